Context: an optimization exercise on an open-source flow, tuned for small area, a short achievable clock period and few clock cycles. The choices shown serve that exercise and are no tape-out recipe.
Function was checked by simulation only, so behaviour that the tests miss may differ from the original.
The runs stand in the order in which they began. Some may have run side by side, so a run need not build on the results above it, and the first need not be the original design.
Some runs may be left out. An edit can pass the tests and still lose a function that they never use.
Power figures rest on the tool's default switching activity, not on a simulated workload.

`flow/run.sh`:
```
#!/bin/bash
# synth_recipe.tcl (not shown) runs the flow's synth.tcl, then flattens the netlist and writes it again
# the make line also repeats each setting of config.mk as NAME=value (left out here)
make -C /OpenROAD-flow-scripts/flow DESIGN_CONFIG=/design/flow/config.mk WORK_HOME=/design/flow/orfs CLKGATE_MAP_FILE= SYNTH_SCRIPT=/design/flow/synth_recipe.tcl finish
```
`flow/config.mk`:
```
export PLATFORM = sky130hd
export DESIGN_NAME = felics_enc
export DESIGN_NICKNAME = felics_enc
export VERILOG_FILES = /design/flow/design.v
export SDC_FILE = /design/flow/constraint.sdc
export NUM_CORES = 4
export LEC_CHECK = 0
export CAP_MARGIN = 20
export CORE_MARGIN = 2
export CORE_UTILIZATION = 40
export PLACE_DENSITY = 0.6
export SLEW_MARGIN = 20
```
`flow/constraint.sdc`:
```
create_clock -name core_clock -period 20.0 [get_ports {clk}]
set_input_delay 4.0000 -clock core_clock [delete_from_list [all_inputs] [get_ports {clk}]]
set_output_delay 4.0000 -clock core_clock [all_outputs]
set_load 0.01 [all_outputs]
```
`flow/design.v`:
```
module felics_phased (
    input  wire [7:0] v,
    input  wire [7:0] dlt,
    output reg  [8:0] code,
    output reg  [3:0] len
);
    reg [8:0] n;
    reg [3:0] m;
    reg [9:0] pow;       
    reg [9:0] bn;        
    reg [9:0] an;        
    reg [9:0] vr;        
    integer i;
    always @* begin
        n = {1'b0, dlt} + 9'd1;
        m = 4'd0;
        for (i = 0; i < 9; i = i + 1)
            if (n[i]) m = i[3:0];
        pow = 10'd1 << m;
        bn  = (pow << 1) - {1'b0, n};
        an  = {1'b0, n} - bn;
        vr  = {2'b00, v} + ({1'b0, n} - pow);
        if (vr >= {1'b0, n})
            vr = vr - {1'b0, n};
        if (vr < an) begin
            code = vr[8:0] + {bn[7:0], 1'b0};
            len  = m + 4'd1;
        end else begin
            code = vr[8:0] - an[8:0];
            len  = m;
        end
    end
endmodule
module felics_ksel (
    input  wire [119:0] row,     
    output reg  [2:0]   k
);
    reg [19:0] best;
    integer i;
    always @* begin
        k    = 3'd0;
        best = row[19:0];
        for (i = 1; i < 6; i = i + 1) begin
            if (row[20*i +: 20] <= best) begin
                best = row[20*i +: 20];
                k    = i[2:0];
            end
        end
    end
endmodule
module felics_update (
    input  wire [119:0] row,
    input  wire [7:0]   v,
    output reg  [119:0] row_new
);
    reg [19:0] sum [0:5];
    reg [19:0] mn;
    integer i;
    always @* begin
        for (i = 0; i < 6; i = i + 1)
            sum[i] = row[20*i +: 20] + {12'd0, v >> i} + 20'd1 + i[19:0];
        mn = sum[0];
        for (i = 1; i < 6; i = i + 1)
            if (sum[i] < mn) mn = sum[i];
        for (i = 0; i < 6; i = i + 1)
            row_new[20*i +: 20] = (mn >= 20'd1024) ? (sum[i] >> 1) : sum[i];
    end
endmodule
module felics_enc (
    input  wire         clk,
    input  wire         rst,
    input  wire         start,
    input  wire [7:0]   width,       
    input  wire [15:0]  height,      
    output wire         idle,
    input  wire         pix_valid,
    input  wire [7:0]   pix_data,
    output wire         pix_ready,
    output wire         tbl_re,
    output wire [7:0]   tbl_raddr,
    input  wire [119:0] tbl_rdata,
    output wire         tbl_we,
    output wire [7:0]   tbl_waddr,
    output wire [119:0] tbl_wdata,
    output reg          out_valid,
    output reg  [7:0]   out_data
);
    localparam S_IDLE  = 4'd0;
    localparam S_CLEAR = 4'd1;
    localparam S_HDR   = 4'd2;
    localparam S_PIX   = 4'd3;
    localparam S_CODE  = 4'd4;
    localparam S_TCALC = 4'd6;
    localparam S_EMIT1 = 4'd7;
    localparam S_EMITZ = 4'd8;
    localparam S_EMIT2 = 4'd9;
    localparam S_NEXT  = 4'd10;
    localparam S_PAD   = 4'd11;
    reg [3:0]  state;
    reg [7:0]  w_r;
    reg [15:0] h_r;
    reg [15:0] row;
    reg [7:0]  col;
    reg [1:0]  seen;         
    reg [7:0]  cnt;          
    reg [7:0]  hist [0:127];
    reg [6:0]  wp;
    reg [7:0]  p_r, l_r, h_lim;
    reg [9:0]  f1_val;
    reg [3:0]  f1_len;
    reg [7:0]  zrun;
    reg [5:0]  f2_val;
    reg [2:0]  f2_len;
    reg [6:0]  acc;
    reg [2:0]  bcnt;
    assign idle      = (state == S_IDLE);
    assign pix_ready = (state == S_PIX);
    wire [7:0] back1  = hist[wp - 7'd1];
    wire [7:0] back2  = hist[wp - 7'd2];
    wire [7:0] backw  = hist[wp - w_r[6:0]];
    wire [7:0] backw1 = hist[wp - w_r[6:0] + 7'd1];
    reg [7:0] nb_a, nb_b;
    always @* begin
        if (row == 16'd0 || w_r == 8'd1) begin
            nb_a = back1;
            nb_b = back2;
        end else if (col == 8'd0) begin
            nb_a = backw;
            nb_b = backw1;
        end else begin
            nb_a = backw;
            nb_b = back1;
        end
    end
    wire [7:0] dlt = h_lim - l_r;
    wire [8:0] ph_code;
    wire [3:0] ph_len;
    felics_phased u_phased (
        .v    (p_r - l_r),
        .dlt  (dlt),
        .code (ph_code),
        .len  (ph_len)
    );
    wire       below_c = (p_r < l_r);
    wire [7:0] mag_c   = below_c ? (l_r - p_r - 8'd1) : (p_r - h_lim - 8'd1);
    reg        below;
    reg  [7:0] mag;
    always @(posedge clk) begin
        if (state == S_CODE) begin
            below <= below_c;
            mag   <= mag_c;
        end
    end
    wire [2:0]   k_sel;
    wire [119:0] row_new;
    felics_ksel u_ksel (
        .row (tbl_rdata),
        .k   (k_sel)
    );
    felics_update u_update (
        .row     (tbl_rdata),
        .v       (mag),
        .row_new (row_new)
    );
    wire [7:0] rice_q = mag >> k_sel;
    wire [4:0] rice_r = mag[4:0] & ((5'd1 << k_sel) - 5'd1);
    assign tbl_re    = (state == S_CODE) && !(p_r >= l_r && p_r <= h_lim);
    assign tbl_raddr = dlt;
    reg          wb_pend;
    reg  [7:0]   wb_addr;
    reg  [119:0] wb_row;
    always @(posedge clk) begin
        if (rst)
            wb_pend <= 1'b0;
        else
            wb_pend <= (state == S_TCALC);
        if (state == S_TCALC) begin
            wb_addr <= dlt;
            wb_row  <= row_new;
        end
    end
    assign tbl_we    = (state == S_CLEAR) || wb_pend;
    assign tbl_waddr = (state == S_CLEAR) ? cnt : wb_addr;
    assign tbl_wdata = (state == S_CLEAR) ? 120'd0 : wb_row;
    reg [7:0] hdr_byte;
    always @* begin
        case (cnt[3:0])
            4'd0:    hdr_byte = 8'h46;
            4'd1:    hdr_byte = 8'h4C;
            4'd2:    hdr_byte = 8'h43;
            4'd3:    hdr_byte = 8'h53;
            4'd9:    hdr_byte = w_r;
            4'd12:   hdr_byte = h_r[15:8];
            4'd13:   hdr_byte = h_r[7:0];
            default: hdr_byte = 8'h00;
        endcase
    end
    reg emit_bit;
    always @* begin
        case (state)
            S_EMIT1: emit_bit = f1_val[f1_len - 4'd1];
            S_EMIT2: emit_bit = f2_val[f2_len - 3'd1];
            default: emit_bit = 1'b0;
        endcase
    end
    wire emitting = (state == S_EMIT1) || (state == S_EMITZ) || (state == S_EMIT2);
    wire last_sample = (row == h_r - 16'd1) && (col == w_r - 8'd1);
    always @(posedge clk) begin
        if (state == S_PIX && pix_valid)
            hist[wp] <= pix_data;
    end
    always @(posedge clk) begin
        if (rst) begin
            state     <= S_IDLE;
            out_valid <= 1'b0;
            out_data  <= 8'd0;
            acc       <= 7'd0;
            bcnt      <= 3'd0;
            wp        <= 7'd0;
            cnt       <= 8'd0;
            row       <= 16'd0;
            col       <= 8'd0;
            seen      <= 2'd0;
            w_r       <= 8'd1;
            h_r       <= 16'd1;
        end else begin
            out_valid <= 1'b0;
            if (emitting) begin
                if (bcnt == 3'd7) begin
                    out_valid <= 1'b1;
                    out_data  <= {acc, emit_bit};
                end
                acc  <= {acc[5:0], emit_bit};
                bcnt <= bcnt + 3'd1;
            end
            case (state)
                S_IDLE: begin
                    if (start) begin
                        w_r   <= width;
                        h_r   <= height;
                        row   <= 16'd0;
                        col   <= 8'd0;
                        seen  <= 2'd0;
                        cnt   <= 8'd0;
                        state <= S_CLEAR;
                    end
                end
                S_CLEAR: begin
                    cnt <= cnt + 8'd1;
                    if (cnt == 8'd255)
                        state <= S_HDR;
                end
                S_HDR: begin
                    out_valid <= 1'b1;
                    out_data  <= hdr_byte;
                    if (cnt[3:0] == 4'd13)
                        state <= S_PIX;
                    cnt <= cnt + 8'd1;
                end
                S_PIX: begin
                    if (pix_valid) begin
                        p_r   <= pix_data;
                        l_r   <= (nb_a < nb_b) ? nb_a : nb_b;
                        h_lim <= (nb_a < nb_b) ? nb_b : nb_a;
                        wp    <= wp + 7'd1;
                        if (seen != 2'd2) begin
                            seen   <= seen + 2'd1;
                            f1_val <= {2'b00, pix_data};
                            f1_len <= 4'd8;
                            zrun   <= 8'd0;
                            f2_len <= 3'd0;
                            state  <= S_EMIT1;
                        end else begin
                            state  <= S_CODE;
                        end
                    end
                end
                S_CODE: begin
                    if (p_r >= l_r && p_r <= h_lim) begin
                        f1_val <= (10'd1 << ph_len) | {1'b0, ph_code};
                        f1_len <= ph_len + 4'd1;
                        zrun   <= 8'd0;
                        f2_len <= 3'd0;
                        state  <= S_EMIT1;
                    end else begin
                        state  <= S_TCALC;
                    end
                end
                S_TCALC: begin
                    f1_val <= {8'd0, 1'b0, ~below};
                    f1_len <= 4'd2;
                    zrun   <= rice_q;
                    f2_val <= (6'd1 << k_sel) | {1'b0, rice_r};
                    f2_len <= k_sel + 3'd1;
                    state  <= S_EMIT1;
                end
                S_EMIT1: begin
                    f1_len <= f1_len - 4'd1;
                    if (f1_len == 4'd1) begin
                        if (zrun != 8'd0)
                            state <= S_EMITZ;
                        else if (f2_len != 3'd0)
                            state <= S_EMIT2;
                        else
                            state <= S_NEXT;
                    end
                end
                S_EMITZ: begin
                    zrun <= zrun - 8'd1;
                    if (zrun == 8'd1)
                        state <= S_EMIT2;
                end
                S_EMIT2: begin
                    f2_len <= f2_len - 3'd1;
                    if (f2_len == 3'd1)
                        state <= S_NEXT;
                end
                S_NEXT: begin
                    if (last_sample) begin
                        state <= S_PAD;
                    end else begin
                        if (col == w_r - 8'd1) begin
                            col <= 8'd0;
                            row <= row + 16'd1;
                        end else begin
                            col <= col + 8'd1;
                        end
                        state <= S_PIX;
                    end
                end
                S_PAD: begin
                    if (bcnt != 3'd0) begin
                        out_valid <= 1'b1;
                        out_data  <= {acc, 1'b0} << (3'd7 - bcnt);
                    end
                    acc   <= 7'd0;
                    bcnt  <= 3'd0;
                    state <= S_IDLE;
                end
                default: state <= S_IDLE;
            endcase
        end
    end
endmodule
```
==> summary.txt, run 1 <==
Run status
  – Status: finished clean

Worst hold path
  – Hold Path Depth: 2
  – Worst hold path type: reg -> reg
  – Worst Hold End: acc[5]$_SDFFE_PP0N_
  – Hold wc startpoint: acc[5]$_SDFFE_PP0N_

Floorplanning
  – Core Area: 231900 µm²
  – Die footprint: 236400 µm²
  – Die W: 486.2 µm
  – Die Y-Extent: 486.2 µm
  – Initial core utilization: 40.10%
  – Std cell rows: 177
  – # IOs: 305

Synthesis
  – EDFF count, synth: 1216
  – Cells after Synth: 6437
  – Synth warn: 5
  – Syn Std Cell Area: 92990 µm²
  – Avg Cell Area, Syn: 14.45 µm²
  – Netlist cell types: 94
  – Primary FF master, synth: edfxtp_1
  – Register area share after synthesis: 41.18%
  – Asr flop ratio synth: 0%
  – Yosys reg bits: 1305

Route
  – Highest routed layer: met5
  – Drt via density: 6.542
  – DRT iter0 DRCs: 7582
  – Post-route ant nets: 0
  – Met2 wire length: 149.8 mm
  – Post-route met1 wirelength: 120.6 mm
  – 1st-pass router iterations: 6
  – Final wirelength: 319.2 mm
  – DRC errors left: 0
  – Total number of vias: 64510
  – Met3 wire length: 34.11 mm
  – Post-DR wirelength/cell: 32.37 µm

STA
  – Peak Freq: 0.05207 GHz
  – Period utilization: 96.03%
  – Setup tns final: 0 ps
  – RSZ-0062 raised after global routing: no
  – Setup violators final: 0
  – Final Hold Viols: 0
  – Clock Skew: 48.78 ps
  – Slew Viols, Final: 0
  – Worst hold slack: 495.3 ps
  – Worst slew margin: 18.85%
  – Min Tclk post-route: 19210 ps
  – Worst Tran Pin Value: 1213 ps

Clock tree
  – H-Tree Level Count: 4
  – CTS Buf Count: 153
  – Worst-path clk slew: 60 ps
  – CTS tree: done
  – Post-CTS Setup Inserts: 0
  – Post-cts resize count: 0
  – Worst skew pair latency: 840 ps
  – Root Driver: clkbuf_16
  – Hold-fix buffers, CTS: 0
  – Clk sinks: 1305
  – Clk buf depth: 3

Setup path
  – Critical path arrival: 19750 ps
  – Crit path kind: in -> reg
  – Crit path max fanout: 26
  – Required time worst endpoint: 20540 ps
  – Setup crit end kind: register
  – CP startpoint kind: input port
  – R2R Path End: wb_row[98]$_DFFE_PP_
  – Most used cell, CP: ha_1
  – Worst Reg-to-Reg Cells: 69
  – Worst R2R Start: mag[2]$_DFFE_PP_
  – Slowest stage delay, CP: 600 ps
  – Critical path's slowest cell: clkdlybuf4s50_1
  – Worst R2R Setup Slack: 3570 ps

Global route
  – Global Route Usage Sum: 26.74%
  – First-pass GRT wire length: 460.0 mm
  – Vias in the first global route: 63410
  – Pin count of the biggest net entering global routing: 121
  – Initial antenna violation count: 17
  – Overflow left after global routing: 0

Finish
  – Finished Cell Area: 105400 µm²
  – P&R area growth vs syn: 13.35%
  – Most frequent cells in the layout: mux4_2, edfxtp_1, ha_1
  – Layout Nets: 7249
  – Fraction of layout cells with a size suffix above 1: 28.05%
  – # fillers: 20070
  – Most common cell after layout, fill and taps aside: mux4_2
  – Non-filler instance count after layout: 9861

Pwr
  – Logic gate share of total power: 55.3%
  – Net switching power figure: 5.368 mW
  – Clock power frac: 21.5%
  – Total power: 13.26 mW
  – Switching Fraction: 40.48%
  – Worst VDD drop: 0.2243 mV
  – Pwr dens: 125.8 nW/µm²
  – P_leak: 35.58 nW
  – Internal Power: 7.892 mW
  – Register share of total power: 23.2%

Place
  – Placed Cells: 9573
  – # port buffers: 304
  – HPWL Detailed: 227.4 mm
  – Placed Area: 100300 µm²
  – Gpl congestion: 0.9714

Run
  – Max Cap Violations: 0
[worst max path at each step]
stage                        from              endpoint
CTS                 tbl_rdata[21]  wb_row[98]$_DFFE_PP_
global route        tbl_rdata[21]  wb_row[98]$_DFFE_PP_
finish              tbl_rdata[21]  wb_row[98]$_DFFE_PP_
detailed placement  tbl_rdata[21]  wb_row[98]$_DFFE_PP_
global placement     tbl_rdata[5]   f2_val[2]$_DFFE_PP_
floorplan            tbl_rdata[5]   f2_val[2]$_DFFE_PP_
[cell type report]
class	count	area [µm²]	area share, %
multi-input combinational	4390	52120	49.45
antenna	2	5.005	0.004748
sequential	1305	38300	36.34
clock inverter	93	1035	0.9817
timing repair buffer	533	4925	4.672
tap	3043	3807	3.612
clock buffer	189	4046	3.839
inverter	306	1161	1.102
[sequential cells by signal (all words and copies together), names as in the netlist, 8 cells and up]
| register | cells |
|---|---|
| row | 16 |
| out_data | 8 |
| wb_addr | 8 |
| zrun | 8 |
| h_r | 16 |
| cnt | 8 |
| mag | 8 |
| h_lim | 8 |
| wb_row | 120 |
| w_r | 8 |
| hist | 1024 |
| f1_val | 10 |
| col | 8 |
| l_r | 8 |
| p_r | 8 |
[per-layer routing]
layer,track usage [%],vias to the layer above
li1,-,26810
met3,6.720,628
met1,34.97,33140
met4,11.06,12
met5,0,-
met2,42.54,3921
[logic make-up after synthesis]
| logic type | count (synthesis) | share of synthesized area, % |
|---|---|---|
| AO/OA/AOI/OAI | 821 | 5.574 |
| flip-flops | 1305 | 41.18 |
| multiplexers | 1627 | 35.36 |
| adder cells (fa/ha/maj) | 406 | 5.619 |
| XOR/XNOR | 251 | 2.387 |
| AND/OR/NAND/NOR | 1284 | 6.777 |
| buffers and inverters | 742 | 3.100 |
| other | 1 | 0.004033 |
[synthesized netlist by cell type (20+ instances only)]
| cell type | n | area [µm²] |
|---|---|---|
| nand3_1 | 86 | 430.4 |
| nand2_1 | 299 | 1122 |
| edfxtp_1 | 1216 | 36520 |
| fa_1 | 20 | 400.4 |
| mux2_2 | 62 | 698.2 |
| nand4_1 | 76 | 475.5 |
| ha_1 | 384 | 4805 |
| a21oi_1 | 283 | 1416 |
| a211oi_1 | 48 | 360.4 |
| nand2b_1 | 46 | 287.8 |
| nor3_1 | 47 | 235.2 |
| inv_1 | 305 | 1145 |
| xor2_1 | 98 | 858.3 |
| nor2_1 | 377 | 1415 |
| mux4_2 | 1316 | 29640 |
| clkbuf_1 | 297 | 1115 |
| and3_1 | 33 | 206.5 |
| nor2b_1 | 203 | 1270 |
| dfxtp_1 | 89 | 1782 |
| o211ai_1 | 22 | 165.2 |
| o21a_1 | 20 | 150.1 |
| o21ai_0 | 169 | 845.8 |
| o22ai_1 | 20 | 125.1 |
| mux2i_1 | 213 | 2132 |
| a21o_1 | 85 | 638.1 |
| mux2_1 | 35 | 394.1 |
| buf_1 | 113 | 424.2 |
| xnor2_1 | 151 | 1323 |
| o21bai_1 | 23 | 172.7 |
[critical path, delay by kind of cell]
| family | cells | cell delay [ps] |
|---|---|---|
| compound gates | 26 | 5360 |
| xor+xnor | 1 | 160 |
| fa+ha+maj | 8 | 2650 |
| buf+inv | 9 | 2270 |
| mux | 3 | 870 |
| simple gates | 23 | 4340 |
[power by group through the flow]
stage / logic (mW) / registers, mW / clock network, mW
final: 7.34 / 3.07 / 2.85
after global routing: 7.72 / 3.07 / 3.00
after CTS: 7.26 / 3.07 / 2.90
after detailed placement: 7.21 / 3.13 / 0
after global placement: 7.17 / 3.13 / 0
after floorplan: 4.84 / 3.10 / 0
[stage by stage]
stage	setup WS, ps	util, %
global route	3.036	45.46
finish	793.5	45.46
global placement	334.0	43.24
floorplan	1679	-
CTS	1169	45.44
detailed placement	332.4	43.25
Testbench counts, summed over its fixed seeds: cycles 349,078.
==> run 2: changes to the inputs <==
==> flow/design.v (replaced) <==
module felics_phased (
    input  wire [7:0] off,
    input  wire [7:0] dlt,
    output reg  [8:0] val,
    output reg  [3:0] len
);
    reg [8:0] n;
    reg [3:0] m;
    reg [8:0] pow;       
    reg [8:0] bn;        
    reg [8:0] an;        
    reg [8:0] vr;        
    reg [8:0] code;
    integer i;
    always @* begin
        n = {1'b0, dlt} + 9'd1;
        m = 4'd0;
        for (i = 0; i < 9; i = i + 1)
            if (n[i]) m = i[3:0];
        pow = 9'd1 << m;
        bn  = (pow << 1) - n;
        an  = n - bn;
        vr  = {1'b0, off} + (n - pow);
        if (vr >= n)
            vr = vr - n;
        if (vr < an) begin
            code = vr + {bn[7:0], 1'b0};
            len  = m + 4'd2;
            val  = code | (9'd1 << (m + 4'd1));
        end else begin
            code = vr - an;
            len  = m + 4'd1;
            val  = code | (9'd1 << m);
        end
    end
endmodule
module felics_ksel (
    input  wire [89:0] row,     
    output reg  [2:0]  k
);
    reg [5:0] win;
    integer i, j;
    always @* begin
        for (i = 0; i < 6; i = i + 1) begin
            win[i] = 1'b1;
            for (j = 0; j < 6; j = j + 1) begin
                if (j < i && !(row[15*i +: 15] <= row[15*j +: 15])) win[i] = 1'b0;
                if (j > i && !(row[15*i +: 15] <  row[15*j +: 15])) win[i] = 1'b0;
            end
        end
        k = 3'd0;
        for (i = 1; i < 6; i = i + 1)
            if (win[i]) k = i[2:0];
    end
endmodule
module felics_update (
    input  wire [89:0] row,
    input  wire [7:0]  v,
    output reg  [89:0] row_new
);
    reg [14:0] sum [0:5];
    reg        halve;
    integer i;
    always @* begin
        halve = 1'b1;
        for (i = 0; i < 6; i = i + 1) begin
            sum[i] = row[15*i +: 15] + {7'd0, v >> i} + 15'd1 + i[14:0];
            if (sum[i][14:10] == 5'd0) halve = 1'b0;
        end
        for (i = 0; i < 6; i = i + 1)
            row_new[15*i +: 15] = halve ? {1'b0, sum[i][14:1]} : sum[i];
    end
endmodule
module felics_enc (
    input  wire         clk,
    input  wire         rst,
    input  wire         start,
    input  wire [7:0]   width,       
    input  wire [15:0]  height,      
    output wire         idle,
    input  wire         pix_valid,
    input  wire [7:0]   pix_data,
    output wire         pix_ready,
    output wire         tbl_re,
    output wire [7:0]   tbl_raddr,
    input  wire [119:0] tbl_rdata,
    output wire         tbl_we,
    output wire [7:0]   tbl_waddr,
    output wire [119:0] tbl_wdata,
    output reg          out_valid,
    output reg  [7:0]   out_data
);
    localparam ST_IDLE = 2'd0;
    localparam ST_HDR  = 2'd1;
    localparam ST_RUN  = 2'd2;
    localparam DEPTH = 5;
    reg [1:0]  st;
    reg [7:0]  w_r;
    reg [15:0] h_r;
    reg [6:0]  wm1;          
    reg        w1, w2;       
    reg [3:0]  hcnt;
    assign idle = (st == ST_IDLE);
    reg [7:0]  lb [0:127];   
    reg [7:0]  prev;
    reg [6:0]  col, coln;    
    reg        row0;         
    reg [15:0] rows_left;    
    reg [1:0]  ncnt;         
    reg        done_in;
    reg [7:0]  l_pre, h_pre, d_pre;
    reg        ready_r;
    reg [8:0]  clr_ptr;
    reg [2:0]  occ;
    wire vnext  = (ncnt != 2'd2);
    wire ctx_ok = vnext | clr_ptr[8] | (d_pre < clr_ptr[7:0]);
    assign pix_ready = ready_r & ctx_ok;
    wire acc = pix_valid & pix_ready;
    wire lastcol = (col == wm1);
    wire nr0     = row0 & ~lastcol;
    wire [7:0] lbn = lb[coln];
    wire [7:0] nb_a = (nr0 | w1) ? pix_data : lbn;
    wire [7:0] nb_b = (nr0 | w1) ? prev :
                      ((coln == 7'd0) && !w2) ? lb[1] : pix_data;
    wire       a_lt = (nb_a < nb_b);
    wire [7:0] nl   = a_lt ? nb_a : nb_b;
    wire [7:0] nh   = a_lt ? nb_b : nb_a;
    wire [7:0] nd   = a_lt ? (nb_b - nb_a) : (nb_a - nb_b);
    always @(posedge clk) begin
        if (acc)
            lb[col] <= pix_data;
    end
    reg        s1_v, s1_verb, s1_last, s1_blw, s1_abv;
    reg [7:0]  s1_p, s1_d, s1_off, s1_oa;
    wire s1_out = s1_v & ~s1_verb & (s1_blw | s1_abv);
    assign tbl_re    = s1_out;
    assign tbl_raddr = s1_d;
    wire [8:0] ph_val;
    wire [3:0] ph_len;
    felics_phased u_phased (
        .off (s1_off),
        .dlt (s1_d),
        .val (ph_val),
        .len (ph_len)
    );
    reg        s2_v, s2_last;
    reg [1:0]  s2_kind;
    reg [8:0]  s2_val;
    reg [3:0]  s2_len;
    reg [7:0]  s2_d;
    reg        s3_v, s3_last;
    reg [1:0]  s3_kind;
    reg [8:0]  s3_val;
    reg [3:0]  s3_len;
    reg [7:0]  s3_d;
    reg [89:0] s3_row;
    reg        wb_v, wb2_v;
    reg [7:0]  wb_a, wb2_a;
    reg [89:0] wb_row, wb2_row;
    wire [89:0] s3_cur = (wb_v && wb_a == s3_d) ? wb_row : s3_row;
    wire [2:0]  k_sel;
    wire [89:0] row_new;
    felics_ksel u_ksel (
        .row (s3_cur),
        .k   (k_sel)
    );
    felics_update u_update (
        .row     (s3_cur),
        .v       (s3_val[7:0]),
        .row_new (row_new)
    );
    wire s3_out = s3_v & (s3_kind == 2'd2);
    wire clr_en = (st != ST_IDLE) & ~clr_ptr[8] & ~wb_v;
    assign tbl_we    = wb_v | clr_en;
    assign tbl_waddr = wb_v ? wb_a : clr_ptr[7:0];
    assign tbl_wdata = {30'd0, wb_v ? wb_row : 90'd0};
    reg [15:0] fq [0:DEPTH-1];
    reg [2:0]  f_rd, f_wr;
    reg [2:0]  f_cnt;
    wire [15:0] fh = fq[f_rd];
    wire        f_last = fh[15];
    wire [1:0]  f_kind = fh[14:13];
    wire [8:0]  f_val  = fh[12:4];
    wire [3:0]  f_len  = fh[3:0];
    always @(posedge clk) begin
        if (s3_v)
            fq[f_wr] <= {s3_last, s3_kind, s3_val, s3_out ? {1'b0, k_sel} : s3_len};
    end
    reg [23:0] pa;           
    reg [4:0]  pc;           
    reg        lng;          
    reg [7:0]  zr;           
    reg        fin;          
    wire [7:0] f_mag = f_val[7:0];
    wire [2:0] f_k   = f_len[2:0];
    wire [7:0] f_q   = f_mag >> f_k;
    wire [5:0] f_kmask = (6'd1 << f_k) - 6'd1;
    wire [5:0] f_tail  = (6'd1 << f_k) | ({1'b0, f_mag[4:0]} & f_kmask);
    wire [3:0] f_tl    = {1'b0, f_k} + 4'd1;
    wire [8:0] f_tot   = {1'b0, f_q} + {5'd0, f_tl} + 9'd2;    
    wire [8:0] f_rem   = {1'b0, zr} + {5'd0, f_tl};             
    wire [4:0] f_zn    = (zr >= 8'd16) ? 5'd16 : zr[4:0];          
    wire [3:0] f_z1    = (f_q >= 8'd14) ? 4'd14 : f_q[3:0];        
    reg [15:0] sym_v;
    reg [4:0]  sym_l;
    reg        sym_pop;      
    always @* begin
        sym_v   = 16'd0;
        sym_l   = 5'd0;
        sym_pop = 1'b1;
        if (f_kind != 2'd2) begin
            sym_v = {7'd0, f_val};
            sym_l = {1'b0, f_len};
        end else if (lng) begin
            if (f_rem <= 9'd16) begin
                sym_v = {10'd0, f_tail};
                sym_l = f_rem[4:0];
            end else begin
                sym_l   = f_zn;
                sym_pop = 1'b0;
            end
        end else if (f_tot <= 9'd16) begin
            sym_v = ({15'd0, f_val[8]} << (f_q[3:0] + f_tl)) | {10'd0, f_tail};
            sym_l = f_tot[4:0];
        end else begin
            sym_v   = {15'd0, f_val[8]} << f_z1;
            sym_l   = {1'b0, f_z1} + 5'd2;
            sym_pop = 1'b0;
        end
    end
    wire       run     = (st == ST_RUN);
    wire       p_out   = run & (pc >= 5'd8);
    wire [4:0] pc_aft  = p_out ? (pc - 5'd8) : pc;
    wire       p_app   = (f_cnt != 3'd0) & (pc_aft <= 5'd8);
    wire       pop     = p_app & sym_pop;
    wire [31:0] p_ext  = {pa, 8'd0} >> pc;
    wire       p_end   = run & fin & (pc <= 5'd8);
    reg [7:0] hdr_byte;
    always @* begin
        case (hcnt)
            4'd0:    hdr_byte = 8'h46;
            4'd1:    hdr_byte = 8'h4C;
            4'd2:    hdr_byte = 8'h43;
            4'd3:    hdr_byte = 8'h53;
            4'd9:    hdr_byte = w_r;
            4'd12:   hdr_byte = h_r[15:8];
            4'd13:   hdr_byte = h_r[7:0];
            default: hdr_byte = 8'h00;
        endcase
    end
    wire       done_nx = done_in | (acc & (rows_left == 16'd1) & lastcol);
    wire [2:0] occ_nx  = occ + {2'd0, acc} - {2'd0, pop};
    always @(posedge clk) begin
        if (acc) begin
            prev    <= pix_data;
            l_pre   <= nl;
            h_pre   <= nh;
            d_pre   <= nd;
            s1_verb <= vnext;
            s1_last <= (rows_left == 16'd1) & lastcol;
            s1_d    <= d_pre;
            s1_p    <= pix_data;
            s1_blw  <= (pix_data < l_pre);
            s1_abv  <= (pix_data > h_pre);
            s1_off  <= pix_data - l_pre;
            s1_oa   <= pix_data - h_pre - 8'd1;
        end
        s2_last <= s1_last;
        s2_d    <= s1_d;
        if (s1_verb) begin
            s2_kind <= 2'd0;
            s2_val  <= {1'b0, s1_p};
            s2_len  <= 4'd8;
        end else if (s1_blw | s1_abv) begin
            s2_kind <= 2'd2;
            s2_val  <= {s1_abv, s1_blw ? ~s1_off : s1_oa};
            s2_len  <= 4'd0;
        end else begin
            s2_kind <= 2'd1;
            s2_val  <= ph_val;
            s2_len  <= ph_len;
        end
        s3_last <= s2_last;
        s3_kind <= s2_kind;
        s3_val  <= s2_val;
        s3_len  <= s2_len;
        s3_d    <= s2_d;
        if (wb_v && wb_a == s2_d)
            s3_row <= wb_row;
        else if (wb2_v && wb2_a == s2_d)
            s3_row <= wb2_row;
        else
            s3_row <= tbl_rdata[89:0];
        wb_a    <= s3_d;
        wb_row  <= row_new;
        wb2_a   <= wb_a;
        wb2_row <= wb_row;
        if (rst) begin
            st        <= ST_IDLE;
            out_valid <= 1'b0;
            out_data  <= 8'd0;
            w_r       <= 8'd1;
            h_r       <= 16'd1;
            ready_r   <= 1'b0;
            done_in   <= 1'b0;
            clr_ptr   <= 9'd256;
            occ       <= 3'd0;
            s1_v      <= 1'b0;
            s2_v      <= 1'b0;
            s3_v      <= 1'b0;
            wb_v      <= 1'b0;
            wb2_v     <= 1'b0;
            f_rd      <= 3'd0;
            f_wr      <= 3'd0;
            f_cnt     <= 3'd0;
            pc        <= 5'd0;
            lng       <= 1'b0;
            fin       <= 1'b0;
        end else begin
            s1_v  <= acc;
            s2_v  <= s1_v;
            s3_v  <= s2_v;
            wb_v  <= s3_out;
            wb2_v <= wb_v;
            occ   <= occ_nx;
            done_in <= done_nx;
            ready_r <= (st != ST_IDLE) & ~done_nx & (occ_nx < DEPTH);
            if (clr_en)
                clr_ptr <= clr_ptr + 9'd1;
            if (s3_v)
                f_wr <= (f_wr == DEPTH - 1) ? 3'd0 : f_wr + 3'd1;
            if (pop)
                f_rd <= (f_rd == DEPTH - 1) ? 3'd0 : f_rd + 3'd1;
            f_cnt <= f_cnt + {2'd0, s3_v} - {2'd0, pop};
            if (acc) begin
                col <= coln;
                coln <= (coln == wm1) ? 7'd0 : coln + 7'd1;
                if (lastcol) begin
                    row0      <= 1'b0;
                    rows_left <= rows_left - 16'd1;
                end
                if (ncnt != 2'd2)
                    ncnt <= ncnt + 2'd1;
            end
            out_valid <= 1'b0;
            if (p_app) begin
                pa <= (pa << sym_l) | {8'd0, sym_v};
                pc <= pc_aft + sym_l;
                if (sym_pop) begin
                    lng <= 1'b0;
                    if (f_last)
                        fin <= 1'b1;
                end else begin
                    lng <= 1'b1;
                    zr  <= lng ? (zr - {3'd0, f_zn}) : (f_q - {4'd0, f_z1});
                end
            end else begin
                pc <= pc_aft;
            end
            if (p_out) begin
                out_valid <= 1'b1;
                out_data  <= p_ext[7:0];
            end
            case (st)
                ST_IDLE: begin
                    if (start) begin
                        st        <= ST_HDR;
                        w_r       <= width;
                        h_r       <= height;
                        wm1       <= width[6:0] - 7'd1;
                        w1        <= (width == 8'd1);
                        w2        <= (width == 8'd2);
                        hcnt      <= 4'd0;
                        col       <= 7'd0;
                        coln      <= (width == 8'd1) ? 7'd0 : 7'd1;
                        row0      <= 1'b1;
                        rows_left <= height;
                        ncnt      <= 2'd0;
                        done_in   <= 1'b0;
                        ready_r   <= 1'b1;
                        clr_ptr   <= 9'd0;
                        fin       <= 1'b0;
                        pc        <= 5'd0;
                    end
                end
                ST_HDR: begin
                    out_valid <= 1'b1;
                    out_data  <= hdr_byte;
                    hcnt      <= hcnt + 4'd1;
                    if (hcnt == 4'd13)
                        st <= ST_RUN;
                end
                default: begin
                    if (p_end) begin
                        if (pc != 5'd0) begin
                            out_valid <= 1'b1;
                            out_data  <= p_ext[7:0];
                        end
                        pc  <= 5'd0;
                        fin <= 1'b0;
                        st  <= ST_IDLE;
                    end
                end
            endcase
        end
    end
endmodule
==> run 2 against run 1 <==
Effect of this change: still clean on timing, DRC and antenna; die area down 13%; combinational power shrank 35%; worst hold slack got worse by 180 ps; via count is 23% lower; sequential power is about 40% higher; critical path depth shrank 34; critical path type is now reg -> reg; largest cell class is now sequential cells.
==> summary.txt, run 2 <==
Run status
  – Status: finished clean

Synthesis
  – Asr flop ratio synth: 0% (unchanged)
  – Synth warn: 5 (unchanged)
  – EDFF count, synth: 1242 (+2.1%)
  – Syn Std Cell Area: 80610 µm² (-13%)
  – Register area share after synthesis: 56.55% (+15 points)
  – Avg Cell Area, Syn: 13.54 µm² (-6.3%)
  – Primary FF master, synth: edfxtp_1
  – Most frequent cell after synthesis: edfxtp_1
  – Netlist cell types: 101 (+7.4%)
  – Synth top cells by count: edfxtp_1, nor2_1, ha_1
  – Yosys top cell area share: 46.27% (+7.0 points)
  – Dominant cell type by area after synthesis: edfxtp_1
  – Ranking of synthesized cells by area: edfxtp_1, dfxtp_1, mux4_2
  – Yosys reg bits: 1656 (+27%)
  – Cells after Synth: 5954 (-7.5%)

STA
  – Slew Viols, Final: 0 (unchanged)
  – Peak Freq: 0.1015 GHz (+95%)
  – Setup tns final: 0 ps (unchanged)
  – PnR worst setup slack: 10140 ps (+9349 ps)
  – Worst slew margin: 17.66% (-1.2 points)
  – Final Hold Viols: 0 (unchanged)
  – Min Tclk post-route: 9857 ps (-9349 ps)
  – Clock Skew: 58.66 ps (+9.883 ps)
  – RSZ-0062 raised after global routing: no
  – Worst Tran Pin Value: 1235 ps (+22.36 ps)
  – Period utilization: 49.29% (-47 points)
  – Setup violators final: 0 (unchanged)

Global route
  – Global Route Usage Sum: 20.78% (-6.0 points)
  – First-pass GRT wire length: 321.8 mm (-30%)
  – Overflow left after global routing: 0 (unchanged)
  – Initial antenna violation count: 3 (-14)
  – Vias in the first global route: 50140 (-21%)
  – Pin count of the biggest net entering global routing: 181 (+50%)

Place
  – HPWL Detailed: 150.1 mm (-34%)
  – Gpl congestion: 0.9097 (-6.4%)
  – Place WS: 10230 ps (+9894 ps)
  – # port buffers: 244 (-20%)
  – Placed Cells: 8693 (-9.2%)

Worst hold path
  – Worst hold path type: reg -> reg
  – Hold Path Depth: 0 (-2)

Floorplanning
  – Die W: 452.9 µm (-6.8%)
  – Std cell rows: 164 (-7.3%)
  – Die Y-Extent: 452.9 µm (-6.8%)
  – Die footprint: 205100 µm² (-13%)
  – # IOs: 305 (unchanged)
  – Initial core utilization: 40.29% (+0.19 points)
  – Core Area: 200100 µm² (-14%)

Finish
  – Fraction of layout cells with a size suffix above 1: 13.54% (-15 points)
  – Most common cell after layout, fill and taps aside: edfxtp_1
  – Largest register FFs: 1024 (unchanged)
  – Biggest register: lb
  – P&R area growth vs syn: 13.70%
  – Fin util: 45.81% (+0.35 points)
  – Most frequent cells in the layout: edfxtp_1, nor2_1, ha_1
  – Layout Nets: 6811 (-6.0%)
  – Sequential cell area: 45600 µm² (+19%)
  – Non-filler instance count after layout: 9018 (-8.5%)
  – Multi-input gate area: 32740 µm² (-37%)
  – # fillers: 17750 (-12%)

Run
  – Max Cap Violations: 0 (unchanged)

Clock tree
  – Clk sinks: 1656 (+27%)
  – Hold-fix buffers, CTS: 0 (unchanged)
  – Clk buf depth: 3 (unchanged)
  – Root Driver: clkbuf_16
  – Worst-path clk slew: 60 ps (about the same)
  – H-Tree Level Count: 4 (unchanged)
  – CTS Buf Count: 174 (+14%)
  – CTS tree: done
  – Post-CTS Setup Inserts: 0 (unchanged)
  – Worst skew pair latency: 840 ps (about the same)
  – Post-cts resize count: 0 (unchanged)

Setup path
  – Worst R2R Start: s1_d[0]$_DFFE_PP_
  – Required time worst endpoint: 20710 ps (+170 ps)
  – Worst Setup EP: s2_val[6]$_DFF_P_
  – Critical Path Start: s1_d[0]$_DFFE_PP_
  – Most used cell, CP: nor2_1
  – R2R Path End: s2_val[6]$_DFF_P_
  – Critical path's slowest cell: o21ai_0
  – CP startpoint kind: register
  – Worst R2R Setup Slack: 10140 ps (+6570 ps)
  – Crit path kind: reg -> reg
  – Setup crit end kind: register
  – Crit path max fanout: 20 (-23%)
  – Critical path arrival: 10560 ps (-9190 ps)
  – Worst Reg-to-Reg Cells: 36 (-48%)
  – Slowest stage delay, CP: 700 ps (+100 ps)

Route
  – 1st-pass router iterations: 7 (+1)
  – DRC errors left: 0 (unchanged)
  – Total number of vias: 49850 (-23%)
  – Post-route ant nets: 0 (unchanged)
  – Post-DR wirelength/cell: 23.95 µm (-26%)
  – DRT iter0 DRCs: 4374 (-42%)
  – Final wirelength: 216.0 mm (-32%)
  – Drt via density: 5.528 (-15%)

Pwr
  – Pwr dens: 133.5 nW/µm² (+6.1%)
  – P_leak: 32.40 nW (-8.9%)
  – Worst VDD drop: 0.1959 mV (-13%)
## run 2: cell count changes in the layout (fill, tap and decap cells not counted), sizes merged, moves of 84 or more
cell   delta
and2     +94
nor2     +84
nor2b   -142
mux2i   +139
dfxtp   +325
buf     -116
mux4    -954
## run 2: worst max-delay path, delay by kind of cell, from the launching register on
kind,cells,cell delay [ps]
xor+xnor,2,800
fa+ha+maj,6,2430
simple gates,14,2390
compound gates,12,3180
flops,1,630
buf+inv,2,270
## run 2: where the power goes
part           leakage [nW]  internal, mW  switching [mW]
sequential             14.7          4.04           0.263
clock                  2.72          1.75            1.39
combinational          15.0          2.01            2.78
total                  32.4          7.80            4.43
## run 2: routing by layer
layer / up-vias / GRT usage, % / share of wire, %
met5: - / 0 / 0.0074
met4: 2 / 6.938 / 3.3
met3: 315 / 3.081 / 5.2
met2: 1440 / 35.11 / 49
met1: 25070 / 27.37 / 42
li1: 23030 / - / -
## run 2: worst min-delay path by stage
stage | from | end | slack [ps]
CTS | s2_len[0]$_SDFF_PP0_ | s3_len[0]$_DFF_P_ | 320
global route | s2_val[6]$_DFF_P_ | s3_val[6]$_DFF_P_ | 320
finish | s2_val[6]$_DFF_P_ | s3_val[6]$_DFF_P_ | 320
global placement | s2_kind[1]$_SDFF_PP0_ | s3_kind[1]$_DFF_P_ | 310
detailed placement | s2_last$_DFF_P_ | s3_last$_DFF_P_ | 310
floorplan | s2_kind[0]$_SDFF_PP0_ | s3_kind[0]$_DFF_P_ | 310
## run 2: cells by family after synthesis
family | synth area share (%)
fa+ha+maj | 7.182
flops | 56.55
other cells | 0.009316
simple gates | 7.558
compound gates | 7.727
mux | 15.39
buf+inv | 3.086
xor+xnor | 2.504
## run 2: cell type report
class | instances | area share, %
antenna | 1 | 0.002730
inverter | 294 | 1.208
tap | 2656 | 3.626
clock inverter | 101 | 1.009
sequential | 1656 | 49.75
multi-input combinational | 3730 | 35.72
clock buffer | 223 | 5.078
timing repair buffer | 357 | 3.604
## run 2: through the flow
stage / hold slack, ps / instance area [µm²] / power, mW
floorplan: 309.6 / 80720 / 7.899
global placement: 312.5 / 86060 / 9.073
detailed placement: 313.6 / 86070 / 9.111
CTS: 324.3 / 91640 / 12.29
global route: 322.9 / 91650 / 12.91
finish: 317.5 / 91650 / 12.23
Testbench counts for the RTL of run 2, summed over its fixed seeds: cycles 42,430.
==> run 3: changes to the inputs <==
--- a/flow/design.v
+++ b/flow/design.v
@@ -99,42 +99,57 @@
     reg [15:0] h_r;
     reg [6:0]  wm1;          
     reg        w1, w2;       
+    reg        smw;        
+    reg [5:0]  mm1;          
     reg [3:0]  hcnt;
+    reg [5:0]  epoch;
+    reg        dirty;        
+    reg [8:0]  rf_left;      
+    reg [7:0]  rf_ptr;
     assign idle = (st == ST_IDLE);
-    reg [7:0]  lb [0:127];   
+    reg [7:0]  cb [0:8];     
+    reg [7:0]  ab [0:8];     
+    reg [2:0]  ab_v;
     reg [7:0]  prev;
     reg [6:0]  col, coln;    
+    reg [1:0]  cpos, npos;   
+    reg [1:0]  cslot, nslot; 
     reg        row0;         
     reg [15:0] rows_left;    
     reg [1:0]  ncnt;         
     reg        done_in;
     reg [7:0]  l_pre, h_pre, d_pre;
     reg        ready_r;
-    reg [8:0]  clr_ptr;
     reg [2:0]  occ;
-    wire vnext  = (ncnt != 2'd2);
-    wire ctx_ok = vnext | clr_ptr[8] | (d_pre < clr_ptr[7:0]);
-    assign pix_ready = ready_r & ctx_ok;
+    wire vnext    = (ncnt != 2'd2);
+    wire lastcol  = (col == wm1);
+    wire last_pix = (rows_left == 16'd1) & lastcol;
+    wire ab_ok    = smw | last_pix | ab_v[nslot];
+    assign pix_ready = ready_r & ab_ok;
     wire acc = pix_valid & pix_ready;
-    wire lastcol = (col == wm1);
-    wire nr0     = row0 & ~lastcol;
-    wire [7:0] lbn = lb[coln];
+    wire [3:0] nidx = {nslot, 1'b0} + {2'd0, nslot} + {2'd0, npos};
+    wire [3:0] cidx = {cslot, 1'b0} + {2'd0, cslot} + {2'd0, cpos};
+    wire [3:0] n1idx = {nslot, 1'b0} + {2'd0, nslot} + 4'd1;
+    wire [7:0] lbn  = smw ? cb[nidx] : ab[nidx];
+    wire [7:0] lb1  = smw ? cb[1] : ab[n1idx];
+    wire nr0 = row0 & ~lastcol;
     wire [7:0] nb_a = (nr0 | w1) ? pix_data : lbn;
     wire [7:0] nb_b = (nr0 | w1) ? prev :
-                      ((coln == 7'd0) && !w2) ? lb[1] : pix_data;
+                      ((coln == 7'd0) && !w2) ? lb1 : pix_data;
     wire       a_lt = (nb_a < nb_b);
     wire [7:0] nl   = a_lt ? nb_a : nb_b;
     wire [7:0] nh   = a_lt ? nb_b : nb_a;
     wire [7:0] nd   = a_lt ? (nb_b - nb_a) : (nb_a - nb_b);
+    wire blk_done = acc & ((cpos == 2'd2) | lastcol);     
+    wire nblk_end = (npos == 2'd2) | (coln == wm1);        
+    wire [1:0] nslot_inc = (nslot == 2'd2) ? 2'd0 : nslot + 2'd1;
     always @(posedge clk) begin
         if (acc)
-            lb[col] <= pix_data;
+            cb[cidx] <= pix_data;
     end
     reg        s1_v, s1_verb, s1_last, s1_blw, s1_abv;
     reg [7:0]  s1_p, s1_d, s1_off, s1_oa;
     wire s1_out = s1_v & ~s1_verb & (s1_blw | s1_abv);
-    assign tbl_re    = s1_out;
-    assign tbl_raddr = s1_d;
     wire [8:0] ph_val;
     wire [3:0] ph_len;
     felics_phased u_phased (
@@ -143,37 +158,57 @@
         .val (ph_val),
         .len (ph_len)
     );
+    reg        running;      
+    reg [1:0]  ahead;        
+    reg [1:0]  g_slot;       
+    reg [5:0]  g_word;       
+    wire op_can   = running & ~smw & ~done_in & (ahead != 2'd3) & ~ab_v[g_slot];
+    wire op_issue = op_can & ~s1_out;
+    assign tbl_re    = s1_out | op_issue;
+    assign tbl_raddr = s1_out ? s1_d : {2'd0, g_word};
     reg        s2_v, s2_last;
     reg [1:0]  s2_kind;
     reg [8:0]  s2_val;
     reg [3:0]  s2_len;
-    reg [7:0]  s2_d;
+    reg        c_v, c_line;
+    reg [7:0]  c_a;
+    reg [1:0]  c_slot;
     reg        s3_v, s3_last;
     reg [1:0]  s3_kind;
     reg [8:0]  s3_val;
     reg [3:0]  s3_len;
-    reg [7:0]  s3_d;
-    reg [89:0] s3_row;
+    reg        m_v, m_line;
+    reg [7:0]  m_a;
+    reg [1:0]  m_slot;
+    reg [119:0] m_row;
     reg        wb_v, wb2_v;
     reg [7:0]  wb_a, wb2_a;
-    reg [89:0] wb_row, wb2_row;
-    wire [89:0] s3_cur = (wb_v && wb_a == s3_d) ? wb_row : s3_row;
+    reg [119:0] wb_row, wb2_row;
+    wire [119:0] m_cur = (wb_v && wb_a == m_a) ? wb_row : m_row;
     wire [2:0]  k_sel;
     wire [89:0] row_new;
     felics_ksel u_ksel (
-        .row (s3_cur),
+        .row (m_cur[89:0]),
         .k   (k_sel)
     );
     felics_update u_update (
-        .row     (s3_cur),
+        .row     (m_cur[89:0]),
         .v       (s3_val[7:0]),
         .row_new (row_new)
     );
+    wire [3:0] m_base = {m_slot, 1'b0} + {2'd0, m_slot};
+    wire [119:0] m_new = m_line ?
+        {epoch, cb[m_base + 4'd2], cb[m_base + 4'd1], cb[m_base], m_cur[89:0]} :
+        {epoch, m_cur[113:90], row_new};
     wire s3_out = s3_v & (s3_kind == 2'd2);
-    wire clr_en = (st != ST_IDLE) & ~clr_ptr[8] & ~wb_v;
-    assign tbl_we    = wb_v | clr_en;
-    assign tbl_waddr = wb_v ? wb_a : clr_ptr[7:0];
-    assign tbl_wdata = {30'd0, wb_v ? wb_row : 90'd0};
+    wire rf_en  = (rf_left != 9'd0) & ~wb_v;
+    assign tbl_we    = wb_v | rf_en;
+    assign tbl_waddr = wb_v ? wb_a : rf_ptr;
+    assign tbl_wdata = wb_v ? wb_row : {epoch, 114'd0};
+    wire         rd_ok  = (tbl_rdata[119:114] == epoch);
+    wire [119:0] rd_row = {tbl_rdata[119:90], rd_ok ? tbl_rdata[89:0] : 90'd0};
+    wire [119:0] c_cap  = (wb_v && wb_a == c_a) ? wb_row :
+                          (wb2_v && wb2_a == c_a) ? wb2_row : rd_row;
     reg [15:0] fq [0:DEPTH-1];
     reg [2:0]  f_rd, f_wr;
     reg [2:0]  f_cnt;
@@ -199,8 +234,8 @@
     wire [3:0] f_tl    = {1'b0, f_k} + 4'd1;
     wire [8:0] f_tot   = {1'b0, f_q} + {5'd0, f_tl} + 9'd2;    
     wire [8:0] f_rem   = {1'b0, zr} + {5'd0, f_tl};             
-    wire [4:0] f_zn    = (zr >= 8'd16) ? 5'd16 : zr[4:0];          
-    wire [3:0] f_z1    = (f_q >= 8'd14) ? 4'd14 : f_q[3:0];        
+    wire [4:0] f_zn    = (zr >= 8'd16) ? 5'd16 : zr[4:0];       
+    wire [3:0] f_z1    = (f_q >= 8'd14) ? 4'd14 : f_q[3:0];     
     reg [15:0] sym_v;
     reg [4:0]  sym_l;
     reg        sym_pop;      
@@ -248,8 +283,11 @@
             default: hdr_byte = 8'h00;
         endcase
     end
-    wire       done_nx = done_in | (acc & (rows_left == 16'd1) & lastcol);
+    wire [15:0] nb_mul = ({8'd0, w_r} + 16'd2) * 16'd171;
+    wire [6:0]  nb_w   = nb_mul[15:9];
+    wire       done_nx = done_in | (acc & last_pix);
     wire [2:0] occ_nx  = occ + {2'd0, acc} - {2'd0, pop};
+    wire [8:0] rf_nx   = rf_left - {8'd0, rf_en};
     always @(posedge clk) begin
         if (acc) begin
             prev    <= pix_data;
@@ -257,7 +295,7 @@
             h_pre   <= nh;
             d_pre   <= nd;
             s1_verb <= vnext;
-            s1_last <= (rows_left == 16'd1) & lastcol;
+            s1_last <= last_pix;
             s1_d    <= d_pre;
             s1_p    <= pix_data;
             s1_blw  <= (pix_data < l_pre);
@@ -266,7 +304,6 @@
             s1_oa   <= pix_data - h_pre - 8'd1;
         end
         s2_last <= s1_last;
-        s2_d    <= s1_d;
         if (s1_verb) begin
             s2_kind <= 2'd0;
             s2_val  <= {1'b0, s1_p};
@@ -280,21 +317,27 @@
             s2_val  <= ph_val;
             s2_len  <= ph_len;
         end
+        c_line <= ~s1_out;
+        c_a    <= tbl_raddr;
+        c_slot <= g_slot;
         s3_last <= s2_last;
         s3_kind <= s2_kind;
         s3_val  <= s2_val;
         s3_len  <= s2_len;
-        s3_d    <= s2_d;
-        if (wb_v && wb_a == s2_d)
-            s3_row <= wb_row;
-        else if (wb2_v && wb2_a == s2_d)
-            s3_row <= wb2_row;
-        else
-            s3_row <= tbl_rdata[89:0];
-        wb_a    <= s3_d;
-        wb_row  <= row_new;
+        m_line  <= c_line;
+        m_a     <= c_a;
+        m_slot  <= c_slot;
+        m_row   <= c_cap;
+        wb_a    <= m_a;
+        wb_row  <= m_new;
         wb2_a   <= wb_a;
         wb2_row <= wb_row;
+        if (m_v & m_line) begin
+            ab[m_base]        <= m_cur[97:90];
+            ab[m_base + 4'd1] <= m_cur[105:98];
+            ab[m_base + 4'd2] <= m_cur[113:106];
+        end
+        mm1 <= nb_w[5:0] - 6'd4;
         if (rst) begin
             st        <= ST_IDLE;
             out_valid <= 1'b0;
@@ -303,11 +346,19 @@
             h_r       <= 16'd1;
             ready_r   <= 1'b0;
             done_in   <= 1'b0;
-            clr_ptr   <= 9'd256;
+            running   <= 1'b0;
+            dirty     <= 1'b1;
+            rf_left   <= 9'd0;
+            rf_ptr    <= 8'd0;
+            epoch     <= 6'd0;
             occ       <= 3'd0;
+            ab_v      <= 3'd0;
+            ahead     <= 2'd0;
             s1_v      <= 1'b0;
             s2_v      <= 1'b0;
             s3_v      <= 1'b0;
+            c_v       <= 1'b0;
+            m_v       <= 1'b0;
             wb_v      <= 1'b0;
             wb2_v     <= 1'b0;
             f_rd      <= 3'd0;
@@ -320,21 +371,46 @@
             s1_v  <= acc;
             s2_v  <= s1_v;
             s3_v  <= s2_v;
-            wb_v  <= s3_out;
+            c_v   <= tbl_re;
+            m_v   <= c_v;
+            wb_v  <= m_v;
             wb2_v <= wb_v;
             occ   <= occ_nx;
             done_in <= done_nx;
-            ready_r <= (st != ST_IDLE) & ~done_nx & (occ_nx < DEPTH);
-            if (clr_en)
-                clr_ptr <= clr_ptr + 9'd1;
+            rf_left <= rf_nx;
+            if (rf_en)
+                rf_ptr <= rf_ptr + 8'd1;
+            if (rf_en && rf_nx == 9'd0)
+                dirty <= 1'b0;
+            running <= (st != ST_IDLE) & (rf_nx == 9'd0);
+            ready_r <= (st != ST_IDLE) & (rf_nx == 9'd0) & ~done_nx & (occ_nx < DEPTH);
+            ahead <= ahead + {1'b0, op_issue} - {1'b0, blk_done};
+            if (op_issue) begin
+                g_slot <= (g_slot == 2'd2) ? 2'd0 : g_slot + 2'd1;
+                g_word <= (g_word == mm1) ? 6'd0 : g_word + 6'd1;
+            end
+            if (m_v & m_line)
+                ab_v[m_slot] <= 1'b1;
+            if (acc & nblk_end & ~last_pix)
+                ab_v[nslot] <= 1'b0;
             if (s3_v)
                 f_wr <= (f_wr == DEPTH - 1) ? 3'd0 : f_wr + 3'd1;
             if (pop)
                 f_rd <= (f_rd == DEPTH - 1) ? 3'd0 : f_rd + 3'd1;
             f_cnt <= f_cnt + {2'd0, s3_v} - {2'd0, pop};
             if (acc) begin
-                col <= coln;
-                coln <= (coln == wm1) ? 7'd0 : coln + 7'd1;
+                col   <= coln;
+                cpos  <= npos;
+                cslot <= nslot;
+                if (coln == wm1) begin
+                    coln  <= 7'd0;
+                    npos  <= 2'd0;
+                    nslot <= smw ? 2'd0 : nslot_inc;
+                end else begin
+                    coln  <= coln + 7'd1;
+                    npos  <= (npos == 2'd2) ? 2'd0 : npos + 2'd1;
+                    nslot <= (npos == 2'd2) ? nslot_inc : nslot;
+                end
                 if (lastcol) begin
                     row0      <= 1'b0;
                     rows_left <= rows_left - 16'd1;
@@ -370,15 +446,26 @@
                         wm1       <= width[6:0] - 7'd1;
                         w1        <= (width == 8'd1);
                         w2        <= (width == 8'd2);
+                        smw     <= (width < 8'd10);
                         hcnt      <= 4'd0;
                         col       <= 7'd0;
+                        cpos      <= 2'd0;
+                        cslot     <= 2'd0;
                         coln      <= (width == 8'd1) ? 7'd0 : 7'd1;
+                        npos      <= (width == 8'd1) ? 2'd0 : 2'd1;
+                        nslot     <= 2'd0;
                         row0      <= 1'b1;
                         rows_left <= height;
                         ncnt      <= 2'd0;
                         done_in   <= 1'b0;
-                        ready_r   <= 1'b1;
-                        clr_ptr   <= 9'd0;
+                        ready_r   <= 1'b0;
+                        running   <= 1'b0;
+                        rf_left   <= dirty ? 9'd256 : 9'd5;
+                        epoch     <= epoch + 6'd1;
+                        ab_v      <= 3'd0;
+                        ahead     <= 2'd0;
+                        g_slot    <= 2'd0;
+                        g_word    <= 6'd0;
                         fin       <= 1'b0;
                         pc        <= 5'd0;
                     end
==> run 3 against run 2 <==
Effect of this change: still clean; setup slack worse by 42 ps; area after synthesis is 29% lower; cell count is 9.3% lower; cell area is 28% lower; critical path type unchanged; largest power group unchanged.
==> summary.txt, run 3 <==
Global route
  – GRT met1 Usage: 33.40% (+6.0 points)
  – Vias in the first global route: 45210 (-9.8%)
  – Overflow left after global routing: 0 (unchanged)
  – First-pass GRT wire length: 276.8 mm (-14%)
  – Pin count of the biggest net entering global routing: 109 (-40%)
  – Global route hottest layer: met2
  – Global Route Usage Sum: 24.19% (+3.4 points)
  – Met2 Use GR: 38.35% (+3.2 points)
  – M3 GR Usage: 3.589% (+0.51 points)
  – Initial antenna violation count: 6 (+3)

Clock tree
  – Clk buf depth: 3 (unchanged)
  – Worst-path clk slew: 60 ps (about the same)
  – Clk sinks: 899 (-46%)
  – Post-cts resize count: 0 (unchanged)
  – H-Tree Level Count: 3 (-1)
  – Root Driver: clkbuf_16
  – Hold-fix buffers, CTS: 0 (unchanged)
  – CTS tree: done
  – Post-CTS Setup Inserts: 0 (unchanged)
  – Worst skew pair latency: 750 ps (-90 ps)
  – CTS Buf Count: 101 (-42%)

Pwr
  – Net switching power figure: 2.447 mW (-45%)
  – Clock power frac: 28.6% (+2.9 points)
  – Register share of total power: 33.2% (-1.9 points)
  – Logic gate share of total power: 38.2% (-0.9 points)
  – Worst VDD drop: 0.09937 mV (-49%)
  – Switching Fraction: 36.86% (+0.63 points)
  – P_leak: 26.41 nW (-18%)
  – Internal Power: 4.191 mW (-46%)
  – Pwr dens: 100.6 nW/µm² (-25%)

Route
  – Post-route ant nets: 0 (unchanged)
  – Total number of vias: 46620 (-6.5%)
  – DRT iter0 DRCs: 4101 (-6.2%)
  – Post-DR wirelength/cell: 22.32 µm (-6.8%)
  – Drt via density: 5.703 (+3.2%)
  – Final wirelength: 182.4 mm (-16%)
  – DRC errors left: 0 (unchanged)
  – 1st-pass router iterations: 6 (-1)

Run status
  – Status: finished clean

Floorplanning
  – Core Area: 143300 µm² (-28%)
  – Initial core utilization: 40.19% (-0.098 points)
  – Die W: 383.5 µm (-15%)
  – Die Y-Extent: 383.5 µm (-15%)
  – # IOs: 305 (unchanged)
  – Die footprint: 147100 µm² (-28%)
  – Std cell rows: 139 (-15%)

Setup path
  – Critical path arrival: 10510 ps (-50 ps)
  – Required time worst endpoint: 20610 ps (-100 ps)
  – Setup crit end kind: register
  – CP startpoint kind: register
  – Crit path kind: reg -> reg
  – Critical path's slowest cell: nor2_1
  – Crit path max fanout: 19 (-5.0%)
  – Most used cell, CP: ha_1
  – Slowest stage delay, CP: 730 ps (+30 ps)

Synthesis
  – Cells after Synth: 5991 (+0.62%)
  – Syn Std Cell Area: 57600 µm² (-29%)
  – EDFF count, synth: 379 (-69%)
  – Register area share after synthesis: 37.83% (-19 points)
  – Ranking of synthesized cells by area: edfxtp_1, dfxtp_1, ha_1
  – Yosys reg bits: 899 (-46%)
  – Synth top cells by count: nand2_1, dfxtp_1, ha_1
  – Dominant cell type by area after synthesis: edfxtp_1
  – Most frequent cell after synthesis: nand2_1
  – Synth warn: 5 (unchanged)
  – Primary FF master, synth: dfxtp_1
  – Asr flop ratio synth: 0% (unchanged)
  – Netlist cell types: 112 (+11%)
  – Avg Cell Area, Syn: 9.614 µm² (-29%)
  – Yosys top cell area share: 19.76% (-27 points)

STA
  – Clock Skew: 43.81 ps (-14.86 ps)
  – Worst hold slack: 319.0 ps (+1.489 ps)
  – Setup tns final: 0 ps (unchanged)
  – PnR worst setup slack: 10100 ps (-41.90 ps)
  – Worst slew margin: 21.96% (+4.3 points)
  – RSZ-0062 raised after global routing: no
  – Peak Freq: 0.1010 GHz (-0.42%)
  – Min Tclk post-route: 9899 ps (+41.90 ps)
  – Period utilization: 49.50% (+0.21 points)
  – Slew Viols, Final: 0 (unchanged)
  – Final Hold Viols: 0 (unchanged)
  – Worst Tran Pin Value: 1138 ps (-97.08 ps)
  – Setup violators final: 0 (unchanged)

Finish
  – P&R area growth vs syn: 14.52%
  – Largest register FFs: 120 (-88%)
  – Non-filler instance count after layout: 8175 (-9.3%)
  – Biggest register: wb_row
  – Layout Nets: 6859 (+0.70%)
  – # fillers: 13690 (-23%)
  – Fraction of layout cells with a size suffix above 1: 8.771% (-4.8 points)
  – Most frequent cells in the layout: nand2_1, dfxtp_1, ha_1
  – Most common cell after layout, fill and taps aside: nand2_1

Place
  – Placed Cells: 7984 (-8.2%)
  – HPWL Detailed: 136.6 mm (-9.0%)
  – Place WS: 10210 ps (-15.50 ps)
  – Gpl congestion: 0.9791 (+7.6%)
  – # port buffers: 304 (+25%)

Worst hold path
  – Worst hold path type: reg -> reg

Run
  – Max Cap Violations: 0 (unchanged)
==> run 3: cell types whose count changed in the layout (fill, tap and decap cells not counted), sizes merged, moves of 58 or more <==
cell	delta
nor2	-126
o21ai	+182
mux4	-258
nand2	+298
clkbuf	-80
clkdlybuf4s50	+68
edfxtp	-863
and3	+97
a21oi	+127
dfxtp	+106
ha	+58
==> run 3: critical path, delay by kind of cell, from the launching register on <==
kind                     cells  cell delay, ps
multiplexers                 1             450
AND/OR/NAND/NOR              7            2270
adder cells (fa/ha/maj)      6            2270
flip-flops                   1             610
buffers and inverters        4             740
AO/OA/AOI/OAI               15            3120
XOR/XNOR                     2             330
==> run 3: logic make-up after synthesis <==
family / share of synthesized area [%]
mux: 11.87
fa+ha+maj: 11.81
other cells: 0.006510
buf+inv: 4.501
xor+xnor: 3.893
flops: 37.83
simple gates: 14.03
compound gates: 16.06
==> run 3: worst paths after layout <==
path	startpoint	to	slack, ps	cells after the start
worst max register to register	s1_d[0]$_DFFE_PP_	s2_val[7]$_DFF_P_	10100	35
worst max-delay path	s1_d[0]$_DFFE_PP_	s2_val[7]$_DFF_P_	10100	35
worst min-delay path	s2_val[0]$_DFF_P_	s3_val[0]$_DFF_P_	320	0
worst min register to register	s2_val[0]$_DFF_P_	s3_val[0]$_DFF_P_	320	0
==> run 3: metal layers <==
layer,share of wire (%),vias up
li1,-,22200
met1,45,22490
met2,45,1591
met3,6.7,332
met4,3.7,4
met5,0.016,-
==> run 3: power by group through the flow <==
stage | Clock (mW) | Combinational [mW] | Sequential, mW
after floorplan | 0 | 1.91 | 2.18
after CTS | 1.93 | 2.51 | 2.20
after global routing | 2.00 | 2.78 | 2.22
final | 1.90 | 2.54 | 2.21
after detailed placement | 0 | 2.49 | 2.24
after global placement | 0 | 2.48 | 2.24
==> run 3: area by class of cell <==
cell class                 count  area [µm²]  area share [%]
tap                         1903        2381           3.610
timing repair buffer         393        3714           5.630
sequential                   899       21800           33.05
clock inverter                46       494.2          0.7492
antenna                        1       2.502        0.003794
inverter                     345        1299           1.969
multi-input combinational   4446       33370           50.59
clock buffer                 142        2903           4.401
==> run 3: metrics by stage <==
step           cell area (µm²)  util [%]  power (mW)
2_1_floorplan            57600         -       4.089
3_3_place_gp             62550     43.64       4.718
3_5_place_dp             62550     43.64       4.733
4_1_cts                  65940     46.01       6.646
5_1_grt                  65960     46.03       7.005
6_report                 65960     46.03       6.637
Testbench counts for the RTL of run 3, summed over its fixed seeds: cycles 47,855.
==> run 4: changes to the inputs <==
--- a/flow/design.v
+++ b/flow/design.v
@@ -1,38 +1,28 @@
 module felics_phased (
     input  wire [7:0] off,
     input  wire [7:0] dlt,
-    output reg  [8:0] val,
-    output reg  [3:0] len
+    output wire [8:0] c,
+    output wire [3:0] len
 );
-    reg [8:0] n;
-    reg [3:0] m;
-    reg [8:0] pow;       
-    reg [8:0] bn;        
-    reg [8:0] an;        
-    reg [8:0] vr;        
-    reg [8:0] code;
+    wire [8:0] n = {1'b0, dlt} + 9'd1;
+    reg  [3:0] m;
     integer i;
     always @* begin
-        n = {1'b0, dlt} + 9'd1;
         m = 4'd0;
         for (i = 0; i < 9; i = i + 1)
             if (n[i]) m = i[3:0];
-        pow = 9'd1 << m;
-        bn  = (pow << 1) - n;
-        an  = n - bn;
-        vr  = {1'b0, off} + (n - pow);
-        if (vr >= n)
-            vr = vr - n;
-        if (vr < an) begin
-            code = vr + {bn[7:0], 1'b0};
-            len  = m + 4'd2;
-            val  = code | (9'd1 << (m + 4'd1));
-        end else begin
-            code = vr - an;
-            len  = m + 4'd1;
-            val  = code | (9'd1 << m);
-        end
     end
+    wire [9:0] p   = 10'd1 << m;
+    wire [8:0] np  = n & ~p[8:0];
+    wire       ge_p  = ({2'b00, off} >= p);
+    wire       ge_np = ({1'b0, off} >= np);
+    wire [9:0] p5  = (p << 2) + p;
+    wire [9:0] c1  = p5 - {n, 1'b0};
+    wire [9:0] c2  = (p << 1) - {1'b0, n};
+    wire [9:0] c3  = p5 - {1'b0, n};
+    wire [9:0] cs  = ge_p ? c1 : ge_np ? c2 : c3;
+    assign c = cs[8:0];
+    assign len = (ge_np & ~ge_p) ? (m + 4'd1) : (m + 4'd2);
 endmodule
 module felics_ksel (
     input  wire [89:0] row,     
@@ -118,14 +108,18 @@
     reg [15:0] rows_left;    
     reg [1:0]  ncnt;         
     reg        done_in;
-    reg [7:0]  l_pre, h_pre, d_pre;
+    reg [7:0]  a_r, b_r;     
+    reg [3:0]  dhi_r;        
+    reg        lastc_r;      
+    reg        last_r;       
     reg        ready_r;
     reg [2:0]  occ;
     wire vnext    = (ncnt != 2'd2);
-    wire lastcol  = (col == wm1);
-    wire last_pix = (rows_left == 16'd1) & lastcol;
+    wire lastcol  = lastc_r;
+    wire last_pix = last_r;
     wire ab_ok    = smw | last_pix | ab_v[nslot];
-    assign pix_ready = ready_r & ab_ok;
+    wire ctx_ok   = vnext | ~dirty | (dhi_r < rf_ptr[7:4]);
+    assign pix_ready = ready_r & ab_ok & ctx_ok;
     wire acc = pix_valid & pix_ready;
     wire [3:0] nidx = {nslot, 1'b0} + {2'd0, nslot} + {2'd0, npos};
     wire [3:0] cidx = {cslot, 1'b0} + {2'd0, cslot} + {2'd0, cpos};
@@ -136,26 +130,28 @@
     wire [7:0] nb_a = (nr0 | w1) ? pix_data : lbn;
     wire [7:0] nb_b = (nr0 | w1) ? prev :
                       ((coln == 7'd0) && !w2) ? lb1 : pix_data;
-    wire       a_lt = (nb_a < nb_b);
-    wire [7:0] nl   = a_lt ? nb_a : nb_b;
-    wire [7:0] nh   = a_lt ? nb_b : nb_a;
-    wire [7:0] nd   = a_lt ? (nb_b - nb_a) : (nb_a - nb_b);
+    wire [3:0] ndh  = (nb_a[7:4] < nb_b[7:4]) ? (nb_b[7:4] - nb_a[7:4]) : (nb_a[7:4] - nb_b[7:4]);
+    wire       a_lt  = (a_r < b_r);
+    wire [7:0] l_pre = a_lt ? a_r : b_r;
+    wire [7:0] h_pre = a_lt ? b_r : a_r;
+    wire [7:0] d_pre = a_lt ? (b_r - a_r) : (a_r - b_r);
+    wire       rows1 = lastcol ? (rows_left == 16'd2) : (rows_left == 16'd1);
     wire blk_done = acc & ((cpos == 2'd2) | lastcol);     
     wire nblk_end = (npos == 2'd2) | (coln == wm1);        
     wire [1:0] nslot_inc = (nslot == 2'd2) ? 2'd0 : nslot + 2'd1;
     always @(posedge clk) begin
-        if (acc)
+        if (pix_ready)
             cb[cidx] <= pix_data;
     end
     reg        s1_v, s1_verb, s1_last, s1_blw, s1_abv;
     reg [7:0]  s1_p, s1_d, s1_off, s1_oa;
     wire s1_out = s1_v & ~s1_verb & (s1_blw | s1_abv);
-    wire [8:0] ph_val;
+    wire [8:0] ph_c;
     wire [3:0] ph_len;
     felics_phased u_phased (
         .off (s1_off),
         .dlt (s1_d),
-        .val (ph_val),
+        .c   (ph_c),
         .len (ph_len)
     );
     reg        running;      
@@ -169,6 +165,7 @@
     reg        s2_v, s2_last;
     reg [1:0]  s2_kind;
     reg [8:0]  s2_val;
+    reg [8:0]  s2_c;         
     reg [3:0]  s2_len;
     reg        c_v, c_line;
     reg [7:0]  c_a;
@@ -181,34 +178,36 @@
     reg [7:0]  m_a;
     reg [1:0]  m_slot;
     reg [119:0] m_row;
+    reg        m_tok;        
     reg        wb_v, wb2_v;
     reg [7:0]  wb_a, wb2_a;
     reg [119:0] wb_row, wb2_row;
-    wire [119:0] m_cur = (wb_v && wb_a == m_a) ? wb_row : m_row;
+    reg          m_hit;      
+    wire [119:0] m_cur = m_hit ? wb_row : m_row;
+    wire [89:0]  m_cnt = (m_hit | m_tok) ? m_cur[89:0] : 90'd0;
     wire [2:0]  k_sel;
     wire [89:0] row_new;
     felics_ksel u_ksel (
-        .row (m_cur[89:0]),
+        .row (m_cnt),
         .k   (k_sel)
     );
     felics_update u_update (
-        .row     (m_cur[89:0]),
+        .row     (m_cnt),
         .v       (s3_val[7:0]),
         .row_new (row_new)
     );
     wire [3:0] m_base = {m_slot, 1'b0} + {2'd0, m_slot};
     wire [119:0] m_new = m_line ?
-        {epoch, cb[m_base + 4'd2], cb[m_base + 4'd1], cb[m_base], m_cur[89:0]} :
+        {epoch, cb[m_base + 4'd2], cb[m_base + 4'd1], cb[m_base], m_cnt} :
         {epoch, m_cur[113:90], row_new};
     wire s3_out = s3_v & (s3_kind == 2'd2);
     wire rf_en  = (rf_left != 9'd0) & ~wb_v;
     assign tbl_we    = wb_v | rf_en;
     assign tbl_waddr = wb_v ? wb_a : rf_ptr;
     assign tbl_wdata = wb_v ? wb_row : {epoch, 114'd0};
-    wire         rd_ok  = (tbl_rdata[119:114] == epoch);
-    wire [119:0] rd_row = {tbl_rdata[119:90], rd_ok ? tbl_rdata[89:0] : 90'd0};
-    wire [119:0] c_cap  = (wb_v && wb_a == c_a) ? wb_row :
-                          (wb2_v && wb2_a == c_a) ? wb2_row : rd_row;
+    reg          c_hit1, c_hit2;
+    wire [119:0] c_cap  = c_hit1 ? wb_row : c_hit2 ? wb2_row : tbl_rdata;
+    wire         c_tok  = c_hit1 | c_hit2 | (tbl_rdata[119:114] == epoch);
     reg [15:0] fq [0:DEPTH-1];
     reg [2:0]  f_rd, f_wr;
     reg [2:0]  f_cnt;
@@ -226,6 +225,10 @@
     reg        lng;          
     reg [7:0]  zr;           
     reg        fin;          
+    reg        ch_v;         
+    reg [15:0] ch_val;
+    reg [4:0]  ch_len;
+    reg        ch_last;
     wire [7:0] f_mag = f_val[7:0];
     wire [2:0] f_k   = f_len[2:0];
     wire [7:0] f_q   = f_mag >> f_k;
@@ -266,7 +269,8 @@
     wire       run     = (st == ST_RUN);
     wire       p_out   = run & (pc >= 5'd8);
     wire [4:0] pc_aft  = p_out ? (pc - 5'd8) : pc;
-    wire       p_app   = (f_cnt != 3'd0) & (pc_aft <= 5'd8);
+    wire       ch_take = ch_v & (pc_aft <= 5'd8);
+    wire       p_app   = (f_cnt != 3'd0) & (~ch_v | ch_take);
     wire       pop     = p_app & sym_pop;
     wire [31:0] p_ext  = {pa, 8'd0} >> pc;
     wire       p_end   = run & fin & (pc <= 5'd8);
@@ -291,18 +295,20 @@
     always @(posedge clk) begin
         if (acc) begin
             prev    <= pix_data;
-            l_pre   <= nl;
-            h_pre   <= nh;
-            d_pre   <= nd;
-            s1_verb <= vnext;
-            s1_last <= last_pix;
-            s1_d    <= d_pre;
-            s1_p    <= pix_data;
-            s1_blw  <= (pix_data < l_pre);
-            s1_abv  <= (pix_data > h_pre);
-            s1_off  <= pix_data - l_pre;
-            s1_oa   <= pix_data - h_pre - 8'd1;
+            a_r     <= nb_a;
+            b_r     <= nb_b;
+            dhi_r   <= ndh;
+            lastc_r <= (coln == wm1);
+            last_r  <= (coln == wm1) & rows1;
         end
+        s1_verb <= vnext;
+        s1_last <= last_pix;
+        s1_d    <= d_pre;
+        s1_p    <= pix_data;
+        s1_blw  <= (pix_data < l_pre);
+        s1_abv  <= (pix_data > h_pre);
+        s1_off  <= pix_data - l_pre;
+        s1_oa   <= pix_data - h_pre - 8'd1;
         s2_last <= s1_last;
         if (s1_verb) begin
             s2_kind <= 2'd0;
@@ -314,7 +320,7 @@
             s2_len  <= 4'd0;
         end else begin
             s2_kind <= 2'd1;
-            s2_val  <= ph_val;
+            s2_val  <= {1'b0, s1_off};
             s2_len  <= ph_len;
         end
         c_line <= ~s1_out;
@@ -322,12 +328,17 @@
         c_slot <= g_slot;
         s3_last <= s2_last;
         s3_kind <= s2_kind;
-        s3_val  <= s2_val;
+        s3_val  <= (s2_kind == 2'd1) ? (s2_val + s2_c) : s2_val;
+        s2_c    <= ph_c;
         s3_len  <= s2_len;
         m_line  <= c_line;
         m_a     <= c_a;
         m_slot  <= c_slot;
         m_row   <= c_cap;
+        m_hit   <= m_v && (m_a == c_a);
+        c_hit1  <= m_v && (m_a == tbl_raddr);
+        c_hit2  <= wb_v && (wb_a == tbl_raddr);
+        m_tok   <= c_tok;
         wb_a    <= m_a;
         wb_row  <= m_new;
         wb2_a   <= wb_a;
@@ -348,7 +359,7 @@
             done_in   <= 1'b0;
             running   <= 1'b0;
             dirty     <= 1'b1;
-            rf_left   <= 9'd0;
+            rf_left   <= 9'd256;
             rf_ptr    <= 8'd0;
             epoch     <= 6'd0;
             occ       <= 3'd0;
@@ -367,6 +378,7 @@
             pc        <= 5'd0;
             lng       <= 1'b0;
             fin       <= 1'b0;
+            ch_v      <= 1'b0;
         end else begin
             s1_v  <= acc;
             s2_v  <= s1_v;
@@ -382,8 +394,9 @@
                 rf_ptr <= rf_ptr + 8'd1;
             if (rf_en && rf_nx == 9'd0)
                 dirty <= 1'b0;
-            running <= (st != ST_IDLE) & (rf_nx == 9'd0);
-            ready_r <= (st != ST_IDLE) & (rf_nx == 9'd0) & ~done_nx & (occ_nx < DEPTH);
+            running <= (st != ST_IDLE) & ((rf_nx == 9'd0) | (dirty & (rf_ptr[7:6] != 2'd0)));
+            ready_r <= (st != ST_IDLE) & ((rf_nx == 9'd0) | (dirty & (rf_ptr[7:6] != 2'd0))) &
+                       ~done_nx & (occ_nx < DEPTH);
             ahead <= ahead + {1'b0, op_issue} - {1'b0, blk_done};
             if (op_issue) begin
                 g_slot <= (g_slot == 2'd2) ? 2'd0 : g_slot + 2'd1;
@@ -419,19 +432,27 @@
                     ncnt <= ncnt + 2'd1;
             end
             out_valid <= 1'b0;
+            if (ch_take) begin
+                pa <= (pa << ch_len) | {8'd0, ch_val};
+                pc <= pc_aft + ch_len;
+                if (ch_last)
+                    fin <= 1'b1;
+            end else begin
+                pc <= pc_aft;
+            end
             if (p_app) begin
-                pa <= (pa << sym_l) | {8'd0, sym_v};
-                pc <= pc_aft + sym_l;
+                ch_v    <= 1'b1;
+                ch_val  <= sym_v;
+                ch_len  <= sym_l;
+                ch_last <= sym_pop & f_last;
                 if (sym_pop) begin
                     lng <= 1'b0;
-                    if (f_last)
-                        fin <= 1'b1;
                 end else begin
                     lng <= 1'b1;
                     zr  <= lng ? (zr - {3'd0, f_zn}) : (f_q - {4'd0, f_z1});
                 end
-            end else begin
-                pc <= pc_aft;
+            end else if (ch_take) begin
+                ch_v <= 1'b0;
             end
             if (p_out) begin
                 out_valid <= 1'b1;
@@ -444,6 +465,8 @@
                         w_r       <= width;
                         h_r       <= height;
                         wm1       <= width[6:0] - 7'd1;
+                        lastc_r   <= (width == 8'd1);
+                        last_r    <= (width == 8'd1) & (height == 16'd1);
                         w1        <= (width == 8'd1);
                         w2        <= (width == 8'd2);
                         smw     <= (width < 8'd10);
@@ -460,7 +483,8 @@
                         done_in   <= 1'b0;
                         ready_r   <= 1'b0;
                         running   <= 1'b0;
-                        rf_left   <= dirty ? 9'd256 : 9'd5;
+                        if (!dirty)
+                            rf_left <= 9'd5;
                         epoch     <= epoch + 6'd1;
                         ab_v      <= 3'd0;
                         ahead     <= 2'd0;
==> run 4 against run 3 <==
Effect of this change: highest routed layer unchanged; non-clock buffer count grew 2; critical path depth decreased by 28; combinational power fell by 31%; largest cell class unchanged; largest power group is now registers; clock power is essentially flat; cell count fell by 1.6%; register-to-register slack gained 2400 ps; flip-flop and latch count increased by 26.
==> summary.txt, run 4 <==
Run status
  – Status: finished clean

Pwr
  – Register share of total power: 38.2% (+5.0 points)
  – Pwr dens: 90.34 nW/µm² (-10%)
  – Clock power frac: 31.9% (+3.3 points)
  – Net switching power figure: 1.965 mW (-20%)
  – Total power: 5.894 mW (-11%)
  – P_leak: 26.06 nW (-1.3%)
  – Internal Power: 3.929 mW (-6.2%)
  – Logic gate share of total power: 29.9% (-8.3 points)
  – Switching Fraction: 33.34% (-3.5 points)
  – Worst VDD drop: 0.06331 mV (-36%)

Setup path
  – Worst R2R Start: m_hit$_DFF_P_
  – Slowest stage delay, CP: 580 ps (-150 ps)
  – R2R Path End: wb_row[20]$_DFF_P_
  – Worst Reg-to-Reg Cells: 18 (-49%)
  – Most used cell, CP: nor2_1
  – CP startpoint kind: register
  – Critical path arrival: 3520 ps (-6990 ps)
  – Crit path kind: reg -> out
  – Critical path's slowest cell: nor2_1
  – Crit path max fanout: 11 (-8)
  – Setup crit end kind: output port
  – Worst R2R Setup Slack: 12550 ps (+2450 ps)
  – Required time worst endpoint: 16000 ps (-4610 ps)
  – Worst-path cell chain: nor2_1 > nor2_1 > and2_1 > inv_2 > mux2i_1 > inv_1 > clkdlybuf4s50_1

Floorplanning
  – # IOs: 305 (unchanged)
  – Std cell rows: 138 (-0.72%)
  – Die footprint: 145100 µm² (-1.3%)
  – Core Area: 141200 µm² (-1.4%)
  – Die Y-Extent: 380.9 µm (-0.66%)
  – Die W: 380.9 µm (-0.66%)
  – Initial core utilization: 40.24% (+0.046 points)

Finish
  – Most frequent cells in the layout: nand2_1, dfxtp_1, ha_1
  – Sequential cell area: 22160 µm² (+1.7%)
  – P&R area growth vs syn: 14.80%
  – Largest register FFs: 120 (unchanged)
  – Non-filler instance count after layout: 8043 (-1.6%)
  – Most common cell after layout, fill and taps aside: nand2_1
  – # fillers: 13390 (-2.2%)
  – Biggest register: wb_row
  – Layout Nets: 6753 (-1.5%)
  – Fin util: 46.19% (+0.16 points)
  – Multi-input gate area: 32430 µm² (-2.8%)
  – Fraction of layout cells with a size suffix above 1: 8.436% (-0.33 points)
  – Finished Cell Area: 65240 µm² (-1.1%)

Synthesis
  – Most frequent cell after synthesis: nand2_1
  – Syn Std Cell Area: 56830 µm² (-1.3%)
  – Netlist cell types: 94 (-16%)
  – Synth warn: 5 (unchanged)
  – EDFF count, synth: 362 (-4.5%)
  – Yosys reg bits: 925 (+2.9%)
  – Dominant cell type by area after synthesis: dfxtp_1
  – Ranking of synthesized cells by area: dfxtp_1, edfxtp_1, ha_1
  – Synth top cells by count: nand2_1, dfxtp_1, ha_1
  – Avg Cell Area, Syn: 9.690 µm² (+0.79%)
  – Cells after Synth: 5865 (-2.1%)
  – Yosys top cell area share: 19.83% (+0.072 points)
  – Primary FF master, synth: dfxtp_1
  – Asr flop ratio synth: 0% (unchanged)
  – Register area share after synthesis: 38.96% (+1.1 points)

STA
  – Setup violators final: 0 (unchanged)
  – Clock Skew: 27.44 ps (-16.36 ps)
  – Period utilization: 37.60% (-12 points)
  – Worst slew margin: 19.25% (-2.7 points)
  – Final Hold Viols: 0 (unchanged)
  – Peak Freq: 0.1330 GHz (+32%)
  – RSZ-0062 raised after global routing: no
  – Setup tns final: 0 ps (unchanged)
  – Worst Tran Pin Value: 1178 ps (+39.51 ps)
  – Min Tclk post-route: 7519 ps (-2380 ps)
  – Slew Viols, Final: 0 (unchanged)

Place
  – Placed Cells: 7853 (-1.6%)
  – Gpl congestion: 0.9193 (-6.1%)
  – HPWL Detailed: 131.4 mm (-3.8%)
  – # port buffers: 304 (unchanged)
  – Placed Area: 61860 µm² (-1.1%)

Global route
  – Pin count of the biggest net entering global routing: 99 (-9.2%)
  – Global Route Usage Sum: 23.89% (-0.29 points)
  – First-pass GRT wire length: 270.5 mm (-2.3%)
  – Vias in the first global route: 43670 (-3.4%)
  – Initial antenna violation count: 6 (unchanged)
  – Overflow left after global routing: 0 (unchanged)

Worst hold path
  – Worst Hold End: s3_len[2]$_DFF_P_
  – Worst hold path type: reg -> reg
  – Hold wc startpoint: s2_len[2]$_SDFF_PP0_
  – Hold Path Depth: 0 (unchanged)

Route
  – DRT iter0 DRCs: 4084 (-0.41%)
  – 1st-pass router iterations: 6 (unchanged)
  – Post-DR wirelength/cell: 22.18 µm (-0.63%)
  – Drt via density: 5.662 (-0.71%)
  – Post-route ant nets: 0 (unchanged)
  – DRC errors left: 0 (unchanged)
  – Final wirelength: 178.4 mm (-2.2%)
  – Total number of vias: 45540 (-2.3%)

Clock tree
  – Post-cts resize count: 0 (unchanged)
  – Clk sinks: 925 (+2.9%)
  – CTS tree: done
  – Post-CTS Setup Inserts: 0 (unchanged)
  – H-Tree Level Count: 3 (unchanged)
  – Hold-fix buffers, CTS: 0 (unchanged)
  – CTS Buf Count: 100 (-0.99%)
  – Root Driver: clkbuf_16
  – Clk buf depth: 3 (unchanged)
  – Worst skew pair latency: 710 ps (-40 ps)
  – Worst-path clk slew: 60 ps (about the same)

Run
  – Max Cap Violations: 0 (unchanged)
[run 4: cell types whose count changed after synthesis, sizes merged, moves of 25 or more]
| cell | delta |
|---|---|
| xnor2 | -25 |
| o21ai | +55 |
| mux2 | -40 |
| o221ai | -25 |
| and3 | -90 |
| a22oi | +39 |
| dfxtp | +43 |
| a21oi | -70 |
| inv | -26 |
[run 4: cells by family (layout without fill, tap and decap cells)]
logic type	count (synthesis)	after routing	share of synthesized area, %
compound gates	1476	1476	16.16
xor+xnor	238	238	3.668
fa+ha+maj	532	532	12.22
buf+inv	614	900	4.222
flops	925	925	38.96
mux	496	496	11.54
other cells	1	3	0.006598
simple gates	1583	1583	13.22
[run 4: per-layer routing]
metal / part of all wire (%) / up-vias / global-route usage [%]
met5: 0.015 / - / 0
met4: 2.4 / 4 / 6.412
met3: 6.9 / 244 / 3.402
met2: 44 / 1560 / 36.67
met1: 47 / 21970 / 34.99
li1: - / 21770 / -
[run 4: per-stage QoR]
step / setup WS [ps] / hold slack [ps]
after floorplan: 13520 / 309.6
after global placement: 12800 / 314.8
after detailed placement: 12680 / 312.1
after CTS: 12500 / 311.0
after global routing: 12160 / 316.8
final: 12480 / 317.4
[run 4: worst max-delay path by stage]
stage | end | startpoint | cells past startpoint | slack [ps]
after floorplan | ready_r$_SDFF_PP0_ | register | 25 | 13520
after global placement | wb_row[20]$_DFF_P_ | m_hit$_DFF_P_ | 18 | 12800
after detailed placement | wb_row[20]$_DFF_P_ | m_hit$_DFF_P_ | 18 | 12680
after CTS | tbl_raddr[1] | s1_blw$_DFF_P_ | 7 | 12500
after global routing | wb_row[20]$_DFF_P_ | m_hit$_DFF_P_ | 18 | 12160
final | tbl_raddr[1] | s1_blw$_DFF_P_ | 7 | 12480
[run 4: final cells by class]
type                    count  share of cell area [%]
multi-input cells        4327                   49.70
flip-flops and latches    925                   33.97
repair buffers            395                   5.734
clock buffers             148                   4.570
well taps                1890                   3.625
inverters                 317                   1.828
clock inverters            40                  0.5676
diodes                      1                0.003835
[run 4: critical path: cells and delay by family, from the launching register on]
family	cells	cell delay, ps
muxes	1	450
and+or+nand+nor	3	1010
buffers and inverters	3	970
DFF	1	390
[run 4: power by group through the flow]
| stage | clock, mW | combinational (mW) | sequential [mW] |
|---|---|---|---|
| 6_report | 1.88 | 1.76 | 2.25 |
| 2_1_floorplan | 0 | 1.30 | 2.22 |
| 5_1_grt | 1.99 | 1.95 | 2.27 |
| 3_5_place_dp | 0 | 1.74 | 2.29 |
| 3_3_place_gp | 0 | 1.73 | 2.29 |
| 4_1_cts | 1.92 | 1.75 | 2.25 |
Testbench counts for the RTL of run 4, summed over its fixed seeds: cycles 46,330.
==> run 5: changes to the inputs <==
--- a/flow/design.v
+++ b/flow/design.v
@@ -95,11 +95,13 @@
     reg [5:0]  epoch;
     reg        dirty;        
     reg [8:0]  rf_left;      
+    reg        rf_z;         
     reg [7:0]  rf_ptr;
-    assign idle = (st == ST_IDLE);
-    reg [7:0]  cb [0:8];     
-    reg [7:0]  ab [0:8];     
-    reg [2:0]  ab_v;
+    reg        idle_r;
+    assign idle = idle_r;
+    reg [7:0]  cb0 [0:3], cb1 [0:3], cb2 [0:3];     
+    reg [7:0]  ab0 [0:3], ab1 [0:3], ab2 [0:3];     
+    reg [3:0]  ab_v;
     reg [7:0]  prev;
     reg [6:0]  col, coln;    
     reg [1:0]  cpos, npos;   
@@ -109,28 +111,23 @@
     reg [1:0]  ncnt;         
     reg        done_in;
     reg [7:0]  a_r, b_r;     
-    reg [3:0]  dhi_r;        
     reg        lastc_r;      
     reg        last_r;       
-    reg        ready_r;
+    reg        pr_r;         
     reg [2:0]  occ;
     wire vnext    = (ncnt != 2'd2);
     wire lastcol  = lastc_r;
     wire last_pix = last_r;
-    wire ab_ok    = smw | last_pix | ab_v[nslot];
-    wire ctx_ok   = vnext | ~dirty | (dhi_r < rf_ptr[7:4]);
-    assign pix_ready = ready_r & ab_ok & ctx_ok;
-    wire acc = pix_valid & pix_ready;
-    wire [3:0] nidx = {nslot, 1'b0} + {2'd0, nslot} + {2'd0, npos};
-    wire [3:0] cidx = {cslot, 1'b0} + {2'd0, cslot} + {2'd0, cpos};
-    wire [3:0] n1idx = {nslot, 1'b0} + {2'd0, nslot} + 4'd1;
-    wire [7:0] lbn  = smw ? cb[nidx] : ab[nidx];
-    wire [7:0] lb1  = smw ? cb[1] : ab[n1idx];
+    assign pix_ready = pr_r;
+    wire acc = pix_valid & pr_r;
+    wire [7:0] cbn  = (npos == 2'd0) ? cb0[nslot] : (npos == 2'd1) ? cb1[nslot] : cb2[nslot];
+    wire [7:0] abn  = (npos == 2'd0) ? ab0[nslot] : (npos == 2'd1) ? ab1[nslot] : ab2[nslot];
+    wire [7:0] lbn  = smw ? cbn : abn;
+    wire [7:0] lb1  = smw ? cb1[0] : ab1[nslot];
     wire nr0 = row0 & ~lastcol;
     wire [7:0] nb_a = (nr0 | w1) ? pix_data : lbn;
     wire [7:0] nb_b = (nr0 | w1) ? prev :
                       ((coln == 7'd0) && !w2) ? lb1 : pix_data;
-    wire [3:0] ndh  = (nb_a[7:4] < nb_b[7:4]) ? (nb_b[7:4] - nb_a[7:4]) : (nb_a[7:4] - nb_b[7:4]);
     wire       a_lt  = (a_r < b_r);
     wire [7:0] l_pre = a_lt ? a_r : b_r;
     wire [7:0] h_pre = a_lt ? b_r : a_r;
@@ -138,14 +135,19 @@
     wire       rows1 = lastcol ? (rows_left == 16'd2) : (rows_left == 16'd1);
     wire blk_done = acc & ((cpos == 2'd2) | lastcol);     
     wire nblk_end = (npos == 2'd2) | (coln == wm1);        
-    wire [1:0] nslot_inc = (nslot == 2'd2) ? 2'd0 : nslot + 2'd1;
+    wire [1:0] nslot_inc = nslot + 2'd1;
     always @(posedge clk) begin
-        if (pix_ready)
-            cb[cidx] <= pix_data;
+        if (pix_ready) begin
+            case (cpos)
+                2'd0:    cb0[cslot] <= pix_data;
+                2'd1:    cb1[cslot] <= pix_data;
+                default: cb2[cslot] <= pix_data;
+            endcase
+        end
     end
     reg        s1_v, s1_verb, s1_last, s1_blw, s1_abv;
     reg [7:0]  s1_p, s1_d, s1_off, s1_oa;
-    wire s1_out = s1_v & ~s1_verb & (s1_blw | s1_abv);
+    wire s1_out = s1o_r;      
     wire [8:0] ph_c;
     wire [3:0] ph_len;
     felics_phased u_phased (
@@ -155,13 +157,14 @@
         .len (ph_len)
     );
     reg        running;      
-    reg [1:0]  ahead;        
+    reg [2:0]  ahead;        
     reg [1:0]  g_slot;       
     reg [5:0]  g_word;       
-    wire op_can   = running & ~smw & ~done_in & (ahead != 2'd3) & ~ab_v[g_slot];
-    wire op_issue = op_can & ~s1_out;
-    assign tbl_re    = s1_out | op_issue;
-    assign tbl_raddr = s1_out ? s1_d : {2'd0, g_word};
+    reg        re_r, op_r, s1o_r;
+    reg [7:0]  raddr_r;
+    wire op_issue = op_r;
+    assign tbl_re    = re_r;
+    assign tbl_raddr = raddr_r;
     reg        s2_v, s2_last;
     reg [1:0]  s2_kind;
     reg [8:0]  s2_val;
@@ -182,9 +185,8 @@
     reg        wb_v, wb2_v;
     reg [7:0]  wb_a, wb2_a;
     reg [119:0] wb_row, wb2_row;
-    reg          m_hit;      
-    wire [119:0] m_cur = m_hit ? wb_row : m_row;
-    wire [89:0]  m_cnt = (m_hit | m_tok) ? m_cur[89:0] : 90'd0;
+    wire [119:0] m_cur = m_row;
+    wire [89:0]  m_cnt = m_tok ? m_cur[89:0] : 90'd0;
     wire [2:0]  k_sel;
     wire [89:0] row_new;
     felics_ksel u_ksel (
@@ -196,29 +198,38 @@
         .v       (s3_val[7:0]),
         .row_new (row_new)
     );
-    wire [3:0] m_base = {m_slot, 1'b0} + {2'd0, m_slot};
     wire [119:0] m_new = m_line ?
-        {epoch, cb[m_base + 4'd2], cb[m_base + 4'd1], cb[m_base], m_cnt} :
+        {epoch, cb2[m_slot], cb1[m_slot], cb0[m_slot], m_cnt} :
         {epoch, m_cur[113:90], row_new};
     wire s3_out = s3_v & (s3_kind == 2'd2);
-    wire rf_en  = (rf_left != 9'd0) & ~wb_v;
-    assign tbl_we    = wb_v | rf_en;
-    assign tbl_waddr = wb_v ? wb_a : rf_ptr;
-    assign tbl_wdata = wb_v ? wb_row : {epoch, 114'd0};
+    wire rf_en  = ~rf_z & ~m_v;
+    reg  we_r;
+    assign tbl_we    = we_r;
+    assign tbl_waddr = wb_a;
+    assign tbl_wdata = wb_row;
     reg          c_hit1, c_hit2;
+    wire         c_hitm = m_v && (m_a == c_a);
     wire [119:0] c_cap  = c_hit1 ? wb_row : c_hit2 ? wb2_row : tbl_rdata;
     wire         c_tok  = c_hit1 | c_hit2 | (tbl_rdata[119:114] == epoch);
-    reg [15:0] fq [0:DEPTH-1];
+    reg [16:0] fq [0:DEPTH-1];
     reg [2:0]  f_rd, f_wr;
     reg [2:0]  f_cnt;
-    wire [15:0] fh = fq[f_rd];
+    wire [16:0] fh = fq[f_rd];
+    wire        f_short = fh[16];        
     wire        f_last = fh[15];
     wire [1:0]  f_kind = fh[14:13];
     wire [8:0]  f_val  = fh[12:4];
     wire [3:0]  f_len  = fh[3:0];
+    reg [5:0] s3_short;
+    integer j;
+    always @* begin
+        for (j = 0; j < 6; j = j + 1)
+            s3_short[j] = ({1'b0, s3_val[7:0] >> j} + j[8:0] + 9'd3) <= 9'd16;
+    end
     always @(posedge clk) begin
         if (s3_v)
-            fq[f_wr] <= {s3_last, s3_kind, s3_val, s3_out ? {1'b0, k_sel} : s3_len};
+            fq[f_wr] <= {~s3_out | s3_short[k_sel], s3_last, s3_kind, s3_val,
+                         s3_out ? {1'b0, k_sel} : s3_len};
     end
     reg [23:0] pa;           
     reg [4:0]  pc;           
@@ -235,7 +246,7 @@
     wire [5:0] f_kmask = (6'd1 << f_k) - 6'd1;
     wire [5:0] f_tail  = (6'd1 << f_k) | ({1'b0, f_mag[4:0]} & f_kmask);
     wire [3:0] f_tl    = {1'b0, f_k} + 4'd1;
-    wire [8:0] f_tot   = {1'b0, f_q} + {5'd0, f_tl} + 9'd2;    
+    wire [4:0] f_tot   = f_q[4:0] + {1'b0, f_tl} + 5'd2;       
     wire [8:0] f_rem   = {1'b0, zr} + {5'd0, f_tl};             
     wire [4:0] f_zn    = (zr >= 8'd16) ? 5'd16 : zr[4:0];       
     wire [3:0] f_z1    = (f_q >= 8'd14) ? 4'd14 : f_q[3:0];     
@@ -257,9 +268,9 @@
                 sym_l   = f_zn;
                 sym_pop = 1'b0;
             end
-        end else if (f_tot <= 9'd16) begin
+        end else if (f_short) begin
             sym_v = ({15'd0, f_val[8]} << (f_q[3:0] + f_tl)) | {10'd0, f_tail};
-            sym_l = f_tot[4:0];
+            sym_l = f_tot;
         end else begin
             sym_v   = {15'd0, f_val[8]} << f_z1;
             sym_l   = {1'b0, f_z1} + 5'd2;
@@ -292,15 +303,50 @@
     wire       done_nx = done_in | (acc & last_pix);
     wire [2:0] occ_nx  = occ + {2'd0, acc} - {2'd0, pop};
     wire [8:0] rf_nx   = rf_left - {8'd0, rf_en};
+    wire       rf_z_nx = rf_z | (rf_en & (rf_left == 9'd1));
+    wire [7:0] rf_ptr_nx = rf_ptr + {7'd0, rf_en};
+    wire       dirty_nx  = dirty & ~rf_z_nx;
+    wire       nwrap    = (coln == wm1);
+    wire [1:0] npos_nx  = ~acc ? npos : nwrap ? 2'd0 : (npos == 2'd2) ? 2'd0 : npos + 2'd1;
+    wire [1:0] nslot_nx = ~acc ? nslot : nwrap ? (smw ? 2'd0 : nslot_inc) :
+                          (npos == 2'd2) ? nslot_inc : nslot;
+    wire       last_nx  = acc ? (nwrap & rows1) : last_r;
+    wire [1:0] ncnt_nx  = (acc && ncnt != 2'd2) ? ncnt + 2'd1 : ncnt;
+    reg  [3:0] ab_v_nx;
+    always @* begin
+        ab_v_nx = ab_v;
+        if (m_v & m_line)
+            ab_v_nx[m_slot] = 1'b1;
+        if (acc & nblk_end & ~last_pix)
+            ab_v_nx[nslot] = 1'b0;
+    end
+    wire       running_nx = (st != ST_IDLE) & (rf_z_nx | (dirty & (rf_ptr > {2'd0, mm1})));
+    wire [2:0] ahead_nx   = ahead + {2'd0, op_issue} - {2'd0, blk_done};
+    wire [1:0] g_slot_nx  = g_slot + {1'b0, op_issue};
+    wire [5:0] g_word_nx  = ~op_issue ? g_word : (g_word == mm1) ? 6'd0 : g_word + 6'd1;
+    wire s1o_nx  = acc & ~vnext & ((pix_data < l_pre) | (pix_data > h_pre));
+    wire op_nx   = running_nx & ~smw & ~done_nx & (ahead_nx != 3'd4) &
+                   ~ab_v_nx[g_slot_nx] & ~s1o_nx;
+    wire ab_ok_nx  = smw | last_nx | ab_v_nx[nslot_nx];
+    wire [3:0] rr    = rf_ptr[7:4];
+    wire [3:0] dhi_c = (a_r[7:4] < b_r[7:4]) ? (b_r[7:4] - a_r[7:4]) : (a_r[7:4] - b_r[7:4]);
+    wire [3:0] xh    = (nr0 | w1) ? prev[7:4] : lbn[7:4];
+    wire [4:0] x_lo  = (rr > xh) ? 5'd0 : {1'b0, xh} - {1'b0, rr} + 5'd1;
+    wire [4:0] x_hi  = {1'b0, xh} + {1'b0, rr};
+    wire       both_reg = ~(nr0 | w1) & (coln == 7'd0) & ~w2;
+    wire [3:0] dhi_b = (lbn[7:4] < lb1[7:4]) ? (lb1[7:4] - lbn[7:4]) : (lbn[7:4] - lb1[7:4]);
+    wire       ctx_new = both_reg ? (dhi_b < rr) :
+                         ((rr != 4'd0) & ({1'b0, pix_data[7:4]} >= x_lo) & ({1'b0, pix_data[7:4]} < x_hi));
+    wire ctx_ok_nx = (ncnt_nx != 2'd2) | ~dirty_nx | (acc ? ctx_new : (dhi_c < rr));
+    wire pr_nx     = running_nx & ~done_nx & (occ_nx < DEPTH) & ab_ok_nx & ctx_ok_nx;
     always @(posedge clk) begin
         if (acc) begin
             prev    <= pix_data;
             a_r     <= nb_a;
             b_r     <= nb_b;
-            dhi_r   <= ndh;
-            lastc_r <= (coln == wm1);
-            last_r  <= (coln == wm1) & rows1;
+            lastc_r <= nwrap;
         end
+        last_r  <= last_nx;
         s1_verb <= vnext;
         s1_last <= last_pix;
         s1_d    <= d_pre;
@@ -324,7 +370,8 @@
             s2_len  <= ph_len;
         end
         c_line <= ~s1_out;
-        c_a    <= tbl_raddr;
+        c_a    <= raddr_r;
+        raddr_r <= s1o_nx ? d_pre : {2'd0, g_word_nx};
         c_slot <= g_slot;
         s3_last <= s2_last;
         s3_kind <= s2_kind;
@@ -334,37 +381,42 @@
         m_line  <= c_line;
         m_a     <= c_a;
         m_slot  <= c_slot;
-        m_row   <= c_cap;
-        m_hit   <= m_v && (m_a == c_a);
+        m_row   <= c_hitm ? m_new : c_cap;
         c_hit1  <= m_v && (m_a == tbl_raddr);
         c_hit2  <= wb_v && (wb_a == tbl_raddr);
-        m_tok   <= c_tok;
-        wb_a    <= m_a;
-        wb_row  <= m_new;
+        m_tok   <= c_hitm | c_tok;
+        wb_a    <= m_v ? m_a : rf_ptr;
+        wb_row  <= m_v ? m_new : {epoch, 114'd0};
         wb2_a   <= wb_a;
         wb2_row <= wb_row;
         if (m_v & m_line) begin
-            ab[m_base]        <= m_cur[97:90];
-            ab[m_base + 4'd1] <= m_cur[105:98];
-            ab[m_base + 4'd2] <= m_cur[113:106];
+            ab0[m_slot] <= m_cur[97:90];
+            ab1[m_slot] <= m_cur[105:98];
+            ab2[m_slot] <= m_cur[113:106];
         end
-        mm1 <= nb_w[5:0] - 6'd4;
+        mm1 <= nb_w[5:0] - 6'd5;
         if (rst) begin
             st        <= ST_IDLE;
             out_valid <= 1'b0;
             out_data  <= 8'd0;
             w_r       <= 8'd1;
             h_r       <= 16'd1;
-            ready_r   <= 1'b0;
+            pr_r      <= 1'b0;
+            idle_r    <= 1'b1;
+            re_r      <= 1'b0;
+            op_r      <= 1'b0;
+            s1o_r     <= 1'b0;
+            we_r      <= 1'b0;
             done_in   <= 1'b0;
             running   <= 1'b0;
             dirty     <= 1'b1;
             rf_left   <= 9'd256;
+            rf_z      <= 1'b0;
             rf_ptr    <= 8'd0;
             epoch     <= 6'd0;
             occ       <= 3'd0;
-            ab_v      <= 3'd0;
-            ahead     <= 2'd0;
+            ab_v      <= 4'd0;
+            ahead     <= 3'd0;
             s1_v      <= 1'b0;
             s2_v      <= 1'b0;
             s3_v      <= 1'b0;
@@ -390,46 +442,36 @@
             occ   <= occ_nx;
             done_in <= done_nx;
             rf_left <= rf_nx;
-            if (rf_en)
-                rf_ptr <= rf_ptr + 8'd1;
-            if (rf_en && rf_nx == 9'd0)
-                dirty <= 1'b0;
-            running <= (st != ST_IDLE) & ((rf_nx == 9'd0) | (dirty & (rf_ptr[7:6] != 2'd0)));
-            ready_r <= (st != ST_IDLE) & ((rf_nx == 9'd0) | (dirty & (rf_ptr[7:6] != 2'd0))) &
-                       ~done_nx & (occ_nx < DEPTH);
-            ahead <= ahead + {1'b0, op_issue} - {1'b0, blk_done};
-            if (op_issue) begin
-                g_slot <= (g_slot == 2'd2) ? 2'd0 : g_slot + 2'd1;
-                g_word <= (g_word == mm1) ? 6'd0 : g_word + 6'd1;
-            end
-            if (m_v & m_line)
-                ab_v[m_slot] <= 1'b1;
-            if (acc & nblk_end & ~last_pix)
-                ab_v[nslot] <= 1'b0;
+            rf_z    <= rf_z_nx;
+            rf_ptr  <= rf_ptr_nx;
+            dirty   <= dirty_nx;
+            we_r    <= m_v | rf_en;
+            running <= running_nx;
+            pr_r    <= pr_nx;
+            s1o_r   <= s1o_nx;
+            op_r    <= op_nx;
+            re_r    <= s1o_nx | op_nx;
+            ahead  <= ahead_nx;
+            g_slot <= g_slot_nx;
+            g_word <= g_word_nx;
+            ab_v   <= ab_v_nx;
             if (s3_v)
                 f_wr <= (f_wr == DEPTH - 1) ? 3'd0 : f_wr + 3'd1;
             if (pop)
                 f_rd <= (f_rd == DEPTH - 1) ? 3'd0 : f_rd + 3'd1;
             f_cnt <= f_cnt + {2'd0, s3_v} - {2'd0, pop};
+            npos  <= npos_nx;
+            nslot <= nslot_nx;
+            ncnt  <= ncnt_nx;
             if (acc) begin
                 col   <= coln;
                 cpos  <= npos;
                 cslot <= nslot;
-                if (coln == wm1) begin
-                    coln  <= 7'd0;
-                    npos  <= 2'd0;
-                    nslot <= smw ? 2'd0 : nslot_inc;
-                end else begin
-                    coln  <= coln + 7'd1;
-                    npos  <= (npos == 2'd2) ? 2'd0 : npos + 2'd1;
-                    nslot <= (npos == 2'd2) ? nslot_inc : nslot;
-                end
+                coln  <= nwrap ? 7'd0 : coln + 7'd1;
                 if (lastcol) begin
                     row0      <= 1'b0;
                     rows_left <= rows_left - 16'd1;
                 end
-                if (ncnt != 2'd2)
-                    ncnt <= ncnt + 2'd1;
             end
             out_valid <= 1'b0;
             if (ch_take) begin
@@ -469,7 +511,7 @@
                         last_r    <= (width == 8'd1) & (height == 16'd1);
                         w1        <= (width == 8'd1);
                         w2        <= (width == 8'd2);
-                        smw     <= (width < 8'd10);
+                        smw     <= (width < 8'd13);
                         hcnt      <= 4'd0;
                         col       <= 7'd0;
                         cpos      <= 2'd0;
@@ -481,13 +523,19 @@
                         rows_left <= height;
                         ncnt      <= 2'd0;
                         done_in   <= 1'b0;
-                        ready_r   <= 1'b0;
+                        pr_r      <= 1'b0;
+                        idle_r    <= 1'b0;
+                        re_r      <= 1'b0;
+                        op_r      <= 1'b0;
                         running   <= 1'b0;
                         if (!dirty)
+                        begin
                             rf_left <= 9'd5;
+                            rf_z    <= 1'b0;
+                        end
                         epoch     <= epoch + 6'd1;
-                        ab_v      <= 3'd0;
-                        ahead     <= 2'd0;
+                        ab_v      <= 4'd0;
+                        ahead     <= 3'd0;
                         g_slot    <= 2'd0;
                         g_word    <= 6'd0;
                         fin       <= 1'b0;
@@ -510,6 +558,7 @@
                         pc  <= 5'd0;
                         fin <= 1'b0;
                         st  <= ST_IDLE;
+                        idle_r <= 1'b1;
                     end
                 end
             endcase
==> run 5 against run 4 <==
Effect of this change: cell count is 0.22% lower; first-iteration DRC count up 0.61%; utilization increased by 0.40 points; critical path type is now reg -> reg.
==> summary.txt, run 5 <==
Run status
  – Status: finished clean

Floorplanning
  – # IOs: 305 (unchanged)
  – Core Area: 141800 µm² (+0.37%)
  – Initial core utilization: 40.39% (+0.15 points)
  – Die W: 382.3 µm (+0.36%)
  – Die Y-Extent: 382.3 µm (+0.36%)
  – Die footprint: 146200 µm² (+0.73%)
  – Std cell rows: 138 (unchanged)

Pwr
  – Clock power frac: 35.4% (+3.5 points)
  – Pwr dens: 90.69 nW/µm² (+0.39%)
  – Internal Power: 4.104 mW (+4.4%)
  – Net switching power figure: 1.887 mW (-4.0%)
  – Register share of total power: 39.4% (+1.2 points)
  – Switching Fraction: 31.49% (-1.8 points)
  – Logic gate share of total power: 25.2% (-4.7 points)
  – Total power: 5.990 mW (+1.6%)
  – P_leak: 26.80 nW (+2.8%)
  – Worst VDD drop: 0.08260 mV (+30%)

Clock tree
  – Post-CTS Setup Inserts: 0 (unchanged)
  – Worst skew pair latency: 780 ps (+70 ps)
  – H-Tree Level Count: 3 (unchanged)
  – Root Driver: clkbuf_16
  – CTS Buf Count: 109 (+9.0%)
  – Worst-path clk slew: 60 ps (about the same)
  – Clk sinks: 990 (+7.0%)
  – Post-cts resize count: 0 (unchanged)
  – CTS tree: done
  – Clk buf depth: 3 (unchanged)
  – Hold-fix buffers, CTS: 0 (unchanged)

STA
  – Slew Viols, Final: 0 (unchanged)
  – Worst Tran Pin Value: 1208 ps (+29.92 ps)
  – Clock Skew: 72.21 ps (+44.77 ps)
  – Period utilization: 35.92% (-1.7 points)
  – Setup tns final: 0 ps (unchanged)
  – Setup violators final: 0 (unchanged)
  – Min Tclk post-route: 7183 ps (-335.9 ps)
  – Peak Freq: 0.1392 GHz (+4.7%)
  – RSZ-0062 raised after global routing: no
  – Final Hold Viols: 0 (unchanged)
  – Worst slew margin: 19.50% (+0.25 points)

Route
  – Post-route ant nets: 0 (unchanged)
  – DRT iter0 DRCs: 4109 (+0.61%)
  – 1st-pass router iterations: 7 (+1)
  – Final wirelength: 174.1 mm (-2.4%)
  – Post-DR wirelength/cell: 21.70 µm (-2.2%)
  – Total number of vias: 45220 (-0.70%)
  – Drt via density: 5.635 (-0.48%)
  – DRC errors left: 0 (unchanged)

Setup path
  – CP startpoint kind: register
  – Crit path kind: reg -> reg
  – Crit path max fanout: 17 (+6)
  – Setup crit end kind: register
  – Critical path arrival: 7810 ps (+4290 ps)
  – Required time worst endpoint: 20630 ps (+4630 ps)

Synthesis
  – Largest family of logic cells by synthesized area: compound AO/OA/AOI/OAI gates
  – Cells after Synth: 5830 (-0.60%)
  – Asr flop ratio synth: 0% (unchanged)
  – Register area share after synthesis: 41.80% (+2.8 points)
  – Most frequent cell after synthesis: nand2_1
  – Simple-Gate Fraction of Synth Area: 13.10% (-0.12 points)
  – Ranking of synthesized cells by area: edfxtp_1, dfxtp_1, ha_1
  – Synth top cells by count: nand2_1, dfxtp_1, ha_1
  – Primary FF master, synth: dfxtp_1
  – XOR/XNOR Fraction of Synth Area: 3.853% (+0.19 points)
  – Yosys reg bits: 990 (+7.0%)
  – Netlist cell types: 102 (+8.5%)
  – Adder-Cell Fraction of Synth Area: 12.81% (+0.58 points)
  – Yosys top cell area share: 21.56% (+1.7 points)
  – Complex-gate fraction of the synthesized area: 14.09% (-2.1 points)
  – Synth warn: 5 (unchanged)
  – Avg Cell Area, Syn: 9.821 µm² (+1.3%)
  – Mux share of post-synthesis cell area: 10.24% (-1.3 points)
  – Dominant cell type by area after synthesis: edfxtp_1
  – EDFF count, synth: 411 (+14%)
  – Syn Std Cell Area: 57250 µm² (+0.74%)

Global route
  – First-pass GRT wire length: 263.6 mm (-2.5%)
  – Vias in the first global route: 43450 (-0.49%)
  – Overflow left after global routing: 0 (unchanged)
  – Pin count of the biggest net entering global routing: 185 (+87%)
  – Global Route Usage Sum: 23.24% (-0.65 points)
  – Initial antenna violation count: 7 (+1)

Finish
  – Most common cell after layout, fill and taps aside: nand2_1
  – Layout Nets: 6757 (+0.059%)
  – Most frequent cells in the layout: nand2_1, dfxtp_1, ha_1
  – Fraction of layout cells with a size suffix above 1: 7.710% (-0.73 points)
  – Biggest register: wb_row
  – Antenna Cells: 0 (-1)
  – Largest register FFs: 120 (unchanged)
  – P&R area growth vs syn: 15.36%

Place
  – HPWL Detailed: 130.3 mm (-0.89%)
  – # port buffers: 304 (unchanged)
  – Gpl congestion: 0.9697 (+5.5%)

Worst hold path
  – Hold wc startpoint: s2_len[0]$_SDFF_PP0_
  – Worst hold path type: reg -> reg

Run
  – Max Cap Violations: 0 (unchanged)
-- run 5: cell count changes after synthesis, moves of 47 or more --
| cell | before | now |
|---|---|---|
| a22oi_1 | 77 | 23 |
| and2_1 | 140 | 42 |
| edfxtp_1 | 362 | 411 |
| nand2_1 | 564 | 633 |
| nor2_1 | 343 | 461 |
| o211ai_1 | 73 | 26 |
| o21ai_0 | 418 | 368 |
-- run 5: logic make-up (layout without fill, tap and decap cells) --
| kind of cell | Yosys count | count (layout) |
|---|---|---|
| AOI/OAI and AO/OA | 1320 | 1320 |
| xor gates and xnor gates | 251 | 251 |
| adders and majority gates | 561 | 561 |
| buffers and inverters | 602 | 906 |
| DFF | 990 | 990 |
| muxes | 453 | 453 |
| other | 1 | 2 |
| and+or+nand+nor | 1652 | 1652 |
-- run 5: metal layers --
layer	track usage [%]	up-vias	part of all wire [%]
li1	-	21450	-
met4	5.585	6	1.8
met2	35.81	1478	44
met3	4.273	194	7.6
met5	0	-	0.022
met1	33.61	22090	46
-- run 5: power by group through the flow --
stage	Clock, mW	Sequential, mW	Combinational (mW)
3_3_place_gp	0	2.40	1.46
4_1_cts	2.16	2.36	1.50
6_report	2.12	2.36	1.51
3_5_place_dp	0	2.40	1.48
2_1_floorplan	0	2.34	1.12
5_1_grt	2.24	2.38	1.67
-- run 5: metrics by stage --
stage	hold slack, ps	util [%]	std cells	cell area [µm²]	worst slack [ps]
final	319.8	46.59	8025	66050	12820
after global placement	313.1	43.85	7820	62160	12210
after detailed placement	314.4	43.85	7820	62160	12160
after CTS	322.1	46.58	8025	66030	12810
after global routing	330.0	46.59	8025	66050	12180
after floorplan	309.6	-	5831	57260	13450
-- run 5: critical path, cell delays in order (launching register included) --
cell	delay, ps
dfxtp_1	880
mux4_2	440
mux2i_4	390
inv_2	220
ha_1	240
ha_1	270
inv_1	80
ha_1	300
nand3_1	120
a21boi_0	260
o21ai_0	180
or3_1	360
a41oi_1	580
mux2i_1	340
nand2_1	230
nand2_1	130
inv_1	240
ha_1	280
inv_1	60
ha_1	140
inv_1	50
fa_1	370
xor2_1	160
xnor2_1	220
a21oi_1	80
a2111oi_0	370
-- run 5: layout make-up --
cell class / count / area [µm²]
fill: 13250 / 75710
timing repair buffer: 363 / 3508
clock buffer: 151 / 3216
tap: 1890 / 2365
inverter: 338 / 1271
sequential: 990 / 23960
multi-input combinational: 4239 / 31080
clock inverter: 54 / 653.1
-- run 5: final timing paths --
| path | slack [ps] | cells past startpoint | endpoint |
|---|---|---|---|
| min reg2reg | 320 | 0 | s3_len[0]$_DFF_P_ |
| min | 320 | 0 | s3_len[0]$_DFF_P_ |
| max reg2reg | 12820 | 25 | pr_r$_SDFF_PP0_ |
| max | 12820 | 25 | pr_r$_SDFF_PP0_ |
Testbench counts for the RTL of run 5, summed over its fixed seeds: cycles 43,453.
==> run 6: changes to the inputs <==
--- a/flow/design.v
+++ b/flow/design.v
@@ -26,22 +26,22 @@
 endmodule
 module felics_ksel (
     input  wire [89:0] row,     
-    output reg  [2:0]  k
+    output wire [2:0]  k
 );
-    reg [5:0] win;
-    integer i, j;
-    always @* begin
-        for (i = 0; i < 6; i = i + 1) begin
-            win[i] = 1'b1;
-            for (j = 0; j < 6; j = j + 1) begin
-                if (j < i && !(row[15*i +: 15] <= row[15*j +: 15])) win[i] = 1'b0;
-                if (j > i && !(row[15*i +: 15] <  row[15*j +: 15])) win[i] = 1'b0;
-            end
-        end
-        k = 3'd0;
-        for (i = 1; i < 6; i = i + 1)
-            if (win[i]) k = i[2:0];
-    end
+    wire [14:0] t0 = row[14:0],  t1 = row[29:15], t2 = row[44:30];
+    wire [14:0] t3 = row[59:45], t4 = row[74:60], t5 = row[89:75];
+    wire        p0 = (t1 <= t0);
+    wire        p1 = (t3 <= t2);
+    wire        p2 = (t5 <= t4);
+    wire [14:0] w0 = p0 ? t1 : t0;
+    wire [14:0] w1 = p1 ? t3 : t2;
+    wire [14:0] w2 = p2 ? t5 : t4;
+    wire        a  = (w1 <= w0);
+    wire        b  = (w2 <= w0);
+    wire        c  = (w2 <= w1);
+    wire        g2 = b & c;
+    wire        g1 = a & ~c;
+    assign k = g2 ? {2'b10, p2} : g1 ? {2'b01, p1} : {2'b00, p0};
 endmodule
 module felics_update (
     input  wire [89:0] row,
@@ -99,8 +99,7 @@
     reg [7:0]  rf_ptr;
     reg        idle_r;
     assign idle = idle_r;
-    reg [7:0]  cb0 [0:3], cb1 [0:3], cb2 [0:3];     
-    reg [7:0]  ab0 [0:3], ab1 [0:3], ab2 [0:3];     
+    reg [7:0]  cb0 [0:3], cb1 [0:3], cb2 [0:3];
     reg [3:0]  ab_v;
     reg [7:0]  prev;
     reg [6:0]  col, coln;    
@@ -120,10 +119,8 @@
     wire last_pix = last_r;
     assign pix_ready = pr_r;
     wire acc = pix_valid & pr_r;
-    wire [7:0] cbn  = (npos == 2'd0) ? cb0[nslot] : (npos == 2'd1) ? cb1[nslot] : cb2[nslot];
-    wire [7:0] abn  = (npos == 2'd0) ? ab0[nslot] : (npos == 2'd1) ? ab1[nslot] : ab2[nslot];
-    wire [7:0] lbn  = smw ? cbn : abn;
-    wire [7:0] lb1  = smw ? cb1[0] : ab1[nslot];
+    wire [7:0] lbn  = (npos == 2'd0) ? cb0[nslot] : (npos == 2'd1) ? cb1[nslot] : cb2[nslot];
+    wire [7:0] lb1  = smw ? cb1[0] : cb1[nslot];
     wire nr0 = row0 & ~lastcol;
     wire [7:0] nb_a = (nr0 | w1) ? pix_data : lbn;
     wire [7:0] nb_b = (nr0 | w1) ? prev :
@@ -136,15 +133,6 @@
     wire blk_done = acc & ((cpos == 2'd2) | lastcol);     
     wire nblk_end = (npos == 2'd2) | (coln == wm1);        
     wire [1:0] nslot_inc = nslot + 2'd1;
-    always @(posedge clk) begin
-        if (pix_ready) begin
-            case (cpos)
-                2'd0:    cb0[cslot] <= pix_data;
-                2'd1:    cb1[cslot] <= pix_data;
-                default: cb2[cslot] <= pix_data;
-            endcase
-        end
-    end
     reg        s1_v, s1_verb, s1_last, s1_blw, s1_abv;
     reg [7:0]  s1_p, s1_d, s1_off, s1_oa;
     wire s1_out = s1o_r;      
@@ -201,6 +189,20 @@
     wire [119:0] m_new = m_line ?
         {epoch, cb2[m_slot], cb1[m_slot], cb0[m_slot], m_cnt} :
         {epoch, m_cur[113:90], row_new};
+    always @(posedge clk) begin
+        if (pix_ready) begin
+            case (cpos)
+                2'd0:    cb0[cslot] <= pix_data;
+                2'd1:    cb1[cslot] <= pix_data;
+                default: cb2[cslot] <= pix_data;
+            endcase
+        end
+        if (m_v & m_line) begin
+            cb0[m_slot] <= m_cur[97:90];
+            cb1[m_slot] <= m_cur[105:98];
+            cb2[m_slot] <= m_cur[113:106];
+        end
+    end
     wire s3_out = s3_v & (s3_kind == 2'd2);
     wire rf_en  = ~rf_z & ~m_v;
     reg  we_r;
@@ -389,11 +391,6 @@
         wb_row  <= m_v ? m_new : {epoch, 114'd0};
         wb2_a   <= wb_a;
         wb2_row <= wb_row;
-        if (m_v & m_line) begin
-            ab0[m_slot] <= m_cur[97:90];
-            ab1[m_slot] <= m_cur[105:98];
-            ab2[m_slot] <= m_cur[113:106];
-        end
         mm1 <= nb_w[5:0] - 6'd5;
         if (rst) begin
             st        <= ST_IDLE;
==> run 6 against run 5 <==
Effect of this change: critical path type unchanged; highest routed layer unchanged; utilization hardly changed; first-iteration DRC count fell by 6.8%; via count shrank 6.3%.
==> summary.txt, run 6 <==
Run status
  – Status: finished clean

Setup path
  – Critical path arrival: 7860 ps (+50 ps)
  – Crit path max fanout: 61 (+44)
  – CP startpoint kind: register
  – Crit path kind: reg -> reg
  – Setup crit end kind: register
  – Required time worst endpoint: 20450 ps (-180 ps)

Clock tree
  – Root Driver: clkbuf_16
  – Post-CTS Setup Inserts: 0 (unchanged)
  – H-Tree Level Count: 3 (unchanged)
  – Post-cts resize count: 0 (unchanged)
  – CTS Buf Count: 97 (-11%)
  – Clk buf depth: 3 (unchanged)
  – CTS tree: done
  – Clk sinks: 894 (-9.7%)
  – Worst skew pair latency: 740 ps (-40 ps)
  – Worst-path clk slew: 60 ps (about the same)
  – Hold-fix buffers, CTS: 0 (unchanged)

Finish
  – P&R area growth vs syn: 15.90%
  – Most frequent cells in the layout: nand2_1, dfxtp_1, nor2_1
  – # fillers: 12210 (-7.8%)
  – Most common cell after layout, fill and taps aside: nand2_1
  – Largest register FFs: 120 (unchanged)
  – Non-filler instance count after layout: 7676 (-4.3%)
  – Fin util: 46.64% (about the same)
  – Fraction of layout cells with a size suffix above 1: 7.198% (-0.51 points)
  – Finished Cell Area: 60310 µm² (-8.7%)
  – Layout Nets: 6429 (-4.9%)
  – Biggest register: wb_row

STA
  – Min Tclk post-route: 7407 ps (+223.2 ps)
  – Period utilization: 37.03% (+1.1 points)
  – Setup violators final: 0 (unchanged)
  – Worst slew margin: 28.64% (+9.1 points)
  – Peak Freq: 0.1350 GHz (-3.0%)
  – Worst hold slack: 327.1 ps (+7.322 ps)
  – Final Hold Viols: 0 (unchanged)
  – RSZ-0062 raised after global routing: no
  – Clock Skew: 47.82 ps (-24.39 ps)
  – Worst Tran Pin Value: 1070 ps (-137.1 ps)
  – PnR worst setup slack: 12590 ps (-223.2 ps)
  – Setup tns final: 0 ps (unchanged)
  – Slew Viols, Final: 0 (unchanged)

Pwr
  – Net switching power figure: 1.783 mW (-5.5%)
  – Switching Fraction: 32.15% (+0.66 points)
  – Register share of total power: 38.7% (-0.7 points)
  – Worst VDD drop: 0.06913 mV (-16%)
  – P_leak: 24.38 nW (-9.0%)
  – Pwr dens: 91.95 nW/µm² (+1.4%)
  – Clock power frac: 34.9% (-0.5 points)
  – Logic gate share of total power: 26.4% (+1.2 points)
  – Internal Power: 3.763 mW (-8.3%)
  – Total power: 5.546 mW (-7.4%)

Global route
  – Pin count of the biggest net entering global routing: 102 (-45%)
  – Vias in the first global route: 40590 (-6.6%)
  – Global Route Usage Sum: 23.83% (+0.59 points)
  – Overflow left after global routing: 0 (unchanged)
  – Initial antenna violation count: 12 (+5)
  – First-pass GRT wire length: 244.9 mm (-7.1%)

Synthesis
  – Synth top cells by count: nand2_1, dfxtp_1, nor2_1
  – Primary FF master, synth: dfxtp_1
  – Adder-Cell Fraction of Synth Area: 10.83% (-2.0 points)
  – Avg Cell Area, Syn: 9.212 µm² (-6.2%)
  – EDFF count, synth: 315 (-23%)
  – Netlist cell types: 103 (+0.98%)
  – Syn Std Cell Area: 52040 µm² (-9.1%)
  – Yosys reg bits: 894 (-9.7%)
  – Synth warn: 4 (-1)
  – Cells after Synth: 5649 (-3.1%)
  – Yosys top cell area share: 22.27% (+0.72 points)
  – Most frequent cell after synthesis: nand2_1
  – XOR/XNOR Fraction of Synth Area: 4.174% (+0.32 points)
  – Asr flop ratio synth: 0% (unchanged)
  – Mux share of post-synthesis cell area: 9.577% (-0.66 points)
  – Register area share after synthesis: 40.45% (-1.3 points)
  – Complex-gate fraction of the synthesized area: 14.78% (+0.69 points)
  – Largest family of logic cells by synthesized area: simple AND/OR/NAND/NOR gates
  – Ranking of synthesized cells by area: dfxtp_1, edfxtp_1, ha_1
  – Simple-Gate Fraction of Synth Area: 15.62% (+2.5 points)
  – Dominant cell type by area after synthesis: dfxtp_1

Route
  – Post-DR wirelength/cell: 21.10 µm (-2.8%)
  – DRC errors left: 0 (unchanged)
  – DRT iter0 DRCs: 3829 (-6.8%)
  – Post-route ant nets: 0 (unchanged)
  – Drt via density: 5.517 (-2.1%)
  – Total number of vias: 42350 (-6.3%)
  – Final wirelength: 161.9 mm (-7.0%)
  – 1st-pass router iterations: 8 (+1)

Place
  – # port buffers: 304 (unchanged)
  – Gpl congestion: 0.9244 (-4.7%)
  – Placed Area: 56810 µm² (-8.6%)
  – HPWL Detailed: 120.2 mm (-7.7%)
  – Placed Cells: 7489 (-4.2%)
  – Place WS: 12680 ps (+525.3 ps)

Floorplanning
  – Std cell rows: 132 (-4.3%)
  – Core Area: 129300 µm² (-8.8%)
  – Die footprint: 133000 µm² (-9.0%)
  – # IOs: 305 (unchanged)
  – Initial core utilization: 40.24% (-0.15 points)
  – Die Y-Extent: 364.7 µm (-4.6%)
  – Die W: 364.7 µm (-4.6%)

Run
  – Max Cap Violations: 0 (unchanged)

Worst hold path
  – Worst hold path type: reg -> reg
## run 6: routing by layer
layer,share of wire [%],global-route usage (%)
met5,0.054,0
met4,3.1,8.135
met3,7.3,4.025
met2,46,38.23
met1,44,32.43
## run 6: layout make-up
cell class	instances	area, µm²	area share [%]
clock inverter	46	539.3	0.8941
sequential	894	21070	34.93
timing repair buffer	381	3646	6.045
multi-input combinational	4152	28730	47.64
clock buffer	137	2932	4.861
antenna	2	5.005	0.008298
tap	1742	2180	3.614
inverter	322	1209	2.004
## run 6: power groups by stage
stage | logic, mW | registers (mW) | clock network [mW]
CTS | 1.45 | 2.15 | 1.97
finish | 1.46 | 2.15 | 1.94
floorplan | 1.09 | 2.13 | 0
global placement | 1.42 | 2.19 | 0
detailed placement | 1.44 | 2.19 | 0
global route | 1.63 | 2.17 | 2.04
## run 6: worst max-delay path, cell delays in order, from the launching register on
cell and delay [ps]:
dfxtp_4 830, buf_4 690, nand2_1 330, ha_1 400
nor2b_1 130, o21a_1 110, o21a_1 90, o21ai_0 80
a2111oi_0 720, o31ai_4 200, buf_8 210, o21ai_0 430
inv_1 110, ha_1 310, nor2b_1 140, o21a_1 110
o21ai_0 80, a211oi_1 270, o31ai_1 110, nor4bb_1 160
nor4_1 760, mux2_2 300, mux2i_1 60, o21ai_0 460
## run 6: worst paths after layout
path | slack, ps | to | cells past startpoint | startpoint
max | 12590 | fq[0][0]$_DFFE_PP_ | 23 | m_tok$_DFF_P_
min | 330 | s3_len[1]$_DFF_P_ | 0 | s2_len[1]$_SDFF_PP0_
max reg2reg | 12590 | fq[0][0]$_DFFE_PP_ | 23 | m_tok$_DFF_P_
min reg2reg | 330 | s3_len[1]$_DFF_P_ | 0 | s2_len[1]$_SDFF_PP0_
## run 6: cell families after synthesis
kind of cell	after synthesis
buffers and inverters	604
AO/OA/AOI/OAI	1252
multiplexers	392
other	1
adder cells (fa/ha/maj)	426
flip-flops	894
AND/OR/NAND/NOR	1832
XOR/XNOR	248
Testbench counts for the RTL of run 6, summed over its fixed seeds: cycles 43,453.
==> run 7: changes to the inputs <==
--- a/flow/design.v
+++ b/flow/design.v
@@ -4,6 +4,27 @@
     output wire [8:0] c,
     output wire [3:0] len
 );
+    function automatic lt8(input [7:0] x, input [7:0] y);
+        reg [7:0] l, g;
+        reg [3:0] l2, g2;
+        reg [1:0] l4, g4;
+        integer i;
+        begin
+            for (i = 0; i < 8; i = i + 1) begin
+                l[i] = ~x[i] & y[i];
+                g[i] = x[i] & ~y[i];
+            end
+            for (i = 0; i < 4; i = i + 1) begin
+                l2[i] = l[2*i+1] | (~g[2*i+1] & l[2*i]);
+                g2[i] = g[2*i+1] | (~l[2*i+1] & g[2*i]);
+            end
+            for (i = 0; i < 2; i = i + 1) begin
+                l4[i] = l2[2*i+1] | (~g2[2*i+1] & l2[2*i]);
+                g4[i] = g2[2*i+1] | (~l2[2*i+1] & g2[2*i]);
+            end
+            lt8 = l4[1] | (~g4[1] & l4[0]);
+        end
+    endfunction
     wire [8:0] n = {1'b0, dlt} + 9'd1;
     reg  [3:0] m;
     integer i;
@@ -14,8 +35,8 @@
     end
     wire [9:0] p   = 10'd1 << m;
     wire [8:0] np  = n & ~p[8:0];
-    wire       ge_p  = ({2'b00, off} >= p);
-    wire       ge_np = ({1'b0, off} >= np);
+    wire       ge_p  = |({2'b00, off} & ~(p - 10'd1));     
+    wire       ge_np = ~lt8(off, np[7:0]);
     wire [9:0] p5  = (p << 2) + p;
     wire [9:0] c1  = p5 - {n, 1'b0};
     wire [9:0] c2  = (p << 1) - {1'b0, n};
@@ -28,22 +49,49 @@
     input  wire [89:0] row,     
     output wire [2:0]  k
 );
+    function automatic le15(input [14:0] x, input [14:0] y);
+        reg [15:0] l, g;
+        reg [7:0]  l2, g2;
+        reg [3:0]  l4, g4;
+        reg [1:0]  l8, g8;
+        integer i;
+        begin
+            for (i = 0; i < 16; i = i + 1) begin
+                l[i] = (i < 15) ? (~x[i] & y[i]) : 1'b0;
+                g[i] = (i < 15) ? (x[i] & ~y[i]) : 1'b0;
+            end
+            for (i = 0; i < 8; i = i + 1) begin
+                l2[i] = l[2*i+1] | (~g[2*i+1] & l[2*i]);
+                g2[i] = g[2*i+1] | (~l[2*i+1] & g[2*i]);
+            end
+            for (i = 0; i < 4; i = i + 1) begin
+                l4[i] = l2[2*i+1] | (~g2[2*i+1] & l2[2*i]);
+                g4[i] = g2[2*i+1] | (~l2[2*i+1] & g2[2*i]);
+            end
+            for (i = 0; i < 2; i = i + 1) begin
+                l8[i] = l4[2*i+1] | (~g4[2*i+1] & l4[2*i]);
+                g8[i] = g4[2*i+1] | (~l4[2*i+1] & g4[2*i]);
+            end
+            le15 = ~(g8[1] | (~l8[1] & g8[0]));
+        end
+    endfunction
     wire [14:0] t0 = row[14:0],  t1 = row[29:15], t2 = row[44:30];
     wire [14:0] t3 = row[59:45], t4 = row[74:60], t5 = row[89:75];
-    wire        p0 = (t1 <= t0);
-    wire        p1 = (t3 <= t2);
-    wire        p2 = (t5 <= t4);
+    wire        p0 = le15(t1, t0);
+    wire        p1 = le15(t3, t2);
+    wire        p2 = le15(t5, t4);
     wire [14:0] w0 = p0 ? t1 : t0;
     wire [14:0] w1 = p1 ? t3 : t2;
     wire [14:0] w2 = p2 ? t5 : t4;
-    wire        a  = (w1 <= w0);
-    wire        b  = (w2 <= w0);
-    wire        c  = (w2 <= w1);
+    wire        a  = le15(w1, w0);
+    wire        b  = le15(w2, w0);
+    wire        c  = le15(w2, w1);
     wire        g2 = b & c;
     wire        g1 = a & ~c;
     assign k = g2 ? {2'b10, p2} : g1 ? {2'b01, p1} : {2'b00, p0};
 endmodule
 module felics_update (
+    input  wire        en,      
     input  wire [89:0] row,
     input  wire [7:0]  v,
     output reg  [89:0] row_new
@@ -54,7 +102,7 @@
     always @* begin
         halve = 1'b1;
         for (i = 0; i < 6; i = i + 1) begin
-            sum[i] = row[15*i +: 15] + {7'd0, v >> i} + 15'd1 + i[14:0];
+            sum[i] = row[15*i +: 15] + (en ? ({7'd0, v >> i} + 15'd1 + i[14:0]) : 15'd0);
             if (sum[i][14:10] == 5'd0) halve = 1'b0;
         end
         for (i = 0; i < 6; i = i + 1)
@@ -84,6 +132,27 @@
     localparam ST_HDR  = 2'd1;
     localparam ST_RUN  = 2'd2;
     localparam DEPTH = 5;
+    function automatic lt8(input [7:0] x, input [7:0] y);
+        reg [7:0] l, g;
+        reg [3:0] l2, g2;
+        reg [1:0] l4, g4;
+        integer i;
+        begin
+            for (i = 0; i < 8; i = i + 1) begin
+                l[i] = ~x[i] & y[i];
+                g[i] = x[i] & ~y[i];
+            end
+            for (i = 0; i < 4; i = i + 1) begin
+                l2[i] = l[2*i+1] | (~g[2*i+1] & l[2*i]);
+                g2[i] = g[2*i+1] | (~l[2*i+1] & g[2*i]);
+            end
+            for (i = 0; i < 2; i = i + 1) begin
+                l4[i] = l2[2*i+1] | (~g2[2*i+1] & l2[2*i]);
+                g4[i] = g2[2*i+1] | (~l2[2*i+1] & g2[2*i]);
+            end
+            lt8 = l4[1] | (~g4[1] & l4[0]);
+        end
+    endfunction
     reg [1:0]  st;
     reg [7:0]  w_r;
     reg [15:0] h_r;
@@ -119,13 +188,12 @@
     wire last_pix = last_r;
     assign pix_ready = pr_r;
     wire acc = pix_valid & pr_r;
-    wire [7:0] lbn  = (npos == 2'd0) ? cb0[nslot] : (npos == 2'd1) ? cb1[nslot] : cb2[nslot];
-    wire [7:0] lb1  = smw ? cb1[0] : cb1[nslot];
+    reg  [7:0] lbn, lb1;
     wire nr0 = row0 & ~lastcol;
     wire [7:0] nb_a = (nr0 | w1) ? pix_data : lbn;
     wire [7:0] nb_b = (nr0 | w1) ? prev :
                       ((coln == 7'd0) && !w2) ? lb1 : pix_data;
-    wire       a_lt  = (a_r < b_r);
+    wire       a_lt  = lt8(a_r, b_r);
     wire [7:0] l_pre = a_lt ? a_r : b_r;
     wire [7:0] h_pre = a_lt ? b_r : a_r;
     wire [7:0] d_pre = a_lt ? (b_r - a_r) : (a_r - b_r);
@@ -182,13 +250,14 @@
         .k   (k_sel)
     );
     felics_update u_update (
+        .en      (~m_line),
         .row     (m_cnt),
         .v       (s3_val[7:0]),
         .row_new (row_new)
     );
-    wire [119:0] m_new = m_line ?
-        {epoch, cb2[m_slot], cb1[m_slot], cb0[m_slot], m_cnt} :
-        {epoch, m_cur[113:90], row_new};
+    wire [119:0] m_new = {epoch,
+                          m_line ? {cb2[m_slot], cb1[m_slot], cb0[m_slot]} : m_cur[113:90],
+                          row_new};
     always @(posedge clk) begin
         if (pix_ready) begin
             case (cpos)
@@ -213,13 +282,13 @@
     wire         c_hitm = m_v && (m_a == c_a);
     wire [119:0] c_cap  = c_hit1 ? wb_row : c_hit2 ? wb2_row : tbl_rdata;
     wire         c_tok  = c_hit1 | c_hit2 | (tbl_rdata[119:114] == epoch);
-    reg [16:0] fq [0:DEPTH-1];
+    reg [15:0] fq [0:DEPTH-1];
     reg [2:0]  f_rd, f_wr;
     reg [2:0]  f_cnt;
-    wire [16:0] fh = fq[f_rd];
-    wire        f_short = fh[16];        
-    wire        f_last = fh[15];
-    wire [1:0]  f_kind = fh[14:13];
+    wire [15:0] fh = fq[f_rd];
+    wire        f_short = fh[15];        
+    wire        f_last = fh[14];
+    wire        f_rice = fh[13];         
     wire [8:0]  f_val  = fh[12:4];
     wire [3:0]  f_len  = fh[3:0];
     reg [5:0] s3_short;
@@ -230,7 +299,7 @@
     end
     always @(posedge clk) begin
         if (s3_v)
-            fq[f_wr] <= {~s3_out | s3_short[k_sel], s3_last, s3_kind, s3_val,
+            fq[f_wr] <= {~s3_out | s3_short[k_sel], s3_last, s3_out, s3_val,
                          s3_out ? {1'b0, k_sel} : s3_len};
     end
     reg [23:0] pa;           
@@ -259,7 +328,7 @@
         sym_v   = 16'd0;
         sym_l   = 5'd0;
         sym_pop = 1'b1;
-        if (f_kind != 2'd2) begin
+        if (!f_rice) begin
             sym_v = {7'd0, f_val};
             sym_l = {1'b0, f_len};
         end else if (lng) begin
@@ -322,12 +391,25 @@
         if (acc & nblk_end & ~last_pix)
             ab_v_nx[nslot] = 1'b0;
     end
+    wire [1:0] ls    = nslot_nx;
+    wire [1:0] ls1   = smw ? 2'd0 : nslot_nx;
+    wire       mld   = m_v & m_line & (m_slot == ls);
+    wire       mld1  = m_v & m_line & (m_slot == ls1);
+    wire       pw    = pr_r & (cslot == ls) & (cpos == npos_nx);
+    wire       pw1   = pr_r & (cslot == ls1) & (cpos == 2'd1);
+    wire [7:0] cbv   = (npos_nx == 2'd0) ? cb0[ls] : (npos_nx == 2'd1) ? cb1[ls] : cb2[ls];
+    wire [7:0] mlv   = (npos_nx == 2'd0) ? m_cur[97:90] : (npos_nx == 2'd1) ? m_cur[105:98] : m_cur[113:106];
+    wire [7:0] lbn_nx = pw ? pix_data : mld ? mlv : cbv;
+    wire [7:0] lb1_nx = pw1 ? pix_data : mld1 ? m_cur[105:98] : cb1[ls1];
     wire       running_nx = (st != ST_IDLE) & (rf_z_nx | (dirty & (rf_ptr > {2'd0, mm1})));
     wire [2:0] ahead_nx   = ahead + {2'd0, op_issue} - {2'd0, blk_done};
     wire [1:0] g_slot_nx  = g_slot + {1'b0, op_issue};
     wire [5:0] g_word_nx  = ~op_issue ? g_word : (g_word == mm1) ? 6'd0 : g_word + 6'd1;
-    wire s1o_nx  = acc & ~vnext & ((pix_data < l_pre) | (pix_data > h_pre));
-    wire op_nx   = running_nx & ~smw & ~done_nx & (ahead_nx != 3'd4) &
+    wire p_blw   = lt8(pix_data, l_pre);
+    wire p_abv   = lt8(h_pre, pix_data);
+    wire s1o_nx  = acc & ~vnext & (p_blw | p_abv);
+    wire ahead_ok = blk_done | ~(((ahead == 3'd4) & ~op_issue) | ((ahead == 3'd3) & op_issue));
+    wire op_nx   = running_nx & ~smw & ~done_nx & ahead_ok &
                    ~ab_v_nx[g_slot_nx] & ~s1o_nx;
     wire ab_ok_nx  = smw | last_nx | ab_v_nx[nslot_nx];
     wire [3:0] rr    = rf_ptr[7:4];
@@ -340,7 +422,8 @@
     wire       ctx_new = both_reg ? (dhi_b < rr) :
                          ((rr != 4'd0) & ({1'b0, pix_data[7:4]} >= x_lo) & ({1'b0, pix_data[7:4]} < x_hi));
     wire ctx_ok_nx = (ncnt_nx != 2'd2) | ~dirty_nx | (acc ? ctx_new : (dhi_c < rr));
-    wire pr_nx     = running_nx & ~done_nx & (occ_nx < DEPTH) & ab_ok_nx & ctx_ok_nx;
+    wire occ_ok    = acc ? ((occ <= 3'd3) | (pop & (occ <= 3'd4))) : ((occ <= 3'd4) | pop);
+    wire pr_nx     = running_nx & ~done_nx & occ_ok & ab_ok_nx & ctx_ok_nx;
     always @(posedge clk) begin
         if (acc) begin
             prev    <= pix_data;
@@ -349,12 +432,14 @@
             lastc_r <= nwrap;
         end
         last_r  <= last_nx;
+        lbn     <= lbn_nx;
+        lb1     <= lb1_nx;
         s1_verb <= vnext;
         s1_last <= last_pix;
         s1_d    <= d_pre;
         s1_p    <= pix_data;
-        s1_blw  <= (pix_data < l_pre);
-        s1_abv  <= (pix_data > h_pre);
+        s1_blw  <= p_blw;
+        s1_abv  <= p_abv;
         s1_off  <= pix_data - l_pre;
         s1_oa   <= pix_data - h_pre - 8'd1;
         s2_last <= s1_last;
@@ -388,7 +473,7 @@
         c_hit2  <= wb_v && (wb_a == tbl_raddr);
         m_tok   <= c_hitm | c_tok;
         wb_a    <= m_v ? m_a : rf_ptr;
-        wb_row  <= m_v ? m_new : {epoch, 114'd0};
+        wb_row  <= {m_v ? epoch : epoch - 6'd1, m_new[113:0]};
         wb2_a   <= wb_a;
         wb2_row <= wb_row;
         mm1 <= nb_w[5:0] - 6'd5;
==> run 7 against run 6 <==
Effect of this change: die area barely moved; first-iteration DRC count fell by 22%; cell count fell by 2.1%; via count fell by 4.5%.
==> summary.txt, run 7 <==
Pwr
  – Worst VDD drop: 0.07296 mV (+5.5%)
  – P_leak: 23.69 nW (-2.9%)
  – Pwr dens: 85.27 nW/µm² (-7.3%)
  – Total power: 5.129 mW (-7.5%)

STA
  – Final Hold Viols: 0 (unchanged)
  – Period utilization: 34.99% (-2.0 points)
  – Worst hold slack: 325.3 ps (-1.860 ps)
  – RSZ-0062 raised after global routing: no
  – Slew Viols, Final: 0 (unchanged)
  – Clock Skew: 34.58 ps (-13.24 ps)
  – Setup tns final: 0 ps (unchanged)
  – Setup violators final: 0 (unchanged)
  – Worst slew margin: 22.67% (-6.0 points)
  – Worst Tran Pin Value: 1152 ps (+81.83 ps)
  – Peak Freq: 0.1429 GHz (+5.8%)
  – Min Tclk post-route: 6998 ps (-408.6 ps)

Setup path
  – Required time worst endpoint: 20540 ps (+90 ps)
  – Crit path max fanout: 40 (-34%)
  – Slowest stage delay, CP: 570 ps (-260 ps)
  – Critical path's top delay family: buffers and inverters
  – WP buf/inv: 3 (unchanged)
  – Critical path arrival: 7540 ps (-320 ps)
  – Critical path's slowest cell: buf_4
  – CP startpoint kind: input port
  – Worst-path cell chain: clkdlybuf4s50_1 > nand2_1 > buf_4 > nor2_1 > mux2i_4 > buf_4 > nor2_1 > xnor2_1 > nand3_1 > mux2i_1 > a21oi_1
  – Crit path kind: in -> reg
  – Setup crit end kind: register

Synthesis
  – Cells after Synth: 5478 (-3.0%)
  – Primary FF master, synth: dfxtp_1
  – Mux share of post-synthesis cell area: 14.00% (+4.4 points)
  – Avg Cell Area, Syn: 9.502 µm² (+3.2%)
  – Netlist cell types: 100 (-2.9%)
  – Yosys reg bits: 903 (+1.0%)
  – Adder-Cell Fraction of Synth Area: 9.089% (-1.7 points)
  – Most frequent cell after synthesis: nand2_1
  – Largest family of logic cells by synthesized area: multiplexers
  – Complex-gate fraction of the synthesized area: 13.05% (-1.7 points)
  – Ranking of synthesized cells by area: dfxtp_1, edfxtp_1, ha_1
  – Dominant cell type by area after synthesis: dfxtp_1
  – Synth warn: 5 (+1)
  – XOR/XNOR Fraction of Synth Area: 5.014% (+0.84 points)
  – Syn Std Cell Area: 52050 µm² (about the same)
  – EDFF count, synth: 310 (-1.6%)
  – Synth top cells by count: nand2_1, dfxtp_1, o21ai_0
  – Register area share after synthesis: 40.69% (+0.24 points)
  – Yosys top cell area share: 22.81% (+0.53 points)
  – Simple-Gate Fraction of Synth Area: 13.79% (-1.8 points)
  – Asr flop ratio synth: 0% (unchanged)

Finish
  – Fin util: 46.51% (-0.12 points)
  – Layout Nets: 6178 (-3.9%)
  – Most frequent cells in the layout: nand2_1, dfxtp_1, o21ai_0, nor2_1, inv_1
  – Most common cell after layout, fill and taps aside: nand2_1
  – Largest register FFs: 120 (unchanged)
  – Fraction of layout cells with a size suffix above 1: 10.21% (+3.0 points)
  – P&R area growth vs syn: 15.56%
  – Non-filler instance count after layout: 7514 (-2.1%)
  – Biggest register: wb_row

Route
  – Post-route ant nets: 0 (unchanged)
  – DRT iter0 DRCs: 2986 (-22%)
  – Drt via density: 5.382 (-2.5%)
  – Post-DR wirelength/cell: 19.45 µm (-7.8%)
  – Final wirelength: 146.1 mm (-9.8%)
  – DRC errors left: 0 (unchanged)
  – 1st-pass router iterations: 6 (-2)
  – Total number of vias: 40440 (-4.5%)

Floorplanning
  – Die footprint: 133000 µm² (about the same)
  – Initial core utilization: 40.25% (about the same)
  – Std cell rows: 132 (unchanged)
  – # IOs: 305 (unchanged)
  – Die W: 364.7 µm (about the same)
  – Core Area: 129300 µm² (unchanged)
  – Die Y-Extent: 364.7 µm (about the same)

Place
  – # port buffers: 304 (unchanged)
  – Placed Cells: 7332 (-2.1%)
  – HPWL Detailed: 108.9 mm (-9.4%)
  – Gpl congestion: 0.8828 (-4.5%)

Global route
  – Vias in the first global route: 39560 (-2.6%)
  – Overflow left after global routing: 0 (unchanged)
  – M3 GR Usage: 2.983% (-1.0 points)
  – First-pass GRT wire length: 227.4 mm (-7.1%)
  – Global route hottest layer: met2
  – GRT met1 Usage: 29.31% (-3.1 points)
  – Met2 Use GR: 35.06% (-3.2 points)
  – Global Route Usage Sum: 21.62% (-2.2 points)
  – Pin count of the biggest net entering global routing: 102 (unchanged)
  – Initial antenna violation count: 6 (-6)

Run
  – Max Cap Violations: 0 (unchanged)

Clock tree
  – CTS tree: done
  – Worst skew pair latency: 700 ps (-40 ps)
  – Clk sinks: 903 (+1.0%)
  – Worst-path clk slew: 60 ps (about the same)
  – H-Tree Level Count: 3 (unchanged)
  – Post-CTS Setup Inserts: 0 (unchanged)
  – CTS Buf Count: 96 (-1.0%)
  – Clk buf depth: 3 (unchanged)
  – Root Driver: clkbuf_16
  – Hold-fix buffers, CTS: 0 (unchanged)
  – Post-cts resize count: 0 (unchanged)

Run status
  – Status: finished clean

Worst hold path
  – Worst hold path type: reg -> reg
[run 7: cell types whose count changed in the layout (fill, tap and decap cells not counted), moves of 28 or more]
cell | before | now
xnor2_1 | 164 | 201
mux2i_1 | 267 | 301
mux2_2 | 44 | 242
a211oi_1 | 83 | 45
a21oi_1 | 372 | 287
nor3_1 | 90 | 62
nor2_1 | 466 | 358
ha_1 | 384 | 292
nand2_1 | 840 | 761
[run 7: metrics by stage]
stage	setup WS, ps	cell area, µm²
after floorplan	13390	52070
after global placement	12370	56800
after detailed placement	12230	56810
after CTS	12940	60110
after global routing	12380	60150
final	13000	60150
[run 7: worst paths after layout]
path                   start              end  slack [ps]  depth (start not counted)
max                pix_valid   lb1[6]$_DFF_P_       13000                         11
min          s1_last$_DFF_P_  s2_last$_DFF_P_         330                          0
max reg2reg  s1_d[0]$_DFF_P_  s2_c[8]$_DFF_P_       13190                         29
min reg2reg  s1_last$_DFF_P_  s2_last$_DFF_P_         330                          0
[run 7: cells by family after synthesis]
kind of cell | Yosys count
xor+xnor | 298
flops | 903
buf+inv | 588
mux | 614
other cells | 2
fa+ha+maj | 358
simple gates | 1609
compound gates | 1106
[run 7: cell type report]
| cell class | instances | area (µm²) |
|---|---|---|
| sequential | 903 | 21190 |
| inverter | 329 | 1235 |
| timing repair buffer | 367 | 3531 |
| antenna | 2 | 5.005 |
| multi-input combinational | 3992 | 28720 |
| clock buffer | 137 | 2846 |
| clock inverter | 42 | 445.4 |
| fill | 12180 | 69170 |
| tap | 1742 | 2180 |
[run 7: per-layer routing]
metal / vias up / wire [µm]
met5: - / 27
met4: 4 / 4644
met3: 236 / 8508
met2: 1106 / 67390
met1: 19350 / 65570
li1: 19740 / -
[run 7: power by group]
part	switching [mW]	internal [mW]	leakage [nW]
Combinational	0.643	0.492	14.3
Sequential	0.124	2.04	7.77
Clock	0.769	1.06	1.61
Total	1.54	3.59	23.7
Testbench counts for the RTL of run 7, summed over its fixed seeds: cycles 43,453.
==> run 8: changes to the inputs <==
--- a/flow/design.v
+++ b/flow/design.v
@@ -155,7 +155,7 @@
     endfunction
     reg [1:0]  st;
     reg [7:0]  w_r;
-    reg [15:0] h_r;
+    reg [15:0] h_r;          
     reg [6:0]  wm1;          
     reg        w1, w2;       
     reg        smw;        
@@ -163,7 +163,7 @@
     reg [3:0]  hcnt;
     reg [5:0]  epoch;
     reg        dirty;        
-    reg [8:0]  rf_left;      
+    reg [2:0]  rf_cnt;       
     reg        rf_z;         
     reg [7:0]  rf_ptr;
     reg        idle_r;
@@ -171,11 +171,10 @@
     reg [7:0]  cb0 [0:3], cb1 [0:3], cb2 [0:3];
     reg [3:0]  ab_v;
     reg [7:0]  prev;
-    reg [6:0]  col, coln;    
+    reg [6:0]  coln;         
     reg [1:0]  cpos, npos;   
     reg [1:0]  cslot, nslot; 
     reg        row0;         
-    reg [15:0] rows_left;    
     reg [1:0]  ncnt;         
     reg        done_in;
     reg [7:0]  a_r, b_r;     
@@ -197,7 +196,7 @@
     wire [7:0] l_pre = a_lt ? a_r : b_r;
     wire [7:0] h_pre = a_lt ? b_r : a_r;
     wire [7:0] d_pre = a_lt ? (b_r - a_r) : (a_r - b_r);
-    wire       rows1 = lastcol ? (rows_left == 16'd2) : (rows_left == 16'd1);
+    wire       rows1 = lastcol ? (h_r == 16'd2) : (h_r == 16'd1);
     wire blk_done = acc & ((cpos == 2'd2) | lastcol);     
     wire nblk_end = (npos == 2'd2) | (coln == wm1);        
     wire [1:0] nslot_inc = nslot + 2'd1;
@@ -237,12 +236,11 @@
     reg [7:0]  m_a;
     reg [1:0]  m_slot;
     reg [119:0] m_row;
-    reg        m_tok;        
     reg        wb_v, wb2_v;
     reg [7:0]  wb_a, wb2_a;
     reg [119:0] wb_row, wb2_row;
     wire [119:0] m_cur = m_row;
-    wire [89:0]  m_cnt = m_tok ? m_cur[89:0] : 90'd0;
+    wire [89:0]  m_cnt = m_cur[89:0];
     wire [2:0]  k_sel;
     wire [89:0] row_new;
     felics_ksel u_ksel (
@@ -280,8 +278,9 @@
     assign tbl_wdata = wb_row;
     reg          c_hit1, c_hit2;
     wire         c_hitm = m_v && (m_a == c_a);
-    wire [119:0] c_cap  = c_hit1 ? wb_row : c_hit2 ? wb2_row : tbl_rdata;
-    wire         c_tok  = c_hit1 | c_hit2 | (tbl_rdata[119:114] == epoch);
+    wire         rd_tok = (tbl_rdata[119:114] == epoch);
+    wire [119:0] rd_row = {tbl_rdata[119:90], rd_tok ? tbl_rdata[89:0] : 90'd0};
+    wire [119:0] c_cap  = c_hit1 ? wb_row : c_hit2 ? wb2_row : rd_row;
     reg [15:0] fq [0:DEPTH-1];
     reg [2:0]  f_rd, f_wr;
     reg [2:0]  f_cnt;
@@ -373,8 +372,7 @@
     wire [6:0]  nb_w   = nb_mul[15:9];
     wire       done_nx = done_in | (acc & last_pix);
     wire [2:0] occ_nx  = occ + {2'd0, acc} - {2'd0, pop};
-    wire [8:0] rf_nx   = rf_left - {8'd0, rf_en};
-    wire       rf_z_nx = rf_z | (rf_en & (rf_left == 9'd1));
+    wire       rf_z_nx = rf_z | (rf_en & (dirty ? (rf_ptr == 8'd255) : (rf_cnt == 3'd1)));
     wire [7:0] rf_ptr_nx = rf_ptr + {7'd0, rf_en};
     wire       dirty_nx  = dirty & ~rf_z_nx;
     wire       nwrap    = (coln == wm1);
@@ -423,7 +421,8 @@
                          ((rr != 4'd0) & ({1'b0, pix_data[7:4]} >= x_lo) & ({1'b0, pix_data[7:4]} < x_hi));
     wire ctx_ok_nx = (ncnt_nx != 2'd2) | ~dirty_nx | (acc ? ctx_new : (dhi_c < rr));
     wire occ_ok    = acc ? ((occ <= 3'd3) | (pop & (occ <= 3'd4))) : ((occ <= 3'd4) | pop);
-    wire pr_nx     = running_nx & ~done_nx & occ_ok & ab_ok_nx & ctx_ok_nx;
+    wire pr_nx     = running_nx & ~done_nx & occ_ok & ab_ok_nx & ctx_ok_nx &
+                     (~smw | (st == ST_RUN));
     always @(posedge clk) begin
         if (acc) begin
             prev    <= pix_data;
@@ -471,7 +470,6 @@
         m_row   <= c_hitm ? m_new : c_cap;
         c_hit1  <= m_v && (m_a == tbl_raddr);
         c_hit2  <= wb_v && (wb_a == tbl_raddr);
-        m_tok   <= c_hitm | c_tok;
         wb_a    <= m_v ? m_a : rf_ptr;
         wb_row  <= {m_v ? epoch : epoch - 6'd1, m_new[113:0]};
         wb2_a   <= wb_a;
@@ -492,7 +490,6 @@
             done_in   <= 1'b0;
             running   <= 1'b0;
             dirty     <= 1'b1;
-            rf_left   <= 9'd256;
             rf_z      <= 1'b0;
             rf_ptr    <= 8'd0;
             epoch     <= 6'd0;
@@ -523,7 +520,8 @@
             wb2_v <= wb_v;
             occ   <= occ_nx;
             done_in <= done_nx;
-            rf_left <= rf_nx;
+            if (rf_en)
+                rf_cnt <= rf_cnt - 3'd1;
             rf_z    <= rf_z_nx;
             rf_ptr  <= rf_ptr_nx;
             dirty   <= dirty_nx;
@@ -546,13 +544,12 @@
             nslot <= nslot_nx;
             ncnt  <= ncnt_nx;
             if (acc) begin
-                col   <= coln;
                 cpos  <= npos;
                 cslot <= nslot;
                 coln  <= nwrap ? 7'd0 : coln + 7'd1;
                 if (lastcol) begin
                     row0      <= 1'b0;
-                    rows_left <= rows_left - 16'd1;
+                    h_r       <= h_r - 16'd1;
                 end
             end
             out_valid <= 1'b0;
@@ -595,14 +592,12 @@
                         w2        <= (width == 8'd2);
                         smw     <= (width < 8'd13);
                         hcnt      <= 4'd0;
-                        col       <= 7'd0;
                         cpos      <= 2'd0;
                         cslot     <= 2'd0;
                         coln      <= (width == 8'd1) ? 7'd0 : 7'd1;
                         npos      <= (width == 8'd1) ? 2'd0 : 2'd1;
                         nslot     <= 2'd0;
                         row0      <= 1'b1;
-                        rows_left <= height;
                         ncnt      <= 2'd0;
                         done_in   <= 1'b0;
                         pr_r      <= 1'b0;
@@ -612,7 +607,7 @@
                         running   <= 1'b0;
                         if (!dirty)
                         begin
-                            rf_left <= 9'd5;
+                            rf_cnt  <= 3'd5;
                             rf_z    <= 1'b0;
                         end
                         epoch     <= epoch + 6'd1;
==> run 8 against run 7 <==
Effect of this change: still clean on timing, DRC and antenna; first-iteration DRC count is 16% higher; utilization is 0.19 points higher; flip-flop and latch count is 23 lower; critical path type is now reg -> reg; critical endpoint is now occ[2]$_SDFF_PP0_; highest routed layer unchanged.
==> summary.txt, run 8 <==
Floorplanning
  – Std cell rows: 130 (-1.5%)
  – # IOs: 305 (unchanged)
  – Die W: 360.5 µm (-1.2%)
  – Die footprint: 129900 µm² (-2.3%)
  – Initial core utilization: 40.38% (+0.13 points)
  – Die Y-Extent: 360.5 µm (-1.2%)
  – Core Area: 125900 µm² (-2.6%)

Place
  – Placed Cells: 7202 (-1.8%)
  – HPWL Detailed: 115.0 mm (+5.6%)
  – Placed Area: 55460 µm² (-2.4%)
  – # port buffers: 304 (unchanged)
  – Gpl congestion: 0.9301 (+5.4%)

Finish
  – Fraction of layout cells with a size suffix above 1: 9.131% (-1.1 points)
  – Layout Nets: 6138 (-0.65%)
  – Fin util: 46.70% (+0.19 points)
  – Largest register FFs: 120 (unchanged)
  – Non-filler instance count after layout: 7380 (-1.8%)
  – Finished Cell Area: 58790 µm² (-2.3%)
  – Sequential cell area: 20600 µm² (-2.8%)
  – Multi-input gate area: 28110 µm² (-2.1%)
  – Biggest register: wb_row
  – # fillers: 11950 (-1.9%)
  – Most common cell after layout, fill and taps aside: nand2_1
  – P&R area growth vs syn: 15.66% (about the same)
  – Most frequent cells in the layout: nand2_1, dfxtp_1, nor2_1

Setup path
  – Crit path kind: reg -> reg
  – Setup crit end kind: register
  – Required time worst endpoint: 20540 ps (about the same)
  – Critical path arrival: 8150 ps (+610 ps)
  – Crit path max fanout: 16 (-60%)
  – CP startpoint kind: register

STA
  – Worst Tran Pin Value: 1156 ps (+3.779 ps)
  – Final Hold Viols: 0 (unchanged)
  – RSZ-0062 raised after global routing: no
  – Slew Viols, Final: 0 (unchanged)
  – Clock Skew: 28.05 ps (-6.537 ps)
  – Period utilization: 38.05% (+3.1 points)
  – Peak Freq: 0.1314 GHz (-8.1%)
  – Setup violators final: 0 (unchanged)
  – Setup tns final: 0 ps (unchanged)
  – Min Tclk post-route: 7611 ps (+612.9 ps)
  – Worst slew margin: 22.22% (-0.45 points)

Pwr
  – Net switching power figure: 1.471 mW (-4.3%)
  – Pwr dens: 84.37 nW/µm² (-1.0%)
  – Worst VDD drop: 0.08109 mV (+11%)
  – Internal Power: 3.490 mW (-2.9%)
  – Clock power frac: 37.5% (+1.7 points)
  – P_leak: 23.20 nW (-2.1%)
  – Logic gate share of total power: 20.7% (-1.4 points)
  – Register share of total power: 41.9% (-0.2 points)
  – Total power: 4.961 mW (-3.3%)
  – Switching Fraction: 29.65% (-0.31 points)

Global route
  – Vias in the first global route: 39710 (+0.38%)
  – Initial antenna violation count: 10 (+4)
  – First-pass GRT wire length: 236.2 mm (+3.9%)
  – Met2 Use GR: 36.76% (+1.7 points)
  – Global Route Usage Sum: 23.05% (+1.4 points)
  – Overflow left after global routing: 0 (unchanged)
  – Pin count of the biggest net entering global routing: 99 (-2.9%)
  – GRT met1 Usage: 30.65% (+1.3 points)
  – Global route hottest layer: met2
  – M3 GR Usage: 5.101% (+2.1 points)

Route
  – Drt via density: 5.546 (+3.1%)
  – Post-route ant nets: 0 (unchanged)
  – DRT iter0 DRCs: 3465 (+16%)
  – Post-DR wirelength/cell: 20.80 µm (+6.9%)
  – Final wirelength: 153.5 mm (+5.0%)
  – Total number of vias: 40930 (+1.2%)
  – DRC errors left: 0 (unchanged)
  – 1st-pass router iterations: 5 (-1)

Synthesis
  – Primary FF master, synth: dfxtp_1
  – Asr flop ratio synth: 0% (unchanged)
  – Ranking of synthesized cells by area: dfxtp_1, edfxtp_1, ha_1
  – Register area share after synthesis: 40.51% (-0.19 points)
  – Yosys reg bits: 880 (-2.5%)
  – Avg Cell Area, Syn: 9.330 µm² (-1.8%)
  – Synth warn: 5 (unchanged)
  – Syn Std Cell Area: 50830 µm² (-2.3%)
  – EDFF count, synth: 297 (-4.2%)
  – Synth top cells by count: nand2_1, dfxtp_1, nor2_1
  – Most frequent cell after synthesis: nand2_1
  – Cells after Synth: 5448 (-0.55%)
  – Dominant cell type by area after synthesis: dfxtp_1
  – Yosys top cell area share: 22.96% (+0.15 points)
  – Netlist cell types: 108 (+8.0%)

Clock tree
  – Clk buf depth: 3 (unchanged)
  – CTS tree: done
  – H-Tree Level Count: 3 (unchanged)
  – Hold-fix buffers, CTS: 0 (unchanged)
  – Clk sinks: 880 (-2.5%)
  – Post-CTS Setup Inserts: 0 (unchanged)
  – Root Driver: clkbuf_16
  – Worst skew pair latency: 710 ps (about the same)
  – Worst-path clk slew: 60 ps (about the same)
  – Post-cts resize count: 0 (unchanged)
  – CTS Buf Count: 93 (-3.1%)

Run
  – Max Cap Violations: 0 (unchanged)

Worst hold path
  – Worst hold path type: reg -> reg

Run status
  – Status: finished clean
run 8: layer usage:
| layer | up-vias | share of wire [%] |
|---|---|---|
| met5 | - | 0.057 |
| met3 | 274 | 7.3 |
| met4 | 14 | 3.3 |
| met1 | 19590 | 44 |
| met2 | 1272 | 46 |
| li1 | 19780 | - |
run 8: area by class of cell:
class	count	area share, %
Inverter	315	2.011
Antenna cell	2	0.008513
Timing Repair Buffer	367	5.972
Clock buffer	125	4.627
Multi-Input combinational cell	3990	47.81
Tap cell	1650	3.511
Clock inverter	51	1.024
Sequential cell	880	35.04
run 8: power by group through the flow:
stage	combinational, mW	clock [mW]	sequential (mW)
2_1_floorplan	0.756	0	2.06
3_3_place_gp	1.00	0	2.11
3_5_place_dp	1.01	0	2.11
4_1_cts	1.02	1.90	2.08
5_1_grt	1.15	1.96	2.09
6_report	1.02	1.86	2.08
run 8: kinds of logic after synthesis:
kind of cell	share of synthesized area (%)
multiplexers	10.11
AND/OR/NAND/NOR	14.30
adder cells (fa/ha/maj)	9.287
AO/OA/AOI/OAI	16.22
buffers and inverters	4.396
flip-flops	40.51
XOR/XNOR	5.169
other	0.007377
run 8: worst paths after layout:
path                            slack (ps)  cells past startpoint           endpoint           start
worst max-delay path                 12390                     26  occ[2]$_SDFF_PP0_        register
worst max register to register       12390                     26  occ[2]$_SDFF_PP0_        register
worst min-delay path                   310                      0     m_line$_DFF_P_  c_line$_DFF_P_
worst min register to register         310                      0     m_line$_DFF_P_  c_line$_DFF_P_
run 8: per-stage QoR:
step,setup WS [ps],hold WS [ps]
after floorplan,13720,309.6
after global placement,12550,310.5
after detailed placement,12410,312.1
after CTS,12390,325.9
after global routing,11650,328.8
final,12390,314.7
run 8: worst max-delay path, stage by stage, from the launching register on:
cell and delay (ps):
dfxtp_1 310, buf_4 310, mux4_2 540, mux2i_1 610, inv_1 400, ha_1 300
ha_1 270, inv_1 140, ha_1 280, a21oi_1 180, nand2_1 130, a2111oi_0 440
a31oi_1 110, nor4b_1 490, nor2_1 110, nor3_1 540, nand2_1 140, o21ai_0 270
nor2_1 230, nor2_1 510, ha_1 340, inv_1 60, ha_1 140, inv_1 50
fa_1 370, xor2_1 140, nor2_1 60
Testbench counts for the RTL of run 8, summed over its fixed seeds: cycles 43,453.
==> run 9: changes to the inputs <==
--- a/flow/design.v
+++ b/flow/design.v
@@ -1,6 +1,7 @@
 module felics_phased (
     input  wire [7:0] off,
     input  wire [7:0] dlt,
+    input  wire [3:0] m,         
     output wire [8:0] c,
     output wire [3:0] len
 );
@@ -26,13 +27,6 @@
         end
     endfunction
     wire [8:0] n = {1'b0, dlt} + 9'd1;
-    reg  [3:0] m;
-    integer i;
-    always @* begin
-        m = 4'd0;
-        for (i = 0; i < 9; i = i + 1)
-            if (n[i]) m = i[3:0];
-    end
     wire [9:0] p   = 10'd1 << m;
     wire [8:0] np  = n & ~p[8:0];
     wire       ge_p  = |({2'b00, off} & ~(p - 10'd1));     
@@ -45,6 +39,18 @@
     assign c = cs[8:0];
     assign len = (ge_np & ~ge_p) ? (m + 4'd1) : (m + 4'd2);
 endmodule
+module felics_plog (
+    input  wire [7:0] dlt,
+    output reg  [3:0] m
+);
+    wire [8:0] n = {1'b0, dlt} + 9'd1;
+    integer i;
+    always @* begin
+        m = 4'd0;
+        for (i = 0; i < 9; i = i + 1)
+            if (n[i]) m = i[3:0];
+    end
+endmodule
 module felics_ksel (
     input  wire [89:0] row,     
     output wire [2:0]  k
@@ -131,7 +137,7 @@
     localparam ST_IDLE = 2'd0;
     localparam ST_HDR  = 2'd1;
     localparam ST_RUN  = 2'd2;
-    localparam DEPTH = 5;
+    localparam DEPTH = 6;
     function automatic lt8(input [7:0] x, input [7:0] y);
         reg [7:0] l, g;
         reg [3:0] l2, g2;
@@ -157,6 +163,7 @@
     reg [7:0]  w_r;
     reg [15:0] h_r;          
     reg [6:0]  wm1;          
+    reg [6:0]  wm2;          
     reg        w1, w2;       
     reg        smw;        
     reg [5:0]  mm1;          
@@ -179,35 +186,51 @@
     reg        done_in;
     reg [7:0]  a_r, b_r;     
     reg        lastc_r;      
+    reg        nwr_r;        
     reg        last_r;       
     reg        pr_r;         
-    reg [2:0]  occ;
+    reg [2:0]  occ;          
+    reg        i_v;
+    reg [7:0]  i_d;
+    reg        ctx_q;        
+    wire acc_in = pix_valid & pr_r;
+    wire acc    = i_v;
+    wire [7:0] pix = i_d;
     wire vnext    = (ncnt != 2'd2);
     wire lastcol  = lastc_r;
     wire last_pix = last_r;
     assign pix_ready = pr_r;
-    wire acc = pix_valid & pr_r;
     reg  [7:0] lbn, lb1;
     wire nr0 = row0 & ~lastcol;
-    wire [7:0] nb_a = (nr0 | w1) ? pix_data : lbn;
+    wire [7:0] nb_a = (nr0 | w1) ? pix : lbn;
     wire [7:0] nb_b = (nr0 | w1) ? prev :
-                      ((coln == 7'd0) && !w2) ? lb1 : pix_data;
+                      ((coln == 7'd0) && !w2) ? lb1 : pix;
     wire       a_lt  = lt8(a_r, b_r);
     wire [7:0] l_pre = a_lt ? a_r : b_r;
     wire [7:0] h_pre = a_lt ? b_r : a_r;
     wire [7:0] d_pre = a_lt ? (b_r - a_r) : (a_r - b_r);
-    wire       rows1 = lastcol ? (h_r == 16'd2) : (h_r == 16'd1);
+    wire       h_eq1 = (h_r == 16'd1);
+    wire       h_eq2 = (h_r == 16'd2);
+    wire       h_eq3 = (h_r == 16'd3);
+    wire       rows1 = lastcol ? h_eq2 : h_eq1;
+    wire [3:0] m_pre;
+    felics_plog u_plog (
+        .dlt (d_pre),
+        .m   (m_pre)
+    );
     wire blk_done = acc & ((cpos == 2'd2) | lastcol);     
-    wire nblk_end = (npos == 2'd2) | (coln == wm1);        
+    wire nblk_end = (npos == 2'd2) | nwr_r;               
     wire [1:0] nslot_inc = nslot + 2'd1;
     reg        s1_v, s1_verb, s1_last, s1_blw, s1_abv;
     reg [7:0]  s1_p, s1_d, s1_off, s1_oa;
+    reg [3:0]  s1_m;
     wire s1_out = s1o_r;      
     wire [8:0] ph_c;
     wire [3:0] ph_len;
     felics_phased u_phased (
         .off (s1_off),
         .dlt (s1_d),
+        .m   (s1_m),
         .c   (ph_c),
         .len (ph_len)
     );
@@ -257,11 +280,11 @@
                           m_line ? {cb2[m_slot], cb1[m_slot], cb0[m_slot]} : m_cur[113:90],
                           row_new};
     always @(posedge clk) begin
-        if (pix_ready) begin
+        if (acc) begin
             case (cpos)
-                2'd0:    cb0[cslot] <= pix_data;
-                2'd1:    cb1[cslot] <= pix_data;
-                default: cb2[cslot] <= pix_data;
+                2'd0:    cb0[cslot] <= pix;
+                2'd1:    cb1[cslot] <= pix;
+                default: cb2[cslot] <= pix;
             endcase
         end
         if (m_v & m_line) begin
@@ -304,6 +327,7 @@
     reg [23:0] pa;           
     reg [4:0]  pc;           
     reg        lng;          
+    reg        lng_t;        
     reg [7:0]  zr;           
     reg        fin;          
     reg        ch_v;         
@@ -320,6 +344,7 @@
     wire [8:0] f_rem   = {1'b0, zr} + {5'd0, f_tl};             
     wire [4:0] f_zn    = (zr >= 8'd16) ? 5'd16 : zr[4:0];       
     wire [3:0] f_z1    = (f_q >= 8'd14) ? 4'd14 : f_q[3:0];     
+    wire [7:0] f_zr_nx = lng ? (zr - {3'd0, f_zn}) : (f_q - {4'd0, f_z1});
     reg [15:0] sym_v;
     reg [4:0]  sym_l;
     reg        sym_pop;      
@@ -331,7 +356,7 @@
             sym_v = {7'd0, f_val};
             sym_l = {1'b0, f_len};
         end else if (lng) begin
-            if (f_rem <= 9'd16) begin
+            if (lng_t) begin
                 sym_v = {10'd0, f_tail};
                 sym_l = f_rem[4:0];
             end else begin
@@ -371,11 +396,11 @@
     wire [15:0] nb_mul = ({8'd0, w_r} + 16'd2) * 16'd171;
     wire [6:0]  nb_w   = nb_mul[15:9];
     wire       done_nx = done_in | (acc & last_pix);
-    wire [2:0] occ_nx  = occ + {2'd0, acc} - {2'd0, pop};
+    wire [2:0] occ_nx  = occ + {2'd0, acc_in} - {2'd0, pop};
     wire       rf_z_nx = rf_z | (rf_en & (dirty ? (rf_ptr == 8'd255) : (rf_cnt == 3'd1)));
     wire [7:0] rf_ptr_nx = rf_ptr + {7'd0, rf_en};
     wire       dirty_nx  = dirty & ~rf_z_nx;
-    wire       nwrap    = (coln == wm1);
+    wire       nwrap    = nwr_r;           
     wire [1:0] npos_nx  = ~acc ? npos : nwrap ? 2'd0 : (npos == 2'd2) ? 2'd0 : npos + 2'd1;
     wire [1:0] nslot_nx = ~acc ? nslot : nwrap ? (smw ? 2'd0 : nslot_inc) :
                           (npos == 2'd2) ? nslot_inc : nslot;
@@ -393,42 +418,66 @@
     wire [1:0] ls1   = smw ? 2'd0 : nslot_nx;
     wire       mld   = m_v & m_line & (m_slot == ls);
     wire       mld1  = m_v & m_line & (m_slot == ls1);
-    wire       pw    = pr_r & (cslot == ls) & (cpos == npos_nx);
-    wire       pw1   = pr_r & (cslot == ls1) & (cpos == 2'd1);
+    wire       pw    = acc & (cslot == ls) & (cpos == npos_nx);
+    wire       pw1   = acc & (cslot == ls1) & (cpos == 2'd1);
     wire [7:0] cbv   = (npos_nx == 2'd0) ? cb0[ls] : (npos_nx == 2'd1) ? cb1[ls] : cb2[ls];
     wire [7:0] mlv   = (npos_nx == 2'd0) ? m_cur[97:90] : (npos_nx == 2'd1) ? m_cur[105:98] : m_cur[113:106];
-    wire [7:0] lbn_nx = pw ? pix_data : mld ? mlv : cbv;
-    wire [7:0] lb1_nx = pw1 ? pix_data : mld1 ? m_cur[105:98] : cb1[ls1];
+    wire [7:0] lbn_nx = pw ? pix : mld ? mlv : cbv;
+    wire [7:0] lb1_nx = pw1 ? pix : mld1 ? m_cur[105:98] : cb1[ls1];
     wire       running_nx = (st != ST_IDLE) & (rf_z_nx | (dirty & (rf_ptr > {2'd0, mm1})));
     wire [2:0] ahead_nx   = ahead + {2'd0, op_issue} - {2'd0, blk_done};
     wire [1:0] g_slot_nx  = g_slot + {1'b0, op_issue};
     wire [5:0] g_word_nx  = ~op_issue ? g_word : (g_word == mm1) ? 6'd0 : g_word + 6'd1;
-    wire p_blw   = lt8(pix_data, l_pre);
-    wire p_abv   = lt8(h_pre, pix_data);
+    wire p_blw   = lt8(pix, l_pre);
+    wire p_abv   = lt8(h_pre, pix);
     wire s1o_nx  = acc & ~vnext & (p_blw | p_abv);
     wire ahead_ok = blk_done | ~(((ahead == 3'd4) & ~op_issue) | ((ahead == 3'd3) & op_issue));
     wire op_nx   = running_nx & ~smw & ~done_nx & ahead_ok &
                    ~ab_v_nx[g_slot_nx] & ~s1o_nx;
-    wire ab_ok_nx  = smw | last_nx | ab_v_nx[nslot_nx];
-    wire [3:0] rr    = rf_ptr[7:4];
-    wire [3:0] dhi_c = (a_r[7:4] < b_r[7:4]) ? (b_r[7:4] - a_r[7:4]) : (a_r[7:4] - b_r[7:4]);
-    wire [3:0] xh    = (nr0 | w1) ? prev[7:4] : lbn[7:4];
-    wire [4:0] x_lo  = (rr > xh) ? 5'd0 : {1'b0, xh} - {1'b0, rr} + 5'd1;
-    wire [4:0] x_hi  = {1'b0, xh} + {1'b0, rr};
-    wire       both_reg = ~(nr0 | w1) & (coln == 7'd0) & ~w2;
-    wire [3:0] dhi_b = (lbn[7:4] < lb1[7:4]) ? (lb1[7:4] - lbn[7:4]) : (lbn[7:4] - lb1[7:4]);
-    wire       ctx_new = both_reg ? (dhi_b < rr) :
-                         ((rr != 4'd0) & ({1'b0, pix_data[7:4]} >= x_lo) & ({1'b0, pix_data[7:4]} < x_hi));
-    wire ctx_ok_nx = (ncnt_nx != 2'd2) | ~dirty_nx | (acc ? ctx_new : (dhi_c < rr));
-    wire occ_ok    = acc ? ((occ <= 3'd3) | (pop & (occ <= 3'd4))) : ((occ <= 3'd4) | pop);
-    wire pr_nx     = running_nx & ~done_nx & occ_ok & ab_ok_nx & ctx_ok_nx &
+    wire [1:0] ncnt2   = (acc_in && ncnt_nx != 2'd2) ? ncnt_nx + 2'd1 : ncnt_nx;
+    wire [3:0] ab_v2   = ab_v_nx | ((c_v & c_line) ? (4'd1 << c_slot) : 4'd0);
+    wire [3:0] rr      = rf_ptr[7:4];
+    function automatic [3:0] adh(input [3:0] x, input [3:0] y);
+        adh = (x < y) ? (y - x) : (x - y);
+    endfunction
+    wire [6:0]  coln_nx  = acc ? (nwrap ? 7'd0 : coln + 7'd1) : coln;
+    wire        lastc_nx = acc ? nwrap : lastc_r;
+    wire        row0_nx  = row0 & ~(acc & lastcol);
+    wire [15:0] h_r_nx   = (acc & lastcol) ? h_r - 16'd1 : h_r;
+    wire [7:0]  a_r_nx   = acc ? nb_a : a_r;
+    wire [7:0]  b_r_nx   = acc ? nb_b : b_r;
+    wire [7:0]  prev_nx  = acc ? pix : prev;
+    wire ctx_b = (ncnt_nx != 2'd2) | ~dirty_nx | ctx_q | (~acc & (adh(a_r[7:4], b_r[7:4]) < rr));
+    wire ok_b  = ~done_nx & (smw | last_nx | ab_v2[nslot_nx]) & ctx_b;
+    wire        nwrap2   = acc ? (nwrap ? w1 : (coln == wm2)) : nwrap;
+    wire [1:0]  nslot2   = nwrap2 ? (smw ? 2'd0 : nslot_nx + 2'd1) :
+                           (npos_nx == 2'd2) ? nslot_nx + 2'd1 : nslot_nx;
+    wire        hdec     = acc & lastcol;      
+    wire        rows1_2  = lastc_nx ? (hdec ? h_eq3 : h_eq2) : (hdec ? h_eq2 : h_eq1);
+    wire        last2    = nwrap2 & rows1_2;
+    wire        nr0_2    = row0_nx & ~lastc_nx;
+    wire [3:0]  xh       = (nr0_2 | w1) ? prev_nx[7:4] : lbn_nx[7:4];
+    wire [4:0]  x_lo     = (rr > xh) ? 5'd0 : {1'b0, xh} - {1'b0, rr} + 5'd1;
+    wire [4:0]  x_hi     = {1'b0, xh} + {1'b0, rr};
+    wire        both_reg = ~(nr0_2 | w1) & (coln_nx == 7'd0) & ~w2;
+    wire        ctx_a    = (ncnt2 != 2'd2) | ~dirty_nx |
+                           (both_reg ? (adh(lbn_nx[7:4], lb1_nx[7:4]) < rr) :
+                            ((rr != 4'd0) & ({1'b0, pix_data[7:4]} >= x_lo) &
+                             ({1'b0, pix_data[7:4]} < x_hi)));
+    wire ok_a  = ~done_nx & ~last_nx & (smw | last2 | ab_v2[nslot2]) & ctx_a;
+    wire occ_ok    = acc_in ? ((occ <= 3'd4) | (pop & (occ <= 3'd5))) : ((occ <= 3'd5) | pop);
+    wire pr_nx     = running_nx & occ_ok & (acc_in ? ok_a : ok_b) &
                      (~smw | (st == ST_RUN));
     always @(posedge clk) begin
+        i_d     <= pix_data;
+        if (acc_in)
+            ctx_q <= ctx_a;
         if (acc) begin
-            prev    <= pix_data;
+            prev    <= pix;
             a_r     <= nb_a;
             b_r     <= nb_b;
             lastc_r <= nwrap;
+            nwr_r   <= nwrap ? w1 : (coln == wm2);
         end
         last_r  <= last_nx;
         lbn     <= lbn_nx;
@@ -436,11 +485,12 @@
         s1_verb <= vnext;
         s1_last <= last_pix;
         s1_d    <= d_pre;
-        s1_p    <= pix_data;
+        s1_m    <= m_pre;
+        s1_p    <= pix;
         s1_blw  <= p_blw;
         s1_abv  <= p_abv;
-        s1_off  <= pix_data - l_pre;
-        s1_oa   <= pix_data - h_pre - 8'd1;
+        s1_off  <= pix - l_pre;
+        s1_oa   <= pix - h_pre - 8'd1;
         s2_last <= s1_last;
         if (s1_verb) begin
             s2_kind <= 2'd0;
@@ -482,6 +532,7 @@
             w_r       <= 8'd1;
             h_r       <= 16'd1;
             pr_r      <= 1'b0;
+            i_v       <= 1'b0;
             idle_r    <= 1'b1;
             re_r      <= 1'b0;
             op_r      <= 1'b0;
@@ -519,6 +570,7 @@
             wb_v  <= m_v;
             wb2_v <= wb_v;
             occ   <= occ_nx;
+            i_v   <= acc_in;
             done_in <= done_nx;
             if (rf_en)
                 rf_cnt <= rf_cnt - 3'd1;
@@ -569,8 +621,9 @@
                 if (sym_pop) begin
                     lng <= 1'b0;
                 end else begin
-                    lng <= 1'b1;
-                    zr  <= lng ? (zr - {3'd0, f_zn}) : (f_q - {4'd0, f_z1});
+                    lng   <= 1'b1;
+                    zr    <= f_zr_nx;
+                    lng_t <= ({1'b0, f_zr_nx} + {5'd0, f_tl}) <= 9'd16;
                 end
             end else if (ch_take) begin
                 ch_v <= 1'b0;
@@ -586,7 +639,9 @@
                         w_r       <= width;
                         h_r       <= height;
                         wm1       <= width[6:0] - 7'd1;
+                        wm2       <= width[6:0] - 7'd2;
                         lastc_r   <= (width == 8'd1);
+                        nwr_r     <= (width <= 8'd2);
                         last_r    <= (width == 8'd1) & (height == 16'd1);
                         w1        <= (width == 8'd1);
                         w2        <= (width == 8'd2);
==> run 9 against run 8 <==
Effect of this change: clock power rose by 5%; still clean; sequential share of layout area rose by 0.091 points; worst hold slack improved by 10 ps; total power rose by 10%; highest routed layer is now met4; flip-flop and latch count rose by 32.
==> summary.txt, run 9 <==
Pwr
  – Clock power frac: 35.7% (-1.8 points)
  – Worst VDD drop: 0.06652 mV (-18%)
  – Switching Fraction: 31.20% (+1.6 points)
  – Internal Power: 3.760 mW (+7.7%)
  – Pwr dens: 89.79 nW/µm² (+6.4%)
  – P_leak: 24.25 nW (+4.5%)
  – Logic gate share of total power: 24.5% (+3.8 points)
  – Net switching power figure: 1.705 mW (+16%)
  – Register share of total power: 39.8% (-2.1 points)

Synthesis
  – Netlist cell types: 107 (-0.93%)
  – Register area share after synthesis: 40.62% (+0.12 points)
  – Synth top cells by count: nand2_1, dfxtp_1, nor2_1
  – Dominant cell type by area after synthesis: dfxtp_1
  – Avg Cell Area, Syn: 9.327 µm² (about the same)
  – Most frequent cell after synthesis: nand2_1
  – Yosys top cell area share: 22.87% (-0.089 points)
  – Ranking of synthesized cells by area: dfxtp_1, edfxtp_1, ha_1
  – Asr flop ratio synth: 0% (unchanged)
  – Synth warn: 6 (+1)
  – Syn Std Cell Area: 52610 µm² (+3.5%)
  – Cells after Synth: 5640 (+3.5%)
  – Primary FF master, synth: dfxtp_1
  – Yosys reg bits: 912 (+3.6%)
  – EDFF count, synth: 311 (+4.7%)

Route
  – DRC errors left: 0 (unchanged)
  – Met2 wire length: 72.66 mm (+3.9%)
  – 1st-pass router iterations: 6 (+1)
  – Highest routed layer: met4
  – Post-DR wirelength/cell: 20.18 µm (-3.0%)
  – Total number of vias: 42060 (+2.7%)
  – Post-route ant nets: 0 (unchanged)
  – Drt via density: 5.482 (-1.2%)
  – Final wirelength: 154.8 mm (+0.87%)
  – DRT iter0 DRCs: 3647 (+5.3%)
  – Post-route met1 wirelength: 68.57 mm (+2.2%)
  – Met3 wire length: 8.835 mm (-22%)

Finish
  – Finished Cell Area: 60870 µm² (+3.5%)
  – Non-filler instance count after layout: 7672 (+4.0%)
  – Biggest register: wb_row
  – Fraction of layout cells with a size suffix above 1: 9.941% (+0.81 points)
  – # fillers: 12430 (+4.0%)
  – Most frequent cells in the layout: nand2_1, dfxtp_1, nor2_1
  – Layout Nets: 6327 (+3.1%)
  – P&R area growth vs syn: 15.71% (about the same)
  – Largest register FFs: 120 (unchanged)
  – Most common cell after layout, fill and taps aside: nand2_1

Setup path
  – Critical path arrival: 7530 ps (-620 ps)
  – Critical path's top delay family: compound AO/OA/AOI/OAI gates
  – Required time worst endpoint: 20600 ps (+60 ps)
  – WP buf/inv: 3 (-2)
  – Crit path kind: reg -> reg
  – Setup crit end kind: register
  – Slowest stage delay, CP: 950 ps (+340 ps)
  – Worst-path cell chain: clkinv_1 > ha_1 > xnor2_1 > nand2b_1 > inv_1 > ha_1 > a21o_1 > a21oi_1 > o21bai_1 > a21oi_1 > nor2_1 > nand4_1 > xor2_1 > and3_1 > a31oi_1 > o2111a_1 > nand2_4 > buf_4 > mux2_2 > mux2_2
  – Crit path max fanout: 72 (+56)
  – Critical path's slowest cell: dfxtp_1
  – CP startpoint kind: register

STA
  – Peak Freq: 0.1443 GHz (+9.8%)
  – Setup violators final: 0 (unchanged)
  – Slew Viols, Final: 0 (unchanged)
  – Worst slew margin: 19.60% (-2.6 points)
  – Setup tns final: 0 ps (unchanged)
  – Final Hold Viols: 0 (unchanged)
  – Min Tclk post-route: 6932 ps (-678.5 ps)
  – Period utilization: 34.66% (-3.4 points)
  – Worst Tran Pin Value: 1198 ps (+41.89 ps)
  – RSZ-0062 raised after global routing: no
  – Worst hold slack: 324.9 ps (+10.22 ps)
  – Clock Skew: 21.26 ps (-6.783 ps)

Clock tree
  – Worst skew pair latency: 720 ps (about the same)
  – Worst-path clk slew: 60 ps (about the same)
  – Clk sinks: 912 (+3.6%)
  – CTS tree: done
  – H-Tree Level Count: 3 (unchanged)
  – Root Driver: clkbuf_16
  – Post-cts resize count: 0 (unchanged)
  – Post-CTS Setup Inserts: 0 (unchanged)
  – Hold-fix buffers, CTS: 0 (unchanged)
  – Clk buf depth: 3 (unchanged)
  – CTS Buf Count: 102 (+9.7%)

Floorplanning
  – # IOs: 305 (unchanged)
  – Die Y-Extent: 366.7 µm (+1.7%)
  – Core Area: 131000 µm² (+4.0%)
  – Die footprint: 134400 µm² (+3.4%)
  – Std cell rows: 133 (+2.3%)
  – Initial core utilization: 40.17% (-0.21 points)
  – Die W: 366.7 µm (+1.7%)

Run status
  – Status: finished clean

Place
  – # port buffers: 304 (unchanged)
  – HPWL Detailed: 114.4 mm (-0.50%)
  – Gpl congestion: 0.9088 (-2.3%)
  – Placed Cells: 7479 (+3.8%)
  – Placed Area: 57330 µm² (+3.4%)

Global route
  – Global Route Usage Sum: 22.50% (-0.55 points)
  – Pin count of the biggest net entering global routing: 96 (-3.0%)
  – Initial antenna violation count: 4 (-6)
  – Overflow left after global routing: 0 (unchanged)
  – Vias in the first global route: 40670 (+2.4%)
  – First-pass GRT wire length: 240.5 mm (+1.8%)

Worst hold path
  – Worst hold path type: reg -> reg

Run
  – Max Cap Violations: 0 (unchanged)
## run 9: cell types whose count changed in the layout (fill, tap and decap cells not counted), moves of 15 or more
cell and delta:
a21oi_1 -58, dfxtp_1 +16, mux2_2 +58, nand2_1 +128
nand3_1 +15, nor2_1 -44
## run 9: metal layers
metal  up-vias  GRT usage [%]
li1      20370              -
met1     20180          30.31
met2      1268          37.15
met3       242          2.956
met4         0          7.574
met5         -              0
## run 9: path summary, 6_finish.rpt
kind              slack [ps]                 to  depth (start not counted)            startpoint
hold reg to reg          320  s3_len[1]$_DFF_P_                          0  s2_len[1]$_SDFF_PP0_
setup / recovery       13070  m_cur[28]$_DFF_P_                         20     s3_val[5]$_DFF_P_
setup reg to reg       13070  m_cur[28]$_DFF_P_                         20     s3_val[5]$_DFF_P_
hold / removal           320  s3_len[1]$_DFF_P_                          0  s2_len[1]$_SDFF_PP0_
## run 9: power by group through the flow
stage          logic (mW)  registers (mW)  clock network, mW
3_5_place_dp         1.33            2.21                  0
4_1_cts              1.34            2.17               1.99
2_1_floorplan        1.00            2.15                  0
6_report             1.34            2.17               1.95
3_3_place_gp         1.32            2.21                  0
5_1_grt              1.50            2.19               2.06
## run 9: stage by stage
step | setup WS, ps | utilization [%] | power [mW]
after global placement | 13040 | 43.78 | 3.526
final | 13070 | 46.48 | 5.465
after global routing | 12380 | 46.47 | 5.750
after detailed placement | 13030 | 43.78 | 3.539
after CTS | 13140 | 46.46 | 5.504
after floorplan | 13760 | - | 3.156
## run 9: worst reg2reg max path: stages, from the launching register on
cell	delay [ps]
dfxtp_1	950
clkinv_1	640
ha_1	490
xnor2_1	130
nand2b_1	160
inv_1	60
ha_1	270
a21o_1	180
a21oi_1	230
o21bai_1	110
a21oi_1	610
nor2_1	140
nand4_1	140
xor2_1	250
and3_1	220
a31oi_1	70
o2111a_1	310
nand2_4	340
buf_4	730
mux2_2	510
mux2_2	260
## run 9: cell families after synthesis
| kind of cell | after synthesis | share of synthesized area (%) |
|---|---|---|
| AO/OA/AOI/OAI | 1253 | 15.24 |
| XOR/XNOR | 295 | 4.912 |
| adder cells (fa/ha/maj) | 368 | 9.255 |
| buffers and inverters | 601 | 4.455 |
| flip-flops | 912 | 40.62 |
| multiplexers | 460 | 10.67 |
| other | 2 | 0.01428 |
| AND/OR/NAND/NOR | 1749 | 14.84 |
## run 9: area by class of cell
| class | count | area, µm² | share of cell area [%] |
|---|---|---|---|
| repair buffers | 370 | 3548 | 5.830 |
| diodes | 2 | 5.005 | 0.008222 |
| clock inverters | 38 | 407.9 | 0.6701 |
| well taps | 1755 | 2196 | 3.607 |
| multi-input cells | 4131 | 29050 | 47.73 |
| clock buffers | 153 | 3112 | 5.112 |
| flip-flops and latches | 912 | 21380 | 35.13 |
| inverters | 311 | 1167 | 1.918 |
Testbench counts for the RTL of run 9, summed over its fixed seeds: cycles 43,456.
==> run 10: changes to the inputs <==
--- a/flow/config.mk
+++ b/flow/config.mk
@@ -8,5 +8,7 @@
 export CAP_MARGIN = 20
 export CORE_MARGIN = 2
 export CORE_UTILIZATION = 40
+export CTS_CLUSTER_DIAMETER = 100
+export CTS_CLUSTER_SIZE = 30
 export PLACE_DENSITY = 0.6
 export SLEW_MARGIN = 20
==> run 10 against run 9 <==
Effect of this change: global-route usage shrank 0.42 points; flip-flop and latch count is the same; area after synthesis is the same; maximum frequency grew 0.34%; setup slack gained 24 ps; critical path type unchanged; largest cell class unchanged.
==> summary.txt, run 10 <==
Finish
  – Layout Nets: 6267 (-0.95%)
  – Fraction of layout cells with a size suffix above 1: 8.296% (-1.6 points)
  – Largest register FFs: 120 (unchanged)
  – Biggest register: wb_row
  – Most frequent cells in the layout: nand2_1, dfxtp_1, nor2_1
  – P&R area growth vs syn: 11.74%
  – Most common cell after layout, fill and taps aside: nand2_1

STA
  – Setup tns final: 0 ps (unchanged)
  – Worst Tran Pin Value: 1173 ps (-24.84 ps)
  – RSZ-0062 raised after global routing: no
  – Clock Skew: 36.90 ps (+15.63 ps)
  – Final Hold Viols: 0 (unchanged)
  – Min Tclk post-route: 6909 ps (-23.50 ps)
  – Worst slew margin: 21.27% (+1.7 points)
  – Setup violators final: 0 (unchanged)
  – Slew Viols, Final: 0 (unchanged)
  – Peak Freq: 0.1447 GHz (+0.34%)
  – Period utilization: 34.54% (-0.12 points)

Synthesis
  – Yosys top cell area share: 22.87% (unchanged)
  – Synth top cells by count: nand2_1, dfxtp_1, nor2_1
  – Yosys reg bits: 912 (unchanged)
  – EDFF count, synth: 311 (unchanged)
  – Avg Cell Area, Syn: 9.327 µm² (unchanged)
  – Register area share after synthesis: 40.62% (unchanged)
  – Syn Std Cell Area: 52610 µm² (unchanged)
  – Netlist cell types: 107 (unchanged)
  – Primary FF master, synth: dfxtp_1
  – Synth warn: 6 (unchanged)
  – Cells after Synth: 5640 (unchanged)
  – Asr flop ratio synth: 0% (unchanged)
  – Ranking of synthesized cells by area: dfxtp_1, edfxtp_1, ha_1
  – Dominant cell type by area after synthesis: dfxtp_1
  – Most frequent cell after synthesis: nand2_1

Route
  – 1st-pass router iterations: 8 (+2)
  – Final wirelength: 152.4 mm (-1.5%)
  – Post-route ant nets: 0 (unchanged)
  – Total number of vias: 41550 (-1.2%)
  – Drt via density: 5.501 (+0.34%)
  – DRC errors left: 0 (unchanged)
  – Post-DR wirelength/cell: 20.18 µm (about the same)
  – DRT iter0 DRCs: 3444 (-5.6%)

Clock tree
  – Root Driver: clkbuf_16
  – Worst skew pair latency: 680 ps (-40 ps)
  – Hold-fix buffers, CTS: 0 (unchanged)
  – Post-cts resize count: 0 (unchanged)
  – H-Tree Level Count: 2 (-1)
  – CTS Buf Count: 42 (-59%)
  – Clk sinks: 912 (unchanged)
  – Worst-path clk slew: 110 ps (+50 ps)
  – Post-CTS Setup Inserts: 0 (unchanged)
  – Clk buf depth: 3 (unchanged)
  – CTS tree: done

Run status
  – Status: finished clean

Pwr
  – Pwr dens: 78.48 nW/µm² (-13%)
  – P_leak: 23.21 nW (-4.3%)
  – Total power: 4.613 mW (-16%)
  – Worst VDD drop: 0.06862 mV (+3.1%)

Global route
  – Vias in the first global route: 39740 (-2.3%)
  – First-pass GRT wire length: 236.9 mm (-1.5%)
  – Pin count of the biggest net entering global routing: 96 (unchanged)
  – Overflow left after global routing: 0 (unchanged)
  – Global Route Usage Sum: 22.08% (-0.42 points)
  – Initial antenna violation count: 4 (unchanged)

Place
  – Gpl congestion: 0.9088 (unchanged)
  – HPWL Detailed: 114.4 mm (unchanged)
  – # port buffers: 304 (unchanged)

Floorplanning
  – # IOs: 305 (unchanged)
  – Die Y-Extent: 366.7 µm (unchanged)
  – Core Area: 131000 µm² (unchanged)
  – Die W: 366.7 µm (unchanged)
  – Initial core utilization: 40.17% (unchanged)
  – Die footprint: 134400 µm² (unchanged)
  – Std cell rows: 133 (unchanged)

Setup path
  – CP startpoint kind: register
  – Critical path arrival: 7490 ps (-40 ps)
  – Critical path's slowest cell: buf_4
  – Required time worst endpoint: 20580 ps (-20 ps)
  – Slowest stage delay, CP: 510 ps (-440 ps)
  – Setup crit end kind: register
  – Crit path kind: reg -> reg
  – Crit path max fanout: 50 (-31%)
  – Most used cell, CP: a21oi_1

Run
  – Max Cap Violations: 0 (unchanged)

Worst hold path
  – Worst hold path type: reg -> reg
-- run 10: cell count changes in the layout (fill, tap and decap cells not counted), sizes merged --
| cell | change |
|---|---|
| clkbuf | -97 |
| clkinv | -15 |
| clkinvlp | -5 |
| bufinv | -4 |
| inv | +4 |
| diode | -1 |
-- run 10: cell families after synthesis --
logic type / share of synthesized area, %
buf+inv: 4.455
mux: 10.67
xor+xnor: 4.912
other cells: 0.01428
flops: 40.62
compound gates: 15.24
fa+ha+maj: 9.255
simple gates: 14.84
-- run 10: critical path, delay by kind of cell, from the launching register on --
family                     cells  cell delay [ps]
AOI/OAI and AO/OA             13             3050
xor gates and xnor gates       2              350
adders and majority gates      2              680
buffers and inverters          4             1340
DFF                            1              340
and+or+nand+nor                6             1020
-- run 10: layout make-up --
type | instances | area [µm²]
timing repair buffer | 370 | 3548
clock buffer | 56 | 1166
antenna | 1 | 2.502
inverter | 311 | 1167
tap | 1755 | 2196
fill | 12650 | 72180
multi-input combinational | 4131 | 29050
clock inverter | 18 | 266.5
sequential | 912 | 21380
-- run 10: metal layers --
metal	global-route usage (%)	routed length (µm)	vias to the layer above
li1	-	-	20190
met1	30.17	68090	19950
met2	36.69	71250	1210
met3	2.578	8313	207
met4	6.363	4790	0
met5	0	0	-
-- run 10: worst paths after layout --
kind | startpoint | end | slack, ps | cells past startpoint
worst min register to register | s2_len[1]$_SDFF_PP0_ | s3_len[1]$_DFF_P_ | 330 | 0
worst max register to register | i_v$_SDFF_PP0_ | pr_r$_SDFF_PP0_ | 13090 | 27
worst min-delay path | s2_len[1]$_SDFF_PP0_ | s3_len[1]$_DFF_P_ | 330 | 0
worst max-delay path | i_v$_SDFF_PP0_ | pr_r$_SDFF_PP0_ | 13090 | 27
-- run 10: metrics by stage --
step | instance area [µm²] | cells | setup slack [ps] | util [%] | hold slack (ps)
floorplan | 52620 | 5644 | 13760 | - | 309.6
global placement | 57330 | 7479 | 13040 | 43.78 | 310.0
detailed placement | 57330 | 7479 | 13030 | 43.78 | 314.4
CTS | 58770 | 7553 | 13110 | 44.87 | 335.6
global route | 58780 | 7553 | 12400 | 44.88 | 341.7
finish | 58780 | 7554 | 13090 | 44.88 | 327.4
-- run 10: power breakdown --
| part | internal [mW] | switching [mW] |
|---|---|---|
| clock network | 0.451 | 0.651 |
| registers | 2.05 | 0.125 |
| logic | 0.568 | 0.773 |
==> run 11: changes to the inputs <==
--- a/flow/design.v
+++ b/flow/design.v
@@ -102,17 +102,48 @@
     input  wire [7:0]  v,
     output reg  [89:0] row_new
 );
+    function automatic [14:0] add15(input [14:0] a, input [14:0] b);
+        reg [14:0] g, p, x;
+        reg [14:0] gg, pp, gn, pn;
+        integer i, d;
+        begin
+            x = a ^ b;
+            g = a & b;
+            p = a | b;
+            gg = g;
+            pp = p;
+            for (d = 1; d < 15; d = d * 2) begin
+                gn = gg;
+                pn = pp;
+                for (i = 0; i < 15; i = i + 1) begin
+                    if ((i / d) % 2 == 1) begin
+                        gn[i] = gg[i] | (pp[i] & gg[(i / d) * d - 1]);
+                        pn[i] = pp[i] & pp[(i / d) * d - 1];
+                    end
+                end
+                gg = gn;
+                pp = pn;
+            end
+            add15 = x ^ {gg[13:0], 1'b0};
+        end
+    endfunction
+    reg [14:0] t, u, c3, s0, cy;
     reg [14:0] sum [0:5];
     reg        halve;
-    integer i;
+    integer k;
     always @* begin
         halve = 1'b1;
-        for (i = 0; i < 6; i = i + 1) begin
-            sum[i] = row[15*i +: 15] + (en ? ({7'd0, v >> i} + 15'd1 + i[14:0]) : 15'd0);
-            if (sum[i][14:10] == 5'd0) halve = 1'b0;
+        for (k = 0; k < 6; k = k + 1) begin
+            t  = row[15*k +: 15];
+            u  = en ? {7'd0, v >> k} : 15'd0;
+            c3 = en ? (k + 1) : 15'd0;
+            s0 = t ^ u ^ c3;
+            cy = {(t[13:0] & u[13:0]) | (t[13:0] & c3[13:0]) | (u[13:0] & c3[13:0]), 1'b0};
+            sum[k] = add15(s0, cy);
+            if (sum[k][14:10] == 5'd0) halve = 1'b0;
         end
-        for (i = 0; i < 6; i = i + 1)
-            row_new[15*i +: 15] = halve ? {1'b0, sum[i][14:1]} : sum[i];
+        for (k = 0; k < 6; k = k + 1)
+            row_new[15*k +: 15] = halve ? {1'b0, sum[k][14:1]} : sum[k];
     end
 endmodule
 module felics_enc (
@@ -259,11 +290,12 @@
     reg [7:0]  m_a;
     reg [1:0]  m_slot;
     reg [119:0] m_row;
+    reg        m_tok;        
     reg        wb_v, wb2_v;
     reg [7:0]  wb_a, wb2_a;
     reg [119:0] wb_row, wb2_row;
     wire [119:0] m_cur = m_row;
-    wire [89:0]  m_cnt = m_cur[89:0];
+    wire [89:0]  m_cnt = m_tok ? m_cur[89:0] : 90'd0;
     wire [2:0]  k_sel;
     wire [89:0] row_new;
     felics_ksel u_ksel (
@@ -302,8 +334,7 @@
     reg          c_hit1, c_hit2;
     wire         c_hitm = m_v && (m_a == c_a);
     wire         rd_tok = (tbl_rdata[119:114] == epoch);
-    wire [119:0] rd_row = {tbl_rdata[119:90], rd_tok ? tbl_rdata[89:0] : 90'd0};
-    wire [119:0] c_cap  = c_hit1 ? wb_row : c_hit2 ? wb2_row : rd_row;
+    wire [119:0] c_cap  = c_hit1 ? wb_row : c_hit2 ? wb2_row : tbl_rdata;
     reg [15:0] fq [0:DEPTH-1];
     reg [2:0]  f_rd, f_wr;
     reg [2:0]  f_cnt;
@@ -518,6 +549,7 @@
         m_a     <= c_a;
         m_slot  <= c_slot;
         m_row   <= c_hitm ? m_new : c_cap;
+        m_tok   <= c_hitm | c_hit1 | c_hit2 | rd_tok;
         c_hit1  <= m_v && (m_a == tbl_raddr);
         c_hit2  <= wb_v && (wb_a == tbl_raddr);
         wb_a    <= m_v ? m_a : rf_ptr;
--- a/flow/config.mk
+++ b/flow/config.mk
@@ -8,7 +8,7 @@
 export CAP_MARGIN = 20
 export CORE_MARGIN = 2
 export CORE_UTILIZATION = 40
-export CTS_CLUSTER_DIAMETER = 100
-export CTS_CLUSTER_SIZE = 30
+export CTS_CLUSTER_DIAMETER = 80
+export CTS_CLUSTER_SIZE = 24
 export PLACE_DENSITY = 0.6
 export SLEW_MARGIN = 20
==> run 11 against run 10 <==
Effect of this change: highest routed layer unchanged; maximum frequency decreased by 8.3%; critical path type unchanged; cell count increased by 1.0%; synthesized cell count grew 0.94%; total power rose by 2.0%; critical endpoint unchanged; cell area up 1.2%; non-clock buffer count down 3; area after synthesis is 0.63% higher; clock skew up 10 ps; setup slack worse by 630 ps; utilization up 0.36 points; register-to-register slack got worse by 630 ps; still clean on timing, DRC and antenna; wire length fell by 1.8%.
==> summary.txt, run 11 <==
Synthesis
  – Primary FF master, synth: dfxtp_1
  – Avg Cell Area, Syn: 9.298 µm² (-0.31%)
  – Most frequent cell after synthesis: nand2_1
  – EDFF count, synth: 311 (unchanged)
  – Netlist cell types: 98 (-8.4%)
  – Dominant cell type by area after synthesis: dfxtp_1
  – Synth warn: 6 (unchanged)
  – Register area share after synthesis: 40.41% (-0.22 points)
  – Yosys top cell area share: 22.77% (-0.10 points)
  – Cells after Synth: 5693 (+0.94%)
  – Asr flop ratio synth: 0% (unchanged)
  – Yosys reg bits: 913 (+0.11%)
  – Syn Std Cell Area: 52940 µm² (+0.63%)
  – Synth top cells by count: nand2_1, dfxtp_1, nor2_1
  – Ranking of synthesized cells by area: dfxtp_1, edfxtp_1, ha_1

Pwr
  – P_leak: 23.59 nW (+1.7%)
  – Worst VDD drop: 0.06371 mV (-7.2%)
  – Pwr dens: 79.08 nW/µm² (+0.76%)

Clock tree
  – Clk buf depth: 3 (unchanged)
  – Post-cts resize count: 0 (unchanged)
  – CTS Buf Count: 54 (+29%)
  – Worst-path clk slew: 90 ps (-20 ps)
  – Worst skew pair latency: 700 ps (+20 ps)
  – Root Driver: clkbuf_16
  – Hold-fix buffers, CTS: 0 (unchanged)
  – Clk sinks: 913 (+0.11%)
  – H-Tree Level Count: 2 (unchanged)
  – Post-CTS Setup Inserts: 0 (unchanged)
  – CTS tree: done

STA
  – Peak Freq: 0.1327 GHz (-8.3%)
  – Clock Skew: 47.19 ps (+10.29 ps)
  – Worst Tran Pin Value: 1178 ps (+4.974 ps)
  – RSZ-0062 raised after global routing: no
  – Final Hold Viols: 0 (unchanged)
  – Min Tclk post-route: 7537 ps (+627.9 ps)
  – Setup tns final: 0 ps (unchanged)
  – Worst hold slack: 332.1 ps (+4.698 ps)
  – Setup violators final: 0 (unchanged)
  – Period utilization: 37.68% (+3.1 points)
  – Slew Viols, Final: 0 (unchanged)
  – Worst slew margin: 20.94% (-0.33 points)

Finish
  – Most common cell after layout, fill and taps aside: nand2_1
  – Sequential cell area: 21410 µm² (+0.11%)
  – Layout Nets: 6369 (+1.6%)
  – Biggest register: wb_row
  – Fraction of layout cells with a size suffix above 1: 8.258% (-0.038 points)
  – Multi-input gate area: 29230 µm² (+0.61%)
  – Most frequent cells in the layout: nand2_1, dfxtp_1, nor2_1
  – P&R area growth vs syn: 12.36%
  – Finished Cell Area: 59480 µm² (+1.2%)
  – # fillers: 12740 (+0.70%)
  – Largest register FFs: 120 (unchanged)

Setup path
  – Most used cell, CP: a21oi_1
  – Worst Setup EP: pr_r$_SDFF_PP0_
  – R2R Path End: pr_r$_SDFF_PP0_
  – Worst R2R Setup Slack: 12460 ps (-630 ps)
  – Critical path's slowest cell: o21ai_1
  – Critical Path Start: i_v$_SDFF_PP0_
  – Crit path kind: reg -> reg
  – CP startpoint kind: register
  – Crit path max fanout: 54 (+8.0%)
  – Worst R2R Start: i_v$_SDFF_PP0_
  – Worst Reg-to-Reg Cells: 26 (-3.7%)
  – Required time worst endpoint: 20640 ps (+60 ps)
  – Slowest stage delay, CP: 840 ps (+330 ps)
  – Setup crit end kind: register
  – Critical path arrival: 8180 ps (+690 ps)

Floorplanning
  – # IOs: 305 (unchanged)
  – Std cell rows: 133 (unchanged)
  – Initial core utilization: 40.27% (+0.099 points)
  – Core Area: 131500 µm² (+0.38%)
  – Die Y-Extent: 367.8 µm (+0.31%)
  – Die footprint: 135300 µm² (+0.62%)
  – Die W: 367.8 µm (+0.31%)

Route
  – 1st-pass router iterations: 7 (-1)
  – Post-route ant nets: 0 (unchanged)
  – DRC errors left: 0 (unchanged)
  – Final wirelength: 149.7 mm (-1.8%)
  – Drt via density: 5.414 (-1.6%)
  – Total number of vias: 41310 (-0.59%)
  – Post-DR wirelength/cell: 19.62 µm (-2.8%)
  – DRT iter0 DRCs: 3675 (+6.7%)

Worst hold path
  – Hold Path Depth: 0 (unchanged)
  – Worst hold path type: reg -> reg
  – Hold wc startpoint: s2_len[1]$_SDFF_PP0_

Place
  – Placed Area: 57660 µm² (+0.56%)
  – HPWL Detailed: 112.2 mm (-1.9%)
  – # port buffers: 304 (unchanged)
  – Gpl congestion: 0.9141 (+0.58%)

Global route
  – Pin count of the biggest net entering global routing: 114 (+19%)
  – Initial antenna violation count: 3 (-1)
  – Global Route Usage Sum: 21.46% (-0.63 points)
  – Vias in the first global route: 39780 (+0.12%)
  – First-pass GRT wire length: 232.0 mm (-2.1%)
  – Overflow left after global routing: 0 (unchanged)

Run status
  – Status: finished clean

Run
  – Max Cap Violations: 0 (unchanged)
==> run 11: changes by cell type after synthesis, sizes merged, moves of 9 or more <==
cell   before  now
o21ai     394  404
a22oi     115   17
a21o       86   60
inv       307  352
ha        300  333
o22ai      24   33
nand2     839  855
xor2       91  104
mux2i     190  253
xnor2     204  154
mux2      213  198
a22o        8   17
and2       38   55
==> run 11: per-stage QoR <==
stage	worst slack [ps]	instances	total power, mW	util (%)
after floorplan	13500	5694	3.099	-
final	12460	7630	4.703	45.24
after global routing	11810	7629	4.962	45.24
after detailed placement	12640	7529	3.478	43.86
after CTS	12560	7627	4.739	45.22
after global placement	12980	7529	3.463	43.85
==> run 11: worst min-delay path by stage <==
stage | slack [ps] | endpoint
after floorplan | 310 | s2_last$_DFF_P_
after global placement | 310 | s3_len[3]$_DFF_P_
after detailed placement | 310 | s3_len[2]$_DFF_P_
after CTS | 330 | s3_len[2]$_DFF_P_
after global routing | 340 | s3_len[1]$_DFF_P_
final | 330 | s3_len[1]$_DFF_P_
==> run 11: where the power goes <==
group / internal, mW / total (mW) / switching, mW
combinational: 0.533 / 1.25 / 0.716
clock: 0.557 / 1.26 / 0.700
sequential: 2.06 / 2.20 / 0.142
total: 3.14 / 4.70 / 1.56
==> run 11: worst max-delay path, delay by kind of cell (launching register included) <==
kind            cells  cell delay (ps)
compound gates     12             3880
buf+inv             4             1360
flops               1              320
fa+ha+maj           3              790
xor+xnor            1              150
simple gates        6              970
==> run 11: kinds of logic (layout without fill, tap and decap cells) <==
logic type / after synthesis / after routing / share of synthesized area (%)
muxes: 510 / 510 / 11.52
AOI/OAI and AO/OA: 1167 / 1167 / 13.86
and+or+nand+nor: 1799 / 1799 / 15.15
xor gates and xnor gates: 258 / 258 / 4.269
other: 1 / 4 / 0.007084
DFF: 913 / 913 / 40.41
buffers and inverters: 641 / 820 / 4.635
adders and majority gates: 404 / 404 / 10.16
==> run 11: final cells by class <==
cell class | instances | area share, %
Antenna cell | 2 | 0.008414
Clock buffer | 68 | 2.430
Clock inverter | 30 | 0.5827
Inverter | 355 | 2.240
Multi-Input combinational cell | 4140 | 49.14
Sequential cell | 913 | 35.99
Tap cell | 1755 | 3.692
Timing Repair Buffer | 367 | 5.915
==> run 11: per-layer routing <==
metal	wire, µm	global-route usage (%)	vias up
met4	3551	5.369	0
met1	67430	29.41	19690
met5	0	0	-
li1	-	-	20180
met2	70090	35.88	1229
met3	8591	2.583	201
Testbench counts for the RTL of run 11, summed over its fixed seeds: cycles 43,456.
==> run 12: changes to the inputs <==
--- a/flow/config.mk
+++ b/flow/config.mk
@@ -8,7 +8,5 @@
 export CAP_MARGIN = 20
 export CORE_MARGIN = 2
 export CORE_UTILIZATION = 40
-export CTS_CLUSTER_DIAMETER = 80
-export CTS_CLUSTER_SIZE = 24
 export PLACE_DENSITY = 0.6
 export SLEW_MARGIN = 20
==> run 12 against run 11 <==
Effect of this change: still clean on timing, DRC and antenna; combinational power hardly changed; critical endpoint unchanged; maximum frequency up 0.70%; sequential power about the same; largest power group unchanged; flip-flop and latch count did not move; register-to-register slack better by 50 ps; wire length grew 1.1%; cell area is 2.9% higher.
==> summary.txt, run 12 <==
Setup path
  – Worst Reg-to-Reg Cells: 26 (unchanged)
  – CP startpoint kind: register
  – Worst R2R Setup Slack: 12520 ps (+50 ps)
  – R2R Path End: pr_r$_SDFF_PP0_
  – Crit path max fanout: 54 (unchanged)
  – Critical path arrival: 8150 ps (-30 ps)
  – Required time worst endpoint: 20660 ps (+20 ps)
  – Setup crit end kind: register
  – Crit path kind: reg -> reg
  – Worst R2R Start: i_v$_SDFF_PP0_

Clock tree
  – Post-CTS Setup Inserts: 0 (unchanged)
  – Root Driver: clkbuf_16
  – Worst-path clk slew: 60 ps (-30 ps)
  – Worst skew pair latency: 710 ps (about the same)
  – Hold-fix buffers, CTS: 0 (unchanged)
  – Clk buf depth: 3 (unchanged)
  – CTS Buf Count: 101 (+87%)
  – Post-cts resize count: 0 (unchanged)
  – Clk sinks: 913 (unchanged)
  – H-Tree Level Count: 3 (+1)
  – CTS tree: done

Route
  – Drt via density: 5.422 (+0.15%)
  – Total number of vias: 41850 (+1.3%)
  – DRT iter0 DRCs: 3590 (-2.3%)
  – Post-DR wirelength/cell: 19.60 µm (-0.10%)
  – Post-route ant nets: 0 (unchanged)
  – DRC errors left: 0 (unchanged)
  – 1st-pass router iterations: 7 (unchanged)
  – Final wirelength: 151.3 mm (+1.1%)

Finish
  – Fraction of layout cells with a size suffix above 1: 9.524% (+1.3 points)
  – Antenna Cells: 0 (-2)
  – P&R area growth vs syn: 15.59%
  – Most common cell after layout, fill and taps aside: nand2_1
  – Largest register FFs: 120 (unchanged)
  – Layout Nets: 6416 (+0.74%)
  – Non-filler instance count after layout: 7719 (+1.2%)
  – Fin util: 46.54% (+1.3 points)
  – Biggest register: wb_row
  – Most frequent cells in the layout: nand2_1, dfxtp_1, nor2_1

Worst hold path
  – Hold Path Depth: 0 (unchanged)
  – Worst hold path type: reg -> reg
  – Worst Hold End: s3_len[3]$_DFF_P_
  – Hold wc startpoint: s2_len[3]$_SDFF_PP1_

Synthesis
  – Synth top cells by count: nand2_1, dfxtp_1, nor2_1
  – Yosys top cell area share: 22.77% (unchanged)
  – Asr flop ratio synth: 0% (unchanged)
  – Netlist cell types: 98 (unchanged)
  – Mux share of post-synthesis cell area: 11.52% (unchanged)
  – Most frequent cell after synthesis: nand2_1
  – XOR/XNOR Fraction of Synth Area: 4.269% (unchanged)
  – Largest family of logic cells by synthesized area: simple AND/OR/NAND/NOR gates
  – Synth warn: 6 (unchanged)
  – Adder-Cell Fraction of Synth Area: 10.16% (unchanged)
  – Complex-gate fraction of the synthesized area: 13.86% (unchanged)
  – Avg Cell Area, Syn: 9.298 µm² (unchanged)
  – Ranking of synthesized cells by area: dfxtp_1, edfxtp_1, ha_1
  – Simple-Gate Fraction of Synth Area: 15.15% (unchanged)
  – Cells after Synth: 5693 (unchanged)
  – Register area share after synthesis: 40.41% (unchanged)
  – Yosys reg bits: 913 (unchanged)
  – Dominant cell type by area after synthesis: dfxtp_1
  – Syn Std Cell Area: 52940 µm² (unchanged)
  – EDFF count, synth: 311 (unchanged)
  – Primary FF master, synth: dfxtp_1

STA
  – Peak Freq: 0.1336 GHz (+0.70%)
  – Clock Skew: 18.03 ps (-29.15 ps)
  – Worst slew margin: 21.34% (+0.41 points)
  – Setup tns final: 0 ps (unchanged)
  – Setup violators final: 0 (unchanged)
  – Worst hold slack: 326.1 ps (-5.972 ps)
  – Worst Tran Pin Value: 1172 ps (-6.074 ps)
  – RSZ-0062 raised after global routing: no
  – Period utilization: 37.42% (-0.26 points)
  – Min Tclk post-route: 7485 ps (-52.20 ps)
  – Final Hold Viols: 0 (unchanged)
  – Slew Viols, Final: 0 (unchanged)
  – PnR worst setup slack: 12520 ps (+52.20 ps)

Run
  – Max Cap Violations: 0 (unchanged)

Floorplanning
  – Die W: 367.8 µm (unchanged)
  – Std cell rows: 133 (unchanged)
  – Initial core utilization: 40.27% (unchanged)
  – # IOs: 305 (unchanged)
  – Die Y-Extent: 367.8 µm (unchanged)
  – Die footprint: 135300 µm² (unchanged)
  – Core Area: 131500 µm² (unchanged)

Global route
  – Global Route Usage Sum: 21.81% (+0.35 points)
  – Initial antenna violation count: 4 (+1)
  – Overflow left after global routing: 0 (unchanged)
  – Pin count of the biggest net entering global routing: 114 (unchanged)
  – First-pass GRT wire length: 234.9 mm (+1.3%)
  – Vias in the first global route: 40470 (+1.7%)

Run status
  – Status: finished clean

Place
  – Place WS: 12640 ps (unchanged)
  – Placed Cells: 7529 (unchanged)
  – Gpl congestion: 0.9141 (unchanged)
  – # port buffers: 304 (unchanged)
  – HPWL Detailed: 112.2 mm (unchanged)

Pwr
  – P_leak: 24.45 nW (+3.7%)
  – Worst VDD drop: 0.06273 mV (-1.5%)
  – Pwr dens: 88.39 nW/µm² (+12%)
[run 12: cell counts after synthesis]
Identical to the previous run, type by type.
[run 12: power by group]
group,internal [mW],switching [mW],leakage (nW)
clock network,1.16,0.799,1.74
logic,0.533,0.717,14.9
registers,2.06,0.142,7.84
[run 12: cell families after synthesis]
logic type	after synthesis
AND/OR/NAND/NOR	1799
AO/OA/AOI/OAI	1167
flip-flops	913
buffers and inverters	641
multiplexers	510
adder cells (fa/ha/maj)	404
XOR/XNOR	258
other	1
[run 12: worst max-delay path by stage]
stage	start	endpoint	slack, ps	depth (start not counted)
global route	i_v$_SDFF_PP0_	pr_r$_SDFF_PP0_	11840	26
detailed placement	i_v$_SDFF_PP0_	pr_r$_SDFF_PP0_	12640	26
finish	i_v$_SDFF_PP0_	pr_r$_SDFF_PP0_	12520	26
floorplan	m_tok$_DFF_P_	m_cur[37]$_DFF_P_	13500	30
global placement	i_v$_SDFF_PP0_	pr_r$_SDFF_PP0_	12980	26
CTS	i_v$_SDFF_PP0_	pr_r$_SDFF_PP0_	12610	26
[run 12: cell type report]
| cell class | count | area (µm²) |
|---|---|---|
| clock inverter | 44 | 476.7 |
| inverter | 355 | 1333 |
| clock buffer | 145 | 3030 |
| fill | 12570 | 70270 |
| multi-input combinational | 4140 | 29230 |
| sequential | 913 | 21410 |
| tap | 1755 | 2196 |
| timing repair buffer | 367 | 3518 |
[run 12: worst max-delay path, cell delays in order (launching register included)]
cell      delay, ps
dfxtp_2         310
buf_4           520
inv_1           500
nor2_1          350
a22oi_2          80
buf_4           270
a21oi_1         750
nor3_1          100
o21ai_1         800
nor2_1           90
a21oi_1         170
a21o_1          180
ha_1            150
inv_1            60
fa_1            390
a21o_1          170
a21oi_1         480
a21oi_1         140
a221o_1         310
a21oi_1         190
xnor2_1         150
ha_1            250
nor2b_1         120
o311ai_0        430
nand4b_1        140
o21ai_0         150
and3_1          170
[run 12: layer usage]
| metal | wire (µm) | up-vias | track usage (%) |
|---|---|---|---|
| met5 | 32 | - | 0 |
| met4 | 3946 | 4 | 6.350 |
| met3 | 9197 | 250 | 3.150 |
| met2 | 70530 | 1328 | 36.04 |
| met1 | 67550 | 19940 | 29.56 |
| li1 | - | 20330 | - |
[run 12: through the flow]
| stage | power [mW] | area, µm² |
|---|---|---|
| after floorplan | 3.099 | 52940 |
| after global placement | 3.463 | 57650 |
| after detailed placement | 3.478 | 57660 |
| after CTS | 5.440 | 61160 |
| after global routing | 5.680 | 61190 |
| final | 5.408 | 61190 |
==> run 13: changes to the inputs <==
==> flow/design.v: back to that of run 7 <==
--- a/flow/config.mk
+++ b/flow/config.mk
@@ -8,5 +8,7 @@
 export CAP_MARGIN = 20
 export CORE_MARGIN = 2
 export CORE_UTILIZATION = 40
+export CTS_CLUSTER_DIAMETER = 80
+export CTS_CLUSTER_SIZE = 24
 export PLACE_DENSITY = 0.6
 export SLEW_MARGIN = 20
==> run 13 against run 12 <==
Effect of this change: highest routed layer unchanged; maximum frequency rose by 6.9%; still clean; sequential share of layout area up 1.3 points; cell count decreased by 3.8%; largest power group unchanged; global-route usage fell by 0.39 points; area after synthesis down 1.7%.
==> summary.txt, run 13 <==
Synthesis
  – Avg Cell Area, Syn: 9.502 µm² (+2.2%)
  – Primary FF master, synth: dfxtp_1
  – Ranking of synthesized cells by area: dfxtp_1, edfxtp_1, ha_1
  – Most frequent cell after synthesis: nand2_1
  – Dominant cell type by area after synthesis: dfxtp_1
  – Yosys top cell area share: 22.81% (+0.040 points)
  – EDFF count, synth: 310 (-0.32%)
  – Register area share after synthesis: 40.69% (+0.28 points)
  – Cells after Synth: 5478 (-3.8%)
  – Syn Std Cell Area: 52050 µm² (-1.7%)
  – Synth warn: 5 (-1)
  – Synth top cells by count: nand2_1, dfxtp_1, o21ai_0
  – Netlist cell types: 100 (+2.0%)
  – Yosys reg bits: 903 (-1.1%)
  – Asr flop ratio synth: 0% (unchanged)

Finish
  – Largest register FFs: 120 (unchanged)
  – Sequential cell area: 21190 µm² (-0.99%)
  – Layout Nets: 6132 (-4.4%)
  – Fraction of layout cells with a size suffix above 1: 8.908% (-0.62 points)
  – P&R area growth vs syn: 12.36%
  – Finished Cell Area: 58490 µm² (-4.4%)
  – # fillers: 12340 (-1.8%)
  – Most common cell after layout, fill and taps aside: nand2_1
  – Multi-input gate area: 28720 µm² (-1.8%)
  – Biggest register: wb_row
  – Most frequent cells in the layout: nand2_1, dfxtp_1, o21ai_0, nor2_1, inv_1

Global route
  – Vias in the first global route: 39000 (-3.6%)
  – Overflow left after global routing: 0 (unchanged)
  – Pin count of the biggest net entering global routing: 102 (-11%)
  – Global Route Usage Sum: 21.42% (-0.39 points)
  – Initial antenna violation count: 5 (+1)
  – First-pass GRT wire length: 225.6 mm (-4.0%)

STA
  – Worst Tran Pin Value: 1201 ps (+29.17 ps)
  – Setup violators final: 0 (unchanged)
  – Min Tclk post-route: 7000 ps (-484.9 ps)
  – Period utilization: 35.00% (-2.4 points)
  – Setup tns final: 0 ps (unchanged)
  – Worst slew margin: 19.39% (-2.0 points)
  – Final Hold Viols: 0 (unchanged)
  – RSZ-0062 raised after global routing: no
  – Clock Skew: 26.59 ps (+8.553 ps)
  – Slew Viols, Final: 0 (unchanged)
  – Peak Freq: 0.1429 GHz (+6.9%)

Clock tree
  – Root Driver: clkbuf_16
  – Worst-path clk slew: 100 ps (+40 ps)
  – Worst skew pair latency: 680 ps (-30 ps)
  – Clk buf depth: 3 (unchanged)
  – Hold-fix buffers, CTS: 0 (unchanged)
  – Clk sinks: 903 (-1.1%)
  – Post-cts resize count: 0 (unchanged)
  – CTS Buf Count: 50 (-50%)
  – H-Tree Level Count: 2 (-1)
  – CTS tree: done
  – Post-CTS Setup Inserts: 0 (unchanged)

Worst hold path
  – Hold wc startpoint: c_slot[1]$_DFF_P_
  – Worst hold path type: reg -> reg

Floorplanning
  – Die W: 364.7 µm (-0.83%)
  – Core Area: 129300 µm² (-1.6%)
  – Initial core utilization: 40.25% (about the same)
  – # IOs: 305 (unchanged)
  – Die Y-Extent: 364.7 µm (-0.83%)
  – Std cell rows: 132 (-0.75%)
  – Die footprint: 133000 µm² (-1.7%)

Route
  – Total number of vias: 40140 (-4.1%)
  – DRT iter0 DRCs: 3155 (-12%)
  – 1st-pass router iterations: 5 (-2)
  – Post-route ant nets: 0 (unchanged)
  – DRC errors left: 0 (unchanged)
  – Post-DR wirelength/cell: 19.58 µm (about the same)
  – Final wirelength: 145.4 mm (-3.9%)
  – Drt via density: 5.407 (-0.28%)

Setup path
  – Worst R2R Start: s1_d[0]$_DFF_P_
  – Setup crit end kind: register
  – Crit path max fanout: 40 (-26%)
  – Crit path kind: in -> reg
  – Critical path arrival: 7550 ps (-600 ps)
  – Slowest stage delay, CP: 580 ps (-220 ps)
  – Required time worst endpoint: 20550 ps (-110 ps)
  – CP startpoint kind: input port
  – Worst-path cell chain: clkdlybuf4s50_1 > nand2_1 > buf_4 > nor2_1 > mux2i_4 > buf_4 > nor2_1 > xnor2_1 > nand3_1 > mux2i_1 > a21oi_1
  – Critical Path Start: pix_valid
  – Worst R2R Setup Slack: 13180 ps (+660 ps)
  – Critical path's slowest cell: buf_4

Pwr
  – Register share of total power: 48.3% (+7.6 points)
  – P_leak: 22.88 nW (-6.4%)
  – Logic gate share of total power: 25.4% (+2.3 points)
  – Internal Power: 3.040 mW (-19%)
  – Clock power frac: 26.3% (-9.9 points)
  – Total power: 4.467 mW (-17%)
  – Switching Fraction: 31.94% (+1.3 points)
  – Net switching power figure: 1.426 mW (-14%)
  – Pwr dens: 76.37 nW/µm² (-14%)
  – Worst VDD drop: 0.05575 mV (-11%)

Place
  – Gpl congestion: 0.8828 (-3.4%)
  – # port buffers: 304 (unchanged)
  – Placed Area: 56810 µm² (-1.5%)
  – HPWL Detailed: 108.9 mm (-3.0%)

Run status
  – Status: finished clean

Run
  – Max Cap Violations: 0 (unchanged)
==> run 13: changes by cell type after synthesis, sizes merged, moves of 30 or more <==
cell	delta
mux2	+47
mux2i	+51
nor2	-33
nand2	-94
ha	-41
xnor2	+47
inv	-30
==> run 13: layer usage <==
metal / up-vias / track usage, % / part of all wire, %
met5: - / 0 / 0.019
met4: 4 / 7.122 / 3.2
met3: 209 / 2.646 / 5.4
met2: 1039 / 35.02 / 46
met1: 19290 / 29.28 / 45
li1: 19600 / - / -
==> run 13: worst paths after layout <==
check | endpoint | cells after the start
worst min-delay path | m_slot[1]$_DFF_P_ | 0
worst max-delay path | lb1[0]$_DFF_P_ | 11
worst max register to register | s2_c[8]$_DFF_P_ | 29
worst min register to register | m_slot[1]$_DFF_P_ | 0
==> run 13: critical path: cells and delay by family <==
| kind | cells | cell delay, ps |
|---|---|---|
| buffers and inverters | 3 | 1300 |
| and+or+nand+nor | 4 | 1210 |
| muxes | 2 | 660 |
| xor gates and xnor gates | 1 | 240 |
| AOI/OAI and AO/OA | 1 | 90 |
==> run 13: final cells by class <==
class                           instances  area share (%)
Multi-Input combinational cell       3992           49.10
Inverter                              329           2.111
Clock inverter                         19          0.3701
Antenna cell                            3         0.01284
Tap cell                             1742           3.727
Sequential cell                       903           36.24
Timing Repair Buffer                  367           6.037
Clock buffer                           70           2.411
==> run 13: power groups by stage <==
stage,clock [mW],combinational [mW],sequential (mW)
2_1_floorplan,0,0.841,2.15
3_3_place_gp,0,1.11,2.20
3_5_place_dp,0,1.12,2.20
4_1_cts,1.21,1.13,2.16
5_1_grt,1.27,1.27,2.17
6_report,1.17,1.13,2.16
==> run 13: logic make-up after synthesis <==
family | share of synthesized area (%)
AO/OA/AOI/OAI | 13.05
XOR/XNOR | 5.014
adder cells (fa/ha/maj) | 9.088
buffers and inverters | 4.360
flip-flops | 40.69
multiplexers | 14.00
other | 0.01443
AND/OR/NAND/NOR | 13.79
==> run 13: per-stage QoR <==
step	hold WS, ps	std cells	util [%]	worst slack (ps)
final	317.8	7425	45.23	13000
after global routing	318.5	7423	45.22	12370
after CTS	319.8	7421	45.19	12940
after detailed placement	312.1	7332	43.93	12230
after global placement	311.5	7332	43.92	12370
after floorplan	309.6	5483	-	13390
Testbench counts for the RTL of run 13, summed over its fixed seeds: cycles 43,453.
==> run 14: changes to the inputs <==
--- a/flow/design.v
+++ b/flow/design.v
@@ -1,6 +1,7 @@
 module felics_phased (
     input  wire [7:0] off,
     input  wire [7:0] dlt,
+    input  wire [3:0] m,         
     output wire [8:0] c,
     output wire [3:0] len
 );
@@ -26,13 +27,6 @@
         end
     endfunction
     wire [8:0] n = {1'b0, dlt} + 9'd1;
-    reg  [3:0] m;
-    integer i;
-    always @* begin
-        m = 4'd0;
-        for (i = 0; i < 9; i = i + 1)
-            if (n[i]) m = i[3:0];
-    end
     wire [9:0] p   = 10'd1 << m;
     wire [8:0] np  = n & ~p[8:0];
     wire       ge_p  = |({2'b00, off} & ~(p - 10'd1));     
@@ -45,6 +39,18 @@
     assign c = cs[8:0];
     assign len = (ge_np & ~ge_p) ? (m + 4'd1) : (m + 4'd2);
 endmodule
+module felics_plog (
+    input  wire [7:0] dlt,
+    output reg  [3:0] m
+);
+    wire [8:0] n = {1'b0, dlt} + 9'd1;
+    integer i;
+    always @* begin
+        m = 4'd0;
+        for (i = 0; i < 9; i = i + 1)
+            if (n[i]) m = i[3:0];
+    end
+endmodule
 module felics_ksel (
     input  wire [89:0] row,     
     output wire [2:0]  k
@@ -96,17 +102,48 @@
     input  wire [7:0]  v,
     output reg  [89:0] row_new
 );
+    function automatic [14:0] add15(input [14:0] a, input [14:0] b);
+        reg [14:0] g, p, x;
+        reg [14:0] gg, pp, gn, pn;
+        integer i, d;
+        begin
+            x = a ^ b;
+            g = a & b;
+            p = a | b;
+            gg = g;
+            pp = p;
+            for (d = 1; d < 15; d = d * 2) begin
+                gn = gg;
+                pn = pp;
+                for (i = 0; i < 15; i = i + 1) begin
+                    if ((i / d) % 2 == 1) begin
+                        gn[i] = gg[i] | (pp[i] & gg[(i / d) * d - 1]);
+                        pn[i] = pp[i] & pp[(i / d) * d - 1];
+                    end
+                end
+                gg = gn;
+                pp = pn;
+            end
+            add15 = x ^ {gg[13:0], 1'b0};
+        end
+    endfunction
+    reg [14:0] t, u, c3, s0, cy;
     reg [14:0] sum [0:5];
     reg        halve;
-    integer i;
+    integer k;
     always @* begin
         halve = 1'b1;
-        for (i = 0; i < 6; i = i + 1) begin
-            sum[i] = row[15*i +: 15] + (en ? ({7'd0, v >> i} + 15'd1 + i[14:0]) : 15'd0);
-            if (sum[i][14:10] == 5'd0) halve = 1'b0;
+        for (k = 0; k < 6; k = k + 1) begin
+            t  = row[15*k +: 15];
+            u  = en ? {7'd0, v >> k} : 15'd0;
+            c3 = en ? (k + 1) : 15'd0;
+            s0 = t ^ u ^ c3;
+            cy = {(t[13:0] & u[13:0]) | (t[13:0] & c3[13:0]) | (u[13:0] & c3[13:0]), 1'b0};
+            sum[k] = add15(s0, cy);
+            if (sum[k][14:10] == 5'd0) halve = 1'b0;
         end
-        for (i = 0; i < 6; i = i + 1)
-            row_new[15*i +: 15] = halve ? {1'b0, sum[i][14:1]} : sum[i];
+        for (k = 0; k < 6; k = k + 1)
+            row_new[15*k +: 15] = halve ? {1'b0, sum[k][14:1]} : sum[k];
     end
 endmodule
 module felics_enc (
@@ -131,7 +168,7 @@
     localparam ST_IDLE = 2'd0;
     localparam ST_HDR  = 2'd1;
     localparam ST_RUN  = 2'd2;
-    localparam DEPTH = 5;
+    localparam DEPTH = 6;
     function automatic lt8(input [7:0] x, input [7:0] y);
         reg [7:0] l, g;
         reg [3:0] l2, g2;
@@ -155,15 +192,16 @@
     endfunction
     reg [1:0]  st;
     reg [7:0]  w_r;
-    reg [15:0] h_r;
+    reg [15:0] h_r;          
     reg [6:0]  wm1;          
+    reg [6:0]  wm2;          
     reg        w1, w2;       
     reg        smw;        
     reg [5:0]  mm1;          
     reg [3:0]  hcnt;
     reg [5:0]  epoch;
     reg        dirty;        
-    reg [8:0]  rf_left;      
+    reg [2:0]  rf_cnt;       
     reg        rf_z;         
     reg [7:0]  rf_ptr;
     reg        idle_r;
@@ -171,44 +209,59 @@
     reg [7:0]  cb0 [0:3], cb1 [0:3], cb2 [0:3];
     reg [3:0]  ab_v;
     reg [7:0]  prev;
-    reg [6:0]  col, coln;    
+    reg [6:0]  coln;         
     reg [1:0]  cpos, npos;   
     reg [1:0]  cslot, nslot; 
     reg        row0;         
-    reg [15:0] rows_left;    
     reg [1:0]  ncnt;         
     reg        done_in;
     reg [7:0]  a_r, b_r;     
     reg        lastc_r;      
+    reg        nwr_r;        
     reg        last_r;       
     reg        pr_r;         
-    reg [2:0]  occ;
+    reg [2:0]  occ;          
+    reg        i_v;
+    reg [7:0]  i_d;
+    reg        ctx_q;        
+    wire acc_in = pix_valid & pr_r;
+    wire acc    = i_v;
+    wire [7:0] pix = i_d;
     wire vnext    = (ncnt != 2'd2);
     wire lastcol  = lastc_r;
     wire last_pix = last_r;
     assign pix_ready = pr_r;
-    wire acc = pix_valid & pr_r;
     reg  [7:0] lbn, lb1;
     wire nr0 = row0 & ~lastcol;
-    wire [7:0] nb_a = (nr0 | w1) ? pix_data : lbn;
+    wire [7:0] nb_a = (nr0 | w1) ? pix : lbn;
     wire [7:0] nb_b = (nr0 | w1) ? prev :
-                      ((coln == 7'd0) && !w2) ? lb1 : pix_data;
+                      ((coln == 7'd0) && !w2) ? lb1 : pix;
     wire       a_lt  = lt8(a_r, b_r);
     wire [7:0] l_pre = a_lt ? a_r : b_r;
     wire [7:0] h_pre = a_lt ? b_r : a_r;
     wire [7:0] d_pre = a_lt ? (b_r - a_r) : (a_r - b_r);
-    wire       rows1 = lastcol ? (rows_left == 16'd2) : (rows_left == 16'd1);
+    wire       h_eq1 = (h_r == 16'd1);
+    wire       h_eq2 = (h_r == 16'd2);
+    wire       h_eq3 = (h_r == 16'd3);
+    wire       rows1 = lastcol ? h_eq2 : h_eq1;
+    wire [3:0] m_pre;
+    felics_plog u_plog (
+        .dlt (d_pre),
+        .m   (m_pre)
+    );
     wire blk_done = acc & ((cpos == 2'd2) | lastcol);     
-    wire nblk_end = (npos == 2'd2) | (coln == wm1);        
+    wire nblk_end = (npos == 2'd2) | nwr_r;               
     wire [1:0] nslot_inc = nslot + 2'd1;
     reg        s1_v, s1_verb, s1_last, s1_blw, s1_abv;
     reg [7:0]  s1_p, s1_d, s1_off, s1_oa;
+    reg [3:0]  s1_m;
     wire s1_out = s1o_r;      
     wire [8:0] ph_c;
     wire [3:0] ph_len;
     felics_phased u_phased (
         .off (s1_off),
         .dlt (s1_d),
+        .m   (s1_m),
         .c   (ph_c),
         .len (ph_len)
     );
@@ -259,11 +312,11 @@
                           m_line ? {cb2[m_slot], cb1[m_slot], cb0[m_slot]} : m_cur[113:90],
                           row_new};
     always @(posedge clk) begin
-        if (pix_ready) begin
+        if (acc) begin
             case (cpos)
-                2'd0:    cb0[cslot] <= pix_data;
-                2'd1:    cb1[cslot] <= pix_data;
-                default: cb2[cslot] <= pix_data;
+                2'd0:    cb0[cslot] <= pix;
+                2'd1:    cb1[cslot] <= pix;
+                default: cb2[cslot] <= pix;
             endcase
         end
         if (m_v & m_line) begin
@@ -280,8 +333,8 @@
     assign tbl_wdata = wb_row;
     reg          c_hit1, c_hit2;
     wire         c_hitm = m_v && (m_a == c_a);
+    wire         rd_tok = (tbl_rdata[119:114] == epoch);
     wire [119:0] c_cap  = c_hit1 ? wb_row : c_hit2 ? wb2_row : tbl_rdata;
-    wire         c_tok  = c_hit1 | c_hit2 | (tbl_rdata[119:114] == epoch);
     reg [15:0] fq [0:DEPTH-1];
     reg [2:0]  f_rd, f_wr;
     reg [2:0]  f_cnt;
@@ -305,6 +358,7 @@
     reg [23:0] pa;           
     reg [4:0]  pc;           
     reg        lng;          
+    reg        lng_t;        
     reg [7:0]  zr;           
     reg        fin;          
     reg        ch_v;         
@@ -321,6 +375,7 @@
     wire [8:0] f_rem   = {1'b0, zr} + {5'd0, f_tl};             
     wire [4:0] f_zn    = (zr >= 8'd16) ? 5'd16 : zr[4:0];       
     wire [3:0] f_z1    = (f_q >= 8'd14) ? 4'd14 : f_q[3:0];     
+    wire [7:0] f_zr_nx = lng ? (zr - {3'd0, f_zn}) : (f_q - {4'd0, f_z1});
     reg [15:0] sym_v;
     reg [4:0]  sym_l;
     reg        sym_pop;      
@@ -332,7 +387,7 @@
             sym_v = {7'd0, f_val};
             sym_l = {1'b0, f_len};
         end else if (lng) begin
-            if (f_rem <= 9'd16) begin
+            if (lng_t) begin
                 sym_v = {10'd0, f_tail};
                 sym_l = f_rem[4:0];
             end else begin
@@ -372,12 +427,11 @@
     wire [15:0] nb_mul = ({8'd0, w_r} + 16'd2) * 16'd171;
     wire [6:0]  nb_w   = nb_mul[15:9];
     wire       done_nx = done_in | (acc & last_pix);
-    wire [2:0] occ_nx  = occ + {2'd0, acc} - {2'd0, pop};
-    wire [8:0] rf_nx   = rf_left - {8'd0, rf_en};
-    wire       rf_z_nx = rf_z | (rf_en & (rf_left == 9'd1));
+    wire [2:0] occ_nx  = occ + {2'd0, acc_in} - {2'd0, pop};
+    wire       rf_z_nx = rf_z | (rf_en & (dirty ? (rf_ptr == 8'd255) : (rf_cnt == 3'd1)));
     wire [7:0] rf_ptr_nx = rf_ptr + {7'd0, rf_en};
     wire       dirty_nx  = dirty & ~rf_z_nx;
-    wire       nwrap    = (coln == wm1);
+    wire       nwrap    = nwr_r;           
     wire [1:0] npos_nx  = ~acc ? npos : nwrap ? 2'd0 : (npos == 2'd2) ? 2'd0 : npos + 2'd1;
     wire [1:0] nslot_nx = ~acc ? nslot : nwrap ? (smw ? 2'd0 : nslot_inc) :
                           (npos == 2'd2) ? nslot_inc : nslot;
@@ -395,41 +449,92 @@
     wire [1:0] ls1   = smw ? 2'd0 : nslot_nx;
     wire       mld   = m_v & m_line & (m_slot == ls);
     wire       mld1  = m_v & m_line & (m_slot == ls1);
-    wire       pw    = pr_r & (cslot == ls) & (cpos == npos_nx);
-    wire       pw1   = pr_r & (cslot == ls1) & (cpos == 2'd1);
+    wire       pw    = acc & (cslot == ls) & (cpos == npos_nx);
+    wire       pw1   = acc & (cslot == ls1) & (cpos == 2'd1);
     wire [7:0] cbv   = (npos_nx == 2'd0) ? cb0[ls] : (npos_nx == 2'd1) ? cb1[ls] : cb2[ls];
     wire [7:0] mlv   = (npos_nx == 2'd0) ? m_cur[97:90] : (npos_nx == 2'd1) ? m_cur[105:98] : m_cur[113:106];
-    wire [7:0] lbn_nx = pw ? pix_data : mld ? mlv : cbv;
-    wire [7:0] lb1_nx = pw1 ? pix_data : mld1 ? m_cur[105:98] : cb1[ls1];
+    wire [7:0] lbn_nx = pw ? pix : mld ? mlv : cbv;
+    wire [7:0] lb1_nx = pw1 ? pix : mld1 ? m_cur[105:98] : cb1[ls1];
     wire       running_nx = (st != ST_IDLE) & (rf_z_nx | (dirty & (rf_ptr > {2'd0, mm1})));
     wire [2:0] ahead_nx   = ahead + {2'd0, op_issue} - {2'd0, blk_done};
     wire [1:0] g_slot_nx  = g_slot + {1'b0, op_issue};
     wire [5:0] g_word_nx  = ~op_issue ? g_word : (g_word == mm1) ? 6'd0 : g_word + 6'd1;
-    wire p_blw   = lt8(pix_data, l_pre);
-    wire p_abv   = lt8(h_pre, pix_data);
+    wire p_blw   = lt8(pix, l_pre);
+    wire p_abv   = lt8(h_pre, pix);
     wire s1o_nx  = acc & ~vnext & (p_blw | p_abv);
     wire ahead_ok = blk_done | ~(((ahead == 3'd4) & ~op_issue) | ((ahead == 3'd3) & op_issue));
     wire op_nx   = running_nx & ~smw & ~done_nx & ahead_ok &
                    ~ab_v_nx[g_slot_nx] & ~s1o_nx;
-    wire ab_ok_nx  = smw | last_nx | ab_v_nx[nslot_nx];
-    wire [3:0] rr    = rf_ptr[7:4];
-    wire [3:0] dhi_c = (a_r[7:4] < b_r[7:4]) ? (b_r[7:4] - a_r[7:4]) : (a_r[7:4] - b_r[7:4]);
-    wire [3:0] xh    = (nr0 | w1) ? prev[7:4] : lbn[7:4];
-    wire [4:0] x_lo  = (rr > xh) ? 5'd0 : {1'b0, xh} - {1'b0, rr} + 5'd1;
-    wire [4:0] x_hi  = {1'b0, xh} + {1'b0, rr};
-    wire       both_reg = ~(nr0 | w1) & (coln == 7'd0) & ~w2;
-    wire [3:0] dhi_b = (lbn[7:4] < lb1[7:4]) ? (lb1[7:4] - lbn[7:4]) : (lbn[7:4] - lb1[7:4]);
-    wire       ctx_new = both_reg ? (dhi_b < rr) :
-                         ((rr != 4'd0) & ({1'b0, pix_data[7:4]} >= x_lo) & ({1'b0, pix_data[7:4]} < x_hi));
-    wire ctx_ok_nx = (ncnt_nx != 2'd2) | ~dirty_nx | (acc ? ctx_new : (dhi_c < rr));
-    wire occ_ok    = acc ? ((occ <= 3'd3) | (pop & (occ <= 3'd4))) : ((occ <= 3'd4) | pop);
-    wire pr_nx     = running_nx & ~done_nx & occ_ok & ab_ok_nx & ctx_ok_nx;
+    wire [1:0] ncnt2   = (acc_in && ncnt_nx != 2'd2) ? ncnt_nx + 2'd1 : ncnt_nx;
+    wire [3:0] ab_v2   = ab_v_nx | ((c_v & c_line) ? (4'd1 << c_slot) : 4'd0);
+    wire [3:0] rr      = rf_ptr[7:4];
+    function automatic [3:0] adh(input [3:0] x, input [3:0] y);
+        adh = (x < y) ? (y - x) : (x - y);
+    endfunction
+    wire [6:0]  coln_nx  = acc ? (nwrap ? 7'd0 : coln + 7'd1) : coln;
+    wire        lastc_nx = acc ? nwrap : lastc_r;
+    wire        row0_nx  = row0 & ~(acc & lastcol);
+    wire [15:0] h_r_nx   = (acc & lastcol) ? h_r - 16'd1 : h_r;
+    wire [7:0]  a_r_nx   = acc ? nb_a : a_r;
+    wire [7:0]  b_r_nx   = acc ? nb_b : b_r;
+    wire [7:0]  prev_nx  = acc ? pix : prev;
+    wire ctx_b = (ncnt_nx != 2'd2) | ~dirty_nx | ctx_q | (~acc & (adh(a_r[7:4], b_r[7:4]) < rr));
+    wire ok_b  = ~done_nx & (smw | last_nx | ab_v2[nslot_nx]) & ctx_b;
+    wire        nwrap2   = acc ? (nwrap ? w1 : (coln == wm2)) : nwrap;
+    wire [1:0]  nslot2   = nwrap2 ? (smw ? 2'd0 : nslot_nx + 2'd1) :
+                           (npos_nx == 2'd2) ? nslot_nx + 2'd1 : nslot_nx;
+    wire        hdec     = acc & lastcol;      
+    wire        rows1_2  = lastc_nx ? (hdec ? h_eq3 : h_eq2) : (hdec ? h_eq2 : h_eq1);
+    wire        last2    = nwrap2 & rows1_2;
+    wire [1:0]  npos_a1  = nwrap ? 2'd0 : (npos == 2'd2) ? 2'd0 : npos + 2'd1;
+    wire [1:0]  nslot_a1 = nwrap ? (smw ? 2'd0 : nslot_inc) : (npos == 2'd2) ? nslot_inc : nslot;
+    wire [1:0]  ls1_a1   = smw ? 2'd0 : nslot_a1;
+    function automatic [3:0] slot_hi(input [1:0] sl, input [1:0] ps);
+        begin
+            if (m_v & m_line & (m_slot == sl))
+                slot_hi = (ps == 2'd0) ? m_cur[97:94] : (ps == 2'd1) ? m_cur[105:102] : m_cur[113:110];
+            else
+                slot_hi = (ps == 2'd0) ? cb0[sl][7:4] : (ps == 2'd1) ? cb1[sl][7:4] : cb2[sl][7:4];
+        end
+    endfunction
+    wire [3:0]  lbn_h0   = (m_v & m_line & (m_slot == nslot)) ? slot_hi(nslot, npos) : lbn[7:4];
+    wire [3:0]  lb1_h0   = (m_v & m_line & (m_slot == (smw ? 2'd0 : nslot))) ? m_cur[105:102] : lb1[7:4];
+    wire [3:0]  lbn_h1   = ((cslot == nslot_a1) & (cpos == npos_a1)) ? pix[7:4] : slot_hi(nslot_a1, npos_a1);
+    wire [3:0]  lb1_h1   = ((cslot == ls1_a1) & (cpos == 2'd1)) ? pix[7:4] : slot_hi(ls1_a1, 2'd1);
+    wire        nr0_c0   = row0 & ~lastc_r;
+    wire        nr0_c1   = row0 & ~lastcol & ~nwrap;
+    wire [3:0]  xh0      = (nr0_c0 | w1) ? prev[7:4] : lbn_h0;
+    wire [3:0]  xh1      = (nr0_c1 | w1) ? pix[7:4] : lbn_h1;
+    wire [4:0]  x_lo0    = (rr > xh0) ? 5'd0 : {1'b0, xh0} - {1'b0, rr} + 5'd1;
+    wire [4:0]  x_hi0    = {1'b0, xh0} + {1'b0, rr};
+    wire [4:0]  x_lo1    = (rr > xh1) ? 5'd0 : {1'b0, xh1} - {1'b0, rr} + 5'd1;
+    wire [4:0]  x_hi1    = {1'b0, xh1} + {1'b0, rr};
+    wire        breg0    = ~(nr0_c0 | w1) & (coln == 7'd0) & ~w2;
+    wire        breg1    = ~(nr0_c1 | w1) & nwrap & ~w2;
+    wire        bok0     = adh(lbn_h0, lb1_h0) < rr;
+    wire        bok1     = adh(lbn_h1, lb1_h1) < rr;
+    wire [4:0]  x_lo     = acc ? x_lo1 : x_lo0;
+    wire [4:0]  x_hi     = acc ? x_hi1 : x_hi0;
+    wire        both_reg = acc ? breg1 : breg0;
+    wire        both_ok  = acc ? bok1 : bok0;
+    wire        ctx_a    = (ncnt2 != 2'd2) | ~dirty_nx |
+                           (both_reg ? both_ok :
+                            ((rr != 4'd0) & ({1'b0, pix_data[7:4]} >= x_lo) &
+                             ({1'b0, pix_data[7:4]} < x_hi)));
+    wire ok_a  = ~done_nx & ~last_nx & (smw | last2 | ab_v2[nslot2]) & ctx_a;
+    wire occ_ok    = acc_in ? ((occ <= 3'd4) | (pop & (occ <= 3'd5))) : ((occ <= 3'd5) | pop);
+    wire pr_nx     = running_nx & occ_ok & (acc_in ? ok_a : ok_b) &
+                     (~smw | (st == ST_RUN));
     always @(posedge clk) begin
+        i_d     <= pix_data;
+        if (acc_in)
+            ctx_q <= ctx_a;
         if (acc) begin
-            prev    <= pix_data;
+            prev    <= pix;
             a_r     <= nb_a;
             b_r     <= nb_b;
             lastc_r <= nwrap;
+            nwr_r   <= nwrap ? w1 : (coln == wm2);
         end
         last_r  <= last_nx;
         lbn     <= lbn_nx;
@@ -437,11 +542,12 @@
         s1_verb <= vnext;
         s1_last <= last_pix;
         s1_d    <= d_pre;
-        s1_p    <= pix_data;
+        s1_m    <= m_pre;
+        s1_p    <= pix;
         s1_blw  <= p_blw;
         s1_abv  <= p_abv;
-        s1_off  <= pix_data - l_pre;
-        s1_oa   <= pix_data - h_pre - 8'd1;
+        s1_off  <= pix - l_pre;
+        s1_oa   <= pix - h_pre - 8'd1;
         s2_last <= s1_last;
         if (s1_verb) begin
             s2_kind <= 2'd0;
@@ -469,9 +575,9 @@
         m_a     <= c_a;
         m_slot  <= c_slot;
         m_row   <= c_hitm ? m_new : c_cap;
+        m_tok   <= c_hitm | c_hit1 | c_hit2 | rd_tok;
         c_hit1  <= m_v && (m_a == tbl_raddr);
         c_hit2  <= wb_v && (wb_a == tbl_raddr);
-        m_tok   <= c_hitm | c_tok;
         wb_a    <= m_v ? m_a : rf_ptr;
         wb_row  <= {m_v ? epoch : epoch - 6'd1, m_new[113:0]};
         wb2_a   <= wb_a;
@@ -484,6 +590,7 @@
             w_r       <= 8'd1;
             h_r       <= 16'd1;
             pr_r      <= 1'b0;
+            i_v       <= 1'b0;
             idle_r    <= 1'b1;
             re_r      <= 1'b0;
             op_r      <= 1'b0;
@@ -492,7 +599,6 @@
             done_in   <= 1'b0;
             running   <= 1'b0;
             dirty     <= 1'b1;
-            rf_left   <= 9'd256;
             rf_z      <= 1'b0;
             rf_ptr    <= 8'd0;
             epoch     <= 6'd0;
@@ -522,8 +628,10 @@
             wb_v  <= m_v;
             wb2_v <= wb_v;
             occ   <= occ_nx;
+            i_v   <= acc_in;
             done_in <= done_nx;
-            rf_left <= rf_nx;
+            if (rf_en)
+                rf_cnt <= rf_cnt - 3'd1;
             rf_z    <= rf_z_nx;
             rf_ptr  <= rf_ptr_nx;
             dirty   <= dirty_nx;
@@ -546,13 +654,12 @@
             nslot <= nslot_nx;
             ncnt  <= ncnt_nx;
             if (acc) begin
-                col   <= coln;
                 cpos  <= npos;
                 cslot <= nslot;
                 coln  <= nwrap ? 7'd0 : coln + 7'd1;
                 if (lastcol) begin
                     row0      <= 1'b0;
-                    rows_left <= rows_left - 16'd1;
+                    h_r       <= h_r - 16'd1;
                 end
             end
             out_valid <= 1'b0;
@@ -572,8 +679,9 @@
                 if (sym_pop) begin
                     lng <= 1'b0;
                 end else begin
-                    lng <= 1'b1;
-                    zr  <= lng ? (zr - {3'd0, f_zn}) : (f_q - {4'd0, f_z1});
+                    lng   <= 1'b1;
+                    zr    <= f_zr_nx;
+                    lng_t <= ({1'b0, f_zr_nx} + {5'd0, f_tl}) <= 9'd16;
                 end
             end else if (ch_take) begin
                 ch_v <= 1'b0;
@@ -589,20 +697,20 @@
                         w_r       <= width;
                         h_r       <= height;
                         wm1       <= width[6:0] - 7'd1;
+                        wm2       <= width[6:0] - 7'd2;
                         lastc_r   <= (width == 8'd1);
+                        nwr_r     <= (width <= 8'd2);
                         last_r    <= (width == 8'd1) & (height == 16'd1);
                         w1        <= (width == 8'd1);
                         w2        <= (width == 8'd2);
                         smw     <= (width < 8'd13);
                         hcnt      <= 4'd0;
-                        col       <= 7'd0;
                         cpos      <= 2'd0;
                         cslot     <= 2'd0;
                         coln      <= (width == 8'd1) ? 7'd0 : 7'd1;
                         npos      <= (width == 8'd1) ? 2'd0 : 2'd1;
                         nslot     <= 2'd0;
                         row0      <= 1'b1;
-                        rows_left <= height;
                         ncnt      <= 2'd0;
                         done_in   <= 1'b0;
                         pr_r      <= 1'b0;
@@ -612,7 +720,7 @@
                         running   <= 1'b0;
                         if (!dirty)
                         begin
-                            rf_left <= 9'd5;
+                            rf_cnt  <= 3'd5;
                             rf_z    <= 1'b0;
                         end
                         epoch     <= epoch + 6'd1;
==> run 14 against run 13 <==
Effect of this change: still clean on timing, DRC and antenna; register-to-register slack better by 170 ps; critical path depth rose by 9; setup slack improved by 350 ps; global-route usage rose by 1.5 points; flip-flop and latch count up 10; via count rose by 8.3%; cell count is 6.8% higher; non-clock buffer count grew 12; sequential power about the same; clock skew increased by 20 ps; cell area rose by 5.1%; critical endpoint is now m_cur[66]$_DFF_P_; largest cell class unchanged.
==> summary.txt, run 14 <==
Global route
  – Pin count of the biggest net entering global routing: 175 (+72%)
  – Overflow left after global routing: 0 (unchanged)
  – Global Route Usage Sum: 22.87% (+1.5 points)
  – Vias in the first global route: 41970 (+7.6%)
  – Initial antenna violation count: 4 (-1)
  – First-pass GRT wire length: 252.1 mm (+12%)

Clock tree
  – Post-cts resize count: 0 (unchanged)
  – H-Tree Level Count: 2 (unchanged)
  – Clk buf depth: 3 (unchanged)
  – Post-CTS Setup Inserts: 0 (unchanged)
  – Worst-path clk slew: 90 ps (about the same)
  – Worst skew pair latency: 720 ps (+40 ps)
  – Hold-fix buffers, CTS: 0 (unchanged)
  – Root Driver: clkbuf_16
  – CTS tree: done
  – CTS Buf Count: 59 (+18%)
  – Clk sinks: 913 (+1.1%)

Route
  – Post-route ant nets: 0 (unchanged)
  – Drt via density: 5.485 (+1.5%)
  – Final wirelength: 163.6 mm (+13%)
  – Total number of vias: 43480 (+8.3%)
  – DRT iter0 DRCs: 3987 (+26%)
  – DRC errors left: 0 (unchanged)
  – Post-DR wirelength/cell: 20.63 µm (+5.4%)
  – 1st-pass router iterations: 9 (+4)

STA
  – Setup tns final: 0 ps (unchanged)
  – Min Tclk post-route: 6647 ps (-352.9 ps)
  – Worst Tran Pin Value: 1071 ps (-130.6 ps)
  – Slew Viols, Final: 0 (unchanged)
  – RSZ-0062 raised after global routing: no
  – Setup violators final: 0 (unchanged)
  – Final Hold Viols: 0 (unchanged)
  – Worst hold slack: 327.0 ps (+9.246 ps)
  – Clock Skew: 46.59 ps (+20.01 ps)
  – Period utilization: 33.23% (-1.8 points)
  – Peak Freq: 0.1504 GHz (+5.3%)
  – Worst slew margin: 28.36% (+9.0 points)

Place
  – HPWL Detailed: 122.2 mm (+12%)
  – Placed Cells: 7814 (+6.6%)
  – Gpl congestion: 0.9467 (+7.2%)
  – # port buffers: 304 (unchanged)

Setup path
  – R2R Path End: m_cur[66]$_DFF_P_
  – Worst Setup EP: m_cur[66]$_DFF_P_
  – Worst R2R Start: s3_val[5]$_DFF_P_
  – Worst Reg-to-Reg Cells: 20 (-31%)
  – Critical path arrival: 7260 ps (-290 ps)
  – Crit path kind: reg -> reg
  – Worst R2R Setup Slack: 13350 ps (+170 ps)
  – CP startpoint kind: register
  – Critical Path Start: s3_val[5]$_DFF_P_
  – Setup crit end kind: register
  – Required time worst endpoint: 20610 ps (+60 ps)
  – Crit path max fanout: 85 (+110%)

Floorplanning
  – # IOs: 305 (unchanged)
  – Die Y-Extent: 373.4 µm (+2.4%)
  – Std cell rows: 135 (+2.3%)
  – Die W: 373.4 µm (+2.4%)
  – Core Area: 135500 µm² (+4.8%)
  – Initial core utilization: 40.29% (+0.041 points)
  – Die footprint: 139400 µm² (+4.8%)

Synthesis
  – Synth top cells by count: nand2_1, dfxtp_1, nor2_1
  – Yosys reg bits: 913 (+1.1%)
  – Most frequent cell after synthesis: nand2_1
  – Dominant cell type by area after synthesis: dfxtp_1
  – Avg Cell Area, Syn: 9.137 µm² (-3.8%)
  – Yosys top cell area share: 21.93% (-0.87 points)
  – Netlist cell types: 115 (+15%)
  – Synth warn: 6 (+1)
  – Syn Std Cell Area: 54580 µm² (+4.9%)
  – Register area share after synthesis: 39.26% (-1.4 points)
  – Primary FF master, synth: dfxtp_1
  – Ranking of synthesized cells by area: dfxtp_1, edfxtp_1, ha_1
  – Asr flop ratio synth: 0% (unchanged)
  – EDFF count, synth: 315 (+1.6%)
  – Cells after Synth: 5974 (+9.1%)

Finish
  – P&R area growth vs syn: 12.64%
  – Non-filler instance count after layout: 7927 (+6.8%)
  – Most frequent cells in the layout: nand2_1, dfxtp_1, nor2_1
  – Largest register FFs: 120 (unchanged)
  – Fraction of layout cells with a size suffix above 1: 8.073% (-0.84 points)
  – Layout Nets: 6659 (+8.6%)
  – Biggest register: wb_row
  – Most common cell after layout, fill and taps aside: nand2_1

Run status
  – Status: finished clean

Run
  – Max Cap Violations: 0 (unchanged)

Worst hold path
  – Worst hold path type: reg -> reg

Pwr
  – P_leak: 24.63 nW (+7.7%)
  – Worst VDD drop: 0.08605 mV (+54%)
  – Pwr dens: 76.72 nW/µm² (+0.46%)
-- run 14: cell count changes after synthesis, sizes merged, moves of 20 or more --
cell    delta
nand2    +228
mux2     -102
ha        +64
inv       +54
nor2      +47
buf       +40
xnor2     -36
a211oi    +34
nor3      +30
o21ai     +28
a21oi     +23
clkbuf    +20
-- run 14: kinds of logic after synthesis --
kind of cell	share of synthesized area, %
and+or+nand+nor	15.37
AOI/OAI and AO/OA	14.37
DFF	39.26
buffers and inverters	4.919
muxes	11.36
adders and majority gates	10.44
xor gates and xnor gates	4.268
other	0.006870
-- run 14: where the power goes --
| group | switching, mW | leakage (nW) | internal [mW] | total [mW] |
|---|---|---|---|---|
| clock | 0.749 | 1.04 | 0.642 | 1.39 |
| sequential | 0.128 | 7.83 | 2.04 | 2.17 |
| combinational | 0.661 | 15.8 | 0.495 | 1.16 |
| total | 1.54 | 24.6 | 3.18 | 4.72 |
-- run 14: critical path: stages (launching register included) --
cell      delay [ps]
dfxtp_1          760
inv_1            270
nor2_1           800
ha_1             380
xnor2_1          200
inv_1            110
ha_1             210
nor2b_1          120
o21bai_1          90
a21oi_1          160
o21bai_1         110
a211o_1          420
nor3_1           440
and3_1           300
nand2_1           60
and4_1           280
o211ai_1         140
buf_4            670
nor3_1           110
or4_1            550
mux2_2           270
-- run 14: through the flow --
| stage | utilization (%) | total power [mW] | worst slack (ps) | cell area [µm²] |
|---|---|---|---|---|
| 2_1_floorplan | - | 3.009 | 13660 | 54590 |
| 3_3_place_gp | 43.77 | 3.344 | 13060 | 59290 |
| 3_5_place_dp | 43.77 | 3.358 | 12980 | 59290 |
| 4_1_cts | 45.35 | 4.746 | 12970 | 61440 |
| 5_1_grt | 45.38 | 4.968 | 12650 | 61480 |
| 6_report | 45.38 | 4.717 | 13350 | 61480 |
-- run 14: layout make-up --
cell class	count	area [µm²]
sequential	913	21450
tap	1781	2228
multi-input combinational	4364	30610
timing repair buffer	379	3625
fill	13000	73990
clock inverter	35	498.0
inverter	379	1423
clock buffer	74	1648
antenna	2	5.005
-- run 14: how the worst min path moves through the flow --
stage / from / to / slack, ps / cells after the start
after global placement: s1_last$_DFF_P_ / s2_last$_DFF_P_ / 310 / 0
final: s2_len[3]$_SDFF_PP1_ / s3_len[3]$_DFF_P_ / 330 / 0
after CTS: s2_len[3]$_SDFF_PP1_ / s3_len[3]$_DFF_P_ / 330 / 0
after floorplan: s1_last$_DFF_P_ / s2_last$_DFF_P_ / 310 / 0
after detailed placement: s1_last$_DFF_P_ / s2_last$_DFF_P_ / 310 / 0
after global routing: s2_len[3]$_SDFF_PP1_ / s3_len[3]$_DFF_P_ / 340 / 0
-- run 14: metal layers --
layer | vias to the layer above | track usage [%] | part of all wire, %
met5 | - | 0 | 0.0079
met2 | 1255 | 37.55 | 46
met4 | 2 | 6.310 | 2.9
met3 | 253 | 3.705 | 6.6
met1 | 20890 | 31.09 | 44
li1 | 21080 | - | -
Testbench counts for the RTL of run 14, summed over its fixed seeds: cycles 43,456.
==> run 15: changes to the inputs <==
--- a/flow/design.v
+++ b/flow/design.v
@@ -99,7 +99,7 @@
 module felics_update (
     input  wire        en,      
     input  wire [89:0] row,
-    input  wire [7:0]  v,
+    input  wire [7:0]  v,       
     output reg  [89:0] row_new
 );
     function automatic [14:0] add15(input [14:0] a, input [14:0] b);
@@ -135,7 +135,7 @@
         halve = 1'b1;
         for (k = 0; k < 6; k = k + 1) begin
             t  = row[15*k +: 15];
-            u  = en ? {7'd0, v >> k} : 15'd0;
+            u  = {7'd0, v >> k};                  
             c3 = en ? (k + 1) : 15'd0;
             s0 = t ^ u ^ c3;
             cy = {(t[13:0] & u[13:0]) | (t[13:0] & c3[13:0]) | (u[13:0] & c3[13:0]), 1'b0};
@@ -290,12 +290,12 @@
     reg [7:0]  m_a;
     reg [1:0]  m_slot;
     reg [119:0] m_row;
-    reg        m_tok;        
+    reg [7:0]  m_v8;         
     reg        wb_v, wb2_v;
     reg [7:0]  wb_a, wb2_a;
     reg [119:0] wb_row, wb2_row;
     wire [119:0] m_cur = m_row;
-    wire [89:0]  m_cnt = m_tok ? m_cur[89:0] : 90'd0;
+    wire [89:0]  m_cnt = m_cur[89:0];
     wire [2:0]  k_sel;
     wire [89:0] row_new;
     felics_ksel u_ksel (
@@ -305,7 +305,7 @@
     felics_update u_update (
         .en      (~m_line),
         .row     (m_cnt),
-        .v       (s3_val[7:0]),
+        .v       (m_v8),
         .row_new (row_new)
     );
     wire [119:0] m_new = {epoch,
@@ -334,7 +334,8 @@
     reg          c_hit1, c_hit2;
     wire         c_hitm = m_v && (m_a == c_a);
     wire         rd_tok = (tbl_rdata[119:114] == epoch);
-    wire [119:0] c_cap  = c_hit1 ? wb_row : c_hit2 ? wb2_row : tbl_rdata;
+    wire [119:0] rd_row = {tbl_rdata[119:90], rd_tok ? tbl_rdata[89:0] : 90'd0};
+    wire [119:0] c_cap  = c_hit1 ? wb_row : c_hit2 ? wb2_row : rd_row;
     reg [15:0] fq [0:DEPTH-1];
     reg [2:0]  f_rd, f_wr;
     reg [2:0]  f_cnt;
@@ -575,7 +576,7 @@
         m_a     <= c_a;
         m_slot  <= c_slot;
         m_row   <= c_hitm ? m_new : c_cap;
-        m_tok   <= c_hitm | c_hit1 | c_hit2 | rd_tok;
+        m_v8    <= c_line ? 8'd0 : s2_val[7:0];
         c_hit1  <= m_v && (m_a == tbl_raddr);
         c_hit2  <= wb_v && (wb_a == tbl_raddr);
         wb_a    <= m_v ? m_a : rf_ptr;
==> run 15 against run 14 <==
Effect of this change: sequential power barely moved; via count fell by 1.4%; sequential share of layout area rose by 0.68 points; largest power group unchanged; critical path type unchanged.
==> summary.txt, run 15 <==
STA
  – Period utilization: 34.15% (+0.92 points)
  – Clock Skew: 43.47 ps (-3.119 ps)
  – Setup violators final: 0 (unchanged)
  – Setup tns final: 0 ps (unchanged)
  – Peak Freq: 0.1464 GHz (-2.7%)
  – Min Tclk post-route: 6831 ps (+183.9 ps)
  – Slew Viols, Final: 0 (unchanged)
  – RSZ-0062 raised after global routing: no
  – Worst Tran Pin Value: 1061 ps (-9.843 ps)
  – Final Hold Viols: 0 (unchanged)
  – Worst slew margin: 28.94% (+0.58 points)

Finish
  – Fraction of layout cells with a size suffix above 1: 8.729% (+0.66 points)
  – Layout Nets: 6468 (-2.9%)
  – Finished Cell Area: 60680 µm² (-1.3%)
  – Most common cell after layout, fill and taps aside: nand2_1
  – P&R area growth vs syn: 12.11%
  – Largest register FFs: 120 (unchanged)
  – Non-filler instance count after layout: 7715 (-2.7%)
  – Biggest register: wb_row
  – # fillers: 12760 (-1.8%)
  – Most frequent cells in the layout: nand2_1, dfxtp_1, nor2_1
  – Fin util: 45.30% (-0.084 points)

Pwr
  – Switching Fraction: 32.35% (-0.25 points)
  – Logic gate share of total power: 25.3% (+0.8 points)
  – Internal Power: 3.107 mW (-2.3%)
  – P_leak: 24.24 nW (-1.6%)
  – Pwr dens: 75.67 nW/µm² (-1.4%)
  – Register share of total power: 47.2% (+1.2 points)
  – Worst VDD drop: 0.06701 mV (-22%)
  – Total power: 4.592 mW (-2.6%)
  – Clock power frac: 27.5% (-2.0 points)
  – Net switching power figure: 1.485 mW (-3.4%)

Setup path
  – CP startpoint kind: register
  – Required time worst endpoint: 20630 ps (+20 ps)
  – Crit path kind: reg -> reg
  – Setup crit end kind: register
  – Worst R2R Start: npos[0]$_DFFE_PN_
  – Worst Reg-to-Reg Cells: 27 (+35%)
  – Critical path arrival: 7460 ps (+200 ps)
  – Worst R2R Setup Slack: 13170 ps (-180 ps)
  – R2R Path End: pr_r$_SDFF_PP0_
  – Crit path max fanout: 19 (-78%)
  – Critical Path Start: npos[0]$_DFFE_PN_
  – Worst Setup EP: pr_r$_SDFF_PP0_

Run
  – Max Cap Violations: 0 (unchanged)

Clock tree
  – Clk sinks: 920 (+0.77%)
  – Root Driver: clkbuf_16
  – Post-CTS Setup Inserts: 0 (unchanged)
  – Hold-fix buffers, CTS: 0 (unchanged)
  – CTS tree: done
  – CTS Buf Count: 55 (-6.8%)
  – H-Tree Level Count: 2 (unchanged)
  – Clk buf depth: 3 (unchanged)
  – Worst skew pair latency: 710 ps (about the same)
  – Worst-path clk slew: 100 ps (about the same)
  – Post-cts resize count: 0 (unchanged)

Route
  – Drt via density: 5.558 (+1.3%)
  – DRC errors left: 0 (unchanged)
  – DRT iter0 DRCs: 3716 (-6.8%)
  – 1st-pass router iterations: 5 (-4)
  – Post-DR wirelength/cell: 20.54 µm (-0.45%)
  – Total number of vias: 42880 (-1.4%)
  – Post-route ant nets: 0 (unchanged)
  – Final wirelength: 158.5 mm (-3.1%)

Floorplanning
  – # IOs: 305 (unchanged)
  – Die Y-Extent: 371.9 µm (-0.41%)
  – Die footprint: 138300 µm² (-0.82%)
  – Std cell rows: 134 (-0.74%)
  – Initial core utilization: 40.41% (+0.11 points)
  – Die W: 371.9 µm (-0.41%)
  – Core Area: 134000 µm² (-1.1%)

Global route
  – Overflow left after global routing: 0 (unchanged)
  – Pin count of the biggest net entering global routing: 118 (-33%)
  – First-pass GRT wire length: 241.2 mm (-4.3%)
  – Initial antenna violation count: 5 (+1)
  – Vias in the first global route: 40890 (-2.6%)
  – Global Route Usage Sum: 22.24% (-0.64 points)

Synthesis
  – Ranking of synthesized cells by area: dfxtp_1, edfxtp_1, ha_1
  – EDFF count, synth: 315 (unchanged)
  – Avg Cell Area, Syn: 9.367 µm² (+2.5%)
  – Yosys reg bits: 920 (+0.77%)
  – Yosys top cell area share: 22.38% (+0.44 points)
  – Register area share after synthesis: 39.85% (+0.59 points)
  – Primary FF master, synth: dfxtp_1
  – Dominant cell type by area after synthesis: dfxtp_1
  – Most frequent cell after synthesis: nand2_1
  – Cells after Synth: 5779 (-3.3%)
  – Netlist cell types: 111 (-3.5%)
  – Synth top cells by count: nand2_1, dfxtp_1, nor2_1
  – Asr flop ratio synth: 0% (unchanged)
  – Syn Std Cell Area: 54130 µm² (-0.83%)
  – Synth warn: 6 (unchanged)

Worst hold path
  – Worst hold path type: reg -> reg
  – Hold Path Depth: 0 (unchanged)

Place
  – # port buffers: 304 (unchanged)
  – Placed Cells: 7615 (-2.5%)
  – Gpl congestion: 0.9220 (-2.6%)
  – Placed Area: 58820 µm² (-0.80%)
  – HPWL Detailed: 116.5 mm (-4.7%)

Run status
  – Status: finished clean
==> run 15: logic make-up after synthesis <==
group                      after synthesis  synth area share [%]
muxes                                  471                 10.93
other                                    1              0.006928
buffers and inverters                  655                 4.732
AOI/OAI and AO/OA                     1332                 15.91
adders and majority gates              431                 10.70
xor gates and xnor gates               243                 3.932
DFF                                    920                 39.85
and+or+nand+nor                       1726                 13.94
==> run 15: worst max-delay path, stage by stage, from the launching register on <==
cell and delay [ps]:
edfxtp_1 800, inv_1 360, a21oi_1 480, a22oi_1 160, buf_4 250, xnor2_1 150
nor3_1 700, a211oi_1 110, a21oi_1 250, a21oi_1 150, inv_1 80, ha_1 140
inv_1 60, fa_1 390, a21o_1 170, a21oi_1 490, mux2_2 410, ha_1 260
a21boi_0 120, o21ai_0 170, nand2b_1 80, a21oi_1 180, a22o_1 190, nand2_1 60
nand3_1 100, nand2_1 50, a221o_1 260, a21oi_1 130
==> run 15: cell type report <==
| cell class | instances | area (µm²) | area share [%] |
|---|---|---|---|
| multi-input cells | 4205 | 30140 | 49.67 |
| flip-flops and latches | 920 | 21580 | 35.57 |
| repair buffers | 376 | 3611 | 5.950 |
| well taps | 1768 | 2212 | 3.645 |
| clock buffers | 67 | 1473 | 2.427 |
| inverters | 347 | 1303 | 2.146 |
| clock inverters | 31 | 360.3 | 0.5938 |
| diodes | 1 | 2.502 | 0.004124 |
==> run 15: through the flow <==
| stage | setup slack, ps | hold slack (ps) |
|---|---|---|
| 2_1_floorplan | 13660 | 309.6 |
| 3_3_place_gp | 12760 | 313.2 |
| 3_5_place_dp | 12790 | 315.0 |
| 4_1_cts | 12930 | 337.1 |
| 5_1_grt | 12780 | 344.2 |
| 6_report | 13170 | 336.5 |
==> run 15: how the worst min path moves through the flow <==
stage,slack [ps],end,from
finish,340,s2_last$_DFF_P_,s1_last$_DFF_P_
global route,340,s3_len[1]$_DFF_P_,s2_len[1]$_SDFF_PP0_
CTS,340,s3_len[0]$_DFF_P_,s2_len[0]$_SDFF_PP0_
detailed placement,310,s3_len[0]$_DFF_P_,s2_len[0]$_SDFF_PP0_
global placement,310,s2_last$_DFF_P_,s1_last$_DFF_P_
floorplan,310,s2_last$_DFF_P_,s1_last$_DFF_P_
==> run 15: layer usage <==
metal	share of wire, %	vias up	GRT usage, %	wire length, µm
met5	0	-	0	0
met2	48	1265	38.07	76220
li1	-	20710	-	-
met1	44	20670	29.64	68990
met4	2.8	0	6.157	4487
met3	5.5	230	2.472	8769
==> run 15: power by group through the flow <==
stage	combinational (mW)	sequential, mW	clock [mW]
3_5_place_dp	1.15	2.21	0
2_1_floorplan	0.871	2.15	0
4_1_cts	1.16	2.17	1.30
6_report	1.16	2.17	1.26
3_3_place_gp	1.13	2.21	0
5_1_grt	1.29	2.18	1.36
Testbench counts for the RTL of run 15, summed over its fixed seeds: cycles 43,456.
==> run 16: changes to the inputs <==
--- a/flow/design.v
+++ b/flow/design.v
@@ -520,8 +520,7 @@
     wire        both_ok  = acc ? bok1 : bok0;
     wire        ctx_a    = (ncnt2 != 2'd2) | ~dirty_nx |
                            (both_reg ? both_ok :
-                            ((rr != 4'd0) & ({1'b0, pix_data[7:4]} >= x_lo) &
-                             ({1'b0, pix_data[7:4]} < x_hi)));
+                            ((rr != 4'd0) & (pix_data[7:4] == (acc ? xh1 : xh0))));
     wire ok_a  = ~done_nx & ~last_nx & (smw | last2 | ab_v2[nslot2]) & ctx_a;
     wire occ_ok    = acc_in ? ((occ <= 3'd4) | (pop & (occ <= 3'd5))) : ((occ <= 3'd5) | pop);
     wire pr_nx     = running_nx & occ_ok & (acc_in ? ok_a : ok_b) &
==> run 16 against run 15 <==
Effect of this change: sequential power is essentially flat; critical path type unchanged; still clean on timing, DRC and antenna; clock power hardly changed; synthesized cell count down 2.0%.
==> summary.txt, run 16 <==
Run status
  – Status: finished clean

Floorplanning
  – Die Y-Extent: 369.7 µm (-0.60%)
  – # IOs: 305 (unchanged)
  – Die W: 369.7 µm (-0.60%)
  – Std cell rows: 134 (unchanged)
  – Initial core utilization: 40.17% (-0.23 points)
  – Core Area: 133100 µm² (-0.63%)
  – Die footprint: 136600 µm² (-1.2%)

Route
  – DRT iter0 DRCs: 3468 (-6.7%)
  – 1st-pass router iterations: 8 (+3)
  – Post-route ant nets: 0 (unchanged)
  – DRC errors left: 0 (unchanged)
  – Total number of vias: 42170 (-1.7%)
  – Final wirelength: 158.7 mm (+0.12%)
  – Drt via density: 5.538 (-0.35%)
  – Post-DR wirelength/cell: 20.84 µm (+1.5%)

Global route
  – Overflow left after global routing: 0 (unchanged)
  – Pin count of the biggest net entering global routing: 139 (+18%)
  – First-pass GRT wire length: 241.9 mm (+0.29%)
  – Global Route Usage Sum: 22.52% (+0.29 points)
  – Initial antenna violation count: 5 (unchanged)
  – GRT met1 Usage: 30.49% (+0.85 points)
  – Met2 Use GR: 37.08% (-0.99 points)
  – M3 GR Usage: 2.883% (+0.41 points)
  – Global route hottest layer: met2
  – Vias in the first global route: 40470 (-1.0%)

Synthesis
  – Simple-Gate Fraction of Synth Area: 13.20% (-0.74 points)
  – Mux share of post-synthesis cell area: 12.07% (+1.1 points)
  – XOR/XNOR Fraction of Synth Area: 3.914% (-0.018 points)
  – Synth warn: 6 (unchanged)
  – Syn Std Cell Area: 53480 µm² (-1.2%)
  – Ranking of synthesized cells by area: dfxtp_1, edfxtp_1, ha_1
  – Adder-Cell Fraction of Synth Area: 9.873% (-0.82 points)
  – Cells after Synth: 5661 (-2.0%)
  – Complex-gate fraction of the synthesized area: 15.79% (-0.12 points)
  – Netlist cell types: 103 (-7.2%)
  – Asr flop ratio synth: 0% (unchanged)
  – Synth top cells by count: nand2_1, dfxtp_1, o21ai_0
  – Dominant cell type by area after synthesis: dfxtp_1
  – EDFF count, synth: 315 (unchanged)
  – Register area share after synthesis: 40.33% (+0.48 points)
  – Avg Cell Area, Syn: 9.447 µm² (+0.86%)
  – Yosys top cell area share: 22.65% (+0.27 points)
  – Primary FF master, synth: dfxtp_1
  – Yosys reg bits: 920 (unchanged)
  – Most frequent cell after synthesis: nand2_1
  – Largest family of logic cells by synthesized area: compound AO/OA/AOI/OAI gates

Pwr
  – Clock power frac: 26.6% (-0.9 points)
  – Worst VDD drop: 0.08280 mV (+24%)
  – Internal Power: 3.192 mW (+2.7%)
  – Pwr dens: 80.02 nW/µm² (+5.7%)
  – P_leak: 23.50 nW (-3.1%)
  – Net switching power figure: 1.622 mW (+9.2%)
  – Register share of total power: 45.6% (-1.6 points)
  – Logic gate share of total power: 27.9% (+2.6 points)
  – Switching Fraction: 33.70% (+1.3 points)

Finish
  – Layout Nets: 6332 (-2.1%)
  – Most frequent cells in the layout: nand2_1, dfxtp_1, nor2_1
  – # fillers: 12780 (+0.13%)
  – Biggest register: wb_row
  – Multi-input gate area: 29490 µm² (-2.1%)
  – P&R area growth vs syn: 12.49%
  – Finished Cell Area: 60160 µm² (-0.87%)
  – Largest register FFs: 120 (unchanged)
  – Most common cell after layout, fill and taps aside: nand2_1
  – Fraction of layout cells with a size suffix above 1: 8.914% (+0.19 points)
  – Sequential cell area: 21580 µm² (unchanged)

STA
  – Period utilization: 34.18% (about the same)
  – PnR worst setup slack: 13160 ps (-5.300 ps)
  – Final Hold Viols: 0 (unchanged)
  – Worst Tran Pin Value: 1267 ps (+206.2 ps)
  – Peak Freq: 0.1463 GHz (about the same)
  – Min Tclk post-route: 6836 ps (+5.300 ps)
  – Worst slew margin: 14.65% (-14 points)
  – Slew Viols, Final: 0 (unchanged)
  – RSZ-0062 raised after global routing: no
  – Clock Skew: 41.09 ps (-2.389 ps)
  – Setup violators final: 0 (unchanged)
  – Setup tns final: 0 ps (unchanged)

Place
  – Gpl congestion: 0.9252 (+0.35%)
  – HPWL Detailed: 117.2 mm (+0.59%)
  – Place WS: 12910 ps (+115.1 ps)
  – # port buffers: 304 (unchanged)
  – Placed Area: 58290 µm² (-0.90%)

Clock tree
  – CTS Buf Count: 55 (unchanged)
  – Clk sinks: 920 (unchanged)
  – Clk buf depth: 3 (unchanged)
  – CTS tree: done
  – Post-cts resize count: 0 (unchanged)
  – Hold-fix buffers, CTS: 0 (unchanged)
  – Worst-path clk slew: 90 ps (about the same)
  – Post-CTS Setup Inserts: 0 (unchanged)
  – H-Tree Level Count: 2 (unchanged)
  – Worst skew pair latency: 710 ps (about the same)
  – Root Driver: clkbuf_16

Worst hold path
  – Worst hold path type: reg -> reg
  – Hold Path Depth: 0 (unchanged)

Setup path
  – Slowest stage delay, CP: 800 ps (about the same)
  – Crit path kind: reg -> reg
  – CP startpoint kind: register
  – Critical path's slowest cell: nand2_1
  – Critical path arrival: 7450 ps (about the same)
  – Worst Reg-to-Reg Cells: 27 (unchanged)
  – Crit path max fanout: 20 (+1)
  – Setup crit end kind: register
  – Required time worst endpoint: 20610 ps (-20 ps)

Run
  – Max Cap Violations: 0 (unchanged)
run 16: cell count changes after synthesis, moves of 12 or more:
cell      delta
a211oi_1    +12
a21oi_1     -15
and3_1      -14
ha_1        -31
inv_1       +34
mux2_2      +17
mux2i_1     +34
nand2_1     -86
nand3_1     +14
nor2_1      -69
o211ai_1    -18
o21ai_0     +37
run 16: path summary, 6_finish.rpt:
kind | from | to | slack, ps
setup / recovery | npos[0]$_DFFE_PN_ | pr_r$_SDFF_PP0_ | 13160
hold / removal | s2_len[3]$_SDFF_PP1_ | s3_len[3]$_DFF_P_ | 330
setup reg to reg | npos[0]$_DFFE_PN_ | pr_r$_SDFF_PP0_ | 13160
hold reg to reg | s2_len[3]$_SDFF_PP1_ | s3_len[3]$_DFF_P_ | 330
run 16: layer usage:
layer	part of all wire (%)	vias up
met3	5.9	236
met2	46	1268
met4	3.4	0
met1	44	20290
met5	0	-
li1	-	20380
run 16: cell type report:
cell class	instances	area share (%)
multi-input cells	4071	49.03
flip-flops and latches	920	35.88
repair buffers	374	5.969
well taps	1768	3.677
clock buffers	67	2.450
inverters	381	2.377
clock inverters	32	0.6156
diodes	1	0.004160
run 16: worst max-delay path, delay by kind of cell, from the launching register on:
kind | cells | cell delay [ps]
muxes | 1 | 140
adders and majority gates | 3 | 880
DFF | 1 | 740
AOI/OAI and AO/OA | 13 | 2200
xor gates and xnor gates | 1 | 150
and+or+nand+nor | 9 | 2630
run 16: cells by family (layout without fill, tap and decap cells):
group / after synthesis / after routing
compound gates: 1327 / 1327
buf+inv: 671 / 854
fa+ha+maj: 391 / 391
flops: 920 / 920
simple gates: 1590 / 1590
xor+xnor: 239 / 239
mux: 522 / 522
other cells: 1 / 3
run 16: stage by stage:
| step | cells | power [mW] | utilization, % | hold slack (ps) |
|---|---|---|---|---|
| 6_report | 7614 | 4.814 | 45.19 | 332.1 |
| 5_1_grt | 7614 | 5.075 | 45.19 | 336.9 |
| 4_1_cts | 7612 | 4.838 | 45.17 | 323.8 |
| 3_5_place_dp | 7513 | 3.557 | 43.79 | 312.8 |
| 3_3_place_gp | 7512 | 3.539 | 43.77 | 313.6 |
| 2_1_floorplan | 5662 | 3.184 | - | 309.6 |
run 16: power groups by stage:
stage	logic [mW]	registers, mW	clock network (mW)
after global placement	1.30	2.24	0
after floorplan	1.02	2.17	0
after CTS	1.33	2.20	1.31
after detailed placement	1.31	2.24	0
after global routing	1.50	2.21	1.37
final	1.34	2.19	1.28
Testbench counts for the RTL of run 16, summed over its fixed seeds: cycles 44,758.
==> run 17: changes to the inputs <==
--- a/flow/design.v
+++ b/flow/design.v
@@ -168,7 +168,7 @@
     localparam ST_IDLE = 2'd0;
     localparam ST_HDR  = 2'd1;
     localparam ST_RUN  = 2'd2;
-    localparam DEPTH = 6;
+    localparam DEPTH = 5;
     function automatic lt8(input [7:0] x, input [7:0] y);
         reg [7:0] l, g;
         reg [3:0] l2, g2;
@@ -194,7 +194,6 @@
     reg [7:0]  w_r;
     reg [15:0] h_r;          
     reg [6:0]  wm1;          
-    reg [6:0]  wm2;          
     reg        w1, w2;       
     reg        smw;        
     reg [5:0]  mm1;          
@@ -217,40 +216,31 @@
     reg        done_in;
     reg [7:0]  a_r, b_r;     
     reg        lastc_r;      
-    reg        nwr_r;        
     reg        last_r;       
     reg        pr_r;         
-    reg [2:0]  occ;          
-    reg        i_v;
-    reg [7:0]  i_d;
-    reg        ctx_q;        
-    wire acc_in = pix_valid & pr_r;
-    wire acc    = i_v;
-    wire [7:0] pix = i_d;
+    reg [2:0]  occ;
     wire vnext    = (ncnt != 2'd2);
     wire lastcol  = lastc_r;
     wire last_pix = last_r;
     assign pix_ready = pr_r;
+    wire acc = pix_valid & pr_r;
     reg  [7:0] lbn, lb1;
     wire nr0 = row0 & ~lastcol;
-    wire [7:0] nb_a = (nr0 | w1) ? pix : lbn;
+    wire [7:0] nb_a = (nr0 | w1) ? pix_data : lbn;
     wire [7:0] nb_b = (nr0 | w1) ? prev :
-                      ((coln == 7'd0) && !w2) ? lb1 : pix;
+                      ((coln == 7'd0) && !w2) ? lb1 : pix_data;
     wire       a_lt  = lt8(a_r, b_r);
     wire [7:0] l_pre = a_lt ? a_r : b_r;
     wire [7:0] h_pre = a_lt ? b_r : a_r;
     wire [7:0] d_pre = a_lt ? (b_r - a_r) : (a_r - b_r);
-    wire       h_eq1 = (h_r == 16'd1);
-    wire       h_eq2 = (h_r == 16'd2);
-    wire       h_eq3 = (h_r == 16'd3);
-    wire       rows1 = lastcol ? h_eq2 : h_eq1;
+    wire       rows1 = lastcol ? (h_r == 16'd2) : (h_r == 16'd1);
     wire [3:0] m_pre;
     felics_plog u_plog (
         .dlt (d_pre),
         .m   (m_pre)
     );
     wire blk_done = acc & ((cpos == 2'd2) | lastcol);     
-    wire nblk_end = (npos == 2'd2) | nwr_r;               
+    wire nblk_end = (npos == 2'd2) | (coln == wm1);        
     wire [1:0] nslot_inc = nslot + 2'd1;
     reg        s1_v, s1_verb, s1_last, s1_blw, s1_abv;
     reg [7:0]  s1_p, s1_d, s1_off, s1_oa;
@@ -291,11 +281,12 @@
     reg [1:0]  m_slot;
     reg [119:0] m_row;
     reg [7:0]  m_v8;         
+    reg        m_tok;        
     reg        wb_v, wb2_v;
     reg [7:0]  wb_a, wb2_a;
     reg [119:0] wb_row, wb2_row;
     wire [119:0] m_cur = m_row;
-    wire [89:0]  m_cnt = m_cur[89:0];
+    wire [89:0]  m_cnt = m_tok ? m_cur[89:0] : 90'd0;
     wire [2:0]  k_sel;
     wire [89:0] row_new;
     felics_ksel u_ksel (
@@ -312,11 +303,11 @@
                           m_line ? {cb2[m_slot], cb1[m_slot], cb0[m_slot]} : m_cur[113:90],
                           row_new};
     always @(posedge clk) begin
-        if (acc) begin
+        if (pix_ready) begin
             case (cpos)
-                2'd0:    cb0[cslot] <= pix;
-                2'd1:    cb1[cslot] <= pix;
-                default: cb2[cslot] <= pix;
+                2'd0:    cb0[cslot] <= pix_data;
+                2'd1:    cb1[cslot] <= pix_data;
+                default: cb2[cslot] <= pix_data;
             endcase
         end
         if (m_v & m_line) begin
@@ -333,9 +324,8 @@
     assign tbl_wdata = wb_row;
     reg          c_hit1, c_hit2;
     wire         c_hitm = m_v && (m_a == c_a);
-    wire         rd_tok = (tbl_rdata[119:114] == epoch);
-    wire [119:0] rd_row = {tbl_rdata[119:90], rd_tok ? tbl_rdata[89:0] : 90'd0};
-    wire [119:0] c_cap  = c_hit1 ? wb_row : c_hit2 ? wb2_row : rd_row;
+    wire [119:0] c_cap  = c_hit1 ? wb_row : c_hit2 ? wb2_row : tbl_rdata;
+    wire         c_tok  = c_hit1 | c_hit2 | (tbl_rdata[119:114] == epoch);
     reg [15:0] fq [0:DEPTH-1];
     reg [2:0]  f_rd, f_wr;
     reg [2:0]  f_cnt;
@@ -428,11 +418,11 @@
     wire [15:0] nb_mul = ({8'd0, w_r} + 16'd2) * 16'd171;
     wire [6:0]  nb_w   = nb_mul[15:9];
     wire       done_nx = done_in | (acc & last_pix);
-    wire [2:0] occ_nx  = occ + {2'd0, acc_in} - {2'd0, pop};
+    wire [2:0] occ_nx  = occ + {2'd0, acc} - {2'd0, pop};
     wire       rf_z_nx = rf_z | (rf_en & (dirty ? (rf_ptr == 8'd255) : (rf_cnt == 3'd1)));
     wire [7:0] rf_ptr_nx = rf_ptr + {7'd0, rf_en};
     wire       dirty_nx  = dirty & ~rf_z_nx;
-    wire       nwrap    = nwr_r;           
+    wire       nwrap    = (coln == wm1);
     wire [1:0] npos_nx  = ~acc ? npos : nwrap ? 2'd0 : (npos == 2'd2) ? 2'd0 : npos + 2'd1;
     wire [1:0] nslot_nx = ~acc ? nslot : nwrap ? (smw ? 2'd0 : nslot_inc) :
                           (npos == 2'd2) ? nslot_inc : nslot;
@@ -450,91 +440,42 @@
     wire [1:0] ls1   = smw ? 2'd0 : nslot_nx;
     wire       mld   = m_v & m_line & (m_slot == ls);
     wire       mld1  = m_v & m_line & (m_slot == ls1);
-    wire       pw    = acc & (cslot == ls) & (cpos == npos_nx);
-    wire       pw1   = acc & (cslot == ls1) & (cpos == 2'd1);
+    wire       pw    = pr_r & (cslot == ls) & (cpos == npos_nx);
+    wire       pw1   = pr_r & (cslot == ls1) & (cpos == 2'd1);
     wire [7:0] cbv   = (npos_nx == 2'd0) ? cb0[ls] : (npos_nx == 2'd1) ? cb1[ls] : cb2[ls];
     wire [7:0] mlv   = (npos_nx == 2'd0) ? m_cur[97:90] : (npos_nx == 2'd1) ? m_cur[105:98] : m_cur[113:106];
-    wire [7:0] lbn_nx = pw ? pix : mld ? mlv : cbv;
-    wire [7:0] lb1_nx = pw1 ? pix : mld1 ? m_cur[105:98] : cb1[ls1];
+    wire [7:0] lbn_nx = pw ? pix_data : mld ? mlv : cbv;
+    wire [7:0] lb1_nx = pw1 ? pix_data : mld1 ? m_cur[105:98] : cb1[ls1];
     wire       running_nx = (st != ST_IDLE) & (rf_z_nx | (dirty & (rf_ptr > {2'd0, mm1})));
     wire [2:0] ahead_nx   = ahead + {2'd0, op_issue} - {2'd0, blk_done};
     wire [1:0] g_slot_nx  = g_slot + {1'b0, op_issue};
     wire [5:0] g_word_nx  = ~op_issue ? g_word : (g_word == mm1) ? 6'd0 : g_word + 6'd1;
-    wire p_blw   = lt8(pix, l_pre);
-    wire p_abv   = lt8(h_pre, pix);
+    wire p_blw   = lt8(pix_data, l_pre);
+    wire p_abv   = lt8(h_pre, pix_data);
     wire s1o_nx  = acc & ~vnext & (p_blw | p_abv);
     wire ahead_ok = blk_done | ~(((ahead == 3'd4) & ~op_issue) | ((ahead == 3'd3) & op_issue));
     wire op_nx   = running_nx & ~smw & ~done_nx & ahead_ok &
                    ~ab_v_nx[g_slot_nx] & ~s1o_nx;
-    wire [1:0] ncnt2   = (acc_in && ncnt_nx != 2'd2) ? ncnt_nx + 2'd1 : ncnt_nx;
-    wire [3:0] ab_v2   = ab_v_nx | ((c_v & c_line) ? (4'd1 << c_slot) : 4'd0);
-    wire [3:0] rr      = rf_ptr[7:4];
-    function automatic [3:0] adh(input [3:0] x, input [3:0] y);
-        adh = (x < y) ? (y - x) : (x - y);
-    endfunction
-    wire [6:0]  coln_nx  = acc ? (nwrap ? 7'd0 : coln + 7'd1) : coln;
-    wire        lastc_nx = acc ? nwrap : lastc_r;
-    wire        row0_nx  = row0 & ~(acc & lastcol);
-    wire [15:0] h_r_nx   = (acc & lastcol) ? h_r - 16'd1 : h_r;
-    wire [7:0]  a_r_nx   = acc ? nb_a : a_r;
-    wire [7:0]  b_r_nx   = acc ? nb_b : b_r;
-    wire [7:0]  prev_nx  = acc ? pix : prev;
-    wire ctx_b = (ncnt_nx != 2'd2) | ~dirty_nx | ctx_q | (~acc & (adh(a_r[7:4], b_r[7:4]) < rr));
-    wire ok_b  = ~done_nx & (smw | last_nx | ab_v2[nslot_nx]) & ctx_b;
-    wire        nwrap2   = acc ? (nwrap ? w1 : (coln == wm2)) : nwrap;
-    wire [1:0]  nslot2   = nwrap2 ? (smw ? 2'd0 : nslot_nx + 2'd1) :
-                           (npos_nx == 2'd2) ? nslot_nx + 2'd1 : nslot_nx;
-    wire        hdec     = acc & lastcol;      
-    wire        rows1_2  = lastc_nx ? (hdec ? h_eq3 : h_eq2) : (hdec ? h_eq2 : h_eq1);
-    wire        last2    = nwrap2 & rows1_2;
-    wire [1:0]  npos_a1  = nwrap ? 2'd0 : (npos == 2'd2) ? 2'd0 : npos + 2'd1;
-    wire [1:0]  nslot_a1 = nwrap ? (smw ? 2'd0 : nslot_inc) : (npos == 2'd2) ? nslot_inc : nslot;
-    wire [1:0]  ls1_a1   = smw ? 2'd0 : nslot_a1;
-    function automatic [3:0] slot_hi(input [1:0] sl, input [1:0] ps);
-        begin
-            if (m_v & m_line & (m_slot == sl))
-                slot_hi = (ps == 2'd0) ? m_cur[97:94] : (ps == 2'd1) ? m_cur[105:102] : m_cur[113:110];
-            else
-                slot_hi = (ps == 2'd0) ? cb0[sl][7:4] : (ps == 2'd1) ? cb1[sl][7:4] : cb2[sl][7:4];
-        end
-    endfunction
-    wire [3:0]  lbn_h0   = (m_v & m_line & (m_slot == nslot)) ? slot_hi(nslot, npos) : lbn[7:4];
-    wire [3:0]  lb1_h0   = (m_v & m_line & (m_slot == (smw ? 2'd0 : nslot))) ? m_cur[105:102] : lb1[7:4];
-    wire [3:0]  lbn_h1   = ((cslot == nslot_a1) & (cpos == npos_a1)) ? pix[7:4] : slot_hi(nslot_a1, npos_a1);
-    wire [3:0]  lb1_h1   = ((cslot == ls1_a1) & (cpos == 2'd1)) ? pix[7:4] : slot_hi(ls1_a1, 2'd1);
-    wire        nr0_c0   = row0 & ~lastc_r;
-    wire        nr0_c1   = row0 & ~lastcol & ~nwrap;
-    wire [3:0]  xh0      = (nr0_c0 | w1) ? prev[7:4] : lbn_h0;
-    wire [3:0]  xh1      = (nr0_c1 | w1) ? pix[7:4] : lbn_h1;
-    wire [4:0]  x_lo0    = (rr > xh0) ? 5'd0 : {1'b0, xh0} - {1'b0, rr} + 5'd1;
-    wire [4:0]  x_hi0    = {1'b0, xh0} + {1'b0, rr};
-    wire [4:0]  x_lo1    = (rr > xh1) ? 5'd0 : {1'b0, xh1} - {1'b0, rr} + 5'd1;
-    wire [4:0]  x_hi1    = {1'b0, xh1} + {1'b0, rr};
-    wire        breg0    = ~(nr0_c0 | w1) & (coln == 7'd0) & ~w2;
-    wire        breg1    = ~(nr0_c1 | w1) & nwrap & ~w2;
-    wire        bok0     = adh(lbn_h0, lb1_h0) < rr;
-    wire        bok1     = adh(lbn_h1, lb1_h1) < rr;
-    wire [4:0]  x_lo     = acc ? x_lo1 : x_lo0;
-    wire [4:0]  x_hi     = acc ? x_hi1 : x_hi0;
-    wire        both_reg = acc ? breg1 : breg0;
-    wire        both_ok  = acc ? bok1 : bok0;
-    wire        ctx_a    = (ncnt2 != 2'd2) | ~dirty_nx |
-                           (both_reg ? both_ok :
-                            ((rr != 4'd0) & (pix_data[7:4] == (acc ? xh1 : xh0))));
-    wire ok_a  = ~done_nx & ~last_nx & (smw | last2 | ab_v2[nslot2]) & ctx_a;
-    wire occ_ok    = acc_in ? ((occ <= 3'd4) | (pop & (occ <= 3'd5))) : ((occ <= 3'd5) | pop);
-    wire pr_nx     = running_nx & occ_ok & (acc_in ? ok_a : ok_b) &
+    wire ab_ok_nx  = smw | last_nx | ab_v_nx[nslot_nx];
+    wire [3:0] rr    = rf_ptr[7:4];
+    wire [3:0] dhi_c = (a_r[7:4] < b_r[7:4]) ? (b_r[7:4] - a_r[7:4]) : (a_r[7:4] - b_r[7:4]);
+    wire [3:0] xh    = (nr0 | w1) ? prev[7:4] : lbn[7:4];
+    wire [4:0] x_lo  = (rr > xh) ? 5'd0 : {1'b0, xh} - {1'b0, rr} + 5'd1;
+    wire [4:0] x_hi  = {1'b0, xh} + {1'b0, rr};
+    wire       both_reg = ~(nr0 | w1) & (coln == 7'd0) & ~w2;
+    wire [3:0] dhi_b = (lbn[7:4] < lb1[7:4]) ? (lb1[7:4] - lbn[7:4]) : (lbn[7:4] - lb1[7:4]);
+    wire       ctx_new = both_reg ? (dhi_b < rr) :
+                         ((rr != 4'd0) & ({1'b0, pix_data[7:4]} >= x_lo) & ({1'b0, pix_data[7:4]} < x_hi));
+    wire ctx_ok_nx = (ncnt_nx != 2'd2) | ~dirty_nx | (acc ? ctx_new : (dhi_c < rr));
+    wire occ_ok    = acc ? ((occ <= 3'd3) | (pop & (occ <= 3'd4))) : ((occ <= 3'd4) | pop);
+    wire pr_nx     = running_nx & ~done_nx & occ_ok & ab_ok_nx & ctx_ok_nx &
                      (~smw | (st == ST_RUN));
     always @(posedge clk) begin
-        i_d     <= pix_data;
-        if (acc_in)
-            ctx_q <= ctx_a;
         if (acc) begin
-            prev    <= pix;
+            prev    <= pix_data;
             a_r     <= nb_a;
             b_r     <= nb_b;
             lastc_r <= nwrap;
-            nwr_r   <= nwrap ? w1 : (coln == wm2);
         end
         last_r  <= last_nx;
         lbn     <= lbn_nx;
@@ -543,11 +484,11 @@
         s1_last <= last_pix;
         s1_d    <= d_pre;
         s1_m    <= m_pre;
-        s1_p    <= pix;
+        s1_p    <= pix_data;
         s1_blw  <= p_blw;
         s1_abv  <= p_abv;
-        s1_off  <= pix - l_pre;
-        s1_oa   <= pix - h_pre - 8'd1;
+        s1_off  <= pix_data - l_pre;
+        s1_oa   <= pix_data - h_pre - 8'd1;
         s2_last <= s1_last;
         if (s1_verb) begin
             s2_kind <= 2'd0;
@@ -578,6 +519,7 @@
         m_v8    <= c_line ? 8'd0 : s2_val[7:0];
         c_hit1  <= m_v && (m_a == tbl_raddr);
         c_hit2  <= wb_v && (wb_a == tbl_raddr);
+        m_tok   <= c_hitm | c_tok;
         wb_a    <= m_v ? m_a : rf_ptr;
         wb_row  <= {m_v ? epoch : epoch - 6'd1, m_new[113:0]};
         wb2_a   <= wb_a;
@@ -590,7 +532,6 @@
             w_r       <= 8'd1;
             h_r       <= 16'd1;
             pr_r      <= 1'b0;
-            i_v       <= 1'b0;
             idle_r    <= 1'b1;
             re_r      <= 1'b0;
             op_r      <= 1'b0;
@@ -628,7 +569,6 @@
             wb_v  <= m_v;
             wb2_v <= wb_v;
             occ   <= occ_nx;
-            i_v   <= acc_in;
             done_in <= done_nx;
             if (rf_en)
                 rf_cnt <= rf_cnt - 3'd1;
@@ -697,9 +637,7 @@
                         w_r       <= width;
                         h_r       <= height;
                         wm1       <= width[6:0] - 7'd1;
-                        wm2       <= width[6:0] - 7'd2;
                         lastc_r   <= (width == 8'd1);
-                        nwr_r     <= (width <= 8'd2);
                         last_r    <= (width == 8'd1) & (height == 16'd1);
                         w1        <= (width == 8'd1);
                         w2        <= (width == 8'd2);
==> run 17 against run 16 <==
Effect of this change: still clean on timing, DRC and antenna; flip-flop and latch count down 26; maximum frequency up 0.53%; global-route usage down 0.59 points; area after synthesis down 3.5%; sequential share of layout area about the same; wire length down 6.8%; largest power group unchanged.
==> summary.txt, run 17 <==
Run status
  – Status: finished clean

Setup path
  – Crit path kind: in -> reg
  – Crit path max fanout: 42 (+110%)
  – Critical path arrival: 7410 ps (-40 ps)
  – CP startpoint kind: input port
  – Required time worst endpoint: 20610 ps (about the same)
  – Setup crit end kind: register

Synthesis
  – Avg Cell Area, Syn: 9.134 µm² (-3.3%)
  – Cells after Synth: 5648 (-0.23%)
  – Primary FF master, synth: dfxtp_1
  – EDFF count, synth: 298 (-5.4%)
  – Syn Std Cell Area: 51590 µm² (-3.5%)
  – Most frequent cell after synthesis: nand2_1
  – Synth top cells by count: nand2_1, dfxtp_1, nor2_1
  – Ranking of synthesized cells by area: dfxtp_1, edfxtp_1, ha_1
  – Yosys reg bits: 894 (-2.8%)
  – Synth warn: 6 (unchanged)
  – Register area share after synthesis: 40.47% (+0.14 points)
  – Dominant cell type by area after synthesis: dfxtp_1
  – Yosys top cell area share: 23.13% (+0.48 points)
  – Asr flop ratio synth: 0% (unchanged)
  – Netlist cell types: 107 (+3.9%)

Pwr
  – Clock power frac: 28.5% (+1.9 points)
  – Internal Power: 3.104 mW (-2.7%)
  – Switching Fraction: 33.17% (-0.53 points)
  – Worst VDD drop: 0.07200 mV (-13%)
  – Net switching power figure: 1.541 mW (-5.0%)
  – P_leak: 23.13 nW (-1.6%)
  – Pwr dens: 79.76 nW/µm² (-0.33%)
  – Register share of total power: 46.2% (+0.6 points)
  – Logic gate share of total power: 25.3% (-2.6 points)

STA
  – Min Tclk post-route: 6800 ps (-36.00 ps)
  – Worst slew margin: 25.87% (+11 points)
  – Final Hold Viols: 0 (unchanged)
  – Clock Skew: 48.62 ps (+7.539 ps)
  – Setup tns final: 0 ps (unchanged)
  – RSZ-0062 raised after global routing: no
  – Peak Freq: 0.1471 GHz (+0.53%)
  – Setup violators final: 0 (unchanged)
  – PnR worst setup slack: 13200 ps (+36.00 ps)
  – Worst Tran Pin Value: 1105 ps (-162.3 ps)
  – Slew Viols, Final: 0 (unchanged)
  – Period utilization: 34.00% (-0.18 points)

Route
  – Drt via density: 5.447 (-1.6%)
  – DRC errors left: 0 (unchanged)
  – Post-route ant nets: 0 (unchanged)
  – Post-DR wirelength/cell: 19.69 µm (-5.5%)
  – Total number of vias: 40900 (-3.0%)
  – Final wirelength: 147.9 mm (-6.8%)
  – DRT iter0 DRCs: 3205 (-7.6%)
  – 1st-pass router iterations: 6 (-2)

Worst hold path
  – Worst hold path type: reg -> reg

Clock tree
  – CTS tree: done
  – Worst-path clk slew: 90 ps (about the same)
  – H-Tree Level Count: 2 (unchanged)
  – Clk sinks: 894 (-2.8%)
  – Clk buf depth: 3 (unchanged)
  – Worst skew pair latency: 720 ps (about the same)
  – CTS Buf Count: 56 (+1.8%)
  – Post-CTS Setup Inserts: 0 (unchanged)
  – Post-cts resize count: 0 (unchanged)
  – Hold-fix buffers, CTS: 0 (unchanged)
  – Root Driver: clkbuf_16

Place
  – HPWL Detailed: 110.8 mm (-5.4%)
  – Gpl congestion: 0.9428 (+1.9%)
  – Place WS: 12500 ps (-406.4 ps)
  – # port buffers: 304 (unchanged)

Run
  – Max Cap Violations: 0 (unchanged)

Floorplanning
  – Die footprint: 131900 µm² (-3.5%)
  – Die Y-Extent: 363.1 µm (-1.8%)
  – # IOs: 305 (unchanged)
  – Initial core utilization: 40.35% (+0.18 points)
  – Die W: 363.1 µm (-1.8%)
  – Std cell rows: 131 (-2.2%)
  – Core Area: 127800 µm² (-4.0%)

Global route
  – Global Route Usage Sum: 21.93% (-0.59 points)
  – Initial antenna violation count: 6 (+1)
  – Pin count of the biggest net entering global routing: 95 (-32%)
  – Vias in the first global route: 39510 (-2.4%)
  – Overflow left after global routing: 0 (unchanged)
  – First-pass GRT wire length: 229.2 mm (-5.3%)

Finish
  – P&R area growth vs syn: 12.89%
  – Largest register FFs: 120 (unchanged)
  – Most common cell after layout, fill and taps aside: nand2_1
  – Most frequent cells in the layout: nand2_1, dfxtp_1, nor2_1
  – Layout Nets: 6341 (+0.14%)
  – Biggest register: wb_row
  – Fraction of layout cells with a size suffix above 1: 6.742% (-2.2 points)
## run 17: cell count changes in the layout (fill, tap and decap cells not counted), sizes merged, moves of 13 or more
cell	previous run	this run
nor2	388	451
a22oi	115	20
edfxtp	315	298
mux2	203	86
nor2b	76	63
a211oi	83	49
o21ai	397	412
mux2i	243	263
a21oi	310	344
nand3	91	74
nand2	715	862
o211ai	32	45
## run 17: final timing paths
| kind | from | to | slack (ps) | cells after the start |
|---|---|---|---|---|
| min | s2_len[0]$_SDFF_PP0_ | s3_len[0]$_DFF_P_ | 320 | 0 |
| max | pix_valid | lbn[4]$_DFF_P_ | 13200 | 13 |
| max reg2reg | m_tok$_DFF_P_ | m_cur[39]$_DFF_P_ | 13210 | 19 |
| min reg2reg | s2_len[0]$_SDFF_PP0_ | s3_len[0]$_DFF_P_ | 320 | 0 |
## run 17: logic make-up after synthesis
| group | synth area share (%) |
|---|---|
| AND/OR/NAND/NOR | 15.18 |
| AO/OA/AOI/OAI | 14.59 |
| flip-flops | 40.47 |
| buffers and inverters | 4.870 |
| multiplexers | 9.893 |
| adder cells (fa/ha/maj) | 10.73 |
| XOR/XNOR | 4.261 |
| other | 0.007269 |
## run 17: cell type report
| type | count | area (µm²) |
|---|---|---|
| timing repair buffer | 370 | 3553 |
| sequential | 894 | 20890 |
| multi-input combinational | 4099 | 28320 |
| fill | 12270 | 69610 |
| tap | 1662 | 2079 |
| antenna | 3 | 7.507 |
| clock buffer | 70 | 1506 |
| clock inverter | 33 | 456.7 |
| inverter | 378 | 1421 |
## run 17: metrics by stage
step	cells	utilization, %	power [mW]	area, µm²	hold WS [ps]
after CTS	7505	45.52	4.674	58190	320.2
after global routing	7507	45.55	4.903	58230	338.8
after global placement	7402	43.98	3.338	56230	312.0
after floorplan	5649	-	3.008	51590	309.6
after detailed placement	7402	43.98	3.348	56230	312.1
final	7509	45.55	4.645	58240	318.7
## run 17: layer usage
| layer | share of wire [%] | vias to the layer above | track usage, % |
|---|---|---|---|
| met2 | 46 | 1166 | 36.32 |
| met4 | 2.9 | 2 | 6.810 |
| met3 | 6.3 | 222 | 3.180 |
| met1 | 44 | 19540 | 29.53 |
| met5 | 0.0074 | - | 0 |
| li1 | - | 19970 | - |
## run 17: power by group through the flow
stage                     logic [mW]  registers (mW)  clock network, mW
after floorplan                0.894            2.11                  0
after global placement          1.15            2.19                  0
after detailed placement        1.16            2.19                  0
after CTS                       1.16            2.15               1.36
after global routing            1.32            2.16               1.42
final                           1.17            2.15               1.32
## run 17: critical path: stages
cell             delay (ps)
clkdlybuf4s50_1         450
nand2_1                  50
buf_4                   260
nor2_1                  500
nand2_1                 180
o21ai_4                 110
buf_4                   530
xnor2_1                 180
and3_1                  600
o211ai_1                190
o21ai_0                 120
nand2_1                  80
o21ai_0                 100
Testbench counts for the RTL of run 17, summed over its fixed seeds: cycles 43,453.
==> run 18: changes to the inputs <==
--- a/flow/design.v
+++ b/flow/design.v
@@ -436,16 +436,26 @@
         if (acc & nblk_end & ~last_pix)
             ab_v_nx[nslot] = 1'b0;
     end
-    wire [1:0] ls    = nslot_nx;
-    wire [1:0] ls1   = smw ? 2'd0 : nslot_nx;
-    wire       mld   = m_v & m_line & (m_slot == ls);
-    wire       mld1  = m_v & m_line & (m_slot == ls1);
-    wire       pw    = pr_r & (cslot == ls) & (cpos == npos_nx);
-    wire       pw1   = pr_r & (cslot == ls1) & (cpos == 2'd1);
-    wire [7:0] cbv   = (npos_nx == 2'd0) ? cb0[ls] : (npos_nx == 2'd1) ? cb1[ls] : cb2[ls];
-    wire [7:0] mlv   = (npos_nx == 2'd0) ? m_cur[97:90] : (npos_nx == 2'd1) ? m_cur[105:98] : m_cur[113:106];
-    wire [7:0] lbn_nx = pw ? pix_data : mld ? mlv : cbv;
-    wire [7:0] lb1_nx = pw1 ? pix_data : mld1 ? m_cur[105:98] : cb1[ls1];
+    function automatic [7:0] slotv(input [1:0] sl, input [1:0] ps);
+        begin
+            if (m_v & m_line & (m_slot == sl))
+                slotv = (ps == 2'd0) ? m_cur[97:90] : (ps == 2'd1) ? m_cur[105:98] : m_cur[113:106];
+            else
+                slotv = (ps == 2'd0) ? cb0[sl] : (ps == 2'd1) ? cb1[sl] : cb2[sl];
+        end
+    endfunction
+    wire [1:0] npos_a1  = nwrap ? 2'd0 : (npos == 2'd2) ? 2'd0 : npos + 2'd1;
+    wire [1:0] nslot_a1 = nwrap ? (smw ? 2'd0 : nslot_inc) : (npos == 2'd2) ? nslot_inc : nslot;
+    wire [1:0] ls1_a1   = smw ? 2'd0 : nslot_a1;
+    wire [1:0] ls1_n1   = smw ? 2'd0 : nslot;
+    wire       pw_a     = (cslot == nslot_a1) & (cpos == npos_a1);
+    wire       pw1_a    = (cslot == ls1_a1) & (cpos == 2'd1);
+    wire [7:0] lbn_a    = slotv(nslot_a1, npos_a1);
+    wire [7:0] lb1_a    = slotv(ls1_a1, 2'd1);
+    wire [7:0] lbn_n    = (m_v & m_line & (m_slot == nslot)) ? slotv(nslot, npos) : lbn;
+    wire [7:0] lb1_n    = (m_v & m_line & (m_slot == ls1_n1)) ? m_cur[105:98] : lb1;
+    wire [7:0] lbn_nx   = ~acc ? lbn_n : pw_a ? pix_data : lbn_a;
+    wire [7:0] lb1_nx   = ~acc ? lb1_n : pw1_a ? pix_data : lb1_a;
     wire       running_nx = (st != ST_IDLE) & (rf_z_nx | (dirty & (rf_ptr > {2'd0, mm1})));
     wire [2:0] ahead_nx   = ahead + {2'd0, op_issue} - {2'd0, blk_done};
     wire [1:0] g_slot_nx  = g_slot + {1'b0, op_issue};
==> run 18 against run 17 <==
Effect of this change: global-route usage shrank 0.27 points; total power is 1.4% higher; maximum frequency shrank 0.96%; critical endpoint is now m_cur[69]$_DFF_P_; highest routed layer unchanged.
==> summary.txt, run 18 <==
Finish
  – Layout Nets: 6216 (-2.0%)
  – Biggest register: wb_row
  – Largest register FFs: 120 (unchanged)
  – Fraction of layout cells with a size suffix above 1: 9.229% (+2.5 points)
  – Most common cell after layout, fill and taps aside: nand2_1
  – Most frequent cells in the layout: nand2_1, dfxtp_1, o21ai_0
  – P&R area growth vs syn: 13.05%
  – Fin util: 45.64% (+0.083 points)

Synthesis
  – Synth top cells by count: nand2_1, dfxtp_1, o21ai_0
  – Cells after Synth: 5531 (-2.1%)
  – Yosys reg bits: 894 (unchanged)
  – Ranking of synthesized cells by area: dfxtp_1, edfxtp_1, ha_1
  – Synth warn: 6 (unchanged)
  – Avg Cell Area, Syn: 9.474 µm² (+3.7%)
  – Dominant cell type by area after synthesis: dfxtp_1
  – Primary FF master, synth: dfxtp_1
  – Most frequent cell after synthesis: nand2_1
  – Yosys top cell area share: 22.16% (-0.97 points)
  – Syn Std Cell Area: 52400 µm² (+1.6%)
  – Register area share after synthesis: 40.15% (-0.32 points)
  – EDFF count, synth: 314 (+5.4%)
  – Asr flop ratio synth: 0% (unchanged)
  – Netlist cell types: 103 (-3.7%)

Clock tree
  – CTS tree: done
  – Root Driver: clkbuf_16
  – H-Tree Level Count: 2 (unchanged)
  – Hold-fix buffers, CTS: 0 (unchanged)
  – Clk sinks: 894 (unchanged)
  – Post-CTS Setup Inserts: 0 (unchanged)
  – Clk buf depth: 3 (unchanged)
  – Worst-path clk slew: 90 ps (about the same)
  – CTS Buf Count: 59 (+5.4%)
  – Worst skew pair latency: 700 ps (-20 ps)
  – Post-cts resize count: 0 (unchanged)

Floorplanning
  – Die Y-Extent: 366.0 µm (+0.78%)
  – Core Area: 129800 µm² (+1.5%)
  – # IOs: 305 (unchanged)
  – Initial core utilization: 40.37% (about the same)
  – Std cell rows: 132 (+0.76%)
  – Die W: 366.0 µm (+0.78%)
  – Die footprint: 133900 µm² (+1.6%)

Pwr
  – Pwr dens: 79.48 nW/µm² (-0.34%)
  – P_leak: 23.37 nW (+1.1%)
  – Worst VDD drop: 0.07401 mV (+2.8%)
  – Total power: 4.709 mW (+1.4%)

Global route
  – Pin count of the biggest net entering global routing: 116 (+22%)
  – First-pass GRT wire length: 230.7 mm (+0.69%)
  – Vias in the first global route: 38920 (-1.5%)
  – Initial antenna violation count: 9 (+3)
  – Overflow left after global routing: 0 (unchanged)
  – Global Route Usage Sum: 21.66% (-0.27 points)

Route
  – 1st-pass router iterations: 8 (+2)
  – Total number of vias: 40670 (-0.58%)
  – Final wirelength: 149.6 mm (+1.1%)
  – DRC errors left: 0 (unchanged)
  – Drt via density: 5.448 (about the same)
  – Post-route ant nets: 0 (unchanged)
  – DRT iter0 DRCs: 3261 (+1.7%)
  – Post-DR wirelength/cell: 20.04 µm (+1.7%)

Setup path
  – Setup crit end kind: register
  – Slowest stage delay, CP: 820 ps (+220 ps)
  – Critical path's slowest cell: dfxtp_4
  – Crit path kind: reg -> reg
  – Crit path max fanout: 72 (+71%)
  – Required time worst endpoint: 20580 ps (-30 ps)
  – Critical path arrival: 7450 ps (+40 ps)
  – Worst R2R Setup Slack: 13130 ps (-80 ps)
  – Worst-path cell chain: buf_4 > nand2_1 > fa_1 > ha_1 > nand2b_1 > a21oi_1 > o21bai_1 > a211oi_1 > o21ai_0 > a221o_1 > a211oi_1 > nand4_1 > a211oi_4 > buf_4 > or3_1 > o21ai_0 > a32o_1 > mux2_2
  – CP startpoint kind: register

STA
  – Final Hold Viols: 0 (unchanged)
  – RSZ-0062 raised after global routing: no
  – Worst slew margin: 32.83% (+7.0 points)
  – Min Tclk post-route: 6866 ps (+65.60 ps)
  – Peak Freq: 0.1457 GHz (-0.96%)
  – Setup violators final: 0 (unchanged)
  – Slew Viols, Final: 0 (unchanged)
  – Worst hold slack: 333.6 ps (+14.93 ps)
  – Period utilization: 34.33% (+0.33 points)
  – Clock Skew: 38.79 ps (-9.830 ps)
  – Setup tns final: 0 ps (unchanged)
  – Worst Tran Pin Value: 1006 ps (-98.17 ps)

Place
  – # port buffers: 304 (unchanged)
  – Gpl congestion: 0.9139 (-3.1%)
  – HPWL Detailed: 111.1 mm (+0.23%)

Worst hold path
  – Worst hold path type: reg -> reg

Run
  – Max Cap Violations: 0 (unchanged)

Run status
  – Status: finished clean
## run 18: cell types whose count changed after synthesis, sizes merged, moves of 15 or more
| cell | delta |
|---|---|
| mux2 | +115 |
| nor2 | -102 |
| nand2 | -62 |
| a21oi | -51 |
| o21ai | -28 |
| xor2 | +23 |
| inv | -22 |
| mux4 | +20 |
| clkbuf | +16 |
| dfxtp | -16 |
| edfxtp | +16 |
| mux2i | -16 |
| xnor2 | -15 |
## run 18: worst paths after layout
path,start,end,cells past startpoint
max,m_tok$_DFF_P_,m_cur[69]$_DFF_P_,18
min,s2_len[3]$_SDFF_PP1_,s3_len[3]$_DFF_P_,0
max reg2reg,m_tok$_DFF_P_,m_cur[69]$_DFF_P_,18
min reg2reg,s2_len[3]$_SDFF_PP1_,s3_len[3]$_DFF_P_,0
## run 18: report_power, final
group          total, mW  switching, mW  internal (mW)
clock network       1.39          0.751          0.639
registers           2.14          0.129           2.01
logic               1.18          0.672          0.509
## run 18: through the flow
stage,area (µm²),worst slack (ps),instances
after floorplan,52410,13360,5532
after global placement,57090,12600,7355
after detailed placement,57090,12620,7355
after CTS,59210,13210,7462
after global routing,59240,12430,7463
final,59240,13130,7465
## run 18: cell families (layout without fill, tap and decap cells)
| family | after synthesis | in the layout | synth area share (%) |
|---|---|---|---|
| and+or+nand+nor | 1667 | 1667 | 14.25 |
| muxes | 534 | 534 | 12.79 |
| adders and majority gates | 416 | 416 | 10.63 |
| DFF | 894 | 894 | 40.15 |
| AOI/OAI and AO/OA | 1117 | 1117 | 13.13 |
| xor gates and xnor gates | 259 | 259 | 4.329 |
| other | 1 | 4 | 0.007156 |
| buffers and inverters | 643 | 832 | 4.711 |
## run 18: worst max-delay path: cells and delay by family (launching register included)
kind	cells	cell delay, ps
AOI/OAI and AO/OA	9	2630
adders and majority gates	2	770
buffers and inverters	2	1380
DFF	1	820
muxes	1	250
and+or+nand+nor	4	820
## run 18: per-layer routing
| metal | GRT usage (%) | share of wire, % | vias to the layer above |
|---|---|---|---|
| li1 | - | - | 19730 |
| met1 | 30.47 | 46 | 19520 |
| met2 | 34.89 | 46 | 1214 |
| met3 | 2.960 | 6.1 | 198 |
| met4 | 5.753 | 2.3 | 10 |
| met5 | 0 | 0.042 | - |
## run 18: layout make-up
| cell class | count | area [µm²] |
|---|---|---|
| multi-input cells | 3995 | 29020 |
| diodes | 2 | 5.005 |
| clock inverters | 35 | 500.5 |
| fillers | 12470 | 70570 |
| flip-flops and latches | 894 | 21050 |
| inverters | 359 | 1348 |
| repair buffers | 366 | 3520 |
| well taps | 1742 | 2180 |
| clock buffers | 72 | 1620 |
Testbench counts for the RTL of run 18, summed over its fixed seeds: cycles 43,453.
==> run 19: changes to the inputs <==
--- a/flow/design.v
+++ b/flow/design.v
@@ -243,6 +243,7 @@
     wire nblk_end = (npos == 2'd2) | (coln == wm1);        
     wire [1:0] nslot_inc = nslot + 2'd1;
     reg        s1_v, s1_verb, s1_last, s1_blw, s1_abv;
+    reg [1:0]  wr_slot, wr_pos;    
     reg [7:0]  s1_p, s1_d, s1_off, s1_oa;
     reg [3:0]  s1_m;
     wire s1_out = s1o_r;      
@@ -286,28 +287,36 @@
     reg [7:0]  wb_a, wb2_a;
     reg [119:0] wb_row, wb2_row;
     wire [119:0] m_cur = m_row;
-    wire [89:0]  m_cnt = m_tok ? m_cur[89:0] : 90'd0;
-    wire [2:0]  k_sel;
-    wire [89:0] row_new;
+    wire [89:0]  m_cnt = m_cur[89:0];
+    wire [2:0]  k_raw;
+    wire [89:0] row_raw;
     felics_ksel u_ksel (
         .row (m_cnt),
-        .k   (k_sel)
+        .k   (k_raw)
     );
     felics_update u_update (
         .en      (~m_line),
         .row     (m_cnt),
         .v       (m_v8),
-        .row_new (row_new)
+        .row_new (row_raw)
     );
+    reg  [89:0] row_zero;
+    integer z;
+    always @* begin
+        for (z = 0; z < 6; z = z + 1)
+            row_zero[15*z +: 15] = m_line ? 15'd0 : ({7'd0, m_v8 >> z} + 15'd1 + z[14:0]);
+    end
+    wire [2:0]  k_sel   = m_tok ? k_raw : 3'd5;
+    wire [89:0] row_new = m_tok ? row_raw : row_zero;
     wire [119:0] m_new = {epoch,
                           m_line ? {cb2[m_slot], cb1[m_slot], cb0[m_slot]} : m_cur[113:90],
                           row_new};
     always @(posedge clk) begin
-        if (pix_ready) begin
-            case (cpos)
-                2'd0:    cb0[cslot] <= pix_data;
-                2'd1:    cb1[cslot] <= pix_data;
-                default: cb2[cslot] <= pix_data;
+        if (s1_v) begin
+            case (wr_pos)
+                2'd0:    cb0[wr_slot] <= s1_p;
+                2'd1:    cb1[wr_slot] <= s1_p;
+                default: cb2[wr_slot] <= s1_p;
             endcase
         end
         if (m_v & m_line) begin
@@ -438,7 +447,9 @@
     end
     function automatic [7:0] slotv(input [1:0] sl, input [1:0] ps);
         begin
-            if (m_v & m_line & (m_slot == sl))
+            if (s1_v & (wr_slot == sl) & (wr_pos == ps))
+                slotv = s1_p;
+            else if (m_v & m_line & (m_slot == sl))
                 slotv = (ps == 2'd0) ? m_cur[97:90] : (ps == 2'd1) ? m_cur[105:98] : m_cur[113:106];
             else
                 slotv = (ps == 2'd0) ? cb0[sl] : (ps == 2'd1) ? cb1[sl] : cb2[sl];
@@ -491,6 +502,8 @@
         lbn     <= lbn_nx;
         lb1     <= lb1_nx;
         s1_verb <= vnext;
+        wr_slot <= cslot;
+        wr_pos  <= cpos;
         s1_last <= last_pix;
         s1_d    <= d_pre;
         s1_m    <= m_pre;
==> run 19 against run 18 <==
Effect of this change: still clean; via count is 4.4% higher; clock power decreased by 12%; worst hold slack gained 1.9 ps; flip-flop and latch count up 4; critical path depth rose by 3; wire length up 4.9%; maximum frequency grew 2.5%; die area rose by 1.0%; cell count increased by 3.8%; combinational power up 11%; non-clock buffer count grew 7.
==> summary.txt, run 19 <==
Run status
  – Status: finished clean

Clock tree
  – Post-CTS Setup Inserts: 0 (unchanged)
  – Worst-path clk slew: 100 ps (about the same)
  – Clk sinks: 898 (+0.45%)
  – Hold-fix buffers, CTS: 0 (unchanged)
  – CTS Buf Count: 52 (-12%)
  – H-Tree Level Count: 2 (unchanged)
  – Clk buf depth: 3 (unchanged)
  – Root Driver: clkbuf_16
  – Post-cts resize count: 0 (unchanged)
  – Worst skew pair latency: 720 ps (+20 ps)
  – CTS tree: done

STA
  – Worst hold slack: 335.5 ps (+1.915 ps)
  – Period utilization: 33.48% (-0.85 points)
  – RSZ-0062 raised after global routing: no
  – Slew Viols, Final: 0 (unchanged)
  – Setup violators final: 0 (unchanged)
  – Worst slew margin: 24.65% (-8.2 points)
  – Min Tclk post-route: 6695 ps (-170.3 ps)
  – Clock Skew: 50.39 ps (+11.60 ps)
  – Peak Freq: 0.1494 GHz (+2.5%)
  – Worst Tran Pin Value: 1123 ps (+116.3 ps)
  – Setup tns final: 0 ps (unchanged)
  – Final Hold Viols: 0 (unchanged)

Place
  – Placed Area: 57650 µm² (+0.98%)
  – # port buffers: 304 (unchanged)
  – Gpl congestion: 0.9193 (+0.59%)
  – HPWL Detailed: 116.6 mm (+5.0%)

Route
  – 1st-pass router iterations: 6 (-2)
  – Post-route ant nets: 0 (unchanged)
  – DRC errors left: 0 (unchanged)
  – Final wirelength: 156.9 mm (+4.9%)
  – Drt via density: 5.479 (+0.58%)
  – Post-DR wirelength/cell: 20.25 µm (+1.1%)
  – Total number of vias: 42450 (+4.4%)
  – DRT iter0 DRCs: 3418 (+4.8%)

Finish
  – Most frequent cells in the layout: nand2_1, dfxtp_1, nor2_1
  – P&R area growth vs syn: 12.26%
  – Largest register FFs: 120 (unchanged)
  – Fraction of layout cells with a size suffix above 1: 6.026% (-3.2 points)
  – Layout Nets: 6505 (+4.6%)
  – Biggest register: wb_row
  – Most common cell after layout, fill and taps aside: nand2_1
  – Finished Cell Area: 59430 µm² (+0.32%)

Setup path
  – CP startpoint kind: register
  – Setup crit end kind: register
  – WP buf/inv: 3 (+1)
  – Most used cell, CP: nor2_1
  – R2R Path End: m_cur[28]$_DFF_P_
  – Worst R2R Setup Slack: 13300 ps (+170 ps)
  – Critical path arrival: 7320 ps (-130 ps)
  – Slowest stage delay, CP: 680 ps (-140 ps)
  – Crit path max fanout: 54 (-25%)
  – Crit path kind: reg -> reg
  – Worst Reg-to-Reg Cells: 21 (+3)
  – CP Depth: 21 (+3)
  – Worst-path cell chain: clkinv_1 > fa_1 > ha_1 > nor2b_1 > o21bai_1 > a21oi_1 > o211ai_1 > nor3_1 > and3_1 > nand4_1 > o311ai_0 > nor2_1 > o2111ai_4 > buf_4 > buf_4 > nor2_1 > a21oi_1 > nor2_1 > a2111oi_0 > nand2_1 > o21ai_1
  – Worst R2R Start: m_v8[6]$_SDFF_PP0_
  – Required time worst endpoint: 20630 ps (+50 ps)
  – Critical path's top delay family: simple AND/OR/NAND/NOR gates
  – Critical path's slowest cell: dfxtp_1

Floorplanning
  – Core Area: 131500 µm² (+1.3%)
  – Die Y-Extent: 367.8 µm (+0.51%)
  – Die footprint: 135300 µm² (+1.0%)
  – Initial core utilization: 40.27% (-0.097 points)
  – # IOs: 305 (unchanged)
  – Std cell rows: 133 (+0.76%)
  – Die W: 367.8 µm (+0.51%)

Global route
  – Initial antenna violation count: 0 (-9)
  – First-pass GRT wire length: 240.4 mm (+4.2%)
  – Vias in the first global route: 41280 (+6.0%)
  – Global Route Usage Sum: 22.45% (+0.79 points)
  – Overflow left after global routing: 0 (unchanged)
  – Pin count of the biggest net entering global routing: 223 (+92%)

Worst hold path
  – Hold wc startpoint: c_slot[1]$_DFF_P_
  – Worst hold path type: reg -> reg
  – Worst Hold End: m_slot[1]$_DFF_P_
  – Hold Path Depth: 0 (unchanged)

Pwr
  – Worst VDD drop: 0.06428 mV (-13%)
  – P_leak: 23.51 nW (+0.60%)
  – Pwr dens: 78.93 nW/µm² (-0.69%)

Synthesis
  – Cells after Synth: 5835 (+5.5%)
  – Most frequent cell after synthesis: nand2_1
  – Yosys top cell area share: 22.08% (-0.074 points)
  – Register area share after synthesis: 39.89% (-0.26 points)
  – Primary FF master, synth: dfxtp_1
  – Syn Std Cell Area: 52940 µm² (+1.0%)
  – EDFF count, synth: 314 (unchanged)
  – Synth top cells by count: nand2_1, dfxtp_1, nor2_1
  – Synth warn: 6 (unchanged)
  – Dominant cell type by area after synthesis: dfxtp_1
  – Yosys reg bits: 898 (+0.45%)
  – Ranking of synthesized cells by area: dfxtp_1, edfxtp_1, ha_1
  – Asr flop ratio synth: 0% (unchanged)
  – Netlist cell types: 106 (+2.9%)
  – Avg Cell Area, Syn: 9.073 µm² (-4.2%)

Run
  – Max Cap Violations: 0 (unchanged)
run 19: cell types whose count changed in the layout (fill, tap and decap cells not counted), sizes merged, moves of 22 or more:
cell / delta
a311oi: +22
mux4: -40
a211oi: +43
o21ai: +25
nand2: -46
mux2: -115
a21oi: +117
mux2i: +37
nor2: +201
run 19: final cells by class:
cell class              instances  area [µm²]
inverters                     353        1325
fillers                     12750       72030
clock buffers                  63        1405
clock inverters                29       347.8
well taps                    1755        2196
flip-flops and latches        898       21130
repair buffers                373        3576
diodes                          1       2.502
multi-input cells            4275       29450
run 19: how the worst max path moves through the flow:
| stage | from | endpoint | slack, ps |
|---|---|---|---|
| floorplan | pix_data[0] | raddr_r[3]$_DFF_P_ | 13700 |
| global placement | pix_data[1] | raddr_r[5]$_DFF_P_ | 12650 |
| detailed placement | pix_data[1] | raddr_r[5]$_DFF_P_ | 12690 |
| CTS | pix_data[1] | raddr_r[5]$_DFF_P_ | 13420 |
| global route | m_v8[6]$_SDFF_PP0_ | m_cur[28]$_DFF_P_ | 12880 |
| finish | m_v8[6]$_SDFF_PP0_ | m_cur[28]$_DFF_P_ | 13300 |
run 19: where the power goes:
part / internal, mW / switching, mW
Combinational: 0.547 / 0.763
Sequential: 2.02 / 0.131
Clock: 0.543 / 0.691
Total: 3.11 / 1.58
run 19: logic make-up (layout without fill, tap and decap cells):
family / after synthesis / in the layout / share of synthesized area (%)
and+or+nand+nor: 1805 / 1805 / 15.03
buffers and inverters: 663 / 818 / 4.748
muxes: 416 / 416 / 9.208
DFF: 898 / 898 / 39.89
xor gates and xnor gates: 271 / 271 / 4.483
AOI/OAI and AO/OA: 1354 / 1354 / 15.83
adders and majority gates: 427 / 427 / 10.80
other: 1 / 3 / 0.007083
run 19: layer usage:
layer  vias up  track usage, %  part of all wire, %
li1      20660               -                    -
met1     20350           30.20                   44
met2      1210           36.28                   46
met3       228           3.865                  6.6
met4         0           7.920                  3.5
met5         -               0                    0
run 19: metrics by stage:
step / util [%] / power, mW / setup WS, ps / instances
after detailed placement: 43.85 / 3.484 / 12690 / 7653
after floorplan: - / 3.097 / 13700 / 5836
after global routing: 45.21 / 4.953 / 12880 / 7746
final: 45.21 / 4.691 / 13300 / 7747
after CTS: 45.19 / 4.719 / 13420 / 7745
after global placement: 43.85 / 3.466 / 12650 / 7653
Testbench counts for the RTL of run 19, summed over its fixed seeds: cycles 43,453.
==> run 20: changes to the inputs <==
==> flow/design.v: back to that of run 17 <==
--- a/flow/config.mk
+++ b/flow/config.mk
@@ -7,8 +7,8 @@
 export LEC_CHECK = 0
 export CAP_MARGIN = 20
 export CORE_MARGIN = 2
-export CORE_UTILIZATION = 40
+export CORE_UTILIZATION = 55
 export CTS_CLUSTER_DIAMETER = 80
 export CTS_CLUSTER_SIZE = 24
-export PLACE_DENSITY = 0.6
+export PLACE_DENSITY = 0.7
 export SLEW_MARGIN = 20
==> run 20 against run 19 <==
Effect of this change: via count shrank 3.3%; area after synthesis shrank 2.6%; clock skew grew 3.0 ps; utilization grew 16 points; wire length shrank 11%; clock power shrank 6%; die area shrank 29%; register-to-register slack lost 180 ps; synthesized cell count shrank 3.2%; clock-buffer cell count grew 6; cell area shrank 3.5%; maximum frequency shrank 5.6%; critical path type is now in -> reg; critical endpoint is now raddr_r[5]$_DFF_P_; highest routed layer unchanged.
==> summary.txt, run 20 <==
STA
  – Slew Viols, Final: 0 (unchanged)
  – PnR worst setup slack: 12910 ps (-395.5 ps)
  – Final Hold Viols: 0 (unchanged)
  – Min Tclk post-route: 7091 ps (+395.5 ps)
  – RSZ-0062 raised after global routing: no
  – Clock Skew: 53.38 ps (+2.982 ps)
  – Peak Freq: 0.1410 GHz (-5.6%)
  – Period utilization: 35.45% (+2.0 points)
  – Setup violators final: 0 (unchanged)
  – Worst slew margin: 20.31% (-4.3 points)
  – Worst Tran Pin Value: 1187 ps (+64.63 ps)
  – Worst hold slack: 333.0 ps (-2.445 ps)
  – Setup tns final: 0 ps (unchanged)

Setup path
  – WP buf/inv: 2 (-1)
  – CP startpoint kind: input port
  – Worst-path cell chain: clkdlybuf4s50_1 > inv_1 > fa_1 > nor2_1 > nor2_1 > nor2_1 > nor2_1 > nor2_1 > nor2_1 > nor2_1 > nor2_1 > nor2_1 > nor2_1 > o21bai_1 > o21ai_0 > or2_2 > mux2_2
  – Worst R2R Start: m_tok$_DFF_P_
  – Setup crit end kind: register
  – Most used cell, CP: nor2_1
  – Worst Reg-to-Reg Cells: 20 (-4.8%)
  – R2R Path End: m_cur[40]$_DFF_P_
  – Critical path's slowest cell: clkdlybuf4s50_1
  – Crit path kind: in -> reg
  – Crit path max fanout: 15 (-72%)
  – Required time worst endpoint: 20530 ps (-100 ps)
  – Critical path arrival: 7620 ps (+300 ps)
  – Worst R2R Setup Slack: 13120 ps (-180 ps)
  – Critical path's top delay family: buffers and inverters
  – Slowest stage delay, CP: 990 ps (+310 ps)

Finish
  – Most common cell after layout, fill and taps aside: nand2_1
  – Fraction of layout cells with a size suffix above 1: 6.403% (+0.38 points)
  – Multi-input gate area: 28320 µm² (-3.8%)
  – Sequential cell area: 20890 µm² (-1.1%)
  – Layout Nets: 6329 (-2.7%)
  – Fin util: 61.54% (+16 points)
  – # fillers: 7958 (-38%)
  – Biggest register: wb_row
  – Most frequent cells in the layout: nand2_1, dfxtp_1, nor2_1
  – Largest register FFs: 120 (unchanged)
  – Non-filler instance count after layout: 7080 (-8.6%)
  – Finished Cell Area: 57350 µm² (-3.5%)
  – P&R area growth vs syn: 11.16%

Synthesis
  – Primary FF master, synth: dfxtp_1
  – Yosys top cell area share: 23.13% (+1.0 points)
  – Most frequent cell after synthesis: nand2_1
  – Syn Std Cell Area: 51590 µm² (-2.6%)
  – Netlist cell types: 107 (+0.94%)
  – Synth top cells by count: nand2_1, dfxtp_1, nor2_1
  – Avg Cell Area, Syn: 9.134 µm² (+0.67%)
  – Yosys reg bits: 894 (-0.45%)
  – Ranking of synthesized cells by area: dfxtp_1, edfxtp_1, ha_1
  – Asr flop ratio synth: 0% (unchanged)
  – Dominant cell type by area after synthesis: dfxtp_1
  – EDFF count, synth: 298 (-5.1%)
  – Cells after Synth: 5648 (-3.2%)
  – Register area share after synthesis: 40.47% (+0.58 points)
  – Synth warn: 6 (unchanged)

Place
  – Place WS: 12280 ps (-409.3 ps)
  – Gpl congestion: 0.9270 (+0.84%)
  – Placed Cells: 6987 (-8.7%)
  – HPWL Detailed: 103.1 mm (-12%)
  – # port buffers: 304 (unchanged)
  – Placed Area: 55660 µm² (-3.4%)

Clock tree
  – H-Tree Level Count: 2 (unchanged)
  – Worst-path clk slew: 90 ps (about the same)
  – Post-cts resize count: 0 (unchanged)
  – Clk sinks: 894 (-0.45%)
  – Post-CTS Setup Inserts: 0 (unchanged)
  – Worst skew pair latency: 670 ps (-50 ps)
  – CTS Buf Count: 50 (-3.8%)
  – Clk buf depth: 3 (unchanged)
  – Hold-fix buffers, CTS: 0 (unchanged)
  – CTS tree: done
  – Root Driver: clkbuf_16

Floorplanning
  – Initial core utilization: 55.36% (+15 points)
  – Core Area: 93190 µm² (-29%)
  – Die W: 310.3 µm (-16%)
  – Std cell rows: 112 (-16%)
  – Die footprint: 96260 µm² (-29%)
  – # IOs: 305 (unchanged)
  – Die Y-Extent: 310.3 µm (-16%)

Route
  – Final wirelength: 139.5 mm (-11%)
  – DRC errors left: 0 (unchanged)
  – Met3 wire length: 9.049 mm (-13%)
  – DRT iter0 DRCs: 3563 (+4.2%)
  – Highest routed layer: met4
  – Post-route ant nets: 0 (unchanged)
  – Post-DR wirelength/cell: 19.71 µm (-2.7%)
  – Total number of vias: 41060 (-3.3%)
  – Met2 wire length: 63.85 mm (-11%)
  – 1st-pass router iterations: 5 (-1)
  – Drt via density: 5.800 (+5.9%)
  – Post-route met1 wirelength: 61.93 mm (-11%)

Pwr
  – Net switching power figure: 1.457 mW (-8.0%)
  – P_leak: 22.94 nW (-2.4%)
  – Total power: 4.480 mW (-4.5%)
  – Internal Power: 3.023 mW (-2.7%)
  – Worst VDD drop: 0.07160 mV (+11%)
  – Logic gate share of total power: 26.2% (-1.7 points)
  – Register share of total power: 47.9% (+2.1 points)
  – Clock power frac: 26.0% (-0.3 points)
  – Switching Fraction: 32.52% (-1.3 points)
  – Pwr dens: 78.11 nW/µm² (-1.0%)

Global route
  – Global Route Usage Sum: 28.41% (+6.0 points)
  – First-pass GRT wire length: 217.1 mm (-9.7%)
  – Overflow left after global routing: 0 (unchanged)
  – Vias in the first global route: 38870 (-5.8%)
  – Pin count of the biggest net entering global routing: 82 (-63%)
  – Initial antenna violation count: 1 (+1)

Worst hold path
  – Hold wc startpoint: s2_len[2]$_SDFF_PP0_
  – Worst hold path type: reg -> reg
  – Hold Path Depth: 0 (unchanged)
  – Worst Hold End: s3_len[2]$_DFF_P_

Run status
  – Status: finished clean

Run
  – Max Cap Violations: 0 (unchanged)
run 20: changes by cell type after synthesis, moves of 29 or more:
cell / previous run / this run
a211oi_1: 90 / 47
clkbuf_1: 247 / 207
nand2_1: 753 / 861
a21oi_1: 410 / 341
o21ai_0: 372 / 401
nor2_1: 550 / 450
run 20: cell type report:
type | count | area share [%]
Sequential cell | 894 | 36.43
Timing Repair Buffer | 364 | 6.131
Clock inverter | 21 | 0.4363
Antenna cell | 1 | 0.004363
Clock buffer | 69 | 2.396
Inverter | 378 | 2.478
Multi-Input combinational cell | 4099 | 49.39
Tap cell | 1254 | 2.736
run 20: cells by family after synthesis:
| group | after synthesis | share of synthesized area, % |
|---|---|---|
| buffers and inverters | 656 | 4.870 |
| adders and majority gates | 412 | 10.73 |
| xor gates and xnor gates | 251 | 4.261 |
| AOI/OAI and AO/OA | 1231 | 14.59 |
| and+or+nand+nor | 1788 | 15.18 |
| DFF | 894 | 40.47 |
| other | 1 | 0.007269 |
| muxes | 415 | 9.893 |
run 20: worst max path at each step:
stage / startpoint / to / slack [ps] / cells past startpoint
2_1_floorplan: m_tok$_DFF_P_ / m_cur[41]$_DFF_P_ / 13480 / 29
3_3_place_gp: pix_data[1] / raddr_r[5]$_DFF_P_ / 12330 / 17
3_5_place_dp: pix_data[1] / raddr_r[5]$_DFF_P_ / 12280 / 17
4_1_cts: pix_data[1] / raddr_r[5]$_DFF_P_ / 12960 / 17
5_1_grt: m_tok$_DFF_P_ / m_cur[40]$_DFF_P_ / 12470 / 20
6_report: pix_data[1] / raddr_r[5]$_DFF_P_ / 12910 / 17
run 20: power groups by stage:
stage | Clock [mW] | Sequential (mW) | Combinational (mW)
floorplan | 0 | 2.11 | 0.894
global placement | 0 | 2.18 | 1.13
detailed placement | 0 | 2.18 | 1.16
CTS | 1.19 | 2.14 | 1.16
global route | 1.25 | 2.16 | 1.31
finish | 1.16 | 2.14 | 1.17
run 20: per-layer routing:
metal / vias to the layer above / GRT usage (%)
li1: 19930 / -
met1: 19550 / 39.20
met2: 1330 / 45.95
met3: 254 / 4.128
met4: 0 / 9.314
met5: - / 0
run 20: worst register-to-register path, delay by kind of cell (launching register included):
family / cells / cell delay, ps
and+or+nand+nor: 7 / 1860
AOI/OAI and AO/OA: 6 / 1520
muxes: 3 / 690
DFF: 1 / 610
adders and majority gates: 2 / 740
buffers and inverters: 2 / 1330
Testbench counts for the RTL of run 20, summed over its fixed seeds: cycles 43,453.
==> run 21: changes to the inputs <==
==> flow/design.v: back to that of run 19 <==
--- a/flow/config.mk
+++ b/flow/config.mk
@@ -7,8 +7,8 @@
 export LEC_CHECK = 0
 export CAP_MARGIN = 20
 export CORE_MARGIN = 2
-export CORE_UTILIZATION = 55
+export CORE_UTILIZATION = 65
 export CTS_CLUSTER_DIAMETER = 80
 export CTS_CLUSTER_SIZE = 24
-export PLACE_DENSITY = 0.7
+export PLACE_DENSITY = 0.8
 export SLEW_MARGIN = 20
==> run 21 against run 20 <==
Effect of this change: worst hold slack got worse by 12 ps; flip-flop and latch count increased by 4; utilization up 11 points; sequential share of layout area is 0.20 points lower; maximum frequency increased by 7.2%; cell count is 0.59% lower; die area down 13%; largest power group unchanged.
==> summary.txt, run 21 <==
Synthesis
  – Primary FF master, synth: dfxtp_1
  – Cells after Synth: 5835 (+3.3%)
  – Yosys top cell area share: 22.08% (-1.0 points)
  – Mux share of post-synthesis cell area: 9.208% (-0.69 points)
  – Syn Std Cell Area: 52940 µm² (+2.6%)
  – Avg Cell Area, Syn: 9.073 µm² (-0.67%)
  – Netlist cell types: 106 (-0.93%)
  – Ranking of synthesized cells by area: dfxtp_1, edfxtp_1, ha_1
  – EDFF count, synth: 314 (+5.4%)
  – Simple-Gate Fraction of Synth Area: 15.03% (-0.15 points)
  – Yosys reg bits: 898 (+0.45%)
  – Largest family of logic cells by synthesized area: compound AO/OA/AOI/OAI gates
  – XOR/XNOR Fraction of Synth Area: 4.483% (+0.22 points)
  – Dominant cell type by area after synthesis: dfxtp_1
  – Synth warn: 6 (unchanged)
  – Register area share after synthesis: 39.89% (-0.58 points)
  – Adder-Cell Fraction of Synth Area: 10.80% (+0.069 points)
  – Most frequent cell after synthesis: nand2_1
  – Synth top cells by count: nand2_1, dfxtp_1, nor2_1
  – Asr flop ratio synth: 0% (unchanged)
  – Complex-gate fraction of the synthesized area: 15.83% (+1.2 points)

Floorplanning
  – Initial core utilization: 65.73% (+10 points)
  – Core Area: 80550 µm² (-14%)
  – # IOs: 305 (unchanged)
  – Die W: 289.4 µm (-6.7%)
  – Die Y-Extent: 289.4 µm (-6.7%)
  – Std cell rows: 104 (-7.1%)
  – Die footprint: 83750 µm² (-13%)

Clock tree
  – CTS tree: done
  – H-Tree Level Count: 2 (unchanged)
  – Hold-fix buffers, CTS: 0 (unchanged)
  – CTS Buf Count: 48 (-4.0%)
  – Clk sinks: 898 (+0.45%)
  – Post-CTS Setup Inserts: 0 (unchanged)
  – Worst-path clk slew: 100 ps (about the same)
  – Clk buf depth: 3 (unchanged)
  – Post-cts resize count: 0 (unchanged)
  – Worst skew pair latency: 650 ps (-20 ps)
  – Root Driver: clkbuf_16

Worst hold path
  – Worst Hold End: m_slot[1]$_DFF_P_
  – Hold wc startpoint: c_slot[1]$_DFF_P_
  – Worst hold path type: reg -> reg
  – Hold Path Depth: 0 (unchanged)

Global route
  – Initial antenna violation count: 3 (+2)
  – Overflow left after global routing: 0 (unchanged)
  – Global Route Usage Sum: 33.88% (+5.5 points)
  – Vias in the first global route: 40830 (+5.1%)
  – Pin count of the biggest net entering global routing: 223 (+170%)
  – First-pass GRT wire length: 225.4 mm (+3.8%)

Setup path
  – Critical path arrival: 7100 ps (-520 ps)
  – Crit path kind: reg -> reg
  – CP startpoint kind: register
  – Worst-path cell chain: clkinv_1 > fa_1 > inv_1 > ha_1 > nor2b_1 > o21bai_1 > a21oi_1 > and3_1 > and3_1 > and3_1 > and2_0 > a311o_1 > nor2_1 > o2111ai_4 > buf_4 > nand2_1 > nor2_1 > nand2_1 > o21ai_0
  – Critical path's slowest cell: dfxtp_1
  – Worst R2R Start: m_v8[6]$_SDFF_PP0_
  – Most used cell, CP: and3_1
  – Slowest stage delay, CP: 710 ps (-280 ps)
  – R2R Path End: m_cur[44]$_DFF_P_
  – Setup crit end kind: register
  – Worst R2R Setup Slack: 13380 ps (+260 ps)
  – Crit path max fanout: 54 (+39)
  – Worst Reg-to-Reg Cells: 19 (-5.0%)
  – Required time worst endpoint: 20480 ps (-50 ps)

Finish
  – Most common cell after layout, fill and taps aside: nand2_1
  – Most frequent cells in the layout: nand2_1, dfxtp_1, nor2_1
  – Fraction of layout cells with a size suffix above 1: 5.655% (-0.75 points)
  – Biggest register: wb_row
  – P&R area growth vs syn: 10.16%
  – # fillers: 6079 (-24%)
  – Finished Cell Area: 58320 µm² (+1.7%)
  – Layout Nets: 6495 (+2.6%)
  – Largest register FFs: 120 (unchanged)

STA
  – Worst slew margin: 19.42% (-0.89 points)
  – Clock Skew: 24.02 ps (-29.36 ps)
  – Worst Tran Pin Value: 1201 ps (+13.31 ps)
  – Period utilization: 33.09% (-2.4 points)
  – Final Hold Viols: 0 (unchanged)
  – RSZ-0062 raised after global routing: no
  – Slew Viols, Final: 0 (unchanged)
  – Min Tclk post-route: 6617 ps (-473.6 ps)
  – Peak Freq: 0.1511 GHz (+7.2%)
  – Setup violators final: 0 (unchanged)
  – Setup tns final: 0 ps (unchanged)

Route
  – Final wirelength: 145.8 mm (+4.5%)
  – Total number of vias: 43420 (+5.7%)
  – Post-DR wirelength/cell: 20.71 µm (+5.1%)
  – Post-route ant nets: 0 (unchanged)
  – DRC errors left: 0 (unchanged)
  – Drt via density: 6.170 (+6.4%)
  – DRT iter0 DRCs: 3845 (+7.9%)
  – 1st-pass router iterations: 6 (+1)

Pwr
  – Pwr dens: 79.05 nW/µm² (+1.2%)
  – Worst VDD drop: 0.06860 mV (-4.2%)
  – P_leak: 23.38 nW (+1.9%)

Place
  – # port buffers: 304 (unchanged)
  – Gpl congestion: 0.9692 (+4.6%)
  – HPWL Detailed: 105.9 mm (+2.7%)
  – Placed Area: 56720 µm² (+1.9%)

Run
  – Max Cap Violations: 0 (unchanged)

Run status
  – Status: finished clean
-- run 21: cell types whose count changed in the layout (fill, tap and decap cells not counted), sizes merged, moves of 21 or more --
cell	previous run	this run
nor2	451	550
nand2	862	754
a21oi	344	410
a211oi	49	92
mux2i	263	284
a311oi	10	32
inv	389	357
-- run 21: logic make-up after synthesis --
group / Yosys count
simple gates: 1805
compound gates: 1354
flops: 898
buf+inv: 663
fa+ha+maj: 427
mux: 416
xor+xnor: 271
other cells: 1
-- run 21: worst max-delay path: cells and delay by family (launching register included) --
kind                       cells  cell delay (ps)
adders and majority gates      2              870
buffers and inverters          3             1080
and+or+nand+nor                9             2260
AOI/OAI and AO/OA              5             1440
DFF                            1              710
-- run 21: worst max path at each step --
| stage | start | to |
|---|---|---|
| 2_1_floorplan | pix_data[0] | raddr_r[3]$_DFF_P_ |
| 3_3_place_gp | pix_data[1] | raddr_r[5]$_DFF_P_ |
| 3_5_place_dp | pix_data[1] | raddr_r[5]$_DFF_P_ |
| 4_1_cts | pix_data[1] | raddr_r[5]$_DFF_P_ |
| 5_1_grt | pix_data[1] | raddr_r[5]$_DFF_P_ |
| 6_report | m_v8[6]$_SDFF_PP0_ | m_cur[44]$_DFF_P_ |
-- run 21: power breakdown --
group	total, mW	leakage (nW)	switching (mW)	internal, mW
clock network	1.15	0.765	0.641	0.514
logic	1.29	14.9	0.749	0.544
registers	2.16	7.71	0.146	2.02
total	4.61	23.4	1.54	3.07
-- run 21: cell type report --
| cell class | instances | area [µm²] | share of cell area [%] |
|---|---|---|---|
| Clock inverter | 14 | 190.2 | 0.3261 |
| Multi-Input combinational cell | 4275 | 29430 | 50.47 |
| Tap cell | 1060 | 1326 | 2.274 |
| Sequential cell | 898 | 21130 | 36.23 |
| Inverter | 353 | 1325 | 2.272 |
| Timing Repair Buffer | 367 | 3523 | 6.041 |
| Antenna cell | 1 | 2.502 | 0.004291 |
| Clock buffer | 70 | 1388 | 2.379 |
-- run 21: metrics by stage --
| stage | utilization [%] | hold WS, ps | setup WS [ps] | total power [mW] | cells |
|---|---|---|---|---|---|
| global route | 72.41 | 331.4 | 13080 | 4.829 | 7038 |
| CTS | 72.38 | 325.8 | 13400 | 4.601 | 7037 |
| detailed placement | 70.42 | 312.1 | 12720 | 3.468 | 6953 |
| finish | 72.41 | 321.5 | 13380 | 4.610 | 7038 |
| floorplan | - | 309.6 | 13700 | 3.097 | 5836 |
| global placement | 70.42 | 310.5 | 12730 | 3.432 | 6953 |
-- run 21: metal layers --
layer  vias up  routed length (µm)  GRT usage, %
met5         -                  27             0
met4         4                5771         12.93
met3       320               11440         5.205
met2      1758               67640         54.72
met1     20720               60900         46.06
li1      20620                   -             -
Testbench counts for the RTL of run 21, summed over its fixed seeds: cycles 43,453.
==> run 22: changes to the inputs <==
--- a/flow/design.v
+++ b/flow/design.v
@@ -234,6 +234,12 @@
     wire [7:0] h_pre = a_lt ? b_r : a_r;
     wire [7:0] d_pre = a_lt ? (b_r - a_r) : (a_r - b_r);
     wire       rows1 = lastcol ? (h_r == 16'd2) : (h_r == 16'd1);
+    reg  [15:0] h_dec;
+    integer hb;
+    always @* begin
+        for (hb = 0; hb < 16; hb = hb + 1)
+            h_dec[hb] = h_r[hb] ^ ((h_r & ((16'd1 << hb) - 16'd1)) == 16'd0);
+    end
     wire [3:0] m_pre;
     felics_plog u_plog (
         .dlt (d_pre),
@@ -260,11 +266,10 @@
     reg [2:0]  ahead;        
     reg [1:0]  g_slot;       
     reg [5:0]  g_word;       
-    reg        re_r, op_r, s1o_r;
-    reg [7:0]  raddr_r;
-    wire op_issue = op_r;
-    assign tbl_re    = re_r;
-    assign tbl_raddr = raddr_r;
+    reg        opc_r, s1o_r;       
+    wire op_issue = opc_r & ~s1o_r;
+    assign tbl_re    = s1o_r | opc_r;
+    assign tbl_raddr = s1o_r ? s1_d : {2'd0, g_word};
     reg        s2_v, s2_last;
     reg [1:0]  s2_kind;
     reg [8:0]  s2_val;
@@ -475,8 +480,7 @@
     wire p_abv   = lt8(h_pre, pix_data);
     wire s1o_nx  = acc & ~vnext & (p_blw | p_abv);
     wire ahead_ok = blk_done | ~(((ahead == 3'd4) & ~op_issue) | ((ahead == 3'd3) & op_issue));
-    wire op_nx   = running_nx & ~smw & ~done_nx & ahead_ok &
-                   ~ab_v_nx[g_slot_nx] & ~s1o_nx;
+    wire opc_nx  = running_nx & ~smw & ~done_nx & ahead_ok & ~ab_v_nx[g_slot_nx];
     wire ab_ok_nx  = smw | last_nx | ab_v_nx[nslot_nx];
     wire [3:0] rr    = rf_ptr[7:4];
     wire [3:0] dhi_c = (a_r[7:4] < b_r[7:4]) ? (b_r[7:4] - a_r[7:4]) : (a_r[7:4] - b_r[7:4]);
@@ -527,8 +531,7 @@
             s2_len  <= ph_len;
         end
         c_line <= ~s1_out;
-        c_a    <= raddr_r;
-        raddr_r <= s1o_nx ? d_pre : {2'd0, g_word_nx};
+        c_a    <= tbl_raddr;
         c_slot <= g_slot;
         s3_last <= s2_last;
         s3_kind <= s2_kind;
@@ -556,8 +559,7 @@
             h_r       <= 16'd1;
             pr_r      <= 1'b0;
             idle_r    <= 1'b1;
-            re_r      <= 1'b0;
-            op_r      <= 1'b0;
+            opc_r     <= 1'b0;
             s1o_r     <= 1'b0;
             we_r      <= 1'b0;
             done_in   <= 1'b0;
@@ -602,8 +604,7 @@
             running <= running_nx;
             pr_r    <= pr_nx;
             s1o_r   <= s1o_nx;
-            op_r    <= op_nx;
-            re_r    <= s1o_nx | op_nx;
+            opc_r   <= opc_nx;
             ahead  <= ahead_nx;
             g_slot <= g_slot_nx;
             g_word <= g_word_nx;
@@ -622,7 +623,7 @@
                 coln  <= nwrap ? 7'd0 : coln + 7'd1;
                 if (lastcol) begin
                     row0      <= 1'b0;
-                    h_r       <= h_r - 16'd1;
+                    h_r       <= h_dec;
                 end
             end
             out_valid <= 1'b0;
@@ -676,8 +677,7 @@
                         done_in   <= 1'b0;
                         pr_r      <= 1'b0;
                         idle_r    <= 1'b0;
-                        re_r      <= 1'b0;
-                        op_r      <= 1'b0;
+                        opc_r     <= 1'b0;
                         running   <= 1'b0;
                         if (!dirty)
                         begin
--- a/flow/config.mk
+++ b/flow/config.mk
@@ -7,8 +7,8 @@
 export LEC_CHECK = 0
 export CAP_MARGIN = 20
 export CORE_MARGIN = 2
-export CORE_UTILIZATION = 65
+export CORE_UTILIZATION = 55
 export CTS_CLUSTER_DIAMETER = 80
 export CTS_CLUSTER_SIZE = 24
-export PLACE_DENSITY = 0.8
+export PLACE_DENSITY = 0.7
 export SLEW_MARGIN = 20
==> run 22 against run 21 <==
Effect of this change: first-iteration DRC count is 1.1% higher; clock power hardly changed; utilization is 11 points lower; critical path depth stayed put; maximum frequency is 3.5% lower; global-route usage is 5.3 points lower; total power is 0.37% higher; area after synthesis is 0.49% higher; still clean on timing, DRC and antenna; sequential share of layout area is 0.63 points lower; register-to-register slack worse by 240 ps; critical path type unchanged.
==> summary.txt, run 22 <==
Run status
  – Status: finished clean

Place
  – Placed Area: 57190 µm² (+0.82%)
  – Gpl congestion: 0.9761 (+0.71%)
  – HPWL Detailed: 107.8 mm (+1.8%)
  – # port buffers: 304 (unchanged)

Finish
  – # fillers: 8200 (+35%)
  – Biggest register: wb_row
  – P&R area growth vs syn: 10.61%
  – Fraction of layout cells with a size suffix above 1: 8.917% (+3.3 points)
  – Largest register FFs: 120 (unchanged)
  – Fin util: 61.12% (-11 points)
  – Antenna Cells: 0 (-1)
  – Most frequent cells in the layout: nand2_1, dfxtp_1, nor2_1
  – Layout Nets: 6268 (-3.5%)
  – Most common cell after layout, fill and taps aside: nand2_1
  – Finished Cell Area: 58840 µm² (+0.89%)

STA
  – Peak Freq: 0.1458 GHz (-3.5%)
  – RSZ-0062 raised after global routing: no
  – Final Hold Viols: 0 (unchanged)
  – Period utilization: 34.29% (+1.2 points)
  – Min Tclk post-route: 6858 ps (+240.9 ps)
  – Setup violators final: 0 (unchanged)
  – Setup tns final: 0 ps (unchanged)
  – Slew Viols, Final: 0 (unchanged)
  – Clock Skew: 34.26 ps (+10.24 ps)
  – Worst Tran Pin Value: 1122 ps (-78.51 ps)
  – Worst slew margin: 24.69% (+5.3 points)

Setup path
  – Required time worst endpoint: 20600 ps (+120 ps)
  – Worst R2R Setup Slack: 13140 ps (-240 ps)
  – Critical path arrival: 7460 ps (+360 ps)
  – Crit path kind: reg -> reg
  – CP startpoint kind: register
  – Worst Reg-to-Reg Cells: 19 (unchanged)
  – Setup crit end kind: register
  – Crit path max fanout: 68 (+26%)

Pwr
  – P_leak: 23.22 nW (-0.68%)
  – Pwr dens: 78.63 nW/µm² (-0.52%)
  – Worst VDD drop: 0.06081 mV (-11%)

Synthesis
  – Complex-gate fraction of the synthesized area: 13.84% (-2.0 points)
  – Cells after Synth: 5585 (-4.3%)
  – Dominant cell type by area after synthesis: dfxtp_1
  – Yosys reg bits: 889 (-1.0%)
  – Synth top cells by count: nand2_1, dfxtp_1, nor2_1
  – XOR/XNOR Fraction of Synth Area: 4.495% (+0.011 points)
  – Netlist cell types: 107 (+0.94%)
  – Adder-Cell Fraction of Synth Area: 10.44% (-0.36 points)
  – Mux share of post-synthesis cell area: 13.72% (+4.5 points)
  – Avg Cell Area, Syn: 9.525 µm² (+5.0%)
  – Primary FF master, synth: dfxtp_1
  – EDFF count, synth: 314 (unchanged)
  – Register area share after synthesis: 39.36% (-0.53 points)
  – Simple-Gate Fraction of Synth Area: 13.36% (-1.7 points)
  – Ranking of synthesized cells by area: dfxtp_1, edfxtp_1, ha_1
  – Most frequent cell after synthesis: nand2_1
  – Synth warn: 6 (unchanged)
  – Syn Std Cell Area: 53200 µm² (+0.49%)
  – Yosys top cell area share: 21.64% (-0.45 points)
  – Asr flop ratio synth: 0% (unchanged)
  – Largest family of logic cells by synthesized area: compound AO/OA/AOI/OAI gates

Floorplanning
  – Die W: 315.0 µm (+8.9%)
  – Core Area: 96280 µm² (+20%)
  – Initial core utilization: 55.25% (-10 points)
  – Std cell rows: 114 (+9.6%)
  – Die Y-Extent: 315.0 µm (+8.9%)
  – Die footprint: 99230 µm² (+18%)
  – # IOs: 305 (unchanged)

Route
  – Post-DR wirelength/cell: 20.65 µm (-0.28%)
  – Total number of vias: 41500 (-4.4%)
  – 1st-pass router iterations: 8 (+2)
  – Final wirelength: 145.2 mm (-0.41%)
  – DRC errors left: 0 (unchanged)
  – Post-route ant nets: 0 (unchanged)
  – DRT iter0 DRCs: 3889 (+1.1%)
  – Drt via density: 5.904 (-4.3%)

Clock tree
  – Clk sinks: 889 (-1.0%)
  – Post-cts resize count: 0 (unchanged)
  – H-Tree Level Count: 2 (unchanged)
  – Worst skew pair latency: 670 ps (+20 ps)
  – Root Driver: clkbuf_16
  – CTS Buf Count: 50 (+4.2%)
  – Hold-fix buffers, CTS: 0 (unchanged)
  – CTS tree: done
  – Clk buf depth: 3 (unchanged)
  – Worst-path clk slew: 100 ps (about the same)
  – Post-CTS Setup Inserts: 0 (unchanged)

Run
  – Max Cap Violations: 0 (unchanged)

Worst hold path
  – Worst hold path type: reg -> reg
  – Hold Path Depth: 0 (unchanged)

Global route
  – Global Route Usage Sum: 28.53% (-5.3 points)
  – Initial antenna violation count: 0 (-3)
  – First-pass GRT wire length: 223.9 mm (-0.69%)
  – Vias in the first global route: 39390 (-3.5%)
  – Overflow left after global routing: 0 (unchanged)
  – Pin count of the biggest net entering global routing: 113 (-49%)
[run 22: logic make-up (layout without fill, tap and decap cells)]
| group | count (synthesis) | after routing |
|---|---|---|
| other | 1 | 2 |
| XOR/XNOR | 273 | 273 |
| AO/OA/AOI/OAI | 1180 | 1180 |
| adder cells (fa/ha/maj) | 412 | 412 |
| buffers and inverters | 640 | 807 |
| flip-flops | 889 | 889 |
| AND/OR/NAND/NOR | 1594 | 1594 |
| multiplexers | 596 | 596 |
[run 22: area by class of cell]
type	count	area (µm²)	area share [%]
Inverter	347	1303	2.214
Multi-Input combinational cell	4057	29790	50.63
Timing Repair Buffer	371	3561	6.052
Clock buffer	70	1356	2.305
Tap cell	1276	1597	2.713
Clock inverter	19	282.8	0.4806
Sequential cell	889	20950	35.60
[run 22: stage by stage]
step           cells  hold slack, ps  setup slack [ps]  power (mW)
2_1_floorplan   5586           309.6             13960       3.119
3_3_place_gp    6938           313.1             13180       3.463
3_5_place_dp    6940           312.1             13150       3.485
4_1_cts         7029           334.8             13360       4.639
5_1_grt         7029           340.9             12830       4.873
6_report        7029           334.5             13140       4.627
[run 22: per-layer routing]
layer	up-vias	share of wire, %	track usage (%)
met5	-	0	0
met2	1465	46	45.99
met1	19860	43	39.39
met3	264	7.4	3.934
li1	19910	-	-
met4	0	3.6	9.913
[run 22: power by group]
part | internal (mW) | switching, mW | total (mW) | leakage [nW]
combinational | 0.566 | 0.759 | 1.33 | 14.8
sequential | 2.00 | 0.135 | 2.14 | 7.65
clock | 0.513 | 0.653 | 1.17 | 0.798
total | 3.08 | 1.55 | 4.63 | 23.2
[run 22: path summary, 6_finish.rpt]
kind / end / from
max: m_cur[89]$_DFF_P_ / m_v8[2]$_SDFF_PP0_
min: s2_last$_DFF_P_ / s1_last$_DFF_P_
max reg2reg: m_cur[89]$_DFF_P_ / m_v8[2]$_SDFF_PP0_
min reg2reg: s2_last$_DFF_P_ / s1_last$_DFF_P_
[run 22: worst max-delay path, stage by stage, from the launching register on]
cell,delay [ps]
dfxtp_1,690
inv_1,170
fa_1,480
inv_1,70
ha_1,180
nor2b_1,150
o21bai_1,80
a21oi_1,150
o21bai_1,80
a21oi_1,200
o21bai_1,110
a21oi_1,660
and2_1,270
nand4_1,250
o2111ai_4,700
buf_4,700
buf_4,690
nand2_1,580
nor2_1,300
mux2_2,190
Testbench counts for the RTL of run 22, summed over its fixed seeds: cycles 43,453.
==> run 23: changes to the inputs <==
==> flow/design.v: back to that of run 19 <==
==> run 23 against run 22 <==
Effect of this change: first-iteration DRC count fell by 2.9%; total power up 0.20%; area after synthesis fell by 0.48%; non-clock buffer count grew 2; highest routed layer unchanged; largest power group unchanged; clock power is essentially flat; largest cell class unchanged; still clean; synthesized cell count up 4.5%; clock skew increased by 2.8 ps.
==> summary.txt, run 23 <==
Setup path
  – Most used cell, CP: nor2_1
  – Slowest stage delay, CP: 670 ps (-30 ps)
  – Critical path's slowest cell: clkdlybuf4s50_1
  – Setup crit end kind: register
  – Worst-path cell chain: clkdlybuf4s50_1 > inv_1 > fa_1 > nor2_1 > nor2_1 > nor2_1 > nor2_1 > nor2_1 > nor2_1 > nor2_1 > nor2_1 > nor2_1 > nor2_1 > o21bai_1 > o21ai_0 > or2_2 > mux2_2
  – WP buf/inv: 2 (-2)
  – Required time worst endpoint: 20580 ps (-20 ps)
  – Crit path kind: in -> reg
  – Critical path's top delay family: simple AND/OR/NAND/NOR gates
  – CP startpoint kind: input port
  – Critical path arrival: 7170 ps (-290 ps)
  – Crit path max fanout: 15 (-78%)

STA
  – Period utilization: 32.98% (-1.3 points)
  – PnR worst setup slack: 13400 ps (+261.8 ps)
  – Peak Freq: 0.1516 GHz (+4.0%)
  – Slew Viols, Final: 0 (unchanged)
  – Worst slew margin: 25.93% (+1.2 points)
  – Worst hold slack: 331.3 ps (-3.208 ps)
  – Setup tns final: 0 ps (unchanged)
  – RSZ-0062 raised after global routing: no
  – Worst Tran Pin Value: 1111 ps (-11.11 ps)
  – Final Hold Viols: 0 (unchanged)
  – Clock Skew: 37.05 ps (+2.789 ps)
  – Min Tclk post-route: 6596 ps (-261.8 ps)
  – Setup violators final: 0 (unchanged)

Clock tree
  – Post-CTS Setup Inserts: 0 (unchanged)
  – H-Tree Level Count: 2 (unchanged)
  – CTS tree: done
  – CTS Buf Count: 50 (unchanged)
  – Worst-path clk slew: 100 ps (about the same)
  – Post-cts resize count: 0 (unchanged)
  – Worst skew pair latency: 680 ps (about the same)
  – Clk buf depth: 3 (unchanged)
  – Hold-fix buffers, CTS: 0 (unchanged)
  – Root Driver: clkbuf_16
  – Clk sinks: 898 (+1.0%)

Place
  – Place WS: 12740 ps (-409.7 ps)
  – HPWL Detailed: 110.0 mm (+2.0%)
  – Gpl congestion: 0.9406 (-3.6%)
  – Placed Cells: 7162 (+3.2%)
  – # port buffers: 304 (unchanged)
  – Placed Area: 57010 µm² (-0.31%)

Synthesis
  – Synth top cells by count: nand2_1, dfxtp_1, nor2_1
  – Asr flop ratio synth: 0% (unchanged)
  – Most frequent cell after synthesis: nand2_1
  – Ranking of synthesized cells by area: dfxtp_1, edfxtp_1, ha_1
  – Yosys top cell area share: 22.08% (+0.45 points)
  – Cells after Synth: 5835 (+4.5%)
  – Register area share after synthesis: 39.89% (+0.53 points)
  – Dominant cell type by area after synthesis: dfxtp_1
  – Synth warn: 6 (unchanged)
  – EDFF count, synth: 314 (unchanged)
  – Yosys reg bits: 898 (+1.0%)
  – Avg Cell Area, Syn: 9.073 µm² (-4.7%)
  – Netlist cell types: 106 (-0.93%)
  – Primary FF master, synth: dfxtp_1
  – Syn Std Cell Area: 52940 µm² (-0.48%)

Finish
  – Most frequent cells in the layout: nand2_1, dfxtp_1, nor2_1
  – Largest register FFs: 120 (unchanged)
  – Antenna Cells: 0 (unchanged)
  – Non-filler instance count after layout: 7252 (+3.2%)
  – Finished Cell Area: 58700 µm² (-0.25%)
  – Fin util: 61.69% (+0.57 points)
  – Layout Nets: 6503 (+3.7%)
  – Fraction of layout cells with a size suffix above 1: 5.813% (-3.1 points)
  – Biggest register: wb_row
  – Most common cell after layout, fill and taps aside: nand2_1
  – P&R area growth vs syn: 10.87%

Worst hold path
  – Worst hold path type: reg -> reg

Floorplanning
  – Initial core utilization: 55.64% (+0.38 points)
  – Std cell rows: 113 (-0.88%)
  – Core Area: 95150 µm² (-1.2%)
  – Die W: 314.3 µm (-0.24%)
  – Die Y-Extent: 314.3 µm (-0.24%)
  – Die footprint: 98750 µm² (-0.48%)
  – # IOs: 305 (unchanged)

Route
  – Total number of vias: 42920 (+3.4%)
  – Met2 wire length: 68.66 mm (+3.0%)
  – Met3 wire length: 11.65 mm (+8.3%)
  – DRT iter0 DRCs: 3778 (-2.9%)
  – Drt via density: 5.918 (+0.23%)
  – Final wirelength: 149.7 mm (+3.1%)
  – Post-route met1 wirelength: 64.34 mm (+2.8%)
  – Post-DR wirelength/cell: 20.64 µm (about the same)
  – Highest routed layer: met4
  – 1st-pass router iterations: 6 (-2)
  – Post-route ant nets: 0 (unchanged)
  – DRC errors left: 0 (unchanged)

Pwr
  – P_leak: 23.44 nW (+0.96%)
  – Worst VDD drop: 0.06376 mV (+4.9%)
  – Pwr dens: 78.99 nW/µm² (+0.45%)
  – Total power: 4.636 mW (+0.20%)

Global route
  – Global Route Usage Sum: 29.56% (+1.0 points)
  – Vias in the first global route: 40620 (+3.1%)
  – Pin count of the biggest net entering global routing: 223 (+97%)
  – First-pass GRT wire length: 230.7 mm (+3.0%)
  – Overflow left after global routing: 0 (unchanged)
  – Initial antenna violation count: 1 (+1)

Run status
  – Status: finished clean

Run
  – Max Cap Violations: 0 (unchanged)
## run 23: changes by cell type in the layout (fill, tap and decap cells not counted), sizes merged, moves of 32 or more
cell,previous run,this run
a211oi,52,92
a21oi,298,410
mux2,196,86
mux2i,316,284
mux4,84,46
nand2,706,754
nor2,417,550
## run 23: layout make-up
cell class                      count  area (µm²)
Inverter                          353        1325
Fill cell                        8211       36460
Timing Repair Buffer              373        3572
Clock buffer                       67        1358
Sequential cell                   898       21130
Multi-Input combinational cell   4275       29440
Tap cell                         1265        1583
Clock inverter                     21       287.8
## run 23: cells by family after synthesis
kind of cell | count (synthesis) | synth area share [%]
simple gates | 1805 | 15.03
compound gates | 1354 | 15.83
flops | 898 | 39.89
buf+inv | 663 | 4.748
fa+ha+maj | 427 | 10.80
mux | 416 | 9.208
xor+xnor | 271 | 4.483
other cells | 1 | 0.007083
## run 23: final timing paths
check                           slack, ps                  to  depth (start not counted)               start
worst max-delay path                13400  raddr_r[5]$_DFF_P_                         17         pix_data[1]
worst min-delay path                  330   m_slot[0]$_DFF_P_                          0   c_slot[0]$_DFF_P_
worst max register to register      13460   m_cur[88]$_DFF_P_                         21  m_v8[6]$_SDFF_PP0_
worst min register to register        330   m_slot[0]$_DFF_P_                          0   c_slot[0]$_DFF_P_
## run 23: power by group
group | internal (mW) | total, mW | switching [mW] | leakage, nW
logic | 0.546 | 1.30 | 0.753 | 14.9
registers | 2.02 | 2.16 | 0.140 | 7.71
clock network | 0.526 | 1.18 | 0.655 | 0.797
total | 3.09 | 4.64 | 1.55 | 23.4
## run 23: routing by layer
layer | GRT usage, % | vias up
met1 | 40.62 | 20420
met2 | 48.14 | 1580
li1 | - | 20650
met4 | 9.624 | 0
met5 | 0 | -
met3 | 4.150 | 264
Testbench counts for the RTL of run 23, summed over its fixed seeds: cycles 43,453.

[separate check: timing with driven ports]
No port has a modelled driver above. Below, the same layouts with a new extraction and two added sets of constraints. Step 1, drivers: a clkbuf_16 drives clk and a buf_2 each remaining input, both assumed. Step 2 also shifts input and output timing later by t, the mid clock arrival at the registers, as if the neighbouring blocks saw the same clock. a / b / c = no drivers / after step 1 / after step 2; a / b = the first two.
run | t (ns) | setup slack, ns | worst setup path at the end | worst slew at a driven data input, ns
run 1 | 0.925 | 0.794 / 0.863 / -0.062 | input to register | 0.17
run 2 | 0.889 | 10.143 / 10.143 / 10.143 | register to register | 0.08
run 3 | 0.806 | 10.101 / 10.101 / 10.101 | register to register | 0.08
run 4 | 0.768 | 12.481 / 12.406 / 12.546 | register to register | 0.13
run 5 | 0.827 | 12.817 / 12.817 / 12.129 | input to register | 0.09
run 6 | 0.794 | 12.593 / 12.593 / 12.593 | register to register | 0.13
run 7 | 0.758 | 13.002 / 13.055 / 12.298 | input to register | 0.11
run 8 | 0.765 | 12.389 / 12.389 / 12.322 | input to register | 0.17
run 9 | 0.782 | 13.068 / 13.068 / 13.013 | input to register | 0.15
run 10 | 0.725 | 13.091 / 13.091 / 13.020 | input to register | 0.16
run 11 | 0.746 | 12.463 / 12.463 / 12.463 | register to register | 0.10
run 12 | 0.779 | 12.515 / 12.515 / 12.515 | register to register | 0.09
run 13 | 0.734 | 13.000 / 13.053 / 12.319 | input to register | 0.11
run 14 | 0.770 | 13.353 / 13.353 / 13.353 | register to register | 0.11
run 15 | 0.756 | 13.169 / 13.169 / 12.847 | input to register | 0.10
run 16 | 0.770 | 13.164 / 13.164 / 12.826 | input to register | 0.12
run 17 | 0.775 | 13.200 / 13.207 / 12.478 | input to register | 0.13
run 18 | 0.764 | 13.134 / 13.134 / 12.553 | input to register | 0.19
run 19 | 0.768 | 13.305 / 13.305 / 12.673 | input to register | 0.09
run 20 | 0.709 | 12.909 / 12.945 / 12.236 | input to register | 0.09
run 21 | 0.706 | 13.383 / 13.383 / 12.730 | input to register | 0.13
run 22 | 0.720 | 13.142 / 13.142 / 13.035 | input to register | 0.07
run 23 | 0.734 | 13.404 / 13.453 / 12.719 | input to register | 0.09
Met with ideal ports but missed after step 2: setup timing in run 1. For run 1, which loses most, drivers alone change the setup slack by +0.069 ns; drivers and shift together by -0.856 ns.
